Source: an optimization exercise on an open RTL-to-GDS flow (aim: a short achievable clock period and few clock cycles per item). Production flows keep margins and buffers that such runs may drop.
At most, simulation tests tie the RTL to the original design; equivalence was not proved.
The runs stand in the order in which they began. Some may have run side by side, so a run need not build on the results above it, and the first need not be the original design.
Not every run is shown, and edits may drop behaviour that the tests do not exercise.
For runs 2, 3, 6, 8, 11 to 13, 15 and 16, only the layout was checked, not whether the RTL still works.
In runs 6 to 21 the design's own scripts or RTL, not TritonCTS, make the clock network.
The clock input has no modelled driver; a real chip could not lean on it and would need a root buffer or a full tree.
No activity file was given, so power comes from the tool's default toggle rates.

==> flow/design.v <==
module dnp3_tx (
    input  wire        clk,
    input  wire        rst,
    input  wire        cmd_valid,
    output wire        cmd_ready,
    input  wire [7:0]  cmd_plen,    
    input  wire [7:0]  cmd_ctrl,    
    input  wire [15:0] cmd_dst,     
    input  wire [15:0] cmd_src,     
    input  wire        in_valid,
    output wire        in_ready,
    input  wire [31:0] in_data,
    output wire        out_valid,
    input  wire        out_ready,
    output wire [31:0] out_data,
    output wire        out_last,
    output reg         done_valid,
    output reg  [3:0]  done_err,
    output reg  [8:0]  done_len
);
    localparam [2:0] S_IDLE  = 3'd0,
                     S_DRAIN = 3'd1,
                     S_RUN   = 3'd2,
                     S_LAST  = 3'd3,
                     S_DONE  = 3'd4;
    localparam [3:0] E_OK      = 4'd0,
                     E_LENGTH  = 4'd1,
                     E_RANGE   = 4'd6,
                     E_BADFNC  = 4'd8,
                     E_ADDRESS = 4'd9;
    function [15:0] crc_table;
        input [7:0] idx;
        begin
    case (idx)
      8'h00: crc_table = 16'h0000;
      8'h01: crc_table = 16'h365E;
      8'h02: crc_table = 16'h6CBC;
      8'h03: crc_table = 16'h5AE2;
      8'h04: crc_table = 16'hD978;
      8'h05: crc_table = 16'hEF26;
      8'h06: crc_table = 16'hB5C4;
      8'h07: crc_table = 16'h839A;
      8'h08: crc_table = 16'hFF89;
      8'h09: crc_table = 16'hC9D7;
      8'h0A: crc_table = 16'h9335;
      8'h0B: crc_table = 16'hA56B;
      8'h0C: crc_table = 16'h26F1;
      8'h0D: crc_table = 16'h10AF;
      8'h0E: crc_table = 16'h4A4D;
      8'h0F: crc_table = 16'h7C13;
      8'h10: crc_table = 16'hB26B;
      8'h11: crc_table = 16'h8435;
      8'h12: crc_table = 16'hDED7;
      8'h13: crc_table = 16'hE889;
      8'h14: crc_table = 16'h6B13;
      8'h15: crc_table = 16'h5D4D;
      8'h16: crc_table = 16'h07AF;
      8'h17: crc_table = 16'h31F1;
      8'h18: crc_table = 16'h4DE2;
      8'h19: crc_table = 16'h7BBC;
      8'h1A: crc_table = 16'h215E;
      8'h1B: crc_table = 16'h1700;
      8'h1C: crc_table = 16'h949A;
      8'h1D: crc_table = 16'hA2C4;
      8'h1E: crc_table = 16'hF826;
      8'h1F: crc_table = 16'hCE78;
      8'h20: crc_table = 16'h29AF;
      8'h21: crc_table = 16'h1FF1;
      8'h22: crc_table = 16'h4513;
      8'h23: crc_table = 16'h734D;
      8'h24: crc_table = 16'hF0D7;
      8'h25: crc_table = 16'hC689;
      8'h26: crc_table = 16'h9C6B;
      8'h27: crc_table = 16'hAA35;
      8'h28: crc_table = 16'hD626;
      8'h29: crc_table = 16'hE078;
      8'h2A: crc_table = 16'hBA9A;
      8'h2B: crc_table = 16'h8CC4;
      8'h2C: crc_table = 16'h0F5E;
      8'h2D: crc_table = 16'h3900;
      8'h2E: crc_table = 16'h63E2;
      8'h2F: crc_table = 16'h55BC;
      8'h30: crc_table = 16'h9BC4;
      8'h31: crc_table = 16'hAD9A;
      8'h32: crc_table = 16'hF778;
      8'h33: crc_table = 16'hC126;
      8'h34: crc_table = 16'h42BC;
      8'h35: crc_table = 16'h74E2;
      8'h36: crc_table = 16'h2E00;
      8'h37: crc_table = 16'h185E;
      8'h38: crc_table = 16'h644D;
      8'h39: crc_table = 16'h5213;
      8'h3A: crc_table = 16'h08F1;
      8'h3B: crc_table = 16'h3EAF;
      8'h3C: crc_table = 16'hBD35;
      8'h3D: crc_table = 16'h8B6B;
      8'h3E: crc_table = 16'hD189;
      8'h3F: crc_table = 16'hE7D7;
      8'h40: crc_table = 16'h535E;
      8'h41: crc_table = 16'h6500;
      8'h42: crc_table = 16'h3FE2;
      8'h43: crc_table = 16'h09BC;
      8'h44: crc_table = 16'h8A26;
      8'h45: crc_table = 16'hBC78;
      8'h46: crc_table = 16'hE69A;
      8'h47: crc_table = 16'hD0C4;
      8'h48: crc_table = 16'hACD7;
      8'h49: crc_table = 16'h9A89;
      8'h4A: crc_table = 16'hC06B;
      8'h4B: crc_table = 16'hF635;
      8'h4C: crc_table = 16'h75AF;
      8'h4D: crc_table = 16'h43F1;
      8'h4E: crc_table = 16'h1913;
      8'h4F: crc_table = 16'h2F4D;
      8'h50: crc_table = 16'hE135;
      8'h51: crc_table = 16'hD76B;
      8'h52: crc_table = 16'h8D89;
      8'h53: crc_table = 16'hBBD7;
      8'h54: crc_table = 16'h384D;
      8'h55: crc_table = 16'h0E13;
      8'h56: crc_table = 16'h54F1;
      8'h57: crc_table = 16'h62AF;
      8'h58: crc_table = 16'h1EBC;
      8'h59: crc_table = 16'h28E2;
      8'h5A: crc_table = 16'h7200;
      8'h5B: crc_table = 16'h445E;
      8'h5C: crc_table = 16'hC7C4;
      8'h5D: crc_table = 16'hF19A;
      8'h5E: crc_table = 16'hAB78;
      8'h5F: crc_table = 16'h9D26;
      8'h60: crc_table = 16'h7AF1;
      8'h61: crc_table = 16'h4CAF;
      8'h62: crc_table = 16'h164D;
      8'h63: crc_table = 16'h2013;
      8'h64: crc_table = 16'hA389;
      8'h65: crc_table = 16'h95D7;
      8'h66: crc_table = 16'hCF35;
      8'h67: crc_table = 16'hF96B;
      8'h68: crc_table = 16'h8578;
      8'h69: crc_table = 16'hB326;
      8'h6A: crc_table = 16'hE9C4;
      8'h6B: crc_table = 16'hDF9A;
      8'h6C: crc_table = 16'h5C00;
      8'h6D: crc_table = 16'h6A5E;
      8'h6E: crc_table = 16'h30BC;
      8'h6F: crc_table = 16'h06E2;
      8'h70: crc_table = 16'hC89A;
      8'h71: crc_table = 16'hFEC4;
      8'h72: crc_table = 16'hA426;
      8'h73: crc_table = 16'h9278;
      8'h74: crc_table = 16'h11E2;
      8'h75: crc_table = 16'h27BC;
      8'h76: crc_table = 16'h7D5E;
      8'h77: crc_table = 16'h4B00;
      8'h78: crc_table = 16'h3713;
      8'h79: crc_table = 16'h014D;
      8'h7A: crc_table = 16'h5BAF;
      8'h7B: crc_table = 16'h6DF1;
      8'h7C: crc_table = 16'hEE6B;
      8'h7D: crc_table = 16'hD835;
      8'h7E: crc_table = 16'h82D7;
      8'h7F: crc_table = 16'hB489;
      8'h80: crc_table = 16'hA6BC;
      8'h81: crc_table = 16'h90E2;
      8'h82: crc_table = 16'hCA00;
      8'h83: crc_table = 16'hFC5E;
      8'h84: crc_table = 16'h7FC4;
      8'h85: crc_table = 16'h499A;
      8'h86: crc_table = 16'h1378;
      8'h87: crc_table = 16'h2526;
      8'h88: crc_table = 16'h5935;
      8'h89: crc_table = 16'h6F6B;
      8'h8A: crc_table = 16'h3589;
      8'h8B: crc_table = 16'h03D7;
      8'h8C: crc_table = 16'h804D;
      8'h8D: crc_table = 16'hB613;
      8'h8E: crc_table = 16'hECF1;
      8'h8F: crc_table = 16'hDAAF;
      8'h90: crc_table = 16'h14D7;
      8'h91: crc_table = 16'h2289;
      8'h92: crc_table = 16'h786B;
      8'h93: crc_table = 16'h4E35;
      8'h94: crc_table = 16'hCDAF;
      8'h95: crc_table = 16'hFBF1;
      8'h96: crc_table = 16'hA113;
      8'h97: crc_table = 16'h974D;
      8'h98: crc_table = 16'hEB5E;
      8'h99: crc_table = 16'hDD00;
      8'h9A: crc_table = 16'h87E2;
      8'h9B: crc_table = 16'hB1BC;
      8'h9C: crc_table = 16'h3226;
      8'h9D: crc_table = 16'h0478;
      8'h9E: crc_table = 16'h5E9A;
      8'h9F: crc_table = 16'h68C4;
      8'hA0: crc_table = 16'h8F13;
      8'hA1: crc_table = 16'hB94D;
      8'hA2: crc_table = 16'hE3AF;
      8'hA3: crc_table = 16'hD5F1;
      8'hA4: crc_table = 16'h566B;
      8'hA5: crc_table = 16'h6035;
      8'hA6: crc_table = 16'h3AD7;
      8'hA7: crc_table = 16'h0C89;
      8'hA8: crc_table = 16'h709A;
      8'hA9: crc_table = 16'h46C4;
      8'hAA: crc_table = 16'h1C26;
      8'hAB: crc_table = 16'h2A78;
      8'hAC: crc_table = 16'hA9E2;
      8'hAD: crc_table = 16'h9FBC;
      8'hAE: crc_table = 16'hC55E;
      8'hAF: crc_table = 16'hF300;
      8'hB0: crc_table = 16'h3D78;
      8'hB1: crc_table = 16'h0B26;
      8'hB2: crc_table = 16'h51C4;
      8'hB3: crc_table = 16'h679A;
      8'hB4: crc_table = 16'hE400;
      8'hB5: crc_table = 16'hD25E;
      8'hB6: crc_table = 16'h88BC;
      8'hB7: crc_table = 16'hBEE2;
      8'hB8: crc_table = 16'hC2F1;
      8'hB9: crc_table = 16'hF4AF;
      8'hBA: crc_table = 16'hAE4D;
      8'hBB: crc_table = 16'h9813;
      8'hBC: crc_table = 16'h1B89;
      8'hBD: crc_table = 16'h2DD7;
      8'hBE: crc_table = 16'h7735;
      8'hBF: crc_table = 16'h416B;
      8'hC0: crc_table = 16'hF5E2;
      8'hC1: crc_table = 16'hC3BC;
      8'hC2: crc_table = 16'h995E;
      8'hC3: crc_table = 16'hAF00;
      8'hC4: crc_table = 16'h2C9A;
      8'hC5: crc_table = 16'h1AC4;
      8'hC6: crc_table = 16'h4026;
      8'hC7: crc_table = 16'h7678;
      8'hC8: crc_table = 16'h0A6B;
      8'hC9: crc_table = 16'h3C35;
      8'hCA: crc_table = 16'h66D7;
      8'hCB: crc_table = 16'h5089;
      8'hCC: crc_table = 16'hD313;
      8'hCD: crc_table = 16'hE54D;
      8'hCE: crc_table = 16'hBFAF;
      8'hCF: crc_table = 16'h89F1;
      8'hD0: crc_table = 16'h4789;
      8'hD1: crc_table = 16'h71D7;
      8'hD2: crc_table = 16'h2B35;
      8'hD3: crc_table = 16'h1D6B;
      8'hD4: crc_table = 16'h9EF1;
      8'hD5: crc_table = 16'hA8AF;
      8'hD6: crc_table = 16'hF24D;
      8'hD7: crc_table = 16'hC413;
      8'hD8: crc_table = 16'hB800;
      8'hD9: crc_table = 16'h8E5E;
      8'hDA: crc_table = 16'hD4BC;
      8'hDB: crc_table = 16'hE2E2;
      8'hDC: crc_table = 16'h6178;
      8'hDD: crc_table = 16'h5726;
      8'hDE: crc_table = 16'h0DC4;
      8'hDF: crc_table = 16'h3B9A;
      8'hE0: crc_table = 16'hDC4D;
      8'hE1: crc_table = 16'hEA13;
      8'hE2: crc_table = 16'hB0F1;
      8'hE3: crc_table = 16'h86AF;
      8'hE4: crc_table = 16'h0535;
      8'hE5: crc_table = 16'h336B;
      8'hE6: crc_table = 16'h6989;
      8'hE7: crc_table = 16'h5FD7;
      8'hE8: crc_table = 16'h23C4;
      8'hE9: crc_table = 16'h159A;
      8'hEA: crc_table = 16'h4F78;
      8'hEB: crc_table = 16'h7926;
      8'hEC: crc_table = 16'hFABC;
      8'hED: crc_table = 16'hCCE2;
      8'hEE: crc_table = 16'h9600;
      8'hEF: crc_table = 16'hA05E;
      8'hF0: crc_table = 16'h6E26;
      8'hF1: crc_table = 16'h5878;
      8'hF2: crc_table = 16'h029A;
      8'hF3: crc_table = 16'h34C4;
      8'hF4: crc_table = 16'hB75E;
      8'hF5: crc_table = 16'h8100;
      8'hF6: crc_table = 16'hDBE2;
      8'hF7: crc_table = 16'hEDBC;
      8'hF8: crc_table = 16'h91AF;
      8'hF9: crc_table = 16'hA7F1;
      8'hFA: crc_table = 16'hFD13;
      8'hFB: crc_table = 16'hCB4D;
      8'hFC: crc_table = 16'h48D7;
      8'hFD: crc_table = 16'h7E89;
      8'hFE: crc_table = 16'h246B;
      8'hFF: crc_table = 16'h1235;
      default: crc_table = 16'h0000;
    endcase
        end
    endfunction
    function [3:0] header_err;
        input [7:0]  c;
        input [15:0] dst;
        input [15:0] src;
        reg          fnc_ok, fcv_req;
        begin
            fnc_ok  = c[6] ? (c[3:0] == 4'd0 || c[3:0] == 4'd1 || c[3:0] == 4'd2 ||
                              c[3:0] == 4'd3 || c[3:0] == 4'd4 || c[3:0] == 4'd9)
                           : (c[3:0] == 4'd0 || c[3:0] == 4'd1 || c[3:0] == 4'd11);
            fcv_req = (c[3:0] == 4'd2) || (c[3:0] == 4'd3);
            if (!fnc_ok)                       header_err = E_BADFNC;
            else if (c[6] && (c[4] != fcv_req)) header_err = E_RANGE;
            else if (!c[6] && c[5])             header_err = E_RANGE;
            else if (src == 16'hFFFF)           header_err = E_ADDRESS;
            else if (dst == src)                header_err = E_ADDRESS;
            else                                header_err = E_OK;
        end
    endfunction
    reg  [2:0]  state;
    reg  [8:0]  tlen;         
    reg  [7:0]  plen;
    reg  [7:0]  hctrl;
    reg  [15:0] hdst, hsrc;
    reg  [3:0]  err;
    reg  [6:0]  beats_left;   
    reg  [7:0]  pay_left;     
    reg  [31:0] ibuf;         
    reg  [2:0]  icnt;         
    reg  [8:0]  q;            
    reg  [4:0]  bpos;         
    reg  [4:0]  nlen;         
    reg  [15:0] crc;
    reg  [31:0] obuf;         
    reg  [1:0]  ocnt;         
    reg         ofull;        
    reg         olast;        
    wire [8:0]  cmd_p9    = {1'b0, cmd_plen};
    wire [8:0]  cmd_pblks = (cmd_p9 + 9'd15) >> 4;
    wire [8:0]  cmd_tlen  = 9'd10 + cmd_p9 + {cmd_pblks[7:0], 1'b0};
    wire [3:0]  cmd_herr  = header_err(cmd_ctrl, cmd_dst, cmd_src);
    wire [8:0]  cmd_beats = ({1'b0, cmd_plen} + 9'd3) >> 2;
    assign cmd_ready = (state == S_IDLE);
    assign out_valid = ofull;
    assign out_data  = obuf;
    assign out_last  = olast;
    wire        in_content = (bpos < nlen);
    wire        need_pay   = in_content && (q >= 9'd8);
    reg  [7:0]  hbyte;
    always @(*) begin
        case (q[2:0])
            3'd0: hbyte = 8'h05;
            3'd1: hbyte = 8'h64;
            3'd2: hbyte = plen + 8'd5;
            3'd3: hbyte = hctrl;
            3'd4: hbyte = hdst[7:0];
            3'd5: hbyte = hdst[15:8];
            3'd6: hbyte = hsrc[7:0];
            default: hbyte = hsrc[15:8];
        endcase
    end
    wire [7:0]  cbyte    = need_pay ? ibuf[7:0] : hbyte;
    wire [15:0] crc_next = (crc >> 8) ^ crc_table(crc[7:0] ^ cbyte);
    wire [15:0] crc_out  = ~crc;
    wire [7:0]  nbyte    = in_content ? cbyte :
                           (bpos == nlen) ? crc_out[7:0] : crc_out[15:8];
    wire        step     = (state == S_RUN) && !ofull && !(need_pay && icnt == 3'd0);
    wire [8:0]  rest     = tlen - q - 9'd1;    
    assign in_ready = ((state == S_RUN) && need_pay && (icnt == 3'd0)) || (state == S_DRAIN);
    always @(posedge clk) begin
        if (rst) begin
            state      <= S_IDLE;
            tlen       <= 9'd0;
            plen       <= 8'd0;
            hctrl      <= 8'd0;
            hdst       <= 16'd0;
            hsrc       <= 16'd0;
            err        <= 4'd0;
            beats_left <= 7'd0;
            pay_left   <= 8'd0;
            ibuf       <= 32'd0;
            icnt       <= 3'd0;
            q          <= 9'd0;
            bpos       <= 5'd0;
            nlen       <= 5'd0;
            crc        <= 16'd0;
            obuf       <= 32'd0;
            ocnt       <= 2'd0;
            ofull      <= 1'b0;
            olast      <= 1'b0;
            done_valid <= 1'b0;
            done_err   <= 4'd0;
            done_len   <= 9'd0;
        end else begin
            done_valid <= 1'b0;
            if (ofull && out_ready) begin
                ofull <= 1'b0;
                olast <= 1'b0;
            end
            case (state)
                S_IDLE: begin
                    if (cmd_valid) begin
                        plen       <= cmd_plen;
                        tlen       <= cmd_tlen;
                        hctrl      <= cmd_ctrl;
                        hdst       <= cmd_dst;
                        hsrc       <= cmd_src;
                        beats_left <= cmd_beats[6:0];
                        pay_left   <= cmd_plen;
                        icnt       <= 3'd0;
                        q          <= 9'd0;
                        bpos       <= 5'd0;
                        nlen       <= 5'd8;
                        crc        <= 16'd0;
                        ocnt       <= 2'd0;
                        if (cmd_plen > 8'd250)
                            err <= E_LENGTH;
                        else
                            err <= cmd_herr;
                        if (cmd_plen > 8'd250 || cmd_herr != E_OK)
                            state <= (cmd_plen == 8'd0) ? S_DONE : S_DRAIN;
                        else
                            state <= S_RUN;
                    end
                end
                S_DRAIN: begin
                    if (in_valid) begin
                        beats_left <= beats_left - 7'd1;
                        if (beats_left == 7'd1)
                            state <= S_DONE;
                    end
                end
                S_RUN: begin
                    if (in_ready && in_valid) begin
                        ibuf     <= in_data;
                        icnt     <= (pay_left > 8'd4) ? 3'd4 : pay_left[2:0];
                        pay_left <= (pay_left > 8'd4) ? pay_left - 8'd4 : 8'd0;
                    end
                    if (step) begin
                        if (ocnt == 2'd0)
                            obuf <= {24'd0, nbyte};
                        else
                            obuf[8*ocnt +: 8] <= nbyte;
                        ocnt <= ocnt + 2'd1;
                        if (ocnt == 2'd3 || q == tlen - 9'd1) begin
                            ofull <= 1'b1;
                            olast <= (q == tlen - 9'd1);
                        end
                        if (in_content) begin
                            crc  <= crc_next;
                            bpos <= bpos + 5'd1;
                            if (need_pay) begin
                                ibuf <= ibuf >> 8;
                                icnt <= icnt - 3'd1;
                            end
                        end else if (bpos == nlen) begin
                            bpos <= bpos + 5'd1;
                        end else begin
                            bpos <= 5'd0;
                            crc  <= 16'd0;
                            nlen <= (rest > 9'd18) ? 5'd16 : rest[4:0] - 5'd2;
                        end
                        q <= q + 9'd1;
                        if (q == tlen - 9'd1)
                            state <= S_LAST;
                    end
                end
                S_LAST: begin
                    if (!ofull || out_ready)
                        state <= S_DONE;
                end
                S_DONE: begin
                    done_valid <= 1'b1;
                    done_err   <= err;
                    done_len   <= (err == E_OK) ? tlen : 9'd0;
                    state      <= S_IDLE;
                end
                default: state <= S_IDLE;
            endcase
        end
    end
endmodule
==> flow/run.sh <==
#!/bin/bash
# synth_recipe.tcl (not shown) runs the flow's synth.tcl, then flattens the netlist and writes it again
# the make line also repeats each setting of config.mk as NAME=value (left out here)
make -C /OpenROAD-flow-scripts/flow DESIGN_CONFIG=/design/flow/config.mk WORK_HOME=/design/flow/orfs CLKGATE_MAP_FILE= SYNTH_SCRIPT=/design/flow/synth_recipe.tcl finish
==> flow/config.mk <==
export PLATFORM = sky130hd
export DESIGN_NAME = dnp3_tx
export DESIGN_NICKNAME = dnp3_tx
export VERILOG_FILES = /design/flow/design.v
export SDC_FILE = /design/flow/constraint.sdc
export NUM_CORES = 4
export LEC_CHECK = 0
export CAP_MARGIN = 20
export CORE_MARGIN = 2
export CORE_UTILIZATION = 40
export PLACE_DENSITY = 0.6
export SLEW_MARGIN = 20
==> flow/constraint.sdc <==
create_clock -name core_clock -period 8.0 [get_ports {clk}]
set_input_delay 1.6000 -clock core_clock [delete_from_list [all_inputs] [get_ports {clk}]]
set_output_delay 1.6000 -clock core_clock [all_outputs]
set_load 0.01 [all_outputs]
==> notes.md, run 1 <==
status - finished clean
All-Layer GR Usage - 21.7%
fraction of the yosys area taken by sequential cells - 37.0%
Synth Cell Area - 10,600 um2
Synth cell types - 73
antenna violations before repair - 0
Crit Path Class - in2reg
Combinational Power Share - 32.7%
P_int - 0.00185 W
CP Data Required Time - 8.37 ns
Clock Latency Late Sink - 0.44 ns
highest ir drop seen on vdd - 0.240 mV
number of synthesized flops with an enable pin - 0
fmax - 216 MHz
post-layout minimum cycle time - 4.64 ns
post-DP HPWL - 22.2 mm
largest net degree at the start of global routing - 92
uppermost layer routed - met4
WHS Path Cells - 2
Die Ht - 167 um
final wirelength - 30.5 mm
initial core utilization - 40.7%
switching part of the total - 37.4%
clock power share - 28.4%
Port Buffer Count - 134
RSZ-0062 raised after global routing - false
Worst R2R Path Depth - 15
net load switching power - 0.00111 W
post-route clock period utilization - 57.9%
Hold-fix buffers, CTS - 0
syn_area_per_cell - 8.04 um2
Setup-failing EPs final - 0
share of cells above drive strength 1 - 4.72%
CP Capture Type - flop
post-route cell area - 12,700 um2
core area - 26,100 um2
number of synthesized register bits - 196
cts bufs inserted - 17
clk root buf - clkbuf_16
vias per cell - 5.49
via count - 9,620
Max Root-Sink Buffers - 2
vias in the first global route - 9,049
min-delay worst type - reg2reg
CP max stage delay - 0.85 ns
PostCTS Resize Cnt - 0
Clk pin slew, worst setup/hold paths - 0.08 ns
Ys Warns - 1
slowest CP cell - nor4_1
met3 WL - 1.41 mm
Antenna Nets Post-Route - 0
fin. max-slew vios - 0
Power Density - 233 nW/um2
placed inst area - 12,100 um2
worst path arrival time - 5.00 ns
global-route wire length before repair - 48.9 mm
clock skew - 0.0121 ns
initial DRC count - 716
Layout area overhead - 19.8%
sequential fraction of design power - 38.9%
Max FO, Critical Path - 7
Leak - 4.51 nW
CTS sink count - 196
TritonCTS clock tree - done
cell mode on critical path - a21o_1
RePlAce Congestion - 0.869
Mapped Cells - 1,318
die area - 27,800 um2
Mapped Nets - 1,449
IO Count - 135
Most used DFF post-synth - dfxtp_1
Post-CTS Setup Bufs - 0
Antenna Cells - 0
Max Cap Viol - 0
cells along the critical path - clkdlybuf4s50_1 > nor4_1 > nor2_1 > xnor2_1 > ha_1 > inv_1 > ha_1 > a21o_1 > a21o_1 > a21o_1 > a21oi_1 > xnor2_1 > nand2_1 > a21oi_1
Setup TNS - 0 ns
met2 routed WL - 14.2 mm
async set-reset flop share out of synthesis - 0%
Avg WL per Cell - 17.4 um
overflow left after global routing - 0
slew margin rel. - 30.2%
# DRC - 0
final hold violation count - 0
Worst-Margin Slew - 1.04 ns
H-tree Lvls - 4
Final #Nets - 1,537
FP Rows - 59
CP Launch Type - primary input
Pre-antenna DRT Iters - 5
Die Span X - 167 um
M1 wire length - 14.4 mm
[path summary, 6_finish.rpt]
path / start / to / slack, ns
setup reg to reg: q[2]$_SDFFE_PP0P_ / crc[6]$_SDFFE_PP0P_ / 3.47
setup / recovery: cmd_plen[2] / tlen[7]$_SDFFE_PP0P_ / 3.36
hold / removal: hsrc[10]$_SDFFE_PP0P_ / hsrc[10]$_SDFFE_PP0P_ / 0.46
hold reg to reg: hsrc[10]$_SDFFE_PP0P_ / hsrc[10]$_SDFFE_PP0P_ / 0.46
[state kept, by name, indices dropped and copies added, names as in the netlist, 7 cells and up, named ones only]
| register | flops |
|---|---|
| pay_left | 8 |
| q | 9 |
| crc | 16 |
| obuf | 24 |
| plen | 8 |
| hdst | 16 |
| hctrl | 8 |
| done_len | 9 |
| hsrc | 16 |
| beats_left | 7 |
| ibuf | 32 |
| tlen | 8 |
[routing by layer]
layer | up-vias | track usage [%]
li1 | 4816 | -
met1 | 4558 | 29.8
met2 | 218 | 34.9
met3 | 28 | 4.40
met4 | 0 | 5.28
met5 | - | 0
[cell families after synthesis]
group | synth area share, %
and+or+nand+nor | 20.1
muxes | 1.88
DFF | 37.0
adders and majority gates | 5.57
xor gates and xnor gates | 9.49
AOI/OAI and AO/OA | 21.5
buffers and inverters | 4.41
[power by group through the flow]
stage / combinational, W / clock [W] / sequential, W
3_5_place_dp: 0.000958 / 0 / 0.00117
4_1_cts: 0.000965 / 0.000864 / 0.00115
2_1_floorplan: 0.000708 / 0 / 0.00114
5_1_grt: 0.00108 / 0.000900 / 0.00116
3_3_place_gp: 0.000950 / 0 / 0.00117
6_report: 0.000966 / 0.000840 / 0.00115
[critical path, delay by kind of cell]
family	cells	cell delay, ns
and+or+nand+nor	3	1.06
AOI/OAI and AO/OA	5	0.85
buffers and inverters	2	0.62
adders and majority gates	2	0.58
xor gates and xnor gates	2	0.30
[final cells by class]
| class | count | area, um2 |
|---|---|---|
| timing repair buffer | 143 | 1410 |
| multi-input combinational | 1005 | 6220 |
| sequential | 196 | 3920 |
| clock inverter | 13 | 144 |
| tap | 335 | 419 |
| clock buffer | 18 | 429 |
| inverter | 43 | 161 |
| fill | 2579 | 13400 |
[synthesized netlist by cell type, drive strengths merged, types with 6 or more instances]
library cell	n	area, um2
and3	6	37.5
clkbuf	65	244
a31oi	12	75.1
o21ai	35	175
nand2	182	683
a22o	14	123
nor3b	6	45.0
xnor2	76	692
xor2	32	314
ha	44	551
nand3	21	115
o22ai	29	181
dfxtp	196	3920
nor2b	10	62.6
nor3	26	135
mux2i	13	150
and2	6	37.5
o211ai	10	80.1
buf	9	62.6
a21oi	141	709
a211oi	37	295
nand2b	14	87.6
a222oi	7	70.1
a22oi	44	330
a21o	7	52.6
nand4	17	106
nor4	9	56.3
or3	6	37.5
inv	42	158
nor2	159	597
[through the flow]
stage	util (%)	std cells	power [W]	worst slack, ns	hold WS (ns)
2_1_floorplan	-	1318	0.00185	3.79	0.431
3_5_place_dp	46.6	1722	0.00213	2.93	0.448
4_1_cts	48.8	1753	0.00298	3.36	0.458
3_3_place_gp	46.6	1722	0.00212	2.95	0.446
5_1_grt	48.8	1753	0.00314	3.03	0.474
6_report	48.8	1753	0.00296	3.36	0.457
[cells in the final DEF (no fill, tap or decap), types with 17 or more instances in the layout]
cell	count
a211oi_1	35
a21oi_1	140
a22oi_1	44
clkbuf_16	17
clkdlybuf4s50_1	133
dfxtp_1	196
ha_1	44
inv_1	42
nand2_1	181
nand3_1	19
nand4_1	17
nor2_1	159
nor3_1	25
o21ai_0	29
o22ai_1	29
xnor2_1	74
xor2_1	29
Testbench counts, summed over its fixed seeds: cycles 64,310, frames 320.
==> run 2, diff against run 1 <==
==> flow/design.v (replaced) <==
module dnp3_tx (
    input  wire        clk,
    input  wire        rst,
    input  wire        cmd_valid,
    output wire        cmd_ready,
    input  wire [7:0]  cmd_plen,    
    input  wire [7:0]  cmd_ctrl,    
    input  wire [15:0] cmd_dst,     
    input  wire [15:0] cmd_src,     
    input  wire        in_valid,
    output wire        in_ready,
    input  wire [31:0] in_data,
    output wire        out_valid,
    input  wire        out_ready,
    output wire [31:0] out_data,
    output wire        out_last,
    output reg         done_valid,
    output reg  [3:0]  done_err,
    output reg  [8:0]  done_len
);
    localparam [3:0] E_OK      = 4'd0,
                     E_LENGTH  = 4'd1,
                     E_RANGE   = 4'd6,
                     E_BADFNC  = 4'd8,
                     E_ADDRESS = 4'd9;
    localparam IFD = 4;               
    localparam IQD = 4;               
    localparam HQD = 4;               
    localparam PFA = 5;               
    localparam PFD = 1 << PFA;        
    function [15:0] crc_s1;
        input [15:0] x;
        begin
            crc_s1[0] = x[3] ^ x[4] ^ x[5] ^ x[8];
            crc_s1[1] = x[0] ^ x[4] ^ x[5] ^ x[6] ^ x[9];
            crc_s1[2] = x[0] ^ x[1] ^ x[5] ^ x[6] ^ x[7] ^ x[10];
            crc_s1[3] = x[0] ^ x[1] ^ x[2] ^ x[3] ^ x[4] ^ x[5] ^ x[6] ^ x[7] ^ x[11];
            crc_s1[4] = x[0] ^ x[1] ^ x[2] ^ x[6] ^ x[7] ^ x[12];
            crc_s1[5] = x[1] ^ x[2] ^ x[4] ^ x[5] ^ x[7] ^ x[13];
            crc_s1[6] = x[0] ^ x[2] ^ x[4] ^ x[6] ^ x[14];
            crc_s1[7] = x[1] ^ x[3] ^ x[5] ^ x[7] ^ x[15];
            crc_s1[8] = x[2] ^ x[3] ^ x[5] ^ x[6];
            crc_s1[9] = x[0] ^ x[3] ^ x[4] ^ x[6] ^ x[7];
            crc_s1[10] = x[0] ^ x[1] ^ x[3] ^ x[7];
            crc_s1[11] = x[1] ^ x[2] ^ x[3] ^ x[5];
            crc_s1[12] = x[0] ^ x[2] ^ x[3] ^ x[4] ^ x[6];
            crc_s1[13] = x[0] ^ x[1] ^ x[3] ^ x[4] ^ x[5] ^ x[7];
            crc_s1[14] = x[1] ^ x[2] ^ x[3] ^ x[6];
            crc_s1[15] = x[2] ^ x[3] ^ x[4] ^ x[7];
        end
    endfunction
    function [15:0] crc_d1;
        input [7:0] x;
        begin
            crc_d1[0] = x[3] ^ x[4] ^ x[5];
            crc_d1[1] = x[0] ^ x[4] ^ x[5] ^ x[6];
            crc_d1[2] = x[0] ^ x[1] ^ x[5] ^ x[6] ^ x[7];
            crc_d1[3] = x[0] ^ x[1] ^ x[2] ^ x[3] ^ x[4] ^ x[5] ^ x[6] ^ x[7];
            crc_d1[4] = x[0] ^ x[1] ^ x[2] ^ x[6] ^ x[7];
            crc_d1[5] = x[1] ^ x[2] ^ x[4] ^ x[5] ^ x[7];
            crc_d1[6] = x[0] ^ x[2] ^ x[4] ^ x[6];
            crc_d1[7] = x[1] ^ x[3] ^ x[5] ^ x[7];
            crc_d1[8] = x[2] ^ x[3] ^ x[5] ^ x[6];
            crc_d1[9] = x[0] ^ x[3] ^ x[4] ^ x[6] ^ x[7];
            crc_d1[10] = x[0] ^ x[1] ^ x[3] ^ x[7];
            crc_d1[11] = x[1] ^ x[2] ^ x[3] ^ x[5];
            crc_d1[12] = x[0] ^ x[2] ^ x[3] ^ x[4] ^ x[6];
            crc_d1[13] = x[0] ^ x[1] ^ x[3] ^ x[4] ^ x[5] ^ x[7];
            crc_d1[14] = x[1] ^ x[2] ^ x[3] ^ x[6];
            crc_d1[15] = x[2] ^ x[3] ^ x[4] ^ x[7];
        end
    endfunction
    function [15:0] crc_s2;
        input [15:0] x;
        begin
            crc_s2[0] = x[1] ^ x[5] ^ x[6] ^ x[7] ^ x[11] ^ x[12] ^ x[13];
            crc_s2[1] = x[0] ^ x[2] ^ x[6] ^ x[7] ^ x[8] ^ x[12] ^ x[13] ^ x[14];
            crc_s2[2] = x[0] ^ x[1] ^ x[3] ^ x[7] ^ x[8] ^ x[9] ^ x[13] ^ x[14] ^ x[15];
            crc_s2[3] = x[0] ^ x[2] ^ x[4] ^ x[5] ^ x[6] ^ x[7] ^ x[8] ^ x[9] ^ x[10] ^ x[11] ^ x[12] ^ x[13] ^ x[14] ^ x[15];
            crc_s2[4] = x[3] ^ x[8] ^ x[9] ^ x[10] ^ x[14] ^ x[15];
            crc_s2[5] = x[1] ^ x[4] ^ x[5] ^ x[6] ^ x[7] ^ x[9] ^ x[10] ^ x[12] ^ x[13] ^ x[15];
            crc_s2[6] = x[0] ^ x[1] ^ x[2] ^ x[8] ^ x[10] ^ x[12] ^ x[14];
            crc_s2[7] = x[1] ^ x[2] ^ x[3] ^ x[9] ^ x[11] ^ x[13] ^ x[15];
            crc_s2[8] = x[0] ^ x[1] ^ x[2] ^ x[3] ^ x[4] ^ x[5] ^ x[6] ^ x[7] ^ x[10] ^ x[11] ^ x[13] ^ x[14];
            crc_s2[9] = x[0] ^ x[1] ^ x[2] ^ x[3] ^ x[4] ^ x[5] ^ x[6] ^ x[7] ^ x[8] ^ x[11] ^ x[12] ^ x[14] ^ x[15];
            crc_s2[10] = x[2] ^ x[3] ^ x[4] ^ x[8] ^ x[9] ^ x[11] ^ x[15];
            crc_s2[11] = x[0] ^ x[1] ^ x[3] ^ x[4] ^ x[6] ^ x[7] ^ x[9] ^ x[10] ^ x[11] ^ x[13];
            crc_s2[12] = x[1] ^ x[2] ^ x[4] ^ x[5] ^ x[7] ^ x[8] ^ x[10] ^ x[11] ^ x[12] ^ x[14];
            crc_s2[13] = x[0] ^ x[2] ^ x[3] ^ x[5] ^ x[6] ^ x[8] ^ x[9] ^ x[11] ^ x[12] ^ x[13] ^ x[15];
            crc_s2[14] = x[3] ^ x[4] ^ x[5] ^ x[9] ^ x[10] ^ x[11] ^ x[14];
            crc_s2[15] = x[0] ^ x[4] ^ x[5] ^ x[6] ^ x[10] ^ x[11] ^ x[12] ^ x[15];
        end
    endfunction
    function [15:0] crc_d2;
        input [15:0] x;
        begin
            crc_d2[0] = x[1] ^ x[5] ^ x[6] ^ x[7] ^ x[11] ^ x[12] ^ x[13];
            crc_d2[1] = x[0] ^ x[2] ^ x[6] ^ x[7] ^ x[8] ^ x[12] ^ x[13] ^ x[14];
            crc_d2[2] = x[0] ^ x[1] ^ x[3] ^ x[7] ^ x[8] ^ x[9] ^ x[13] ^ x[14] ^ x[15];
            crc_d2[3] = x[0] ^ x[2] ^ x[4] ^ x[5] ^ x[6] ^ x[7] ^ x[8] ^ x[9] ^ x[10] ^ x[11] ^ x[12] ^ x[13] ^ x[14] ^ x[15];
            crc_d2[4] = x[3] ^ x[8] ^ x[9] ^ x[10] ^ x[14] ^ x[15];
            crc_d2[5] = x[1] ^ x[4] ^ x[5] ^ x[6] ^ x[7] ^ x[9] ^ x[10] ^ x[12] ^ x[13] ^ x[15];
            crc_d2[6] = x[0] ^ x[1] ^ x[2] ^ x[8] ^ x[10] ^ x[12] ^ x[14];
            crc_d2[7] = x[1] ^ x[2] ^ x[3] ^ x[9] ^ x[11] ^ x[13] ^ x[15];
            crc_d2[8] = x[0] ^ x[1] ^ x[2] ^ x[3] ^ x[4] ^ x[5] ^ x[6] ^ x[7] ^ x[10] ^ x[11] ^ x[13] ^ x[14];
            crc_d2[9] = x[0] ^ x[1] ^ x[2] ^ x[3] ^ x[4] ^ x[5] ^ x[6] ^ x[7] ^ x[8] ^ x[11] ^ x[12] ^ x[14] ^ x[15];
            crc_d2[10] = x[2] ^ x[3] ^ x[4] ^ x[8] ^ x[9] ^ x[11] ^ x[15];
            crc_d2[11] = x[0] ^ x[1] ^ x[3] ^ x[4] ^ x[6] ^ x[7] ^ x[9] ^ x[10] ^ x[11] ^ x[13];
            crc_d2[12] = x[1] ^ x[2] ^ x[4] ^ x[5] ^ x[7] ^ x[8] ^ x[10] ^ x[11] ^ x[12] ^ x[14];
            crc_d2[13] = x[0] ^ x[2] ^ x[3] ^ x[5] ^ x[6] ^ x[8] ^ x[9] ^ x[11] ^ x[12] ^ x[13] ^ x[15];
            crc_d2[14] = x[3] ^ x[4] ^ x[5] ^ x[9] ^ x[10] ^ x[11] ^ x[14];
            crc_d2[15] = x[0] ^ x[4] ^ x[5] ^ x[6] ^ x[10] ^ x[11] ^ x[12] ^ x[15];
        end
    endfunction
    function [15:0] crc_s3;
        input [15:0] x;
        begin
            crc_s3[0] = x[4] ^ x[5] ^ x[6] ^ x[7] ^ x[9] ^ x[13] ^ x[14] ^ x[15];
            crc_s3[1] = x[5] ^ x[6] ^ x[7] ^ x[8] ^ x[10] ^ x[14] ^ x[15];
            crc_s3[2] = x[6] ^ x[7] ^ x[8] ^ x[9] ^ x[11] ^ x[15];
            crc_s3[3] = x[0] ^ x[4] ^ x[5] ^ x[6] ^ x[8] ^ x[10] ^ x[12] ^ x[13] ^ x[14] ^ x[15];
            crc_s3[4] = x[0] ^ x[1] ^ x[4] ^ x[11];
            crc_s3[5] = x[0] ^ x[1] ^ x[2] ^ x[4] ^ x[6] ^ x[7] ^ x[9] ^ x[12] ^ x[13] ^ x[14] ^ x[15];
            crc_s3[6] = x[1] ^ x[2] ^ x[3] ^ x[4] ^ x[6] ^ x[8] ^ x[9] ^ x[10];
            crc_s3[7] = x[0] ^ x[2] ^ x[3] ^ x[4] ^ x[5] ^ x[7] ^ x[9] ^ x[10] ^ x[11];
            crc_s3[8] = x[0] ^ x[1] ^ x[3] ^ x[7] ^ x[8] ^ x[9] ^ x[10] ^ x[11] ^ x[12] ^ x[13] ^ x[14] ^ x[15];
            crc_s3[9] = x[1] ^ x[2] ^ x[4] ^ x[8] ^ x[9] ^ x[10] ^ x[11] ^ x[12] ^ x[13] ^ x[14] ^ x[15];
            crc_s3[10] = x[2] ^ x[3] ^ x[4] ^ x[6] ^ x[7] ^ x[10] ^ x[11] ^ x[12];
            crc_s3[11] = x[0] ^ x[3] ^ x[6] ^ x[8] ^ x[9] ^ x[11] ^ x[12] ^ x[14] ^ x[15];
            crc_s3[12] = x[0] ^ x[1] ^ x[4] ^ x[7] ^ x[9] ^ x[10] ^ x[12] ^ x[13] ^ x[15];
            crc_s3[13] = x[1] ^ x[2] ^ x[5] ^ x[8] ^ x[10] ^ x[11] ^ x[13] ^ x[14];
            crc_s3[14] = x[2] ^ x[3] ^ x[4] ^ x[5] ^ x[7] ^ x[11] ^ x[12] ^ x[13];
            crc_s3[15] = x[3] ^ x[4] ^ x[5] ^ x[6] ^ x[8] ^ x[12] ^ x[13] ^ x[14];
        end
    endfunction
    function [15:0] crc_d3;
        input [23:0] x;
        begin
            crc_d3[0] = x[4] ^ x[5] ^ x[6] ^ x[7] ^ x[9] ^ x[13] ^ x[14] ^ x[15] ^ x[19] ^ x[20] ^ x[21];
            crc_d3[1] = x[5] ^ x[6] ^ x[7] ^ x[8] ^ x[10] ^ x[14] ^ x[15] ^ x[16] ^ x[20] ^ x[21] ^ x[22];
            crc_d3[2] = x[6] ^ x[7] ^ x[8] ^ x[9] ^ x[11] ^ x[15] ^ x[16] ^ x[17] ^ x[21] ^ x[22] ^ x[23];
            crc_d3[3] = x[0] ^ x[4] ^ x[5] ^ x[6] ^ x[8] ^ x[10] ^ x[12] ^ x[13] ^ x[14] ^ x[15] ^ x[16] ^ x[17] ^ x[18] ^ x[19] ^ x[20] ^ x[21] ^ x[22] ^ x[23];
            crc_d3[4] = x[0] ^ x[1] ^ x[4] ^ x[11] ^ x[16] ^ x[17] ^ x[18] ^ x[22] ^ x[23];
            crc_d3[5] = x[0] ^ x[1] ^ x[2] ^ x[4] ^ x[6] ^ x[7] ^ x[9] ^ x[12] ^ x[13] ^ x[14] ^ x[15] ^ x[17] ^ x[18] ^ x[20] ^ x[21] ^ x[23];
            crc_d3[6] = x[1] ^ x[2] ^ x[3] ^ x[4] ^ x[6] ^ x[8] ^ x[9] ^ x[10] ^ x[16] ^ x[18] ^ x[20] ^ x[22];
            crc_d3[7] = x[0] ^ x[2] ^ x[3] ^ x[4] ^ x[5] ^ x[7] ^ x[9] ^ x[10] ^ x[11] ^ x[17] ^ x[19] ^ x[21] ^ x[23];
            crc_d3[8] = x[0] ^ x[1] ^ x[3] ^ x[7] ^ x[8] ^ x[9] ^ x[10] ^ x[11] ^ x[12] ^ x[13] ^ x[14] ^ x[15] ^ x[18] ^ x[19] ^ x[21] ^ x[22];
            crc_d3[9] = x[1] ^ x[2] ^ x[4] ^ x[8] ^ x[9] ^ x[10] ^ x[11] ^ x[12] ^ x[13] ^ x[14] ^ x[15] ^ x[16] ^ x[19] ^ x[20] ^ x[22] ^ x[23];
            crc_d3[10] = x[2] ^ x[3] ^ x[4] ^ x[6] ^ x[7] ^ x[10] ^ x[11] ^ x[12] ^ x[16] ^ x[17] ^ x[19] ^ x[23];
            crc_d3[11] = x[0] ^ x[3] ^ x[6] ^ x[8] ^ x[9] ^ x[11] ^ x[12] ^ x[14] ^ x[15] ^ x[17] ^ x[18] ^ x[19] ^ x[21];
            crc_d3[12] = x[0] ^ x[1] ^ x[4] ^ x[7] ^ x[9] ^ x[10] ^ x[12] ^ x[13] ^ x[15] ^ x[16] ^ x[18] ^ x[19] ^ x[20] ^ x[22];
            crc_d3[13] = x[1] ^ x[2] ^ x[5] ^ x[8] ^ x[10] ^ x[11] ^ x[13] ^ x[14] ^ x[16] ^ x[17] ^ x[19] ^ x[20] ^ x[21] ^ x[23];
            crc_d3[14] = x[2] ^ x[3] ^ x[4] ^ x[5] ^ x[7] ^ x[11] ^ x[12] ^ x[13] ^ x[17] ^ x[18] ^ x[19] ^ x[22];
            crc_d3[15] = x[3] ^ x[4] ^ x[5] ^ x[6] ^ x[8] ^ x[12] ^ x[13] ^ x[14] ^ x[18] ^ x[19] ^ x[20] ^ x[23];
        end
    endfunction
    function [15:0] crc_s4;
        input [15:0] x;
        begin
            crc_s4[0] = x[1] ^ x[2] ^ x[3] ^ x[4] ^ x[5] ^ x[12] ^ x[13] ^ x[14] ^ x[15];
            crc_s4[1] = x[2] ^ x[3] ^ x[4] ^ x[5] ^ x[6] ^ x[13] ^ x[14] ^ x[15];
            crc_s4[2] = x[3] ^ x[4] ^ x[5] ^ x[6] ^ x[7] ^ x[14] ^ x[15];
            crc_s4[3] = x[0] ^ x[1] ^ x[2] ^ x[3] ^ x[6] ^ x[7] ^ x[8] ^ x[12] ^ x[13] ^ x[14];
            crc_s4[4] = x[5] ^ x[7] ^ x[8] ^ x[9] ^ x[12];
            crc_s4[5] = x[0] ^ x[1] ^ x[2] ^ x[3] ^ x[4] ^ x[5] ^ x[6] ^ x[8] ^ x[9] ^ x[10] ^ x[12] ^ x[14] ^ x[15];
            crc_s4[6] = x[0] ^ x[6] ^ x[7] ^ x[9] ^ x[10] ^ x[11] ^ x[12] ^ x[14];
            crc_s4[7] = x[0] ^ x[1] ^ x[7] ^ x[8] ^ x[10] ^ x[11] ^ x[12] ^ x[13] ^ x[15];
            crc_s4[8] = x[3] ^ x[4] ^ x[5] ^ x[8] ^ x[9] ^ x[11] ^ x[15];
            crc_s4[9] = x[0] ^ x[4] ^ x[5] ^ x[6] ^ x[9] ^ x[10] ^ x[12];
            crc_s4[10] = x[2] ^ x[3] ^ x[4] ^ x[6] ^ x[7] ^ x[10] ^ x[11] ^ x[12] ^ x[14] ^ x[15];
            crc_s4[11] = x[1] ^ x[2] ^ x[7] ^ x[8] ^ x[11] ^ x[14];
            crc_s4[12] = x[2] ^ x[3] ^ x[8] ^ x[9] ^ x[12] ^ x[15];
            crc_s4[13] = x[3] ^ x[4] ^ x[9] ^ x[10] ^ x[13];
            crc_s4[14] = x[0] ^ x[1] ^ x[2] ^ x[3] ^ x[10] ^ x[11] ^ x[12] ^ x[13] ^ x[15];
            crc_s4[15] = x[0] ^ x[1] ^ x[2] ^ x[3] ^ x[4] ^ x[11] ^ x[12] ^ x[13] ^ x[14];
        end
    endfunction
    function [15:0] crc_d4;
        input [31:0] x;
        begin
            crc_d4[0] = x[1] ^ x[2] ^ x[3] ^ x[4] ^ x[5] ^ x[12] ^ x[13] ^ x[14] ^ x[15] ^ x[17] ^ x[21] ^ x[22] ^ x[23] ^ x[27] ^ x[28] ^ x[29];
            crc_d4[1] = x[2] ^ x[3] ^ x[4] ^ x[5] ^ x[6] ^ x[13] ^ x[14] ^ x[15] ^ x[16] ^ x[18] ^ x[22] ^ x[23] ^ x[24] ^ x[28] ^ x[29] ^ x[30];
            crc_d4[2] = x[3] ^ x[4] ^ x[5] ^ x[6] ^ x[7] ^ x[14] ^ x[15] ^ x[16] ^ x[17] ^ x[19] ^ x[23] ^ x[24] ^ x[25] ^ x[29] ^ x[30] ^ x[31];
            crc_d4[3] = x[0] ^ x[1] ^ x[2] ^ x[3] ^ x[6] ^ x[7] ^ x[8] ^ x[12] ^ x[13] ^ x[14] ^ x[16] ^ x[18] ^ x[20] ^ x[21] ^ x[22] ^ x[23] ^ x[24] ^ x[25] ^ x[26] ^ x[27] ^ x[28] ^ x[29] ^ x[30] ^ x[31];
            crc_d4[4] = x[5] ^ x[7] ^ x[8] ^ x[9] ^ x[12] ^ x[19] ^ x[24] ^ x[25] ^ x[26] ^ x[30] ^ x[31];
            crc_d4[5] = x[0] ^ x[1] ^ x[2] ^ x[3] ^ x[4] ^ x[5] ^ x[6] ^ x[8] ^ x[9] ^ x[10] ^ x[12] ^ x[14] ^ x[15] ^ x[17] ^ x[20] ^ x[21] ^ x[22] ^ x[23] ^ x[25] ^ x[26] ^ x[28] ^ x[29] ^ x[31];
            crc_d4[6] = x[0] ^ x[6] ^ x[7] ^ x[9] ^ x[10] ^ x[11] ^ x[12] ^ x[14] ^ x[16] ^ x[17] ^ x[18] ^ x[24] ^ x[26] ^ x[28] ^ x[30];
            crc_d4[7] = x[0] ^ x[1] ^ x[7] ^ x[8] ^ x[10] ^ x[11] ^ x[12] ^ x[13] ^ x[15] ^ x[17] ^ x[18] ^ x[19] ^ x[25] ^ x[27] ^ x[29] ^ x[31];
            crc_d4[8] = x[3] ^ x[4] ^ x[5] ^ x[8] ^ x[9] ^ x[11] ^ x[15] ^ x[16] ^ x[17] ^ x[18] ^ x[19] ^ x[20] ^ x[21] ^ x[22] ^ x[23] ^ x[26] ^ x[27] ^ x[29] ^ x[30];
            crc_d4[9] = x[0] ^ x[4] ^ x[5] ^ x[6] ^ x[9] ^ x[10] ^ x[12] ^ x[16] ^ x[17] ^ x[18] ^ x[19] ^ x[20] ^ x[21] ^ x[22] ^ x[23] ^ x[24] ^ x[27] ^ x[28] ^ x[30] ^ x[31];
            crc_d4[10] = x[2] ^ x[3] ^ x[4] ^ x[6] ^ x[7] ^ x[10] ^ x[11] ^ x[12] ^ x[14] ^ x[15] ^ x[18] ^ x[19] ^ x[20] ^ x[24] ^ x[25] ^ x[27] ^ x[31];
            crc_d4[11] = x[1] ^ x[2] ^ x[7] ^ x[8] ^ x[11] ^ x[14] ^ x[16] ^ x[17] ^ x[19] ^ x[20] ^ x[22] ^ x[23] ^ x[25] ^ x[26] ^ x[27] ^ x[29];
            crc_d4[12] = x[2] ^ x[3] ^ x[8] ^ x[9] ^ x[12] ^ x[15] ^ x[17] ^ x[18] ^ x[20] ^ x[21] ^ x[23] ^ x[24] ^ x[26] ^ x[27] ^ x[28] ^ x[30];
            crc_d4[13] = x[3] ^ x[4] ^ x[9] ^ x[10] ^ x[13] ^ x[16] ^ x[18] ^ x[19] ^ x[21] ^ x[22] ^ x[24] ^ x[25] ^ x[27] ^ x[28] ^ x[29] ^ x[31];
            crc_d4[14] = x[0] ^ x[1] ^ x[2] ^ x[3] ^ x[10] ^ x[11] ^ x[12] ^ x[13] ^ x[15] ^ x[19] ^ x[20] ^ x[21] ^ x[25] ^ x[26] ^ x[27] ^ x[30];
            crc_d4[15] = x[0] ^ x[1] ^ x[2] ^ x[3] ^ x[4] ^ x[11] ^ x[12] ^ x[13] ^ x[14] ^ x[16] ^ x[20] ^ x[21] ^ x[22] ^ x[26] ^ x[27] ^ x[28] ^ x[31];
        end
    endfunction
    function [15:0] crc_ha;
        input [39:0] x;
        begin
            crc_ha[0] = x[3] ^ x[5] ^ x[9] ^ x[10] ^ x[11] ^ x[12] ^ x[13] ^ x[20] ^ x[21] ^ x[22] ^ x[23] ^ x[25] ^ x[29] ^ x[30] ^ x[31] ^ x[35] ^ x[36] ^ x[37] ^ 1'b1;
            crc_ha[1] = x[0] ^ x[4] ^ x[6] ^ x[10] ^ x[11] ^ x[12] ^ x[13] ^ x[14] ^ x[21] ^ x[22] ^ x[23] ^ x[24] ^ x[26] ^ x[30] ^ x[31] ^ x[32] ^ x[36] ^ x[37] ^ x[38];
            crc_ha[2] = x[0] ^ x[1] ^ x[5] ^ x[7] ^ x[11] ^ x[12] ^ x[13] ^ x[14] ^ x[15] ^ x[22] ^ x[23] ^ x[24] ^ x[25] ^ x[27] ^ x[31] ^ x[32] ^ x[33] ^ x[37] ^ x[38] ^ x[39];
            crc_ha[3] = x[1] ^ x[2] ^ x[3] ^ x[5] ^ x[6] ^ x[8] ^ x[9] ^ x[10] ^ x[11] ^ x[14] ^ x[15] ^ x[16] ^ x[20] ^ x[21] ^ x[22] ^ x[24] ^ x[26] ^ x[28] ^ x[29] ^ x[30] ^ x[31] ^ x[32] ^ x[33] ^ x[34] ^ x[35] ^ x[36] ^ x[37] ^ x[38] ^ x[39];
            crc_ha[4] = x[2] ^ x[4] ^ x[5] ^ x[6] ^ x[7] ^ x[13] ^ x[15] ^ x[16] ^ x[17] ^ x[20] ^ x[27] ^ x[32] ^ x[33] ^ x[34] ^ x[38] ^ x[39];
            crc_ha[5] = x[6] ^ x[7] ^ x[8] ^ x[9] ^ x[10] ^ x[11] ^ x[12] ^ x[13] ^ x[14] ^ x[16] ^ x[17] ^ x[18] ^ x[20] ^ x[22] ^ x[23] ^ x[25] ^ x[28] ^ x[29] ^ x[30] ^ x[31] ^ x[33] ^ x[34] ^ x[36] ^ x[37] ^ x[39];
            crc_ha[6] = x[3] ^ x[5] ^ x[7] ^ x[8] ^ x[14] ^ x[15] ^ x[17] ^ x[18] ^ x[19] ^ x[20] ^ x[22] ^ x[24] ^ x[25] ^ x[26] ^ x[32] ^ x[34] ^ x[36] ^ x[38] ^ 1'b1;
            crc_ha[7] = x[4] ^ x[6] ^ x[8] ^ x[9] ^ x[15] ^ x[16] ^ x[18] ^ x[19] ^ x[20] ^ x[21] ^ x[23] ^ x[25] ^ x[26] ^ x[27] ^ x[33] ^ x[35] ^ x[37] ^ x[39] ^ 1'b1;
            crc_ha[8] = x[0] ^ x[3] ^ x[7] ^ x[11] ^ x[12] ^ x[13] ^ x[16] ^ x[17] ^ x[19] ^ x[23] ^ x[24] ^ x[25] ^ x[26] ^ x[27] ^ x[28] ^ x[29] ^ x[30] ^ x[31] ^ x[34] ^ x[35] ^ x[37] ^ x[38];
            crc_ha[9] = x[0] ^ x[1] ^ x[4] ^ x[8] ^ x[12] ^ x[13] ^ x[14] ^ x[17] ^ x[18] ^ x[20] ^ x[24] ^ x[25] ^ x[26] ^ x[27] ^ x[28] ^ x[29] ^ x[30] ^ x[31] ^ x[32] ^ x[35] ^ x[36] ^ x[38] ^ x[39];
            crc_ha[10] = x[1] ^ x[2] ^ x[3] ^ x[10] ^ x[11] ^ x[12] ^ x[14] ^ x[15] ^ x[18] ^ x[19] ^ x[20] ^ x[22] ^ x[23] ^ x[26] ^ x[27] ^ x[28] ^ x[32] ^ x[33] ^ x[35] ^ x[39] ^ 1'b1;
            crc_ha[11] = x[2] ^ x[4] ^ x[5] ^ x[9] ^ x[10] ^ x[15] ^ x[16] ^ x[19] ^ x[22] ^ x[24] ^ x[25] ^ x[27] ^ x[28] ^ x[30] ^ x[31] ^ x[33] ^ x[34] ^ x[35] ^ x[37] ^ 1'b1;
            crc_ha[12] = x[3] ^ x[5] ^ x[6] ^ x[10] ^ x[11] ^ x[16] ^ x[17] ^ x[20] ^ x[23] ^ x[25] ^ x[26] ^ x[28] ^ x[29] ^ x[31] ^ x[32] ^ x[34] ^ x[35] ^ x[36] ^ x[38];
            crc_ha[13] = x[0] ^ x[4] ^ x[6] ^ x[7] ^ x[11] ^ x[12] ^ x[17] ^ x[18] ^ x[21] ^ x[24] ^ x[26] ^ x[27] ^ x[29] ^ x[30] ^ x[32] ^ x[33] ^ x[35] ^ x[36] ^ x[37] ^ x[39] ^ 1'b1;
            crc_ha[14] = x[1] ^ x[3] ^ x[7] ^ x[8] ^ x[9] ^ x[10] ^ x[11] ^ x[18] ^ x[19] ^ x[20] ^ x[21] ^ x[23] ^ x[27] ^ x[28] ^ x[29] ^ x[33] ^ x[34] ^ x[35] ^ x[38] ^ 1'b1;
            crc_ha[15] = x[2] ^ x[4] ^ x[8] ^ x[9] ^ x[10] ^ x[11] ^ x[12] ^ x[19] ^ x[20] ^ x[21] ^ x[22] ^ x[24] ^ x[28] ^ x[29] ^ x[30] ^ x[34] ^ x[35] ^ x[36] ^ x[39];
        end
    endfunction
    function [15:0] crc_hb;
        input [7:0] x;
        begin
            crc_hb[0] = x[0] ^ x[1] ^ x[4] ^ x[6] ^ x[7];
            crc_hb[1] = x[0] ^ x[1] ^ x[2] ^ x[5] ^ x[7];
            crc_hb[2] = x[0] ^ x[1] ^ x[2] ^ x[3] ^ x[6];
            crc_hb[3] = x[2] ^ x[3] ^ x[6];
            crc_hb[4] = x[1] ^ x[3] ^ x[6];
            crc_hb[5] = x[0] ^ x[1] ^ x[2] ^ x[6];
            crc_hb[6] = x[0] ^ x[2] ^ x[3] ^ x[4] ^ x[6];
            crc_hb[7] = x[0] ^ x[1] ^ x[3] ^ x[4] ^ x[5] ^ x[7];
            crc_hb[8] = x[0] ^ x[2] ^ x[5] ^ x[7];
            crc_hb[9] = x[1] ^ x[3] ^ x[6];
            crc_hb[10] = x[0] ^ x[1] ^ x[2] ^ x[6];
            crc_hb[11] = x[2] ^ x[3] ^ x[4] ^ x[6];
            crc_hb[12] = x[0] ^ x[3] ^ x[4] ^ x[5] ^ x[7];
            crc_hb[13] = x[0] ^ x[1] ^ x[4] ^ x[5] ^ x[6];
            crc_hb[14] = x[2] ^ x[4] ^ x[5];
            crc_hb[15] = x[0] ^ x[3] ^ x[5] ^ x[6];
        end
    endfunction
    function [3:0] header_err;
        input [7:0]  c;
        input [15:0] dst;
        input [15:0] src;
        reg          fnc_ok, fcv_req;
        begin
            fnc_ok  = c[6] ? (c[3:0] == 4'd0 || c[3:0] == 4'd1 || c[3:0] == 4'd2 ||
                              c[3:0] == 4'd3 || c[3:0] == 4'd4 || c[3:0] == 4'd9)
                           : (c[3:0] == 4'd0 || c[3:0] == 4'd1 || c[3:0] == 4'd11);
            fcv_req = (c[3:0] == 4'd2) || (c[3:0] == 4'd3);
            if (!fnc_ok)                        header_err = E_BADFNC;
            else if (c[6] && (c[4] != fcv_req)) header_err = E_RANGE;
            else if (!c[6] && c[5])             header_err = E_RANGE;
            else if (src == 16'hFFFF)           header_err = E_ADDRESS;
            else if (dst == src)                header_err = E_ADDRESS;
            else                                header_err = E_OK;
        end
    endfunction
    reg rst_r;
    always @(posedge clk) rst_r <= rst;
    wire rst_any = rst | rst_r;
    reg        cmd_ready_r;
    reg        c1_v;
    reg [7:0]  c1_p, c1_c;
    reg [15:0] c1_d, c1_s;
    assign cmd_ready = cmd_ready_r;
    always @(posedge clk) begin
        c1_v <= !rst && cmd_valid && cmd_ready_r;
        c1_p <= cmd_plen;
        c1_c <= cmd_ctrl;
        c1_d <= cmd_dst;
        c1_s <= cmd_src;
    end
    reg        c2_v;
    reg [7:0]  c2_p, c2_c, c2_len;
    reg [15:0] c2_d, c2_s, c2_ha;
    reg [3:0]  c2_err;
    always @(posedge clk) begin
        c2_v   <= c1_v && !rst_r;
        c2_p   <= c1_p;
        c2_c   <= c1_c;
        c2_d   <= c1_d;
        c2_s   <= c1_s;
        c2_len <= c1_p + 8'd5;
        c2_ha  <= crc_ha({c1_s, c1_d, c1_c});
        c2_err <= (c1_p > 8'd250) ? E_LENGTH : header_err(c1_c, c1_d, c1_s);
    end
    wire        c2_ok    = (c2_err == E_OK);
    wire [4:0]  c2_pblk  = c2_p[7:4] + {3'd0, (c2_p[3:0] != 4'd0)};
    wire [8:0]  c2_tlen  = {1'b0, c2_p} + {3'd0, c2_pblk, 1'b0} + 9'd10;
    wire [6:0]  c2_nb    = c2_p[7:2] + {5'd0, (c2_p[1:0] != 2'd0)};
    wire [15:0] c2_crc0  = ~(c2_ha ^ crc_hb(c2_len));
    reg [22:0] iq_mem [0:IQD-1];
    reg [1:0]  iq_wr, iq_rd;
    reg [2:0]  iq_cnt;
    reg [2:0]  iq_free;               
    wire       iq_pop;
    reg [64:0] hq_mem [0:HQD-1];
    reg [1:0]  hq_wr, hq_rd;
    reg        hq_ne;
    reg [2:0]  hq_cnt;
    reg [2:0]  hq_free;
    wire       hq_pop;
    wire       hq_push = c2_v && c2_ok;
    always @(posedge clk) begin
        if (c2_v)
            iq_mem[iq_wr] <= {c2_nb, c2_ok, c2_err, c2_ok ? c2_tlen : 9'd0, c2_p[1:0]};
        if (hq_push)
            hq_mem[hq_wr] <= {(c2_p == 8'd0), c2_crc0, c2_s, c2_d, c2_c, c2_len};
    end
    wire [2:0] iq_free_n = iq_free - {2'd0, c1_v} + {2'd0, iq_pop};
    wire [2:0] hq_free_n = hq_free - {2'd0, c1_v} + {2'd0, hq_pop} + {2'd0, c2_v && !c2_ok};
    wire [2:0] hq_cnt_n  = hq_cnt + {2'd0, hq_push} - {2'd0, hq_pop};
    always @(posedge clk) begin
        if (rst_r) begin
            iq_wr <= 2'd0; iq_rd <= 2'd0; iq_cnt <= 3'd0;
            hq_wr <= 2'd0; hq_rd <= 2'd0; hq_cnt <= 3'd0; hq_ne <= 1'b0;
        end else begin
            if (c2_v) iq_wr <= iq_wr + 2'd1;
            if (iq_pop) iq_rd <= iq_rd + 2'd1;
            iq_cnt <= iq_cnt + {2'd0, c2_v} - {2'd0, iq_pop};
            if (hq_push) hq_wr <= hq_wr + 2'd1;
            if (hq_pop) hq_rd <= hq_rd + 2'd1;
            hq_cnt <= hq_cnt_n;
            hq_ne  <= (hq_cnt_n != 3'd0);
        end
        if (rst_any) begin
            iq_free     <= IQD;
            hq_free     <= HQD;
            cmd_ready_r <= 1'b1;
        end else begin
            iq_free     <= iq_free_n;
            hq_free     <= hq_free_n;
            cmd_ready_r <= (iq_free_n > {2'd0, cmd_ready_r}) && (hq_free_n > {2'd0, cmd_ready_r});
        end
    end
    reg        in_ready_r;
    reg        i1_v;
    reg [31:0] i1_d;
    assign in_ready = in_ready_r;
    always @(posedge clk) begin
        i1_v <= !rst && in_valid && in_ready_r;
        i1_d <= in_data;
    end
    reg [31:0] if_mem [0:IFD-1];
    reg [1:0]  if_wr, if_rd;
    reg        if_ne;
    reg [2:0]  if_cnt;
    reg [2:0]  if_free;               
    wire       if_pop;
    wire [2:0] if_cnt_n  = if_cnt + {2'd0, i1_v} - {2'd0, if_pop};
    wire [2:0] if_free_n = if_free - {2'd0, i1_v} + {2'd0, if_pop};
    always @(posedge clk) begin
        if (i1_v) if_mem[if_wr] <= i1_d;
        if (rst_r) begin
            if_wr <= 2'd0; if_rd <= 2'd0; if_cnt <= 3'd0; if_ne <= 1'b0;
        end else begin
            if (i1_v) if_wr <= if_wr + 2'd1;
            if (if_pop) if_rd <= if_rd + 2'd1;
            if_cnt <= if_cnt_n;
            if_ne  <= (if_cnt_n != 3'd0);
        end
        if (rst_any) begin
            if_free    <= IFD;
            in_ready_r <= 1'b1;
        end else begin
            if_free    <= if_free_n;
            in_ready_r <= (if_free_n > {2'd0, in_ready_r});
        end
    end
    wire [22:0] iq_h = iq_mem[iq_rd];
    wire [6:0]  iqh_nb   = iq_h[22:16];
    wire        iqh_ok   = iq_h[15];
    wire [3:0]  iqh_err  = iq_h[14:11];
    wire [8:0]  iqh_tlen = iq_h[10:2];
    wire [1:0]  iqh_pm   = iq_h[1:0];
    reg         cur_v, cur_ok;
    reg  [6:0]  cur_rem;
    reg  [3:0]  cur_err;
    reg  [8:0]  cur_tlen;
    reg  [1:0]  cur_pm, cur_bib;
    reg  [PFA:0] pf_cred;             
    wire iq_ne   = (iq_cnt != 3'd0);
    wire load    = !cur_v && iq_ne;
    wire cur_last = (cur_rem == 7'd1);
    wire beat    = cur_v && if_ne && (!cur_ok || (pf_cred != 0));
    wire issue   = beat && cur_ok;
    assign iq_pop = load;
    assign if_pop = beat;
    wire pf_pop;
    reg         s2_v, s2_first, s2_end, s2_last;
    reg  [1:0]  s2_pm;
    reg  [31:0] s2_d;
    always @(posedge clk) begin
        s2_d     <= if_mem[if_rd];
        s2_first <= (cur_bib == 2'd0);
        s2_end   <= (cur_bib == 2'd3) || cur_last;
        s2_last  <= cur_last;
        s2_pm    <= cur_pm;
        if (rst_r) begin
            cur_v   <= 1'b0;
            s2_v    <= 1'b0;
            pf_cred <= PFD;
        end else begin
            s2_v    <= issue;
            pf_cred <= pf_cred - {{PFA{1'b0}}, issue} + {{PFA{1'b0}}, pf_pop};
            if (load) begin
                cur_v    <= (iqh_nb != 7'd0);
                cur_ok   <= iqh_ok;
                cur_rem  <= iqh_nb;
                cur_err  <= iqh_err;
                cur_tlen <= iqh_tlen;
                cur_pm   <= iqh_pm;
                cur_bib  <= 2'd0;
            end else if (beat) begin
                cur_rem <= cur_rem - 7'd1;
                cur_bib <= cur_bib + 2'd1;
                if (cur_last) cur_v <= 1'b0;
            end
        end
        if (rst_any) begin
            done_valid <= 1'b0;
        end else begin
            done_valid <= (load && iqh_nb == 7'd0) || (beat && cur_last);
        end
        done_err <= load ? iqh_err  : cur_err;
        done_len <= load ? iqh_tlen : cur_tlen;
    end
    reg         s3_v, s3_first, s3_end, s3_last;
    reg  [1:0]  s3_pm;              
    reg  [31:0] s3_d;
    reg  [15:0] s3_dx;
    wire [1:0]  s2_nbm = s2_last ? s2_pm : 2'd0;
    always @(posedge clk) begin
        s3_v     <= s2_v && !rst_r;
        s3_first <= s2_first;
        s3_end   <= s2_end;
        s3_last  <= s2_last;
        s3_pm    <= s2_nbm;
        s3_d     <= s2_d;
        case (s2_nbm)
            2'd1:    s3_dx <= crc_d1(s2_d[7:0]);
            2'd2:    s3_dx <= crc_d2(s2_d[15:0]);
            2'd3:    s3_dx <= crc_d3(s2_d[23:0]);
            default: s3_dx <= crc_d4(s2_d);
        endcase
    end
    reg  [15:0] acc;
    reg         s4_v, s4_end, s4_last;
    reg  [1:0]  s4_pm;
    reg  [31:0] s4_d;
    wire [15:0] acc_in = s3_first ? 16'd0 : acc;
    reg  [15:0] acc_s;
    always @(*) begin
        case (s3_pm)
            2'd1:    acc_s = crc_s1(acc_in);
            2'd2:    acc_s = crc_s2(acc_in);
            2'd3:    acc_s = crc_s3(acc_in);
            default: acc_s = crc_s4(acc_in);
        endcase
    end
    always @(posedge clk) begin
        s4_v    <= s3_v && !rst_r;
        s4_end  <= s3_end;
        s4_last <= s3_last;
        s4_pm   <= s3_pm;
        s4_d    <= s3_d;
        if (s3_v) acc <= acc_s ^ s3_dx;
    end
    wire [15:0] crc_o = ~acc;
    reg  [49:0] chunk;
    always @(*) begin
        if (!s4_end)
            chunk = {1'b0, 1'b0, 16'd0, s4_d};
        else if (!s4_last)
            chunk = {1'b0, 1'b1, crc_o, s4_d};
        else case (s4_pm)
            2'd1:    chunk = {1'b1, 1'b0, 24'd0, crc_o, s4_d[7:0]};
            2'd2:    chunk = {1'b1, 1'b0, 16'd0, crc_o, s4_d[15:0]};
            2'd3:    chunk = {1'b1, 1'b1, 8'd0,  crc_o, s4_d[23:0]};
            default: chunk = {1'b1, 1'b1,        crc_o, s4_d};
        endcase
    end
    reg  [49:0]  pf_mem [0:PFD-1];
    reg  [PFA-1:0] pf_wr, pf_rd, pf_rd1;
    reg  [PFA:0] pf_cnt;
    reg          pf_hv, pf_c0, pf_c1;   
    reg  [49:0]  pf_h;
    wire         pf_push = s4_v;
    wire [PFA:0] pf_cnt_n = pf_cnt + {{PFA{1'b0}}, pf_push} - {{PFA{1'b0}}, pf_pop};
    always @(posedge clk) begin
        if (pf_push) pf_mem[pf_wr] <= chunk;
        if (pf_push && (pf_pop ? pf_c1 : pf_c0))
            pf_h <= chunk;
        else if (pf_pop)
            pf_h <= pf_mem[pf_rd1];
        if (rst_r) begin
            pf_wr  <= {PFA{1'b0}};
            pf_rd  <= {PFA{1'b0}};
            pf_rd1 <= {{(PFA-1){1'b0}}, 1'b1};
            pf_cnt <= {(PFA+1){1'b0}};
            pf_hv  <= 1'b0;
            pf_c0  <= 1'b1;
            pf_c1  <= 1'b0;
        end else begin
            if (pf_push) pf_wr <= pf_wr + 1'b1;
            if (pf_pop) begin
                pf_rd  <= pf_rd1;
                pf_rd1 <= pf_rd1 + 1'b1;
            end
            pf_cnt <= pf_cnt_n;
            pf_hv  <= (pf_cnt_n != 0);
            pf_c0  <= (pf_cnt_n == 0);
            pf_c1  <= (pf_cnt_n == 1);
        end
    end
    reg  [1:0]  ph;         
    reg         pc2, pc4;   
    reg         pl;         
    reg  [31:0] pend;
    reg         up_rdy;     
    wire [64:0] hq_h = hq_mem[hq_rd];
    wire [49:0] hchunk = {hq_h[64], 1'b1, hq_h[63:16]};
    wire        take_h = up_rdy && !pc4 && (ph == 2'd1);
    wire        take_p = up_rdy && !pc4 && (ph == 2'd2) && pf_hv;
    wire        emit_h0 = up_rdy && !pc4 && (ph == 2'd0) && hq_ne;
    wire        emit_p  = up_rdy && pc4;
    wire        take    = take_h || take_p;
    wire [49:0] ck      = (ph == 2'd1) ? hchunk : pf_h;
    wire        ck_last = ck[49];
    wire        ck_wide = ck[48];
    assign hq_pop = take_h;
    assign pf_pop = take_p;
    wire        emit = emit_p || emit_h0 || take;
    reg  [31:0] e_d;
    reg         e_l;
    always @(*) begin
        if (pc4) begin
            e_d = pend;
            e_l = pl;
        end else if (ph == 2'd0) begin
            e_d = {hq_h[15:0], 8'h64, 8'h05};
            e_l = 1'b0;
        end else begin
            e_d = pc2 ? {ck[15:0], pend[15:0]} : ck[31:0];
            e_l = ck_last && !pc2 && !ck_wide;
        end
    end
    always @(posedge clk) begin
        if (take)
            pend <= pc2 ? ck[47:16] : {16'd0, ck[47:32]};
        if (rst_r) begin
            ph  <= 2'd0;
            pc2 <= 1'b0;
            pc4 <= 1'b0;
            pl  <= 1'b0;
        end else if (emit_p) begin
            pc4 <= 1'b0;
        end else if (emit_h0) begin
            ph <= 2'd1;
        end else if (take) begin
            if (ck_last) begin
                ph  <= 2'd0;
                pc2 <= 1'b0;
                pc4 <= pc2 || ck_wide;
                pl  <= 1'b1;
            end else begin
                ph  <= 2'd2;
                pc2 <= pc2 ^ ck_wide;
                pc4 <= pc2 & ck_wide;
                pl  <= 1'b0;
            end
        end
    end
    reg         o_v, o_l, k_v, k_l;
    reg  [31:0] o_d, k_d;
    assign out_valid = o_v;
    assign out_data  = o_d;
    assign out_last  = o_l;
    wire o_free = !o_v || out_ready;
    always @(posedge clk) begin
        if (o_free) begin
            o_d <= k_v ? k_d : e_d;
            o_l <= k_v ? k_l : e_l;
        end
        if (!o_free && emit) begin
            k_d <= e_d;
            k_l <= e_l;
        end
        if (rst_any) begin
            o_v    <= 1'b0;
            k_v    <= 1'b0;
            up_rdy <= 1'b0;
        end else begin
            if (o_free) begin
                o_v <= k_v || emit;
                k_v <= 1'b0;
            end else if (emit) begin
                k_v <= 1'b1;
            end
            up_rdy <= !(k_v ? !o_free : (!o_free && emit));
        end
    end
endmodule
--- a/flow/config.mk
+++ b/flow/config.mk
@@ -7,2 +7,3 @@
 export LEC_CHECK = 0
+export ABC_CLOCK_PERIOD_IN_PS = 2500
 export CAP_MARGIN = 20
@@ -11,2 +12,3 @@
 export PLACE_DENSITY = 0.6
+export SETUP_SLACK_MARGIN = 5
 export SLEW_MARGIN = 20
==> notes.md, run 2 <==
slew margin rel. - 21.3% (-8.9 points)
Antenna Nets Post-Route - 0 (unchanged)
area share of and/or/nand/nor cells after synthesis - 2.23% (-18 points)
Leak - 39.8 nW (+780%)
commonest non-fill, non-tap cell in the layout - edfxtp_1
worst path arrival time - 3.72 ns (-1.28 ns)
share of cells above drive strength 1 - 24.9% (+20 points)
Crit Path Class - reg2reg
Setup-failing EPs final - 0 (unchanged)
async set-reset flop share out of synthesis - 0% (unchanged)
largest family of logic cells by synthesized area - multiplexers
max FFs per register - 1,600 (+4900%)
Layout area overhead - 15.3%
Power Density - 280 nW/um2 (+20%)
overflow left after global routing - 0 (unchanged)
number of synthesized register bits - 2,644 (+1200%)
via count - 52,797 (+450%)
initial DRC count - 6,166 (+760%)
Die Span X - 518 um (+210%)
Most used DFF post-synth - edfxtp_1
final wirelength - 274 mm (+800%)
vias per cell - 5.51 (+0.33%)
CP Data Required Time - 8.57 ns (+0.20 ns)
TritonCTS clock tree - done
adder-cell share of the synthesized area - 1.08% (-4.5 points)
Max Root-Sink Buffers - 4 (+2)
Max FO, Critical Path - 4 (-3)
Clk pin slew, worst setup/hold paths - 0.06 ns (-0.02 ns)
RSZ-0062 raised after global routing - true
CTS sink count - 2,644 (+1200%)
CP Capture Type - flop
placed inst area - 112,000 um2 (+820%)
Mapped Cells - 5,486 (+320%)
highest ir drop seen on vdd - 0.190 mV (-21%)
Synth cell types - 78 (+6.8%)
most common cell in the netlist - edfxtp_1
CP Launch Type - flop
Largest regs - pf_mem x1600, hq_mem x260, if_mem x128
Mapped Nets - 5,656 (+290%)
Synth Cell Area - 106,000 um2 (+900%)
post-synthesis xor/xnor area fraction - 7.02% (-2.5 points)
Port Buffer Count - 134 (unchanged)
RePlAce Congestion - 0.890 (+2.4%)
Max Cap Viol - 0 (unchanged)
post-route clock period utilization - 39.4% (-19 points)
Worst-Margin Slew - 1.17 ns (+0.124 ns)
status - finished clean
final hold violation count - 0 (unchanged)
syn_area_per_cell - 19.3 um2 (+140%)
Die Ht - 518 um (+210%)
most frequent cells in the layout - edfxtp_1 (2,265), mux4_2 (619), xnor2_1 (483)
fin. max-slew vios - 0 (unchanged)
cts bufs inserted - 276 (+259)
Ys Warns - 1 (unchanged)
vias in the first global route - 53,286 (+490%)
share of the synthesized area in the top cell type - 64.3% (+27 points)
clk root buf - clkbuf_16
IO Count - 135 (unchanged)
largest reg by FF count - pf_mem
most frequent cells after synthesis - edfxtp_1 (2,265), mux4_2 (619), xnor2_1 (485), dfxtp_1 (379), nand2_1 (229)
synth top area cells - edfxtp_1 (64%), mux4_2 (13%), dfxtp_1 (7.2%), xnor2_1 (4.0%), xor2_1 (1.2%)
Util after Layout - 46.4% (-2.3 points)
post-synthesis mux area share - 14.4% (+12 points)
core area - 263,000 um2 (+910%)
FP Rows - 188 (+220%)
Setup TNS - 0 ns (unchanged)
post-route cell area - 122,000 um2 (+860%)
fmax - 317 MHz (+47%)
clock skew - 0.0499 ns (+0.0378 ns)
Clock Latency Late Sink - 0.86 ns (+0.42 ns)
fraction of the yosys area taken by sequential cells - 71.4% (+34 points)
H-tree Lvls - 5 (+1)
All-Layer GR Usage - 20.0% (-1.6 points)
# DRC - 0 (unchanged)
WHS - 0.293 ns (-0.164 ns)
initial core utilization - 40.3% (-0.41 points)
antenna violations before repair - 15 (+15)
min-delay worst type - reg2reg
Pre-antenna DRT Iters - 5 (unchanged)
global-route wire length before repair - 389 mm (+700%)
Avg WL per Cell - 28.6 um (+64%)
post-DP HPWL - 157 mm (+610%)
largest net degree at the start of global routing - 66 (-28%)
die area - 269,000 um2 (+870%)
number of synthesized flops with an enable pin - 2,265 (+2,265)
area leader, netlist - edfxtp_1
post-layout minimum cycle time - 3.16 ns (-1.48 ns)
Final #Nets - 6,020 (+290%)
Compound-Gate Fraction of Synth Area - 2.14% (-19 points)
Hold-fix buffers, CTS - 0 (unchanged)
run 2: cell types whose count changed after synthesis, sizes merged, moves of 50 or more:
cell | previous run | this run
edfxtp | 0 | 2265
clkbuf | 65 | 159
mux4 | 0 | 619
xnor2 | 76 | 504
xor2 | 32 | 147
o21ai | 35 | 85
xnor3 | 0 | 50
buf | 9 | 138
mux2i | 13 | 82
dfxtp | 196 | 379
inv | 42 | 109
run 2: path summary, 6_finish.rpt:
kind | endpoint | depth (start not counted) | slack [ns] | from
max | iq_mem[1][9]$_DFFE_PP_ | 14 | 4.84 | c2_p[1]$_DFF_P_
min | s3_first$_DFF_P_ | 0 | 0.29 | s2_first$_DFF_P_
max reg2reg | iq_mem[1][9]$_DFFE_PP_ | 14 | 4.84 | c2_p[1]$_DFF_P_
min reg2reg | s3_first$_DFF_P_ | 0 | 0.29 | s2_first$_DFF_P_
run 2: critical path, cell delays in order, from the launching register on:
cell      delay (ns)
dfxtp_4         0.35
or2_4           0.23
or3_4           0.35
ha_4            0.18
ha_4            0.16
xnor2_2         0.12
ha_1            0.32
inv_1           0.05
ha_1            0.26
a21o_1          0.19
a21oi_2         0.15
o21bai_1        0.11
a21oi_2         0.14
xor2_1          0.18
nor2_2          0.08
run 2: cells by family after synthesis:
family / count (synthesis)
simple gates: 534
mux: 741
compound gates: 357
flops: 2644
fa+ha+maj: 85
xor+xnor: 715
buf+inv: 410
run 2: area by class of cell:
type | count | area [um2]
Fill cell | 21912 | 141000
Sequential cell | 2644 | 75700
Multi-Input combinational cell | 2433 | 29100
Clock buffer | 367 | 7670
Tap cell | 3515 | 4400
Timing Repair Buffer | 382 | 3630
Clock inverter | 126 | 1140
Inverter | 113 | 438
Antenna cell | 9 | 22.5
run 2: power by group:
part / internal (W) / switching, W
clock: 0.00732 / 0.00525
combinational: 0.00227 / 0.00285
sequential: 0.0159 / 0.000492
run 2: routing by layer:
layer | vias up | routed length [um] | global-route usage [%]
met5 | - | 18 | 0
met4 | 2 | 6690 | 5.22
met3 | 370 | 23900 | 4.42
met2 | 2138 | 128000 | 31.2
met1 | 28029 | 115000 | 28.4
li1 | 22258 | - | -
run 2: metrics by stage:
step           instances  power, W  worst slack [ns]
3_5_place_dp        8969    0.0218              4.01
3_3_place_gp        8967    0.0217              4.02
2_1_floorplan       5486    0.0202              4.29
6_report            9589    0.0341              4.84
4_1_cts             9545    0.0343              4.82
5_1_grt             9581    0.0353              4.70
run 2: repair_timing:
item | in CTS | in global routing
gates resized for setup | 280 | 38
setup endpoints to repair | 1076 | 113
endpoints found under the hold margin | 0 | 0
pin swaps | 32 | 10
gates cloned | 4 | 3
setup buffers | 79 | 32
==> run 3, diff against run 2 <==
==> flow/design.v (replaced) <==
module dnp3_tx (
    input  wire        clk,
    input  wire        rst,
    input  wire        cmd_valid,
    output wire        cmd_ready,
    input  wire [7:0]  cmd_plen,    
    input  wire [7:0]  cmd_ctrl,    
    input  wire [15:0] cmd_dst,     
    input  wire [15:0] cmd_src,     
    input  wire        in_valid,
    output wire        in_ready,
    input  wire [31:0] in_data,
    output wire        out_valid,
    input  wire        out_ready,
    output wire [31:0] out_data,
    output wire        out_last,
    output reg         done_valid,
    output reg  [3:0]  done_err,
    output reg  [8:0]  done_len
);
    localparam [3:0] E_OK      = 4'd0,
                     E_LENGTH  = 4'd1,
                     E_RANGE   = 4'd6,
                     E_BADFNC  = 4'd8,
                     E_ADDRESS = 4'd9;
    localparam IFD = 4;               
    localparam IQA = 1;               
    localparam IQD = 1 << IQA;
    localparam PFA = 4;               
    localparam PFD = 1 << PFA;        
    localparam NPIPE = 4;             
    function [15:0] crc_s4;
        input [15:0] x;
        begin
            crc_s4[0] = x[1] ^ x[2] ^ x[3] ^ x[4] ^ x[5] ^ x[12] ^ x[13] ^ x[14] ^ x[15];
            crc_s4[1] = x[2] ^ x[3] ^ x[4] ^ x[5] ^ x[6] ^ x[13] ^ x[14] ^ x[15];
            crc_s4[2] = x[3] ^ x[4] ^ x[5] ^ x[6] ^ x[7] ^ x[14] ^ x[15];
            crc_s4[3] = x[0] ^ x[1] ^ x[2] ^ x[3] ^ x[6] ^ x[7] ^ x[8] ^ x[12] ^ x[13] ^ x[14];
            crc_s4[4] = x[5] ^ x[7] ^ x[8] ^ x[9] ^ x[12];
            crc_s4[5] = x[0] ^ x[1] ^ x[2] ^ x[3] ^ x[4] ^ x[5] ^ x[6] ^ x[8] ^ x[9] ^ x[10] ^ x[12] ^ x[14] ^ x[15];
            crc_s4[6] = x[0] ^ x[6] ^ x[7] ^ x[9] ^ x[10] ^ x[11] ^ x[12] ^ x[14];
            crc_s4[7] = x[0] ^ x[1] ^ x[7] ^ x[8] ^ x[10] ^ x[11] ^ x[12] ^ x[13] ^ x[15];
            crc_s4[8] = x[3] ^ x[4] ^ x[5] ^ x[8] ^ x[9] ^ x[11] ^ x[15];
            crc_s4[9] = x[0] ^ x[4] ^ x[5] ^ x[6] ^ x[9] ^ x[10] ^ x[12];
            crc_s4[10] = x[2] ^ x[3] ^ x[4] ^ x[6] ^ x[7] ^ x[10] ^ x[11] ^ x[12] ^ x[14] ^ x[15];
            crc_s4[11] = x[1] ^ x[2] ^ x[7] ^ x[8] ^ x[11] ^ x[14];
            crc_s4[12] = x[2] ^ x[3] ^ x[8] ^ x[9] ^ x[12] ^ x[15];
            crc_s4[13] = x[3] ^ x[4] ^ x[9] ^ x[10] ^ x[13];
            crc_s4[14] = x[0] ^ x[1] ^ x[2] ^ x[3] ^ x[10] ^ x[11] ^ x[12] ^ x[13] ^ x[15];
            crc_s4[15] = x[0] ^ x[1] ^ x[2] ^ x[3] ^ x[4] ^ x[11] ^ x[12] ^ x[13] ^ x[14];
        end
    endfunction
    function [15:0] crc_d4;
        input [31:0] x;
        begin
            crc_d4[0] = x[1] ^ x[2] ^ x[3] ^ x[4] ^ x[5] ^ x[12] ^ x[13] ^ x[14] ^ x[15] ^ x[17] ^ x[21] ^ x[22] ^ x[23] ^ x[27] ^ x[28] ^ x[29];
            crc_d4[1] = x[2] ^ x[3] ^ x[4] ^ x[5] ^ x[6] ^ x[13] ^ x[14] ^ x[15] ^ x[16] ^ x[18] ^ x[22] ^ x[23] ^ x[24] ^ x[28] ^ x[29] ^ x[30];
            crc_d4[2] = x[3] ^ x[4] ^ x[5] ^ x[6] ^ x[7] ^ x[14] ^ x[15] ^ x[16] ^ x[17] ^ x[19] ^ x[23] ^ x[24] ^ x[25] ^ x[29] ^ x[30] ^ x[31];
            crc_d4[3] = x[0] ^ x[1] ^ x[2] ^ x[3] ^ x[6] ^ x[7] ^ x[8] ^ x[12] ^ x[13] ^ x[14] ^ x[16] ^ x[18] ^ x[20] ^ x[21] ^ x[22] ^ x[23] ^ x[24] ^ x[25] ^ x[26] ^ x[27] ^ x[28] ^ x[29] ^ x[30] ^ x[31];
            crc_d4[4] = x[5] ^ x[7] ^ x[8] ^ x[9] ^ x[12] ^ x[19] ^ x[24] ^ x[25] ^ x[26] ^ x[30] ^ x[31];
            crc_d4[5] = x[0] ^ x[1] ^ x[2] ^ x[3] ^ x[4] ^ x[5] ^ x[6] ^ x[8] ^ x[9] ^ x[10] ^ x[12] ^ x[14] ^ x[15] ^ x[17] ^ x[20] ^ x[21] ^ x[22] ^ x[23] ^ x[25] ^ x[26] ^ x[28] ^ x[29] ^ x[31];
            crc_d4[6] = x[0] ^ x[6] ^ x[7] ^ x[9] ^ x[10] ^ x[11] ^ x[12] ^ x[14] ^ x[16] ^ x[17] ^ x[18] ^ x[24] ^ x[26] ^ x[28] ^ x[30];
            crc_d4[7] = x[0] ^ x[1] ^ x[7] ^ x[8] ^ x[10] ^ x[11] ^ x[12] ^ x[13] ^ x[15] ^ x[17] ^ x[18] ^ x[19] ^ x[25] ^ x[27] ^ x[29] ^ x[31];
            crc_d4[8] = x[3] ^ x[4] ^ x[5] ^ x[8] ^ x[9] ^ x[11] ^ x[15] ^ x[16] ^ x[17] ^ x[18] ^ x[19] ^ x[20] ^ x[21] ^ x[22] ^ x[23] ^ x[26] ^ x[27] ^ x[29] ^ x[30];
            crc_d4[9] = x[0] ^ x[4] ^ x[5] ^ x[6] ^ x[9] ^ x[10] ^ x[12] ^ x[16] ^ x[17] ^ x[18] ^ x[19] ^ x[20] ^ x[21] ^ x[22] ^ x[23] ^ x[24] ^ x[27] ^ x[28] ^ x[30] ^ x[31];
            crc_d4[10] = x[2] ^ x[3] ^ x[4] ^ x[6] ^ x[7] ^ x[10] ^ x[11] ^ x[12] ^ x[14] ^ x[15] ^ x[18] ^ x[19] ^ x[20] ^ x[24] ^ x[25] ^ x[27] ^ x[31];
            crc_d4[11] = x[1] ^ x[2] ^ x[7] ^ x[8] ^ x[11] ^ x[14] ^ x[16] ^ x[17] ^ x[19] ^ x[20] ^ x[22] ^ x[23] ^ x[25] ^ x[26] ^ x[27] ^ x[29];
            crc_d4[12] = x[2] ^ x[3] ^ x[8] ^ x[9] ^ x[12] ^ x[15] ^ x[17] ^ x[18] ^ x[20] ^ x[21] ^ x[23] ^ x[24] ^ x[26] ^ x[27] ^ x[28] ^ x[30];
            crc_d4[13] = x[3] ^ x[4] ^ x[9] ^ x[10] ^ x[13] ^ x[16] ^ x[18] ^ x[19] ^ x[21] ^ x[22] ^ x[24] ^ x[25] ^ x[27] ^ x[28] ^ x[29] ^ x[31];
            crc_d4[14] = x[0] ^ x[1] ^ x[2] ^ x[3] ^ x[10] ^ x[11] ^ x[12] ^ x[13] ^ x[15] ^ x[19] ^ x[20] ^ x[21] ^ x[25] ^ x[26] ^ x[27] ^ x[30];
            crc_d4[15] = x[0] ^ x[1] ^ x[2] ^ x[3] ^ x[4] ^ x[11] ^ x[12] ^ x[13] ^ x[14] ^ x[16] ^ x[20] ^ x[21] ^ x[22] ^ x[26] ^ x[27] ^ x[28] ^ x[31];
        end
    endfunction
    function [15:0] crc_u1;
        input [15:0] x;
        begin
            crc_u1[0] = x[8] ^ x[10] ^ x[12] ^ x[13];
            crc_u1[1] = x[9] ^ x[11] ^ x[13] ^ x[14];
            crc_u1[2] = x[10] ^ x[12] ^ x[14] ^ x[15];
            crc_u1[3] = x[8] ^ x[10] ^ x[11] ^ x[12] ^ x[15];
            crc_u1[4] = x[8] ^ x[9] ^ x[10] ^ x[11];
            crc_u1[5] = x[8] ^ x[9] ^ x[11] ^ x[13];
            crc_u1[6] = x[8] ^ x[9] ^ x[13] ^ x[14];
            crc_u1[7] = x[9] ^ x[10] ^ x[14] ^ x[15];
            crc_u1[8] = x[0] ^ x[8] ^ x[11] ^ x[12] ^ x[13] ^ x[15];
            crc_u1[9] = x[1] ^ x[9] ^ x[12] ^ x[13] ^ x[14];
            crc_u1[10] = x[2] ^ x[8] ^ x[12] ^ x[14] ^ x[15];
            crc_u1[11] = x[3] ^ x[8] ^ x[9] ^ x[10] ^ x[12] ^ x[15];
            crc_u1[12] = x[4] ^ x[9] ^ x[10] ^ x[11] ^ x[13];
            crc_u1[13] = x[5] ^ x[10] ^ x[11] ^ x[12] ^ x[14];
            crc_u1[14] = x[6] ^ x[8] ^ x[10] ^ x[11] ^ x[15];
            crc_u1[15] = x[7] ^ x[9] ^ x[11] ^ x[12];
        end
    endfunction
    function [15:0] crc_u2;
        input [15:0] x;
        begin
            crc_u2[0] = x[0] ^ x[2] ^ x[4] ^ x[5] ^ x[9] ^ x[11] ^ x[12];
            crc_u2[1] = x[1] ^ x[3] ^ x[5] ^ x[6] ^ x[10] ^ x[12] ^ x[13];
            crc_u2[2] = x[2] ^ x[4] ^ x[6] ^ x[7] ^ x[11] ^ x[13] ^ x[14];
            crc_u2[3] = x[0] ^ x[2] ^ x[3] ^ x[4] ^ x[7] ^ x[8] ^ x[9] ^ x[11] ^ x[14] ^ x[15];
            crc_u2[4] = x[0] ^ x[1] ^ x[2] ^ x[3] ^ x[8] ^ x[10] ^ x[11] ^ x[15];
            crc_u2[5] = x[0] ^ x[1] ^ x[3] ^ x[5];
            crc_u2[6] = x[0] ^ x[1] ^ x[5] ^ x[6] ^ x[9] ^ x[11] ^ x[12];
            crc_u2[7] = x[1] ^ x[2] ^ x[6] ^ x[7] ^ x[10] ^ x[12] ^ x[13];
            crc_u2[8] = x[0] ^ x[3] ^ x[4] ^ x[5] ^ x[7] ^ x[8] ^ x[9] ^ x[12] ^ x[13] ^ x[14];
            crc_u2[9] = x[1] ^ x[4] ^ x[5] ^ x[6] ^ x[8] ^ x[9] ^ x[10] ^ x[13] ^ x[14] ^ x[15];
            crc_u2[10] = x[0] ^ x[4] ^ x[6] ^ x[7] ^ x[10] ^ x[12] ^ x[14] ^ x[15];
            crc_u2[11] = x[0] ^ x[1] ^ x[2] ^ x[4] ^ x[7] ^ x[8] ^ x[9] ^ x[12] ^ x[13] ^ x[15];
            crc_u2[12] = x[1] ^ x[2] ^ x[3] ^ x[5] ^ x[8] ^ x[9] ^ x[10] ^ x[13] ^ x[14];
            crc_u2[13] = x[2] ^ x[3] ^ x[4] ^ x[6] ^ x[9] ^ x[10] ^ x[11] ^ x[14] ^ x[15];
            crc_u2[14] = x[0] ^ x[2] ^ x[3] ^ x[7] ^ x[9] ^ x[10] ^ x[15];
            crc_u2[15] = x[1] ^ x[3] ^ x[4] ^ x[8] ^ x[10] ^ x[11];
        end
    endfunction
    function [15:0] crc_u3;
        input [15:0] x;
        begin
            crc_u3[0] = x[1] ^ x[3] ^ x[4] ^ x[9] ^ x[10] ^ x[11];
            crc_u3[1] = x[2] ^ x[4] ^ x[5] ^ x[10] ^ x[11] ^ x[12];
            crc_u3[2] = x[3] ^ x[5] ^ x[6] ^ x[11] ^ x[12] ^ x[13];
            crc_u3[3] = x[0] ^ x[1] ^ x[3] ^ x[6] ^ x[7] ^ x[9] ^ x[10] ^ x[11] ^ x[12] ^ x[13] ^ x[14];
            crc_u3[4] = x[0] ^ x[2] ^ x[3] ^ x[7] ^ x[8] ^ x[9] ^ x[12] ^ x[13] ^ x[14] ^ x[15];
            crc_u3[5] = x[8] ^ x[11] ^ x[13] ^ x[14] ^ x[15];
            crc_u3[6] = x[1] ^ x[3] ^ x[4] ^ x[10] ^ x[11] ^ x[12] ^ x[14] ^ x[15];
            crc_u3[7] = x[2] ^ x[4] ^ x[5] ^ x[11] ^ x[12] ^ x[13] ^ x[15];
            crc_u3[8] = x[0] ^ x[1] ^ x[4] ^ x[5] ^ x[6] ^ x[9] ^ x[10] ^ x[11] ^ x[12] ^ x[13] ^ x[14];
            crc_u3[9] = x[0] ^ x[1] ^ x[2] ^ x[5] ^ x[6] ^ x[7] ^ x[10] ^ x[11] ^ x[12] ^ x[13] ^ x[14] ^ x[15];
            crc_u3[10] = x[2] ^ x[4] ^ x[6] ^ x[7] ^ x[8] ^ x[9] ^ x[10] ^ x[12] ^ x[13] ^ x[14] ^ x[15];
            crc_u3[11] = x[0] ^ x[1] ^ x[4] ^ x[5] ^ x[7] ^ x[8] ^ x[13] ^ x[14] ^ x[15];
            crc_u3[12] = x[0] ^ x[1] ^ x[2] ^ x[5] ^ x[6] ^ x[8] ^ x[9] ^ x[14] ^ x[15];
            crc_u3[13] = x[1] ^ x[2] ^ x[3] ^ x[6] ^ x[7] ^ x[9] ^ x[10] ^ x[15];
            crc_u3[14] = x[1] ^ x[2] ^ x[7] ^ x[8] ^ x[9];
            crc_u3[15] = x[0] ^ x[2] ^ x[3] ^ x[8] ^ x[9] ^ x[10];
        end
    endfunction
    function [15:0] crc_ha;
        input [39:0] x;
        begin
            crc_ha[0] = x[3] ^ x[5] ^ x[9] ^ x[10] ^ x[11] ^ x[12] ^ x[13] ^ x[20] ^ x[21] ^ x[22] ^ x[23] ^ x[25] ^ x[29] ^ x[30] ^ x[31] ^ x[35] ^ x[36] ^ x[37] ^ 1'b1;
            crc_ha[1] = x[0] ^ x[4] ^ x[6] ^ x[10] ^ x[11] ^ x[12] ^ x[13] ^ x[14] ^ x[21] ^ x[22] ^ x[23] ^ x[24] ^ x[26] ^ x[30] ^ x[31] ^ x[32] ^ x[36] ^ x[37] ^ x[38];
            crc_ha[2] = x[0] ^ x[1] ^ x[5] ^ x[7] ^ x[11] ^ x[12] ^ x[13] ^ x[14] ^ x[15] ^ x[22] ^ x[23] ^ x[24] ^ x[25] ^ x[27] ^ x[31] ^ x[32] ^ x[33] ^ x[37] ^ x[38] ^ x[39];
            crc_ha[3] = x[1] ^ x[2] ^ x[3] ^ x[5] ^ x[6] ^ x[8] ^ x[9] ^ x[10] ^ x[11] ^ x[14] ^ x[15] ^ x[16] ^ x[20] ^ x[21] ^ x[22] ^ x[24] ^ x[26] ^ x[28] ^ x[29] ^ x[30] ^ x[31] ^ x[32] ^ x[33] ^ x[34] ^ x[35] ^ x[36] ^ x[37] ^ x[38] ^ x[39];
            crc_ha[4] = x[2] ^ x[4] ^ x[5] ^ x[6] ^ x[7] ^ x[13] ^ x[15] ^ x[16] ^ x[17] ^ x[20] ^ x[27] ^ x[32] ^ x[33] ^ x[34] ^ x[38] ^ x[39];
            crc_ha[5] = x[6] ^ x[7] ^ x[8] ^ x[9] ^ x[10] ^ x[11] ^ x[12] ^ x[13] ^ x[14] ^ x[16] ^ x[17] ^ x[18] ^ x[20] ^ x[22] ^ x[23] ^ x[25] ^ x[28] ^ x[29] ^ x[30] ^ x[31] ^ x[33] ^ x[34] ^ x[36] ^ x[37] ^ x[39];
            crc_ha[6] = x[3] ^ x[5] ^ x[7] ^ x[8] ^ x[14] ^ x[15] ^ x[17] ^ x[18] ^ x[19] ^ x[20] ^ x[22] ^ x[24] ^ x[25] ^ x[26] ^ x[32] ^ x[34] ^ x[36] ^ x[38] ^ 1'b1;
            crc_ha[7] = x[4] ^ x[6] ^ x[8] ^ x[9] ^ x[15] ^ x[16] ^ x[18] ^ x[19] ^ x[20] ^ x[21] ^ x[23] ^ x[25] ^ x[26] ^ x[27] ^ x[33] ^ x[35] ^ x[37] ^ x[39] ^ 1'b1;
            crc_ha[8] = x[0] ^ x[3] ^ x[7] ^ x[11] ^ x[12] ^ x[13] ^ x[16] ^ x[17] ^ x[19] ^ x[23] ^ x[24] ^ x[25] ^ x[26] ^ x[27] ^ x[28] ^ x[29] ^ x[30] ^ x[31] ^ x[34] ^ x[35] ^ x[37] ^ x[38];
            crc_ha[9] = x[0] ^ x[1] ^ x[4] ^ x[8] ^ x[12] ^ x[13] ^ x[14] ^ x[17] ^ x[18] ^ x[20] ^ x[24] ^ x[25] ^ x[26] ^ x[27] ^ x[28] ^ x[29] ^ x[30] ^ x[31] ^ x[32] ^ x[35] ^ x[36] ^ x[38] ^ x[39];
            crc_ha[10] = x[1] ^ x[2] ^ x[3] ^ x[10] ^ x[11] ^ x[12] ^ x[14] ^ x[15] ^ x[18] ^ x[19] ^ x[20] ^ x[22] ^ x[23] ^ x[26] ^ x[27] ^ x[28] ^ x[32] ^ x[33] ^ x[35] ^ x[39] ^ 1'b1;
            crc_ha[11] = x[2] ^ x[4] ^ x[5] ^ x[9] ^ x[10] ^ x[15] ^ x[16] ^ x[19] ^ x[22] ^ x[24] ^ x[25] ^ x[27] ^ x[28] ^ x[30] ^ x[31] ^ x[33] ^ x[34] ^ x[35] ^ x[37] ^ 1'b1;
            crc_ha[12] = x[3] ^ x[5] ^ x[6] ^ x[10] ^ x[11] ^ x[16] ^ x[17] ^ x[20] ^ x[23] ^ x[25] ^ x[26] ^ x[28] ^ x[29] ^ x[31] ^ x[32] ^ x[34] ^ x[35] ^ x[36] ^ x[38];
            crc_ha[13] = x[0] ^ x[4] ^ x[6] ^ x[7] ^ x[11] ^ x[12] ^ x[17] ^ x[18] ^ x[21] ^ x[24] ^ x[26] ^ x[27] ^ x[29] ^ x[30] ^ x[32] ^ x[33] ^ x[35] ^ x[36] ^ x[37] ^ x[39] ^ 1'b1;
            crc_ha[14] = x[1] ^ x[3] ^ x[7] ^ x[8] ^ x[9] ^ x[10] ^ x[11] ^ x[18] ^ x[19] ^ x[20] ^ x[21] ^ x[23] ^ x[27] ^ x[28] ^ x[29] ^ x[33] ^ x[34] ^ x[35] ^ x[38] ^ 1'b1;
            crc_ha[15] = x[2] ^ x[4] ^ x[8] ^ x[9] ^ x[10] ^ x[11] ^ x[12] ^ x[19] ^ x[20] ^ x[21] ^ x[22] ^ x[24] ^ x[28] ^ x[29] ^ x[30] ^ x[34] ^ x[35] ^ x[36] ^ x[39];
        end
    endfunction
    function [15:0] crc_hb;
        input [7:0] x;
        begin
            crc_hb[0] = x[0] ^ x[1] ^ x[4] ^ x[6] ^ x[7];
            crc_hb[1] = x[0] ^ x[1] ^ x[2] ^ x[5] ^ x[7];
            crc_hb[2] = x[0] ^ x[1] ^ x[2] ^ x[3] ^ x[6];
            crc_hb[3] = x[2] ^ x[3] ^ x[6];
            crc_hb[4] = x[1] ^ x[3] ^ x[6];
            crc_hb[5] = x[0] ^ x[1] ^ x[2] ^ x[6];
            crc_hb[6] = x[0] ^ x[2] ^ x[3] ^ x[4] ^ x[6];
            crc_hb[7] = x[0] ^ x[1] ^ x[3] ^ x[4] ^ x[5] ^ x[7];
            crc_hb[8] = x[0] ^ x[2] ^ x[5] ^ x[7];
            crc_hb[9] = x[1] ^ x[3] ^ x[6];
            crc_hb[10] = x[0] ^ x[1] ^ x[2] ^ x[6];
            crc_hb[11] = x[2] ^ x[3] ^ x[4] ^ x[6];
            crc_hb[12] = x[0] ^ x[3] ^ x[4] ^ x[5] ^ x[7];
            crc_hb[13] = x[0] ^ x[1] ^ x[4] ^ x[5] ^ x[6];
            crc_hb[14] = x[2] ^ x[4] ^ x[5];
            crc_hb[15] = x[0] ^ x[3] ^ x[5] ^ x[6];
        end
    endfunction
    function [3:0] header_err;
        input [7:0]  c;
        input [15:0] dst;
        input [15:0] src;
        reg          fnc_ok, fcv_req;
        begin
            fnc_ok  = c[6] ? (c[3:0] == 4'd0 || c[3:0] == 4'd1 || c[3:0] == 4'd2 ||
                              c[3:0] == 4'd3 || c[3:0] == 4'd4 || c[3:0] == 4'd9)
                           : (c[3:0] == 4'd0 || c[3:0] == 4'd1 || c[3:0] == 4'd11);
            fcv_req = (c[3:0] == 4'd2) || (c[3:0] == 4'd3);
            if (!fnc_ok)                        header_err = E_BADFNC;
            else if (c[6] && (c[4] != fcv_req)) header_err = E_RANGE;
            else if (!c[6] && c[5])             header_err = E_RANGE;
            else if (src == 16'hFFFF)           header_err = E_ADDRESS;
            else if (dst == src)                header_err = E_ADDRESS;
            else                                header_err = E_OK;
        end
    endfunction
    reg rst_r;
    always @(posedge clk) rst_r <= rst;
    wire rst_any = rst | rst_r;
    reg        cmd_ready_r;
    reg        c1_v;
    reg [7:0]  c1_p, c1_c;
    reg [15:0] c1_d, c1_s;
    assign cmd_ready = cmd_ready_r;
    always @(posedge clk) begin
        c1_v <= !rst && cmd_valid && cmd_ready_r;
        c1_p <= cmd_plen;
        c1_c <= cmd_ctrl;
        c1_d <= cmd_dst;
        c1_s <= cmd_src;
    end
    reg        c2_v;
    reg [7:0]  c2_p, c2_c, c2_len;
    reg [15:0] c2_d, c2_s, c2_ha;
    reg [3:0]  c2_err;
    reg [8:0]  c2_tlen;
    wire [4:0] c1_pblk = {1'b0, c1_p[7:4]} + {4'd0, (c1_p[3:0] != 4'd0)};
    always @(posedge clk) begin
        c2_v    <= c1_v && !rst_r;
        c2_p    <= c1_p;
        c2_c    <= c1_c;
        c2_d    <= c1_d;
        c2_s    <= c1_s;
        c2_len  <= c1_p + 8'd5;
        c2_tlen <= {1'b0, c1_p} + {3'd0, c1_pblk, 1'b0} + 9'd10;
        c2_ha   <= crc_ha({c1_s, c1_d, c1_c});
        c2_err  <= (c1_p > 8'd250) ? E_LENGTH : header_err(c1_c, c1_d, c1_s);
    end
    wire        c2_ok = (c2_err == E_OK);
    wire [6:0]  c2_nb = c2_p[7:2] + {5'd0, (c2_p[1:0] != 2'd0)};
    wire [15:0] c2_hs = c2_ha ^ crc_hb(c2_len);    
    reg [87:0]  iq_mem [0:IQD-1];
    reg [IQA-1:0] iq_wr, iq_rd;
    reg [IQA:0] iq_cnt;
    reg [IQA:0] iq_free;              
    reg         iq_ne;
    wire        iq_pop;
    always @(posedge clk) begin
        if (c2_v)
            iq_mem[iq_wr] <= {c2_hs, c2_s, c2_d, c2_c, c2_len, (c2_p == 8'd0), c2_nb, c2_ok,
                              c2_err, c2_ok ? c2_tlen : 9'd0, c2_p[1:0]};
    end
    wire [IQA:0] iq_free_n = iq_free - {{IQA{1'b0}}, c1_v} + {{IQA{1'b0}}, iq_pop};
    wire [IQA:0] iq_cnt_n  = iq_cnt + {{IQA{1'b0}}, c2_v} - {{IQA{1'b0}}, iq_pop};
    always @(posedge clk) begin
        if (rst_r) begin
            iq_wr  <= {IQA{1'b0}};
            iq_rd  <= {IQA{1'b0}};
            iq_cnt <= {(IQA+1){1'b0}};
            iq_ne  <= 1'b0;
        end else begin
            if (c2_v) iq_wr <= iq_wr + 1'b1;
            if (iq_pop) iq_rd <= iq_rd + 1'b1;
            iq_cnt <= iq_cnt_n;
            iq_ne  <= (iq_cnt_n != 0);
        end
        if (rst_any) begin
            iq_free     <= IQD;
            cmd_ready_r <= 1'b1;
        end else begin
            iq_free     <= iq_free_n;
            cmd_ready_r <= (iq_free_n > {{IQA{1'b0}}, cmd_ready_r});
        end
    end
    reg        in_ready_r;
    reg        i1_v;
    reg [31:0] i1_d;
    assign in_ready = in_ready_r;
    always @(posedge clk) begin
        i1_v <= !rst && in_valid && in_ready_r;
        i1_d <= in_data;
    end
    reg [31:0] if_mem [0:IFD-1];
    reg [1:0]  if_wr, if_rd;
    reg        if_ne;
    reg [2:0]  if_cnt;
    reg [2:0]  if_free;               
    wire       if_pop;
    wire [2:0] if_cnt_n  = if_cnt + {2'd0, i1_v} - {2'd0, if_pop};
    wire [2:0] if_free_n = if_free - {2'd0, i1_v} + {2'd0, if_pop};
    always @(posedge clk) begin
        if (i1_v) if_mem[if_wr] <= i1_d;
        if (rst_r) begin
            if_wr <= 2'd0; if_rd <= 2'd0; if_cnt <= 3'd0; if_ne <= 1'b0;
        end else begin
            if (i1_v) if_wr <= if_wr + 2'd1;
            if (if_pop) if_rd <= if_rd + 2'd1;
            if_cnt <= if_cnt_n;
            if_ne  <= (if_cnt_n != 3'd0);
        end
        if (rst_any) begin
            if_free    <= IFD;
            in_ready_r <= 1'b1;
        end else begin
            if_free    <= if_free_n;
            in_ready_r <= (if_free_n > {2'd0, in_ready_r});
        end
    end
    wire [87:0] iq_h     = iq_mem[iq_rd];
    wire [15:0] iqh_hs   = iq_h[87:72];
    wire [15:0] iqh_src  = iq_h[71:56];
    wire [15:0] iqh_dst  = iq_h[55:40];
    wire [7:0]  iqh_ctrl = iq_h[39:32];
    wire [7:0]  iqh_len  = iq_h[31:24];
    wire        iqh_zp   = iq_h[23];
    wire [6:0]  iqh_nb   = iq_h[22:16];
    wire        iqh_ok   = iq_h[15];
    wire [3:0]  iqh_err  = iq_h[14:11];
    wire [8:0]  iqh_tlen = iq_h[10:2];
    wire [1:0]  iqh_pm   = iq_h[1:0];
    localparam [1:0] IP_CMD = 2'd0, IP_HDR = 2'd1, IP_PAY = 2'd2;
    reg  [1:0]  ip;
    reg         cur_ok, cur_last;
    reg  [6:0]  cur_rem;
    reg  [3:0]  cur_err;
    reg  [8:0]  cur_tlen;
    reg  [1:0]  cur_pm, cur_bib;
    reg  [PFA:0] pf_cred;             
    reg         cred_ok;
    wire pf_pop;
    wire go_cmd  = (ip == IP_CMD) && iq_ne && cred_ok;
    wire go_hdr  = (ip == IP_HDR) && cred_ok;
    wire beat    = (ip == IP_PAY) && if_ne && (!cur_ok || cred_ok);
    wire issue   = (go_cmd && iqh_ok) || go_hdr || (beat && cur_ok);
    wire ld_cur  = (go_cmd && !iqh_ok) || go_hdr;
    assign iq_pop = ld_cur;
    assign if_pop = beat;
    wire [31:0] if_h = if_mem[if_rd];
    reg  [31:0] if_hm;
    always @(*) begin
        case (cur_last ? cur_pm : 2'd0)
            2'd1:    if_hm = {24'd0, if_h[7:0]};
            2'd2:    if_hm = {16'd0, if_h[15:0]};
            2'd3:    if_hm = {8'd0, if_h[23:0]};
            default: if_hm = if_h;
        endcase
    end
    reg         s2_v, s2_hdr, s2_first, s2_end, s2_last;
    reg  [1:0]  s2_k;                 
    reg  [31:0] s2_d;
    reg  [15:0] s2_hs;
    wire [PFA:0] pf_cred_n = pf_cred - {{PFA{1'b0}}, issue} + {{PFA{1'b0}}, pf_pop};
    always @(posedge clk) begin
        s2_hs <= iqh_hs;
        case (ip)
            IP_CMD: begin
                s2_d     <= {iqh_ctrl, iqh_len, 8'h64, 8'h05};
                s2_hdr   <= 1'b1;
                s2_first <= 1'b1;
                s2_end   <= 1'b0;
                s2_last  <= 1'b0;
                s2_k     <= 2'd0;
            end
            IP_HDR: begin
                s2_d     <= {iqh_src, iqh_dst};
                s2_hdr   <= 1'b1;
                s2_first <= 1'b1;
                s2_end   <= 1'b1;
                s2_last  <= iqh_zp;
                s2_k     <= 2'd0;
            end
            default: begin
                s2_d     <= if_hm;
                s2_hdr   <= 1'b0;
                s2_first <= (cur_bib == 2'd0);
                s2_end   <= (cur_bib == 2'd3) || cur_last;
                s2_last  <= cur_last;
                s2_k     <= cur_last ? (2'd0 - cur_pm) : 2'd0;
            end
        endcase
        if (rst_r) begin
            ip      <= IP_CMD;
            s2_v    <= 1'b0;
            pf_cred <= PFD;
            cred_ok <= 1'b1;
        end else begin
            s2_v    <= issue;
            pf_cred <= pf_cred_n;
            cred_ok <= (pf_cred_n != 0);
            if (go_cmd)
                ip <= iqh_ok ? IP_HDR : ((iqh_nb == 7'd0) ? IP_CMD : IP_PAY);
            else if (go_hdr)
                ip <= iqh_zp ? IP_CMD : IP_PAY;
            else if (beat && cur_last)
                ip <= IP_CMD;
        end
        if (ld_cur) begin
            cur_ok   <= iqh_ok;
            cur_rem  <= iqh_nb;
            cur_last <= (iqh_nb == 7'd1);
            cur_err  <= iqh_err;
            cur_tlen <= iqh_tlen;
            cur_pm   <= iqh_pm;
            cur_bib  <= 2'd0;
        end else if (beat) begin
            cur_rem  <= cur_rem - 7'd1;
            cur_last <= (cur_rem == 7'd2);
            cur_bib  <= cur_bib + 2'd1;
        end
        if (rst_any)
            done_valid <= 1'b0;
        else
            done_valid <= (go_cmd && !iqh_ok && iqh_nb == 7'd0) || (go_hdr && iqh_zp) ||
                          (beat && cur_last);
        done_err <= (ip == IP_PAY) ? cur_err  : iqh_err;
        done_len <= (ip == IP_PAY) ? cur_tlen : iqh_tlen;
    end
    reg         s3_v, s3_first, s3_end, s3_last;
    reg  [1:0]  s3_k;
    reg  [31:0] s3_d;
    reg  [15:0] s3_dx;
    always @(posedge clk) begin
        s3_v     <= s2_v && !rst_r;
        s3_first <= s2_first;
        s3_end   <= s2_end;
        s3_last  <= s2_last;
        s3_k     <= s2_k;
        s3_d     <= s2_d;
        s3_dx    <= s2_hdr ? s2_hs : crc_d4(s2_d);
    end
    reg  [15:0] acc;
    reg         s4_v, s4_end, s4_last;
    reg  [1:0]  s4_k;
    reg  [31:0] s4_d;
    wire [15:0] acc_in = s3_first ? 16'd0 : acc;
    always @(posedge clk) begin
        s4_v    <= s3_v && !rst_r;
        s4_end  <= s3_end;
        s4_last <= s3_last;
        s4_k    <= s3_k;
        s4_d    <= s3_d;
        if (s3_v) acc <= crc_s4(acc_in) ^ s3_dx;
    end
    reg  [15:0] acc_c;
    always @(*) begin
        case (s4_k)
            2'd1:    acc_c = crc_u1(acc);
            2'd2:    acc_c = crc_u2(acc);
            2'd3:    acc_c = crc_u3(acc);
            default: acc_c = acc;
        endcase
    end
    wire [15:0] crc_o = ~acc_c;
    reg  [49:0] chunk;
    always @(*) begin
        if (!s4_end)
            chunk = {1'b0, 1'b0, 16'd0, s4_d};
        else if (!s4_last)
            chunk = {1'b0, 1'b1, crc_o, s4_d};
        else case (s4_k)
            2'd3:    chunk = {1'b1, 1'b0, 24'd0, crc_o, s4_d[7:0]};
            2'd2:    chunk = {1'b1, 1'b0, 16'd0, crc_o, s4_d[15:0]};
            2'd1:    chunk = {1'b1, 1'b1, 8'd0,  crc_o, s4_d[23:0]};
            default: chunk = {1'b1, 1'b1,        crc_o, s4_d};
        endcase
    end
    reg         s5_v;
    reg  [49:0] s5_c;
    always @(posedge clk) begin
        s5_v <= s4_v && !rst_r;
        s5_c <= chunk;
    end
    reg  [49:0]  pf_mem [0:PFD-1];
    reg  [PFD-1:0] pf_wr, pf_rd1;     
    reg  [PFA:0] pf_cnt;
    reg          pf_hv, pf_c0, pf_c1;   
    reg  [49:0]  pf_h;
    wire         pf_push = s5_v;
    wire [PFA:0] pf_cnt_n = pf_cnt + {{PFA{1'b0}}, pf_push} - {{PFA{1'b0}}, pf_pop};
    reg  [49:0]  pf_nx;
    integer      j;
    always @(*) begin
        pf_nx = 50'd0;
        for (j = 0; j < PFD; j = j + 1)
            pf_nx = pf_nx | (pf_rd1[j] ? pf_mem[j] : 50'd0);
    end
    always @(posedge clk) begin
        for (j = 0; j < PFD; j = j + 1)
            if (pf_push && pf_wr[j]) pf_mem[j] <= s5_c;
        if (pf_push && (pf_pop ? pf_c1 : pf_c0))
            pf_h <= s5_c;
        else if (pf_pop)
            pf_h <= pf_nx;
        if (rst_r) begin
            pf_wr  <= {{(PFD-1){1'b0}}, 1'b1};
            pf_rd1 <= {{(PFD-2){1'b0}}, 2'b10};
            pf_cnt <= {(PFA+1){1'b0}};
            pf_hv  <= 1'b0;
            pf_c0  <= 1'b1;
            pf_c1  <= 1'b0;
        end else begin
            if (pf_push) pf_wr  <= {pf_wr[PFD-2:0], pf_wr[PFD-1]};
            if (pf_pop)  pf_rd1 <= {pf_rd1[PFD-2:0], pf_rd1[PFD-1]};
            pf_cnt <= pf_cnt_n;
            pf_hv  <= (pf_cnt_n != 0);
            pf_c0  <= (pf_cnt_n == 0);
            pf_c1  <= (pf_cnt_n == 1);
        end
    end
    reg         pc2, pc4;   
    reg         pl;         
    reg  [31:0] pend;
    reg         up_rdy;     
    wire        take    = up_rdy && !pc4 && pf_hv;
    wire        emit    = (up_rdy && pc4) || take;
    wire        ck_last = pf_h[49];
    wire        ck_wide = pf_h[48];
    assign pf_pop = take;
    wire [31:0] e_d = pc4 ? pend : (pc2 ? {pf_h[15:0], pend[15:0]} : pf_h[31:0]);
    wire        e_l = pc4 ? pl : (ck_last && !pc2 && !ck_wide);
    always @(posedge clk) begin
        if (take)
            pend <= pc2 ? pf_h[47:16] : {16'd0, pf_h[47:32]};
        if (rst_r) begin
            pc2 <= 1'b0;
            pc4 <= 1'b0;
            pl  <= 1'b0;
        end else if (up_rdy && pc4) begin
            pc4 <= 1'b0;
        end else if (take) begin
            if (ck_last) begin
                pc2 <= 1'b0;
                pc4 <= pc2 || ck_wide;
                pl  <= 1'b1;
            end else begin
                pc2 <= pc2 ^ ck_wide;
                pc4 <= pc2 & ck_wide;
                pl  <= 1'b0;
            end
        end
    end
    reg         o_v, k_v;
    reg  [32:0] o_q, o_hd, k_q;
    assign out_valid = o_v;
    assign out_data  = o_q[31:0];
    assign out_last  = o_q[32];
    wire        o_free = !o_v || out_ready;
    wire [32:0] o_new  = k_v ? k_q : {e_l, e_d};
    always @(posedge clk) begin
        if (o_free)
            o_hd <= o_new;
        if (rst_any)
            o_q <= 33'd0;
        else
            o_q <= o_free ? o_new : o_hd;
        if (!o_free && emit)
            k_q <= {e_l, e_d};
        if (rst_any) begin
            o_v    <= 1'b0;
            k_v    <= 1'b0;
            up_rdy <= 1'b0;
        end else begin
            o_v    <= !o_free || k_v || emit;
            k_v    <= !o_free && (k_v || emit);
            up_rdy <= !(!o_free && (k_v || emit));
        end
    end
endmodule
--- a/flow/config.mk
+++ b/flow/config.mk
@@ -10,4 +10,4 @@
 export CORE_MARGIN = 2
-export CORE_UTILIZATION = 40
-export PLACE_DENSITY = 0.6
+export CORE_UTILIZATION = 55
+export PLACE_DENSITY = 0.65
 export SETUP_SLACK_MARGIN = 5
==> notes.md, run 3 <==
Mapped Cells - 4,299 (-22%)
most frequent cells in the layout - edfxtp_1 (1,256), dfxtp_1 (496), xnor2_1 (388)
largest net degree at the start of global routing - 72 (+9.1%)
clock power share - 31.9% (-4.9 points)
critical path startpoint - o_q[19]$_SDFF_PP0_
synth top area cells - edfxtp_1 (57%), dfxtp_1 (16%), xnor2_1 (5.1%), a22oi_1 (2.5%), xor2_1 (2.0%)
Pre-antenna DRT Iters - 6 (+1)
Port Buffer Count - 134 (unchanged)
CP max stage delay - 0.32 ns (-0.03 ns)
Crit Path Class - reg2out
# DRC - 0 (unchanged)
IO Count - 135 (unchanged)
vias in the first global route - 36,434 (-32%)
Final #Nets - 4,624 (-23%)
CP Launch Type - flop
async set-reset flop share out of synthesis - 0% (unchanged)
Clock Latency Late Sink - 0.81 ns (-0.05 ns)
CP Data Required Time - 6.40 ns (-2.17 ns)
Final Power - 0.0249 W (-27%)
final wirelength - 168 mm (-39%)
Fillers - 8,743 (-60%)
Hold-fix buffers, CTS - 0 (unchanged)
Most used DFF post-synth - edfxtp_1
Top Family by Delay on Critical Path - flip-flops
H-tree Lvls - 4 (-1)
cts bufs inserted - 172 (-38%)
Antenna Cells - 0 (-9)
r2r setup slk - 5.09 ns (+0.25 ns)
most common cell in the netlist - edfxtp_1
switching part of the total - 27.9% (+2.7 points)
highest ir drop seen on vdd - 0.257 mV (+35%)
initial DRC count - 3,886 (-37%)
Max FO, Critical Path - 1 (-3)
Register Area - 48,200 um2 (-36%)
slowest CP cell - dfxtp_1
share of cells above drive strength 1 - 13.2% (-12 points)
status - finished clean
vias per cell - 5.86 (+6.4%)
number of cells on the critical path - 1 (-13)
cells along the critical path - clkdlybuf4s15_2
most frequent cells after synthesis - edfxtp_1 (1,256), dfxtp_1 (522), xnor2_1 (388), a22oi_1 (221), nor2_1 (219)
Worst R2R Path Depth - 6 (-8)
RePlAce Congestion - 0.918 (+3.1%)
RSZ-0062 raised after global routing - false
post-DP HPWL - 99.6 mm (-37%)
fraction of the yosys area taken by sequential cells - 72.2% (+0.74 points)
final hold violation count - 0 (unchanged)
net load switching power - 0.00695 W (-19%)
number of synthesized flops with an enable pin - 1,256 (-45%)
worst path arrival time - 1.33 ns (-2.39 ns)
clock skew - 0.0439 ns (-0.00601 ns)
Max Cap Viol - 0 (unchanged)
post-route clock period utilization - 36.7% (-2.8 points)
All-Layer GR Usage - 26.9% (+6.9 points)
sequential fraction of design power - 48.7% (+0.5 points)
Leak - 25.8 nW (-35%)
Antenna Nets Post-Route - 0 (unchanged)
Worst-Margin Slew - 1.11 ns (-0.0587 ns)
Setup TNS - 0 ns (unchanged)
Max Root-Sink Buffers - 3 (-1)
Avg WL per Cell - 26.9 um (-5.8%)
Mapped Nets - 4,440 (-21%)
min-delay worst type - reg2reg
Synth cell types - 68 (-13%)
area taken by multi-input logic gates - 17,500 um2 (-40%)
area leader, netlist - edfxtp_1
global-route wire length before repair - 245 mm (-37%)
fin. max-slew vios - 0 (unchanged)
via count - 36,581 (-31%)
share of the synthesized area in the top cell type - 56.5% (-7.8 points)
Largest regs - pf_mem x800, iq_mem x174, if_mem x128
Reg2Reg Launch Point - acc[10]$_DFFE_PP_
CP Capture Type - output pin
Die Ht - 352 um (-32%)
commonest non-fill, non-tap cell in the layout - edfxtp_1
TritonCTS clock tree - done
die area - 124,000 um2 (-54%)
Synth Cell Area - 66,700 um2 (-37%)
Combinational Power Share - 19.5% (+4.5 points)
number of synthesized register bits - 1,778 (-33%)
WHS - 0.298 ns (+0.00489 ns)
Ys Warns - 2 (+1)
CTS sink count - 1,778 (-33%)
core area - 120,000 um2 (-54%)
Die Span X - 352 um (-32%)
largest reg by FF count - pf_mem
clk root buf - clkbuf_16
FP Rows - 127 (-32%)
Setup-failing EPs final - 0 (unchanged)
syn_area_per_cell - 15.5 um2 (-20%)
overflow left after global routing - 0 (unchanged)
Power Density - 329 nW/um2 (+18%)
critical path buffer and inverter count - 1 (unchanged)
post-layout minimum cycle time - 2.93 ns (-0.222 ns)
Layout area overhead - 13.4%
antenna violations before repair - 2 (-13)
slew margin rel. - 26.0% (+4.7 points)
initial core utilization - 55.5% (+15 points)
fmax - 341 MHz (+7.6%)
critical path endpoint - out_data[19]
max FFs per register - 800 (-50%)
Clk pin slew, worst setup/hold paths - 0.06 ns (about the same)
Worst R2R End - s5_c[17]$_DFF_P_
P_int - 0.0180 W (-30%)
run 3: metal layers:
metal	vias up	track usage, %	wire [um]
li1	16407	-	-
met1	18388	35.4	66600
met2	1484	45.3	83700
met3	298	3.99	11500
met4	4	10.3	6280
met5	-	0	34
run 3: cell families after synthesis:
group,after synthesis,share of synthesized area [%]
flip-flops,1778,72.2
AO/OA/AOI/OAI,711,7.62
AND/OR/NAND/NOR,638,4.44
XOR/XNOR,583,8.36
buffers and inverters,310,1.88
multiplexers,223,4.42
adder cells (fa/ha/maj),56,1.11
run 3: cell type report:
class / instances / share of cell area, %
clock buffer: 256 / 6.48
clock inverter: 66 / 0.906
inverter: 76 / 0.398
multi-input combinational: 2214 / 23.1
sequential: 1778 / 63.7
tap: 1612 / 2.66
timing repair buffer: 239 / 2.78
timing repair inverter: 2 / 0.0231
run 3: repair_timing:
| action | in CTS | in global routing |
|---|---|---|
| pin swaps | 0 | 3 |
| setup endpoints to repair | 157 | 56 |
| hold endpoints to repair | 0 | 0 |
| resized for setup | 148 | 22 |
| gates cloned | 1 | 4 |
| setup buffers | 11 | 32 |
run 3: worst register-to-register path, stage by stage, from the launching register on:
cell	delay [ns]
edfxtp_1	0.88
xnor3_1	0.52
xnor2_1	0.23
xnor2_1	0.15
mux2i_1	0.10
xnor2_1	0.50
o221ai_1	0.35
run 3: worst min path at each step:
stage	start	end	depth (start not counted)
final	s3_d[8]$_DFF_P_	s4_d[8]$_DFF_P_	0
after global routing	s3_d[29]$_DFF_P_	s4_d[29]$_DFF_P_	0
after CTS	s3_d[29]$_DFF_P_	s4_d[29]$_DFF_P_	0
after detailed placement	s2_last$_DFF_P_	s3_last$_DFF_P_	0
after global placement	s4_d[3]$_DFF_P_	s5_c[3]$_DFF_P_	0
after floorplan	s2_end$_DFF_P_	s3_end$_DFF_P_	0
run 3: per-stage QoR:
stage / utilization (%) / cells / cell area, um2 / worst slack [ns]
after floorplan: - / 4299 / 66800 / 5.01
after global placement: 58.0 / 5873 / 69700 / 4.18
after detailed placement: 58.0 / 5873 / 69700 / 4.17
after CTS: 62.7 / 6207 / 75400 / 5.00
after global routing: 63.0 / 6243 / 75700 / 4.99
final: 63.0 / 6243 / 75700 / 5.07
run 3: power groups by stage:
stage	registers [W]	clock network [W]	logic [W]
detailed placement	0.0123	0	0.00476
global placement	0.0123	0	0.00474
finish	0.0121	0.00794	0.00485
CTS	0.0121	0.00805	0.00483
floorplan	0.0118	0	0.00378
global route	0.0122	0.00842	0.00530
==> run 4, diff against run 3 <==
--- a/flow/design.v
+++ b/flow/design.v
@@ -28,3 +28,3 @@
     localparam IQD = 1 << IQA;
-    localparam PFA = 4;               
+    localparam PFA = 3;               
     localparam PFD = 1 << PFA;        
==> notes.md, run 4 <==
die area - 96,400 um2 (-22%)
Die Span X - 311 um (-12%)
Layout area overhead - 13.8%
placed inst area - 54,200 um2 (-22%)
Max Cap Viol - 0 (unchanged)
Setup-failing EPs final - 0 (unchanged)
cells along the critical path - clkdlybuf4s15_1
adder-cell share of the synthesized area - 1.38% (+0.27 points)
All-Layer GR Usage - 24.9% (-2.0 points)
Top Family by Delay on Critical Path - flip-flops
Synth cell types - 76 (+12%)
syn_area_per_cell - 15.1 um2 (-2.9%)
RePlAce Congestion - 0.930 (+1.3%)
number of synthesized register bits - 1,360 (-24%)
area leader, netlist - edfxtp_1
commonest non-fill, non-tap cell in the layout - edfxtp_1
slew margin rel. - 28.8% (+2.8 points)
Clock Latency Late Sink - 0.74 ns (-0.07 ns)
async set-reset flop share out of synthesis - 0% (unchanged)
WHS - 0.321 ns (+0.0234 ns)
H-tree Lvls - 4 (unchanged)
final wirelength - 120 mm (-28%)
post-route clock period utilization - 36.9% (+0.21 points)
CP Data Required Time - 6.40 ns (about the same)
number of synthesized flops with an enable pin - 856 (-32%)
Mapped Cells - 3,430 (-20%)
Die Ht - 311 um (-12%)
global-route wire length before repair - 179 mm (-27%)
cts bufs inserted - 136 (-21%)
largest family of logic cells by synthesized area - XOR/XNOR gates
CTS sink count - 1,360 (-24%)
P_int - 0.0145 W (-19%)
clock skew - 0.0328 ns (-0.0110 ns)
Compound-Gate Fraction of Synth Area - 5.50% (-2.1 points)
Ys Warns - 2 (unchanged)
Most used DFF post-synth - edfxtp_1
slowest CP cell - dfxtp_1
TritonCTS clock tree - done
critical path buffer and inverter count - 1 (unchanged)
Leak - 20.4 nW (-21%)
switching part of the total - 28.5% (+0.57 points)
fmax - 339 MHz (-0.56%)
synth top area cells - edfxtp_1 (50%), dfxtp_1 (20%), xnor2_1 (6.6%), a22oi_1 (3.0%), mux2_2 (2.7%)
sequential fraction of design power - 45.9% (-2.8 points)
cell count after placement - 4,675 (-20%)
largest net degree at the start of global routing - 75 (+4.2%)
Worst-Margin Slew - 1.07 ns (-0.0413 ns)
most frequent cells in the layout - edfxtp_1 (856), dfxtp_1 (489), xnor2_1 (390)
fraction of the yosys area taken by sequential cells - 69.3% (-2.9 points)
Antenna Nets Post-Route - 0 (unchanged)
Max Root-Sink Buffers - 3 (unchanged)
highest ir drop seen on vdd - 0.242 mV (-5.7%)
vias in the first global route - 28,722 (-21%)
clock power share - 31.7% (-0.2 points)
post-route cell area - 58,800 um2 (-22%)
FP Rows - 112 (-12%)
fin. max-slew vios - 0 (unchanged)
core area - 93,200 um2 (-22%)
largest reg by FF count - pf_mem
Hold-fix buffers, CTS - 0 (unchanged)
Power Density - 344 nW/um2 (+4.6%)
Avg WL per Cell - 24.4 um (-9.3%)
share of cells above drive strength 1 - 13.2% (+0.047 points)
Pre-antenna DRT Iters - 5 (-1)
post-layout minimum cycle time - 2.95 ns (+0.0166 ns)
most frequent cells after synthesis - edfxtp_1 (856), dfxtp_1 (504), xnor2_1 (390), a22oi_1 (204), nand2_1 (154)
CP Capture Type - output pin
Max FO, Critical Path - 1 (unchanged)
post-DP HPWL - 76.8 mm (-23%)
CP Launch Type - flop
overflow left after global routing - 0 (unchanged)
post-synthesis mux area share - 6.72% (+2.3 points)
max FFs per register - 400 (-50%)
initial DRC count - 2,540 (-35%)
vias per cell - 5.59 (-4.6%)
Fillers - 6,877 (-21%)
r2r setup slk - 5.11 ns (+0.02 ns)
worst path arrival time - 1.35 ns (+0.02 ns)
antenna violations before repair - 1 (-1)
net load switching power - 0.00576 W (-17%)
IO Count - 135 (unchanged)
clk root buf - clkbuf_16
Antenna Cells - 0 (unchanged)
via count - 27,551 (-25%)
RSZ-0062 raised after global routing - false
post-synthesis xor/xnor area fraction - 10.6% (+2.2 points)
Final #Nets - 3,700 (-20%)
min-delay worst type - reg2reg
Combinational Power Share - 22.4% (+2.9 points)
Synth Cell Area - 51,700 um2 (-23%)
Largest regs - pf_mem x400, iq_mem x174, if_mem x128
area share of and/or/nand/nor cells after synthesis - 4.66% (+0.22 points)
final hold violation count - 0 (unchanged)
most common cell in the netlist - edfxtp_1
share of the synthesized area in the top cell type - 49.7% (-6.8 points)
Clk pin slew, worst setup/hold paths - 0.06 ns (about the same)
# DRC - 0 (unchanged)
post-route insts no fill - 4,929 (-21%)
status - finished clean
Setup TNS - 0 ns (unchanged)
CP max stage delay - 0.37 ns (+0.05 ns)
Mapped Nets - 3,569 (-20%)
initial core utilization - 55.5% (-0.084 points)
Port Buffer Count - 134 (unchanged)
Crit Path Class - reg2out
[run 4: cell types whose count changed in the layout (fill, tap and decap cells not counted), moves of 27 or more]
cell and delta:
edfxtp_1 -400, a221oi_1 -92, nor2_1 -83, a22o_1 -93
nand3_1 -27, a21oi_1 -45, dlygate4sd2_1 +43, clkbuf_1 -28
buf_4 -81, clkbuf_16 -30, mux2_2 +37
[run 4: metrics by stage]
stage	utilization, %	setup WS, ns	total power [W]
5_1_grt	63.1	5.00	0.0211
3_5_place_dp	58.1	4.33	0.0140
6_report	63.1	5.05	0.0202
2_1_floorplan	-	5.03	0.0125
4_1_cts	63.1	4.94	0.0204
3_3_place_gp	58.1	4.38	0.0139
[run 4: path summary, 6_finish.rpt]
kind | startpoint | end | cells past startpoint
max | o_q[4]$_SDFF_PP0_ | out_data[4] | 1
min | s3_d[23]$_DFF_P_ | s4_d[23]$_DFF_P_ | 0
max reg2reg | acc[14]$_DFFE_PP_ | s5_c[9]$_DFF_P_ | 5
min reg2reg | s3_d[23]$_DFF_P_ | s4_d[23]$_DFF_P_ | 0
[run 4: layer usage]
metal	part of all wire (%)	up-vias	GRT usage, %
li1	-	12694	-
met1	40	13874	31.1
met2	52	795	44.6
met3	4.4	188	3.43
met4	2.8	0	8.36
met5	0	-	0
[run 4: area by class of cell]
cell class | count | area (um2) | area share, %
Clock buffer | 201 | 4100 | 6.97
Clock inverter | 51 | 526 | 0.893
Inverter | 78 | 302 | 0.513
Multi-Input combinational cell | 1825 | 15000 | 25.5
Sequential cell | 1360 | 35800 | 60.9
Tap cell | 1254 | 1570 | 2.67
Timing Repair Buffer | 159 | 1520 | 2.58
Timing Repair inverter | 1 | 5.00 | 0.00851
[run 4: kinds of logic after synthesis]
family | count (synthesis)
mux | 270
xor+xnor | 570
fa+ha+maj | 54
buf+inv | 245
compound gates | 429
flops | 1360
simple gates | 502
[run 4: power groups by stage]
stage / clock network, W / logic [W] / registers (W)
floorplan: 0 / 0.00357 / 0.00897
global placement: 0 / 0.00453 / 0.00939
detailed placement: 0 / 0.00455 / 0.00943
CTS: 0.00653 / 0.00456 / 0.00929
global route: 0.00680 / 0.00493 / 0.00937
finish: 0.00642 / 0.00453 / 0.00929
[run 4: repair_timing]
item / CTS / global route
pin swaps: 0 / 0
gates resized for setup: 73 / 9
cloned: 0 / 1
setup buffers: 0 / 1
endpoints found under the setup margin: 162 / 57
Testbench counts for the RTL of run 4, summed over its fixed seeds: cycles 12,222, frames 320.
==> run 5, diff against run 4 <==
==> flow/flow/run.sh (new file) <==
#!/bin/bash
set -e
export SETUP_SLACK_MARGIN=${FLOW_SETUP_MARGIN:-6}
export BUFFER_PORTS_ARGS="-buffer_cell sky130_fd_sc_hd__buf_4"
cp standard.sh standard_sh.log
bash standard.sh > standard.log 2>&1
==> flow/standard.sh (new file) <==
#!/bin/bash
# synth_recipe.tcl (not shown) runs the flow's synth.tcl, then flattens the netlist and writes it again
# the make line also repeats each setting of config.mk as NAME=value (left out here)
make -C /OpenROAD-flow-scripts/flow DESIGN_CONFIG=/design/flow/config.mk WORK_HOME=/design/flow/orfs CLKGATE_MAP_FILE= SYNTH_SCRIPT=/design/flow/synth_recipe.tcl "${@:-finish}"
--- a/flow/config.mk
+++ b/flow/config.mk
@@ -12,3 +12,2 @@
 export PLACE_DENSITY = 0.65
-export SETUP_SLACK_MARGIN = 5
 export SLEW_MARGIN = 20
removed: flow/run.sh
==> notes.md, run 5 <==
Largest regs - pf_mem x400, iq_mem x174, if_mem x128
min-delay worst type - reg2reg
largest net degree at the start of global routing - 75 (unchanged)
Worst R2R Path Depth - 12 (+7)
post-route insts no fill - 5,173 (+5.0%)
commonest non-fill, non-tap cell in the layout - edfxtp_1
Synth Cell Area - 51,700 um2 (unchanged)
share of the synthesized area in the top cell type - 49.7% (unchanged)
Most used DFF post-synth - edfxtp_1
Final Power - 0.0215 W (+6.2%)
share of cells above drive strength 1 - 29.9% (+17 points)
cell count after placement - 4,673 (-0.043%)
Mapped Cells - 3,430 (unchanged)
CP max stage delay - 0.34 ns (-0.03 ns)
Pre-antenna DRT Iters - 5 (unchanged)
final wirelength - 131 mm (+8.7%)
via count - 29,102 (+5.6%)
r2r setup slk - 5.51 ns (+0.40 ns)
Antenna Cells - 0 (unchanged)
FP Rows - 112 (unchanged)
Antenna Nets Post-Route - 0 (unchanged)
Avg WL per Cell - 25.3 um (+3.6%)
Max Root-Sink Buffers - 3 (unchanged)
initial core utilization - 55.5% (unchanged)
Synth cell types - 76 (unchanged)
Die Ht - 311 um (unchanged)
Hold-fix buffers, CTS - 0 (unchanged)
Setup-failing EPs final - 0 (unchanged)
fraction of the yosys area taken by sequential cells - 69.3% (unchanged)
Crit Path Class - reg2out
RePlAce Congestion - 0.940 (+1.1%)
fin. max-slew vios - 0 (unchanged)
async set-reset flop share out of synthesis - 0% (unchanged)
All-Layer GR Usage - 26.3% (+1.4 points)
Top Family by Delay on Critical Path - flip-flops
post-DP HPWL - 76.9 mm (+0.15%)
Leak - 22.5 nW (+10%)
area leader, netlist - edfxtp_1
post-route clock period utilization - 34.7% (-2.2 points)
slew margin rel. - 33.0% (+4.3 points)
CP Capture Type - output pin
Power Density - 339 nW/um2 (-1.6%)
die area - 96,400 um2 (unchanged)
hold_sp - s3_d[2]$_DFF_P_
IO Count - 135 (unchanged)
placed inst area - 54,200 um2 (about the same)
largest reg by FF count - pf_mem
most frequent cells after synthesis - edfxtp_1 (856), dfxtp_1 (504), xnor2_1 (390), a22oi_1 (204), nand2_1 (154)
post-route cell area - 63,500 um2 (+7.9%)
WHS Path Cells - 0 (unchanged)
Reg2Reg Launch Point - c1_p[2]$_DFF_P_
Ys Warns - 2 (unchanged)
highest ir drop seen on vdd - 0.254 mV (+5.2%)
synth top area cells - edfxtp_1 (50%), dfxtp_1 (20%), xnor2_1 (6.6%), a22oi_1 (3.0%), mux2_2 (2.7%)
Setup TNS - 0 ns (unchanged)
RSZ-0062 raised after global routing - true
syn_area_per_cell - 15.1 um2 (unchanged)
cells along the critical path - buf_6
worst path arrival time - 1.17 ns (-0.18 ns)
Final #Nets - 3,947 (+6.7%)
CP Data Required Time - 6.40 ns (about the same)
antenna violations before repair - 1 (unchanged)
most common cell in the netlist - edfxtp_1
Hold Crit Endpoint - s4_d[2]$_DFF_P_
Worst R2R End - c2_tlen[8]$_DFF_P_
final hold violation count - 0 (unchanged)
Max Cap Viol - 0 (unchanged)
clk root buf - clkbuf_16
vias per cell - 5.63 (+0.65%)
CP Launch Type - flop
Clock Latency Late Sink - 0.74 ns (about the same)
global-route wire length before repair - 189 mm (+5.4%)
H-tree Lvls - 4 (unchanged)
TritonCTS clock tree - done
most frequent cells in the layout - edfxtp_1 (856), dfxtp_1 (411), xnor2_1 (317)
# DRC - 0 (unchanged)
Die Span X - 311 um (unchanged)
clock skew - 0.0273 ns (-0.00554 ns)
Clk pin slew, worst setup/hold paths - 0.06 ns (about the same)
post-layout minimum cycle time - 2.77 ns (-0.177 ns)
Layout area overhead - 22.8%
Worst-Margin Slew - 1.00 ns (-0.0654 ns)
Fillers - 6,213 (-9.7%)
fmax - 361 MHz (+6.4%)
cts bufs inserted - 136 (unchanged)
slowest CP cell - dfxtp_2
number of synthesized flops with an enable pin - 856 (unchanged)
status - finished clean
Max FO, Critical Path - 2 (+1)
Util after Layout - 68.1% (+5.0 points)
overflow left after global routing - 0 (unchanged)
initial DRC count - 2,463 (-3.0%)
CTS sink count - 1,360 (unchanged)
max FFs per register - 400 (unchanged)
Port Buffer Count - 134 (unchanged)
vias in the first global route - 30,011 (+4.5%)
number of synthesized register bits - 1,360 (unchanged)
Mapped Nets - 3,569 (unchanged)
core area - 93,200 um2 (unchanged)
critical path buffer and inverter count - 1 (unchanged)
[run 5: cell counts after synthesis]
Identical to the previous run, type by type.
[run 5: kinds of logic after synthesis]
family | synth area share (%)
AOI/OAI and AO/OA | 5.50
buffers and inverters | 1.91
and+or+nand+nor | 4.66
muxes | 6.72
DFF | 69.3
adders and majority gates | 1.38
xor gates and xnor gates | 10.6
[run 5: timing repair]
| action | in CTS | in global routing |
|---|---|---|
| setup buffers | 181 | 54 |
| gates cloned | 10 | 6 |
| setup endpoints to repair | 529 | 277 |
| pin swaps | 104 | 111 |
| gates resized for setup | 372 | 168 |
[run 5: area by class of cell]
type                    count  area (um2)  share of cell area, %
clock buffers             196        3970                   6.25
clock inverters            53         518                  0.816
inverters                  78         347                  0.546
multi-input cells        1829       17100                   27.0
flip-flops and latches   1360       35900                   56.6
well taps                1254        1570                   2.47
repair buffers            400        3970                   6.26
repair inverters            3        22.5                 0.0355
[run 5: how the worst max path moves through the flow]
stage	startpoint	to	slack [ns]	depth (start not counted)
4_1_cts	in_ready_r$_SDFF_PP1_	in_ready	5.18	1
6_report	done_err[2]$_DFF_P_	done_err[2]	5.23	1
3_3_place_gp	out_ready	k_q[11]$_DFFE_PP_	4.65	3
3_5_place_dp	out_ready	k_q[10]$_DFFE_PP_	4.59	3
5_1_grt	done_err[2]$_DFF_P_	done_err[2]	5.19	1
2_1_floorplan	out_ready	k_q[0]$_DFFE_PP_	5.11	4
[run 5: through the flow]
| step | setup WS [ns] | hold slack (ns) |
|---|---|---|
| 3_3_place_gp | 4.65 | 0.313 |
| 4_1_cts | 5.18 | 0.325 |
| 6_report | 5.23 | 0.324 |
| 3_5_place_dp | 4.59 | 0.312 |
| 5_1_grt | 5.19 | 0.330 |
| 2_1_floorplan | 5.11 | 0.310 |
[run 5: per-layer routing]
| layer | track usage (%) | share of wire (%) | vias to the layer above |
|---|---|---|---|
| met2 | 46.7 | 52 | 996 |
| met3 | 3.56 | 4.9 | 282 |
| met4 | 10.2 | 4.0 | 2 |
| met5 | 0 | 0.0099 | - |
| met1 | 32.6 | 39 | 14635 |
| li1 | - | - | 13187 |
[run 5: power breakdown]
part	switching [W]	internal, W
registers	0.000808	0.00849
clock network	0.00260	0.00369
logic	0.00287	0.00303
total	0.00627	0.0152
==> run 6, diff against run 5 <==
--- a/flow/design.v
+++ b/flow/design.v
@@ -28,3 +28,3 @@
     localparam IQD = 1 << IQA;
-    localparam PFA = 3;               
+    localparam PFA = 4;               
     localparam PFD = 1 << PFA;        
@@ -215,3 +215,4 @@
     reg [3:0]  c2_err;
-    reg [8:0]  c2_tlen;
+    reg [8:0]  c2_p10;
+    reg [5:0]  c2_pb2;
     wire [4:0] c1_pblk = {1'b0, c1_p[7:4]} + {4'd0, (c1_p[3:0] != 4'd0)};
@@ -224,3 +225,4 @@
         c2_len  <= c1_p + 8'd5;
-        c2_tlen <= {1'b0, c1_p} + {3'd0, c1_pblk, 1'b0} + 9'd10;
+        c2_p10  <= {1'b0, c1_p} + 9'd10;
+        c2_pb2  <= {c1_pblk, 1'b0};
         c2_ha   <= crc_ha({c1_s, c1_d, c1_c});
@@ -230,2 +232,3 @@
     wire [6:0]  c2_nb = c2_p[7:2] + {5'd0, (c2_p[1:0] != 2'd0)};
+    wire [8:0]  c2_tlen = c2_p10 + {3'd0, c2_pb2};
     wire [15:0] c2_hs = c2_ha ^ crc_hb(c2_len);    
@@ -545,3 +548,3 @@
             o_q <= o_free ? o_new : o_hd;
-        if (!o_free && emit)
+        if (!k_v)
             k_q <= {e_l, e_d};
==> flow/flow/run.sh (replaced) <==
#!/bin/bash
# The standard layout (standard.sh), with three changes to how it is made:
#  - the setup repair aims further below the clock period (SETUP_SLACK_MARGIN),
#  - the ports are buffered with buf_4 cells,
#  - the clock tree is built by flow/mcts.tcl (a balanced two-level tree of
#    clkbuf_16 cells: four root buffers on the clock port, each driving the
#    leaf buffers of its part of the die) in place of TritonCTS.
# The whole ORFS output goes to standard.log in this folder.
set -e
here=$(pwd)
export SETUP_SLACK_MARGIN=6
export BUFFER_PORTS_ARGS="-buffer_cell sky130_fd_sc_hd__buf_4"
export PRE_CTS_TCL=$here/flow/mcts.tcl
export MCTS_LEAF=24
export MCTS_ROOTS=4
bash standard.sh > standard.log 2>&1
==> flow/flow/mcts.tcl (new file) <==
set mcts_leaf  [expr {[info exists ::env(MCTS_LEAF)] ? $::env(MCTS_LEAF) : 24}]
set mcts_roots [expr {[info exists ::env(MCTS_ROOTS)] ? $::env(MCTS_ROOTS) : 4}]
set mcts_db    [ord::get_db]
set mcts_block [ord::get_db_block]
set mcts_clk   [$mcts_block findNet clk]
set mcts_buf   [$mcts_db findMaster sky130_fd_sc_hd__clkbuf_16]

proc mcts_center {inst} {
  set bb [$inst getBBox]
  return [list [expr {([$bb xMin] + [$bb xMax]) / 2}] [expr {([$bb yMin] + [$bb yMax]) / 2}]]
}

# split a list of {x y item} into k groups of near-equal size, compact:
# columns by x, then runs by y inside each column
proc mcts_split {items k} {
  set n [llength $items]
  if {$k <= 1} { return [list $items] }
  set cols [expr {max(1, int(round(sqrt($k))))}]
  set byx [lsort -integer -index 0 $items]
  set groups {}
  set pos 0
  set kleft $k
  set nleft $n
  for {set c 0} {$c < $cols} {incr c} {
    set kc [expr {$kleft / ($cols - $c)}]
    set nc [expr {int(round(double($nleft) * $kc / $kleft))}]
    set col [lsort -integer -index 1 [lrange $byx $pos [expr {$pos + $nc - 1}]]]
    set p 0
    for {set g 0} {$g < $kc} {incr g} {
      set ng [expr {int(round(double($nc - $p) / ($kc - $g)))}]
      lappend groups [lrange $col $p [expr {$p + $ng - 1}]]
      incr p $ng
    }
    incr pos $nc
    incr kleft -$kc
    incr nleft -$nc
  }
  return $groups
}

proc mcts_centroid {items} {
  set sx 0; set sy 0
  foreach it $items { incr sx [lindex $it 0]; incr sy [lindex $it 1] }
  set n [llength $items]
  return [list [expr {$sx / $n}] [expr {$sy / $n}]]
}

set mcts_sinks {}
foreach it [$mcts_clk getITerms] {
  lappend mcts_sinks [concat [mcts_center [$it getInst]] [list $it]]
}
set mcts_n [llength $mcts_sinks]
set mcts_k [expr {int(ceil(double($mcts_n) / $mcts_leaf))}]
puts "mcts: $mcts_n sinks, $mcts_k leaf buffers, $mcts_roots root buffers"

set mcts_leaves {}
set li 0
foreach grp [mcts_split $mcts_sinks $mcts_k] {
  set c [mcts_centroid $grp]
  set inst [odb::dbInst_create $mcts_block $mcts_buf "mcts_leaf_$li"]
  set w [[$inst getMaster] getWidth]
  $inst setLocation [expr {[lindex $c 0] - $w / 2}] [lindex $c 1]
  $inst setPlacementStatus PLACED
  set net [odb::dbNet_create $mcts_block "mcts_l$li"]
  $net setSigType CLOCK
  [$inst findITerm X] connect $net
  foreach s $grp {
    set it [lindex $s 2]
    $it disconnect
    $it connect $net
  }
  lappend mcts_leaves [list [lindex $c 0] [lindex $c 1] $inst]
  incr li
}

set ri 0
foreach grp [mcts_split $mcts_leaves $mcts_roots] {
  set c [mcts_centroid $grp]
  set inst [odb::dbInst_create $mcts_block $mcts_buf "mcts_root_$ri"]
  set w [[$inst getMaster] getWidth]
  $inst setLocation [expr {[lindex $c 0] - $w / 2}] [lindex $c 1]
  $inst setPlacementStatus PLACED
  set net [odb::dbNet_create $mcts_block "mcts_r$ri"]
  $net setSigType CLOCK
  [$inst findITerm X] connect $net
  [$inst findITerm A] connect $mcts_clk
  foreach l $grp {
    [[lindex $l 2] findITerm A] connect $net
  }
  incr ri
}
$mcts_clk setSigType CLOCK

# the tree is built: the flow's call to TritonCTS does nothing else
rename clock_tree_synthesis mcts_unused_cts
proc clock_tree_synthesis {args} {
  puts "mcts: clock tree built by hand; TritonCTS skipped"
  set_propagated_clock [all_clocks]
}
==> notes.md, run 6 <==
status - finished clean
hold_sp - s3_d[2]$_DFF_P_
M1 GR Usage - 38.1% (+5.5 points)
antenna violations before repair - 4 (+3)
highest ir drop seen on vdd - 0.404 mV (+59%)
Mapped Cells - 4,253 (+24%)
fraction of the yosys area taken by sequential cells - 72.3% (+3.0 points)
core area - 120,000 um2 (+29%)
initial DRC count - 4,375 (+78%)
most frequent cells in the layout - edfxtp_1 (1,223), dfxtp_1 (452), xnor2_1 (303)
Layout area overhead - 17.1%
Crit Path Class - reg2out
CP max stage delay - 0.40 ns (+0.06 ns)
number of synthesized flops with an enable pin - 1,223 (+43%)
Pre-antenna DRT Iters - 7 (+2)
final wirelength - 182 mm (+39%)
RePlAce Congestion - 0.935 (-0.50%)
share of the synthesized area in the top cell type - 55.4% (+5.7 points)
Worst R2R End - cred_ok$_SDFF_PP1_
largest net degree at the start of global routing - 77 (+2.7%)
Hold-fix buffers, CTS - 0 (unchanged)
net load switching power - 0.00694 W (+11%)
Clock Latency Late Sink - 0.57 ns (-0.17 ns)
max FFs per register - 800 (+100%)
Synth Cell Area - 66,300 um2 (+28%)
Max Cap Viol - 0 (unchanged)
grt met2 use - 48.2% (+1.5 points)
CP Launch Type - flop
Power Density - 298 nW/um2 (-12%)
vias per cell - 6.05 (+7.6%)
synth top area cells - edfxtp_1 (55%), dfxtp_1 (17%), xnor2_1 (5.4%), xor2_1 (2.1%), a221oi_1 (2.0%)
slew margin rel. - 24.2% (-8.9 points)
Mapped Nets - 4,391 (+23%)
Top Family by Delay on Critical Path - flip-flops
CP Data Required Time - 6.40 ns (about the same)
clock power share - 18.8% (-10 points)
switching part of the total - 30.0% (+0.80 points)
FP Rows - 127 (+13%)
Die Ht - 351 um (+13%)
Synth cell types - 70 (-7.9%)
post-route clock period utilization - 33.0% (-1.7 points)
commonest non-fill, non-tap cell in the layout - edfxtp_1
final hold violation count - 0 (unchanged)
met3 Resource Use GR - 2.91% (-0.64 points)
cells along the critical path - buf_6
fin. max-slew vios - 0 (unchanged)
most frequent cells after synthesis - edfxtp_1 (1,223), dfxtp_1 (560), xnor2_1 (408), nand2_1 (190), clkbuf_1 (185)
Combinational Power Share - 28.4% (+1.0 points)
die area - 123,000 um2 (+28%)
fmax - 379 MHz (+5.1%)
Max FO, Critical Path - 1 (-1)
async set-reset flop share out of synthesis - 0% (unchanged)
r2r setup slk - 5.42 ns (-0.09 ns)
Final #Nets - 4,696 (+19%)
share of cells above drive strength 1 - 26.4% (-3.5 points)
CP Capture Type - output pin
largest reg by FF count - pf_mem
critical path buffer and inverter count - 1 (unchanged)
clock skew - 0.0572 ns (+0.0299 ns)
All-Layer GR Usage - 28.6% (+2.3 points)
Worst R2R Path Depth - 14 (+2)
Final Power - 0.0231 W (+7.7%)
Ys Warns - 2 (unchanged)
IO Count - 135 (unchanged)
worst path arrival time - 1.04 ns (-0.13 ns)
Setup TNS - 0 ns (unchanged)
post-DP HPWL - 99.0 mm (+29%)
P_int - 0.0162 W (+6.5%)
Most used DFF post-synth - edfxtp_1
initial core utilization - 55.3% (-0.12 points)
Antenna Nets Post-Route - 0 (unchanged)
Worst-Margin Slew - 1.14 ns (+0.135 ns)
Clk pin slew, worst setup/hold paths - 0.09 ns (+0.03 ns)
Port Buffer Count - 134 (unchanged)
busiest metal layer after global routing - met2
# DRC - 0 (unchanged)
Largest regs - pf_mem x800, iq_mem x174, if_mem x128
via count - 37,353 (+28%)
Reg2Reg Launch Point - iq_mem[0][15]$_DFFE_PP_
global-route wire length before repair - 255 mm (+35%)
vias in the first global route - 36,599 (+22%)
Setup-failing EPs final - 0 (unchanged)
area leader, netlist - edfxtp_1
RSZ-0062 raised after global routing - true
WHS Path Cells - 0 (unchanged)
sequential fraction of design power - 52.9% (+9.6 points)
post-layout minimum cycle time - 2.64 ns (-0.134 ns)
overflow left after global routing - 0 (unchanged)
number of synthesized register bits - 1,783 (+31%)
most common cell in the netlist - edfxtp_1
slowest CP cell - dfxtp_4
min-delay worst type - reg2reg
syn_area_per_cell - 15.6 um2 (+3.5%)
Die Span X - 351 um (+13%)
Avg WL per Cell - 29.5 um (+17%)
Leak - 26.4 nW (+18%)
Hold Crit Endpoint - s4_d[2]$_DFF_P_
run 6: cell count changes in the layout (fill, tap and decap cells not counted), sizes merged, moves of 43 or more:
| cell | change |
|---|---|
| clkbuf | -121 |
| a41oi | +50 |
| nand2 | +43 |
| dfxtp | +56 |
| edfxtp | +367 |
| and3 | +49 |
| nand4 | -53 |
| a22oi | -94 |
| a22o | +149 |
| a221oi | +149 |
run 6: cell type report:
class	count	area, um2
Antenna cell	1	2.50
Buffer	79	1980
Fill cell	8439	42200
Inverter	70	322
Multi-Input combinational cell	2187	20600
Sequential cell	1783	48100
Tap cell	1612	2020
Timing Repair Buffer	434	4510
Timing Repair inverter	3	26.3
run 6: cell families (layout without fill, tap and decap cells):
family	count (synthesis)	count (layout)	share of synthesized area [%]
compound gates	724	725	8.15
xor+xnor	590	590	8.23
fa+ha+maj	53	53	1.06
buf+inv	301	586	1.81
flops	1783	1783	72.3
mux	212	212	4.30
other cells	0	1	0
simple gates	590	607	4.16
run 6: power by group through the flow:
stage / logic [W] / registers [W] / clock network, W
after floorplan: 0.00395 / 0.0118 / 0
after global placement: 0.00493 / 0.0124 / 0
after detailed placement: 0.00495 / 0.0124 / 0
after CTS: 0.00595 / 0.0122 / 0.00438
after global routing: 0.00698 / 0.0123 / 0.00468
final: 0.00657 / 0.0122 / 0.00434
run 6: per-layer routing:
metal / routed length [um] / vias to the layer above
li1: - / 16370
met1: 70000 / 18976
met2: 88700 / 1594
met3: 13200 / 409
met4: 10200 / 4
met5: 31 / -
run 6: worst max path at each step:
stage,startpoint,end,slack (ns),cells after the start
after global routing,flop,cred_ok$_SDFF_PP1_,5.29,14
after floorplan,pc4$_SDFFE_PP0P_,pf_hv$_SDFF_PP0_,5.30,16
final,done_valid$_SDFF_PP0_,done_valid,5.36,1
after CTS,done_valid$_SDFF_PP0_,done_valid,5.35,1
after detailed placement,up_rdy$_SDFF_PP0_,pf_hv$_SDFF_PP0_,4.70,15
after global placement,up_rdy$_SDFF_PP0_,pf_hv$_SDFF_PP0_,4.73,15
run 6: what timing repair did:
action / 4_1_cts / 5_1_grt
setup endpoints to repair: 1285 / 423
cloned: 26 / 4
setup buffers: 178 / 59
hold endpoints to repair: 0 / 0
pin swaps: 120 / 121
resized for setup: 468 / 310
run 6: per-stage QoR:
stage | setup slack [ns] | util (%) | hold WS, ns | std cells | instance area [um2]
after global placement | 4.73 | 57.9 | 0.310 | 5822 | 69400
after CTS | 5.35 | 63.0 | 0.332 | 6105 | 75500
final | 5.36 | 64.8 | 0.334 | 6169 | 77600
after detailed placement | 4.70 | 57.9 | 0.312 | 5822 | 69400
after global routing | 5.29 | 64.8 | 0.329 | 6168 | 77600
after floorplan | 5.30 | - | 0.310 | 4253 | 67000
==> run 7, diff against run 6 <==
--- a/flow/design.v
+++ b/flow/design.v
@@ -28,3 +28,3 @@
     localparam IQD = 1 << IQA;
-    localparam PFA = 4;               
+    localparam PFA = 3;               
     localparam PFD = 1 << PFA;        
==> notes.md, run 7 <==
M1 wire length - 51.2 mm (-27%)
post-DP HPWL - 77.3 mm (-22%)
die area - 96,300 um2 (-22%)
All-Layer GR Usage - 25.8% (-2.8 points)
Layout area overhead - 17.1% (about the same)
final wirelength - 129 mm (-29%)
CP Launch Type - flop
share of cells above drive strength 1 - 27.0% (+0.54 points)
core area - 93,200 um2 (-22%)
Most used DFF post-synth - edfxtp_1
min-delay worst type - reg2reg
largest net degree at the start of global routing - 67 (-13%)
antenna violations before repair - 1 (-3)
status - finished clean
CP Data Required Time - 8.37 ns (+1.97 ns)
uppermost layer routed - met5
Pre-antenna DRT Iters - 8 (+1)
Antenna Nets Post-Route - 0 (unchanged)
most frequent cells in the layout - edfxtp_1 (823), dfxtp_1 (460), xnor2_1 (342)
Crit Path Class - reg2reg
area leader, netlist - edfxtp_1
synth top area cells - edfxtp_1 (48%), dfxtp_1 (21%), xnor2_1 (7.0%), mux2_2 (3.1%), a22oi_1 (3.0%)
Mapped Cells - 3,484 (-18%)
Setup-failing EPs final - 0 (unchanged)
max FFs per register - 400 (-50%)
Avg WL per Cell - 25.8 um (-13%)
Worst-Margin Slew - 1.01 ns (-0.125 ns)
vias in the first global route - 28,710 (-22%)
overflow left after global routing - 0 (unchanged)
Die Ht - 310 um (-12%)
FP Rows - 112 (-12%)
vias per cell - 5.70 (-5.8%)
global-route wire length before repair - 184 mm (-28%)
Ys Warns - 2 (unchanged)
Clk pin slew, worst setup/hold paths - 0.10 ns (about the same)
commonest non-fill, non-tap cell in the layout - edfxtp_1
clock skew - 0.0188 ns (-0.0384 ns)
met3 WL - 6.30 mm (-52%)
met2 routed WL - 66.6 mm (-25%)
IO Count - 135 (unchanged)
# DRC - 0 (unchanged)
number of synthesized register bits - 1,365 (-23%)
Mapped Nets - 3,620 (-18%)
Power Density - 307 nW/um2 (+2.9%)
worst path arrival time - 2.93 ns (+1.89 ns)
Final Power - 0.0185 W (-20%)
Clock Latency Late Sink - 0.48 ns (-0.09 ns)
WHS - 0.325 ns (-0.00869 ns)
fraction of the yosys area taken by sequential cells - 68.9% (-3.4 points)
Max Cap Viol - 0 (unchanged)
Port Buffer Count - 134 (unchanged)
syn_area_per_cell - 14.8 um2 (-5.0%)
most common cell in the netlist - edfxtp_1
async set-reset flop share out of synthesis - 0% (unchanged)
share of the synthesized area in the top cell type - 47.9% (-7.5 points)
highest ir drop seen on vdd - 0.260 mV (-36%)
Largest regs - pf_mem x400, iq_mem x174, if_mem x128
Synth cell types - 65 (-7.1%)
final hold violation count - 0 (unchanged)
via count - 28,593 (-23%)
post-route clock period utilization - 31.9% (-1.0 points)
initial DRC count - 2,705 (-38%)
fmax - 392 MHz (+3.3%)
Final #Nets - 3,899 (-17%)
largest reg by FF count - pf_mem
number of synthesized flops with an enable pin - 823 (-33%)
Antenna Cells - 0 (-1)
RePlAce Congestion - 0.981 (+4.8%)
post-layout minimum cycle time - 2.55 ns (-0.0839 ns)
slew margin rel. - 32.5% (+8.3 points)
CP Capture Type - flop
Die Span X - 310 um (-12%)
Setup TNS - 0 ns (unchanged)
Synth Cell Area - 51,600 um2 (-22%)
fin. max-slew vios - 0 (unchanged)
Max FO, Critical Path - 3 (+2)
RSZ-0062 raised after global routing - true
Leak - 21.2 nW (-20%)
initial core utilization - 55.4% (about the same)
most frequent cells after synthesis - edfxtp_1 (823), dfxtp_1 (542), xnor2_1 (414), a22oi_1 (205), nand2_1 (155)
-- run 7: cell count changes after synthesis, moves of 35 or more --
| cell | before | now |
|---|---|---|
| and3_1 | 55 | 5 |
| clkbuf_1 | 185 | 128 |
| mux2_2 | 101 | 142 |
| a41oi_1 | 50 | 1 |
| a22o_1 | 150 | 1 |
| a22oi_1 | 110 | 205 |
| a221oi_1 | 151 | 0 |
| nand4_1 | 5 | 57 |
| nand2_1 | 190 | 155 |
| edfxtp_1 | 1223 | 823 |
-- run 7: path summary, 6_finish.rpt --
kind / startpoint / end / slack, ns / depth (start not counted)
worst max-delay path: acc[7]$_DFFE_PP_ / s5_c[41]$_SDFF_PN0_ / 5.45 / 7
worst min-delay path: s3_d[24]$_DFF_P_ / s4_d[24]$_DFF_P_ / 0.32 / 0
worst max register to register: acc[7]$_DFFE_PP_ / s5_c[41]$_SDFF_PN0_ / 5.45 / 7
worst min register to register: s3_d[24]$_DFF_P_ / s4_d[24]$_DFF_P_ / 0.32 / 0
-- run 7: stage by stage --
step	setup slack, ns	util (%)	area (um2)	instances
after CTS	5.43	63.1	58800	4943
after floorplan	5.43	-	52100	3484
after global placement	5.04	57.9	54000	4715
after global routing	5.41	64.9	60400	5015
final	5.45	64.9	60400	5015
after detailed placement	5.04	57.9	54000	4715
-- run 7: power breakdown --
part | internal, W | switching, W | total [W]
sequential | 0.00850 | 0.000813 | 0.00931
combinational | 0.00300 | 0.00293 | 0.00593
clock | 0.00136 | 0.00195 | 0.00331
total | 0.0128 | 0.00569 | 0.0185
-- run 7: repair_timing --
action                                 in CTS  in global routing
setup endpoints to repair                 489                265
endpoints found under the hold margin       0                  0
hold buffers                                0                  0
setup buffers                             149                 67
pin swaps                                  87                122
cloned                                     18                  5
resized for setup                         366                202
-- run 7: cell families after synthesis --
family | count (synthesis) | synth area share [%]
flops | 1365 | 68.9
xor+xnor | 593 | 10.9
simple gates | 525 | 4.83
compound gates | 443 | 5.65
mux | 257 | 6.49
buf+inv | 250 | 1.96
fa+ha+maj | 51 | 1.31
-- run 7: worst max-delay path: stages (launching register included) --
cell	delay, ns
edfxtp_1	0.43
buf_6	0.15
xor3_2	0.44
xnor3_1	0.46
mux2i_1	0.30
xnor2_1	0.24
nor2_2	0.10
o32ai_1	0.33
-- run 7: layer usage --
metal | GRT usage [%] | vias up
met5 | 0 | -
met4 | 7.67 | 4
met3 | 2.02 | 224
met2 | 46.7 | 905
met1 | 33.2 | 14476
li1 | - | 12984
-- run 7: layout make-up --
class / count / area (um2)
Inverter: 72 / 332
Tap cell: 1254 / 1570
Fill cell: 6572 / 32800
Timing Repair inverter: 2 / 17.5
Timing Repair Buffer: 383 / 3960
Sequential cell: 1365 / 35700
Multi-Input combinational cell: 1878 / 17300
Buffer: 61 / 1530
Testbench counts for the RTL of run 7, summed over its fixed seeds: cycles 12,222, frames 320.
==> run 8, diff against run 7 <==
--- a/flow/design.v
+++ b/flow/design.v
@@ -30,3 +30,128 @@
     localparam PFD = 1 << PFA;        
-    localparam NPIPE = 4;             
+    function [15:0] crc_s1;
+        input [15:0] x;
+        begin
+            crc_s1[0] = x[3] ^ x[4] ^ x[5] ^ x[8];
+            crc_s1[1] = x[0] ^ x[4] ^ x[5] ^ x[6] ^ x[9];
+            crc_s1[2] = x[0] ^ x[1] ^ x[5] ^ x[6] ^ x[7] ^ x[10];
+            crc_s1[3] = x[0] ^ x[1] ^ x[2] ^ x[3] ^ x[4] ^ x[5] ^ x[6] ^ x[7] ^ x[11];
+            crc_s1[4] = x[0] ^ x[1] ^ x[2] ^ x[6] ^ x[7] ^ x[12];
+            crc_s1[5] = x[1] ^ x[2] ^ x[4] ^ x[5] ^ x[7] ^ x[13];
+            crc_s1[6] = x[0] ^ x[2] ^ x[4] ^ x[6] ^ x[14];
+            crc_s1[7] = x[1] ^ x[3] ^ x[5] ^ x[7] ^ x[15];
+            crc_s1[8] = x[2] ^ x[3] ^ x[5] ^ x[6];
+            crc_s1[9] = x[0] ^ x[3] ^ x[4] ^ x[6] ^ x[7];
+            crc_s1[10] = x[0] ^ x[1] ^ x[3] ^ x[7];
+            crc_s1[11] = x[1] ^ x[2] ^ x[3] ^ x[5];
+            crc_s1[12] = x[0] ^ x[2] ^ x[3] ^ x[4] ^ x[6];
+            crc_s1[13] = x[0] ^ x[1] ^ x[3] ^ x[4] ^ x[5] ^ x[7];
+            crc_s1[14] = x[1] ^ x[2] ^ x[3] ^ x[6];
+            crc_s1[15] = x[2] ^ x[3] ^ x[4] ^ x[7];
+        end
+    endfunction
+    function [15:0] crc_d1;
+        input [7:0] x;
+        begin
+            crc_d1[0] = x[3] ^ x[4] ^ x[5];
+            crc_d1[1] = x[0] ^ x[4] ^ x[5] ^ x[6];
+            crc_d1[2] = x[0] ^ x[1] ^ x[5] ^ x[6] ^ x[7];
+            crc_d1[3] = x[0] ^ x[1] ^ x[2] ^ x[3] ^ x[4] ^ x[5] ^ x[6] ^ x[7];
+            crc_d1[4] = x[0] ^ x[1] ^ x[2] ^ x[6] ^ x[7];
+            crc_d1[5] = x[1] ^ x[2] ^ x[4] ^ x[5] ^ x[7];
+            crc_d1[6] = x[0] ^ x[2] ^ x[4] ^ x[6];
+            crc_d1[7] = x[1] ^ x[3] ^ x[5] ^ x[7];
+            crc_d1[8] = x[2] ^ x[3] ^ x[5] ^ x[6];
+            crc_d1[9] = x[0] ^ x[3] ^ x[4] ^ x[6] ^ x[7];
+            crc_d1[10] = x[0] ^ x[1] ^ x[3] ^ x[7];
+            crc_d1[11] = x[1] ^ x[2] ^ x[3] ^ x[5];
+            crc_d1[12] = x[0] ^ x[2] ^ x[3] ^ x[4] ^ x[6];
+            crc_d1[13] = x[0] ^ x[1] ^ x[3] ^ x[4] ^ x[5] ^ x[7];
+            crc_d1[14] = x[1] ^ x[2] ^ x[3] ^ x[6];
+            crc_d1[15] = x[2] ^ x[3] ^ x[4] ^ x[7];
+        end
+    endfunction
+    function [15:0] crc_s2;
+        input [15:0] x;
+        begin
+            crc_s2[0] = x[1] ^ x[5] ^ x[6] ^ x[7] ^ x[11] ^ x[12] ^ x[13];
+            crc_s2[1] = x[0] ^ x[2] ^ x[6] ^ x[7] ^ x[8] ^ x[12] ^ x[13] ^ x[14];
+            crc_s2[2] = x[0] ^ x[1] ^ x[3] ^ x[7] ^ x[8] ^ x[9] ^ x[13] ^ x[14] ^ x[15];
+            crc_s2[3] = x[0] ^ x[2] ^ x[4] ^ x[5] ^ x[6] ^ x[7] ^ x[8] ^ x[9] ^ x[10] ^ x[11] ^ x[12] ^ x[13] ^ x[14] ^ x[15];
+            crc_s2[4] = x[3] ^ x[8] ^ x[9] ^ x[10] ^ x[14] ^ x[15];
+            crc_s2[5] = x[1] ^ x[4] ^ x[5] ^ x[6] ^ x[7] ^ x[9] ^ x[10] ^ x[12] ^ x[13] ^ x[15];
+            crc_s2[6] = x[0] ^ x[1] ^ x[2] ^ x[8] ^ x[10] ^ x[12] ^ x[14];
+            crc_s2[7] = x[1] ^ x[2] ^ x[3] ^ x[9] ^ x[11] ^ x[13] ^ x[15];
+            crc_s2[8] = x[0] ^ x[1] ^ x[2] ^ x[3] ^ x[4] ^ x[5] ^ x[6] ^ x[7] ^ x[10] ^ x[11] ^ x[13] ^ x[14];
+            crc_s2[9] = x[0] ^ x[1] ^ x[2] ^ x[3] ^ x[4] ^ x[5] ^ x[6] ^ x[7] ^ x[8] ^ x[11] ^ x[12] ^ x[14] ^ x[15];
+            crc_s2[10] = x[2] ^ x[3] ^ x[4] ^ x[8] ^ x[9] ^ x[11] ^ x[15];
+            crc_s2[11] = x[0] ^ x[1] ^ x[3] ^ x[4] ^ x[6] ^ x[7] ^ x[9] ^ x[10] ^ x[11] ^ x[13];
+            crc_s2[12] = x[1] ^ x[2] ^ x[4] ^ x[5] ^ x[7] ^ x[8] ^ x[10] ^ x[11] ^ x[12] ^ x[14];
+            crc_s2[13] = x[0] ^ x[2] ^ x[3] ^ x[5] ^ x[6] ^ x[8] ^ x[9] ^ x[11] ^ x[12] ^ x[13] ^ x[15];
+            crc_s2[14] = x[3] ^ x[4] ^ x[5] ^ x[9] ^ x[10] ^ x[11] ^ x[14];
+            crc_s2[15] = x[0] ^ x[4] ^ x[5] ^ x[6] ^ x[10] ^ x[11] ^ x[12] ^ x[15];
+        end
+    endfunction
+    function [15:0] crc_d2;
+        input [15:0] x;
+        begin
+            crc_d2[0] = x[1] ^ x[5] ^ x[6] ^ x[7] ^ x[11] ^ x[12] ^ x[13];
+            crc_d2[1] = x[0] ^ x[2] ^ x[6] ^ x[7] ^ x[8] ^ x[12] ^ x[13] ^ x[14];
+            crc_d2[2] = x[0] ^ x[1] ^ x[3] ^ x[7] ^ x[8] ^ x[9] ^ x[13] ^ x[14] ^ x[15];
+            crc_d2[3] = x[0] ^ x[2] ^ x[4] ^ x[5] ^ x[6] ^ x[7] ^ x[8] ^ x[9] ^ x[10] ^ x[11] ^ x[12] ^ x[13] ^ x[14] ^ x[15];
+            crc_d2[4] = x[3] ^ x[8] ^ x[9] ^ x[10] ^ x[14] ^ x[15];
+            crc_d2[5] = x[1] ^ x[4] ^ x[5] ^ x[6] ^ x[7] ^ x[9] ^ x[10] ^ x[12] ^ x[13] ^ x[15];
+            crc_d2[6] = x[0] ^ x[1] ^ x[2] ^ x[8] ^ x[10] ^ x[12] ^ x[14];
+            crc_d2[7] = x[1] ^ x[2] ^ x[3] ^ x[9] ^ x[11] ^ x[13] ^ x[15];
+            crc_d2[8] = x[0] ^ x[1] ^ x[2] ^ x[3] ^ x[4] ^ x[5] ^ x[6] ^ x[7] ^ x[10] ^ x[11] ^ x[13] ^ x[14];
+            crc_d2[9] = x[0] ^ x[1] ^ x[2] ^ x[3] ^ x[4] ^ x[5] ^ x[6] ^ x[7] ^ x[8] ^ x[11] ^ x[12] ^ x[14] ^ x[15];
+            crc_d2[10] = x[2] ^ x[3] ^ x[4] ^ x[8] ^ x[9] ^ x[11] ^ x[15];
+            crc_d2[11] = x[0] ^ x[1] ^ x[3] ^ x[4] ^ x[6] ^ x[7] ^ x[9] ^ x[10] ^ x[11] ^ x[13];
+            crc_d2[12] = x[1] ^ x[2] ^ x[4] ^ x[5] ^ x[7] ^ x[8] ^ x[10] ^ x[11] ^ x[12] ^ x[14];
+            crc_d2[13] = x[0] ^ x[2] ^ x[3] ^ x[5] ^ x[6] ^ x[8] ^ x[9] ^ x[11] ^ x[12] ^ x[13] ^ x[15];
+            crc_d2[14] = x[3] ^ x[4] ^ x[5] ^ x[9] ^ x[10] ^ x[11] ^ x[14];
+            crc_d2[15] = x[0] ^ x[4] ^ x[5] ^ x[6] ^ x[10] ^ x[11] ^ x[12] ^ x[15];
+        end
+    endfunction
+    function [15:0] crc_s3;
+        input [15:0] x;
+        begin
+            crc_s3[0] = x[4] ^ x[5] ^ x[6] ^ x[7] ^ x[9] ^ x[13] ^ x[14] ^ x[15];
+            crc_s3[1] = x[5] ^ x[6] ^ x[7] ^ x[8] ^ x[10] ^ x[14] ^ x[15];
+            crc_s3[2] = x[6] ^ x[7] ^ x[8] ^ x[9] ^ x[11] ^ x[15];
+            crc_s3[3] = x[0] ^ x[4] ^ x[5] ^ x[6] ^ x[8] ^ x[10] ^ x[12] ^ x[13] ^ x[14] ^ x[15];
+            crc_s3[4] = x[0] ^ x[1] ^ x[4] ^ x[11];
+            crc_s3[5] = x[0] ^ x[1] ^ x[2] ^ x[4] ^ x[6] ^ x[7] ^ x[9] ^ x[12] ^ x[13] ^ x[14] ^ x[15];
+            crc_s3[6] = x[1] ^ x[2] ^ x[3] ^ x[4] ^ x[6] ^ x[8] ^ x[9] ^ x[10];
+            crc_s3[7] = x[0] ^ x[2] ^ x[3] ^ x[4] ^ x[5] ^ x[7] ^ x[9] ^ x[10] ^ x[11];
+            crc_s3[8] = x[0] ^ x[1] ^ x[3] ^ x[7] ^ x[8] ^ x[9] ^ x[10] ^ x[11] ^ x[12] ^ x[13] ^ x[14] ^ x[15];
+            crc_s3[9] = x[1] ^ x[2] ^ x[4] ^ x[8] ^ x[9] ^ x[10] ^ x[11] ^ x[12] ^ x[13] ^ x[14] ^ x[15];
+            crc_s3[10] = x[2] ^ x[3] ^ x[4] ^ x[6] ^ x[7] ^ x[10] ^ x[11] ^ x[12];
+            crc_s3[11] = x[0] ^ x[3] ^ x[6] ^ x[8] ^ x[9] ^ x[11] ^ x[12] ^ x[14] ^ x[15];
+            crc_s3[12] = x[0] ^ x[1] ^ x[4] ^ x[7] ^ x[9] ^ x[10] ^ x[12] ^ x[13] ^ x[15];
+            crc_s3[13] = x[1] ^ x[2] ^ x[5] ^ x[8] ^ x[10] ^ x[11] ^ x[13] ^ x[14];
+            crc_s3[14] = x[2] ^ x[3] ^ x[4] ^ x[5] ^ x[7] ^ x[11] ^ x[12] ^ x[13];
+            crc_s3[15] = x[3] ^ x[4] ^ x[5] ^ x[6] ^ x[8] ^ x[12] ^ x[13] ^ x[14];
+        end
+    endfunction
+    function [15:0] crc_d3;
+        input [23:0] x;
+        begin
+            crc_d3[0] = x[4] ^ x[5] ^ x[6] ^ x[7] ^ x[9] ^ x[13] ^ x[14] ^ x[15] ^ x[19] ^ x[20] ^ x[21];
+            crc_d3[1] = x[5] ^ x[6] ^ x[7] ^ x[8] ^ x[10] ^ x[14] ^ x[15] ^ x[16] ^ x[20] ^ x[21] ^ x[22];
+            crc_d3[2] = x[6] ^ x[7] ^ x[8] ^ x[9] ^ x[11] ^ x[15] ^ x[16] ^ x[17] ^ x[21] ^ x[22] ^ x[23];
+            crc_d3[3] = x[0] ^ x[4] ^ x[5] ^ x[6] ^ x[8] ^ x[10] ^ x[12] ^ x[13] ^ x[14] ^ x[15] ^ x[16] ^ x[17] ^ x[18] ^ x[19] ^ x[20] ^ x[21] ^ x[22] ^ x[23];
+            crc_d3[4] = x[0] ^ x[1] ^ x[4] ^ x[11] ^ x[16] ^ x[17] ^ x[18] ^ x[22] ^ x[23];
+            crc_d3[5] = x[0] ^ x[1] ^ x[2] ^ x[4] ^ x[6] ^ x[7] ^ x[9] ^ x[12] ^ x[13] ^ x[14] ^ x[15] ^ x[17] ^ x[18] ^ x[20] ^ x[21] ^ x[23];
+            crc_d3[6] = x[1] ^ x[2] ^ x[3] ^ x[4] ^ x[6] ^ x[8] ^ x[9] ^ x[10] ^ x[16] ^ x[18] ^ x[20] ^ x[22];
+            crc_d3[7] = x[0] ^ x[2] ^ x[3] ^ x[4] ^ x[5] ^ x[7] ^ x[9] ^ x[10] ^ x[11] ^ x[17] ^ x[19] ^ x[21] ^ x[23];
+            crc_d3[8] = x[0] ^ x[1] ^ x[3] ^ x[7] ^ x[8] ^ x[9] ^ x[10] ^ x[11] ^ x[12] ^ x[13] ^ x[14] ^ x[15] ^ x[18] ^ x[19] ^ x[21] ^ x[22];
+            crc_d3[9] = x[1] ^ x[2] ^ x[4] ^ x[8] ^ x[9] ^ x[10] ^ x[11] ^ x[12] ^ x[13] ^ x[14] ^ x[15] ^ x[16] ^ x[19] ^ x[20] ^ x[22] ^ x[23];
+            crc_d3[10] = x[2] ^ x[3] ^ x[4] ^ x[6] ^ x[7] ^ x[10] ^ x[11] ^ x[12] ^ x[16] ^ x[17] ^ x[19] ^ x[23];
+            crc_d3[11] = x[0] ^ x[3] ^ x[6] ^ x[8] ^ x[9] ^ x[11] ^ x[12] ^ x[14] ^ x[15] ^ x[17] ^ x[18] ^ x[19] ^ x[21];
+            crc_d3[12] = x[0] ^ x[1] ^ x[4] ^ x[7] ^ x[9] ^ x[10] ^ x[12] ^ x[13] ^ x[15] ^ x[16] ^ x[18] ^ x[19] ^ x[20] ^ x[22];
+            crc_d3[13] = x[1] ^ x[2] ^ x[5] ^ x[8] ^ x[10] ^ x[11] ^ x[13] ^ x[14] ^ x[16] ^ x[17] ^ x[19] ^ x[20] ^ x[21] ^ x[23];
+            crc_d3[14] = x[2] ^ x[3] ^ x[4] ^ x[5] ^ x[7] ^ x[11] ^ x[12] ^ x[13] ^ x[17] ^ x[18] ^ x[19] ^ x[22];
+            crc_d3[15] = x[3] ^ x[4] ^ x[5] ^ x[6] ^ x[8] ^ x[12] ^ x[13] ^ x[14] ^ x[18] ^ x[19] ^ x[20] ^ x[23];
+        end
+    endfunction
     function [15:0] crc_s4;
@@ -73,65 +198,2 @@
     endfunction
-    function [15:0] crc_u1;
-        input [15:0] x;
-        begin
-            crc_u1[0] = x[8] ^ x[10] ^ x[12] ^ x[13];
-            crc_u1[1] = x[9] ^ x[11] ^ x[13] ^ x[14];
-            crc_u1[2] = x[10] ^ x[12] ^ x[14] ^ x[15];
-            crc_u1[3] = x[8] ^ x[10] ^ x[11] ^ x[12] ^ x[15];
-            crc_u1[4] = x[8] ^ x[9] ^ x[10] ^ x[11];
-            crc_u1[5] = x[8] ^ x[9] ^ x[11] ^ x[13];
-            crc_u1[6] = x[8] ^ x[9] ^ x[13] ^ x[14];
-            crc_u1[7] = x[9] ^ x[10] ^ x[14] ^ x[15];
-            crc_u1[8] = x[0] ^ x[8] ^ x[11] ^ x[12] ^ x[13] ^ x[15];
-            crc_u1[9] = x[1] ^ x[9] ^ x[12] ^ x[13] ^ x[14];
-            crc_u1[10] = x[2] ^ x[8] ^ x[12] ^ x[14] ^ x[15];
-            crc_u1[11] = x[3] ^ x[8] ^ x[9] ^ x[10] ^ x[12] ^ x[15];
-            crc_u1[12] = x[4] ^ x[9] ^ x[10] ^ x[11] ^ x[13];
-            crc_u1[13] = x[5] ^ x[10] ^ x[11] ^ x[12] ^ x[14];
-            crc_u1[14] = x[6] ^ x[8] ^ x[10] ^ x[11] ^ x[15];
-            crc_u1[15] = x[7] ^ x[9] ^ x[11] ^ x[12];
-        end
-    endfunction
-    function [15:0] crc_u2;
-        input [15:0] x;
-        begin
-            crc_u2[0] = x[0] ^ x[2] ^ x[4] ^ x[5] ^ x[9] ^ x[11] ^ x[12];
-            crc_u2[1] = x[1] ^ x[3] ^ x[5] ^ x[6] ^ x[10] ^ x[12] ^ x[13];
-            crc_u2[2] = x[2] ^ x[4] ^ x[6] ^ x[7] ^ x[11] ^ x[13] ^ x[14];
-            crc_u2[3] = x[0] ^ x[2] ^ x[3] ^ x[4] ^ x[7] ^ x[8] ^ x[9] ^ x[11] ^ x[14] ^ x[15];
-            crc_u2[4] = x[0] ^ x[1] ^ x[2] ^ x[3] ^ x[8] ^ x[10] ^ x[11] ^ x[15];
-            crc_u2[5] = x[0] ^ x[1] ^ x[3] ^ x[5];
-            crc_u2[6] = x[0] ^ x[1] ^ x[5] ^ x[6] ^ x[9] ^ x[11] ^ x[12];
-            crc_u2[7] = x[1] ^ x[2] ^ x[6] ^ x[7] ^ x[10] ^ x[12] ^ x[13];
-            crc_u2[8] = x[0] ^ x[3] ^ x[4] ^ x[5] ^ x[7] ^ x[8] ^ x[9] ^ x[12] ^ x[13] ^ x[14];
-            crc_u2[9] = x[1] ^ x[4] ^ x[5] ^ x[6] ^ x[8] ^ x[9] ^ x[10] ^ x[13] ^ x[14] ^ x[15];
-            crc_u2[10] = x[0] ^ x[4] ^ x[6] ^ x[7] ^ x[10] ^ x[12] ^ x[14] ^ x[15];
-            crc_u2[11] = x[0] ^ x[1] ^ x[2] ^ x[4] ^ x[7] ^ x[8] ^ x[9] ^ x[12] ^ x[13] ^ x[15];
-            crc_u2[12] = x[1] ^ x[2] ^ x[3] ^ x[5] ^ x[8] ^ x[9] ^ x[10] ^ x[13] ^ x[14];
-            crc_u2[13] = x[2] ^ x[3] ^ x[4] ^ x[6] ^ x[9] ^ x[10] ^ x[11] ^ x[14] ^ x[15];
-            crc_u2[14] = x[0] ^ x[2] ^ x[3] ^ x[7] ^ x[9] ^ x[10] ^ x[15];
-            crc_u2[15] = x[1] ^ x[3] ^ x[4] ^ x[8] ^ x[10] ^ x[11];
-        end
-    endfunction
-    function [15:0] crc_u3;
-        input [15:0] x;
-        begin
-            crc_u3[0] = x[1] ^ x[3] ^ x[4] ^ x[9] ^ x[10] ^ x[11];
-            crc_u3[1] = x[2] ^ x[4] ^ x[5] ^ x[10] ^ x[11] ^ x[12];
-            crc_u3[2] = x[3] ^ x[5] ^ x[6] ^ x[11] ^ x[12] ^ x[13];
-            crc_u3[3] = x[0] ^ x[1] ^ x[3] ^ x[6] ^ x[7] ^ x[9] ^ x[10] ^ x[11] ^ x[12] ^ x[13] ^ x[14];
-            crc_u3[4] = x[0] ^ x[2] ^ x[3] ^ x[7] ^ x[8] ^ x[9] ^ x[12] ^ x[13] ^ x[14] ^ x[15];
-            crc_u3[5] = x[8] ^ x[11] ^ x[13] ^ x[14] ^ x[15];
-            crc_u3[6] = x[1] ^ x[3] ^ x[4] ^ x[10] ^ x[11] ^ x[12] ^ x[14] ^ x[15];
-            crc_u3[7] = x[2] ^ x[4] ^ x[5] ^ x[11] ^ x[12] ^ x[13] ^ x[15];
-            crc_u3[8] = x[0] ^ x[1] ^ x[4] ^ x[5] ^ x[6] ^ x[9] ^ x[10] ^ x[11] ^ x[12] ^ x[13] ^ x[14];
-            crc_u3[9] = x[0] ^ x[1] ^ x[2] ^ x[5] ^ x[6] ^ x[7] ^ x[10] ^ x[11] ^ x[12] ^ x[13] ^ x[14] ^ x[15];
-            crc_u3[10] = x[2] ^ x[4] ^ x[6] ^ x[7] ^ x[8] ^ x[9] ^ x[10] ^ x[12] ^ x[13] ^ x[14] ^ x[15];
-            crc_u3[11] = x[0] ^ x[1] ^ x[4] ^ x[5] ^ x[7] ^ x[8] ^ x[13] ^ x[14] ^ x[15];
-            crc_u3[12] = x[0] ^ x[1] ^ x[2] ^ x[5] ^ x[6] ^ x[8] ^ x[9] ^ x[14] ^ x[15];
-            crc_u3[13] = x[1] ^ x[2] ^ x[3] ^ x[6] ^ x[7] ^ x[9] ^ x[10] ^ x[15];
-            crc_u3[14] = x[1] ^ x[2] ^ x[7] ^ x[8] ^ x[9];
-            crc_u3[15] = x[0] ^ x[2] ^ x[3] ^ x[8] ^ x[9] ^ x[10];
-        end
-    endfunction
     function [15:0] crc_ha;
@@ -320,4 +382,4 @@
     reg  [1:0]  cur_pm, cur_bib;
-    reg  [PFA:0] pf_cred;             
-    reg         cred_ok;
+    reg  [PFD-1:0] pf_cred;           
+    wire        cred_ok = pf_cred[0];
     wire pf_pop;
@@ -331,11 +393,2 @@
     wire [31:0] if_h = if_mem[if_rd];
-    reg  [31:0] if_hm;
-    always @(*) begin
-        case (cur_last ? cur_pm : 2'd0)
-            2'd1:    if_hm = {24'd0, if_h[7:0]};
-            2'd2:    if_hm = {16'd0, if_h[15:0]};
-            2'd3:    if_hm = {8'd0, if_h[23:0]};
-            default: if_hm = if_h;
-        endcase
-    end
     reg         s2_v, s2_hdr, s2_first, s2_end, s2_last;
@@ -344,3 +397,2 @@
     reg  [15:0] s2_hs;
-    wire [PFA:0] pf_cred_n = pf_cred - {{PFA{1'b0}}, issue} + {{PFA{1'b0}}, pf_pop};
     always @(posedge clk) begin
@@ -365,3 +417,3 @@
             default: begin
-                s2_d     <= if_hm;
+                s2_d     <= if_h;
                 s2_hdr   <= 1'b0;
@@ -370,3 +422,3 @@
                 s2_last  <= cur_last;
-                s2_k     <= cur_last ? (2'd0 - cur_pm) : 2'd0;
+                s2_k     <= cur_last ? cur_pm : 2'd0;
             end
@@ -376,8 +428,9 @@
             s2_v    <= 1'b0;
-            pf_cred <= PFD;
-            cred_ok <= 1'b1;
+            pf_cred <= {PFD{1'b1}};
         end else begin
             s2_v    <= issue;
-            pf_cred <= pf_cred_n;
-            cred_ok <= (pf_cred_n != 0);
+            if (issue && !pf_pop)
+                pf_cred <= {1'b0, pf_cred[PFD-1:1]};
+            else if (pf_pop && !issue)
+                pf_cred <= {pf_cred[PFD-2:0], 1'b1};
             if (go_cmd)
@@ -421,3 +474,10 @@
         s3_d     <= s2_d;
-        s3_dx    <= s2_hdr ? s2_hs : crc_d4(s2_d);
+        if (s2_hdr)
+            s3_dx <= s2_hs;
+        else case (s2_k)
+            2'd1:    s3_dx <= crc_d1(s2_d[7:0]);
+            2'd2:    s3_dx <= crc_d2(s2_d[15:0]);
+            2'd3:    s3_dx <= crc_d3(s2_d[23:0]);
+            default: s3_dx <= crc_d4(s2_d);
+        endcase
     end
@@ -428,2 +488,11 @@
     wire [15:0] acc_in = s3_first ? 16'd0 : acc;
+    reg  [15:0] acc_s;
+    always @(*) begin
+        case (s3_k)
+            2'd1:    acc_s = crc_s1(acc_in);
+            2'd2:    acc_s = crc_s2(acc_in);
+            2'd3:    acc_s = crc_s3(acc_in);
+            default: acc_s = crc_s4(acc_in);
+        endcase
+    end
     always @(posedge clk) begin
@@ -434,14 +503,5 @@
         s4_d    <= s3_d;
-        if (s3_v) acc <= crc_s4(acc_in) ^ s3_dx;
-    end
-    reg  [15:0] acc_c;
-    always @(*) begin
-        case (s4_k)
-            2'd1:    acc_c = crc_u1(acc);
-            2'd2:    acc_c = crc_u2(acc);
-            2'd3:    acc_c = crc_u3(acc);
-            default: acc_c = acc;
-        endcase
+        if (s3_v) acc <= acc_s ^ s3_dx;
     end
-    wire [15:0] crc_o = ~acc_c;
+    wire [15:0] crc_o = ~acc;
     reg  [49:0] chunk;
@@ -453,5 +513,5 @@
         else case (s4_k)
-            2'd3:    chunk = {1'b1, 1'b0, 24'd0, crc_o, s4_d[7:0]};
+            2'd1:    chunk = {1'b1, 1'b0, 24'd0, crc_o, s4_d[7:0]};
             2'd2:    chunk = {1'b1, 1'b0, 16'd0, crc_o, s4_d[15:0]};
-            2'd1:    chunk = {1'b1, 1'b1, 8'd0,  crc_o, s4_d[23:0]};
+            2'd3:    chunk = {1'b1, 1'b1, 8'd0,  crc_o, s4_d[23:0]};
             default: chunk = {1'b1, 1'b1,        crc_o, s4_d};
@@ -467,7 +527,8 @@
     reg  [PFD-1:0] pf_wr, pf_rd1;     
-    reg  [PFA:0] pf_cnt;
-    reg          pf_hv, pf_c0, pf_c1;   
+    reg  [PFD-1:0] pf_cnt;            
+    wire         pf_hv = pf_cnt[0];                  
+    wire         pf_c0 = !pf_cnt[0];                 
+    wire         pf_c1 = pf_cnt[0] && !pf_cnt[1];    
     reg  [49:0]  pf_h;
     wire         pf_push = s5_v;
-    wire [PFA:0] pf_cnt_n = pf_cnt + {{PFA{1'b0}}, pf_push} - {{PFA{1'b0}}, pf_pop};
     reg  [49:0]  pf_nx;
@@ -489,6 +550,3 @@
             pf_rd1 <= {{(PFD-2){1'b0}}, 2'b10};
-            pf_cnt <= {(PFA+1){1'b0}};
-            pf_hv  <= 1'b0;
-            pf_c0  <= 1'b1;
-            pf_c1  <= 1'b0;
+            pf_cnt <= {PFD{1'b0}};
         end else begin
@@ -496,6 +554,6 @@
             if (pf_pop)  pf_rd1 <= {pf_rd1[PFD-2:0], pf_rd1[PFD-1]};
-            pf_cnt <= pf_cnt_n;
-            pf_hv  <= (pf_cnt_n != 0);
-            pf_c0  <= (pf_cnt_n == 0);
-            pf_c1  <= (pf_cnt_n == 1);
+            if (pf_push && !pf_pop)
+                pf_cnt <= {pf_cnt[PFD-2:0], 1'b1};
+            else if (pf_pop && !pf_push)
+                pf_cnt <= {1'b0, pf_cnt[PFD-1:1]};
         end
--- a/flow/flow/run.sh
+++ b/flow/flow/run.sh
@@ -6,3 +6,4 @@
 #    clkbuf_16 cells: four root buffers on the clock port, each driving the
-#    leaf buffers of its part of the die) in place of TritonCTS.
+#    leaf buffers of its part of the die) in place of TritonCTS; it also
+#    places each flip-flop that drives an output port next to its port buffer.
 # The whole ORFS output goes to standard.log in this folder.
--- a/flow/flow/mcts.tcl
+++ b/flow/flow/mcts.tcl
@@ -46,2 +46,31 @@
 }
+
+# Place each flip-flop that drives an output port's buffer next to that
+# buffer, so its output wire is short; detailed placement legalizes them.
+set mcts_moved 0
+if {![info exists ::env(MCTS_MOVE_OUT)] || $::env(MCTS_MOVE_OUT)} {
+  foreach bt [$mcts_block getBTerms] {
+    if {[$bt getIoType] != "OUTPUT"} { continue }
+    set net [$bt getNet]
+    if {$net == "NULL" || $net == ""} { continue }
+    set drv ""
+    foreach it [$net getITerms] { if {[$it isOutputSignal]} { set drv $it } }
+    if {$drv == ""} { continue }
+    set buf [$drv getInst]
+    set ff ""
+    foreach it [$buf getITerms] {
+      if {[$it isInputSignal]} {
+        set n2 [$it getNet]
+        if {$n2 == "NULL" || $n2 == ""} { continue }
+        foreach it2 [$n2 getITerms] { if {[$it2 isOutputSignal]} { set ff [$it2 getInst] } }
+      }
+    }
+    if {$ff == ""} { continue }
+    if {![string match "*__*df*" [[$ff getMaster] getName]]} { continue }
+    set loc [$buf getLocation]
+    $ff setLocation [lindex $loc 0] [lindex $loc 1]
+    incr mcts_moved
+  }
+}
+puts "mcts: moved $mcts_moved output flip-flops next to their port buffers"
 
==> notes.md, run 8 <==
status - finished clean
async set-reset flop share out of synthesis - 0% (unchanged)
post-layout minimum cycle time - 2.53 ns (-0.0205 ns)
min-delay worst type - reg2reg
All-Layer GR Usage - 26.8% (+0.99 points)
Port Buffer Count - 134 (unchanged)
Final #Nets - 4,112 (+5.5%)
largest reg by FF count - pf_mem
Layout area overhead - 18.7%
area leader, netlist - edfxtp_1
vias in the first global route - 30,911 (+7.7%)
CP Launch Type - flop
WHS - 0.322 ns (-0.00265 ns)
antenna violations before repair - 2 (+1)
number of synthesized register bits - 1,369 (+0.29%)
Max FO, Critical Path - 4 (+1)
Antenna Nets Post-Route - 0 (unchanged)
syn_area_per_cell - 14.6 um2 (-1.2%)
IO Count - 135 (unchanged)
final wirelength - 141 mm (+9.1%)
CP Data Required Time - 8.25 ns (-0.12 ns)
Most used DFF post-synth - edfxtp_1
most frequent cells after synthesis - edfxtp_1 (823), dfxtp_1 (546), xnor2_1 (520), nand2_1 (182), nor2_1 (163)
commonest non-fill, non-tap cell in the layout - edfxtp_1
Clock Latency Late Sink - 0.50 ns (+0.02 ns)
share of cells above drive strength 1 - 28.7% (+1.7 points)
Final Power - 0.0211 W (+14%)
area taken by multi-input logic gates - 19,900 um2 (+15%)
global-route wire length before repair - 200 mm (+8.6%)
Die Ht - 316 um (+1.9%)
synth top area cells - edfxtp_1 (46%), dfxtp_1 (20%), xnor2_1 (8.5%), mux4_2 (2.6%), xor2_1 (2.5%)
largest net degree at the start of global routing - 68 (+1.5%)
most common cell in the netlist - edfxtp_1
die area - 100,000 um2 (+3.9%)
# DRC - 0 (unchanged)
Setup TNS - 0 ns (unchanged)
Mapped Cells - 3,664 (+5.2%)
highest ir drop seen on vdd - 0.274 mV (+5.3%)
max FFs per register - 400 (unchanged)
share of the synthesized area in the top cell type - 46.1% (-1.8 points)
Synth cell types - 67 (+3.1%)
fraction of the yosys area taken by sequential cells - 66.4% (-2.5 points)
Ys Warns - 2 (unchanged)
hold_sp - s3_d[21]$_DFF_P_
initial core utilization - 55.5% (+0.090 points)
post-DP HPWL - 83.2 mm (+7.7%)
slew margin rel. - 37.5% (+5.0 points)
fmax - 395 MHz (+0.81%)
CP Capture Type - flop
placed inst area - 56,700 um2 (+5.1%)
Setup-failing EPs final - 0 (unchanged)
critical path startpoint - acc[6]$_DFFE_PP_
overflow left after global routing - 0 (unchanged)
Reg2Reg Launch Point - acc[6]$_DFFE_PP_
Pre-antenna DRT Iters - 5 (-3)
Leak - 22.7 nW (+7.0%)
fin. max-slew vios - 0 (unchanged)
most frequent cells in the layout - edfxtp_1 (823), dfxtp_1 (442), xnor2_1 (419)
via count - 30,754 (+7.6%)
RSZ-0062 raised after global routing - true
RePlAce Congestion - 0.965 (-1.6%)
Avg WL per Cell - 26.8 um (+4.2%)
Mapped Nets - 3,796 (+4.9%)
Max Cap Viol - 0 (unchanged)
FP Rows - 114 (+1.8%)
Fillers - 6,789 (+3.3%)
initial DRC count - 2,901 (+7.2%)
Worst-Margin Slew - 0.938 ns (-0.0748 ns)
Synth Cell Area - 53,700 um2 (+3.9%)
Setup WS pre-CTS - 4.90 ns (-0.135 ns)
Power Density - 331 nW/um2 (+8.0%)
number of synthesized flops with an enable pin - 823 (unchanged)
worst path arrival time - 2.78 ns (-0.15 ns)
Crit Path Class - reg2reg
post-route cell area - 63,700 um2 (+5.4%)
post-route clock period utilization - 31.7% (-0.26 points)
Largest regs - pf_mem x400, iq_mem x174, if_mem x128
clock skew - 0.0422 ns (+0.0234 ns)
vias per cell - 5.85 (+2.6%)
Register Area - 35,900 um2 (+0.49%)
Die Span X - 316 um (+1.9%)
Clk pin slew, worst setup/hold paths - 0.11 ns (about the same)
final hold violation count - 0 (unchanged)
core area - 96,700 um2 (+3.8%)
final worst setup slack - 5.47 ns (+0.0205 ns)
## run 8: cell types whose count changed after synthesis, sizes merged, moves of 27 or more
| cell | before | now |
|---|---|---|
| a22o | 1 | 108 |
| nand2 | 155 | 182 |
| xnor2 | 424 | 533 |
| nand4 | 57 | 6 |
| a31oi | 5 | 54 |
| a221oi | 0 | 100 |
| mux2 | 142 | 105 |
| a22oi | 205 | 2 |
## run 8: power breakdown
group	internal, W	switching [W]
sequential	0.00835	0.000737
clock	0.00138	0.00198
combinational	0.00465	0.00401
## run 8: metal layers
| layer | global-route usage [%] | vias to the layer above | part of all wire, % |
|---|---|---|---|
| li1 | - | 13750 | - |
| met1 | 36.0 | 15660 | 40 |
| met2 | 47.2 | 1100 | 50 |
| met3 | 2.21 | 238 | 5.7 |
| met4 | 7.01 | 6 | 3.6 |
| met5 | 0 | - | 0.027 |
## run 8: final timing paths
| kind | to | slack, ns | cells after the start |
|---|---|---|---|
| worst max-delay path | acc[5]$_DFFE_PP_ | 5.47 | 8 |
| worst min-delay path | s4_d[21]$_DFF_P_ | 0.32 | 0 |
| worst max register to register | acc[5]$_DFFE_PP_ | 5.47 | 8 |
| worst min register to register | s4_d[21]$_DFF_P_ | 0.32 | 0 |
## run 8: area by class of cell
type                            count  share of cell area, %
Tap cell                         1276                   2.51
Inverter                           50                  0.383
Antenna cell                        1                0.00393
Timing Repair inverter              1                 0.0138
Sequential cell                  1369                   56.3
Multi-Input combinational cell   2047                   31.2
Buffer                             62                   2.44
Timing Repair Buffer              449                   7.09
## run 8: logic make-up after synthesis
family / synth area share (%)
multiplexers: 6.34
XOR/XNOR: 13.2
AO/OA/AOI/OAI: 6.63
AND/OR/NAND/NOR: 4.26
adder cells (fa/ha/maj): 1.14
buffers and inverters: 2.03
flip-flops: 66.4
## run 8: timing repair
item / 4_1_cts / 5_1_grt
setup endpoints to repair: 530 / 775
gates cloned: 13 / 13
gates resized for setup: 466 / 140
pin swaps: 118 / 112
setup buffers: 208 / 60
hold buffers: 0 / 0
## run 8: metrics by stage
step	util, %	cells
2_1_floorplan	-	3664
3_3_place_gp	58.7	4898
3_5_place_dp	58.7	4898
4_1_cts	64.4	5181
5_1_grt	65.9	5254
6_report	65.9	5255
## run 8: critical path, cell delays in order (launching register included)
cell and delay, ns:
edfxtp_1 0.52, buf_12 0.18, xnor2_4 0.26, xnor2_4 0.19
xnor3_1 0.35, o21ai_1 0.16, mux2_2 0.36, a21oi_1 0.19
xnor2_1 0.08
==> run 9, diff against run 8 <==
--- a/flow/design.v
+++ b/flow/design.v
@@ -28,3 +28,3 @@
     localparam IQD = 1 << IQA;
-    localparam PFA = 3;               
+    localparam PFA = 4;               
     localparam PFD = 1 << PFA;        
==> notes.md, run 9 <==
core area - 124,000 um2 (+28%)
share of cells above drive strength 1 - 26.3% (-2.3 points)
switching part of the total - 31.0% (-0.90 points)
critical path buffer and inverter count - 1 (unchanged)
global-route wire length before repair - 263 mm (+31%)
number of synthesized register bits - 1,801 (+32%)
Largest regs - pf_mem x800, iq_mem x174, if_mem x128
All-Layer GR Usage - 28.1% (+1.3 points)
Most used DFF post-synth - edfxtp_1
Setup TNS - 0 ns (unchanged)
commonest non-fill, non-tap cell in the layout - edfxtp_1
post-route clock period utilization - 32.4% (+0.76 points)
sequential fraction of design power - 47.0% (+3.9 points)
die area - 128,000 um2 (+28%)
Max FO, Critical Path - 2 (-2)
CP Capture Type - output pin
RSZ-0062 raised after global routing - true
vias per cell - 6.03 (+3.0%)
Mapped Nets - 4,667 (+23%)
Power Density - 312 nW/um2 (-5.8%)
fin. max-slew vios - 0 (unchanged)
min-delay worst type - reg2reg
Fillers - 8,615 (+27%)
clock power share - 17.4% (+1.5 points)
largest net degree at the start of global routing - 92 (+35%)
Final #Nets - 5,031 (+22%)
Combinational Power Share - 35.6% (-5.4 points)
antenna violations before repair - 8 (+6)
number of synthesized flops with an enable pin - 1,223 (+49%)
CP Data Required Time - 6.40 ns (-1.85 ns)
share of the synthesized area in the top cell type - 53.3% (+7.3 points)
Ys Warns - 2 (unchanged)
largest family of logic cells by synthesized area - XOR/XNOR gates
status - finished clean
# DRC - 0 (unchanged)
net load switching power - 0.00782 W (+16%)
post-DP HPWL - 104 mm (+25%)
Top Family by Delay on Critical Path - flip-flops
Synth cell types - 67 (unchanged)
final wirelength - 187 mm (+33%)
Worst-Margin Slew - 1.08 ns (+0.138 ns)
most common cell in the netlist - edfxtp_1
Crit Path Class - reg2out
area share of and/or/nand/nor cells after synthesis - 4.46% (+0.20 points)
largest reg by FF count - pf_mem
RePlAce Congestion - 0.940 (-2.6%)
cells along the critical path - buf_6
Clock Latency Late Sink - 0.57 ns (+0.07 ns)
Setup-failing EPs final - 0 (unchanged)
post-synthesis mux area share - 5.10% (-1.2 points)
Mapped Cells - 4,535 (+24%)
slew margin rel. - 28.2% (-9.3 points)
Port Buffer Count - 134 (unchanged)
WHS - 0.325 ns (+0.00253 ns)
Layout area overhead - 17.4%
IO Count - 135 (unchanged)
via count - 39,400 (+28%)
fmax - 385 MHz (-2.3%)
Antenna Nets Post-Route - 0 (unchanged)
most frequent cells in the layout - edfxtp_1 (1,223), dfxtp_1 (451), xnor2_1 (393)
Hold-fix buffers, CTS - 0 (unchanged)
most frequent cells after synthesis - edfxtp_1 (1,223), dfxtp_1 (578), xnor2_1 (522), a22oi_1 (265), nand2_1 (213)
area leader, netlist - edfxtp_1
Die Span X - 358 um (+13%)
CP Launch Type - flop
FP Rows - 129 (+13%)
syn_area_per_cell - 15.2 um2 (+3.7%)
post-synthesis xor/xnor area fraction - 9.87% (-3.3 points)
synth top area cells - edfxtp_1 (53%), dfxtp_1 (17%), xnor2_1 (6.6%), a22oi_1 (2.9%), xor2_1 (2.0%)
Antenna Cells - 0 (-1)
CP max stage delay - 0.36 ns (-0.16 ns)
Die Ht - 358 um (+13%)
Synth Cell Area - 68,900 um2 (+28%)
initial core utilization - 55.6% (+0.067 points)
Avg WL per Cell - 28.6 um (+6.8%)
Max Cap Viol - 0 (unchanged)
Compound-Gate Fraction of Synth Area - 7.63% (+0.99 points)
clock skew - 0.0430 ns (+0.000727 ns)
P_int - 0.0174 W (+21%)
highest ir drop seen on vdd - 0.362 mV (+32%)
final hold violation count - 0 (unchanged)
initial DRC count - 4,736 (+63%)
Clk pin slew, worst setup/hold paths - 0.10 ns (about the same)
Pre-antenna DRT Iters - 5 (unchanged)
fraction of the yosys area taken by sequential cells - 70.1% (+3.7 points)
async set-reset flop share out of synthesis - 0% (unchanged)
Leak - 27.8 nW (+23%)
post-layout minimum cycle time - 2.59 ns (+0.0607 ns)
slowest CP cell - dfxtp_2
vias in the first global route - 38,344 (+24%)
max FFs per register - 800 (+100%)
overflow left after global routing - 0 (unchanged)
adder-cell share of the synthesized area - 0.887% (-0.25 points)
worst path arrival time - 0.99 ns (-1.79 ns)
run 9: changes by cell type after synthesis, moves of 29 or more:
cell	before	now
a21oi_1	74	103
a22o_1	108	72
a22oi_1	2	265
a31oi_1	54	5
clkbuf_1	153	192
dfxtp_1	546	578
edfxtp_1	823	1223
nand2_1	182	213
nand4_1	6	85
o22a_1	0	50
run 9: metal layers:
layer  part of all wire, %  global-route usage, %  routed length (um)  vias up
met3                   7.4                   3.05               13800      329
met4                   4.5                   10.1                8480       16
li1                      -                      -                   -    17391
met5                 0.055                      0                 103        -
met2                    49                   47.4               90900     1677
met1                    39                   38.2               73800    19987
run 9: cells by family (layout without fill, tap and decap cells):
group | Yosys count | count (layout)
buffers and inverters | 336 | 683
and+or+nand+nor | 639 | 654
adders and majority gates | 47 | 47
DFF | 1801 | 1801
AOI/OAI and AO/OA | 730 | 730
muxes | 264 | 264
xor gates and xnor gates | 718 | 718
run 9: per-stage QoR:
step / power [W] / setup slack, ns / utilization (%) / area [um2] / std cells
after detailed placement: 0.0185 / 4.95 / 58.3 / 72200 / 6093
after global routing: 0.0261 / 5.36 / 65.2 / 80900 / 6534
after CTS: 0.0242 / 5.37 / 63.5 / 78700 / 6418
after floorplan: 0.0168 / 5.42 / - / 70100 / 4535
after global placement: 0.0185 / 4.98 / 58.3 / 72200 / 6093
final: 0.0252 / 5.41 / 65.2 / 80900 / 6534
run 9: timing repair:
| action | in CTS | in global routing |
|---|---|---|
| resized for setup | 500 | 219 |
| endpoints found under the setup margin | 1092 | 439 |
| setup buffers | 225 | 111 |
| gates cloned | 20 | 5 |
| pin swaps | 113 | 135 |
run 9: area by class of cell:
class                           instances  area [um2]  share of cell area, %
Buffer                                 80        2000                   2.48
Tap cell                             1637        2050                   2.53
Sequential cell                      1801       48600                   60.1
Multi-Input combinational cell       2413       22400                   27.7
Timing Repair Buffer                  539        5580                   6.90
Inverter                               64         278                  0.344
run 9: final timing paths:
path	from	to	slack (ns)	depth (start not counted)
max	done_err[2]$_DFF_P_	done_err[1]	5.41	1
min reg2reg	s3_d[23]$_DFF_P_	s4_d[23]$_DFF_P_	0.32	0
max reg2reg	acc[6]$_DFFE_PP_	acc[13]$_DFFE_PP_	5.47	10
min	s3_d[23]$_DFF_P_	s4_d[23]$_DFF_P_	0.32	0
run 9: power by group through the flow:
stage,Clock [W],Sequential (W),Combinational (W)
after floorplan,0,0.0115,0.00522
after CTS,0.00444,0.0119,0.00786
final,0.00439,0.0119,0.00898
after global placement,0,0.0121,0.00645
after detailed placement,0,0.0121,0.00643
after global routing,0.00473,0.0120,0.00942
Testbench counts for the RTL of run 9, summed over its fixed seeds: cycles 12,123, frames 320.
==> run 10, diff against run 9 <==
--- a/flow/flow/run.sh
+++ b/flow/flow/run.sh
@@ -14,3 +14,3 @@
 export PRE_CTS_TCL=$here/flow/mcts.tcl
-export MCTS_LEAF=24
+export MCTS_LEAF=22
 export MCTS_ROOTS=4
--- a/flow/config.mk
+++ b/flow/config.mk
@@ -10,4 +10,4 @@
 export CORE_MARGIN = 2
-export CORE_UTILIZATION = 55
-export PLACE_DENSITY = 0.65
+export CORE_UTILIZATION = 65
+export PLACE_DENSITY = 0.75
 export SLEW_MARGIN = 20
==> notes.md, run 10 <==
post-synthesis xor/xnor area fraction - 9.87% (unchanged)
most common cell in the netlist - edfxtp_1
Antenna Nets Post-Route - 0 (unchanged)
slowest CP cell - dfxtp_2
post-layout minimum cycle time - 2.60 ns (+0.00975 ns)
number of synthesized flops with an enable pin - 1,223 (unchanged)
Die Span X - 329 um (-7.9%)
syn_area_per_cell - 15.2 um2 (unchanged)
Compound-Gate Fraction of Synth Area - 7.63% (unchanged)
Clk pin slew, worst setup/hold paths - 0.11 ns (about the same)
Max Cap Viol - 0 (unchanged)
vias in the first global route - 39,016 (+1.8%)
critical path buffer and inverter count - 1 (unchanged)
net load switching power - 0.00824 W (+5.4%)
post-synthesis mux area share - 5.10% (unchanged)
Combinational Power Share - 36.6% (+1.0 points)
P_int - 0.0176 W (+1.3%)
cells along the critical path - buf_6
Largest regs - pf_mem x800, iq_mem x174, if_mem x128
fraction of the yosys area taken by sequential cells - 70.1% (unchanged)
Max FO, Critical Path - 2 (unchanged)
initial core utilization - 65.5% (+10 points)
CP Launch Type - flop
global-route wire length before repair - 257 mm (-2.3%)
Port Buffer Count - 134 (unchanged)
largest net degree at the start of global routing - 92 (unchanged)
RePlAce Congestion - 0.977 (+3.9%)
Synth Cell Area - 68,900 um2 (unchanged)
via count - 40,517 (+2.8%)
largest family of logic cells by synthesized area - XOR/XNOR gates
fmax - 384 MHz (-0.37%)
Layout area overhead - 15.9%
CP max stage delay - 0.36 ns (about the same)
Die Ht - 329 um (-7.9%)
Ys Warns - 2 (unchanged)
Setup TNS - 0 ns (unchanged)
most frequent cells in the layout - edfxtp_1 (1,223), dfxtp_1 (457), xnor2_1 (396)
Top Family by Delay on Critical Path - flip-flops
switching part of the total - 31.8% (+0.85 points)
clock power share - 17.5% (about the same)
die area - 109,000 um2 (-15%)
final wirelength - 186 mm (-0.46%)
Final Power - 0.0259 W (+2.6%)
All-Layer GR Usage - 32.4% (+4.2 points)
max FFs per register - 800 (unchanged)
final worst setup slack - 5.40 ns (-0.00975 ns)
WHS - 0.324 ns (-0.000635 ns)
min-delay worst type - reg2reg
adder-cell share of the synthesized area - 0.887% (unchanged)
# DRC - 0 (unchanged)
CP Data Required Time - 6.40 ns (about the same)
FP Rows - 119 (-7.8%)
Power Density - 324 nW/um2 (+3.9%)
Worst-Margin Slew - 1.07 ns (-0.00358 ns)
overflow left after global routing - 0 (unchanged)
async set-reset flop share out of synthesis - 0% (unchanged)
clock skew - 0.0480 ns (+0.00507 ns)
worst path arrival time - 1.00 ns (about the same)
IO Count - 135 (unchanged)
area share of and/or/nand/nor cells after synthesis - 4.46% (unchanged)
sequential fraction of design power - 45.9% (-1.1 points)
slew margin rel. - 28.4% (+0.24 points)
Mapped Nets - 4,667 (unchanged)
initial DRC count - 5,479 (+16%)
Mapped Cells - 4,535 (unchanged)
share of the synthesized area in the top cell type - 53.3% (unchanged)
post-route clock period utilization - 32.5% (+0.12 points)
most frequent cells after synthesis - edfxtp_1 (1,223), dfxtp_1 (578), xnor2_1 (522), a22oi_1 (265), nand2_1 (213)
highest ir drop seen on vdd - 0.332 mV (-8.3%)
Final #Nets - 4,973 (-1.2%)
final hold violation count - 0 (unchanged)
Pre-antenna DRT Iters - 6 (+1)
Synth cell types - 67 (unchanged)
CP Capture Type - output pin
RSZ-0062 raised after global routing - true
synth top area cells - edfxtp_1 (53%), dfxtp_1 (17%), xnor2_1 (6.6%), a22oi_1 (2.9%), xor2_1 (2.0%)
Clock Latency Late Sink - 0.59 ns (+0.02 ns)
largest reg by FF count - pf_mem
commonest non-fill, non-tap cell in the layout - edfxtp_1
antenna violations before repair - 10 (+2)
Setup-failing EPs final - 0 (unchanged)
Most used DFF post-synth - edfxtp_1
vias per cell - 6.50 (+7.8%)
status - finished clean
Setup WS pre-CTS - 5.03 ns (+0.0750 ns)
Crit Path Class - reg2out
area leader, netlist - edfxtp_1
Leak - 27.4 nW (-1.4%)
Avg WL per Cell - 29.9 um (+4.4%)
post-DP HPWL - 102 mm (-2.0%)
fin. max-slew vios - 0 (unchanged)
core area - 105,000 um2 (-15%)
Util after Layout - 75.9% (+11 points)
number of synthesized register bits - 1,801 (unchanged)
share of cells above drive strength 1 - 24.9% (-1.4 points)
run 10: stage by stage:
stage,instance area [um2],std cells
global route,79800,6230
finish,79800,6233
floorplan,70100,4535
CTS,77600,6119
detailed placement,71900,5846
global placement,71900,5846
run 10: kinds of logic after synthesis:
kind of cell	Yosys count
XOR/XNOR	718
flip-flops	1801
AO/OA/AOI/OAI	730
multiplexers	264
buffers and inverters	336
AND/OR/NAND/NOR	639
adder cells (fa/ha/maj)	47
run 10: layout make-up:
| type | instances | area, um2 |
|---|---|---|
| fill | 6007 | 25300 |
| inverter | 64 | 279 |
| sequential | 1801 | 48600 |
| buffer | 86 | 2150 |
| timing repair buffer | 482 | 4820 |
| multi-input combinational | 2406 | 22200 |
| antenna | 3 | 7.51 |
| tap | 1391 | 1740 |
run 10: metal layers:
layer | global-route usage [%] | wire, um | up-vias
li1 | - | - | 17272
met1 | 43.2 | 66600 | 20216
met2 | 53.9 | 90500 | 2497
met3 | 3.49 | 17100 | 518
met4 | 15.7 | 11900 | 14
met5 | 0 | 98 | -
run 10: worst reg2reg max path: stages, from the launching register on:
cell     delay [ns]
dfxtp_4        0.39
buf_12         0.15
xnor2_4        0.33
xnor2_4        0.19
xnor2_2        0.31
xor2_1         0.21
xor2_1         0.10
mux4_2         0.48
mux2_4         0.28
run 10: what timing repair did:
action                                  4_1_cts  5_1_grt
cloned                                       10        2
pin swaps                                    94      125
resized for setup                           437      219
endpoints found under the setup margin     1083      559
setup buffers                               177      109
hold buffers                                  0        0
run 10: worst paths after layout:
check | startpoint | end | slack (ns) | cells past startpoint
max reg2reg | s2_d[15]$_DFF_P_ | s3_dx[12]$_DFF_P_ | 5.50 | 8
max | done_err[2]$_DFF_P_ | done_err[1] | 5.40 | 1
min | s3_d[29]$_DFF_P_ | s4_d[29]$_DFF_P_ | 0.32 | 0
min reg2reg | s3_d[29]$_DFF_P_ | s4_d[29]$_DFF_P_ | 0.32 | 0
run 10: power by group through the flow:
stage                     Sequential, W  Combinational (W)  Clock (W)
after floorplan                  0.0115            0.00522          0
after global placement           0.0121            0.00633          0
after detailed placement         0.0121            0.00633          0
after CTS                        0.0119            0.00763    0.00453
after global routing             0.0120            0.00984    0.00485
final                            0.0119            0.00947    0.00453
==> run 11, diff against run 10 <==
--- a/flow/design.v
+++ b/flow/design.v
@@ -273,26 +273,11 @@
     end
-    reg        c2_v;
-    reg [7:0]  c2_p, c2_c, c2_len;
-    reg [15:0] c2_d, c2_s, c2_ha;
-    reg [3:0]  c2_err;
-    reg [8:0]  c2_p10;
-    reg [5:0]  c2_pb2;
-    wire [4:0] c1_pblk = {1'b0, c1_p[7:4]} + {4'd0, (c1_p[3:0] != 4'd0)};
-    always @(posedge clk) begin
-        c2_v    <= c1_v && !rst_r;
-        c2_p    <= c1_p;
-        c2_c    <= c1_c;
-        c2_d    <= c1_d;
-        c2_s    <= c1_s;
-        c2_len  <= c1_p + 8'd5;
-        c2_p10  <= {1'b0, c1_p} + 9'd10;
-        c2_pb2  <= {c1_pblk, 1'b0};
-        c2_ha   <= crc_ha({c1_s, c1_d, c1_c});
-        c2_err  <= (c1_p > 8'd250) ? E_LENGTH : header_err(c1_c, c1_d, c1_s);
-    end
-    wire        c2_ok = (c2_err == E_OK);
-    wire [6:0]  c2_nb = c2_p[7:2] + {5'd0, (c2_p[1:0] != 2'd0)};
-    wire [8:0]  c2_tlen = c2_p10 + {3'd0, c2_pb2};
-    wire [15:0] c2_hs = c2_ha ^ crc_hb(c2_len);    
-    reg [87:0]  iq_mem [0:IQD-1];
+    wire        c1_w    = c1_v && !rst_r;
+    wire [7:0]  c1_len  = c1_p + 8'd5;
+    wire [4:0]  c1_pblk = {1'b0, c1_p[7:4]} + {4'd0, (c1_p[3:0] != 4'd0)};
+    wire [8:0]  c1_p10  = {1'b0, c1_p} + 9'd10;      
+    wire [3:0]  c1_err  = (c1_p > 8'd250) ? E_LENGTH : header_err(c1_c, c1_d, c1_s);
+    wire        c1_ok   = (c1_err == E_OK);
+    wire [6:0]  c1_nb   = {1'b0, c1_p[7:2]} + {6'd0, (c1_p[1:0] != 2'd0)};
+    wire [15:0] c1_hs   = crc_ha({c1_s, c1_d, c1_c}) ^ crc_hb(c1_len);    
+    reg [93:0]  iq_mem [0:IQD-1];
     reg [IQA-1:0] iq_wr, iq_rd;
@@ -303,8 +288,8 @@
     always @(posedge clk) begin
-        if (c2_v)
-            iq_mem[iq_wr] <= {c2_hs, c2_s, c2_d, c2_c, c2_len, (c2_p == 8'd0), c2_nb, c2_ok,
-                              c2_err, c2_ok ? c2_tlen : 9'd0, c2_p[1:0]};
+        if (c1_w)
+            iq_mem[iq_wr] <= {c1_hs, c1_s, c1_d, c1_c, c1_len, (c1_p == 8'd0), c1_nb, c1_ok,
+                              c1_err, c1_p10, c1_pblk, 1'b0, c1_p[1:0]};
     end
     wire [IQA:0] iq_free_n = iq_free - {{IQA{1'b0}}, c1_v} + {{IQA{1'b0}}, iq_pop};
-    wire [IQA:0] iq_cnt_n  = iq_cnt + {{IQA{1'b0}}, c2_v} - {{IQA{1'b0}}, iq_pop};
+    wire [IQA:0] iq_cnt_n  = iq_cnt + {{IQA{1'b0}}, c1_w} - {{IQA{1'b0}}, iq_pop};
     always @(posedge clk) begin
@@ -316,3 +301,3 @@
         end else begin
-            if (c2_v) iq_wr <= iq_wr + 1'b1;
+            if (c1_w) iq_wr <= iq_wr + 1'b1;
             if (iq_pop) iq_rd <= iq_rd + 1'b1;
@@ -330,9 +315,4 @@
     reg        in_ready_r;
-    reg        i1_v;
-    reg [31:0] i1_d;
     assign in_ready = in_ready_r;
-    always @(posedge clk) begin
-        i1_v <= !rst && in_valid && in_ready_r;
-        i1_d <= in_data;
-    end
+    wire       in_fire = !rst && in_valid && in_ready_r;
     reg [31:0] if_mem [0:IFD-1];
@@ -343,15 +323,11 @@
     wire       if_pop;
-    wire [2:0] if_cnt_n  = if_cnt + {2'd0, i1_v} - {2'd0, if_pop};
-    wire [2:0] if_free_n = if_free - {2'd0, i1_v} + {2'd0, if_pop};
+    wire [2:0] if_cnt_n  = if_cnt + {2'd0, in_fire} - {2'd0, if_pop};
+    wire [2:0] if_free_n = if_free - {2'd0, in_fire} + {2'd0, if_pop};
     always @(posedge clk) begin
-        if (i1_v) if_mem[if_wr] <= i1_d;
-        if (rst_r) begin
-            if_wr <= 2'd0; if_rd <= 2'd0; if_cnt <= 3'd0; if_ne <= 1'b0;
-        end else begin
-            if (i1_v) if_wr <= if_wr + 2'd1;
-            if (if_pop) if_rd <= if_rd + 2'd1;
-            if_cnt <= if_cnt_n;
-            if_ne  <= (if_cnt_n != 3'd0);
-        end
+        if (in_fire) if_mem[if_wr] <= in_data;
         if (rst_any) begin
+            if_wr      <= 2'd0;
+            if_rd      <= 2'd0;
+            if_cnt     <= 3'd0;
+            if_ne      <= 1'b0;
             if_free    <= IFD;
@@ -359,17 +335,22 @@
         end else begin
+            if (in_fire) if_wr <= if_wr + 2'd1;
+            if (if_pop) if_rd <= if_rd + 2'd1;
+            if_cnt     <= if_cnt_n;
+            if_ne      <= (if_cnt_n != 3'd0);
             if_free    <= if_free_n;
-            in_ready_r <= (if_free_n > {2'd0, in_ready_r});
+            in_ready_r <= (if_free_n != 3'd0);
         end
     end
-    wire [87:0] iq_h     = iq_mem[iq_rd];
-    wire [15:0] iqh_hs   = iq_h[87:72];
-    wire [15:0] iqh_src  = iq_h[71:56];
-    wire [15:0] iqh_dst  = iq_h[55:40];
-    wire [7:0]  iqh_ctrl = iq_h[39:32];
-    wire [7:0]  iqh_len  = iq_h[31:24];
-    wire        iqh_zp   = iq_h[23];
-    wire [6:0]  iqh_nb   = iq_h[22:16];
-    wire        iqh_ok   = iq_h[15];
-    wire [3:0]  iqh_err  = iq_h[14:11];
-    wire [8:0]  iqh_tlen = iq_h[10:2];
+    wire [93:0] iq_h     = iq_mem[iq_rd];
+    wire [15:0] iqh_hs   = iq_h[93:78];
+    wire [15:0] iqh_src  = iq_h[77:62];
+    wire [15:0] iqh_dst  = iq_h[61:46];
+    wire [7:0]  iqh_ctrl = iq_h[45:38];
+    wire [7:0]  iqh_len  = iq_h[37:30];
+    wire        iqh_zp   = iq_h[29];
+    wire [6:0]  iqh_nb   = iq_h[28:22];
+    wire        iqh_ok   = iq_h[21];
+    wire [3:0]  iqh_err  = iq_h[20:17];
+    wire [8:0]  iqh_p10  = iq_h[16:8];
+    wire [5:0]  iqh_pb2  = iq_h[7:2];
     wire [1:0]  iqh_pm   = iq_h[1:0];
@@ -393,8 +374,17 @@
     wire [31:0] if_h = if_mem[if_rd];
-    reg         s2_v, s2_hdr, s2_first, s2_end, s2_last;
+    reg         s2_v, s2_first, s2_end, s2_last;
     reg  [1:0]  s2_k;                 
     reg  [31:0] s2_d;
-    reg  [15:0] s2_hs;
+    reg  [15:0] s2_dx;                
+    reg  [15:0] if_dx;
+    always @(*) begin
+        case (cur_last ? cur_pm : 2'd0)
+            2'd1:    if_dx = crc_d1(if_h[7:0]);
+            2'd2:    if_dx = crc_d2(if_h[15:0]);
+            2'd3:    if_dx = crc_d3(if_h[23:0]);
+            default: if_dx = crc_d4(if_h);
+        endcase
+    end
     always @(posedge clk) begin
-        s2_hs <= iqh_hs;
+        s2_dx <= (ip == IP_PAY) ? if_dx : iqh_hs;
         case (ip)
@@ -402,3 +392,2 @@
                 s2_d     <= {iqh_ctrl, iqh_len, 8'h64, 8'h05};
-                s2_hdr   <= 1'b1;
                 s2_first <= 1'b1;
@@ -410,3 +399,2 @@
                 s2_d     <= {iqh_src, iqh_dst};
-                s2_hdr   <= 1'b1;
                 s2_first <= 1'b1;
@@ -418,3 +406,2 @@
                 s2_d     <= if_h;
-                s2_hdr   <= 1'b0;
                 s2_first <= (cur_bib == 2'd0);
@@ -447,3 +434,3 @@
             cur_err  <= iqh_err;
-            cur_tlen <= iqh_tlen;
+            cur_tlen <= iqh_ok ? (iqh_p10 + {3'd0, iqh_pb2}) : 9'd0;
             cur_pm   <= iqh_pm;
@@ -461,32 +448,12 @@
         done_err <= (ip == IP_PAY) ? cur_err  : iqh_err;
-        done_len <= (ip == IP_PAY) ? cur_tlen : iqh_tlen;
+        done_len <= (ip == IP_PAY) ? cur_tlen : ((ip == IP_HDR) ? 9'd10 : 9'd0);
     end
-    reg         s3_v, s3_first, s3_end, s3_last;
+    reg  [15:0] acc;
+    reg         s3_v, s3_end, s3_last;
     reg  [1:0]  s3_k;
     reg  [31:0] s3_d;
-    reg  [15:0] s3_dx;
-    always @(posedge clk) begin
-        s3_v     <= s2_v && !rst_r;
-        s3_first <= s2_first;
-        s3_end   <= s2_end;
-        s3_last  <= s2_last;
-        s3_k     <= s2_k;
-        s3_d     <= s2_d;
-        if (s2_hdr)
-            s3_dx <= s2_hs;
-        else case (s2_k)
-            2'd1:    s3_dx <= crc_d1(s2_d[7:0]);
-            2'd2:    s3_dx <= crc_d2(s2_d[15:0]);
-            2'd3:    s3_dx <= crc_d3(s2_d[23:0]);
-            default: s3_dx <= crc_d4(s2_d);
-        endcase
-    end
-    reg  [15:0] acc;
-    reg         s4_v, s4_end, s4_last;
-    reg  [1:0]  s4_k;
-    reg  [31:0] s4_d;
-    wire [15:0] acc_in = s3_first ? 16'd0 : acc;
+    wire [15:0] acc_in = s2_first ? 16'd0 : acc;
     reg  [15:0] acc_s;
     always @(*) begin
-        case (s3_k)
+        case (s2_k)
             2'd1:    acc_s = crc_s1(acc_in);
@@ -498,8 +465,8 @@
     always @(posedge clk) begin
-        s4_v    <= s3_v && !rst_r;
-        s4_end  <= s3_end;
-        s4_last <= s3_last;
-        s4_k    <= s3_k;
-        s4_d    <= s3_d;
-        if (s3_v) acc <= acc_s ^ s3_dx;
+        s3_v    <= s2_v && !rst_r;
+        s3_end  <= s2_end;
+        s3_last <= s2_last;
+        s3_k    <= s2_k;
+        s3_d    <= s2_d;
+        if (s2_v) acc <= acc_s ^ s2_dx;
     end
@@ -508,18 +475,18 @@
     always @(*) begin
-        if (!s4_end)
-            chunk = {1'b0, 1'b0, 16'd0, s4_d};
-        else if (!s4_last)
-            chunk = {1'b0, 1'b1, crc_o, s4_d};
-        else case (s4_k)
-            2'd1:    chunk = {1'b1, 1'b0, 24'd0, crc_o, s4_d[7:0]};
-            2'd2:    chunk = {1'b1, 1'b0, 16'd0, crc_o, s4_d[15:0]};
-            2'd3:    chunk = {1'b1, 1'b1, 8'd0,  crc_o, s4_d[23:0]};
-            default: chunk = {1'b1, 1'b1,        crc_o, s4_d};
+        if (!s3_end)
+            chunk = {1'b0, 1'b0, 16'd0, s3_d};
+        else if (!s3_last)
+            chunk = {1'b0, 1'b1, crc_o, s3_d};
+        else case (s3_k)
+            2'd1:    chunk = {1'b1, 1'b0, 24'd0, crc_o, s3_d[7:0]};
+            2'd2:    chunk = {1'b1, 1'b0, 16'd0, crc_o, s3_d[15:0]};
+            2'd3:    chunk = {1'b1, 1'b1, 8'd0,  crc_o, s3_d[23:0]};
+            default: chunk = {1'b1, 1'b1,        crc_o, s3_d};
         endcase
     end
-    reg         s5_v;
-    reg  [49:0] s5_c;
+    reg         s4_v;
+    reg  [49:0] s4_c;
     always @(posedge clk) begin
-        s5_v <= s4_v && !rst_r;
-        s5_c <= chunk;
+        s4_v <= s3_v && !rst_r;
+        s4_c <= chunk;
     end
@@ -532,3 +499,3 @@
     reg  [49:0]  pf_h;
-    wire         pf_push = s5_v;
+    wire         pf_push = s4_v;
     reg  [49:0]  pf_nx;
@@ -542,5 +509,5 @@
         for (j = 0; j < PFD; j = j + 1)
-            if (pf_push && pf_wr[j]) pf_mem[j] <= s5_c;
+            if (pf_push && pf_wr[j]) pf_mem[j] <= s4_c;
         if (pf_push && (pf_pop ? pf_c1 : pf_c0))
-            pf_h <= s5_c;
+            pf_h <= s4_c;
         else if (pf_pop)
--- a/flow/flow/run.sh
+++ b/flow/flow/run.sh
@@ -14,3 +14,3 @@
 export PRE_CTS_TCL=$here/flow/mcts.tcl
-export MCTS_LEAF=22
+export MCTS_LEAF=24
 export MCTS_ROOTS=4
--- a/flow/flow/mcts.tcl
+++ b/flow/flow/mcts.tcl
@@ -13,27 +13,16 @@
 # split a list of {x y item} into k groups of near-equal size, compact:
-# columns by x, then runs by y inside each column
+# recursive bisection across the longer side of the group's bounding box
 proc mcts_split {items k} {
   set n [llength $items]
-  if {$k <= 1} { return [list $items] }
-  set cols [expr {max(1, int(round(sqrt($k))))}]
-  set byx [lsort -integer -index 0 $items]
-  set groups {}
-  set pos 0
-  set kleft $k
-  set nleft $n
-  for {set c 0} {$c < $cols} {incr c} {
-    set kc [expr {$kleft / ($cols - $c)}]
-    set nc [expr {int(round(double($nleft) * $kc / $kleft))}]
-    set col [lsort -integer -index 1 [lrange $byx $pos [expr {$pos + $nc - 1}]]]
-    set p 0
-    for {set g 0} {$g < $kc} {incr g} {
-      set ng [expr {int(round(double($nc - $p) / ($kc - $g)))}]
-      lappend groups [lrange $col $p [expr {$p + $ng - 1}]]
-      incr p $ng
-    }
-    incr pos $nc
-    incr kleft -$kc
-    incr nleft -$nc
-  }
-  return $groups
+  if {$k <= 1 || $n <= 1} { return [list $items] }
+  set xs {}; set ys {}
+  foreach it $items { lappend xs [lindex $it 0]; lappend ys [lindex $it 1] }
+  set w [expr {[tcl::mathfunc::max {*}$xs] - [tcl::mathfunc::min {*}$xs]}]
+  set h [expr {[tcl::mathfunc::max {*}$ys] - [tcl::mathfunc::min {*}$ys]}]
+  set axis [expr {$w >= $h ? 0 : 1}]
+  set sorted [lsort -integer -index $axis $items]
+  set k1 [expr {$k / 2}]
+  set n1 [expr {int(round(double($n) * $k1 / $k))}]
+  return [concat [mcts_split [lrange $sorted 0 [expr {$n1 - 1}]] $k1] \
+                 [mcts_split [lrange $sorted $n1 end] [expr {$k - $k1}]]]
 }
--- a/flow/config.mk
+++ b/flow/config.mk
@@ -10,4 +10,4 @@
 export CORE_MARGIN = 2
-export CORE_UTILIZATION = 65
-export PLACE_DENSITY = 0.75
+export CORE_UTILIZATION = 55
+export PLACE_DENSITY = 0.65
 export SLEW_MARGIN = 20
==> notes.md, run 11 <==
Final #Nets - 4,948 (-0.50%)
share of cells above drive strength 1 - 29.0% (+4.0 points)
Layout area overhead - 19.9%
Crit Path Class - reg2reg
number of synthesized register bits - 1,632 (-9.4%)
post-layout minimum cycle time - 3.00 ns (+0.397 ns)
All-Layer GR Usage - 30.7% (-1.7 points)
Clk pin slew, worst setup/hold paths - 0.10 ns (about the same)
vias in the first global route - 38,125 (-2.3%)
Clock Latency Late Sink - 0.55 ns (-0.04 ns)
CP max stage delay - 0.57 ns (+0.21 ns)
area leader, netlist - edfxtp_1
critical path buffer and inverter count - 3 (+2)
vias per cell - 6.16 (-5.3%)
initial DRC count - 4,578 (-16%)
status - finished clean
Synth cell types - 73 (+9.0%)
async set-reset flop share out of synthesis - 0% (unchanged)
global-route wire length before repair - 272 mm (+5.6%)
fin. max-slew vios - 0 (unchanged)
final hold violation count - 0 (unchanged)
number of synthesized flops with an enable pin - 1,231 (+0.65%)
Most used DFF post-synth - edfxtp_1
FP Rows - 127 (+6.7%)
Avg WL per Cell - 30.5 um (+2.1%)
cells along the critical path - buf_12 > mux4_2 > buf_4 > xnor2_4 > buf_12 > xnor2_1 > xnor2_1 > xnor2_1 > xnor2_1 > a221oi_2 > o22ai_1
commonest non-fill, non-tap cell in the layout - edfxtp_1
cell mode on critical path - xnor2_1
slowest CP cell - mux4_2
Mapped Cells - 4,411 (-2.7%)
share of the synthesized area in the top cell type - 55.6% (+2.3 points)
fmax - 333 MHz (-13%)
net load switching power - 0.00545 W (-34%)
largest reg by FF count - pf_mem
Max Cap Viol - 0 (unchanged)
die area - 124,000 um2 (+14%)
most common cell in the netlist - edfxtp_1
Power Density - 244 nW/um2 (-25%)
largest net degree at the start of global routing - 80 (-13%)
IO Count - 135 (unchanged)
Hold-fix buffers, CTS - 0 (unchanged)
Leak - 27.1 nW (-1.1%)
Pre-antenna DRT Iters - 6 (unchanged)
CP Data Required Time - 8.40 ns (+2.00 ns)
sequential fraction of design power - 53.9% (+8.0 points)
min-delay worst type - reg2reg
post-DP HPWL - 108 mm (+5.5%)
Setup WS pre-CTS - 3.95 ns (-1.07 ns)
switching part of the total - 28.0% (-3.8 points)
final wirelength - 196 mm (+5.4%)
Mapped Nets - 4,542 (-2.7%)
worst path arrival time - 3.40 ns (+2.40 ns)
max FFs per register - 800 (unchanged)
# DRC - 0 (unchanged)
Util after Layout - 66.4% (-9.5 points)
Worst-Margin Slew - 1.14 ns (+0.0649 ns)
Combinational Power Share - 25.5% (-11 points)
Synth Cell Area - 66,500 um2 (-3.4%)
clock skew - 0.0434 ns (-0.00465 ns)
syn_area_per_cell - 15.1 um2 (-0.73%)
slew margin rel. - 23.4% (-5.0 points)
synth top area cells - edfxtp_1 (56%), dfxtp_1 (12%), xnor2_1 (6.8%), a22oi_1 (2.9%), xor2_1 (1.8%)
Die Ht - 352 um (+6.7%)
Ys Warns - 2 (unchanged)
clock power share - 20.5% (+3.0 points)
via count - 39,617 (-2.2%)
antenna violations before repair - 13 (+3)
Setup TNS - 0 ns (unchanged)
Max FO, Critical Path - 10 (+8)
Setup-failing EPs final - 0 (unchanged)
Top Family by Delay on Critical Path - XOR/XNOR gates
post-route clock period utilization - 37.5% (+5.0 points)
overflow left after global routing - 0 (unchanged)
CP Capture Type - flop
Port Buffer Count - 134 (unchanged)
Antenna Nets Post-Route - 0 (unchanged)
CP Launch Type - flop
final worst setup slack - 5.00 ns (-0.397 ns)
Die Span X - 352 um (+6.7%)
Largest regs - pf_mem x800, iq_mem x182, if_mem x128
P_int - 0.0140 W (-21%)
most frequent cells after synthesis - edfxtp_1 (1,231), xnor2_1 (515), dfxtp_1 (401), a22oi_1 (253), clkbuf_1 (216)
core area - 120,000 um2 (+14%)
RSZ-0062 raised after global routing - true
RePlAce Congestion - 0.925 (-5.4%)
initial core utilization - 55.4% (-10 points)
highest ir drop seen on vdd - 0.209 mV (-37%)
fraction of the yosys area taken by sequential cells - 67.7% (-2.5 points)
most frequent cells in the layout - edfxtp_1 (1,231), xnor2_1 (390), buf_4 (338)
-- run 11: cell count changes after synthesis, sizes merged, moves of 16 or more --
cell	before	now
a22o	72	88
clkbuf	192	216
dfxtp	578	401
mux2	113	94
mux2i	93	110
nand2	213	146
nor2	139	171
o22ai	13	29
xnor2	531	553
xor2	160	142
-- run 11: timing repair --
action,CTS,global route
gates resized for setup,600,231
setup buffers,269,112
endpoints found under the setup margin,1243,639
pin swaps,149,130
gates cloned,26,7
-- run 11: power groups by stage --
stage                     sequential (W)  clock (W)  combinational [W]
after floorplan                   0.0104          0            0.00280
after global placement            0.0107          0            0.00362
after detailed placement          0.0107          0            0.00361
after CTS                         0.0105    0.00403            0.00453
after global routing              0.0105    0.00429            0.00521
final                             0.0105    0.00399            0.00496
-- run 11: final timing paths --
kind,start,end,slack [ns],cells after the start
worst max-delay path,flop,s2_dx[5]$_DFF_P_,5.00,11
worst min register to register,s2_d[12]$_DFF_P_,s3_d[12]$_DFF_P_,0.33,0
worst min-delay path,s2_d[12]$_DFF_P_,s3_d[12]$_DFF_P_,0.33,0
worst max register to register,flop,s2_dx[5]$_DFF_P_,5.00,11
-- run 11: cell families after synthesis --
| logic type | synth area share, % |
|---|---|
| buf+inv | 2.18 |
| fa+ha+maj | 0.900 |
| xor+xnor | 11.2 |
| compound gates | 8.47 |
| flops | 67.7 |
| simple gates | 4.60 |
| mux | 5.03 |
-- run 11: layer usage --
layer	global-route usage (%)	vias to the layer above	share of wire (%)	routed length [um]
li1	-	17221	-	-
met1	41.0	20120	39	75700
met2	51.9	1899	49	95800
met3	3.51	373	7.7	15100
met4	11.6	4	4.9	9620
met5	0	-	0.012	24
-- run 11: cell type report --
type                            count  area [um2]
Sequential cell                  1632       45200
Buffer                             72        1800
Inverter                           55         238
Tap cell                         1612        2020
Timing Repair Buffer              607        6910
Multi-Input combinational cell   2449       23500
Fill cell                        8239       40300
Antenna cell                        6        15.0
-- run 11: metrics by stage --
step	hold WS [ns]	cells	total power, W	instance area (um2)
after CTS	0.332	6308	0.0190	77400
final	0.332	6433	0.0194	79700
after floorplan	0.310	4411	0.0132	68100
after detailed placement	0.312	5941	0.0143	70000
after global routing	0.339	6432	0.0201	79700
after global placement	0.311	5941	0.0143	70000
==> run 12, diff against run 11 <==
--- a/flow/design.v
+++ b/flow/design.v
@@ -28,3 +28,3 @@
     localparam IQD = 1 << IQA;
-    localparam PFA = 4;               
+    localparam PFA = 3;               
     localparam PFD = 1 << PFA;        
==> notes.md, run 12 <==
clock skew - 0.0669 ns (+0.0235 ns)
largest reg by FF count - pf_mem
# DRC - 0 (unchanged)
Clk pin slew, worst setup/hold paths - 0.09 ns (about the same)
final hold violation count - 0 (unchanged)
Largest regs - pf_mem x400, iq_mem x182, if_mem x128
cell mode on critical path - xnor2_2
worst path arrival time - 3.43 ns (+0.03 ns)
Hold-fix buffers, CTS - 0 (unchanged)
global-route wire length before repair - 201 mm (-26%)
min-delay worst type - reg2reg
Worst R2R Path Depth - 10 (-1)
initial DRC count - 2,842 (-38%)
FP Rows - 111 (-13%)
Mapped Nets - 3,653 (-20%)
Max FO, Critical Path - 8 (-2)
clock power share - 18.7% (-1.8 points)
die area - 94,200 um2 (-24%)
Setup-failing EPs final - 0 (unchanged)
most frequent cells in the layout - edfxtp_1 (831), buf_4 (336), xnor2_1 (317)
largest net degree at the start of global routing - 67 (-16%)
fraction of the yosys area taken by sequential cells - 64.1% (-3.6 points)
post-DP HPWL - 83.8 mm (-22%)
Layout area overhead - 24.8%
RSZ-0062 raised after global routing - true
cells along the critical path - buf_16 > mux4_2 > buf_4 > xor2_1 > xnor2_2 > xnor2_2 > xnor2_2 > a221oi_2 > o21ai_1 > o2bb2ai_1
share of cells above drive strength 1 - 35.5% (+6.5 points)
Worst R2R End - s2_dx[8]$_DFF_P_
most frequent cells after synthesis - edfxtp_1 (831), xnor2_1 (494), dfxtp_1 (369), nor2_1 (187), xor2_1 (173)
WHS - 0.334 ns (+0.00161 ns)
number of synthesized flops with an enable pin - 831 (-32%)
All-Layer GR Usage - 28.8% (-1.9 points)
Mapped Cells - 3,522 (-20%)
CP Capture Type - flop
overflow left after global routing - 0 (unchanged)
Clock Latency Late Sink - 0.49 ns (-0.06 ns)
Hold Crit Endpoint - s4_c[2]$_DFF_P_
hold_sp - s3_d[2]$_DFF_P_
Max Cap Viol - 0 (unchanged)
most common cell in the netlist - edfxtp_1
sequential fraction of design power - 49.2% (-4.7 points)
via count - 30,369 (-23%)
Setup TNS - 0 ns (unchanged)
core area - 91,200 um2 (-24%)
Die Ht - 307 um (-13%)
antenna violations before repair - 7 (-6)
Ys Warns - 2 (unchanged)
initial core utilization - 55.3% (-0.12 points)
WHS Path Cells - 0 (unchanged)
CP Data Required Time - 8.36 ns (-0.04 ns)
Crit Path Class - reg2reg
commonest non-fill, non-tap cell in the layout - edfxtp_1
Synth cell types - 71 (-2.7%)
Leak - 22.3 nW (-18%)
slowest CP cell - mux4_2
final wirelength - 142 mm (-28%)
IO Count - 135 (unchanged)
P_int - 0.0111 W (-21%)
net load switching power - 0.00469 W (-14%)
Combinational Power Share - 32.1% (+6.6 points)
synth top area cells - edfxtp_1 (49%), dfxtp_1 (15%), xnor2_1 (8.6%), xor2_1 (3.0%), mux2_2 (2.0%)
Final Power - 0.0158 W (-19%)
Final #Nets - 4,093 (-17%)
area taken by multi-input logic gates - 21,200 um2 (-9.8%)
fmax - 326 MHz (-2.1%)
Worst-Margin Slew - 0.969 ns (-0.168 ns)
Avg WL per Cell - 27.6 um (-9.4%)
Pre-antenna DRT Iters - 5 (-1)
number of synthesized register bits - 1,200 (-26%)
vias in the first global route - 30,041 (-21%)
r2r setup slk - 4.94 ns (-0.06 ns)
post-route clock period utilization - 38.3% (+0.79 points)
Register Area - 32,500 um2 (-28%)
post-layout minimum cycle time - 3.06 ns (+0.0633 ns)
CP max stage delay - 0.64 ns (+0.07 ns)
Antenna Nets Post-Route - 0 (unchanged)
Port Buffer Count - 134 (unchanged)
slew margin rel. - 35.4% (+12 points)
Synth Cell Area - 50,500 um2 (-24%)
highest ir drop seen on vdd - 0.220 mV (+5.7%)
status - finished clean
vias per cell - 5.90 (-4.2%)
fin. max-slew vios - 0 (unchanged)
syn_area_per_cell - 14.3 um2 (-4.9%)
area leader, netlist - edfxtp_1
switching part of the total - 29.8% (+1.7 points)
Fillers - 6,091 (-26%)
max FFs per register - 400 (-50%)
async set-reset flop share out of synthesis - 0% (unchanged)
share of the synthesized area in the top cell type - 49.4% (-6.1 points)
Most used DFF post-synth - edfxtp_1
Die Span X - 307 um (-13%)
RePlAce Congestion - 0.905 (-2.2%)
Power Density - 250 nW/um2 (+2.6%)
CP Launch Type - flop
==> run 12: changes by cell type in the layout (fill, tap and decap cells not counted), moves of 43 or more <==
cell and delta:
nand4_1 -74, o22a_1 -45, a22oi_1 -246, xnor2_2 +43, edfxtp_1 -400, xnor2_1 -73
==> run 12: area by class of cell <==
| cell class | count | area share (%) |
|---|---|---|
| Antenna cell | 2 | 0.00795 |
| Buffer | 54 | 2.15 |
| Inverter | 49 | 0.346 |
| Multi-Input combinational cell | 2076 | 33.7 |
| Sequential cell | 1200 | 51.6 |
| Tap cell | 1186 | 2.36 |
| Timing Repair Buffer | 581 | 9.85 |
==> run 12: worst max-delay path, delay by kind of cell (launching register included) <==
family / cells / cell delay, ns
xor gates and xnor gates: 4 / 0.89
muxes: 1 / 0.64
AOI/OAI and AO/OA: 3 / 0.51
DFF: 1 / 0.49
buffers and inverters: 2 / 0.39
==> run 12: kinds of logic after synthesis <==
kind of cell | synth area share, %
DFF | 64.1
adders and majority gates | 1.19
buffers and inverters | 2.31
AOI/OAI and AO/OA | 7.59
and+or+nand+nor | 4.72
xor gates and xnor gates | 14.0
muxes | 6.11
==> run 12: metal layers <==
metal | track usage (%) | share of wire [%]
met1 | 39.5 | 41
met4 | 7.42 | 3.7
met2 | 50.2 | 50
met3 | 1.83 | 5.1
met5 | 0 | 0.0091
==> run 12: per-stage QoR <==
step / utilization, % / setup WS [ns] / instance area (um2) / instances
final: 69.0 / 4.94 / 63000 / 5148
after global routing: 69.0 / 4.87 / 63000 / 5146
after CTS: 66.3 / 4.99 / 60500 / 5011
after detailed placement: 58.7 / 4.19 / 53500 / 4662
after global placement: 58.7 / 4.17 / 53500 / 4662
after floorplan: - / 4.90 / 52200 / 3522
==> run 12: power groups by stage <==
| stage | logic, W | clock network, W | registers [W] |
|---|---|---|---|
| global route | 0.00532 | 0.00318 | 0.00780 |
| detailed placement | 0.00347 | 0 | 0.00797 |
| floorplan | 0.00276 | 0 | 0.00767 |
| CTS | 0.00446 | 0.00298 | 0.00774 |
| finish | 0.00507 | 0.00295 | 0.00775 |
| global placement | 0.00346 | 0 | 0.00793 |
==> run 12: how the worst max path moves through the flow <==
stage | from | end | slack (ns) | depth (start not counted)
2_1_floorplan | in_valid | in_ready_r$_SDFF_PP1_ | 4.90 | 10
3_3_place_gp | flop | s2_dx[11]$_DFF_P_ | 4.17 | 9
3_5_place_dp | flop | s2_dx[3]$_DFF_P_ | 4.19 | 9
4_1_cts | flop | s2_dx[5]$_DFF_P_ | 4.99 | 9
5_1_grt | flop | s2_dx[11]$_DFF_P_ | 4.87 | 11
6_report | flop | s2_dx[8]$_DFF_P_ | 4.94 | 10
==> run 12: what timing repair did <==
| action | CTS | global route |
|---|---|---|
| gates resized for setup | 575 | 246 |
| setup endpoints to repair | 621 | 830 |
| pin swaps | 175 | 169 |
| cloned | 18 | 14 |
| hold endpoints to repair | 0 | 0 |
| setup buffers | 277 | 121 |
==> run 13, diff against run 12 <==
--- a/flow/design.v
+++ b/flow/design.v
@@ -315,4 +315,9 @@
     reg        in_ready_r;
+    reg        i1_v;
+    reg [31:0] i1_d;
     assign in_ready = in_ready_r;
-    wire       in_fire = !rst && in_valid && in_ready_r;
+    always @(posedge clk) begin
+        i1_v <= !rst && in_valid && in_ready_r;
+        i1_d <= in_data;
+    end
     reg [31:0] if_mem [0:IFD-1];
@@ -323,11 +328,15 @@
     wire       if_pop;
-    wire [2:0] if_cnt_n  = if_cnt + {2'd0, in_fire} - {2'd0, if_pop};
-    wire [2:0] if_free_n = if_free - {2'd0, in_fire} + {2'd0, if_pop};
+    wire [2:0] if_cnt_n  = if_cnt + {2'd0, i1_v} - {2'd0, if_pop};
+    wire [2:0] if_free_n = if_free - {2'd0, i1_v} + {2'd0, if_pop};
     always @(posedge clk) begin
-        if (in_fire) if_mem[if_wr] <= in_data;
+        if (i1_v) if_mem[if_wr] <= i1_d;
+        if (rst_r) begin
+            if_wr <= 2'd0; if_rd <= 2'd0; if_cnt <= 3'd0; if_ne <= 1'b0;
+        end else begin
+            if (i1_v) if_wr <= if_wr + 2'd1;
+            if (if_pop) if_rd <= if_rd + 2'd1;
+            if_cnt <= if_cnt_n;
+            if_ne  <= (if_cnt_n != 3'd0);
+        end
         if (rst_any) begin
-            if_wr      <= 2'd0;
-            if_rd      <= 2'd0;
-            if_cnt     <= 3'd0;
-            if_ne      <= 1'b0;
             if_free    <= IFD;
@@ -335,8 +344,4 @@
         end else begin
-            if (in_fire) if_wr <= if_wr + 2'd1;
-            if (if_pop) if_rd <= if_rd + 2'd1;
-            if_cnt     <= if_cnt_n;
-            if_ne      <= (if_cnt_n != 3'd0);
             if_free    <= if_free_n;
-            in_ready_r <= (if_free_n != 3'd0);
+            in_ready_r <= (if_free_n > {2'd0, in_ready_r});
         end
@@ -374,17 +379,8 @@
     wire [31:0] if_h = if_mem[if_rd];
-    reg         s2_v, s2_first, s2_end, s2_last;
+    reg         s2_v, s2_hdr, s2_first, s2_end, s2_last;
     reg  [1:0]  s2_k;                 
     reg  [31:0] s2_d;
-    reg  [15:0] s2_dx;                
-    reg  [15:0] if_dx;
-    always @(*) begin
-        case (cur_last ? cur_pm : 2'd0)
-            2'd1:    if_dx = crc_d1(if_h[7:0]);
-            2'd2:    if_dx = crc_d2(if_h[15:0]);
-            2'd3:    if_dx = crc_d3(if_h[23:0]);
-            default: if_dx = crc_d4(if_h);
-        endcase
-    end
+    reg  [15:0] s2_hs;
     always @(posedge clk) begin
-        s2_dx <= (ip == IP_PAY) ? if_dx : iqh_hs;
+        s2_hs <= iqh_hs;
         case (ip)
@@ -392,2 +388,3 @@
                 s2_d     <= {iqh_ctrl, iqh_len, 8'h64, 8'h05};
+                s2_hdr   <= 1'b1;
                 s2_first <= 1'b1;
@@ -399,2 +396,3 @@
                 s2_d     <= {iqh_src, iqh_dst};
+                s2_hdr   <= 1'b1;
                 s2_first <= 1'b1;
@@ -406,2 +404,3 @@
                 s2_d     <= if_h;
+                s2_hdr   <= 1'b0;
                 s2_first <= (cur_bib == 2'd0);
@@ -450,10 +449,30 @@
     end
-    reg  [15:0] acc;
-    reg         s3_v, s3_end, s3_last;
+    reg         s3_v, s3_first, s3_end, s3_last;
     reg  [1:0]  s3_k;
     reg  [31:0] s3_d;
-    wire [15:0] acc_in = s2_first ? 16'd0 : acc;
+    reg  [15:0] s3_dx;
+    always @(posedge clk) begin
+        s3_v     <= s2_v && !rst_r;
+        s3_first <= s2_first;
+        s3_end   <= s2_end;
+        s3_last  <= s2_last;
+        s3_k     <= s2_k;
+        s3_d     <= s2_d;
+        if (s2_hdr)
+            s3_dx <= s2_hs;
+        else case (s2_k)
+            2'd1:    s3_dx <= crc_d1(s2_d[7:0]);
+            2'd2:    s3_dx <= crc_d2(s2_d[15:0]);
+            2'd3:    s3_dx <= crc_d3(s2_d[23:0]);
+            default: s3_dx <= crc_d4(s2_d);
+        endcase
+    end
+    reg  [15:0] acc;
+    reg         s4_v, s4_end, s4_last;
+    reg  [1:0]  s4_k;
+    reg  [31:0] s4_d;
+    wire [15:0] acc_in = s3_first ? 16'd0 : acc;
     reg  [15:0] acc_s;
     always @(*) begin
-        case (s2_k)
+        case (s3_k)
             2'd1:    acc_s = crc_s1(acc_in);
@@ -465,8 +484,8 @@
     always @(posedge clk) begin
-        s3_v    <= s2_v && !rst_r;
-        s3_end  <= s2_end;
-        s3_last <= s2_last;
-        s3_k    <= s2_k;
-        s3_d    <= s2_d;
-        if (s2_v) acc <= acc_s ^ s2_dx;
+        s4_v    <= s3_v && !rst_r;
+        s4_end  <= s3_end;
+        s4_last <= s3_last;
+        s4_k    <= s3_k;
+        s4_d    <= s3_d;
+        if (s3_v) acc <= acc_s ^ s3_dx;
     end
@@ -475,18 +494,18 @@
     always @(*) begin
-        if (!s3_end)
-            chunk = {1'b0, 1'b0, 16'd0, s3_d};
-        else if (!s3_last)
-            chunk = {1'b0, 1'b1, crc_o, s3_d};
-        else case (s3_k)
-            2'd1:    chunk = {1'b1, 1'b0, 24'd0, crc_o, s3_d[7:0]};
-            2'd2:    chunk = {1'b1, 1'b0, 16'd0, crc_o, s3_d[15:0]};
-            2'd3:    chunk = {1'b1, 1'b1, 8'd0,  crc_o, s3_d[23:0]};
-            default: chunk = {1'b1, 1'b1,        crc_o, s3_d};
+        if (!s4_end)
+            chunk = {1'b0, 1'b0, 16'd0, s4_d};
+        else if (!s4_last)
+            chunk = {1'b0, 1'b1, crc_o, s4_d};
+        else case (s4_k)
+            2'd1:    chunk = {1'b1, 1'b0, 24'd0, crc_o, s4_d[7:0]};
+            2'd2:    chunk = {1'b1, 1'b0, 16'd0, crc_o, s4_d[15:0]};
+            2'd3:    chunk = {1'b1, 1'b1, 8'd0,  crc_o, s4_d[23:0]};
+            default: chunk = {1'b1, 1'b1,        crc_o, s4_d};
         endcase
     end
-    reg         s4_v;
-    reg  [49:0] s4_c;
+    reg         s5_v;
+    reg  [49:0] s5_c;
     always @(posedge clk) begin
-        s4_v <= s3_v && !rst_r;
-        s4_c <= chunk;
+        s5_v <= s4_v && !rst_r;
+        s5_c <= chunk;
     end
@@ -499,3 +518,3 @@
     reg  [49:0]  pf_h;
-    wire         pf_push = s4_v;
+    wire         pf_push = s5_v;
     reg  [49:0]  pf_nx;
@@ -509,5 +528,5 @@
         for (j = 0; j < PFD; j = j + 1)
-            if (pf_push && pf_wr[j]) pf_mem[j] <= s4_c;
+            if (pf_push && pf_wr[j]) pf_mem[j] <= s5_c;
         if (pf_push && (pf_pop ? pf_c1 : pf_c0))
-            pf_h <= s4_c;
+            pf_h <= s5_c;
         else if (pf_pop)
--- a/flow/flow/run.sh
+++ b/flow/flow/run.sh
@@ -14,3 +14,3 @@
 export PRE_CTS_TCL=$here/flow/mcts.tcl
-export MCTS_LEAF=24
+export MCTS_LEAF=26
 export MCTS_ROOTS=4
==> notes.md, run 13 <==
post-route insts no fill - 5,292 (+2.8%)
Mapped Nets - 3,778 (+3.4%)
Synth Cell Area - 52,300 um2 (+3.6%)
Setup TNS - 0 ns (unchanged)
Pre-antenna DRT Iters - 6 (+1)
overflow left after global routing - 0 (unchanged)
CP Data Required Time - 6.40 ns (-1.96 ns)
highest ir drop seen on vdd - 0.298 mV (+35%)
CP Capture Type - output pin
largest reg by FF count - pf_mem
post-route clock period utilization - 33.3% (-5.0 points)
slowest CP cell - dfxtp_2
final wirelength - 143 mm (+0.33%)
cells along the critical path - buf_8 > buf_6
WHS - 0.318 ns (-0.0158 ns)
slew margin rel. - 31.5% (-3.9 points)
Worst R2R Path Depth - 11 (+1)
number of cells on the critical path - 2 (-8)
die area - 97,500 um2 (+3.5%)
Hold-fix buffers, CTS - 0 (unchanged)
worst path arrival time - 1.06 ns (-2.37 ns)
Power Density - 344 nW/um2 (+37%)
min-delay worst type - reg2reg
area leader, netlist - edfxtp_1
Avg WL per Cell - 27.0 um (-2.4%)
Max Cap Viol - 0 (unchanged)
cell count after placement - 4,864 (+4.3%)
Port Buffer Count - 134 (unchanged)
post-DP HPWL - 82.8 mm (-1.1%)
Top Family by Delay on Critical Path - flip-flops
IO Count - 135 (unchanged)
initial core utilization - 55.3% (about the same)
critical path buffer and inverter count - 2 (unchanged)
Crit Path Class - reg2out
RePlAce Congestion - 0.905 (about the same)
via count - 30,941 (+1.9%)
# DRC - 0 (unchanged)
most frequent cells after synthesis - edfxtp_1 (831), xnor2_1 (502), dfxtp_1 (457), nand2_1 (190), nor2_1 (189)
Antenna Nets Post-Route - 0 (unchanged)
Max FO, Critical Path - 2 (-6)
fraction of the yosys area taken by sequential cells - 65.2% (+1.1 points)
Clk pin slew, worst setup/hold paths - 0.12 ns (+0.03 ns)
All-Layer GR Usage - 27.9% (-0.90 points)
most frequent cells in the layout - edfxtp_1 (831), xnor2_1 (339), buf_4 (330)
commonest non-fill, non-tap cell in the layout - edfxtp_1
WHS Path Cells - 0 (unchanged)
Setup WS pre-CTS - 4.66 ns (+0.476 ns)
Most used DFF post-synth - edfxtp_1
Final #Nets - 4,160 (+1.6%)
vias in the first global route - 31,020 (+3.3%)
Clock Latency Late Sink - 0.47 ns (-0.02 ns)
initial DRC count - 3,381 (+19%)
Synth cell types - 65 (-8.5%)
r2r setup slk - 5.40 ns (+0.46 ns)
Fillers - 6,429 (+5.5%)
Ys Warns - 2 (unchanged)
async set-reset flop share out of synthesis - 0% (unchanged)
Largest regs - pf_mem x400, iq_mem x182, if_mem x128
fmax - 375 MHz (+15%)
CP max stage delay - 0.35 ns (-0.29 ns)
Die Ht - 312 um (+1.8%)
Setup-failing EPs final - 0 (unchanged)
CP Launch Type - flop
Worst-Margin Slew - 1.03 ns (+0.0579 ns)
clock skew - 0.0333 ns (-0.0335 ns)
status - finished clean
fin. max-slew vios - 0 (unchanged)
max FFs per register - 400 (unchanged)
largest net degree at the start of global routing - 68 (+1.5%)
number of synthesized flops with an enable pin - 831 (unchanged)
post-layout minimum cycle time - 2.66 ns (-0.401 ns)
Layout area overhead - 22.0%
FP Rows - 113 (+1.8%)
Leak - 22.8 nW (+2.5%)
final hold violation count - 0 (unchanged)
share of the synthesized area in the top cell type - 47.7% (-1.7 points)
final worst setup slack - 5.34 ns (+0.401 ns)
number of synthesized register bits - 1,288 (+7.3%)
Mapped Cells - 3,646 (+3.5%)
vias per cell - 5.85 (-0.89%)
most common cell in the netlist - edfxtp_1
synth top area cells - edfxtp_1 (48%), dfxtp_1 (17%), xnor2_1 (8.4%), xor2_1 (2.7%), mux4_2 (2.4%)
global-route wire length before repair - 204 mm (+1.3%)
syn_area_per_cell - 14.3 um2 (about the same)
Util after Layout - 67.4% (-1.6 points)
share of cells above drive strength 1 - 32.6% (-2.8 points)
core area - 94,600 um2 (+3.7%)
antenna violations before repair - 4 (-3)
RSZ-0062 raised after global routing - true
Die Span X - 312 um (+1.8%)
==> run 13: cell count changes in the layout (fill, tap and decap cells not counted), sizes merged, moves of 11 or more <==
cell,change
a21oi,-11
buf,-53
dfxtp,+88
nand2,+50
o21ai,+14
xnor3,+19
xor2,-25
==> run 13: power by group <==
part | total, W | internal, W | switching [W]
clock network | 0.00305 | 0.00121 | 0.00184
registers | 0.00874 | 0.00801 | 0.000728
logic | 0.0101 | 0.00532 | 0.00480
total | 0.0219 | 0.0145 | 0.00737
==> run 13: repair_timing <==
action | CTS | global route
setup endpoints to repair | 596 | 481
setup buffers | 262 | 83
gates cloned | 19 | 9
gates resized for setup | 637 | 165
pin swaps | 176 | 159
==> run 13: per-layer routing <==
| layer | vias to the layer above | global-route usage (%) | wire, um |
|---|---|---|---|
| li1 | 13827 | - | - |
| met1 | 15700 | 37.1 | 56600 |
| met2 | 1216 | 49.4 | 73200 |
| met3 | 194 | 1.73 | 8040 |
| met4 | 4 | 8.47 | 4940 |
| met5 | - | 0 | 26 |
==> run 13: path summary, 6_finish.rpt <==
path,from,endpoint
max reg2reg,ip[1]$_SDFFE_PP0P_,cmd_ready_r$_SDFF_PP1_
max,in_ready_r$_SDFF_PP1_,in_ready
min,s3_d[20]$_DFF_P_,s4_d[20]$_DFF_P_
min reg2reg,s3_d[20]$_DFF_P_,s4_d[20]$_DFF_P_
==> run 13: cells by family after synthesis <==
group / Yosys count / share of synthesized area (%)
fa+ha+maj: 47 / 1.17
simple gates: 554 / 4.83
flops: 1288 / 65.2
buf+inv: 277 / 2.26
xor+xnor: 722 / 13.5
mux: 232 / 5.96
compound gates: 526 / 7.07
==> run 13: final cells by class <==
| class | instances | area [um2] | share of cell area [%] |
|---|---|---|---|
| multi-input cells | 2100 | 20800 | 32.6 |
| plain buffers | 54 | 1350 | 2.12 |
| repair buffers | 526 | 5360 | 8.40 |
| repair inverters | 1 | 8.76 | 0.0137 |
| inverters | 57 | 263 | 0.412 |
| flip-flops and latches | 1288 | 34400 | 53.9 |
| diodes | 1 | 2.50 | 0.00392 |
| well taps | 1265 | 1580 | 2.48 |
==> run 13: stage by stage <==
| step | power [W] | area (um2) |
|---|---|---|
| 2_1_floorplan | 0.0145 | 53500 |
| 3_3_place_gp | 0.0163 | 55200 |
| 3_5_place_dp | 0.0163 | 55200 |
| 4_1_cts | 0.0211 | 62000 |
| 5_1_grt | 0.0228 | 63800 |
| 6_report | 0.0219 | 63800 |
==> run 14, diff against run 13 <==
--- a/flow/design.v
+++ b/flow/design.v
@@ -28,3 +28,3 @@
     localparam IQD = 1 << IQA;
-    localparam PFA = 3;               
+    localparam PFA = 4;               
     localparam PFD = 1 << PFA;        
@@ -261,3 +261,4 @@
     wire rst_any = rst | rst_r;
-    reg        cmd_ready_r;
+    reg        cmd_ready_r;           
+    reg        cmd_ready_p;           
     reg        c1_v;
@@ -265,3 +266,3 @@
     reg [15:0] c1_d, c1_s;
-    assign cmd_ready = cmd_ready_r;
+    assign cmd_ready = cmd_ready_p;
     always @(posedge clk) begin
@@ -309,2 +310,3 @@
             cmd_ready_r <= 1'b1;
+            cmd_ready_p <= 1'b1;
         end else begin
@@ -312,8 +314,10 @@
             cmd_ready_r <= (iq_free_n > {{IQA{1'b0}}, cmd_ready_r});
+            cmd_ready_p <= (iq_free_n > {{IQA{1'b0}}, cmd_ready_p});
         end
     end
-    reg        in_ready_r;
+    reg        in_ready_r;            
+    reg        in_ready_p;            
     reg        i1_v;
     reg [31:0] i1_d;
-    assign in_ready = in_ready_r;
+    assign in_ready = in_ready_p;
     always @(posedge clk) begin
@@ -343,2 +347,3 @@
             in_ready_r <= 1'b1;
+            in_ready_p <= 1'b1;
         end else begin
@@ -346,2 +351,3 @@
             in_ready_r <= (if_free_n > {2'd0, in_ready_r});
+            in_ready_p <= (if_free_n > {2'd0, in_ready_p});
         end
@@ -579,4 +585,5 @@
     reg         o_v, k_v;
+    reg         o_vp;                 
     reg  [32:0] o_q, o_hd, k_q;
-    assign out_valid = o_v;
+    assign out_valid = o_vp;
     assign out_data  = o_q[31:0];
@@ -596,2 +603,3 @@
             o_v    <= 1'b0;
+            o_vp   <= 1'b0;
             k_v    <= 1'b0;
@@ -600,2 +608,3 @@
             o_v    <= !o_free || k_v || emit;
+            o_vp   <= (o_vp && !out_ready) || k_v || emit;
             k_v    <= !o_free && (k_v || emit);
--- a/flow/flow/run.sh
+++ b/flow/flow/run.sh
@@ -14,3 +14,3 @@
 export PRE_CTS_TCL=$here/flow/mcts.tcl
-export MCTS_LEAF=26
+export MCTS_LEAF=22
 export MCTS_ROOTS=4
==> notes.md, run 14 <==
Port Buffer Count - 134 (unchanged)
most frequent cells after synthesis - edfxtp_1 (1,231), xnor2_1 (510), dfxtp_1 (492), a22oi_1 (267), nand2_1 (220)
Synth cell types - 74 (+14%)
synth top area cells - edfxtp_1 (55%), dfxtp_1 (15%), xnor2_1 (6.6%), a22oi_1 (3.0%), mux4_2 (2.0%)
initial DRC count - 4,536 (+34%)
Clock Latency Late Sink - 0.58 ns (+0.11 ns)
async set-reset flop share out of synthesis - 0% (unchanged)
number of synthesized register bits - 1,723 (+34%)
Antenna Nets Post-Route - 0 (unchanged)
CP Launch Type - flop
most common cell in the netlist - edfxtp_1
post-layout minimum cycle time - 2.61 ns (-0.0539 ns)
fmax - 383 MHz (+2.1%)
initial core utilization - 55.5% (+0.24 points)
All-Layer GR Usage - 29.4% (+1.6 points)
Layout area overhead - 19.0%
share of the synthesized area in the top cell type - 54.6% (+6.8 points)
final hold violation count - 0 (unchanged)
P_int - 0.0179 W (+23%)
FP Rows - 128 (+13%)
CP max stage delay - 0.36 ns (about the same)
Max FO, Critical Path - 2 (unchanged)
RePlAce Congestion - 0.899 (-0.70%)
Mapped Cells - 4,475 (+23%)
Die Ht - 355 um (+14%)
Mapped Nets - 4,609 (+22%)
WHS - 0.308 ns (-0.0104 ns)
CP Capture Type - output pin
global-route wire length before repair - 271 mm (+33%)
fraction of the yosys area taken by sequential cells - 69.1% (+3.9 points)
IO Count - 135 (unchanged)
via count - 39,700 (+28%)
sequential fraction of design power - 44.0% (+4.1 points)
Most used DFF post-synth - edfxtp_1
Synth Cell Area - 67,700 um2 (+30%)
Setup-failing EPs final - 0 (unchanged)
Max Cap Viol - 0 (unchanged)
# DRC - 0 (unchanged)
fin. max-slew vios - 0 (unchanged)
Pre-antenna DRT Iters - 6 (unchanged)
post-DP HPWL - 106 mm (+28%)
switching part of the total - 32.3% (-1.4 points)
Clk pin slew, worst setup/hold paths - 0.11 ns (about the same)
worst path arrival time - 1.01 ns (-0.05 ns)
CP Data Required Time - 6.40 ns (about the same)
max FFs per register - 800 (+100%)
vias in the first global route - 38,908 (+25%)
largest reg by FF count - pf_mem
vias per cell - 6.13 (+4.9%)
net load switching power - 0.00852 W (+16%)
post-route clock period utilization - 32.6% (-0.67 points)
overflow left after global routing - 0 (unchanged)
Avg WL per Cell - 29.7 um (+10%)
die area - 126,000 um2 (+29%)
Power Density - 328 nW/um2 (-4.6%)
Setup WS pre-CTS - 4.64 ns (-0.0234 ns)
number of synthesized flops with an enable pin - 1,231 (+48%)
Leak - 27.9 nW (+22%)
status - finished clean
Die Span X - 355 um (+14%)
Top Family by Delay on Critical Path - flip-flops
RSZ-0062 raised after global routing - true
slew margin rel. - 26.3% (-5.2 points)
largest net degree at the start of global routing - 89 (+31%)
min-delay worst type - reg2reg
area leader, netlist - edfxtp_1
final wirelength - 192 mm (+35%)
Setup TNS - 0 ns (unchanged)
core area - 122,000 um2 (+29%)
critical path buffer and inverter count - 1 (-1)
Final #Nets - 4,983 (+20%)
Hold-fix buffers, CTS - 0 (unchanged)
most frequent cells in the layout - edfxtp_1 (1,231), xnor2_1 (352), dfxtp_1 (339)
commonest non-fill, non-tap cell in the layout - edfxtp_1
antenna violations before repair - 7 (+3)
highest ir drop seen on vdd - 0.474 mV (+59%)
syn_area_per_cell - 15.1 um2 (+5.6%)
share of cells above drive strength 1 - 29.2% (-3.4 points)
Combinational Power Share - 39.3% (-6.9 points)
Worst-Margin Slew - 1.11 ns (+0.0779 ns)
slowest CP cell - dfxtp_2
Crit Path Class - reg2out
final worst setup slack - 5.39 ns (+0.0539 ns)
Largest regs - pf_mem x800, iq_mem x182, if_mem x128
cells along the critical path - buf_6
clock skew - 0.0498 ns (+0.0164 ns)
clock power share - 16.7% (+2.8 points)
Ys Warns - 2 (unchanged)
==> run 14: changes by cell type in the layout (fill, tap and decap cells not counted), sizes merged, moves of 35 or more <==
cell / delta
a22o: -37
o22a: +49
a31oi: -51
dfxtp: +35
nand4: +74
a22oi: +264
edfxtp: +400
==> run 14: layer usage <==
layer	global-route usage, %	share of wire (%)	wire length [um]
met5	0	0.029	56
met4	10.7	4.7	8950
met3	3.05	7.4	14200
met2	50.6	50	95500
met1	39.0	38	73500
==> run 14: worst paths after layout <==
| kind | start | end | slack (ns) | depth (start not counted) |
|---|---|---|---|---|
| setup reg to reg | acc[4]$_DFFE_PP_ | acc[12]$_DFFE_PP_ | 5.51 | 7 |
| setup / recovery | done_err[2]$_DFF_P_ | done_err[2] | 5.39 | 1 |
| hold reg to reg | s3_d[18]$_DFF_P_ | s4_d[18]$_DFF_P_ | 0.31 | 0 |
| hold / removal | s3_d[18]$_DFF_P_ | s4_d[18]$_DFF_P_ | 0.31 | 0 |
==> run 14: power by group through the flow <==
stage               Clock (W)  Combinational [W]  Sequential, W
global route          0.00474             0.0109         0.0117
floorplan                   0            0.00620         0.0112
finish                0.00441             0.0104         0.0116
detailed placement          0            0.00757         0.0119
CTS                   0.00444            0.00930         0.0116
global placement            0            0.00760         0.0118
==> run 14: cell families after synthesis <==
kind of cell	Yosys count	synth area share, %
compound gates	715	7.62
fa+ha+maj	49	0.938
mux	256	5.09
flops	1723	69.1
buf+inv	344	2.05
xor+xnor	712	10.4
simple gates	676	4.76
==> run 14: final cells by class <==
class                           instances  area [um2]
Timing Repair inverter                  1        8.76
Buffer                                 83        2080
Fill cell                            8447       41400
Inverter                               68         318
Timing Repair Buffer                  546        5700
Multi-Input combinational cell       2426       23300
Antenna cell                            2        5.00
Tap cell                             1625        2030
Sequential cell                      1723       47200
==> run 14: timing repair <==
item                                    4_1_cts  5_1_grt
setup buffers                               262       82
pin swaps                                   157      128
resized for setup                           666      212
gates cloned                                 24        3
endpoints found under the setup margin     1353      446
==> run 14: through the flow <==
| step | power, W | instances | instance area [um2] | util (%) |
|---|---|---|---|---|
| after floorplan | 0.0174 | 4475 | 69000 | - |
| after global routing | 0.0274 | 6472 | 80600 | 66.1 |
| after detailed placement | 0.0194 | 6018 | 71000 | 58.2 |
| after CTS | 0.0253 | 6387 | 78800 | 64.5 |
| after global placement | 0.0194 | 6018 | 71000 | 58.2 |
| final | 0.0264 | 6474 | 80600 | 66.1 |
Testbench counts for the RTL of run 14, summed over its fixed seeds: cycles 12,115, frames 320.
==> run 15, diff against run 14 <==
--- a/flow/design.v
+++ b/flow/design.v
@@ -28,130 +28,4 @@
     localparam IQD = 1 << IQA;
-    localparam PFA = 4;               
+    localparam PFA = 3;               
     localparam PFD = 1 << PFA;        
-    function [15:0] crc_s1;
-        input [15:0] x;
-        begin
-            crc_s1[0] = x[3] ^ x[4] ^ x[5] ^ x[8];
-            crc_s1[1] = x[0] ^ x[4] ^ x[5] ^ x[6] ^ x[9];
-            crc_s1[2] = x[0] ^ x[1] ^ x[5] ^ x[6] ^ x[7] ^ x[10];
-            crc_s1[3] = x[0] ^ x[1] ^ x[2] ^ x[3] ^ x[4] ^ x[5] ^ x[6] ^ x[7] ^ x[11];
-            crc_s1[4] = x[0] ^ x[1] ^ x[2] ^ x[6] ^ x[7] ^ x[12];
-            crc_s1[5] = x[1] ^ x[2] ^ x[4] ^ x[5] ^ x[7] ^ x[13];
-            crc_s1[6] = x[0] ^ x[2] ^ x[4] ^ x[6] ^ x[14];
-            crc_s1[7] = x[1] ^ x[3] ^ x[5] ^ x[7] ^ x[15];
-            crc_s1[8] = x[2] ^ x[3] ^ x[5] ^ x[6];
-            crc_s1[9] = x[0] ^ x[3] ^ x[4] ^ x[6] ^ x[7];
-            crc_s1[10] = x[0] ^ x[1] ^ x[3] ^ x[7];
-            crc_s1[11] = x[1] ^ x[2] ^ x[3] ^ x[5];
-            crc_s1[12] = x[0] ^ x[2] ^ x[3] ^ x[4] ^ x[6];
-            crc_s1[13] = x[0] ^ x[1] ^ x[3] ^ x[4] ^ x[5] ^ x[7];
-            crc_s1[14] = x[1] ^ x[2] ^ x[3] ^ x[6];
-            crc_s1[15] = x[2] ^ x[3] ^ x[4] ^ x[7];
-        end
-    endfunction
-    function [15:0] crc_d1;
-        input [7:0] x;
-        begin
-            crc_d1[0] = x[3] ^ x[4] ^ x[5];
-            crc_d1[1] = x[0] ^ x[4] ^ x[5] ^ x[6];
-            crc_d1[2] = x[0] ^ x[1] ^ x[5] ^ x[6] ^ x[7];
-            crc_d1[3] = x[0] ^ x[1] ^ x[2] ^ x[3] ^ x[4] ^ x[5] ^ x[6] ^ x[7];
-            crc_d1[4] = x[0] ^ x[1] ^ x[2] ^ x[6] ^ x[7];
-            crc_d1[5] = x[1] ^ x[2] ^ x[4] ^ x[5] ^ x[7];
-            crc_d1[6] = x[0] ^ x[2] ^ x[4] ^ x[6];
-            crc_d1[7] = x[1] ^ x[3] ^ x[5] ^ x[7];
-            crc_d1[8] = x[2] ^ x[3] ^ x[5] ^ x[6];
-            crc_d1[9] = x[0] ^ x[3] ^ x[4] ^ x[6] ^ x[7];
-            crc_d1[10] = x[0] ^ x[1] ^ x[3] ^ x[7];
-            crc_d1[11] = x[1] ^ x[2] ^ x[3] ^ x[5];
-            crc_d1[12] = x[0] ^ x[2] ^ x[3] ^ x[4] ^ x[6];
-            crc_d1[13] = x[0] ^ x[1] ^ x[3] ^ x[4] ^ x[5] ^ x[7];
-            crc_d1[14] = x[1] ^ x[2] ^ x[3] ^ x[6];
-            crc_d1[15] = x[2] ^ x[3] ^ x[4] ^ x[7];
-        end
-    endfunction
-    function [15:0] crc_s2;
-        input [15:0] x;
-        begin
-            crc_s2[0] = x[1] ^ x[5] ^ x[6] ^ x[7] ^ x[11] ^ x[12] ^ x[13];
-            crc_s2[1] = x[0] ^ x[2] ^ x[6] ^ x[7] ^ x[8] ^ x[12] ^ x[13] ^ x[14];
-            crc_s2[2] = x[0] ^ x[1] ^ x[3] ^ x[7] ^ x[8] ^ x[9] ^ x[13] ^ x[14] ^ x[15];
-            crc_s2[3] = x[0] ^ x[2] ^ x[4] ^ x[5] ^ x[6] ^ x[7] ^ x[8] ^ x[9] ^ x[10] ^ x[11] ^ x[12] ^ x[13] ^ x[14] ^ x[15];
-            crc_s2[4] = x[3] ^ x[8] ^ x[9] ^ x[10] ^ x[14] ^ x[15];
-            crc_s2[5] = x[1] ^ x[4] ^ x[5] ^ x[6] ^ x[7] ^ x[9] ^ x[10] ^ x[12] ^ x[13] ^ x[15];
-            crc_s2[6] = x[0] ^ x[1] ^ x[2] ^ x[8] ^ x[10] ^ x[12] ^ x[14];
-            crc_s2[7] = x[1] ^ x[2] ^ x[3] ^ x[9] ^ x[11] ^ x[13] ^ x[15];
-            crc_s2[8] = x[0] ^ x[1] ^ x[2] ^ x[3] ^ x[4] ^ x[5] ^ x[6] ^ x[7] ^ x[10] ^ x[11] ^ x[13] ^ x[14];
-            crc_s2[9] = x[0] ^ x[1] ^ x[2] ^ x[3] ^ x[4] ^ x[5] ^ x[6] ^ x[7] ^ x[8] ^ x[11] ^ x[12] ^ x[14] ^ x[15];
-            crc_s2[10] = x[2] ^ x[3] ^ x[4] ^ x[8] ^ x[9] ^ x[11] ^ x[15];
-            crc_s2[11] = x[0] ^ x[1] ^ x[3] ^ x[4] ^ x[6] ^ x[7] ^ x[9] ^ x[10] ^ x[11] ^ x[13];
-            crc_s2[12] = x[1] ^ x[2] ^ x[4] ^ x[5] ^ x[7] ^ x[8] ^ x[10] ^ x[11] ^ x[12] ^ x[14];
-            crc_s2[13] = x[0] ^ x[2] ^ x[3] ^ x[5] ^ x[6] ^ x[8] ^ x[9] ^ x[11] ^ x[12] ^ x[13] ^ x[15];
-            crc_s2[14] = x[3] ^ x[4] ^ x[5] ^ x[9] ^ x[10] ^ x[11] ^ x[14];
-            crc_s2[15] = x[0] ^ x[4] ^ x[5] ^ x[6] ^ x[10] ^ x[11] ^ x[12] ^ x[15];
-        end
-    endfunction
-    function [15:0] crc_d2;
-        input [15:0] x;
-        begin
-            crc_d2[0] = x[1] ^ x[5] ^ x[6] ^ x[7] ^ x[11] ^ x[12] ^ x[13];
-            crc_d2[1] = x[0] ^ x[2] ^ x[6] ^ x[7] ^ x[8] ^ x[12] ^ x[13] ^ x[14];
-            crc_d2[2] = x[0] ^ x[1] ^ x[3] ^ x[7] ^ x[8] ^ x[9] ^ x[13] ^ x[14] ^ x[15];
-            crc_d2[3] = x[0] ^ x[2] ^ x[4] ^ x[5] ^ x[6] ^ x[7] ^ x[8] ^ x[9] ^ x[10] ^ x[11] ^ x[12] ^ x[13] ^ x[14] ^ x[15];
-            crc_d2[4] = x[3] ^ x[8] ^ x[9] ^ x[10] ^ x[14] ^ x[15];
-            crc_d2[5] = x[1] ^ x[4] ^ x[5] ^ x[6] ^ x[7] ^ x[9] ^ x[10] ^ x[12] ^ x[13] ^ x[15];
-            crc_d2[6] = x[0] ^ x[1] ^ x[2] ^ x[8] ^ x[10] ^ x[12] ^ x[14];
-            crc_d2[7] = x[1] ^ x[2] ^ x[3] ^ x[9] ^ x[11] ^ x[13] ^ x[15];
-            crc_d2[8] = x[0] ^ x[1] ^ x[2] ^ x[3] ^ x[4] ^ x[5] ^ x[6] ^ x[7] ^ x[10] ^ x[11] ^ x[13] ^ x[14];
-            crc_d2[9] = x[0] ^ x[1] ^ x[2] ^ x[3] ^ x[4] ^ x[5] ^ x[6] ^ x[7] ^ x[8] ^ x[11] ^ x[12] ^ x[14] ^ x[15];
-            crc_d2[10] = x[2] ^ x[3] ^ x[4] ^ x[8] ^ x[9] ^ x[11] ^ x[15];
-            crc_d2[11] = x[0] ^ x[1] ^ x[3] ^ x[4] ^ x[6] ^ x[7] ^ x[9] ^ x[10] ^ x[11] ^ x[13];
-            crc_d2[12] = x[1] ^ x[2] ^ x[4] ^ x[5] ^ x[7] ^ x[8] ^ x[10] ^ x[11] ^ x[12] ^ x[14];
-            crc_d2[13] = x[0] ^ x[2] ^ x[3] ^ x[5] ^ x[6] ^ x[8] ^ x[9] ^ x[11] ^ x[12] ^ x[13] ^ x[15];
-            crc_d2[14] = x[3] ^ x[4] ^ x[5] ^ x[9] ^ x[10] ^ x[11] ^ x[14];
-            crc_d2[15] = x[0] ^ x[4] ^ x[5] ^ x[6] ^ x[10] ^ x[11] ^ x[12] ^ x[15];
-        end
-    endfunction
-    function [15:0] crc_s3;
-        input [15:0] x;
-        begin
-            crc_s3[0] = x[4] ^ x[5] ^ x[6] ^ x[7] ^ x[9] ^ x[13] ^ x[14] ^ x[15];
-            crc_s3[1] = x[5] ^ x[6] ^ x[7] ^ x[8] ^ x[10] ^ x[14] ^ x[15];
-            crc_s3[2] = x[6] ^ x[7] ^ x[8] ^ x[9] ^ x[11] ^ x[15];
-            crc_s3[3] = x[0] ^ x[4] ^ x[5] ^ x[6] ^ x[8] ^ x[10] ^ x[12] ^ x[13] ^ x[14] ^ x[15];
-            crc_s3[4] = x[0] ^ x[1] ^ x[4] ^ x[11];
-            crc_s3[5] = x[0] ^ x[1] ^ x[2] ^ x[4] ^ x[6] ^ x[7] ^ x[9] ^ x[12] ^ x[13] ^ x[14] ^ x[15];
-            crc_s3[6] = x[1] ^ x[2] ^ x[3] ^ x[4] ^ x[6] ^ x[8] ^ x[9] ^ x[10];
-            crc_s3[7] = x[0] ^ x[2] ^ x[3] ^ x[4] ^ x[5] ^ x[7] ^ x[9] ^ x[10] ^ x[11];
-            crc_s3[8] = x[0] ^ x[1] ^ x[3] ^ x[7] ^ x[8] ^ x[9] ^ x[10] ^ x[11] ^ x[12] ^ x[13] ^ x[14] ^ x[15];
-            crc_s3[9] = x[1] ^ x[2] ^ x[4] ^ x[8] ^ x[9] ^ x[10] ^ x[11] ^ x[12] ^ x[13] ^ x[14] ^ x[15];
-            crc_s3[10] = x[2] ^ x[3] ^ x[4] ^ x[6] ^ x[7] ^ x[10] ^ x[11] ^ x[12];
-            crc_s3[11] = x[0] ^ x[3] ^ x[6] ^ x[8] ^ x[9] ^ x[11] ^ x[12] ^ x[14] ^ x[15];
-            crc_s3[12] = x[0] ^ x[1] ^ x[4] ^ x[7] ^ x[9] ^ x[10] ^ x[12] ^ x[13] ^ x[15];
-            crc_s3[13] = x[1] ^ x[2] ^ x[5] ^ x[8] ^ x[10] ^ x[11] ^ x[13] ^ x[14];
-            crc_s3[14] = x[2] ^ x[3] ^ x[4] ^ x[5] ^ x[7] ^ x[11] ^ x[12] ^ x[13];
-            crc_s3[15] = x[3] ^ x[4] ^ x[5] ^ x[6] ^ x[8] ^ x[12] ^ x[13] ^ x[14];
-        end
-    endfunction
-    function [15:0] crc_d3;
-        input [23:0] x;
-        begin
-            crc_d3[0] = x[4] ^ x[5] ^ x[6] ^ x[7] ^ x[9] ^ x[13] ^ x[14] ^ x[15] ^ x[19] ^ x[20] ^ x[21];
-            crc_d3[1] = x[5] ^ x[6] ^ x[7] ^ x[8] ^ x[10] ^ x[14] ^ x[15] ^ x[16] ^ x[20] ^ x[21] ^ x[22];
-            crc_d3[2] = x[6] ^ x[7] ^ x[8] ^ x[9] ^ x[11] ^ x[15] ^ x[16] ^ x[17] ^ x[21] ^ x[22] ^ x[23];
-            crc_d3[3] = x[0] ^ x[4] ^ x[5] ^ x[6] ^ x[8] ^ x[10] ^ x[12] ^ x[13] ^ x[14] ^ x[15] ^ x[16] ^ x[17] ^ x[18] ^ x[19] ^ x[20] ^ x[21] ^ x[22] ^ x[23];
-            crc_d3[4] = x[0] ^ x[1] ^ x[4] ^ x[11] ^ x[16] ^ x[17] ^ x[18] ^ x[22] ^ x[23];
-            crc_d3[5] = x[0] ^ x[1] ^ x[2] ^ x[4] ^ x[6] ^ x[7] ^ x[9] ^ x[12] ^ x[13] ^ x[14] ^ x[15] ^ x[17] ^ x[18] ^ x[20] ^ x[21] ^ x[23];
-            crc_d3[6] = x[1] ^ x[2] ^ x[3] ^ x[4] ^ x[6] ^ x[8] ^ x[9] ^ x[10] ^ x[16] ^ x[18] ^ x[20] ^ x[22];
-            crc_d3[7] = x[0] ^ x[2] ^ x[3] ^ x[4] ^ x[5] ^ x[7] ^ x[9] ^ x[10] ^ x[11] ^ x[17] ^ x[19] ^ x[21] ^ x[23];
-            crc_d3[8] = x[0] ^ x[1] ^ x[3] ^ x[7] ^ x[8] ^ x[9] ^ x[10] ^ x[11] ^ x[12] ^ x[13] ^ x[14] ^ x[15] ^ x[18] ^ x[19] ^ x[21] ^ x[22];
-            crc_d3[9] = x[1] ^ x[2] ^ x[4] ^ x[8] ^ x[9] ^ x[10] ^ x[11] ^ x[12] ^ x[13] ^ x[14] ^ x[15] ^ x[16] ^ x[19] ^ x[20] ^ x[22] ^ x[23];
-            crc_d3[10] = x[2] ^ x[3] ^ x[4] ^ x[6] ^ x[7] ^ x[10] ^ x[11] ^ x[12] ^ x[16] ^ x[17] ^ x[19] ^ x[23];
-            crc_d3[11] = x[0] ^ x[3] ^ x[6] ^ x[8] ^ x[9] ^ x[11] ^ x[12] ^ x[14] ^ x[15] ^ x[17] ^ x[18] ^ x[19] ^ x[21];
-            crc_d3[12] = x[0] ^ x[1] ^ x[4] ^ x[7] ^ x[9] ^ x[10] ^ x[12] ^ x[13] ^ x[15] ^ x[16] ^ x[18] ^ x[19] ^ x[20] ^ x[22];
-            crc_d3[13] = x[1] ^ x[2] ^ x[5] ^ x[8] ^ x[10] ^ x[11] ^ x[13] ^ x[14] ^ x[16] ^ x[17] ^ x[19] ^ x[20] ^ x[21] ^ x[23];
-            crc_d3[14] = x[2] ^ x[3] ^ x[4] ^ x[5] ^ x[7] ^ x[11] ^ x[12] ^ x[13] ^ x[17] ^ x[18] ^ x[19] ^ x[22];
-            crc_d3[15] = x[3] ^ x[4] ^ x[5] ^ x[6] ^ x[8] ^ x[12] ^ x[13] ^ x[14] ^ x[18] ^ x[19] ^ x[20] ^ x[23];
-        end
-    endfunction
     function [15:0] crc_s4;
@@ -198,2 +72,65 @@
     endfunction
+    function [15:0] crc_u1;
+        input [15:0] x;
+        begin
+            crc_u1[0] = x[8] ^ x[10] ^ x[12] ^ x[13];
+            crc_u1[1] = x[9] ^ x[11] ^ x[13] ^ x[14];
+            crc_u1[2] = x[10] ^ x[12] ^ x[14] ^ x[15];
+            crc_u1[3] = x[8] ^ x[10] ^ x[11] ^ x[12] ^ x[15];
+            crc_u1[4] = x[8] ^ x[9] ^ x[10] ^ x[11];
+            crc_u1[5] = x[8] ^ x[9] ^ x[11] ^ x[13];
+            crc_u1[6] = x[8] ^ x[9] ^ x[13] ^ x[14];
+            crc_u1[7] = x[9] ^ x[10] ^ x[14] ^ x[15];
+            crc_u1[8] = x[0] ^ x[8] ^ x[11] ^ x[12] ^ x[13] ^ x[15];
+            crc_u1[9] = x[1] ^ x[9] ^ x[12] ^ x[13] ^ x[14];
+            crc_u1[10] = x[2] ^ x[8] ^ x[12] ^ x[14] ^ x[15];
+            crc_u1[11] = x[3] ^ x[8] ^ x[9] ^ x[10] ^ x[12] ^ x[15];
+            crc_u1[12] = x[4] ^ x[9] ^ x[10] ^ x[11] ^ x[13];
+            crc_u1[13] = x[5] ^ x[10] ^ x[11] ^ x[12] ^ x[14];
+            crc_u1[14] = x[6] ^ x[8] ^ x[10] ^ x[11] ^ x[15];
+            crc_u1[15] = x[7] ^ x[9] ^ x[11] ^ x[12];
+        end
+    endfunction
+    function [15:0] crc_u2;
+        input [15:0] x;
+        begin
+            crc_u2[0] = x[0] ^ x[2] ^ x[4] ^ x[5] ^ x[9] ^ x[11] ^ x[12];
+            crc_u2[1] = x[1] ^ x[3] ^ x[5] ^ x[6] ^ x[10] ^ x[12] ^ x[13];
+            crc_u2[2] = x[2] ^ x[4] ^ x[6] ^ x[7] ^ x[11] ^ x[13] ^ x[14];
+            crc_u2[3] = x[0] ^ x[2] ^ x[3] ^ x[4] ^ x[7] ^ x[8] ^ x[9] ^ x[11] ^ x[14] ^ x[15];
+            crc_u2[4] = x[0] ^ x[1] ^ x[2] ^ x[3] ^ x[8] ^ x[10] ^ x[11] ^ x[15];
+            crc_u2[5] = x[0] ^ x[1] ^ x[3] ^ x[5];
+            crc_u2[6] = x[0] ^ x[1] ^ x[5] ^ x[6] ^ x[9] ^ x[11] ^ x[12];
+            crc_u2[7] = x[1] ^ x[2] ^ x[6] ^ x[7] ^ x[10] ^ x[12] ^ x[13];
+            crc_u2[8] = x[0] ^ x[3] ^ x[4] ^ x[5] ^ x[7] ^ x[8] ^ x[9] ^ x[12] ^ x[13] ^ x[14];
+            crc_u2[9] = x[1] ^ x[4] ^ x[5] ^ x[6] ^ x[8] ^ x[9] ^ x[10] ^ x[13] ^ x[14] ^ x[15];
+            crc_u2[10] = x[0] ^ x[4] ^ x[6] ^ x[7] ^ x[10] ^ x[12] ^ x[14] ^ x[15];
+            crc_u2[11] = x[0] ^ x[1] ^ x[2] ^ x[4] ^ x[7] ^ x[8] ^ x[9] ^ x[12] ^ x[13] ^ x[15];
+            crc_u2[12] = x[1] ^ x[2] ^ x[3] ^ x[5] ^ x[8] ^ x[9] ^ x[10] ^ x[13] ^ x[14];
+            crc_u2[13] = x[2] ^ x[3] ^ x[4] ^ x[6] ^ x[9] ^ x[10] ^ x[11] ^ x[14] ^ x[15];
+            crc_u2[14] = x[0] ^ x[2] ^ x[3] ^ x[7] ^ x[9] ^ x[10] ^ x[15];
+            crc_u2[15] = x[1] ^ x[3] ^ x[4] ^ x[8] ^ x[10] ^ x[11];
+        end
+    endfunction
+    function [15:0] crc_u3;
+        input [15:0] x;
+        begin
+            crc_u3[0] = x[1] ^ x[3] ^ x[4] ^ x[9] ^ x[10] ^ x[11];
+            crc_u3[1] = x[2] ^ x[4] ^ x[5] ^ x[10] ^ x[11] ^ x[12];
+            crc_u3[2] = x[3] ^ x[5] ^ x[6] ^ x[11] ^ x[12] ^ x[13];
+            crc_u3[3] = x[0] ^ x[1] ^ x[3] ^ x[6] ^ x[7] ^ x[9] ^ x[10] ^ x[11] ^ x[12] ^ x[13] ^ x[14];
+            crc_u3[4] = x[0] ^ x[2] ^ x[3] ^ x[7] ^ x[8] ^ x[9] ^ x[12] ^ x[13] ^ x[14] ^ x[15];
+            crc_u3[5] = x[8] ^ x[11] ^ x[13] ^ x[14] ^ x[15];
+            crc_u3[6] = x[1] ^ x[3] ^ x[4] ^ x[10] ^ x[11] ^ x[12] ^ x[14] ^ x[15];
+            crc_u3[7] = x[2] ^ x[4] ^ x[5] ^ x[11] ^ x[12] ^ x[13] ^ x[15];
+            crc_u3[8] = x[0] ^ x[1] ^ x[4] ^ x[5] ^ x[6] ^ x[9] ^ x[10] ^ x[11] ^ x[12] ^ x[13] ^ x[14];
+            crc_u3[9] = x[0] ^ x[1] ^ x[2] ^ x[5] ^ x[6] ^ x[7] ^ x[10] ^ x[11] ^ x[12] ^ x[13] ^ x[14] ^ x[15];
+            crc_u3[10] = x[2] ^ x[4] ^ x[6] ^ x[7] ^ x[8] ^ x[9] ^ x[10] ^ x[12] ^ x[13] ^ x[14] ^ x[15];
+            crc_u3[11] = x[0] ^ x[1] ^ x[4] ^ x[5] ^ x[7] ^ x[8] ^ x[13] ^ x[14] ^ x[15];
+            crc_u3[12] = x[0] ^ x[1] ^ x[2] ^ x[5] ^ x[6] ^ x[8] ^ x[9] ^ x[14] ^ x[15];
+            crc_u3[13] = x[1] ^ x[2] ^ x[3] ^ x[6] ^ x[7] ^ x[9] ^ x[10] ^ x[15];
+            crc_u3[14] = x[1] ^ x[2] ^ x[7] ^ x[8] ^ x[9];
+            crc_u3[15] = x[0] ^ x[2] ^ x[3] ^ x[8] ^ x[9] ^ x[10];
+        end
+    endfunction
     function [15:0] crc_ha;
@@ -455,2 +392,11 @@
     end
+    reg  [31:0] s2_dm;
+    always @(*) begin
+        case (s2_k)
+            2'd1:    s2_dm = {24'd0, s2_d[7:0]};
+            2'd2:    s2_dm = {16'd0, s2_d[15:0]};
+            2'd3:    s2_dm = {8'd0, s2_d[23:0]};
+            default: s2_dm = s2_d;
+        endcase
+    end
     reg         s3_v, s3_first, s3_end, s3_last;
@@ -466,10 +412,3 @@
         s3_d     <= s2_d;
-        if (s2_hdr)
-            s3_dx <= s2_hs;
-        else case (s2_k)
-            2'd1:    s3_dx <= crc_d1(s2_d[7:0]);
-            2'd2:    s3_dx <= crc_d2(s2_d[15:0]);
-            2'd3:    s3_dx <= crc_d3(s2_d[23:0]);
-            default: s3_dx <= crc_d4(s2_d);
-        endcase
+        s3_dx    <= s2_hdr ? s2_hs : crc_d4(s2_dm);
     end
@@ -480,11 +419,2 @@
     wire [15:0] acc_in = s3_first ? 16'd0 : acc;
-    reg  [15:0] acc_s;
-    always @(*) begin
-        case (s3_k)
-            2'd1:    acc_s = crc_s1(acc_in);
-            2'd2:    acc_s = crc_s2(acc_in);
-            2'd3:    acc_s = crc_s3(acc_in);
-            default: acc_s = crc_s4(acc_in);
-        endcase
-    end
     always @(posedge clk) begin
@@ -495,5 +425,14 @@
         s4_d    <= s3_d;
-        if (s3_v) acc <= acc_s ^ s3_dx;
+        if (s3_v) acc <= crc_s4(acc_in) ^ s3_dx;
+    end
+    reg  [15:0] acc_c;
+    always @(*) begin
+        case (s4_k)
+            2'd1:    acc_c = crc_u3(acc);
+            2'd2:    acc_c = crc_u2(acc);
+            2'd3:    acc_c = crc_u1(acc);
+            default: acc_c = acc;
+        endcase
     end
-    wire [15:0] crc_o = ~acc;
+    wire [15:0] crc_o = ~acc_c;
     reg  [49:0] chunk;
--- a/flow/flow/run.sh
+++ b/flow/flow/run.sh
@@ -14,4 +14,5 @@
 export PRE_CTS_TCL=$here/flow/mcts.tcl
-export MCTS_LEAF=22
+export MCTS_LEAF=26
 export MCTS_ROOTS=4
+export MCTS_SPAN=80
 bash standard.sh > standard.log 2>&1
--- a/flow/flow/mcts.tcl
+++ b/flow/flow/mcts.tcl
@@ -73,5 +73,28 @@
 
+# a group spread wider than MCTS_SPAN um (half perimeter) is split again,
+# so that no leaf drives a long wire
+set mcts_span [expr {[info exists ::env(MCTS_SPAN)] ? $::env(MCTS_SPAN) : 80}]
+set mcts_span_dbu [expr {int($mcts_span * [$mcts_block getDbUnitsPerMicron])}]
+proc mcts_hpwl {items} {
+  set xs {}; set ys {}
+  foreach it $items { lappend xs [lindex $it 0]; lappend ys [lindex $it 1] }
+  return [expr {[tcl::mathfunc::max {*}$xs] - [tcl::mathfunc::min {*}$xs] + \
+                [tcl::mathfunc::max {*}$ys] - [tcl::mathfunc::min {*}$ys]}]
+}
+set mcts_groups {}
+set mcts_todo [mcts_split $mcts_sinks $mcts_k]
+while {[llength $mcts_todo] > 0} {
+  set grp [lindex $mcts_todo 0]
+  set mcts_todo [lrange $mcts_todo 1 end]
+  if {[llength $grp] > 1 && [mcts_hpwl $grp] > $mcts_span_dbu} {
+    set mcts_todo [concat [mcts_split $grp 2] $mcts_todo]
+  } else {
+    lappend mcts_groups $grp
+  }
+}
+puts "mcts: [llength $mcts_groups] leaf groups after splitting groups wider than $mcts_span um"
+
 set mcts_leaves {}
 set li 0
-foreach grp [mcts_split $mcts_sinks $mcts_k] {
+foreach grp $mcts_groups {
   set c [mcts_centroid $grp]
==> notes.md, run 15 <==
status - finished clean
fraction of the yosys area taken by sequential cells - 66.7% (-2.5 points)
clock power share - 18.3% (+1.6 points)
CP Data Required Time - 6.40 ns (about the same)
WHS Path Cells - 0 (unchanged)
initial core utilization - 55.7% (+0.24 points)
Clock Latency Late Sink - 0.51 ns (-0.07 ns)
synth top area cells - edfxtp_1 (49%), dfxtp_1 (18%), xnor2_1 (7.1%), xor2_1 (2.6%), mux4_2 (2.1%)
die area - 95,700 um2 (-24%)
Ys Warns - 2 (unchanged)
core area - 91,900 um2 (-25%)
share of the synthesized area in the top cell type - 48.7% (-5.9 points)
number of cells on the critical path - 1 (unchanged)
Worst-Margin Slew - 0.971 ns (-0.134 ns)
highest ir drop seen on vdd - 0.239 mV (-50%)
Top Family by Delay on Critical Path - flip-flops
initial DRC count - 2,727 (-40%)
Leak - 22.5 nW (-19%)
Port Buffer Count - 134 (unchanged)
Die Ht - 309 um (-13%)
number of synthesized flops with an enable pin - 831 (-32%)
vias per cell - 5.87 (-4.2%)
Max FO, Critical Path - 1 (-1)
WHS - 0.279 ns (-0.0290 ns)
final hold violation count - 0 (unchanged)
Setup WS pre-CTS - 4.52 ns (-0.116 ns)
switching part of the total - 31.7% (-0.53 points)
Mapped Cells - 3,612 (-19%)
IO Count - 135 (unchanged)
slew margin rel. - 35.2% (+8.9 points)
Antenna Nets Post-Route - 0 (unchanged)
P_int - 0.0131 W (-27%)
Synth cell types - 76 (+2.7%)
vias in the first global route - 30,644 (-21%)
Most used DFF post-synth - edfxtp_1
fmax - 389 MHz (+1.6%)
post-route cell area - 63,200 um2 (-22%)
Final #Nets - 4,095 (-18%)
antenna violations before repair - 3 (-4)
syn_area_per_cell - 14.2 um2 (-6.3%)
Pre-antenna DRT Iters - 5 (-1)
FP Rows - 111 (-13%)
post-layout minimum cycle time - 2.57 ns (-0.0409 ns)
Die Span X - 309 um (-13%)
RSZ-0062 raised after global routing - true
min-delay worst type - reg2reg
CP Capture Type - output pin
Max Cap Viol - 0 (unchanged)
commonest non-fill, non-tap cell in the layout - edfxtp_1
final wirelength - 138 mm (-28%)
largest net degree at the start of global routing - 67 (-25%)
Power Density - 304 nW/um2 (-7.2%)
overflow left after global routing - 0 (unchanged)
# DRC - 0 (unchanged)
slowest CP cell - dfxtp_2
max FFs per register - 400 (-50%)
Util after Layout - 68.7% (+2.6 points)
post-DP HPWL - 82.4 mm (-22%)
Setup-failing EPs final - 0 (unchanged)
Synth Cell Area - 51,300 um2 (-24%)
via count - 30,559 (-23%)
Setup TNS - 0 ns (unchanged)
All-Layer GR Usage - 27.8% (-1.6 points)
Layout area overhead - 23.3%
CP Launch Type - flop
Largest regs - pf_mem x400, iq_mem x182, if_mem x128
Avg WL per Cell - 26.5 um (-11%)
cells along the critical path - buf_6
Crit Path Class - reg2out
Worst R2R Path Depth - 10 (+3)
critical path buffer and inverter count - 1 (unchanged)
placed inst area - 53,800 um2 (-24%)
RePlAce Congestion - 0.920 (+2.3%)
Mapped Nets - 3,746 (-19%)
area leader, netlist - edfxtp_1
worst path arrival time - 0.97 ns (-0.04 ns)
sequential fraction of design power - 45.7% (+1.7 points)
CP max stage delay - 0.34 ns (-0.02 ns)
Clk pin slew, worst setup/hold paths - 0.10 ns (about the same)
post-route clock period utilization - 32.1% (-0.51 points)
final worst setup slack - 5.43 ns (+0.0409 ns)
fin. max-slew vios - 0 (unchanged)
number of synthesized register bits - 1,291 (-25%)
global-route wire length before repair - 199 mm (-27%)
most frequent cells after synthesis - edfxtp_1 (831), dfxtp_1 (460), xnor2_1 (417), nand2_1 (202), nor2_1 (202)
Combinational Power Share - 36.0% (-3.3 points)
largest reg by FF count - pf_mem
most frequent cells in the layout - edfxtp_1 (831), dfxtp_1 (308), buf_4 (282)
most common cell in the netlist - edfxtp_1
async set-reset flop share out of synthesis - 0% (unchanged)
clock skew - 0.0560 ns (+0.00626 ns)
net load switching power - 0.00609 W (-28%)
share of cells above drive strength 1 - 33.6% (+4.5 points)
-- run 15: cell types whose count changed after synthesis, moves of 32 or more --
cell / before / now
edfxtp_1: 1231 / 831
a22oi_1: 267 / 10
xnor2_1: 510 / 417
nand4_1: 86 / 8
a31oi_1: 4 / 53
o22a_1: 49 / 1
nor2_1: 166 / 202
a221oi_1: 72 / 107
dfxtp_1: 492 / 460
-- run 15: final cells by class --
cell class	instances	area [um2]
sequential	1291	34500
fill	6109	28800
multi-input combinational	2046	20000
timing repair buffer	491	5030
buffer	72	1800
tap	1243	1560
inverter	58	288
timing repair inverter	1	8.76
antenna	2	5.00
-- run 15: path summary, 6_finish.rpt --
| path | startpoint | end | slack (ns) |
|---|---|---|---|
| max | o_q[30]$_SDFF_PP0_ | out_data[30] | 5.43 |
| min | s3_d[3]$_DFF_P_ | s4_d[3]$_DFF_P_ | 0.28 |
| max reg2reg | acc[8]$_DFFE_PP_ | s5_c[20]$_DFF_P_ | 5.43 |
| min reg2reg | s3_d[3]$_DFF_P_ | s4_d[3]$_DFF_P_ | 0.28 |
-- run 15: timing repair --
action | 4_1_cts | 5_1_grt
pin swaps | 170 | 194
resized for setup | 718 | 284
setup buffers | 218 | 92
hold buffers | 0 | 0
setup endpoints to repair | 687 | 503
cloned | 16 | 2
-- run 15: stage by stage --
stage                     total power, W  cells
after floorplan                   0.0123   3612
after global placement            0.0136   4802
after detailed placement          0.0136   4802
after CTS                         0.0184   5108
after global routing              0.0199   5202
final                             0.0192   5204
-- run 15: power groups by stage --
stage          combinational (W)  sequential, W  clock, W
2_1_floorplan            0.00397        0.00835         0
3_3_place_gp             0.00469        0.00890         0
3_5_place_dp             0.00472        0.00893         0
4_1_cts                  0.00612        0.00875   0.00356
5_1_grt                  0.00729        0.00884   0.00377
6_report                 0.00691        0.00878   0.00352
-- run 15: routing by layer --
metal	vias up	track usage, %	part of all wire (%)
li1	13684	-	-
met1	15393	37.4	40
met2	1179	48.4	50
met3	299	2.32	5.5
met4	4	8.70	4.2
met5	-	0	0.020
-- run 15: logic make-up (layout without fill, tap and decap cells) --
group	count (synthesis)	count (layout)	share of synthesized area, %
simple gates	596	605	5.26
fa+ha+maj	49	49	1.24
flops	1291	1291	66.7
mux	225	225	5.80
compound gates	566	566	7.72
other cells	0	2	0
xor+xnor	601	601	11.0
buf+inv	284	622	2.30
==> run 16, diff against run 15 <==
--- a/flow/design.v
+++ b/flow/design.v
@@ -28,3 +28,3 @@
     localparam IQD = 1 << IQA;
-    localparam PFA = 3;               
+    localparam PFA = 4;               
     localparam PFD = 1 << PFA;        
==> notes.md, run 16 <==
Fillers - 8,262 (+35%)
most common cell in the netlist - edfxtp_1
Setup TNS - 0 ns (unchanged)
met3 WL - 13.3 mm (+73%)
number of synthesized flops with an enable pin - 1,231 (+48%)
largest reg by FF count - pf_mem
CP Launch Type - flop
Power Density - 290 nW/um2 (-4.5%)
syn_area_per_cell - 15.0 um2 (+5.5%)
Layout area overhead - 20.2%
final wirelength - 190 mm (+37%)
async set-reset flop share out of synthesis - 0% (unchanged)
initial DRC count - 4,854 (+78%)
critical path buffer and inverter count - 1 (unchanged)
fmax - 379 MHz (-2.6%)
number of synthesized register bits - 1,723 (+33%)
initial core utilization - 55.6% (-0.13 points)
worst path arrival time - 1.04 ns (+0.07 ns)
Largest regs - pf_mem x800, iq_mem x182, if_mem x128
fin. max-slew vios - 0 (unchanged)
share of cells above drive strength 1 - 28.9% (-4.7 points)
max FFs per register - 800 (+100%)
final hold violation count - 0 (unchanged)
commonest non-fill, non-tap cell in the layout - edfxtp_1
Synth cell types - 71 (-6.6%)
Ys Warns - 2 (unchanged)
All-Layer GR Usage - 29.0% (+1.2 points)
met2 routed WL - 93.6 mm (+35%)
post-layout minimum cycle time - 2.64 ns (+0.0696 ns)
Util after Layout - 66.8% (-1.9 points)
largest net degree at the start of global routing - 89 (+33%)
clock skew - 0.0850 ns (+0.0290 ns)
Hold-fix buffers, CTS - 0 (unchanged)
RePlAce Congestion - 0.913 (-0.72%)
Final #Nets - 4,986 (+22%)
slowest CP cell - dfxtp_2
Worst-Margin Slew - 1.03 ns (+0.0605 ns)
area leader, netlist - edfxtp_1
min-delay worst type - reg2reg
CP max stage delay - 0.36 ns (+0.02 ns)
Antenna Nets Post-Route - 0 (unchanged)
Max FO, Critical Path - 2 (+1)
Max Cap Viol - 0 (unchanged)
Mapped Nets - 4,603 (+23%)
core area - 120,000 um2 (+31%)
Clock Latency Late Sink - 0.59 ns (+0.08 ns)
M1 wire length - 73.2 mm (+32%)
vias per cell - 6.15 (+4.8%)
Port Buffer Count - 134 (unchanged)
Crit Path Class - reg2out
synth top area cells - edfxtp_1 (55%), dfxtp_1 (15%), xnor2_1 (5.4%), a22oi_1 (2.8%), xor2_1 (1.7%)
Leak - 27.7 nW (+23%)
CP Capture Type - output pin
most frequent cells after synthesis - edfxtp_1 (1,231), dfxtp_1 (492), xnor2_1 (409), a22oi_1 (247), nand2_1 (229)
Avg WL per Cell - 29.4 um (+11%)
overflow left after global routing - 0 (unchanged)
Die Span X - 353 um (+14%)
share of the synthesized area in the top cell type - 55.3% (+6.6 points)
most frequent cells in the layout - edfxtp_1 (1,231), dfxtp_1 (345), buf_4 (311)
# DRC - 0 (unchanged)
FP Rows - 127 (+14%)
Register Area - 47,100 um2 (+37%)
vias in the first global route - 38,752 (+26%)
Top Family by Delay on Critical Path - flip-flops
antenna violations before repair - 1 (-2)
Most used DFF post-synth - edfxtp_1
Synth Cell Area - 66,900 um2 (+31%)
CP Data Required Time - 6.40 ns (about the same)
post-DP HPWL - 102 mm (+24%)
cells along the critical path - buf_6
die area - 124,000 um2 (+30%)
Setup-failing EPs final - 0 (unchanged)
IO Count - 135 (unchanged)
highest ir drop seen on vdd - 0.360 mV (+51%)
area taken by multi-input logic gates - 22,600 um2 (+13%)
Die Ht - 353 um (+14%)
via count - 39,758 (+30%)
Pre-antenna DRT Iters - 6 (+1)
uppermost layer routed - met4
fraction of the yosys area taken by sequential cells - 70.0% (+3.3 points)
status - finished clean
post-route clock period utilization - 33.0% (+0.87 points)
RSZ-0062 raised after global routing - true
Mapped Cells - 4,469 (+24%)
Clk pin slew, worst setup/hold paths - 0.10 ns (about the same)
global-route wire length before repair - 267 mm (+34%)
slew margin rel. - 31.1% (-4.1 points)
[run 16: final timing paths]
| check | startpoint | to | slack (ns) | cells past startpoint |
|---|---|---|---|---|
| setup / recovery | o_vp$_SDFF_PP0_ | out_valid | 5.36 | 1 |
| hold / removal | s3_d[15]$_DFF_P_ | s4_d[15]$_DFF_P_ | 0.30 | 0 |
| setup reg to reg | acc[12]$_DFFE_PP_ | s5_c[25]$_DFF_P_ | 5.57 | 11 |
| hold reg to reg | s3_d[15]$_DFF_P_ | s4_d[15]$_DFF_P_ | 0.30 | 0 |
[run 16: cell type report]
cell class | count | area share [%]
Antenna cell | 1 | 0.00311
Buffer | 93 | 2.90
Inverter | 62 | 0.370
Multi-Input combinational cell | 2419 | 28.1
Sequential cell | 1723 | 58.6
Tap cell | 1612 | 2.51
Timing Repair Buffer | 552 | 7.46
Timing Repair inverter | 1 | 0.0109
[run 16: stage by stage]
step	setup slack, ns	hold WS (ns)	power, W	instances	instance area (um2)
CTS	5.35	0.304	0.0224	6344	77700
finish	5.36	0.298	0.0233	6463	80400
detailed placement	4.59	0.312	0.0167	5995	70100
global placement	4.58	0.311	0.0166	5995	70100
floorplan	5.44	0.310	0.0153	4469	68000
global route	5.33	0.290	0.0241	6462	80400
[run 16: report_power, final]
part           switching [W]  internal, W  leakage, nW
Sequential          0.000937       0.0106         15.3
Clock                0.00261      0.00203         1.15
Combinational        0.00338      0.00378         11.2
[run 16: repair_timing]
item	in CTS	in global routing
gates cloned	24	9
setup buffers	232	109
resized for setup	630	294
pin swaps	175	172
endpoints found under the hold margin	0	0
endpoints found under the setup margin	1109	737
[run 16: per-layer routing]
metal | track usage (%) | up-vias
li1 | - | 17306
met1 | 39.1 | 20165
met2 | 49.5 | 1873
met3 | 2.11 | 414
met4 | 11.1 | 0
met5 | 0 | -
[run 16: logic make-up (layout without fill, tap and decap cells)]
logic type	Yosys count	after routing	synth area share, %
DFF	1723	1723	70.0
muxes	243	243	4.72
adders and majority gates	49	49	0.950
and+or+nand+nor	728	742	5.16
buffers and inverters	341	708	2.03
other	0	1	0
AOI/OAI and AO/OA	792	792	8.46
xor gates and xnor gates	593	593	8.70
==> run 17, diff against run 16 <==
==> flow/design.v: back to that of run 14 <==
--- a/flow/flow/run.sh
+++ b/flow/flow/run.sh
@@ -14,3 +14,3 @@
 export PRE_CTS_TCL=$here/flow/mcts.tcl
-export MCTS_LEAF=26
+export MCTS_LEAF=28
 export MCTS_ROOTS=4
==> notes.md, run 17 <==
status - finished clean
Synth cell types - 74 (+4.2%)
global-route wire length before repair - 272 mm (+1.8%)
Combinational Power Share - 38.5% (+7.8 points)
highest ir drop seen on vdd - 0.459 mV (+28%)
number of synthesized register bits - 1,723 (unchanged)
share of cells above drive strength 1 - 28.7% (-0.18 points)
RSZ-0062 raised after global routing - true
initial core utilization - 55.5% (-0.11 points)
Layout area overhead - 19.2%
synth top area cells - edfxtp_1 (55%), dfxtp_1 (15%), xnor2_1 (6.6%), a22oi_1 (3.0%), mux4_2 (2.0%)
Avg WL per Cell - 29.7 um (+0.97%)
Die Ht - 355 um (+0.62%)
All-Layer GR Usage - 29.5% (+0.47 points)
Antenna Nets Post-Route - 0 (unchanged)
final wirelength - 193 mm (+1.4%)
final hold violation count - 0 (unchanged)
vias per cell - 6.11 (-0.68%)
Most used DFF post-synth - edfxtp_1
Max Cap Viol - 0 (unchanged)
Pre-antenna DRT Iters - 7 (+1)
IO Count - 135 (unchanged)
Synth Cell Area - 67,700 um2 (+1.3%)
area leader, netlist - edfxtp_1
slew margin rel. - 33.9% (+2.8 points)
net load switching power - 0.00849 W (+23%)
Crit Path Class - reg2out
share of the synthesized area in the top cell type - 54.6% (-0.69 points)
max FFs per register - 800 (unchanged)
post-layout minimum cycle time - 2.64 ns (-0.00328 ns)
post-route clock period utilization - 32.9% (-0.041 points)
fraction of the yosys area taken by sequential cells - 69.1% (-0.87 points)
clock skew - 0.0896 ns (+0.00457 ns)
core area - 122,000 um2 (+1.5%)
cells along the critical path - buf_6
Util after Layout - 66.2% (-0.68 points)
CP max stage delay - 0.34 ns (-0.02 ns)
Die Span X - 355 um (+0.62%)
clock power share - 17.6% (-2.3 points)
Setup-failing EPs final - 0 (unchanged)
async set-reset flop share out of synthesis - 0% (unchanged)
Mapped Nets - 4,609 (+0.13%)
largest reg by FF count - pf_mem
Clk pin slew, worst setup/hold paths - 0.10 ns (about the same)
post-synthesis mux area share - 5.09% (+0.37 points)
fmax - 379 MHz (+0.12%)
die area - 126,000 um2 (+1.2%)
Ys Warns - 2 (unchanged)
antenna violations before repair - 9 (+8)
Leak - 27.9 nW (+0.83%)
CP Launch Type - flop
most frequent cells after synthesis - edfxtp_1 (1,231), xnor2_1 (510), dfxtp_1 (492), a22oi_1 (267), nand2_1 (220)
adder-cell share of the synthesized area - 0.938% (-0.012 points)
largest net degree at the start of global routing - 89 (unchanged)
syn_area_per_cell - 15.1 um2 (+1.1%)
post-DP HPWL - 106 mm (+3.8%)
Hold-fix buffers, CTS - 0 (unchanged)
switching part of the total - 32.0% (+2.3 points)
Worst-Margin Slew - 0.992 ns (-0.0402 ns)
critical path buffer and inverter count - 1 (unchanged)
FP Rows - 128 (+0.79%)
P_int - 0.0180 W (+9.9%)
most frequent cells in the layout - edfxtp_1 (1,231), buf_4 (358), xnor2_1 (350)
most common cell in the netlist - edfxtp_1
# DRC - 0 (unchanged)
commonest non-fill, non-tap cell in the layout - edfxtp_1
Top Family by Delay on Critical Path - flip-flops
fin. max-slew vios - 0 (unchanged)
min-delay worst type - reg2reg
number of synthesized flops with an enable pin - 1,231 (unchanged)
slowest CP cell - dfxtp_2
sequential fraction of design power - 43.9% (-5.6 points)
area share of and/or/nand/nor cells after synthesis - 4.76% (-0.40 points)
Final #Nets - 4,999 (+0.26%)
initial DRC count - 4,364 (-10%)
Compound-Gate Fraction of Synth Area - 7.62% (-0.83 points)
worst path arrival time - 1.04 ns (about the same)
Port Buffer Count - 134 (unchanged)
overflow left after global routing - 0 (unchanged)
Power Density - 329 nW/um2 (+13%)
RePlAce Congestion - 0.899 (-1.6%)
largest family of logic cells by synthesized area - XOR/XNOR gates
Setup TNS - 0 ns (unchanged)
Largest regs - pf_mem x800, iq_mem x182, if_mem x128
Clock Latency Late Sink - 0.61 ns (+0.02 ns)
CP Capture Type - output pin
post-synthesis xor/xnor area fraction - 10.4% (+1.7 points)
via count - 39,665 (-0.23%)
vias in the first global route - 39,282 (+1.4%)
Max FO, Critical Path - 2 (unchanged)
CP Data Required Time - 6.40 ns (about the same)
Mapped Cells - 4,475 (+0.13%)
run 17: layout make-up:
cell class,instances,area (um2)
antenna,4,10.0
buffer,95,2380
fill,8447,41300
inverter,68,310
multi-input combinational,2426,23200
sequential,1723,47200
tap,1625,2030
timing repair buffer,550,5650
timing repair inverter,1,8.76
run 17: final timing paths:
path                     from                to  slack (ns)  cells past startpoint
min           s4_d[1]$_DFF_P_   s5_c[1]$_DFF_P_        0.29                      0
max reg2reg  acc[4]$_DFFE_PP_  acc[2]$_DFFE_PP_        5.43                     11
min reg2reg   s4_d[1]$_DFF_P_   s5_c[1]$_DFF_P_        0.29                      0
max           o_vp$_SDFF_PP0_         out_valid        5.36                      1
run 17: routing by layer:
metal / GRT usage, % / wire [um] / share of wire, %
met5: 0 / 69 / 0.036
met2: 50.1 / 94800 / 49
met1: 38.9 / 74100 / 38
met4: 12.1 / 10000 / 5.2
met3: 3.27 / 13600 / 7.1
run 17: power by group through the flow:
stage               registers [W]  clock network (W)  logic, W
floorplan                  0.0112                  0   0.00620
global placement           0.0118                  0   0.00760
detailed placement         0.0119                  0   0.00757
CTS                        0.0116            0.00473   0.00937
global route               0.0117            0.00504    0.0107
finish                     0.0116            0.00468    0.0102
run 17: timing repair:
item,in CTS,in global routing
resized for setup,656,183
gates cloned,25,7
pin swaps,163,123
setup buffers,289,54
endpoints found under the setup margin,1350,547
run 17: per-stage QoR:
step                instance area (um2)  setup WS, ns  total power, W  hold slack (ns)  std cells
global placement                  71000          4.62          0.0194            0.310       6018
detailed placement                71000          4.64          0.0194            0.312       6018
floorplan                         69000          5.43          0.0174            0.310       4475
finish                            80700          5.36          0.0265            0.292       6492
global route                      80700          5.34          0.0274            0.311       6488
CTS                               79100          5.34          0.0257            0.312       6427
run 17: cell families after synthesis:
group                      after synthesis
DFF                                   1723
AOI/OAI and AO/OA                      715
xor gates and xnor gates               712
and+or+nand+nor                        676
buffers and inverters                  344
muxes                                  256
adders and majority gates               49
Testbench counts for the RTL of run 17, summed over its fixed seeds: cycles 12,115, frames 320.
==> run 18, diff against run 17 <==
--- a/flow/flow/run.sh
+++ b/flow/flow/run.sh
@@ -14,5 +14,5 @@
 export PRE_CTS_TCL=$here/flow/mcts.tcl
-export MCTS_LEAF=28
+export MCTS_LEAF=32
 export MCTS_ROOTS=4
-export MCTS_SPAN=80
+export MCTS_SPAN=70
 bash standard.sh > standard.log 2>&1
==> notes.md, run 18 <==
status - finished clean
Mapped Cells - 4,475 (unchanged)
Util after Layout - 66.9% (+0.73 points)
Hold-fix buffers, CTS - 0 (unchanged)
Synth Cell Area - 67,700 um2 (unchanged)
Setup TNS - 0 ns (unchanged)
Max Cap Viol - 0 (unchanged)
Setup WS pre-CTS - 4.64 ns (unchanged)
Crit Path Class - reg2out
initial DRC count - 4,417 (+1.2%)
synth top area cells - edfxtp_1 (55%), dfxtp_1 (15%), xnor2_1 (6.6%), a22oi_1 (3.0%), mux4_2 (2.0%)
Setup-failing EPs final - 0 (unchanged)
Port Buffer Count - 134 (unchanged)
Ys Warns - 2 (unchanged)
Avg WL per Cell - 29.6 um (-0.28%)
async set-reset flop share out of synthesis - 0% (unchanged)
die area - 126,000 um2 (unchanged)
post-route cell area - 81,600 um2 (+1.1%)
IO Count - 135 (unchanged)
fmax - 373 MHz (-1.7%)
Synth cell types - 74 (unchanged)
placed inst area - 71,000 um2 (unchanged)
antenna violations before repair - 12 (+3)
Die Span X - 355 um (unchanged)
most frequent cells after synthesis - edfxtp_1 (1,231), xnor2_1 (510), dfxtp_1 (492), a22oi_1 (267), nand2_1 (220)
max FFs per register - 800 (unchanged)
worst path arrival time - 1.08 ns (+0.04 ns)
global-route wire length before repair - 272 mm (+0.16%)
final wirelength - 193 mm (+0.34%)
critical path startpoint - cmd_ready_p$_SDFF_PP1_
Leak - 28.2 nW (+1.2%)
vias per cell - 6.10 (-0.16%)
Final #Nets - 5,039 (+0.80%)
min-delay worst type - reg2reg
share of the synthesized area in the top cell type - 54.6% (unchanged)
RePlAce Congestion - 0.899 (unchanged)
post-layout minimum cycle time - 2.68 ns (+0.0447 ns)
critical path buffer and inverter count - 1 (unchanged)
initial core utilization - 55.5% (unchanged)
Reg2Reg Launch Point - acc[9]$_DFFE_PP_
CP Capture Type - output pin
via count - 39,844 (+0.45%)
fraction of the yosys area taken by sequential cells - 69.1% (unchanged)
Pre-antenna DRT Iters - 8 (+1)
All-Layer GR Usage - 29.5% (+0.046 points)
Largest regs - pf_mem x800, iq_mem x182, if_mem x128
RSZ-0062 raised after global routing - true
commonest non-fill, non-tap cell in the layout - edfxtp_1
clock skew - 0.0436 ns (-0.0459 ns)
core area - 122,000 um2 (unchanged)
CP Data Required Time - 6.40 ns (about the same)
CP max stage delay - 0.35 ns (about the same)
Worst-Margin Slew - 1.02 ns (+0.0323 ns)
Die Ht - 355 um (unchanged)
number of synthesized register bits - 1,723 (unchanged)
cells along the critical path - buf_6
syn_area_per_cell - 15.1 um2 (unchanged)
Antenna Nets Post-Route - 0 (unchanged)
Top Family by Delay on Critical Path - flip-flops
Clock Latency Late Sink - 0.64 ns (+0.03 ns)
Most used DFF post-synth - edfxtp_1
final worst setup slack - 5.32 ns (-0.0447 ns)
Fillers - 8,358 (-1.1%)
CP Launch Type - flop
post-route clock period utilization - 33.5% (+0.56 points)
Max FO, Critical Path - 2 (unchanged)
largest reg by FF count - pf_mem
Mapped Nets - 4,609 (unchanged)
most common cell in the netlist - edfxtp_1
most frequent cells in the layout - edfxtp_1 (1,231), xnor2_1 (354), buf_4 (353)
area leader, netlist - edfxtp_1
overflow left after global routing - 0 (unchanged)
share of cells above drive strength 1 - 29.5% (+0.79 points)
post-DP HPWL - 106 mm (unchanged)
final hold violation count - 0 (unchanged)
number of synthesized flops with an enable pin - 1,231 (unchanged)
hold_sp - s3_d[2]$_DFF_P_
highest ir drop seen on vdd - 0.379 mV (-17%)
vias in the first global route - 39,252 (-0.076%)
Layout area overhead - 20.5%
fin. max-slew vios - 0 (unchanged)
FP Rows - 128 (unchanged)
largest net degree at the start of global routing - 89 (unchanged)
Clk pin slew, worst setup/hold paths - 0.07 ns (-0.03 ns)
# DRC - 0 (unchanged)
slew margin rel. - 31.7% (-2.2 points)
slowest CP cell - dfxtp_2
Power Density - 337 nW/um2 (+2.6%)
-- run 18: layout make-up --
class | count | area, um2 | share of cell area (%)
inverter | 68 | 317 | 0.388
timing repair buffer | 562 | 5850 | 7.16
multi-input combinational | 2428 | 23200 | 28.4
tap | 1625 | 2030 | 2.49
sequential | 1723 | 47200 | 57.8
buffer | 121 | 3030 | 3.71
antenna | 4 | 10.0 | 0.0123
timing repair inverter | 1 | 8.76 | 0.0107
-- run 18: what timing repair did --
action	CTS	global route
setup buffers	286	73
cloned	23	7
pin swaps	164	146
resized for setup	661	183
setup endpoints to repair	1352	578
endpoints found under the hold margin	0	0
-- run 18: cells by family (layout without fill, tap and decap cells) --
group	Yosys count	after routing	share of synthesized area (%)
flops	1723	1723	69.1
compound gates	715	715	7.62
xor+xnor	712	713	10.4
simple gates	676	695	4.76
buf+inv	344	752	2.05
mux	256	256	5.09
fa+ha+maj	49	49	0.938
other cells	0	4	0
-- run 18: worst paths after layout --
| kind | end | slack [ns] | cells past startpoint |
|---|---|---|---|
| setup / recovery | cmd_ready | 5.32 | 1 |
| hold reg to reg | s4_d[2]$_DFF_P_ | 0.29 | 0 |
| hold / removal | s4_d[2]$_DFF_P_ | 0.29 | 0 |
| setup reg to reg | acc[11]$_DFFE_PP_ | 5.50 | 8 |
-- run 18: metal layers --
| metal | GRT usage, % | wire [um] | vias to the layer above |
|---|---|---|---|
| met5 | 0 | 51 | - |
| li1 | - | - | 17359 |
| met1 | 38.9 | 74000 | 20264 |
| met3 | 3.32 | 13600 | 417 |
| met4 | 11.6 | 9930 | 8 |
| met2 | 50.4 | 95700 | 1796 |
-- run 18: report_power, final --
group	leakage (nW)	switching (W)	internal, W
sequential	15.3	0.000940	0.0107
combinational	11.4	0.00508	0.00549
clock	1.49	0.00273	0.00261
-- run 18: through the flow --
step	power (W)	cells	hold slack, ns
after CTS	0.0265	6448	0.289
after global placement	0.0194	6018	0.310
after detailed placement	0.0194	6018	0.312
after floorplan	0.0174	4475	0.310
after global routing	0.0285	6529	0.288
final	0.0275	6532	0.289
==> run 19, diff against run 18 <==
--- a/flow/design.v
+++ b/flow/design.v
@@ -28,3 +28,3 @@
     localparam IQD = 1 << IQA;
-    localparam PFA = 4;               
+    localparam PFA = 3;               
     localparam PFD = 1 << PFA;        
@@ -457,2 +457,3 @@
     reg  [1:0]  s3_k;
+    reg  [3:0]  s3_oh;                
     reg  [31:0] s3_d;
@@ -465,2 +466,3 @@
         s3_k     <= s2_k;
+        s3_oh    <= {s2_k == 2'd3, s2_k == 2'd2, s2_k == 2'd1, s2_k == 2'd0};
         s3_d     <= s2_d;
@@ -480,11 +482,4 @@
     wire [15:0] acc_in = s3_first ? 16'd0 : acc;
-    reg  [15:0] acc_s;
-    always @(*) begin
-        case (s3_k)
-            2'd1:    acc_s = crc_s1(acc_in);
-            2'd2:    acc_s = crc_s2(acc_in);
-            2'd3:    acc_s = crc_s3(acc_in);
-            default: acc_s = crc_s4(acc_in);
-        endcase
-    end
+    wire [15:0] acc_s = ({16{s3_oh[0]}} & crc_s4(acc_in)) | ({16{s3_oh[1]}} & crc_s1(acc_in)) |
+                        ({16{s3_oh[2]}} & crc_s2(acc_in)) | ({16{s3_oh[3]}} & crc_s3(acc_in));
     always @(posedge clk) begin
--- a/flow/flow/run.sh
+++ b/flow/flow/run.sh
@@ -14,5 +14,5 @@
 export PRE_CTS_TCL=$here/flow/mcts.tcl
-export MCTS_LEAF=32
+export MCTS_LEAF=24
 export MCTS_ROOTS=4
-export MCTS_SPAN=70
+export MCTS_SPAN=100
 bash standard.sh > standard.log 2>&1
==> notes.md, run 19 <==
cells along the critical path - buf_6
RePlAce Congestion - 0.917 (+2.0%)
IO Count - 135 (unchanged)
share of the synthesized area in the top cell type - 47.6% (-6.9 points)
slew margin rel. - 37.9% (+6.2 points)
post-DP HPWL - 87.3 mm (-18%)
Worst-Margin Slew - 0.931 ns (-0.0926 ns)
largest net degree at the start of global routing - 68 (-24%)
Leak - 23.2 nW (-18%)
initial core utilization - 55.3% (-0.21 points)
Clock Latency Late Sink - 0.49 ns (-0.15 ns)
Synth cell types - 69 (-6.8%)
area taken by multi-input logic gates - 20,900 um2 (-10%)
Fillers - 6,325 (-24%)
CP max stage delay - 0.34 ns (about the same)
Die Ht - 313 um (-12%)
Most used DFF post-synth - edfxtp_1
final worst setup slack - 5.46 ns (+0.138 ns)
Top Family by Delay on Critical Path - flip-flops
min-delay worst type - reg2reg
die area - 97,700 um2 (-22%)
most common cell in the netlist - edfxtp_1
Hold-fix buffers, CTS - 0 (unchanged)
antenna violations before repair - 8 (-4)
Mapped Nets - 3,730 (-19%)
number of synthesized flops with an enable pin - 831 (-32%)
vias per cell - 5.92 (-3.0%)
All-Layer GR Usage - 28.2% (-1.3 points)
Port Buffer Count - 134 (unchanged)
fin. max-slew vios - 0 (unchanged)
Avg WL per Cell - 27.9 um (-5.7%)
core area - 94,700 um2 (-22%)
share of cells above drive strength 1 - 33.9% (+4.3 points)
Setup-failing EPs final - 0 (unchanged)
most frequent cells after synthesis - edfxtp_1 (831), xnor2_1 (469), dfxtp_1 (464), nand2_1 (188), nor2_1 (174)
Max FO, Critical Path - 2 (unchanged)
worst path arrival time - 0.94 ns (-0.14 ns)
# DRC - 0 (unchanged)
max FFs per register - 400 (-50%)
post-route clock period utilization - 31.8% (-1.7 points)
largest reg by FF count - pf_mem
r2r setup slk - 5.54 ns (+0.04 ns)
area leader, netlist - edfxtp_1
global-route wire length before repair - 205 mm (-25%)
initial DRC count - 3,401 (-23%)
via count - 31,073 (-22%)
highest ir drop seen on vdd - 0.423 mV (+12%)
critical path buffer and inverter count - 1 (unchanged)
Max Cap Viol - 0 (unchanged)
Antenna Nets Post-Route - 0 (unchanged)
CP Launch Type - flop
fmax - 393 MHz (+5.4%)
Register Area - 34,500 um2 (-27%)
Setup WS pre-CTS - 4.93 ns (+0.289 ns)
final hold violation count - 0 (unchanged)
final wirelength - 146 mm (-24%)
Synth Cell Area - 52,400 um2 (-23%)
syn_area_per_cell - 14.6 um2 (-3.8%)
Ys Warns - 2 (unchanged)
post-layout minimum cycle time - 2.54 ns (-0.138 ns)
slowest CP cell - dfxtp_2
Setup TNS - 0 ns (unchanged)
Layout area overhead - 22.6%
synth top area cells - edfxtp_1 (48%), dfxtp_1 (18%), xnor2_1 (7.8%), mux4_2 (2.4%), xor2_1 (2.4%)
most frequent cells in the layout - edfxtp_1 (831), buf_4 (328), dfxtp_1 (321)
vias in the first global route - 30,765 (-22%)
Largest regs - pf_mem x400, iq_mem x182, if_mem x128
Crit Path Class - reg2out
Pre-antenna DRT Iters - 5 (-3)
overflow left after global routing - 0 (unchanged)
Clk pin slew, worst setup/hold paths - 0.10 ns (+0.03 ns)
async set-reset flop share out of synthesis - 0% (unchanged)
commonest non-fill, non-tap cell in the layout - edfxtp_1
Final #Nets - 4,121 (-18%)
Mapped Cells - 3,596 (-20%)
status - finished clean
Die Span X - 313 um (-12%)
Power Density - 337 nW/um2 (-0.14%)
clock skew - 0.0491 ns (+0.00543 ns)
RSZ-0062 raised after global routing - true
number of synthesized register bits - 1,295 (-25%)
CP Capture Type - output pin
FP Rows - 113 (-12%)
fraction of the yosys area taken by sequential cells - 65.4% (-3.7 points)
WHS - 0.331 ns (+0.0418 ns)
CP Data Required Time - 6.40 ns (about the same)
## run 19: changes by cell type after synthesis, moves of 49 or more
cell      before  now
nand4_1       86    5
clkbuf_1     204  143
a31oi_1        4   56
o22a_1        49    0
edfxtp_1    1231  831
a22oi_1      267   13
## run 19: through the flow
step                std cells  area [um2]  utilization [%]  power [W]
detailed placement       4814       55100             58.2     0.0157
global placement         4814       55100             58.2     0.0157
finish                   5251       64200             67.8     0.0216
global route             5250       64200             67.8     0.0223
floorplan                3596       53400                -     0.0139
CTS                      5127       61800             65.3     0.0206
## run 19: power breakdown
part           switching [W]  total, W  internal (W)
logic                0.00449   0.00962       0.00512
clock network        0.00194   0.00333       0.00140
registers           0.000705   0.00869       0.00799
## run 19: kinds of logic after synthesis
group,synth area share [%]
AOI/OAI and AO/OA,6.90
DFF,65.4
adders and majority gates,1.21
muxes,5.67
xor gates and xnor gates,13.8
buffers and inverters,2.30
and+or+nand+nor,4.75
## run 19: layer usage
metal	vias up	share of wire, %	track usage, %
met5	-	0.016	0
li1	13725	-	-
met4	4	5.0	10.6
met3	328	5.8	2.20
met2	1305	51	49.4
met1	15711	39	37.0
## run 19: worst paths after layout
kind,start,end,cells after the start
hold reg to reg,s3_d[20]$_DFF_P_,s4_d[20]$_DFF_P_,0
hold / removal,s3_d[20]$_DFF_P_,s4_d[20]$_DFF_P_,0
setup / recovery,in_ready_p$_SDFF_PP1_,in_ready,1
setup reg to reg,acc[4]$_DFFE_PP_,acc[3]$_DFFE_PP_,8
## run 19: repair_timing
action / in CTS / in global routing
cloned: 13 / 15
endpoints found under the setup margin: 635 / 657
setup buffers: 237 / 108
resized for setup: 627 / 222
pin swaps: 160 / 128
## run 19: layout make-up
class                   instances  share of cell area, %
multi-input cells            2033                   32.5
inverters                      72                  0.485
flip-flops and latches       1295                   53.8
well taps                    1265                   2.46
repair buffers                522                   8.37
diodes                          1                0.00390
plain buffers                  63                   2.45
Testbench counts for the RTL of run 19, summed over its fixed seeds: cycles 12,214, frames 320.
==> run 20, diff against run 19 <==
--- a/flow/flow/run.sh
+++ b/flow/flow/run.sh
@@ -14,5 +14,5 @@
 export PRE_CTS_TCL=$here/flow/mcts.tcl
-export MCTS_LEAF=24
+export MCTS_LEAF=26
 export MCTS_ROOTS=4
-export MCTS_SPAN=100
+export MCTS_SPAN=90
 bash standard.sh > standard.log 2>&1
==> notes.md, run 20 <==
cell count after placement - 4,814 (unchanged)
largest reg by FF count - pf_mem
post-route insts no fill - 5,228 (-0.44%)
worst path arrival time - 0.96 ns (+0.02 ns)
Pre-antenna DRT Iters - 7 (+2)
max FFs per register - 400 (unchanged)
Crit Path Class - reg2out
number of synthesized register bits - 1,295 (unchanged)
Final #Nets - 4,099 (-0.53%)
Leak - 23.1 nW (-0.52%)
P_int - 0.0146 W (+0.38%)
WHS - 0.332 ns (+0.000710 ns)
Clock Latency Late Sink - 0.51 ns (+0.02 ns)
area leader, netlist - edfxtp_1
initial core utilization - 55.3% (unchanged)
slowest CP cell - dfxtp_2
All-Layer GR Usage - 28.2% (about the same)
Die Span X - 313 um (unchanged)
syn_area_per_cell - 14.6 um2 (unchanged)
Antenna Nets Post-Route - 0 (unchanged)
# DRC - 0 (unchanged)
Combinational Power Share - 43.9% (-0.5 points)
Setup WS pre-CTS - 4.93 ns (unchanged)
CP max stage delay - 0.36 ns (+0.02 ns)
slew margin rel. - 38.0% (+0.092 points)
global-route wire length before repair - 205 mm (about the same)
net load switching power - 0.00708 W (-0.84%)
Final Power - 0.0216 W (about the same)
CP Capture Type - output pin
Avg WL per Cell - 27.7 um (-0.88%)
Worst-Margin Slew - 0.928 ns (-0.00330 ns)
fmax - 390 MHz (-0.77%)
Synth cell types - 69 (unchanged)
clock skew - 0.0723 ns (+0.0232 ns)
Mapped Cells - 3,596 (unchanged)
Top Family by Delay on Critical Path - flip-flops
Ys Warns - 2 (unchanged)
Most used DFF post-synth - edfxtp_1
cells along the critical path - buf_6
Fillers - 6,381 (+0.89%)
Largest regs - pf_mem x400, iq_mem x182, if_mem x128
CP Launch Type - flop
final wirelength - 145 mm (-1.3%)
RSZ-0062 raised after global routing - true
Die Ht - 313 um (unchanged)
Mapped Nets - 3,730 (unchanged)
Setup TNS - 0 ns (unchanged)
fin. max-slew vios - 0 (unchanged)
overflow left after global routing - 0 (unchanged)
Max Cap Viol - 0 (unchanged)
Max FO, Critical Path - 2 (unchanged)
CP Data Required Time - 6.40 ns (about the same)
IO Count - 135 (unchanged)
sequential fraction of design power - 40.1% (about the same)
most common cell in the netlist - edfxtp_1
clock power share - 16.0% (+0.6 points)
async set-reset flop share out of synthesis - 0% (unchanged)
RePlAce Congestion - 0.917 (unchanged)
Port Buffer Count - 134 (unchanged)
commonest non-fill, non-tap cell in the layout - edfxtp_1
Antenna Cells - 0 (-1)
post-layout minimum cycle time - 2.56 ns (+0.0197 ns)
most frequent cells after synthesis - edfxtp_1 (831), xnor2_1 (469), dfxtp_1 (464), nand2_1 (188), nor2_1 (174)
vias per cell - 5.90 (-0.27%)
via count - 30,854 (-0.70%)
die area - 97,700 um2 (unchanged)
fraction of the yosys area taken by sequential cells - 65.4% (unchanged)
core area - 94,700 um2 (unchanged)
vias in the first global route - 30,817 (+0.17%)
Layout area overhead - 22.1%
post-DP HPWL - 87.3 mm (unchanged)
switching part of the total - 32.7% (-0.27 points)
antenna violations before repair - 6 (-2)
most frequent cells in the layout - edfxtp_1 (831), buf_4 (325), dfxtp_1 (322)
Power Density - 338 nW/um2 (+0.39%)
post-route clock period utilization - 32.0% (+0.25 points)
largest net degree at the start of global routing - 68 (unchanged)
status - finished clean
share of cells above drive strength 1 - 34.0% (+0.14 points)
synth top area cells - edfxtp_1 (48%), dfxtp_1 (18%), xnor2_1 (7.8%), mux4_2 (2.4%), xor2_1 (2.4%)
Setup-failing EPs final - 0 (unchanged)
highest ir drop seen on vdd - 0.420 mV (-0.68%)
share of the synthesized area in the top cell type - 47.6% (unchanged)
critical path buffer and inverter count - 1 (unchanged)
final worst setup slack - 5.44 ns (-0.0197 ns)
min-delay worst type - reg2reg
Clk pin slew, worst setup/hold paths - 0.10 ns (about the same)
initial DRC count - 3,155 (-7.2%)
number of synthesized flops with an enable pin - 831 (unchanged)
Synth Cell Area - 52,400 um2 (unchanged)
FP Rows - 113 (unchanged)
final hold violation count - 0 (unchanged)
## run 20: timing repair
action,CTS,global route
cloned,14,10
pin swaps,164,149
endpoints found under the setup margin,631,533
setup buffers,232,89
hold buffers,0,0
resized for setup,630,226
## run 20: power by group through the flow
stage	Combinational (W)	Clock, W	Sequential, W
6_report	0.00949	0.00346	0.00868
5_1_grt	0.00986	0.00373	0.00874
4_1_cts	0.00850	0.00350	0.00867
3_5_place_dp	0.00686	0	0.00888
3_3_place_gp	0.00689	0	0.00884
2_1_floorplan	0.00551	0	0.00838
## run 20: metrics by stage
step	area (um2)	util, %
floorplan	53400	-
global placement	55100	58.2
detailed placement	55100	58.2
CTS	61900	65.3
global route	64000	67.5
finish	64000	67.5
## run 20: worst paths after layout
check / start / to / slack (ns) / cells past startpoint
worst max register to register: s2_d[5]$_DFF_P_ / s3_dx[5]$_DFF_P_ / 5.57 / 6
worst min-delay path: s2_last$_DFF_P_ / s3_last$_DFF_P_ / 0.33 / 0
worst max-delay path: done_err[2]$_DFF_P_ / done_err[2] / 5.44 / 1
worst min register to register: s2_last$_DFF_P_ / s3_last$_DFF_P_ / 0.33 / 0
## run 20: kinds of logic after synthesis
logic type | after synthesis | synth area share [%]
DFF | 1295 | 65.4
xor gates and xnor gates | 696 | 13.8
and+or+nand+nor | 541 | 4.75
AOI/OAI and AO/OA | 513 | 6.90
buffers and inverters | 286 | 2.30
muxes | 216 | 5.67
adders and majority gates | 49 | 1.21
## run 20: layer usage
layer | vias up | GRT usage, % | wire length, um
li1 | 13682 | - | -
met1 | 15611 | 36.7 | 55200
met2 | 1260 | 49.8 | 74400
met3 | 299 | 2.79 | 8880
met4 | 2 | 9.45 | 6060
met5 | - | 0 | 8
## run 20: final cells by class
class	instances	area (um2)	area share [%]
multi-input combinational	2034	21000	32.8
buffer	69	1730	2.70
tap	1265	1580	2.47
sequential	1295	34500	54.0
timing repair buffer	493	4840	7.57
inverter	72	308	0.481
==> run 21, diff against run 20 <==
--- a/flow/design.v
+++ b/flow/design.v
@@ -28,3 +28,3 @@
     localparam IQD = 1 << IQA;
-    localparam PFA = 3;               
+    localparam PFA = 4;               
     localparam PFD = 1 << PFA;        
--- a/flow/flow/run.sh
+++ b/flow/flow/run.sh
@@ -14,5 +14,5 @@
 export PRE_CTS_TCL=$here/flow/mcts.tcl
-export MCTS_LEAF=26
+export MCTS_LEAF=24
 export MCTS_ROOTS=4
-export MCTS_SPAN=90
+export MCTS_SPAN=100
 bash standard.sh > standard.log 2>&1
==> notes.md, run 21 <==
status - finished clean
Clock Latency Late Sink - 0.57 ns (+0.06 ns)
number of synthesized flops with an enable pin - 1,231 (+48%)
share of the synthesized area in the top cell type - 54.6% (+7.0 points)
largest reg by FF count - pf_mem
clock skew - 0.0623 ns (-0.00994 ns)
post-route insts no fill - 6,436 (+23%)
Worst R2R Path Depth - 10 (+4)
synth top area cells - edfxtp_1 (55%), dfxtp_1 (15%), xnor2_1 (6.1%), a22oi_1 (2.3%), mux4_2 (1.9%)
final hold violation count - 0 (unchanged)
IO Count - 135 (unchanged)
# DRC - 0 (unchanged)
largest net degree at the start of global routing - 89 (+31%)
post-route clock period utilization - 32.7% (+0.69 points)
cell count after placement - 5,948 (+24%)
Die Ht - 355 um (+13%)
fin. max-slew vios - 0 (unchanged)
Crit Path Class - reg2out
most frequent cells in the layout - edfxtp_1 (1,231), dfxtp_1 (357), buf_4 (357)
fmax - 382 MHz (-2.1%)
FP Rows - 128 (+13%)
cells along the critical path - buf_6
Most used DFF post-synth - edfxtp_1
Clk pin slew, worst setup/hold paths - 0.10 ns (about the same)
CP Capture Type - output pin
Synth Cell Area - 67,700 um2 (+29%)
Layout area overhead - 19.5%
Synth cell types - 65 (-5.8%)
min-delay worst type - reg2reg
CP Launch Type - flop
Die Span X - 355 um (+13%)
Port Buffer Count - 134 (unchanged)
async set-reset flop share out of synthesis - 0% (unchanged)
CP max stage delay - 0.36 ns (about the same)
critical path buffer and inverter count - 1 (unchanged)
most frequent cells after synthesis - edfxtp_1 (1,231), dfxtp_1 (496), xnor2_1 (473), a22oi_1 (209), clkbuf_1 (204)
Max Cap Viol - 0 (unchanged)
Pre-antenna DRT Iters - 5 (-2)
slowest CP cell - dfxtp_2
post-layout minimum cycle time - 2.62 ns (+0.0551 ns)
most common cell in the netlist - edfxtp_1
Ys Warns - 2 (unchanged)
syn_area_per_cell - 15.4 um2 (+5.5%)
critical path startpoint - done_err[2]$_DFF_P_
Max FO, Critical Path - 2 (unchanged)
hold_sp - s3_d[10]$_DFF_P_
Mapped Nets - 4,539 (+22%)
initial DRC count - 4,080 (+29%)
Largest regs - pf_mem x800, iq_mem x182, if_mem x128
final wirelength - 186 mm (+28%)
Setup TNS - 0 ns (unchanged)
Worst R2R End - acc[6]$_DFFE_PP_
core area - 122,000 um2 (+29%)
CP Data Required Time - 6.40 ns (about the same)
area leader, netlist - edfxtp_1
Leak - 28.1 nW (+22%)
Worst-Margin Slew - 1.02 ns (+0.0917 ns)
via count - 39,060 (+27%)
antenna violations before repair - 3 (-3)
WHS Path Cells - 0 (unchanged)
Fillers - 8,302 (+30%)
initial core utilization - 55.5% (+0.22 points)
All-Layer GR Usage - 28.5% (+0.32 points)
r2r setup slk - 5.61 ns (+0.04 ns)
share of cells above drive strength 1 - 29.4% (-4.6 points)
Power Density - 323 nW/um2 (-4.5%)
Top Family by Delay on Critical Path - flip-flops
post-DP HPWL - 103 mm (+18%)
max FFs per register - 800 (+100%)
fraction of the yosys area taken by sequential cells - 69.3% (+3.9 points)
vias per cell - 6.07 (+2.8%)
Reg2Reg Launch Point - acc[8]$_DFFE_PP_
Final #Nets - 4,946 (+21%)
global-route wire length before repair - 265 mm (+29%)
vias in the first global route - 38,531 (+25%)
overflow left after global routing - 0 (unchanged)
Mapped Cells - 4,405 (+22%)
Antenna Nets Post-Route - 0 (unchanged)
RePlAce Congestion - 0.923 (+0.69%)
Hold Crit Endpoint - s4_d[10]$_DFF_P_
number of synthesized register bits - 1,727 (+33%)
commonest non-fill, non-tap cell in the layout - edfxtp_1
RSZ-0062 raised after global routing - true
Avg WL per Cell - 28.8 um (+4.3%)
slew margin rel. - 31.9% (-6.1 points)
highest ir drop seen on vdd - 0.356 mV (-15%)
worst path arrival time - 1.02 ns (+0.06 ns)
die area - 126,000 um2 (+29%)
Setup-failing EPs final - 0 (unchanged)
-- run 21: cell count changes after synthesis, sizes merged, moves of 17 or more --
cell and delta:
edfxtp +400, o21ai -17, mux2i +18, a22oi +196, a31oi -51, dfxtp +32, nand4 +56, o22a +50
nand3 +43, a21oi +29, nor2 -20, clkbuf +60
-- run 21: final cells by class --
cell class | count | area [um2] | area share, %
tap | 1625 | 2030 | 2.51
multi-input combinational | 2359 | 23300 | 28.8
inverter | 59 | 267 | 0.329
sequential | 1727 | 47200 | 58.4
antenna | 1 | 2.50 | 0.00309
timing repair inverter | 1 | 8.76 | 0.0108
timing repair buffer | 579 | 5960 | 7.37
buffer | 85 | 2130 | 2.63
-- run 21: report_power, final --
part	leakage (nW)	internal (W)	switching [W]
clock	1.05	0.00186	0.00259
sequential	15.4	0.0107	0.000940
combinational	11.7	0.00552	0.00451
-- run 21: metal layers --
layer	vias up	track usage (%)	wire [um]
met2	1662	49.1	92000
met1	19902	38.2	73300
met5	-	0	29
met4	4	10.0	8270
li1	17158	-	-
met3	334	2.61	12000
-- run 21: logic make-up after synthesis --
kind of cell               count (synthesis)  share of synthesized area (%)
DFF                                     1727                           69.3
AOI/OAI and AO/OA                        739                           7.99
xor gates and xnor gates                 693                           10.6
and+or+nand+nor                          620                           4.36
buffers and inverters                    332                           1.96
muxes                                    245                           4.86
adders and majority gates                 49                          0.939
-- run 21: repair_timing --
| action | CTS | global route |
|---|---|---|
| setup buffers | 269 | 108 |
| setup endpoints to repair | 1274 | 453 |
| cloned | 17 | 8 |
| hold buffers | 0 | 0 |
| pin swaps | 177 | 150 |
| gates resized for setup | 588 | 287 |
-- run 21: worst max-delay path by stage --
stage | end | slack [ns] | cells past startpoint
finish | done_err[2] | 5.38 | 1
detailed placement | cur_tlen[7]$_SDFFCE_PN0N_ | 4.74 | 11
floorplan | o_q[25]$_SDFF_PP0_ | 5.44 | 5
global placement | cur_tlen[7]$_SDFFCE_PN0N_ | 4.68 | 11
CTS | in_ready | 5.36 | 1
global route | done_err[2] | 5.35 | 1
-- run 21: through the flow --
step / hold slack (ns) / setup WS, ns / utilization, % / cell area, um2 / total power [W]
detailed placement: 0.312 / 4.74 / 58.3 / 71100 / 0.0191
global route: 0.318 / 5.35 / 66.4 / 80900 / 0.0270
CTS: 0.302 / 5.36 / 64.4 / 78500 / 0.0252
global placement: 0.311 / 4.68 / 58.3 / 71100 / 0.0191
finish: 0.302 / 5.38 / 66.4 / 80900 / 0.0261
floorplan: 0.310 / 5.44 / - / 69100 / 0.0173
Testbench counts for the RTL of run 21, summed over its fixed seeds: cycles 12,115, frames 320.

-- what the ideal ports hide --
Ports are ideal in the flow. The routed layouts listed here were re-timed in OpenROAD. Step 1: set_driving_cell puts a clkbuf_16 on clk and a buf_2 on each other input, an assumption about the parent block. Step 2 also shifts input and output timing later by t, the mid clock arrival at the registers, as if the neighbouring blocks saw the same clock. Three values: no drivers, after step 1, after step 2; two values: the first two.
run | shift t [ns] | setup WS [ns] | worst register clock-pin slew, ns | worst data-port slew with drivers (ns)
run 1 | 0.481 | 3.365 / 3.325 / 2.909 | 0.08 / 0.08 | 0.05
run 2 | 0.928 | 4.845 / 4.821 / 4.283 | 0.07 / 0.07 | 0.08
run 3 | 0.861 | 5.067 / 4.991 / 4.556 | 0.07 / 0.07 | 0.06
run 4 | 0.791 | 5.051 / 4.983 / 4.338 | 0.07 / 0.07 | 0.05
run 5 | 0.788 | 5.228 / 5.166 / 5.153 | 0.07 / 0.07 | 0.04
run 6 | 0.701 | 5.362 / 5.200 / 5.366 | 0.11 / 0.11 | 0.07
run 7 | 0.610 | 5.446 / 5.311 / 5.411 | 0.10 / 0.10 | 0.07
run 8 | 0.628 | 5.467 / 5.329 / 5.227 | 0.12 / 0.12 | 0.05
run 9 | 0.713 | 5.406 / 5.242 / 5.401 | 0.11 / 0.11 | 0.04
run 10 | 0.725 | 5.396 / 5.231 / 5.404 | 0.11 / 0.11 | 0.07
run 11 | 0.701 | 4.999 / 4.999 / 4.677 | 0.11 / 0.11 | 0.06
run 12 | 0.609 | 4.936 / 4.936 / 4.650 | 0.12 / 0.12 | 0.07
run 13 | 0.607 | 5.336 / 5.181 / 5.344 | 0.12 / 0.12 | 0.06
run 14 | 0.721 | 5.390 / 5.221 / 5.372 | 0.12 / 0.12 | 0.09
run 15 | 0.629 | 5.431 / 5.284 / 5.400 | 0.10 / 0.10 | 0.06
run 16 | 0.709 | 5.361 / 5.200 / 5.395 | 0.11 / 0.11 | 0.04
run 17 | 0.725 | 5.365 / 5.201 / 5.394 | 0.11 / 0.11 | 0.09
run 18 | 0.792 | 5.320 / 5.144 / 5.244 | 0.08 / 0.08 | 0.09
run 19 | 0.614 | 5.458 / 5.307 / 5.262 | 0.10 / 0.10 | 0.06
run 20 | 0.629 | 5.439 / 5.277 / 5.347 | 0.10 / 0.10 | 0.06
run 21 | 0.711 | 5.384 / 5.212 / 5.386 | 0.10 / 0.10 | 0.06
After both steps every run listed still meets setup and hold. The setup slack of run 4, which loses most, moves by -0.068 ns with the drivers and by -0.713 ns with both steps.
